What follows belongs to an exercise in optimizing a design on an open flow for small area, a short achievable clock period and few clock cycles; a production flow would make more cautious choices. The RTL was checked by simulation tests, not by an equivalence proof against the original design. Runs are listed by start time; runs that overlapped did not see each other's results, and the first one shown may already differ from the original design. Some runs may be left out. An edit can pass the tests and still lose a function that they never use. No activity file was given, so power comes from the tool's default toggle rates.

[run.sh]
#!/bin/bash
# synth_recipe.tcl (not shown) runs the flow's synth.tcl, then flattens the netlist and writes it again
# the make line also repeats each setting of config.mk as NAME=value (left out here)
make -C /OpenROAD-flow-scripts/flow DESIGN_CONFIG=/design/flow/config.mk WORK_HOME=/design/flow/orfs CLKGATE_MAP_FILE= SYNTH_SCRIPT=/design/flow/synth_recipe.tcl finish
[config.mk]
export PLATFORM = sky130hd
export DESIGN_NAME = dab_fv
export DESIGN_NICKNAME = dab_fv
export VERILOG_FILES = /design/flow/design.v
export SDC_FILE = /design/flow/constraint.sdc
export NUM_CORES = 4
export LEC_CHECK = 0
export CAP_MARGIN = 30
export CELL_PAD_IN_SITES_DETAIL_PLACEMENT = 1
export CELL_PAD_IN_SITES_GLOBAL_PLACEMENT = 2
export CORE_MARGIN = 2
export CORE_UTILIZATION = 20
export PLACE_DENSITY = 0.45
export SLEW_MARGIN = 40
[design.v]
module dab_fv (
    input  wire        clk,
    input  wire        rst,           
    input  wire        req_valid,
    output wire        req_ready,
    input  wire [31:0] req_cw,
    input  wire [63:0] req_opa,
    input  wire [63:0] req_opb,
    output reg         rsp_valid,
    output reg  [3:0]  rsp_status,
    output reg  [63:0] rsp_res
);
    localparam CAP_BITS = 512;
    localparam NSUBCH   = 8;
    localparam ST_OK         = 4'd0;
    localparam ST_OVERFLOW   = 4'd1;
    localparam ST_UNDERFLOW  = 4'd2;
    localparam ST_RANGE      = 4'd3;
    localparam ST_LENMISM    = 4'd4;
    localparam ST_ILL_CMD    = 4'd8;
    localparam ST_ILL_OPND   = 4'd9;
    localparam ST_ILL_STATE  = 4'd10;
    localparam F_AWAIT = 2'd0;
    localparam F_FIBC  = 2'd1;
    localparam F_FRAME = 2'd2;
    localparam S_IDLE  = 3'd0;
    localparam S_EXEC  = 3'd1;
    localparam S_CRC   = 3'd2;
    localparam S_FIN   = 3'd3;
    localparam S_LATCH = 3'd4;
    localparam K_COMP   = 2'd0;
    localparam K_VERIFY = 2'd1;
    localparam K_FIB    = 2'd2;
    localparam K_MSC    = 2'd3;
    reg [CAP_BITS-1:0] bb;
    reg [9:0]  bbwr, bbrd;
    reg        vwvalid;
    reg [9:0]  vwbase, vwlen, vwrd;
    reg [2:0]  fibcount;
    reg [1:0]  fstate;
    reg [2:0]  fibn;
    reg [255:0] hold;                  
    reg [255:0] fibmem [0:3];
    reg [3:0]  fibvalid;
    reg        framevalid;
    reg [NSUBCH-1:0] sc_cfgd;
    reg [NSUBCH-1:0] sc_hc;
    reg [9:0]  sc_plen [0:NSUBCH-1];   
    reg        msc_present;
    reg [2:0]  msc_subch;
    reg [9:0]  msc_base, msc_len;
    reg        msc_hascrc, msc_valid;
    reg [2:0]  state;
    reg [31:0] cw;
    reg [63:0] opa, opb;
    reg [15:0] crc;
    reg [9:0]  ptr;         
    reg [6:0]  nbytes;      
    reg [4:0]  fib_idx;     
    reg [1:0]  kind;
    reg [1:0]  lcnt;        
    assign req_ready = (state == S_IDLE);
    function [15:0] crc_byte;
        input [15:0] c;
        input [7:0]  b;
        integer k;
        reg [15:0] r;
        begin
            r = c;
            for (k = 7; k >= 0; k = k - 1) begin
                if (r[15] ^ b[k]) r = {r[14:0], 1'b0} ^ 16'h1021;
                else              r = {r[14:0], 1'b0};
            end
            crc_byte = r;
        end
    endfunction
    wire [7:0] imm8  = cw[7:0];
    wire       tgt   = cw[23];
    wire [1:0] fidx  = cw[9:8];
    wire [4:0] foff  = cw[4:0];
    wire       hcbit = cw[8];
    wire is_rdsr   = (cw & 32'hFFFFFF00) == 32'h01000000;
    wire is_write  = (cw & 32'hFFFFFF00) == 32'h10000000;
    wire is_read   = (cw & 32'hFF7FFF00) == 32'h11000000;
    wire is_peek   = (cw & 32'hFF7FFF00) == 32'h12000000;
    wire is_rem    = (cw & 32'hFF7FFFFF) == 32'h13000000;
    wire is_bbrst  = cw == 32'h14000000;
    wire is_slice  = cw == 32'h15000000;
    wire is_ccomp  = cw == 32'h20000000;
    wire is_cver   = (cw & 32'hFFFF0000) == 32'h21000000;
    wire is_ficcfg = (cw & 32'hFFFFFF00) == 32'h30000000;
    wire is_ficnew = cw == 32'h31000000;
    wire is_latch  = cw == 32'h32000000;
    wire is_commit = cw == 32'h33000000;
    wire is_fibrd  = (cw & 32'hFFFFFCE0) == 32'h34000000;
    wire is_msccfg = (cw & 32'hFFFFFE00) == 32'h38000000;
    wire is_mscp   = (cw & 32'hFFFFFF00) == 32'h39000000;
    wire [64:0] range_end = {1'b0, opa} + {1'b0, opb};
    wire        range_bad = range_end > {55'd0, bbwr};
    wire width_bad = (imm8 == 8'd0) || (imm8 > 8'd64);
    wire [10:0] bb_rd_end = {1'b0, bbrd} + {3'b0, imm8};
    wire [10:0] vw_rd_end = {1'b0, vwrd} + {3'b0, imm8};
    wire        bb_rd_under = bb_rd_end > {1'b0, bbwr};
    wire        vw_rd_under = vw_rd_end > {1'b0, vwlen};
    wire [10:0] bb_wr_end = {1'b0, bbwr} + {3'b0, imm8};
    wire [2:0]  sid    = imm8[2:0];
    wire        sid_ok = imm8 < NSUBCH;
    wire [9:0]  p_len  = sc_plen[sid];
    wire        p_hc   = sc_hc[sid];
    wire [10:0] p_end  = {1'b0, p_len} + 11'd16;
    reg  [9:0]   rd_addr;
    wire [2:0]   rd_widx = rd_addr[8:6];
    wire [63:0]  rd_w0   = bb[CAP_BITS-1 - {rd_widx, 6'd0} -: 64];
    wire [63:0]  rd_w1   = (rd_widx == 3'd7) ? 64'd0
                                             : bb[CAP_BITS-1 - {rd_widx + 3'd1, 6'd0} -: 64];
    wire [127:0] rd_win  = {rd_w0, rd_w1} << rd_addr[5:0];
    wire [63:0]  rd_word = rd_win[127:64];
    always @(*) begin
        case (state)
            S_CRC, S_FIN: rd_addr = ptr;
            S_LATCH:      rd_addr = bbrd + {2'd0, lcnt, 6'd0};
            default:      rd_addr = tgt ? (vwbase + vwrd) : bbrd;
        endcase
    end
    wire [6:0]  rsh      = 7'd64 - imm8[6:0];
    wire [63:0] rd_value = rd_word >> rsh;
    wire [63:0]  wr_val_al  = opa << rsh;                  
    wire [63:0]  wr_mask_al = {64{1'b1}} << rsh;
    wire [2:0]   wr_widx    = bbwr[8:6];
    wire [127:0] wr_dwin    = {wr_val_al,  64'd0} >> bbwr[5:0];
    wire [127:0] wr_mwin    = {wr_mask_al, 64'd0} >> bbwr[5:0];
    reg  [CAP_BITS-1:0] wr_data, wr_mask;
    integer wk;
    always @(*) begin
        wr_data = {CAP_BITS{1'b0}};
        wr_mask = {CAP_BITS{1'b0}};
        for (wk = 0; wk < 8; wk = wk + 1) begin
            if (wk == {29'd0, wr_widx}) begin
                wr_data[CAP_BITS-1 - 64*wk -: 64] = wr_dwin[127:64];
                wr_mask[CAP_BITS-1 - 64*wk -: 64] = wr_mwin[127:64];
            end else if (wk == {29'd0, wr_widx} + 1) begin
                wr_data[CAP_BITS-1 - 64*wk -: 64] = wr_dwin[63:0];
                wr_mask[CAP_BITS-1 - 64*wk -: 64] = wr_mwin[63:0];
            end
        end
    end
    reg [63:0] sr_value;
    always @(*) begin
        case (imm8[3:0])
            4'd0:  sr_value = CAP_BITS;
            4'd1:  sr_value = {54'd0, bbwr};
            4'd2:  sr_value = {54'd0, bbrd};
            4'd3:  sr_value = {63'd0, vwvalid};
            4'd4:  sr_value = {54'd0, vwbase};
            4'd5:  sr_value = {54'd0, vwlen};
            4'd6:  sr_value = {54'd0, vwrd};
            4'd7:  sr_value = {61'd0, fibcount};
            4'd8:  sr_value = {54'd0, framevalid, fibvalid, fibn, fstate};
            4'd9:  sr_value = {48'd0, 5'd0, msc_subch, 5'd0, msc_valid, msc_hascrc, msc_present};
            4'd10: sr_value = {54'd0, msc_base};
            4'd11: sr_value = {54'd0, msc_len};
            default: sr_value = 64'd0;
        endcase
    end
    wire [7:0] hold_byte = hold[255 - {fib_idx, 3'b0} -: 8];
    wire [7:0] crc_in    = (kind == K_FIB) ? hold_byte : rd_word[63:56];
    wire [15:0] crc_next = crc_byte(crc, crc_in);
    wire [15:0] hold_crc = hold[15:0];
    integer i;
    always @(posedge clk) begin
        rsp_valid <= 1'b0;
        if (rst) begin
            state       <= S_IDLE;
            bbwr        <= 10'd0;
            bbrd        <= 10'd0;
            vwvalid     <= 1'b0;
            vwbase      <= 10'd0;
            vwlen       <= 10'd0;
            vwrd        <= 10'd0;
            fibcount    <= 3'd0;
            fstate      <= F_AWAIT;
            fibn        <= 3'd0;
            fibvalid    <= 4'd0;
            framevalid  <= 1'b1;
            sc_cfgd     <= {NSUBCH{1'b0}};
            sc_hc       <= {NSUBCH{1'b0}};
            for (i = 0; i < NSUBCH; i = i + 1)
                sc_plen[i] <= 10'd0;
            msc_present <= 1'b0;
            msc_subch   <= 3'd0;
            msc_base    <= 10'd0;
            msc_len     <= 10'd0;
            msc_hascrc  <= 1'b0;
            msc_valid   <= 1'b0;
        end else begin
            case (state)
            S_IDLE: begin
                if (req_valid) begin
                    cw    <= req_cw;
                    opa   <= req_opa;
                    opb   <= req_opb;
                    state <= S_EXEC;
                end
            end
            S_EXEC: begin
                state      <= S_IDLE;
                rsp_valid  <= 1'b1;
                rsp_status <= ST_OK;
                rsp_res    <= 64'd0;
                if (is_rdsr) begin
                    if (imm8 > 8'd11) rsp_status <= ST_ILL_OPND;
                    else              rsp_res    <= sr_value;
                end else if (is_write) begin
                    if (width_bad)                        rsp_status <= ST_ILL_OPND;
                    else if (bb_wr_end > CAP_BITS)        rsp_status <= ST_OVERFLOW;
                    else begin
                        bb   <= (bb & ~wr_mask) | (wr_data & wr_mask);
                        bbwr <= bb_wr_end[9:0];
                    end
                end else if (is_read || is_peek) begin
                    if (width_bad)                        rsp_status <= ST_ILL_OPND;
                    else if (tgt && !vwvalid)             rsp_status <= ST_ILL_STATE;
                    else if (!tgt && bb_rd_under)         rsp_status <= ST_UNDERFLOW;
                    else if (tgt && vw_rd_under)          rsp_status <= ST_UNDERFLOW;
                    else begin
                        rsp_res <= rd_value;
                        if (is_read) begin
                            if (tgt) vwrd <= vw_rd_end[9:0];
                            else     bbrd <= bb_rd_end[9:0];
                        end
                    end
                end else if (is_rem) begin
                    if (tgt && !vwvalid) rsp_status <= ST_ILL_STATE;
                    else if (tgt)        rsp_res    <= {54'd0, vwlen - vwrd};
                    else                 rsp_res    <= {54'd0, bbwr - bbrd};
                end else if (is_bbrst) begin
                    bbwr        <= 10'd0;
                    bbrd        <= 10'd0;
                    vwvalid     <= 1'b0;
                    vwbase      <= 10'd0;
                    vwlen       <= 10'd0;
                    vwrd        <= 10'd0;
                    msc_present <= 1'b0;
                    msc_subch   <= 3'd0;
                    msc_base    <= 10'd0;
                    msc_len     <= 10'd0;
                    msc_hascrc  <= 1'b0;
                    msc_valid   <= 1'b0;
                end else if (is_slice) begin
                    if (range_bad) rsp_status <= ST_RANGE;
                    else begin
                        vwvalid <= 1'b1;
                        vwbase  <= opa[9:0];
                        vwlen   <= opb[9:0];
                        vwrd    <= 10'd0;
                    end
                end else if (is_ccomp || is_cver) begin
                    if (opb[2:0] != 3'd0)  rsp_status <= ST_ILL_OPND;
                    else if (range_bad)    rsp_status <= ST_RANGE;
                    else begin
                        rsp_valid <= 1'b0;
                        crc    <= 16'hFFFF;
                        ptr    <= opa[9:0];
                        nbytes <= opb[9:3];
                        kind   <= is_ccomp ? K_COMP : K_VERIFY;
                        state  <= (opb[9:3] == 7'd0) ? S_FIN : S_CRC;
                    end
                end else if (is_ficcfg) begin
                    if (imm8 != 8'd3 && imm8 != 8'd4)          rsp_status <= ST_ILL_OPND;
                    else if (fstate != F_AWAIT || fibn != 3'd0) rsp_status <= ST_ILL_STATE;
                    else fibcount <= imm8[2:0];
                end else if (is_ficnew) begin
                    fstate     <= F_AWAIT;
                    fibn       <= 3'd0;
                    fibvalid   <= 4'd0;
                    framevalid <= 1'b1;
                end else if (is_latch) begin
                    if (fibcount == 3'd0)                 rsp_status <= ST_ILL_STATE;
                    else if (fstate != F_AWAIT)           rsp_status <= ST_ILL_STATE;
                    else if (bbwr - bbrd < 10'd256)       rsp_status <= ST_UNDERFLOW;
                    else begin
                        rsp_valid <= 1'b0;
                        lcnt  <= 2'd0;
                        state <= S_LATCH;
                    end
                end else if (is_commit) begin
                    if (fstate != F_FIBC) rsp_status <= ST_ILL_STATE;
                    else begin
                        rsp_valid <= 1'b0;
                        crc     <= 16'hFFFF;
                        fib_idx <= 5'd0;
                        nbytes  <= 7'd30;
                        kind    <= K_FIB;
                        state   <= S_CRC;
                    end
                end else if (is_fibrd) begin
                    if ({1'b0, fidx} >= fibn) rsp_status <= ST_ILL_STATE;
                    else rsp_res <= {56'd0, fibmem[fidx][255 - {foff, 3'b0} -: 8]};
                end else if (is_msccfg) begin
                    if (!sid_ok)                          rsp_status <= ST_ILL_OPND;
                    else if (hcbit && opa[2:0] != 3'd0)   rsp_status <= ST_ILL_OPND;
                    else begin
                        sc_cfgd[sid] <= 1'b1;
                        sc_hc[sid]   <= hcbit;
                        sc_plen[sid] <= (opa > 64'd1023) ? 10'd1023 : opa[9:0];
                    end
                end else if (is_mscp) begin
                    if (!sid_ok)                          rsp_status <= ST_ILL_OPND;
                    else if (!sc_cfgd[sid])               rsp_status <= ST_ILL_STATE;
                    else if (!vwvalid)                    rsp_status <= ST_ILL_STATE;
                    else if (vwlen < p_len)               rsp_status <= ST_LENMISM;
                    else if (!p_hc || {1'b0, vwlen} < p_end) begin
                        msc_present <= 1'b1;
                        msc_subch   <= sid;
                        msc_base    <= vwbase;
                        msc_len     <= p_len;
                        msc_hascrc  <= p_hc;
                        msc_valid   <= !p_hc;
                        rsp_res     <= {63'd0, !p_hc};
                    end else begin
                        rsp_valid <= 1'b0;
                        crc    <= 16'hFFFF;
                        ptr    <= vwbase;
                        nbytes <= p_len[9:3];
                        kind   <= K_MSC;
                        state  <= (p_len[9:3] == 7'd0) ? S_FIN : S_CRC;
                    end
                end else begin
                    rsp_status <= ST_ILL_CMD;
                end
            end
            S_CRC: begin
                crc     <= crc_next;
                ptr     <= ptr + 10'd8;
                fib_idx <= fib_idx + 5'd1;
                nbytes  <= nbytes - 7'd1;
                if (nbytes == 7'd1) state <= S_FIN;
            end
            S_FIN: begin
                state      <= S_IDLE;
                rsp_valid  <= 1'b1;
                rsp_status <= ST_OK;
                case (kind)
                    K_COMP:   rsp_res <= {48'd0, crc};
                    K_VERIFY: rsp_res <= {63'd0, crc == cw[15:0]};
                    K_FIB: begin
                        rsp_res          <= {63'd0, crc == hold_crc};
                        fibmem[fibn[1:0]] <= hold;
                        fibvalid[fibn[1:0]] <= (crc == hold_crc);
                        framevalid       <= framevalid & (crc == hold_crc);
                        fibn             <= fibn + 3'd1;
                        fstate           <= (fibn + 3'd1 < fibcount) ? F_AWAIT : F_FRAME;
                    end
                    K_MSC: begin
                        rsp_res     <= {63'd0, crc == rd_word[63:48]};
                        msc_present <= 1'b1;
                        msc_subch   <= sid;
                        msc_base    <= vwbase;
                        msc_len     <= p_len;
                        msc_hascrc  <= 1'b1;
                        msc_valid   <= (crc == rd_word[63:48]);
                    end
                endcase
            end
            S_LATCH: begin
                hold[255 - {lcnt, 6'd0} -: 64] <= rd_word;
                lcnt <= lcnt + 2'd1;
                if (lcnt == 2'd3) begin
                    bbrd       <= bbrd + 10'd256;
                    fstate     <= F_FIBC;
                    state      <= S_IDLE;
                    rsp_valid  <= 1'b1;
                    rsp_status <= ST_OK;
                    rsp_res    <= 64'd0;
                end
            end
            default: state <= S_IDLE;
            endcase
        end
    end
endmodule
[constraint.sdc]
create_clock -name core_clock -period 12.0 [get_ports {clk}]
set_input_delay 2.4000 -clock core_clock [delete_from_list [all_inputs] [get_ports {clk}]]
set_output_delay 2.4000 -clock core_clock [all_outputs]
set_load 0.01 [all_outputs]
==> metrics.md, run 1 <==
| Metric | Value |
|---|---|
| Status | `complete, no violations` |
| Max H-tree Level | `5` |
| Clock input transition at the sequential cells of the worst setup and hold paths | `0.05 ns` |
| Cell at the root of the clock tree | `sky130_fd_sc_hd__clkbuf_16` |
| Number of placement rows | `around 310` |
| Total track usage | `0.252` |
| Fillers | `81400` |
| Total clock sinks | `2256` |
| Post-place setup slack | `1.53 ns` |
| Hold buffers post-CTS | `0` |
| Floorplan core area | `about 0.73 mm^2` |
| Maximum clock rate | `between 0.09 and 0.1 GHz` |
| Final hold vios | `0` |
| Category of the worst setup path capture point | `flip-flop` |
| Die outline height | `between 800 and 900 um` |
| Initial antenna violation count | `72` |
| Sum Neg Setup Slack | `0 ns` |
| Most frequent cell on the critical path | `sky130_fd_sc_hd__mux2i_1` |
| Number of register bits inferred by synthesis | `between 2000 and 2500` |
| Cell with the largest stage delay on the worst path | `sky130_fd_sc_hd__a211oi_1` |
| Cell area after synthesis | `approximately 0.15 mm^2` |
| Busiest metal layer after global routing | `met2` |
| Data required time of the worst path | `roughly 13 ns` |
| RePlAce Congestion | `0.955` |
| Layout overhead on the synthesized area | `18.2%` |
| Kind of start point of the critical path | `flip-flop` |
| Unique masters post-synth | `128` |
| Kind of critical path | `reg2reg` |
| Wire length of the first global-routing pass | `1290000 um` |
| Worst path setup slack after routing | `1.45 ns` |
| CTS tree | `built` |
| Commonest non-fill, non-tap cell in the layout | `sky130_fd_sc_hd__edfxtp_1` |
| Average instance area after synthesis | `10.4 um^2` |
| Nets@finish | `between 10000 and 15000` |
| Residual DRC count | `0` |
| Instance count of the mapped netlist | `14000` |
| Actual transition at the worst max-transition pin | `1.02 ns` |
| Number of vias per cell after detailed routing | `5.61` |
| HPWL after detailed placement | `717000 um` |
| Length of the first detailed-routing pass in iterations | `5` |
| Min-delay worst type | `reg2reg` |
| Count of warnings emitted by yosys | `1` |
| Period utilization | `0.879` |
| Min Tclk post-route | `10.55 ns` |
| Wire per inst | `between 40 and 50 um` |
| Vias after detailed routing | `134000` |
| Post-CTS Setup Repair Bufs | `0` |
| Sequential area share after synthesis | `0.456` |
| Syn Nets | `14400` |
| EDFF count, synth | `2141` |
| Violation count after the first detailed-route iteration | `15800` |
| Slew Viols, Final | `0` |
| Relative slew slack | `0.316` |
| Peak per-stage delay on the critical path | `0.80 ns` |
| Max rail drop VDD | `roughly 0.11 mV` |
| Reported max-cap violation count | `0` |
| Setup repair after global routing missed its margin | `no` |
| Area used by multi-input combinational logic | `0.0747 mm^2` |
| Number of buffers created by CTS | `292` |
| Maximum fanout encountered on the critical timing path | `40` |
| Width of the chip | `about 860 um` |
| Share of flip-flops with an asynchronous set or reset after synthesis | `0` |
| Area occupied by registers | `0.0666 mm^2` |
| Power Dens Cells | `158 mW/mm^2` |
| Fraction of met1 tracks used by global routing | `0.343` |
| Die Footprint | `0.738 mm^2` |
| Leading cell types in the layout, fill and taps excluded | `2141 x sky130_fd_sc_hd__edfxtp_1, 1173 x sky130_fd_sc_hd__nor2_1, 1145 x sky130_fd_sc_hd__nand2_1` |
| Number of setup violations in the final report | `0` |
| Post-Route WL | `~970000 um` |
| Port buffer count | `232` |
| Maximum number of pins on one net before global-route repair | `approximately 100` |
| Vias in the first global route | `132000` |
| Total placed cells including tap cells | `~23000` |
| Fraction of layout cells with a size suffix above 1 | `0.165` |
| CTS max path bufs | `4` |
| Initial standard-cell utilization of the core | `0.201` |
| Ports | `233` |
| Remaining antenna violation count after routing | `0` |
| Count of cells resized by post-cts repair | `0` |
| GR Util met3 | `0.0401` |
| Arrival time at the worst endpoint | `around 11 ns` |
| Non-filler instance count after layout | `23800` |
| Clock network latency to the later pin of the worst-skew pair | `1.06 ns` |
| Global Route met2 Usage | `0.387` |
| GRT overflow | `0` |
| Main synth FF type | `sky130_fd_sc_hd__edfxtp_1` |
| Leakage Power | `56.7 nW` |
| Setup clock skew after layout | `0.148 ns` |
## synth_stat cells (all sizes together), types with 65 or more instances
cell,count,area share
xor2,68,0.0041
o31ai,109,0.0057
nor2,1210,0.031
a22oi,147,0.0077
mux4,508,0.078
buf,452,0.017
and3,81,0.0035
a22o,121,0.0073
mux2i,594,0.041
ha,192,0.016
clkbuf,887,0.023
a21oi,686,0.023
nand2,1180,0.030
nor3,262,0.0091
inv,360,0.0092
xnor2,113,0.0068
o211ai,171,0.0089
nor4,230,0.010
o21a,68,0.0035
a21o,127,0.0065
o21ai,583,0.020
o22a,135,0.0081
nand4,122,0.0052
mux2,181,0.014
or2,65,0.0028
o22ai,1105,0.047
nand2b,76,0.0033
a211oi,205,0.011
and2,97,0.0042
nand3,293,0.010
a221oi,77,0.0051
edfxtp,2141,0.44
a31oi,232,0.010
dfxtp,115,0.016
## path summary, 6_finish.rpt
path               from          end  slack, ns  depth (start not counted)
min          sc_cfgd[2]   sc_cfgd[2]       0.45                          2
min reg2reg  sc_cfgd[2]   sc_cfgd[2]       0.45                          2
max reg2reg    state[2]  rsp_res[20]       1.45                         26
max            state[2]  rsp_res[20]       1.45                         26
## kinds of logic after synthesis
kind of cell | share of synthesized area
AO/OA/AOI/OAI | 0.214
AND/OR/NAND/NOR | 0.120
adder cells (fa/ha/maj) | 0.0175
multiplexers | 0.133
XOR/XNOR | 0.0108
flip-flops | 0.456
buffers and inverters | 0.0491
## worst max-delay path, delay by kind of cell, from the launching register on
family | cells | cell delay [ns]
AND/OR/NAND/NOR | 6 | 1.88
multiplexers | 6 | 1.74
adder cells (fa/ha/maj) | 1 | 0.51
AO/OA/AOI/OAI | 8 | 4.20
buffers and inverters | 5 | 1.33
flip-flops | 1 | 0.56
## through the flow
stage	utilization	hold WS (ns)	instance area [um^2]	power (mW)
final	0.237	0.447	173000	27.2
after global routing	0.237	0.476	173000	27.8
after CTS	0.237	0.447	172000	27.2
after detailed placement	0.224	0.438	163000	18.4
after global placement	0.222	0.435	162000	18.3
after floorplan	-	0.422	146000	13.3
## report_power, final
group / switching [mW] / total (mW) / leakage [nW] / internal, mW
clock network: 3.86 / 8.74 / 4.40 / 4.88
registers: 0.146 / 8.76 / 21.2 / 8.62
logic: 6.97 / 9.74 / 31.1 / 2.77
total: 11.0 / 27.2 / 56.7 / 16.3
## area by class of cell
class,instances,share of cell area
diodes,37,0.000536
clock buffers,371,0.0445
clock inverters,147,0.00804
inverters,366,0.00820
multi-input cells,10000,0.432
flip-flops and latches,2256,0.386
well taps,9607,0.0696
repair buffers,988,0.0509
## routing by layer
layer | vias to the layer above | share of wire
met5 | - | 0.00016
met3 | 1437 | 0.065
met1 | 70900 | 0.44
li1 | 55400 | -
met4 | 20 | 0.060
met2 | 5916 | 0.44
Testbench counts, summed over its fixed seeds: cycles 20,952.
==> inputs of run 2 (changes only) <==
==> design.v (replaced) <==
module dab_fv (
    input  wire        clk,
    input  wire        rst,           
    input  wire        req_valid,
    output wire        req_ready,
    input  wire [31:0] req_cw,
    input  wire [63:0] req_opa,
    input  wire [63:0] req_opb,
    output reg         rsp_valid,
    output reg  [3:0]  rsp_status,
    output reg  [63:0] rsp_res
);
    localparam ST_OK         = 4'd0;
    localparam ST_OVERFLOW   = 4'd1;
    localparam ST_UNDERFLOW  = 4'd2;
    localparam ST_RANGE      = 4'd3;
    localparam ST_LENMISM    = 4'd4;
    localparam ST_ILL_CMD    = 4'd8;
    localparam ST_ILL_OPND   = 4'd9;
    localparam ST_ILL_STATE  = 4'd10;
    localparam C_RDSR = 0, C_WR = 1, C_RD = 2, C_PEEK = 3, C_REM = 4, C_BRST = 5,
               C_SLICE = 6, C_CCOMP = 7, C_CVER = 8, C_FCFG = 9, C_FNEW = 10,
               C_LATCH = 11, C_COMMIT = 12, C_FIBRD = 13, C_MCFG = 14, C_MPARSE = 15;
    localparam K_LATCH = 2'd0;
    localparam K_COMP  = 2'd1;
    localparam K_VER   = 2'd2;
    localparam K_MSC   = 2'd3;
    function [15:0] crc64;
        input [15:0] c;
        input [63:0] d;
        integer k;
        reg [15:0] r;
        begin
            r = c;
            for (k = 63; k >= 0; k = k - 1)
                r = {r[14:0], 1'b0} ^ ((r[15] ^ d[k]) ? 16'h1021 : 16'h0000);
            crc64 = r;
        end
    endfunction
    function [15:0] crc_init;
        input [2:0] p;
        begin
            case (p)
                3'd0: crc_init = 16'hFFFF;
                3'd1: crc_init = 16'h1E0C;
                3'd2: crc_init = 16'h84CF;
                3'd3: crc_init = 16'h2D71;
                3'd4: crc_init = 16'h5437;
                3'd5: crc_init = 16'hDA3E;
                3'd6: crc_init = 16'hF125;
                default: crc_init = 16'h8DB1;
            endcase
        end
    endfunction
    reg         rdy;
    assign req_ready = rdy;
    wire        take = req_valid & rdy & ~rst;
    wire [31:0] icw = req_cw;
    wire [15:0] i_cmd;
    assign i_cmd[C_RDSR]   = (icw & 32'hFFFFFF00) == 32'h01000000;
    assign i_cmd[C_WR]     = (icw & 32'hFFFFFF00) == 32'h10000000;
    assign i_cmd[C_RD]     = (icw & 32'hFF7FFF00) == 32'h11000000;
    assign i_cmd[C_PEEK]   = (icw & 32'hFF7FFF00) == 32'h12000000;
    assign i_cmd[C_REM]    = (icw & 32'hFF7FFFFF) == 32'h13000000;
    assign i_cmd[C_BRST]   = icw == 32'h14000000;
    assign i_cmd[C_SLICE]  = icw == 32'h15000000;
    assign i_cmd[C_CCOMP]  = icw == 32'h20000000;
    assign i_cmd[C_CVER]   = (icw & 32'hFFFF0000) == 32'h21000000;
    assign i_cmd[C_FCFG]   = (icw & 32'hFFFFFF00) == 32'h30000000;
    assign i_cmd[C_FNEW]   = icw == 32'h31000000;
    assign i_cmd[C_LATCH]  = icw == 32'h32000000;
    assign i_cmd[C_COMMIT] = icw == 32'h33000000;
    assign i_cmd[C_FIBRD]  = (icw & 32'hFFFFFCE0) == 32'h34000000;
    assign i_cmd[C_MCFG]   = (icw & 32'hFFFFFE00) == 32'h38000000;
    assign i_cmd[C_MPARSE] = (icw & 32'hFFFFFF00) == 32'h39000000;
    wire i_multi = i_cmd[C_LATCH] | i_cmd[C_CCOMP] | i_cmd[C_CVER] | i_cmd[C_MPARSE];
    wire [7:0]  iw    = icw[7:0];
    wire [6:0]  i_n   = req_opb[9:3];                  
    wire [2:0]  i_pad = 3'd0 - i_n[2:0];
    wire [4:0]  i_q   = ({1'b0, i_n[6:3]}) + {4'd0, (i_n[2:0] != 3'd0)};
    reg         q_valid;
    reg  [15:0] q_cmd;
    reg  [15:0] q_cw;            
    reg         q_t;             
    reg         q_wbad;          
    reg  [63:0] q_opa;
    reg         q_opa_hi;        
    reg  [9:0]  q_opb;
    reg         q_opb_hi;        
    reg  [10:0] q_sum;           
    reg  [8:0]  q_s;             
    reg  [2:0]  q_pad;           
    reg  [4:0]  q_q;             
    always @(posedge clk) begin
        q_valid  <= take;
        q_cmd    <= i_cmd;
        q_cw     <= icw[15:0];
        q_t      <= icw[23];
        q_wbad   <= (iw == 8'd0) || (iw > 8'd64);
        q_opa    <= req_opa;
        q_opa_hi <= |req_opa[63:10];
        q_opb    <= req_opb[9:0];
        q_opb_hi <= |req_opb[63:10];
        q_sum    <= {1'b0, req_opa[9:0]} + {1'b0, req_opb[9:0]};
        q_s      <= req_opa[8:0] - {3'd0, i_pad, 3'd0};
        q_pad    <= i_pad;
        q_q      <= i_q;
    end
    reg [511:0] bb;                    
    reg [9:0]  bbwr, bbrd, bbrem;      
    reg        vwvalid;
    reg [9:0]  vwbase, vwlen, vwrd;
    reg [9:0]  vwabs, vwrem;           
    reg [2:0]  fibcount;
    reg [1:0]  fstate;
    reg [2:0]  fibn;
    reg [255:0] fibmem [0:3];          
    reg [3:0]  fibvalid;
    reg        framevalid;
    reg        latch_v;                
    reg [7:0]  sc_cfgd;
    reg [7:0]  sc_hc;
    reg [9:0]  sc_plen [0:7];          
    reg        msc_present;
    reg [2:0]  msc_subch;
    reg [9:0]  msc_base, msc_len;
    reg        msc_hascrc, msc_valid;
    reg [3:0]  op_left;                
    reg [1:0]  op_kind;
    reg [8:0]  ptr;
    reg [15:0] crc;
    reg        op_first;
    reg [2:0]  op_pad;
    reg [15:0] op_exp;
    reg [1:0]  lj;
    wire opc  = op_left != 4'd0;       
    wire cons = q_valid & ~opc;        
    wire [7:0]  imm   = q_cw[7:0];
    wire [8:0]  q_wm64 = {3'b111, 6'd0} + {1'b0, imm};    
    wire [8:0]  rd_base = q_t ? vwabs[8:0] : bbrd[8:0];
    wire [8:0]  rd_x    = rd_base + q_wm64;
    reg  [8:0]  x;
    always @(*) begin
        if (opc)                  x = ptr;
        else if (q_cmd[C_LATCH])  x = bbrd[8:0];
        else if (q_cmd[C_CCOMP] | q_cmd[C_CVER]) x = q_s;
        else                      x = rd_x;
    end
    reg [127:0] pair;
    always @(*) begin
        case (x[8:6])
            3'd0: pair = {bb[127:64],  bb[63:0]};
            3'd1: pair = {bb[191:128], bb[127:64]};
            3'd2: pair = {bb[255:192], bb[191:128]};
            3'd3: pair = {bb[319:256], bb[255:192]};
            3'd4: pair = {bb[383:320], bb[319:256]};
            3'd5: pair = {bb[447:384], bb[383:320]};
            3'd6: pair = {bb[511:448], bb[447:384]};
            default: pair = {bb[63:0], bb[511:448]};
        endcase
    end
    wire [95:0] sh5 = x[5] ? pair[127:32] : pair[95:0];
    wire [79:0] sh4 = x[4] ? sh5[95:16]   : sh5[79:0];
    wire [71:0] sh3 = x[3] ? sh4[79:8]    : sh4[71:0];
    wire [67:0] sh2 = x[2] ? sh3[71:4]    : sh3[67:0];
    wire [65:0] sh1 = x[1] ? sh2[67:2]    : sh2[65:0];
    wire [63:0] sh0 = x[0] ? sh1[65:1]    : sh1[63:0];
    wire [63:0] rd_word;
    genvar gk;
    generate
        for (gk = 0; gk < 64; gk = gk + 1) begin : g_rev
            assign rd_word[63-gk] = sh0[gk];
        end
    endgenerate
    wire        e_first = opc ? op_first : 1'b1;
    wire [2:0]  e_pad   = opc ? op_pad : (q_cmd[C_LATCH] ? 3'd0 : q_pad);
    wire [63:0] e_mask  = e_first ? ({64{1'b1}} >> {e_pad, 3'b000}) : {64{1'b1}};
    wire [15:0] e_cin   = e_first ? crc_init(e_pad) : crc;
    wire [15:0] crc_nx  = crc64(e_cin, rd_word & e_mask);
    wire [6:0]  w7       = imm[6:0];
    wire        range_bad = q_opa_hi | q_opb_hi | (q_sum > {1'b0, bbwr});
    wire [10:0] wr_end   = {1'b0, bbwr} + {4'd0, w7};
    wire        wr_ovf   = wr_end > 11'd512;
    wire        rd_under = q_t ? ({3'd0, w7} > vwrem) : ({3'd0, w7} > bbrem);
    wire [63:0] rd_mask  = ~({64{1'b1}} << w7);
    wire [2:0]  sid    = imm[2:0];
    wire        sid_ok = imm[7:3] == 5'd0;
    wire [9:0]  p_len  = sc_plen[sid];
    wire        p_hc   = sc_hc[sid];
    wire [10:0] p_end  = {1'b0, p_len} + 11'd16;
    wire [6:0]  m_n    = p_len[9:3] + 7'd2;                
    wire [2:0]  m_pad  = 3'd0 - m_n[2:0];
    wire [3:0]  m_q    = m_n[6:3] + {3'd0, (m_n[2:0] != 3'd0)};
    reg [63:0] sr_value;
    always @(*) begin
        case (imm[3:0])
            4'd0:  sr_value = 64'd512;
            4'd1:  sr_value = {54'd0, bbwr};
            4'd2:  sr_value = {54'd0, bbrd};
            4'd3:  sr_value = {63'd0, vwvalid};
            4'd4:  sr_value = {54'd0, vwbase};
            4'd5:  sr_value = {54'd0, vwlen};
            4'd6:  sr_value = {54'd0, vwrd};
            4'd7:  sr_value = {61'd0, fibcount};
            4'd8:  sr_value = {54'd0, framevalid, fibvalid, fibn, fstate};
            4'd9:  sr_value = {53'd0, msc_subch, 5'd0, msc_valid, msc_hascrc, msc_present};
            4'd10: sr_value = {54'd0, msc_base};
            4'd11: sr_value = {54'd0, msc_len};
            default: sr_value = 64'd0;
        endcase
    end
    wire [255:0] fib_sel  = fibmem[q_cw[9:8]];
    wire [63:0]  fib_word = fib_sel[255 - {q_cw[4:3], 6'd0} -: 64];
    wire [7:0]   fib_byte = fib_word[63 - {q_cw[2:0], 3'd0} -: 8];
    wire        wr_go = cons & q_cmd[C_WR] & ~q_wbad & ~wr_ovf;
    wire [5:0]  wr_r  = bbwr[5:0] + imm[5:0] - 6'd1;       
    wire [5:0]  wr_m  = ~wr_r;
    wire [63:0] opa_rev;
    generate
        for (gk = 0; gk < 64; gk = gk + 1) begin : g_orev
            assign opa_rev[gk] = q_opa[63-gk];
        end
    endgenerate
    wire [127:0] wr_dbl = {opa_rev, opa_rev};
    wire [95:0]  wr5 = wr_m[5] ? wr_dbl[127:32] : wr_dbl[95:0];
    wire [79:0]  wr4 = wr_m[4] ? wr5[95:16] : wr5[79:0];
    wire [71:0]  wr3 = wr_m[3] ? wr4[79:8]  : wr4[71:0];
    wire [67:0]  wr2 = wr_m[2] ? wr3[71:4]  : wr3[67:0];
    wire [65:0]  wr1 = wr_m[1] ? wr2[67:2]  : wr2[65:0];
    wire [63:0]  wr_rot = wr_m[0] ? wr1[65:1] : wr1[63:0];
    wire [63:0]  wr_ge = {64{1'b1}} << bbwr[5:0];           
    integer wk, wt;
    always @(posedge clk) begin
        for (wk = 0; wk < 8; wk = wk + 1)
            for (wt = 0; wt < 64; wt = wt + 1)
                if (wr_go && (wr_ge[wt] ? (bbwr[8:6] == wk)
                                        : (bbwr[8:6] != 3'd7 && bbwr[8:6] + 3'd1 == wk)))
                    bb[64*wk + wt] <= wr_rot[wt];
    end
    wire        lat_go = (cons & q_cmd[C_LATCH] & (fibcount != 3'd0) & (fstate == 2'd0)
                          & (bbrem >= 10'd256)) | (opc & (op_kind == K_LATCH));
    wire [1:0]  lat_j  = opc ? lj : 2'd0;
    integer fk;
    always @(posedge clk) begin
        for (fk = 0; fk < 4; fk = fk + 1)
            if (lat_go && fibn[1:0] == fk)
                fibmem[fk][255 - {lat_j, 6'd0} -: 64] <= rd_word;
    end
    reg [3:0] left_nx;
    integer i;
    always @(posedge clk) begin
        rsp_valid <= 1'b0;
        if (rst) begin
            rdy         <= 1'b1;
            op_left     <= 4'd0;
            bbwr        <= 10'd0;
            bbrd        <= 10'd0;
            bbrem       <= 10'd0;
            vwvalid     <= 1'b0;
            vwbase      <= 10'd0;
            vwlen       <= 10'd0;
            vwrd        <= 10'd0;
            vwabs       <= 10'd0;
            vwrem       <= 10'd0;
            fibcount    <= 3'd0;
            fstate      <= 2'd0;
            fibn        <= 3'd0;
            fibvalid    <= 4'd0;
            framevalid  <= 1'b1;
            sc_cfgd     <= 8'd0;
            sc_hc       <= 8'd0;
            for (i = 0; i < 8; i = i + 1)
                sc_plen[i] <= 10'd0;
            msc_present <= 1'b0;
            msc_subch   <= 3'd0;
            msc_base    <= 10'd0;
            msc_len     <= 10'd0;
            msc_hascrc  <= 1'b0;
            msc_valid   <= 1'b0;
        end else begin
            left_nx = 4'd0;
            if (opc) begin
                left_nx  = op_left - 4'd1;
                crc      <= crc_nx;
                ptr      <= ptr + 9'd64;
                op_first <= 1'b0;
                lj       <= lj + 2'd1;
                if (op_left == 4'd1) begin
                    rsp_valid  <= 1'b1;
                    rsp_status <= ST_OK;
                    case (op_kind)
                        K_LATCH: begin
                            rsp_res <= 64'd0;
                            latch_v <= crc_nx == 16'd0;
                            bbrd    <= bbrd + 10'd256;
                            bbrem   <= bbrem - 10'd256;
                            fstate  <= 2'd1;
                        end
                        K_COMP: rsp_res <= {48'd0, crc_nx};
                        K_VER:  rsp_res <= {63'd0, crc_nx == op_exp};
                        default: begin
                            rsp_res   <= {63'd0, crc_nx == 16'd0};
                            msc_valid <= crc_nx == 16'd0;
                        end
                    endcase
                end
            end else if (q_valid) begin
                rsp_valid  <= 1'b1;
                rsp_status <= ST_OK;
                rsp_res    <= 64'd0;
                if (q_cmd[C_RDSR]) begin
                    if (imm > 8'd11) rsp_status <= ST_ILL_OPND;
                    else             rsp_res    <= sr_value;
                end else if (q_cmd[C_WR]) begin
                    if (q_wbad)      rsp_status <= ST_ILL_OPND;
                    else if (wr_ovf) rsp_status <= ST_OVERFLOW;
                    else begin
                        bbwr  <= wr_end[9:0];
                        bbrem <= bbrem + {3'd0, w7};
                    end
                end else if (q_cmd[C_RD] | q_cmd[C_PEEK]) begin
                    if (q_wbad)                 rsp_status <= ST_ILL_OPND;
                    else if (q_t && !vwvalid)   rsp_status <= ST_ILL_STATE;
                    else if (rd_under)          rsp_status <= ST_UNDERFLOW;
                    else begin
                        rsp_res <= rd_word & rd_mask;
                        if (q_cmd[C_RD]) begin
                            if (q_t) begin
                                vwrd  <= vwrd + {3'd0, w7};
                                vwabs <= vwabs + {3'd0, w7};
                                vwrem <= vwrem - {3'd0, w7};
                            end else begin
                                bbrd  <= bbrd + {3'd0, w7};
                                bbrem <= bbrem - {3'd0, w7};
                            end
                        end
                    end
                end else if (q_cmd[C_REM]) begin
                    if (q_t && !vwvalid) rsp_status <= ST_ILL_STATE;
                    else if (q_t)        rsp_res    <= {54'd0, vwrem};
                    else                 rsp_res    <= {54'd0, bbrem};
                end else if (q_cmd[C_BRST]) begin
                    bbwr        <= 10'd0;
                    bbrd        <= 10'd0;
                    bbrem       <= 10'd0;
                    vwvalid     <= 1'b0;
                    vwbase      <= 10'd0;
                    vwlen       <= 10'd0;
                    vwrd        <= 10'd0;
                    vwabs       <= 10'd0;
                    vwrem       <= 10'd0;
                    msc_present <= 1'b0;
                    msc_subch   <= 3'd0;
                    msc_base    <= 10'd0;
                    msc_len     <= 10'd0;
                    msc_hascrc  <= 1'b0;
                    msc_valid   <= 1'b0;
                end else if (q_cmd[C_SLICE]) begin
                    if (range_bad) rsp_status <= ST_RANGE;
                    else begin
                        vwvalid <= 1'b1;
                        vwbase  <= q_opa[9:0];
                        vwlen   <= q_opb;
                        vwrd    <= 10'd0;
                        vwabs   <= q_opa[9:0];
                        vwrem   <= q_opb;
                    end
                end else if (q_cmd[C_CCOMP] | q_cmd[C_CVER]) begin
                    if (q_opb[2:0] != 3'd0) rsp_status <= ST_ILL_OPND;
                    else if (range_bad)     rsp_status <= ST_RANGE;
                    else if (q_q == 5'd0) begin
                        rsp_res <= q_cmd[C_CCOMP] ? 64'h000000000000FFFF
                                                  : {63'd0, q_cw == 16'hFFFF};
                    end else if (q_q == 5'd1) begin
                        rsp_res <= q_cmd[C_CCOMP] ? {48'd0, crc_nx}
                                                  : {63'd0, crc_nx == q_cw};
                    end else begin
                        rsp_valid <= 1'b0;
                        left_nx   = q_q[3:0] - 4'd1;
                        op_kind   <= q_cmd[C_CCOMP] ? K_COMP : K_VER;
                        op_exp    <= q_cw;
                        crc       <= crc_nx;
                        ptr       <= x + 9'd64;
                        op_first  <= 1'b0;
                    end
                end else if (q_cmd[C_FCFG]) begin
                    if (imm != 8'd3 && imm != 8'd4)          rsp_status <= ST_ILL_OPND;
                    else if (fstate != 2'd0 || fibn != 3'd0)  rsp_status <= ST_ILL_STATE;
                    else fibcount <= imm[2:0];
                end else if (q_cmd[C_FNEW]) begin
                    fstate     <= 2'd0;
                    fibn       <= 3'd0;
                    fibvalid   <= 4'd0;
                    framevalid <= 1'b1;
                end else if (q_cmd[C_LATCH]) begin
                    if (fibcount == 3'd0)        rsp_status <= ST_ILL_STATE;
                    else if (fstate != 2'd0)     rsp_status <= ST_ILL_STATE;
                    else if (bbrem < 10'd256)    rsp_status <= ST_UNDERFLOW;
                    else begin
                        rsp_valid <= 1'b0;
                        left_nx   = 4'd3;
                        op_kind   <= K_LATCH;
                        crc       <= crc_nx;
                        ptr       <= x + 9'd64;
                        op_first  <= 1'b0;
                        lj        <= 2'd1;
                    end
                end else if (q_cmd[C_COMMIT]) begin
                    if (fstate != 2'd1) rsp_status <= ST_ILL_STATE;
                    else begin
                        rsp_res              <= {63'd0, latch_v};
                        fibvalid[fibn[1:0]]  <= latch_v;
                        framevalid           <= framevalid & latch_v;
                        fibn                 <= fibn + 3'd1;
                        fstate               <= (fibn + 3'd1 < fibcount) ? 2'd0 : 2'd2;
                    end
                end else if (q_cmd[C_FIBRD]) begin
                    if ({1'b0, q_cw[9:8]} >= fibn) rsp_status <= ST_ILL_STATE;
                    else rsp_res <= {56'd0, fib_byte};
                end else if (q_cmd[C_MCFG]) begin
                    if (!sid_ok)                          rsp_status <= ST_ILL_OPND;
                    else if (q_cw[8] && q_opa[2:0] != 3'd0) rsp_status <= ST_ILL_OPND;
                    else begin
                        sc_cfgd[sid] <= 1'b1;
                        sc_hc[sid]   <= q_cw[8];
                        sc_plen[sid] <= q_opa_hi ? 10'd1023 : q_opa[9:0];
                    end
                end else if (q_cmd[C_MPARSE]) begin
                    if (!sid_ok)                 rsp_status <= ST_ILL_OPND;
                    else if (!sc_cfgd[sid])      rsp_status <= ST_ILL_STATE;
                    else if (!vwvalid)           rsp_status <= ST_ILL_STATE;
                    else if (vwlen < p_len)      rsp_status <= ST_LENMISM;
                    else begin
                        msc_present <= 1'b1;
                        msc_subch   <= sid;
                        msc_base    <= vwbase;
                        msc_len     <= p_len;
                        msc_hascrc  <= p_hc;
                        if (!p_hc || {1'b0, vwlen} < p_end) begin
                            msc_valid <= !p_hc;
                            rsp_res   <= {63'd0, !p_hc};
                        end else begin
                            rsp_valid <= 1'b0;
                            left_nx   = m_q;
                            op_kind   <= K_MSC;
                            ptr       <= vwbase[8:0] - {3'd0, m_pad, 3'd0};
                            op_pad    <= m_pad;
                            op_first  <= 1'b1;
                        end
                    end
                end else begin
                    rsp_status <= ST_ILL_CMD;
                end
            end
            op_left <= left_nx;
            rdy     <= ~(take & i_multi) & (left_nx <= 4'd1);
        end
    end
endmodule
==> metrics.md, run 2 <==
| Metric | Value |
|---|---|
| Cell area after synthesis | `0.121 mm^2 (was 0.146 mm^2)` |
| Category of the worst setup path capture point | `flip-flop (unchanged)` |
| CTS tree | `built (unchanged)` |
| Number of setup violations in the final report | `0 (unchanged)` |
| Maximum number of pins on one net before global-route repair | `169 (was 103)` |
| Kind of start point of the critical path | `flip-flop (unchanged)` |
| Sum Neg Setup Slack | `0 ns (unchanged)` |
| Peak per-stage delay on the critical path | `0.48 ns (was 0.80 ns)` |
| Max FFs per register | `1024` |
| Cell at the root of the clock tree | `sky130_fd_sc_hd__clkbuf_16 (unchanged)` |
| Residual DRC count | `0 (unchanged)` |
| Count of warnings emitted by yosys | `2 (was 1)` |
| Average instance area after synthesis | `9.70 um^2 (was 10.4 um^2)` |
| Length of the first detailed-routing pass in iterations | `8 (was 5)` |
| Port buffer count | `232 (unchanged)` |
| Max H-tree Level | `5 (unchanged)` |
| Number of placement rows | `285 (was 313)` |
| Number of register bits inferred by synthesis | `2010 (was 2256)` |
| Syn Nets | `12800 (was 14400)` |
| Commonest non-fill, non-tap cell in the layout | `sky130_fd_sc_hd__edfxtp_1 (unchanged)` |
| Area contributors post-synth | `sky130_fd_sc_hd__edfxtp_1 43%, sky130_fd_sc_hd__o21ai_0 5.6%, sky130_fd_sc_hd__nor2_1 5.1% (was sky130_fd_sc_hd__edfxtp_1 44%, sky130_fd_sc_hd__mux4_2 7.8%, sky130_fd_sc_hd__o22ai_1 4.7%)` |
| Hold buffers post-CTS | `0 (unchanged)` |
| Fraction of layout cells with a size suffix above 1 | `0.160 (was 0.165)` |
| Ports | `233 (unchanged)` |
| Period utilization | `0.952 (was 0.879)` |
| Clock network latency to the later pin of the worst-skew pair | `1.00 ns (was 1.06 ns)` |
| Die Footprint | `0.609 mm^2 (was 0.738 mm^2)` |
| Initial antenna violation count | `59 (was 72)` |
| RePlAce Congestion | `0.886 (was 0.955)` |
| Count of cells resized by post-cts repair | `0 (unchanged)` |
| Actual transition at the worst max-transition pin | `0.983 ns (was 1.02 ns)` |
| Layout overhead on the synthesized area | `22.7% (was 18.2%)` |
| Instance count of the mapped netlist | `12400 (was 14000)` |
| Arrival time at the worst endpoint | `12.18 ns (was 11.34 ns)` |
| Worst hold path startpoint | `sc_hc[4] (was sc_cfgd[2])` |
| Total clock sinks | `2010 (was 2256)` |
| Endpoint of the worst-slack reg-to-reg timing path | `rsp_res[0] (was rsp_res[20])` |
| Post-CTS Setup Repair Bufs | `0 (unchanged)` |
| GRT overflow | `0 (unchanged)` |
| Library cell with the largest summed area after synthesis | `sky130_fd_sc_hd__edfxtp_1 (unchanged)` |
| Setup repair after global routing missed its margin | `no (unchanged)` |
| Unique masters post-synth | `120 (was 128)` |
| Post-route core utilization | `0.246 (was 0.237)` |
| Kind of critical path | `reg2reg (unchanged)` |
| Vias after detailed routing | `104000 (was 134000)` |
| Total track usage | `0.205 (was 0.252)` |
| Nets@finish | `13300 (was 14300)` |
| Die outline height | `781 um (was 859 um)` |
| Data required time of the worst path | `12.75 ns (was 12.80 ns)` |
| Share of flip-flops with an asynchronous set or reset after synthesis | `0 (unchanged)` |
| Reported max-cap violation count | `0 (unchanged)` |
| Final hold vios | `0 (unchanged)` |
| Status | `complete, no violations (unchanged)` |
| Floorplan core area | `0.602 mm^2 (was 0.727 mm^2)` |
| HPWL after detailed placement | `461000 um (was 717000 um)` |
| Hold Path Sink | `sc_hc[4] (was sc_cfgd[2])` |
| CTS max path bufs | `4 (unchanged)` |
| Vias in the first global route | `109000 (was 132000)` |
| Leading cell types in the layout, fill and taps excluded | `1734 x sky130_fd_sc_hd__edfxtp_1, 1629 x sky130_fd_sc_hd__nor2_1, 1326 x sky130_fd_sc_hd__o21ai_0 (was 2141 x sky130_fd_sc_hd__edfxtp_1, 1173 x sky130_fd_sc_hd__nor2_1, 1145 x sky130_fd_sc_hd__nand2_1)` |
| Relative slew slack | `0.341 (was 0.316)` |
| Fillers | `68300 (was 81400)` |
| Violation count after the first detailed-route iteration | `8644 (was 15800)` |
| EDFF count, synth | `1734 (was 2141)` |
| Number of cell instances on the worst register-to-register path | `48 (was 26)` |
| Number of vias per cell after detailed routing | `4.90 (was 5.61)` |
| Clock input transition at the sequential cells of the worst setup and hold paths | `0.06 ns (was 0.05 ns)` |
| Main synth FF type | `sky130_fd_sc_hd__edfxtp_1 (unchanged)` |
| Start point of the critical path | `q_t (was state[2])` |
| Maximum fanout encountered on the critical timing path | `12 (was 40)` |
| Number of buffers created by CTS | `275 (was 292)` |
| Biggest registers after layout | `fibmem x1024, bb x512, sc_plen x80` |
| Share of the synthesized area in the top cell type | `0.432 (was 0.440)` |
| Hold-critical path depth | `2 (unchanged)` |
| Setup clock skew after layout | `0.0928 ns (was 0.148 ns)` |
| Most flop-heavy register | `fibmem` |
| Wire length of the first global-routing pass | `900000 um (was 1290000 um)` |
| Remaining antenna violation count after routing | `0 (unchanged)` |
| Cell with the largest stage delay on the worst path | `sky130_fd_sc_hd__xnor3_1 (was sky130_fd_sc_hd__a211oi_1)` |
| Wire per inst | `30.5 um (was 40.6 um)` |
| Maximum clock rate | `0.0875 GHz (was 0.0948 GHz)` |
| Most repeated cell in the gate-level netlist after synthesis | `sky130_fd_sc_hd__edfxtp_1 (unchanged)` |
| Post-Route WL | `648000 um (was 968000 um)` |
| Initial standard-cell utilization of the core | `0.201 (about the same)` |
| Min Tclk post-route | `11.43 ns (was 10.55 ns)` |
| Min-delay worst type | `reg2reg (unchanged)` |
| Width of the chip | `781 um (was 859 um)` |
| Sequential area share after synthesis | `0.477 (was 0.456)` |
| Slew Viols, Final | `0 (unchanged)` |
| Leading cell types by count after synthesis | `1734 x sky130_fd_sc_hd__edfxtp_1, 1652 x sky130_fd_sc_hd__nor2_1, 1344 x sky130_fd_sc_hd__o21ai_0 (was 2141 x sky130_fd_sc_hd__edfxtp_1, 1208 x sky130_fd_sc_hd__nor2_1, 1178 x sky130_fd_sc_hd__nand2_1)` |
| Most frequent cell on the critical path | `sky130_fd_sc_hd__buf_4 (was sky130_fd_sc_hd__mux2i_1)` |
| Register-to-register setup slack | `0.57 ns (was 1.45 ns)` |
| Reg2Reg Launch Point | `q_t (was state[2])` |
## run 2: cell types whose count changed in the layout (fill, tap and decap cells not counted), moves of 282 or more
cell / previous run / this run
sky130_fd_sc_hd__o22ai_1: 1090 / 80
sky130_fd_sc_hd__o21ai_0: 503 / 1326
sky130_fd_sc_hd__inv_1: 346 / 1168
sky130_fd_sc_hd__nor2_1: 1173 / 1629
sky130_fd_sc_hd__edfxtp_1: 2141 / 1734
sky130_fd_sc_hd__nand2_1: 1145 / 826
sky130_fd_sc_hd__buf_4: 658 / 941
sky130_fd_sc_hd__a21oi_1: 660 / 942
## run 2: layout make-up
type / instances / area [um^2] / share of cell area
tap: 8036 / 10100 / 0.0679
sequential: 2010 / 57600 / 0.389
clock buffer: 347 / 7310 / 0.0493
multi-input combinational: 8269 / 56100 / 0.379
antenna: 16 / 40.0 / 0.000270
inverter: 1181 / 4440 / 0.0300
timing repair buffer: 1270 / 11100 / 0.0748
clock inverter: 145 / 1440 / 0.00973
## run 2: metal layers
metal / GRT usage / share of wire / routed length [um] / vias to the layer above
li1: - / - / - / 46300
met1: 0.277 / 0.45 / 293000 / 54400
met2: 0.344 / 0.47 / 304000 / 2846
met3: 0.0227 / 0.044 / 28300 / 729
met4: 0.0622 / 0.035 / 22800 / 8
met5: 0 / 0.00010 / 67 / -
## run 2: cells by family after synthesis
| kind of cell | share of synthesized area |
|---|---|
| AO/OA/AOI/OAI | 0.179 |
| AND/OR/NAND/NOR | 0.124 |
| buffers and inverters | 0.0697 |
| flip-flops | 0.477 |
| multiplexers | 0.102 |
| XOR/XNOR | 0.0302 |
| adder cells (fa/ha/maj) | 0.0184 |
## run 2: worst max-delay path, delay by kind of cell (launching register included)
kind	cells	cell delay [ns]
AO/OA/AOI/OAI	17	3.37
XOR/XNOR	10	3.32
adder cells (fa/ha/maj)	3	0.89
buffers and inverters	10	1.88
flip-flops	1	0.34
multiplexers	1	0.37
AND/OR/NAND/NOR	7	1.07
## run 2: worst max path at each step
stage / endpoint / slack [ns] / cells after the start
3_5_place_dp: rsp_res[0] / 0.37 / 49
3_3_place_gp: rsp_res[0] / 0.01 / 44
2_1_floorplan: rsp_res[0] / 0.03 / 50
4_1_cts: rsp_res[0] / 0.33 / 49
5_1_grt: msc_valid / 0.03 / 53
6_report: rsp_res[0] / 0.57 / 48
## run 2: stage by stage
stage / worst slack [ns] / area, um^2 / hold slack (ns) / std cells
after global routing: 0.0284 / 148000 / 0.478 / 21300
final: 0.573 / 148000 / 0.455 / 21300
after global placement: 0.0125 / 138000 / 0.437 / 20700
after detailed placement: 0.374 / 139000 / 0.450 / 20800
after floorplan: 0.0283 / 121000 / 0.406 / 12400
after CTS: 0.330 / 148000 / 0.456 / 21300
Testbench counts for the RTL of run 2, summed over its fixed seeds: cycles 5,507.
Power of run 2 is left out: the tool's default activity adds up to more than one toggle a clock period on the data nets, which glitch-free logic cannot reach.
==> inputs of run 3 (changes only) <==
==> design.v (replaced) <==
module dab_fv (
    input  wire        clk,
    input  wire        rst,           
    input  wire        req_valid,
    output wire        req_ready,
    input  wire [31:0] req_cw,
    input  wire [63:0] req_opa,
    input  wire [63:0] req_opb,
    output reg         rsp_valid,
    output reg  [3:0]  rsp_status,
    output reg  [63:0] rsp_res
);
    localparam ST_OK         = 4'd0;
    localparam ST_OVERFLOW   = 4'd1;
    localparam ST_UNDERFLOW  = 4'd2;
    localparam ST_RANGE      = 4'd3;
    localparam ST_LENMISM    = 4'd4;
    localparam ST_ILL_CMD    = 4'd8;
    localparam ST_ILL_OPND   = 4'd9;
    localparam ST_ILL_STATE  = 4'd10;
    localparam C_RDSR = 0, C_WR = 1, C_RD = 2, C_PEEK = 3, C_REM = 4, C_BRST = 5,
               C_SLICE = 6, C_CCOMP = 7, C_CVER = 8, C_FCFG = 9, C_FNEW = 10,
               C_LATCH = 11, C_COMMIT = 12, C_FIBRD = 13, C_MCFG = 14, C_MPARSE = 15;
    localparam K_LATCH = 2'd0;
    localparam K_COMP  = 2'd1;
    localparam K_VER   = 2'd2;
    localparam K_MSC   = 2'd3;
    function [15:0] crc64;
        input [15:0] c;
        input [63:0] d;
        integer k;
        reg [15:0] r;
        begin
            r = c;
            for (k = 63; k >= 0; k = k - 1)
                r = {r[14:0], 1'b0} ^ ((r[15] ^ d[k]) ? 16'h1021 : 16'h0000);
            crc64 = r;
        end
    endfunction
    function [15:0] crc_init;
        input [2:0] p;
        begin
            case (p)
                3'd0: crc_init = 16'hFFFF;
                3'd1: crc_init = 16'h1E0C;
                3'd2: crc_init = 16'h84CF;
                3'd3: crc_init = 16'h2D71;
                3'd4: crc_init = 16'h5437;
                3'd5: crc_init = 16'hDA3E;
                3'd6: crc_init = 16'hF125;
                default: crc_init = 16'h8DB1;
            endcase
        end
    endfunction
    reg         rdy;
    assign req_ready = rdy;
    wire        take = req_valid & rdy & ~rst;
    wire [31:0] icw = req_cw;
    wire [15:0] i_cmd;
    assign i_cmd[C_RDSR]   = (icw & 32'hFFFFFF00) == 32'h01000000;
    assign i_cmd[C_WR]     = (icw & 32'hFFFFFF00) == 32'h10000000;
    assign i_cmd[C_RD]     = (icw & 32'hFF7FFF00) == 32'h11000000;
    assign i_cmd[C_PEEK]   = (icw & 32'hFF7FFF00) == 32'h12000000;
    assign i_cmd[C_REM]    = (icw & 32'hFF7FFFFF) == 32'h13000000;
    assign i_cmd[C_BRST]   = icw == 32'h14000000;
    assign i_cmd[C_SLICE]  = icw == 32'h15000000;
    assign i_cmd[C_CCOMP]  = icw == 32'h20000000;
    assign i_cmd[C_CVER]   = (icw & 32'hFFFF0000) == 32'h21000000;
    assign i_cmd[C_FCFG]   = (icw & 32'hFFFFFF00) == 32'h30000000;
    assign i_cmd[C_FNEW]   = icw == 32'h31000000;
    assign i_cmd[C_LATCH]  = icw == 32'h32000000;
    assign i_cmd[C_COMMIT] = icw == 32'h33000000;
    assign i_cmd[C_FIBRD]  = (icw & 32'hFFFFFCE0) == 32'h34000000;
    assign i_cmd[C_MCFG]   = (icw & 32'hFFFFFE00) == 32'h38000000;
    assign i_cmd[C_MPARSE] = (icw & 32'hFFFFFF00) == 32'h39000000;
    wire [7:0]  iw    = icw[7:0];
    wire [6:0]  i_n   = req_opb[9:3];                  
    wire [2:0]  i_pad = 3'd0 - i_n[2:0];
    wire [4:0]  i_q   = ({1'b0, i_n[6:3]}) + {4'd0, (i_n[2:0] != 3'd0)};
    wire i_multi = i_cmd[C_LATCH] | i_cmd[C_MPARSE] |
                   ((i_cmd[C_CCOMP] | i_cmd[C_CVER]) & (i_n[6:3] != 4'd0) & (i_n != 7'd8));
    reg         q_valid;
    reg  [15:0] q_cmd;
    reg  [15:0] q_cw;            
    reg         q_t;             
    reg         q_wbad;          
    reg  [63:0] q_opa;
    reg         q_opa_hi;        
    reg  [9:0]  q_opb;
    reg         q_opb_hi;        
    reg  [10:0] q_sum;           
    reg  [8:0]  q_s;             
    reg  [2:0]  q_pad;           
    reg  [4:0]  q_q;             
    always @(posedge clk) begin
        q_valid  <= take;
        q_cmd    <= i_cmd;
        q_cw     <= icw[15:0];
        q_t      <= icw[23];
        q_wbad   <= (iw == 8'd0) || (iw > 8'd64);
        q_opa    <= req_opa;
        q_opa_hi <= |req_opa[63:10];
        q_opb    <= req_opb[9:0];
        q_opb_hi <= |req_opb[63:10];
        q_sum    <= {1'b0, req_opa[9:0]} + {1'b0, req_opb[9:0]};
        q_s      <= req_opa[8:0] - {3'd0, i_pad, 3'd0};
        q_pad    <= i_pad;
        q_q      <= i_q;
    end
    reg [511:0] bb;                    
    reg [9:0]  bbwr, bbrd, bbrem;      
    reg        vwvalid;
    reg [9:0]  vwbase, vwlen, vwrd;
    reg [9:0]  vwabs, vwrem;           
    reg [2:0]  fibcount;
    reg [1:0]  fstate;
    reg [2:0]  fibn;
    reg [255:0] fibmem [0:3];          
    reg [7:0]  sc_cfgd;
    reg [7:0]  sc_hc;
    reg [9:0]  sc_plen [0:7];          
    reg        msc_present;
    reg [2:0]  msc_subch;
    reg [9:0]  msc_base, msc_len;
    reg        msc_hascrc;
    reg [3:0]  fibvalid;
    reg        framevalid;
    reg        latch_v;                
    reg        msc_valid;
    reg [3:0]  op_left;                
    reg [1:0]  op_kind;
    reg [8:0]  ptr;
    reg [15:0] op_exp;
    reg [1:0]  op_slot;
    reg [1:0]  lj;
    wire opc  = op_left != 4'd0;       
    wire cons = q_valid & ~opc;        
    wire [7:0]  imm      = q_cw[7:0];
    wire [6:0]  w7       = imm[6:0];
    wire        range_bad = q_opa_hi | q_opb_hi | (q_sum > {1'b0, bbwr});
    wire [10:0] wr_end   = {1'b0, bbwr} + {4'd0, w7};
    wire        wr_ovf   = wr_end > 11'd512;
    wire        rd_under = q_t ? ({3'd0, w7} > vwrem) : ({3'd0, w7} > bbrem);
    wire [8:0]  rd_base  = q_t ? vwabs[8:0] : bbrd[8:0];
    wire [8:0]  rd_x     = rd_base + {3'b111, 6'd0} + {1'b0, imm};    
    wire [2:0]  sid    = imm[2:0];
    wire        sid_ok = imm[7:3] == 5'd0;
    wire [9:0]  p_len  = sc_plen[sid];
    wire        p_hc   = sc_hc[sid];
    wire [10:0] p_end  = {1'b0, p_len} + 11'd16;
    wire [6:0]  m_n    = p_len[9:3] + 7'd2;                
    wire [2:0]  m_pad  = 3'd0 - m_n[2:0];
    wire [3:0]  m_q    = m_n[6:3] + {3'd0, (m_n[2:0] != 3'd0)};
    wire [8:0]  m_x    = vwbase[8:0] - {3'd0, m_pad, 3'd0};
    reg [10:0] sr_value;                
    always @(*) begin
        case (imm[3:0])
            4'd0:  sr_value = 11'd512;
            4'd1:  sr_value = {1'b0, bbwr};
            4'd2:  sr_value = {1'b0, bbrd};
            4'd3:  sr_value = {10'd0, vwvalid};
            4'd4:  sr_value = {1'b0, vwbase};
            4'd5:  sr_value = {1'b0, vwlen};
            4'd6:  sr_value = {1'b0, vwrd};
            4'd7:  sr_value = {8'd0, fibcount};
            4'd8:  sr_value = {6'd0, fibn, fstate};
            4'd9:  sr_value = {msc_subch, 5'd0, 1'b0, msc_hascrc, msc_present};
            4'd10: sr_value = {1'b0, msc_base};
            4'd11: sr_value = {1'b0, msc_len};
            default: sr_value = 11'd0;
        endcase
    end
    wire        wr_go = cons & q_cmd[C_WR] & ~q_wbad & ~wr_ovf;
    wire [5:0]  wr_r  = bbwr[5:0] + imm[5:0] - 6'd1;       
    wire [5:0]  wr_m  = ~wr_r;
    wire [63:0] opa_rev;
    genvar gk;
    generate
        for (gk = 0; gk < 64; gk = gk + 1) begin : g_orev
            assign opa_rev[gk] = q_opa[63-gk];
        end
    endgenerate
    wire [127:0] wr_dbl = {opa_rev, opa_rev};
    wire [95:0]  wr5 = wr_m[5] ? wr_dbl[127:32] : wr_dbl[95:0];
    wire [79:0]  wr4 = wr_m[4] ? wr5[95:16] : wr5[79:0];
    wire [71:0]  wr3 = wr_m[3] ? wr4[79:8]  : wr4[71:0];
    wire [67:0]  wr2 = wr_m[2] ? wr3[71:4]  : wr3[67:0];
    wire [65:0]  wr1 = wr_m[1] ? wr2[67:2]  : wr2[65:0];
    wire [63:0]  wr_rot = wr_m[0] ? wr1[65:1] : wr1[63:0];
    wire [63:0]  wr_ge = {64{1'b1}} << bbwr[5:0];           
    integer wk, wt;
    always @(posedge clk) begin
        for (wk = 0; wk < 8; wk = wk + 1)
            for (wt = 0; wt < 64; wt = wt + 1)
                if (wr_go && (wr_ge[wt] ? (bbwr[8:6] == wk)
                                        : (bbwr[8:6] != 3'd7 && bbwr[8:6] + 3'd1 == wk)))
                    bb[64*wk + wt] <= wr_rot[wt];
    end
    reg        f_v, f_rsp;
    reg [3:0]  f_st;
    reg [10:0] f_res;
    reg        f_rd, f_fib, f_chunk, f_first, f_last;
    reg [1:0]  f_kind;
    reg [8:0]  f_x;
    reg [6:0]  f_keep;
    reg [2:0]  f_pad;
    reg [15:0] f_exp;
    reg [1:0]  f_slot, f_j;
    reg        f_sr8, f_sr9, f_commit, f_ficnew, f_bbrst, f_mscimm;
    reg [3:0] left_nx;
    integer i;
    always @(posedge clk) begin
        f_v      <= 1'b0;
        f_rsp    <= 1'b0;
        f_st     <= ST_OK;
        f_res    <= 11'd0;
        f_rd     <= 1'b0;
        f_fib    <= 1'b0;
        f_chunk  <= 1'b0;
        f_first  <= 1'b0;
        f_last   <= 1'b0;
        f_kind   <= op_kind;
        f_x      <= ptr;
        f_keep   <= 7'd64;
        f_pad    <= 3'd0;
        f_exp    <= op_exp;
        f_slot   <= op_slot;
        f_j      <= lj;
        f_sr8    <= 1'b0;
        f_sr9    <= 1'b0;
        f_commit <= 1'b0;
        f_ficnew <= 1'b0;
        f_bbrst  <= 1'b0;
        f_mscimm <= 1'b0;
        if (rst) begin
            rdy         <= 1'b1;
            op_left     <= 4'd0;
            bbwr        <= 10'd0;
            bbrd        <= 10'd0;
            bbrem       <= 10'd0;
            vwvalid     <= 1'b0;
            vwbase      <= 10'd0;
            vwlen       <= 10'd0;
            vwrd        <= 10'd0;
            vwabs       <= 10'd0;
            vwrem       <= 10'd0;
            fibcount    <= 3'd0;
            fstate      <= 2'd0;
            fibn        <= 3'd0;
            sc_cfgd     <= 8'd0;
            sc_hc       <= 8'd0;
            for (i = 0; i < 8; i = i + 1)
                sc_plen[i] <= 10'd0;
            msc_present <= 1'b0;
            msc_subch   <= 3'd0;
            msc_base    <= 10'd0;
            msc_len     <= 10'd0;
            msc_hascrc  <= 1'b0;
        end else begin
            left_nx = 4'd0;
            if (opc) begin
                left_nx  = op_left - 4'd1;
                f_v      <= 1'b1;
                f_chunk  <= 1'b1;
                f_last   <= op_left == 4'd1;
                f_rsp    <= op_left == 4'd1;
                ptr      <= ptr + 9'd64;
                lj       <= lj + 2'd1;
            end else if (q_valid) begin
                f_v   <= 1'b1;
                f_rsp <= 1'b1;
                if (q_cmd[C_RDSR]) begin
                    if (imm > 8'd11) f_st <= ST_ILL_OPND;
                    else begin
                        f_res <= sr_value;
                        f_sr8 <= imm[3:0] == 4'd8;
                        f_sr9 <= imm[3:0] == 4'd9;
                    end
                end else if (q_cmd[C_WR]) begin
                    if (q_wbad)      f_st <= ST_ILL_OPND;
                    else if (wr_ovf) f_st <= ST_OVERFLOW;
                    else begin
                        bbwr  <= wr_end[9:0];
                        bbrem <= bbrem + {3'd0, w7};
                    end
                end else if (q_cmd[C_RD] | q_cmd[C_PEEK]) begin
                    if (q_wbad)                 f_st <= ST_ILL_OPND;
                    else if (q_t && !vwvalid)   f_st <= ST_ILL_STATE;
                    else if (rd_under)          f_st <= ST_UNDERFLOW;
                    else begin
                        f_rd   <= 1'b1;
                        f_x    <= rd_x;
                        f_keep <= w7;
                        if (q_cmd[C_RD]) begin
                            if (q_t) begin
                                vwrd  <= vwrd + {3'd0, w7};
                                vwabs <= vwabs + {3'd0, w7};
                                vwrem <= vwrem - {3'd0, w7};
                            end else begin
                                bbrd  <= bbrd + {3'd0, w7};
                                bbrem <= bbrem - {3'd0, w7};
                            end
                        end
                    end
                end else if (q_cmd[C_REM]) begin
                    if (q_t && !vwvalid) f_st  <= ST_ILL_STATE;
                    else if (q_t)        f_res <= {1'b0, vwrem};
                    else                 f_res <= {1'b0, bbrem};
                end else if (q_cmd[C_BRST]) begin
                    bbwr        <= 10'd0;
                    bbrd        <= 10'd0;
                    bbrem       <= 10'd0;
                    vwvalid     <= 1'b0;
                    vwbase      <= 10'd0;
                    vwlen       <= 10'd0;
                    vwrd        <= 10'd0;
                    vwabs       <= 10'd0;
                    vwrem       <= 10'd0;
                    msc_present <= 1'b0;
                    msc_subch   <= 3'd0;
                    msc_base    <= 10'd0;
                    msc_len     <= 10'd0;
                    msc_hascrc  <= 1'b0;
                    f_bbrst     <= 1'b1;
                end else if (q_cmd[C_SLICE]) begin
                    if (range_bad) f_st <= ST_RANGE;
                    else begin
                        vwvalid <= 1'b1;
                        vwbase  <= q_opa[9:0];
                        vwlen   <= q_opb;
                        vwrd    <= 10'd0;
                        vwabs   <= q_opa[9:0];
                        vwrem   <= q_opb;
                    end
                end else if (q_cmd[C_CCOMP] | q_cmd[C_CVER]) begin
                    if (q_opb[2:0] != 3'd0) f_st <= ST_ILL_OPND;
                    else if (range_bad)     f_st <= ST_RANGE;
                    else begin
                        f_chunk <= 1'b1;
                        f_first <= 1'b1;
                        f_last  <= q_q[3:0] <= 4'd1;
                        f_rsp   <= q_q[3:0] <= 4'd1;
                        f_kind  <= q_cmd[C_CCOMP] ? K_COMP : K_VER;
                        f_x     <= q_s;
                        f_keep  <= (q_q == 5'd0) ? 7'd0 : 7'd64 - {1'b0, q_pad, 3'd0};
                        f_pad   <= q_pad;
                        f_exp   <= q_cw;
                        op_kind <= q_cmd[C_CCOMP] ? K_COMP : K_VER;
                        op_exp  <= q_cw;
                        ptr     <= q_s + 9'd64;
                        if (q_q[3:0] > 4'd1) begin
                            f_rsp   <= 1'b0;
                            left_nx = q_q[3:0] - 4'd1;
                        end
                    end
                end else if (q_cmd[C_FCFG]) begin
                    if (imm != 8'd3 && imm != 8'd4)          f_st <= ST_ILL_OPND;
                    else if (fstate != 2'd0 || fibn != 3'd0)  f_st <= ST_ILL_STATE;
                    else fibcount <= imm[2:0];
                end else if (q_cmd[C_FNEW]) begin
                    fstate   <= 2'd0;
                    fibn     <= 3'd0;
                    f_ficnew <= 1'b1;
                end else if (q_cmd[C_LATCH]) begin
                    if (fibcount == 3'd0)        f_st <= ST_ILL_STATE;
                    else if (fstate != 2'd0)     f_st <= ST_ILL_STATE;
                    else if (bbrem < 10'd256)    f_st <= ST_UNDERFLOW;
                    else begin
                        f_rsp   <= 1'b0;
                        f_chunk <= 1'b1;
                        f_first <= 1'b1;
                        f_kind  <= K_LATCH;
                        f_x     <= bbrd[8:0];
                        f_slot  <= fibn[1:0];
                        f_j     <= 2'd0;
                        op_kind <= K_LATCH;
                        op_slot <= fibn[1:0];
                        ptr     <= bbrd[8:0] + 9'd64;
                        lj      <= 2'd1;
                        left_nx = 4'd3;
                        bbrd    <= bbrd + 10'd256;
                        bbrem   <= bbrem - 10'd256;
                        fstate  <= 2'd1;
                    end
                end else if (q_cmd[C_COMMIT]) begin
                    if (fstate != 2'd1) f_st <= ST_ILL_STATE;
                    else begin
                        f_commit <= 1'b1;
                        f_slot   <= fibn[1:0];
                        fibn     <= fibn + 3'd1;
                        fstate   <= (fibn + 3'd1 < fibcount) ? 2'd0 : 2'd2;
                    end
                end else if (q_cmd[C_FIBRD]) begin
                    if ({1'b0, q_cw[9:8]} >= fibn) f_st <= ST_ILL_STATE;
                    else begin
                        f_fib <= 1'b1;
                        f_res <= {4'd0, q_cw[9:8], q_cw[4:0]};
                    end
                end else if (q_cmd[C_MCFG]) begin
                    if (!sid_ok)                            f_st <= ST_ILL_OPND;
                    else if (q_cw[8] && q_opa[2:0] != 3'd0) f_st <= ST_ILL_OPND;
                    else begin
                        sc_cfgd[sid] <= 1'b1;
                        sc_hc[sid]   <= q_cw[8];
                        sc_plen[sid] <= q_opa_hi ? 10'd1023 : q_opa[9:0];
                    end
                end else if (q_cmd[C_MPARSE]) begin
                    if (!sid_ok)                 f_st <= ST_ILL_OPND;
                    else if (!sc_cfgd[sid])      f_st <= ST_ILL_STATE;
                    else if (!vwvalid)           f_st <= ST_ILL_STATE;
                    else if (vwlen < p_len)      f_st <= ST_LENMISM;
                    else begin
                        msc_present <= 1'b1;
                        msc_subch   <= sid;
                        msc_base    <= vwbase;
                        msc_len     <= p_len;
                        msc_hascrc  <= p_hc;
                        if (!p_hc || {1'b0, vwlen} < p_end) begin
                            f_mscimm <= 1'b1;
                            f_res    <= {10'd0, !p_hc};
                        end else begin
                            f_chunk <= 1'b1;
                            f_first <= 1'b1;
                            f_last  <= m_q == 4'd1;
                            f_rsp   <= m_q == 4'd1;
                            f_kind  <= K_MSC;
                            f_x     <= m_x;
                            f_keep  <= 7'd64 - {1'b0, m_pad, 3'd0};
                            f_pad   <= m_pad;
                            op_kind <= K_MSC;
                            ptr     <= m_x + 9'd64;
                            left_nx = m_q - 4'd1;
                        end
                    end
                end else begin
                    f_st <= ST_ILL_CMD;
                end
            end
            op_left <= left_nx;
            rdy     <= ~(take & i_multi) & (left_nx <= 4'd1);
        end
    end
    reg [127:0] pair;
    always @(*) begin
        case (f_x[8:6])
            3'd0: pair = {bb[127:64],  bb[63:0]};
            3'd1: pair = {bb[191:128], bb[127:64]};
            3'd2: pair = {bb[255:192], bb[191:128]};
            3'd3: pair = {bb[319:256], bb[255:192]};
            3'd4: pair = {bb[383:320], bb[319:256]};
            3'd5: pair = {bb[447:384], bb[383:320]};
            3'd6: pair = {bb[511:448], bb[447:384]};
            default: pair = {bb[63:0], bb[511:448]};
        endcase
    end
    wire [95:0] sh5 = f_x[5] ? pair[127:32] : pair[95:0];
    wire [79:0] sh4 = f_x[4] ? sh5[95:16]   : sh5[79:0];
    wire [71:0] sh3 = f_x[3] ? sh4[79:8]    : sh4[71:0];
    wire [67:0] sh2 = f_x[2] ? sh3[71:4]    : sh3[67:0];
    wire [65:0] sh1 = f_x[1] ? sh2[67:2]    : sh2[65:0];
    wire [63:0] sh0 = f_x[0] ? sh1[65:1]    : sh1[63:0];
    wire [63:0] rd_word;
    generate
        for (gk = 0; gk < 64; gk = gk + 1) begin : g_rev
            assign rd_word[63-gk] = sh0[gk];
        end
    endgenerate
    wire [63:0] keep_mask = ~({64{1'b1}} << f_keep);
    wire [255:0] fib_sel  = fibmem[f_res[6:5]];
    wire [63:0]  fib_word = fib_sel[255 - {f_res[4:3], 6'd0} -: 64];
    wire [7:0]   fib_byte = fib_word[63 - {f_res[2:0], 3'd0} -: 8];
    integer fk, fj;
    always @(posedge clk) begin
        for (fk = 0; fk < 4; fk = fk + 1)
            for (fj = 0; fj < 4; fj = fj + 1)
                if (f_v && f_chunk && f_kind == K_LATCH && f_slot == fk && f_j == fj)
                    fibmem[fk][255 - 64*fj -: 64] <= rd_word;
    end
    reg        g_v, g_rsp;
    reg [3:0]  g_st;
    reg [63:0] g_data;
    reg        g_chunk, g_first, g_last, g_empty;
    reg [1:0]  g_kind;
    reg [2:0]  g_pad;
    reg [15:0] g_exp;
    reg [1:0]  g_slot;
    reg        g_sr8, g_sr9, g_commit, g_ficnew, g_bbrst, g_mscimm;
    always @(posedge clk) begin
        g_v      <= f_v & ~rst;
        g_rsp    <= f_rsp;
        g_st     <= f_st;
        g_data   <= f_fib ? {56'd0, fib_byte}
                  : (f_rd | f_chunk) ? (rd_word & keep_mask) : {53'd0, f_res};
        g_chunk  <= f_chunk;
        g_first  <= f_first;
        g_last   <= f_last;
        g_empty  <= f_keep == 7'd0;
        g_kind   <= f_kind;
        g_pad    <= f_pad;
        g_exp    <= f_exp;
        g_slot   <= f_slot;
        g_sr8    <= f_sr8;
        g_sr9    <= f_sr9;
        g_commit <= f_commit;
        g_ficnew <= f_ficnew;
        g_bbrst  <= f_bbrst;
        g_mscimm <= f_mscimm;
    end
    reg  [15:0] crc;
    wire [15:0] crc_nx  = crc64(g_first ? crc_init(g_pad) : crc, g_data);
    wire [15:0] crc_fin = g_empty ? 16'hFFFF : crc_nx;
    wire        crc_ok  = crc_nx == 16'd0;
    always @(posedge clk) begin
        rsp_valid <= 1'b0;
        if (rst) begin
            fibvalid   <= 4'd0;
            framevalid <= 1'b1;
            msc_valid  <= 1'b0;
        end else if (g_v) begin
            rsp_valid  <= g_rsp;
            rsp_status <= g_st;
            rsp_res    <= g_data;
            if (g_chunk) begin
                crc <= crc_nx;
                if (g_last) begin
                    case (g_kind)
                        K_LATCH: begin
                            rsp_res <= 64'd0;
                            latch_v <= crc_ok;
                        end
                        K_COMP:  rsp_res <= {48'd0, crc_fin};
                        K_VER:   rsp_res <= {63'd0, crc_fin == g_exp};
                        default: begin
                            rsp_res   <= {63'd0, crc_ok};
                            msc_valid <= crc_ok;
                        end
                    endcase
                end
            end
            if (g_sr8) rsp_res[9:5] <= {framevalid, fibvalid};
            if (g_sr9) rsp_res[2]   <= msc_valid;
            if (g_commit) begin
                rsp_res              <= {63'd0, latch_v};
                fibvalid[g_slot]     <= latch_v;
                framevalid           <= framevalid & latch_v;
            end
            if (g_ficnew) begin
                fibvalid   <= 4'd0;
                framevalid <= 1'b1;
            end
            if (g_bbrst)  msc_valid <= 1'b0;
            if (g_mscimm) msc_valid <= g_data[0];
        end
    end
endmodule
==> metrics.md, run 3 <==
| Metric | Value |
|---|---|
| Status | `complete, no violations (unchanged)` |
| Min-delay worst type | `reg2reg (unchanged)` |
| Total clock sinks | `2162 (was 2010)` |
| Maximum number of pins on one net before global-route repair | `176 (was 169)` |
| Post-CTS Setup Repair Bufs | `0 (unchanged)` |
| Most flop-heavy register | `fibmem (unchanged)` |
| Length of the first detailed-routing pass in iterations | `7 (was 8)` |
| Die Footprint | `0.560 mm^2 (was 0.609 mm^2)` |
| Worst path setup slack after routing | `4.90 ns (was 0.573 ns)` |
| Wire per inst | `29.6 um (was 30.5 um)` |
| Arrival time at the worst endpoint | `7.99 ns (was 12.18 ns)` |
| Hold-critical path depth | `0 (was 2)` |
| Floorplan core area | `0.552 mm^2 (was 0.602 mm^2)` |
| Hold Path Sink | `g_exp[8] (was sc_hc[4])` |
| Final hold vios | `0 (unchanged)` |
| Number of placement rows | `273 (was 285)` |
| Library cell with the largest summed area after synthesis | `sky130_fd_sc_hd__edfxtp_1 (unchanged)` |
| Fraction of layout cells with a size suffix above 1 | `0.144 (was 0.160)` |
| Reported max-cap violation count | `0 (unchanged)` |
| Post-place setup slack | `4.87 ns (was 0.374 ns)` |
| Setup clock skew after layout | `0.108 ns (was 0.0928 ns)` |
| Total placed cells including tap cells | `16900 (was 20800)` |
| Leading cell types in the layout, fill and taps excluded | `1732 x sky130_fd_sc_hd__edfxtp_1, 1703 x sky130_fd_sc_hd__nor2_1, 954 x sky130_fd_sc_hd__a21oi_1 (was 1734 x sky130_fd_sc_hd__edfxtp_1, 1629 x sky130_fd_sc_hd__nor2_1, 1326 x sky130_fd_sc_hd__o21ai_0)` |
| Vias in the first global route | `86200 (was 109000)` |
| Die outline height | `748 um (was 781 um)` |
| Area contributors post-synth | `sky130_fd_sc_hd__edfxtp_1 47%, sky130_fd_sc_hd__dfxtp_1 7.8%, sky130_fd_sc_hd__mux2i_1 6.4% (was sky130_fd_sc_hd__edfxtp_1 43%, sky130_fd_sc_hd__o21ai_0 5.6%, sky130_fd_sc_hd__nor2_1 5.1%)` |
| Max H-tree Level | `5 (unchanged)` |
| Sum Neg Setup Slack | `0 ns (unchanged)` |
| Min Tclk post-route | `7.10 ns (was 11.43 ns)` |
| Maximum clock rate | `0.141 GHz (was 0.0875 GHz)` |
| Slew Viols, Final | `0 (unchanged)` |
| Violation count after the first detailed-route iteration | `6553 (was 8644)` |
| Remaining antenna violation count after routing | `0 (unchanged)` |
| Relative slew slack | `0.373 (was 0.341)` |
| Nets@finish | `10200 (was 13300)` |
| Count of warnings emitted by yosys | `2 (unchanged)` |
| Residual DRC count | `0 (unchanged)` |
| Data required time of the worst path | `12.89 ns (was 12.75 ns)` |
| Commonest non-fill, non-tap cell in the layout | `sky130_fd_sc_hd__edfxtp_1 (unchanged)` |
| CTS max path bufs | `4 (unchanged)` |
| Cell area after synthesis | `0.111 mm^2 (was 0.121 mm^2)` |
| Clock network latency to the later pin of the worst-skew pair | `0.99 ns (was 1.00 ns)` |
| Biggest registers after layout | `fibmem x1024, bb x512, sc_plen x80 (unchanged)` |
| Post-Route WL | `516000 um (was 648000 um)` |
| Most repeated cell in the gate-level netlist after synthesis | `sky130_fd_sc_hd__nor2_1 (was sky130_fd_sc_hd__edfxtp_1)` |
| Endpoint of the worst-slack reg-to-reg timing path | `msc_valid (was rsp_res[0])` |
| Port buffer count | `232 (unchanged)` |
| Number of cell instances on the worst register-to-register path | `17 (was 48)` |
| Setup repair after global routing missed its margin | `no (unchanged)` |
| Cell at the root of the clock tree | `sky130_fd_sc_hd__clkbuf_16 (unchanged)` |
| HPWL after detailed placement | `349000 um (was 461000 um)` |
| Syn Nets | `10200 (was 12800)` |
| Share of flip-flops with an asynchronous set or reset after synthesis | `0 (unchanged)` |
| Width of the chip | `748 um (was 781 um)` |
| Max FFs per register | `1024 (unchanged)` |
| Hold buffers post-CTS | `0 (unchanged)` |
| Initial antenna violation count | `55 (was 59)` |
| Actual transition at the worst max-transition pin | `0.915 ns (was 0.983 ns)` |
| Period utilization | `0.592 (was 0.952)` |
| Number of buffers created by CTS | `276 (was 275)` |
| Vias after detailed routing | `82900 (was 104000)` |
| CTS tree | `built (unchanged)` |
| Reg2Reg Launch Point | `g_pad[2] (was q_t)` |
| EDFF count, synth | `1732 (was 1734)` |
| Sequential area share after synthesis | `0.547 (was 0.477)` |
| Register-to-register setup slack | `4.90 ns (was 0.57 ns)` |
| Leading cell types by count after synthesis | `1747 x sky130_fd_sc_hd__nor2_1, 1732 x sky130_fd_sc_hd__edfxtp_1, 964 x sky130_fd_sc_hd__a21oi_1 (was 1734 x sky130_fd_sc_hd__edfxtp_1, 1652 x sky130_fd_sc_hd__nor2_1, 1344 x sky130_fd_sc_hd__o21ai_0)` |
| Share of the synthesized area in the top cell type | `0.469 (was 0.432)` |
| Maximum fanout encountered on the critical timing path | `14 (was 12)` |
| Ports | `233 (unchanged)` |
| Kind of start point of the critical path | `flip-flop (unchanged)` |
| Clock input transition at the sequential cells of the worst setup and hold paths | `0.07 ns (was 0.06 ns)` |
| Category of the worst setup path capture point | `flip-flop (unchanged)` |
| Number of register bits inferred by synthesis | `2162 (was 2010)` |
| Count of cells resized by post-cts repair | `0 (unchanged)` |
| Unique masters post-synth | `92 (was 120)` |
| Instance count of the mapped netlist | `9832 (was 12400)` |
| Main synth FF type | `sky130_fd_sc_hd__edfxtp_1 (unchanged)` |
| Wire length of the first global-routing pass | `713000 um (was 900000 um)` |
| Worst hold slack | `0.263 ns (was 0.455 ns)` |
| Layout overhead on the synthesized area | `19.9% (was 22.7%)` |
| Initial standard-cell utilization of the core | `0.201 (about the same)` |
| RePlAce Congestion | `0.834 (was 0.886)` |
| Kind of critical path | `reg2reg (unchanged)` |
| Number of vias per cell after detailed routing | `4.76 (was 4.90)` |
| Number of setup violations in the final report | `0 (unchanged)` |
| Total track usage | `0.178 (was 0.205)` |
| Worst hold path startpoint | `op_exp[8] (was sc_hc[4])` |
| Average instance area after synthesis | `11.3 um^2 (was 9.70 um^2)` |
| GRT overflow | `0 (unchanged)` |
| Non-filler instance count after layout | `17400 (was 21300)` |
[run 3: kinds of logic (layout without fill, tap and decap cells)]
kind of cell	count (synthesis)	after routing	synth area share
DFF	2162	2162	0.547
and+or+nand+nor	2880	2880	0.110
AOI/OAI and AO/OA	2274	2274	0.128
adders and majority gates	164	164	0.0193
other	0	16	0
buffers and inverters	930	1223	0.0316
xor gates and xnor gates	290	290	0.0310
muxes	1132	1132	0.133
[run 3: worst max path at each step]
stage | depth (start not counted) | to | start | slack (ns)
6_report | 17 | msc_valid | g_pad[2] | 4.90
5_1_grt | 16 | msc_valid | g_pad[2] | 4.48
4_1_cts | 17 | msc_valid | g_pad[2] | 4.86
3_5_place_dp | 17 | msc_valid | g_pad[2] | 4.87
3_3_place_gp | 17 | msc_valid | g_first | 4.57
2_1_floorplan | 4 | latch_v | rst | 5.25
[run 3: metrics by stage]
stage	utilization	instance area, um^2
final	0.241	133000
after floorplan	-	111000
after global placement	0.222	123000
after detailed placement	0.224	124000
after global routing	0.241	133000
after CTS	0.240	133000
[run 3: layout make-up]
| type | count | area [um^2] |
|---|---|---|
| fill | 61100 | 419000 |
| inverter | 153 | 581 |
| clock buffer | 370 | 7680 |
| sequential | 2162 | 60700 |
| multi-input combinational | 6740 | 48200 |
| antenna | 16 | 40.0 |
| timing repair buffer | 577 | 5330 |
| tap | 7287 | 9120 |
| clock inverter | 123 | 1230 |
[run 3: worst max-delay path, stage by stage (launching register included)]
cell,delay [ns]
sky130_fd_sc_hd__dfxtp_1,0.58
sky130_fd_sc_hd__or3b_4,0.45
sky130_fd_sc_hd__a31oi_4,0.28
sky130_fd_sc_hd__xor2_4,0.27
sky130_fd_sc_hd__xnor3_2,0.52
sky130_fd_sc_hd__xnor2_4,0.30
sky130_fd_sc_hd__xnor3_1,0.40
sky130_fd_sc_hd__xor2_1,0.35
sky130_fd_sc_hd__xnor3_2,0.47
sky130_fd_sc_hd__xnor2_1,0.34
sky130_fd_sc_hd__xnor3_1,0.67
sky130_fd_sc_hd__or2_2,0.39
sky130_fd_sc_hd__and2_1,0.22
sky130_fd_sc_hd__or4_1,0.59
sky130_fd_sc_hd__a2111oi_2,0.58
sky130_fd_sc_hd__nor3b_1,0.28
sky130_fd_sc_hd__a21oi_1,0.06
sky130_fd_sc_hd__a311oi_1,0.28
[run 3: layer usage]
metal | vias up | track usage | wire (um)
li1 | 36800 | - | -
met1 | 43700 | 0.248 | 240000
met2 | 1889 | 0.299 | 243000
met3 | 524 | 0.0185 | 20700
met4 | 4 | 0.0389 | 12000
met5 | - | 0 | 27
Testbench counts for the RTL of run 3, summed over its fixed seeds: cycles 5,384.
Power of run 3 is not shown: the default activity estimate is doubtful for this run.
==> inputs of run 4 (changes only) <==
--- a/design.v
+++ b/design.v
@@ -25,30 +25,60 @@
     localparam K_COMP  = 2'd1;
     localparam K_VER   = 2'd2;
     localparam K_MSC   = 2'd3;
-    function [15:0] crc64;
+    function [15:0] crc_m;
         input [15:0] c;
+        begin
+            crc_m[0] = ^(c & 16'h859B);
+            crc_m[1] = ^(c & 16'h0B36);
+            crc_m[2] = ^(c & 16'h166C);
+            crc_m[3] = ^(c & 16'h2CD8);
+            crc_m[4] = ^(c & 16'h59B0);
+            crc_m[5] = ^(c & 16'h36FB);
+            crc_m[6] = ^(c & 16'h6DF7);
+            crc_m[7] = ^(c & 16'hDBEE);
+            crc_m[8] = ^(c & 16'hB7DC);
+            crc_m[9] = ^(c & 16'h6FB8);
+            crc_m[10] = ^(c & 16'hDF70);
+            crc_m[11] = ^(c & 16'hBEE1);
+            crc_m[12] = ^(c & 16'hF859);
+            crc_m[13] = ^(c & 16'hF0B3);
+            crc_m[14] = ^(c & 16'hE166);
+            crc_m[15] = ^(c & 16'hC2CD);
+        end
+    endfunction
+    function [15:0] crc_n;
         input [63:0] d;
-        integer k;
-        reg [15:0] r;
         begin
-            r = c;
-            for (k = 63; k >= 0; k = k - 1)
-                r = {r[14:0], 1'b0} ^ ((r[15] ^ d[k]) ? 16'h1021 : 16'h0000);
-            crc64 = r;
+            crc_n[0] = ^(d & 64'h859B040B1C581911);
+            crc_n[1] = ^(d & 64'h0B36081638B03222);
+            crc_n[2] = ^(d & 64'h166C102C71606444);
+            crc_n[3] = ^(d & 64'h2CD82058E2C0C888);
+            crc_n[4] = ^(d & 64'h59B040B1C5819110);
+            crc_n[5] = ^(d & 64'h36FB8568975B3B31);
+            crc_n[6] = ^(d & 64'h6DF70AD12EB67662);
+            crc_n[7] = ^(d & 64'hDBEE15A25D6CECC4);
+            crc_n[8] = ^(d & 64'hB7DC2B44BAD9D988);
+            crc_n[9] = ^(d & 64'h6FB8568975B3B310);
+            crc_n[10] = ^(d & 64'hDF70AD12EB676620);
+            crc_n[11] = ^(d & 64'hBEE15A25D6CECC40);
+            crc_n[12] = ^(d & 64'hF859B040B1C58191);
+            crc_n[13] = ^(d & 64'hF0B36081638B0322);
+            crc_n[14] = ^(d & 64'hE166C102C7160644);
+            crc_n[15] = ^(d & 64'hC2CD82058E2C0C88);
         end
     endfunction
-    function [15:0] crc_init;
+    function [15:0] crc_mk;
         input [2:0] p;
         begin
             case (p)
-                3'd0: crc_init = 16'hFFFF;
-                3'd1: crc_init = 16'h1E0C;
-                3'd2: crc_init = 16'h84CF;
-                3'd3: crc_init = 16'h2D71;
-                3'd4: crc_init = 16'h5437;
-                3'd5: crc_init = 16'hDA3E;
-                3'd6: crc_init = 16'hF125;
-                default: crc_init = 16'h8DB1;
+                3'd0: crc_mk = 16'h313E;
+                3'd1: crc_mk = 16'hF1CE;
+                3'd2: crc_mk = 16'h0E10;
+                3'd3: crc_mk = 16'h110C;
+                3'd4: crc_mk = 16'h84C0;
+                3'd5: crc_mk = 16'hCC9C;
+                3'd6: crc_mk = 16'h1D0F;
+                default: crc_mk = 16'hE1F0;
             endcase
         end
     endfunction
@@ -77,8 +107,6 @@
     wire [6:0]  i_n   = req_opb[9:3];                  
     wire [2:0]  i_pad = 3'd0 - i_n[2:0];
     wire [4:0]  i_q   = ({1'b0, i_n[6:3]}) + {4'd0, (i_n[2:0] != 3'd0)};
-    wire i_multi = i_cmd[C_LATCH] | i_cmd[C_MPARSE] |
-                   ((i_cmd[C_CCOMP] | i_cmd[C_CVER]) & (i_n[6:3] != 4'd0) & (i_n != 7'd8));
     reg         q_valid;
     reg  [15:0] q_cmd;
     reg  [15:0] q_cw;            
@@ -118,6 +146,7 @@
     reg [255:0] fibmem [0:3];          
     reg [7:0]  sc_cfgd;
     reg [7:0]  sc_hc;
+    reg [7:0]  sc_long;                
     reg [9:0]  sc_plen [0:7];          
     reg        msc_present;
     reg [2:0]  msc_subch;
@@ -125,14 +154,15 @@
     reg        msc_hascrc;
     reg [3:0]  fibvalid;
     reg        framevalid;
-    reg        latch_v;                
+    reg        fib_v;                  
     reg        msc_valid;
     reg [3:0]  op_left;                
     reg [1:0]  op_kind;
     reg [8:0]  ptr;
     reg [15:0] op_exp;
-    reg [1:0]  op_slot;
     reg [1:0]  lj;
+    reg [2:0]  sp_n;                   
+    reg [9:0]  sp_ptr;                 
     wire opc  = op_left != 4'd0;       
     wire cons = q_valid & ~opc;        
     wire [7:0]  imm      = q_cw[7:0];
@@ -152,7 +182,7 @@
     wire [2:0]  m_pad  = 3'd0 - m_n[2:0];
     wire [3:0]  m_q    = m_n[6:3] + {3'd0, (m_n[2:0] != 3'd0)};
     wire [8:0]  m_x    = vwbase[8:0] - {3'd0, m_pad, 3'd0};
-    reg [10:0] sr_value;                
+    reg [10:0] sr_value;               
     always @(*) begin
         case (imm[3:0])
             4'd0:  sr_value = 11'd512;
@@ -170,6 +200,13 @@
             default: sr_value = 11'd0;
         endcase
     end
+    wire e_rot = opc | (q_valid & (q_cmd[C_RD] | q_cmd[C_PEEK] | q_cmd[C_CCOMP] | q_cmd[C_CVER] |
+                                   q_cmd[C_MPARSE] | q_cmd[C_LATCH]));
+    wire e_restart = q_valid & ~opc & (q_cmd[C_BRST] | q_cmd[C_FNEW] | q_cmd[C_LATCH] |
+                                        q_cmd[C_COMMIT] | (q_cmd[C_RD] & ~q_t));
+    wire [4:0] sp_endh = {1'b0, sp_ptr[9:6]} + 5'd1;       
+    wire bg_go = ~e_rot & ~e_restart & ~rst_q & (fstate == 2'd0) & (sp_n != 3'd4) &
+                 ({1'b0, bbwr} >= {sp_endh, sp_ptr[5:0]});
     wire        wr_go = cons & q_cmd[C_WR] & ~q_wbad & ~wr_ovf;
     wire [5:0]  wr_r  = bbwr[5:0] + imm[5:0] - 6'd1;       
     wire [5:0]  wr_m  = ~wr_r;
@@ -192,14 +229,17 @@
     always @(posedge clk) begin
         for (wk = 0; wk < 8; wk = wk + 1)
             for (wt = 0; wt < 64; wt = wt + 1)
-                if (wr_go && (wr_ge[wt] ? (bbwr[8:6] == wk)
-                                        : (bbwr[8:6] != 3'd7 && bbwr[8:6] + 3'd1 == wk)))
+                if (!bbwr[9] && (wr_ge[wt] ? (bbwr[8:6] == wk)
+                                           : (bbwr[8:6] != 3'd7 && bbwr[8:6] + 3'd1 == wk)))
                     bb[64*wk + wt] <= wr_rot[wt];
     end
     reg        f_v, f_rsp;
     reg [3:0]  f_st;
     reg [10:0] f_res;
-    reg        f_rd, f_fib, f_chunk, f_first, f_last;
+    reg        f_rd, f_fib;
+    reg        f_fc;                   
+    reg        f_oc;                   
+    reg        f_first, f_last;
     reg [1:0]  f_kind;
     reg [8:0]  f_x;
     reg [6:0]  f_keep;
@@ -207,7 +247,13 @@
     reg [15:0] f_exp;
     reg [1:0]  f_slot, f_j;
     reg        f_sr8, f_sr9, f_commit, f_ficnew, f_bbrst, f_mscimm;
+    reg rst_q;
+    always @(posedge clk) rst_q <= rst;
     reg [3:0] left_nx;
+    reg [9:0] bbrd_n, bbrem_n;
+    reg [1:0] fstate_n;
+    reg [2:0] sp_n_n;
+    reg       mcfg_now;
     integer i;
     always @(posedge clk) begin
         f_v      <= 1'b0;
@@ -216,25 +262,24 @@
         f_res    <= 11'd0;
         f_rd     <= 1'b0;
         f_fib    <= 1'b0;
-        f_chunk  <= 1'b0;
+        f_fc     <= 1'b0;
+        f_oc     <= 1'b0;
         f_first  <= 1'b0;
         f_last   <= 1'b0;
         f_kind   <= op_kind;
-        f_x      <= ptr;
+        f_x      <= sp_ptr[8:0];
         f_keep   <= 7'd64;
         f_pad    <= 3'd0;
         f_exp    <= op_exp;
-        f_slot   <= op_slot;
-        f_j      <= lj;
+        f_slot   <= fibn[1:0];
+        f_j      <= sp_n[1:0];
         f_sr8    <= 1'b0;
         f_sr9    <= 1'b0;
         f_commit <= 1'b0;
         f_ficnew <= 1'b0;
         f_bbrst  <= 1'b0;
         f_mscimm <= 1'b0;
-        if (rst) begin
-            rdy         <= 1'b1;
-            op_left     <= 4'd0;
+        if (rst_q) begin
             bbwr        <= 10'd0;
             bbrd        <= 10'd0;
             bbrem       <= 10'd0;
@@ -249,6 +294,7 @@
             fibn        <= 3'd0;
             sc_cfgd     <= 8'd0;
             sc_hc       <= 8'd0;
+            sc_long     <= 8'd0;
             for (i = 0; i < 8; i = i + 1)
                 sc_plen[i] <= 10'd0;
             msc_present <= 1'b0;
@@ -256,14 +302,30 @@
             msc_base    <= 10'd0;
             msc_len     <= 10'd0;
             msc_hascrc  <= 1'b0;
+            sp_n        <= 3'd0;
+            sp_ptr      <= 10'd0;
         end else begin
-            left_nx = 4'd0;
+            left_nx  = 4'd0;
+            bbrd_n   = bbrd;
+            bbrem_n  = bbrem;
+            fstate_n = fstate;
+            mcfg_now = 1'b0;
+            if (bg_go) begin
+                f_fc    <= 1'b1;
+                f_first <= sp_n == 3'd0;
+            end
             if (opc) begin
                 left_nx  = op_left - 4'd1;
                 f_v      <= 1'b1;
-                f_chunk  <= 1'b1;
+                f_x      <= ptr;
                 f_last   <= op_left == 4'd1;
                 f_rsp    <= op_left == 4'd1;
+                f_j      <= lj;
+                if (op_kind == K_LATCH) begin
+                    f_fc    <= 1'b1;
+                end else begin
+                    f_oc    <= 1'b1;
+                end
                 ptr      <= ptr + 9'd64;
                 lj       <= lj + 2'd1;
             end else if (q_valid) begin
@@ -280,25 +342,25 @@
                     if (q_wbad)      f_st <= ST_ILL_OPND;
                     else if (wr_ovf) f_st <= ST_OVERFLOW;
                     else begin
-                        bbwr  <= wr_end[9:0];
-                        bbrem <= bbrem + {3'd0, w7};
+                        bbwr    <= wr_end[9:0];
+                        bbrem_n = bbrem + {3'd0, w7};
                     end
                 end else if (q_cmd[C_RD] | q_cmd[C_PEEK]) begin
+                    f_x    <= rd_x;
+                    f_keep <= w7;
                     if (q_wbad)                 f_st <= ST_ILL_OPND;
                     else if (q_t && !vwvalid)   f_st <= ST_ILL_STATE;
                     else if (rd_under)          f_st <= ST_UNDERFLOW;
                     else begin
-                        f_rd   <= 1'b1;
-                        f_x    <= rd_x;
-                        f_keep <= w7;
+                        f_rd <= 1'b1;
                         if (q_cmd[C_RD]) begin
                             if (q_t) begin
                                 vwrd  <= vwrd + {3'd0, w7};
                                 vwabs <= vwabs + {3'd0, w7};
                                 vwrem <= vwrem - {3'd0, w7};
                             end else begin
-                                bbrd  <= bbrd + {3'd0, w7};
-                                bbrem <= bbrem - {3'd0, w7};
+                                bbrd_n  = bbrd + {3'd0, w7};
+                                bbrem_n = bbrem - {3'd0, w7};
                             end
                         end
                     end
@@ -308,8 +370,8 @@
                     else                 f_res <= {1'b0, bbrem};
                 end else if (q_cmd[C_BRST]) begin
                     bbwr        <= 10'd0;
-                    bbrd        <= 10'd0;
-                    bbrem       <= 10'd0;
+                    bbrd_n      = 10'd0;
+                    bbrem_n     = 10'd0;
                     vwvalid     <= 1'b0;
                     vwbase      <= 10'd0;
                     vwlen       <= 10'd0;
@@ -333,21 +395,20 @@
                         vwrem   <= q_opb;
                     end
                 end else if (q_cmd[C_CCOMP] | q_cmd[C_CVER]) begin
+                    f_x     <= q_s;
+                    f_keep  <= (q_q == 5'd0) ? 7'd0 : 7'd64 - {1'b0, q_pad, 3'd0};
+                    f_pad   <= q_pad;
+                    f_exp   <= q_cw;
+                    f_kind  <= q_cmd[C_CCOMP] ? K_COMP : K_VER;
+                    f_first <= 1'b1;
+                    op_kind <= q_cmd[C_CCOMP] ? K_COMP : K_VER;
+                    op_exp  <= q_cw;
+                    ptr     <= q_s + 9'd64;
                     if (q_opb[2:0] != 3'd0) f_st <= ST_ILL_OPND;
                     else if (range_bad)     f_st <= ST_RANGE;
                     else begin
-                        f_chunk <= 1'b1;
-                        f_first <= 1'b1;
+                        f_oc    <= 1'b1;
                         f_last  <= q_q[3:0] <= 4'd1;
-                        f_rsp   <= q_q[3:0] <= 4'd1;
-                        f_kind  <= q_cmd[C_CCOMP] ? K_COMP : K_VER;
-                        f_x     <= q_s;
-                        f_keep  <= (q_q == 5'd0) ? 7'd0 : 7'd64 - {1'b0, q_pad, 3'd0};
-                        f_pad   <= q_pad;
-                        f_exp   <= q_cw;
-                        op_kind <= q_cmd[C_CCOMP] ? K_COMP : K_VER;
-                        op_exp  <= q_cw;
-                        ptr     <= q_s + 9'd64;
                         if (q_q[3:0] > 4'd1) begin
                             f_rsp   <= 1'b0;
                             left_nx = q_q[3:0] - 4'd1;
@@ -358,37 +419,37 @@
                     else if (fstate != 2'd0 || fibn != 3'd0)  f_st <= ST_ILL_STATE;
                     else fibcount <= imm[2:0];
                 end else if (q_cmd[C_FNEW]) begin
-                    fstate   <= 2'd0;
+                    fstate_n = 2'd0;
                     fibn     <= 3'd0;
                     f_ficnew <= 1'b1;
                 end else if (q_cmd[C_LATCH]) begin
+                    f_x     <= (sp_n == 3'd3) ? sp_ptr[8:0] : bbrd[8:0];
+                    f_j     <= (sp_n == 3'd3) ? 2'd3 : 2'd0;
+                    f_first <= sp_n != 3'd3;
+                    op_kind <= K_LATCH;
+                    ptr     <= bbrd[8:0] + 9'd64;
+                    lj      <= 2'd1;
                     if (fibcount == 3'd0)        f_st <= ST_ILL_STATE;
                     else if (fstate != 2'd0)     f_st <= ST_ILL_STATE;
                     else if (bbrem < 10'd256)    f_st <= ST_UNDERFLOW;
                     else begin
-                        f_rsp   <= 1'b0;
-                        f_chunk <= 1'b1;
-                        f_first <= 1'b1;
-                        f_kind  <= K_LATCH;
-                        f_x     <= bbrd[8:0];
-                        f_slot  <= fibn[1:0];
-                        f_j     <= 2'd0;
-                        op_kind <= K_LATCH;
-                        op_slot <= fibn[1:0];
-                        ptr     <= bbrd[8:0] + 9'd64;
-                        lj      <= 2'd1;
-                        left_nx = 4'd3;
-                        bbrd    <= bbrd + 10'd256;
-                        bbrem   <= bbrem - 10'd256;
-                        fstate  <= 2'd1;
+                        bbrd_n   = bbrd + 10'd256;
+                        bbrem_n  = bbrem - 10'd256;
+                        fstate_n = 2'd1;
+                        if (sp_n == 3'd3) begin
+                            f_fc <= 1'b1;
+                        end else if (sp_n != 3'd4) begin
+                            f_fc    <= 1'b1;
+                            f_rsp   <= 1'b0;
+                            left_nx = 4'd3;
+                        end
                     end
                 end else if (q_cmd[C_COMMIT]) begin
                     if (fstate != 2'd1) f_st <= ST_ILL_STATE;
                     else begin
                         f_commit <= 1'b1;
-                        f_slot   <= fibn[1:0];
                         fibn     <= fibn + 3'd1;
-                        fstate   <= (fibn + 3'd1 < fibcount) ? 2'd0 : 2'd2;
+                        fstate_n = (fibn + 3'd1 < fibcount) ? 2'd0 : 2'd2;
                     end
                 end else if (q_cmd[C_FIBRD]) begin
                     if ({1'b0, q_cw[9:8]} >= fibn) f_st <= ST_ILL_STATE;
@@ -397,14 +458,23 @@
                         f_res <= {4'd0, q_cw[9:8], q_cw[4:0]};
                     end
                 end else if (q_cmd[C_MCFG]) begin
+                    mcfg_now = 1'b1;
                     if (!sid_ok)                            f_st <= ST_ILL_OPND;
                     else if (q_cw[8] && q_opa[2:0] != 3'd0) f_st <= ST_ILL_OPND;
                     else begin
                         sc_cfgd[sid] <= 1'b1;
                         sc_hc[sid]   <= q_cw[8];
+                        sc_long[sid] <= q_cw[8] & (q_opa_hi | (q_opa[9:3] >= 7'd7));
                         sc_plen[sid] <= q_opa_hi ? 10'd1023 : q_opa[9:0];
                     end
                 end else if (q_cmd[C_MPARSE]) begin
+                    f_x     <= m_x;
+                    f_keep  <= 7'd64 - {1'b0, m_pad, 3'd0};
+                    f_pad   <= m_pad;
+                    f_kind  <= K_MSC;
+                    f_first <= 1'b1;
+                    op_kind <= K_MSC;
+                    ptr     <= m_x + 9'd64;
                     if (!sid_ok)                 f_st <= ST_ILL_OPND;
                     else if (!sc_cfgd[sid])      f_st <= ST_ILL_STATE;
                     else if (!vwvalid)           f_st <= ST_ILL_STATE;
@@ -419,25 +489,40 @@
                             f_mscimm <= 1'b1;
                             f_res    <= {10'd0, !p_hc};
                         end else begin
-                            f_chunk <= 1'b1;
-                            f_first <= 1'b1;
+                            f_oc    <= 1'b1;
                             f_last  <= m_q == 4'd1;
-                            f_rsp   <= m_q == 4'd1;
-                            f_kind  <= K_MSC;
-                            f_x     <= m_x;
-                            f_keep  <= 7'd64 - {1'b0, m_pad, 3'd0};
-                            f_pad   <= m_pad;
-                            op_kind <= K_MSC;
-                            ptr     <= m_x + 9'd64;
-                            left_nx = m_q - 4'd1;
+                            if (m_q != 4'd1) begin
+                                f_rsp   <= 1'b0;
+                                left_nx = m_q - 4'd1;
+                            end
                         end
                     end
                 end else begin
                     f_st <= ST_ILL_CMD;
                 end
             end
+            if (e_restart) begin
+                sp_n_n   = 3'd0;
+                sp_ptr   <= bbrd_n;
+            end else begin
+                sp_n_n   = sp_n + {2'd0, bg_go};
+                if (bg_go) sp_ptr <= {sp_endh[3:0], sp_ptr[5:0]};
+            end
+            sp_n    <= sp_n_n;
+            bbrd    <= bbrd_n;
+            bbrem   <= bbrem_n;
+            fstate  <= fstate_n;
             op_left <= left_nx;
-            rdy     <= ~(take & i_multi) & (left_nx <= 4'd1);
+            rdy     <= ~(take & ((i_cmd[C_LATCH] & (sp_n_n < 3'd3)) |
+                                 (i_cmd[C_MPARSE] & (mcfg_now | sc_long[iw[2:0]])) |
+                                 ((i_cmd[C_CCOMP] | i_cmd[C_CVER]) & (i_q > 5'd1))))
+                       & (left_nx <= 4'd1);
+        end
+        if (rst) begin
+            rdy     <= 1'b1;
+            op_left <= 4'd0;
+            f_v     <= 1'b0;
+            f_fc    <= 1'b0;
         end
     end
     reg [127:0] pair;
@@ -466,20 +551,26 @@
         end
     endgenerate
     wire [63:0] keep_mask = ~({64{1'b1}} << f_keep);
-    wire [255:0] fib_sel  = fibmem[f_res[6:5]];
-    wire [63:0]  fib_word = fib_sel[255 - {f_res[4:3], 6'd0} -: 64];
-    wire [7:0]   fib_byte = fib_word[63 - {f_res[2:0], 3'd0} -: 8];
+    reg [7:0] fib_byte;
+    integer fb;
+    always @(*) begin
+        fib_byte = 8'd0;
+        for (fb = 0; fb < 128; fb = fb + 1)
+            fib_byte = fib_byte | (fibmem[fb / 32][255 - 8*(fb % 32) -: 8] & {8{f_res[6:0] == fb}});
+    end
     integer fk, fj;
     always @(posedge clk) begin
         for (fk = 0; fk < 4; fk = fk + 1)
             for (fj = 0; fj < 4; fj = fj + 1)
-                if (f_v && f_chunk && f_kind == K_LATCH && f_slot == fk && f_j == fj)
+                if (f_fc && f_slot == fk && f_j == fj)
                     fibmem[fk][255 - 64*fj -: 64] <= rd_word;
     end
     reg        g_v, g_rsp;
     reg [3:0]  g_st;
     reg [63:0] g_data;
-    reg        g_chunk, g_first, g_last, g_empty;
+    reg [10:0] g_res;
+    reg        g_rd;
+    reg        g_fc, g_oc, g_first, g_last, g_empty, g_j3;
     reg [1:0]  g_kind;
     reg [2:0]  g_pad;
     reg [15:0] g_exp;
@@ -487,14 +578,17 @@
     reg        g_sr8, g_sr9, g_commit, g_ficnew, g_bbrst, g_mscimm;
     always @(posedge clk) begin
         g_v      <= f_v & ~rst;
+        g_fc     <= f_fc & ~rst;
         g_rsp    <= f_rsp;
         g_st     <= f_st;
-        g_data   <= f_fib ? {56'd0, fib_byte}
-                  : (f_rd | f_chunk) ? (rd_word & keep_mask) : {53'd0, f_res};
-        g_chunk  <= f_chunk;
+        g_data   <= rd_word & keep_mask;
+        g_res    <= f_fib ? {3'd0, fib_byte} : f_res;
+        g_rd     <= f_rd;
+        g_oc     <= f_oc;
         g_first  <= f_first;
         g_last   <= f_last;
         g_empty  <= f_keep == 7'd0;
+        g_j3     <= f_j == 2'd3;
         g_kind   <= f_kind;
         g_pad    <= f_pad;
         g_exp    <= f_exp;
@@ -506,50 +600,53 @@
         g_bbrst  <= f_bbrst;
         g_mscimm <= f_mscimm;
     end
-    reg  [15:0] crc;
-    wire [15:0] crc_nx  = crc64(g_first ? crc_init(g_pad) : crc, g_data);
+    reg  [15:0] fib_crc, op_crc;
+    wire [15:0] crc_nx  = (g_first ? crc_mk(g_pad) : crc_m(g_fc ? fib_crc : op_crc)) ^ crc_n(g_data);
     wire [15:0] crc_fin = g_empty ? 16'hFFFF : crc_nx;
     wire        crc_ok  = crc_nx == 16'd0;
     always @(posedge clk) begin
-        rsp_valid <= 1'b0;
-        if (rst) begin
+        if (rst_q) begin
             fibvalid   <= 4'd0;
             framevalid <= 1'b1;
             msc_valid  <= 1'b0;
-        end else if (g_v) begin
-            rsp_valid  <= g_rsp;
-            rsp_status <= g_st;
-            rsp_res    <= g_data;
-            if (g_chunk) begin
-                crc <= crc_nx;
-                if (g_last) begin
-                    case (g_kind)
-                        K_LATCH: begin
-                            rsp_res <= 64'd0;
-                            latch_v <= crc_ok;
-                        end
-                        K_COMP:  rsp_res <= {48'd0, crc_fin};
-                        K_VER:   rsp_res <= {63'd0, crc_fin == g_exp};
-                        default: begin
-                            rsp_res   <= {63'd0, crc_ok};
-                            msc_valid <= crc_ok;
-                        end
-                    endcase
-                end
+        end else begin
+            if (g_fc) begin
+                fib_crc <= crc_nx;
+                if (g_j3) fib_v <= crc_ok;
             end
-            if (g_sr8) rsp_res[9:5] <= {framevalid, fibvalid};
-            if (g_sr9) rsp_res[2]   <= msc_valid;
-            if (g_commit) begin
-                rsp_res              <= {63'd0, latch_v};
-                fibvalid[g_slot]     <= latch_v;
-                framevalid           <= framevalid & latch_v;
+            if (g_v) begin
+                if (g_oc) begin
+                    op_crc <= crc_nx;
+                    if (g_last && g_kind == K_MSC) msc_valid <= crc_ok;
+                end
+                if (g_commit) begin
+                    fibvalid[g_slot] <= fib_v;
+                    framevalid       <= framevalid & fib_v;
+                end
+                if (g_ficnew) begin
+                    fibvalid   <= 4'd0;
+                    framevalid <= 1'b1;
+                end
+                if (g_bbrst)  msc_valid <= 1'b0;
+                if (g_mscimm) msc_valid <= g_res[0];
             end
-            if (g_ficnew) begin
-                fibvalid   <= 4'd0;
-                framevalid <= 1'b1;
+        end
+    end
+    always @(posedge clk) begin
+        rsp_valid <= g_v & g_rsp & ~rst;
+        if (g_v) begin
+            rsp_status <= g_st;
+            rsp_res    <= g_rd ? g_data : {53'd0, g_res};
+            if (g_oc && g_last) begin
+                case (g_kind)
+                    K_COMP:  rsp_res <= {48'd0, crc_fin};
+                    K_VER:   rsp_res <= {63'd0, crc_fin == g_exp};
+                    default: rsp_res <= {63'd0, crc_ok};
+                endcase
             end
-            if (g_bbrst)  msc_valid <= 1'b0;
-            if (g_mscimm) msc_valid <= g_data[0];
+            if (g_sr8)    rsp_res[9:5] <= {framevalid, fibvalid};
+            if (g_sr9)    rsp_res[2]   <= msc_valid;
+            if (g_commit) rsp_res      <= {63'd0, fib_v};
         end
     end
 endmodule
==> metrics.md, run 4 <==
| Metric | Value |
|---|---|
| Ports | `233 (unchanged)` |
| Layout overhead on the synthesized area | `21.6% (was 19.9%)` |
| Relative slew slack | `0.358 (was 0.373)` |
| Biggest registers after layout | `fibmem x1024, bb x512, sc_plen x80 (unchanged)` |
| Wire per inst | `36.6 um (was 29.6 um)` |
| CTS tree | `built (unchanged)` |
| Leading cell types in the layout, fill and taps excluded | `1746 x sky130_fd_sc_hd__edfxtp_1, 1296 x sky130_fd_sc_hd__nor2_1, 694 x sky130_fd_sc_hd__a21oi_1 (was 1732 x sky130_fd_sc_hd__edfxtp_1, 1703 x sky130_fd_sc_hd__nor2_1, 954 x sky130_fd_sc_hd__a21oi_1)` |
| Max rail drop VDD | `approximately 0.91 mV` |
| Slew Viols, Final | `0 (unchanged)` |
| Violation count after the first detailed-route iteration | `10500 (was 6553)` |
| Cell area after synthesis | `0.113 mm^2 (was 0.111 mm^2)` |
| Average instance area after synthesis | `11.3 um^2 (about the same)` |
| Nets@finish | `10600 (was 10200)` |
| Most flop-heavy register | `fibmem (unchanged)` |
| Fraction of met1 tracks used by global routing | `0.303 (was 0.248)` |
| Count of cells resized by post-cts repair | `0 (unchanged)` |
| Initial antenna violation count | `76 (was 55)` |
| Period utilization | `0.507 (was 0.592)` |
| Cell at the root of the clock tree | `sky130_fd_sc_hd__clkbuf_16 (unchanged)` |
| Post-Route WL | `657000 um (was 516000 um)` |
| Max H-tree Level | `5 (unchanged)` |
| Area contributors post-synth | `sky130_fd_sc_hd__edfxtp_1 47%, sky130_fd_sc_hd__dfxtp_1 8.3%, sky130_fd_sc_hd__mux2i_1 5.9% (was sky130_fd_sc_hd__edfxtp_1 47%, sky130_fd_sc_hd__dfxtp_1 7.8%, sky130_fd_sc_hd__mux2i_1 6.4%)` |
| Share of flip-flops with an asynchronous set or reset after synthesis | `0 (unchanged)` |
| Min-delay worst type | `reg2reg (unchanged)` |
| Maximum clock rate | `0.165 GHz (was 0.141 GHz)` |
| Sequential area share after synthesis | `0.548 (was 0.547)` |
| Number of register bits inferred by synthesis | `2215 (was 2162)` |
| Power Dens Cells | `251 mW/mm^2` |
| Max FFs per register | `1024 (unchanged)` |
| Kind of start point of the critical path | `flip-flop (unchanged)` |
| Kind of critical path | `reg2reg (unchanged)` |
| Length of the first detailed-routing pass in iterations | `6 (was 7)` |
| Number of setup violations in the final report | `0 (unchanged)` |
| Post-CTS Setup Repair Bufs | `0 (unchanged)` |
| Number of placement rows | `275 (was 273)` |
| Category of the worst setup path capture point | `flip-flop (unchanged)` |
| Residual DRC count | `0 (unchanged)` |
| Data required time of the worst path | `12.48 ns (was 12.89 ns)` |
| Area share of fa/ha/maj cells after synthesis | `0.0206 (was 0.0193)` |
| Initial standard-cell utilization of the core | `0.201 (about the same)` |
| Share of the synthesized area in compound gates (AO/OA/AOI/OAI) | `0.151 (was 0.128)` |
| Floorplan core area | `0.561 mm^2 (was 0.552 mm^2)` |
| Reported max-cap violation count | `0 (unchanged)` |
| Maximum number of pins on one net before global-route repair | `132 (was 176)` |
| Sum Neg Setup Slack | `0 ns (unchanged)` |
| Maximum fanout encountered on the critical timing path | `94 (was 14)` |
| Status | `complete, no violations (unchanged)` |
| Number of vias per cell after detailed routing | `5.10 (was 4.76)` |
| Vias in the first global route | `91700 (was 86200)` |
| Total track usage | `0.222 (was 0.178)` |
| CTS max path bufs | `4 (unchanged)` |
| Min Tclk post-route | `6.08 ns (was 7.10 ns)` |
| EDFF count, synth | `1746 (was 1732)` |
| RePlAce Congestion | `0.879 (was 0.834)` |
| Syn Nets | `10300 (was 10200)` |
| Final hold vios | `0 (unchanged)` |
| Largest family of logic cells by synthesized area | `compound AO/OA/AOI/OAI gates (was multiplexers)` |
| Clock network latency to the later pin of the worst-skew pair | `1.01 ns (was 0.99 ns)` |
| Count of warnings emitted by yosys | `2 (unchanged)` |
| Leakage Power | `46.6 nW` |
| Share of the synthesized area in the top cell type | `0.465 (was 0.469)` |
| Actual transition at the worst max-transition pin | `0.961 ns (was 0.915 ns)` |
| Global Route met2 Usage | `0.356 (was 0.299)` |
| Wire length of the first global-routing pass | `872000 um (was 713000 um)` |
| Setup repair after global routing missed its margin | `no (unchanged)` |
| PnR Total Power | `34.4 mW` |
| Arrival time at the worst endpoint | `6.56 ns (was 7.99 ns)` |
| Worst hold slack | `0.236 ns (was 0.263 ns)` |
| Clock input transition at the sequential cells of the worst setup and hold paths | `0.06 ns (was 0.07 ns)` |
| Main synth FF type | `sky130_fd_sc_hd__edfxtp_1 (unchanged)` |
| Vias after detailed routing | `91600 (was 82900)` |
| Number of buffers created by CTS | `279 (was 276)` |
| Instance count of the mapped netlist | `9962 (was 9832)` |
| Port buffer count | `232 (unchanged)` |
| Commonest non-fill, non-tap cell in the layout | `sky130_fd_sc_hd__edfxtp_1 (unchanged)` |
| Hold buffers post-CTS | `0 (unchanged)` |
| GR Util met3 | `0.0315 (was 0.0185)` |
| Register-to-register setup slack | `5.92 ns (was 4.90 ns)` |
| Library cell with the largest summed area after synthesis | `sky130_fd_sc_hd__edfxtp_1 (unchanged)` |
| Die Footprint | `0.570 mm^2 (was 0.560 mm^2)` |
| Leading cell types by count after synthesis | `1746 x sky130_fd_sc_hd__edfxtp_1, 1450 x sky130_fd_sc_hd__nor2_1, 704 x sky130_fd_sc_hd__a21oi_1 (was 1747 x sky130_fd_sc_hd__nor2_1, 1732 x sky130_fd_sc_hd__edfxtp_1, 964 x sky130_fd_sc_hd__a21oi_1)` |
| Fraction of layout cells with a size suffix above 1 | `0.151 (was 0.144)` |
| Unique masters post-synth | `103 (was 92)` |
| Multiplexer fraction of the synthesized cell area | `0.0970 (was 0.133)` |
| Width of the chip | `755 um (was 748 um)` |
| HPWL after detailed placement | `463000 um (was 349000 um)` |
| Die outline height | `755 um (was 748 um)` |
| GRT overflow | `0 (unchanged)` |
| Simple-gate area share of the yosys netlist | `0.114 (was 0.110)` |
| Setup clock skew after layout | `0.103 ns (was 0.108 ns)` |
| Total clock sinks | `2215 (was 2162)` |
| Busiest metal layer after global routing | `met2 (unchanged)` |
| Most repeated cell in the gate-level netlist after synthesis | `sky130_fd_sc_hd__edfxtp_1 (was sky130_fd_sc_hd__nor2_1)` |
| XOR/XNOR share of the synthesized area | `0.0374 (was 0.0310)` |
| Remaining antenna violation count after routing | `0 (unchanged)` |
[run 4: cell count changes in the layout (fill, tap and decap cells not counted), sizes merged, moves of 137 or more]
cell   delta
a21oi   -260
a22o    +179
a22oi   +185
buf     +137
mux4    -142
nor2    -297
[run 4: routing by layer]
metal  part of all wire  routed length (um)
met1               0.44              291000
met2               0.45              297000
met3              0.059               38800
met4              0.045               29800
met5            0.00032                 207
[run 4: final cells by class]
type	count	area [um^2]
fill	62100	424000
sequential	2215	61900
multi-input combinational	6872	49400
tap	7479	9360
clock buffer	351	7570
timing repair buffer	714	6840
clock inverter	137	1210
inverter	182	686
antenna	20	50.0
[run 4: report_power, final]
part / switching, mW / internal [mW]
clock network: 3.63 / 4.78
logic: 10.1 / 5.25
registers: 0.652 / 10.0
[run 4: worst max-delay path, stage by stage, from the launching register on]
cell and delay [ns]:
sky130_fd_sc_hd__dfxtp_4 0.54, sky130_fd_sc_hd__buf_12 0.37, sky130_fd_sc_hd__nand3_4 0.77, sky130_fd_sc_hd__buf_12 0.52, sky130_fd_sc_hd__or2_2 0.38, sky130_fd_sc_hd__o311ai_1 0.09, sky130_fd_sc_hd__o31ai_1 0.18, sky130_fd_sc_hd__a221o_1 0.56
sky130_fd_sc_hd__mux2i_1 0.28, sky130_fd_sc_hd__mux2i_1 0.16, sky130_fd_sc_hd__o21ai_0 0.73, sky130_fd_sc_hd__or2_1 0.24, sky130_fd_sc_hd__nand2_1 0.48
[run 4: path summary, 6_finish.rpt]
check / startpoint / to / depth (start not counted)
worst max-delay path: f_x[8] / fibmem[1][251] / 12
worst min-delay path: f_mscimm / g_mscimm / 0
worst max register to register: f_x[8] / fibmem[1][251] / 12
worst min register to register: f_mscimm / g_mscimm / 0
[run 4: through the flow]
step,worst slack [ns],util,instances,area (um^2)
floorplan,6.23,-,9962,113000
global placement,5.46,0.225,17400,126000
detailed placement,5.91,0.228,17500,128000
CTS,5.93,0.244,17900,137000
global route,5.91,0.244,18000,137000
finish,5.92,0.244,18000,137000
[run 4: cells by family after synthesis]
kind of cell | count (synthesis)
multiplexers | 934
XOR/XNOR | 425
AO/OA/AOI/OAI | 2496
AND/OR/NAND/NOR | 2839
adder cells (fa/ha/maj) | 178
buffers and inverters | 875
flip-flops | 2215
Testbench counts for the RTL of run 4, summed over its fixed seeds: cycles 4,561.
==> inputs of run 5 (changes only) <==
==> config.mk (replaced) <==
export PLATFORM = sky130hd
export DESIGN_NAME = dab_fv
export DESIGN_NICKNAME = dab_fv
export VERILOG_FILES = /design/flow/design.v
export SDC_FILE = /design/flow/constraint.sdc
export NUM_CORES = 4
export LEC_CHECK = 0
export CAP_MARGIN = 20
export CELL_PAD_IN_SITES_DETAIL_PLACEMENT = 0
export CELL_PAD_IN_SITES_GLOBAL_PLACEMENT = 1
export CORE_MARGIN = 2
export CORE_UTILIZATION = 45
export PLACE_DENSITY = 0.65
export SLEW_MARGIN = 20
==> metrics.md, run 5 <==
| Metric | Value |
|---|---|
| Status | `complete, no violations (unchanged)` |
| Cell at the root of the clock tree | `sky130_fd_sc_hd__clkbuf_16 (unchanged)` |
| Ports | `233 (unchanged)` |
| Hold buffers post-CTS | `0 (unchanged)` |
| Post-Route WL | `531000 um (was 657000 um)` |
| Count of warnings emitted by yosys | `2 (unchanged)` |
| Post-CTS Setup Repair Bufs | `0 (unchanged)` |
| CTS tree | `built (unchanged)` |
| HPWL after detailed placement | `361000 um (was 463000 um)` |
| Wire per inst | `38.7 um (was 36.6 um)` |
| Total track usage | `0.405 (was 0.222)` |
| Relative slew slack | `0.0509 (was 0.358)` |
| Number of register bits inferred by synthesis | `2215 (unchanged)` |
| Category of the worst setup path capture point | `flip-flop (unchanged)` |
| Floorplan core area | `0.249 mm^2 (was 0.561 mm^2)` |
| Unique masters post-synth | `103 (unchanged)` |
| Register-to-register setup slack | `5.14 ns (was 5.92 ns)` |
| Min Tclk post-route | `6.86 ns (was 6.08 ns)` |
| RePlAce Congestion | `1.01 (was 0.879)` |
| Clock input transition at the sequential cells of the worst setup and hold paths | `0.06 ns (about the same)` |
| Biggest registers after layout | `fibmem x1024, bb x512, sc_plen x80 (unchanged)` |
| Arrival time at the worst endpoint | `7.32 ns (was 6.56 ns)` |
| Maximum fanout encountered on the critical timing path | `64 (was 94)` |
| Most repeated cell in the gate-level netlist after synthesis | `sky130_fd_sc_hd__edfxtp_1 (unchanged)` |
| Final design area excluding fillers | `0.129 mm^2 (was 0.137 mm^2)` |
| Share of the synthesized area in the top cell type | `0.465 (unchanged)` |
| Reported max-cap violation count | `0 (unchanged)` |
| Setup clock skew after layout | `0.123 ns (was 0.103 ns)` |
| GRT overflow | `0 (unchanged)` |
| Wire length of the first global-routing pass | `719000 um (was 872000 um)` |
| Sequential area share after synthesis | `0.548 (unchanged)` |
| Number of setup violations in the final report | `0 (unchanged)` |
| CTS max path bufs | `3 (was 4)` |
| Length of the first detailed-routing pass in iterations | `8 (was 6)` |
| Hold-critical path depth | `0 (unchanged)` |
| Residual DRC count | `0 (unchanged)` |
| Area used by multi-input combinational logic | `0.0486 mm^2 (was 0.0494 mm^2)` |
| Clock network latency to the later pin of the worst-skew pair | `0.96 ns (was 1.01 ns)` |
| Violation count after the first detailed-route iteration | `15500 (was 10500)` |
| Data required time of the worst path | `12.46 ns (was 12.48 ns)` |
| Fillers | `22000 (was 62100)` |
| Leading cell types in the layout, fill and taps excluded | `1746 x sky130_fd_sc_hd__edfxtp_1, 1306 x sky130_fd_sc_hd__nor2_1, 697 x sky130_fd_sc_hd__a21oi_1 (was 1746 x sky130_fd_sc_hd__edfxtp_1, 1296 x sky130_fd_sc_hd__nor2_1, 694 x sky130_fd_sc_hd__a21oi_1)` |
| Max FFs per register | `1024 (unchanged)` |
| Share of flip-flops with an asynchronous set or reset after synthesis | `0 (unchanged)` |
| Area contributors post-synth | `sky130_fd_sc_hd__edfxtp_1 47%, sky130_fd_sc_hd__dfxtp_1 8.3%, sky130_fd_sc_hd__mux2i_1 5.9% (unchanged)` |
| Number of buffers created by CTS | `234 (was 279)` |
| Cell area after synthesis | `0.113 mm^2 (unchanged)` |
| Library cell with the largest summed area after synthesis | `sky130_fd_sc_hd__edfxtp_1 (unchanged)` |
| Main synth FF type | `sky130_fd_sc_hd__edfxtp_1 (unchanged)` |
| Total clock sinks | `2215 (unchanged)` |
| Count of cells resized by post-cts repair | `0 (unchanged)` |
| Placed Instance Area | `0.120 mm^2 (was 0.128 mm^2)` |
| Min-delay worst type | `reg2reg (unchanged)` |
| Layout overhead on the synthesized area | `14.1% (was 21.6%)` |
| Number of cell instances on the worst register-to-register path | `13 (was 12)` |
| Die outline height | `504 um (was 755 um)` |
| Max H-tree Level | `4 (was 5)` |
| Final hold vios | `0 (unchanged)` |
| Maximum clock rate | `0.146 GHz (was 0.165 GHz)` |
| Vias in the first global route | `85900 (was 91700)` |
| Port buffer count | `232 (unchanged)` |
| Sum Neg Setup Slack | `0 ns (unchanged)` |
| Area occupied by registers | `0.0619 mm^2 (about the same)` |
| Nets@finish | `10500 (was 10600)` |
| Syn Nets | `10300 (unchanged)` |
| Remaining antenna violation count after routing | `0 (unchanged)` |
| Period utilization | `0.572 (was 0.507)` |
| Die Footprint | `0.255 mm^2 (was 0.570 mm^2)` |
| Instance count of the mapped netlist | `9962 (unchanged)` |
| Average instance area after synthesis | `11.3 um^2 (unchanged)` |
| Power Dens Cells | `246 mW/mm^2 (was 251 mW/mm^2)` |
| Width of the chip | `504 um (was 755 um)` |
| Maximum number of pins on one net before global-route repair | `221 (was 132)` |
| Kind of start point of the critical path | `flip-flop (unchanged)` |
| Initial antenna violation count | `60 (was 76)` |
| Worst hold slack | `0.291 ns (was 0.236 ns)` |
| Commonest non-fill, non-tap cell in the layout | `sky130_fd_sc_hd__edfxtp_1 (unchanged)` |
| Fraction of layout cells with a size suffix above 1 | `0.129 (was 0.151)` |
| Kind of critical path | `reg2reg (unchanged)` |
| Number of vias per cell after detailed routing | `6.79 (was 5.10)` |
| Worst path setup slack after routing | `5.14 ns (was 5.92 ns)` |
| Max rail drop VDD | `1.21 mV (was 0.911 mV)` |
| Initial standard-cell utilization of the core | `0.453 (was 0.201)` |
| Leading cell types by count after synthesis | `1746 x sky130_fd_sc_hd__edfxtp_1, 1450 x sky130_fd_sc_hd__nor2_1, 704 x sky130_fd_sc_hd__a21oi_1 (unchanged)` |
| Post-place setup slack | `5.30 ns (was 5.91 ns)` |
| PnR Total Power | `31.7 mW (was 34.4 mW)` |
| EDFF count, synth | `1746 (unchanged)` |
| Number of placement rows | `183 (was 275)` |
| Leakage Power | `45.3 nW (was 46.6 nW)` |
| Actual transition at the worst max-transition pin | `1.42 ns (was 0.961 ns)` |
| Most flop-heavy register | `fibmem (unchanged)` |
| Vias after detailed routing | `93200 (was 91600)` |
| Slew Viols, Final | `0 (unchanged)` |
| Setup repair after global routing missed its margin | `no (unchanged)` |
## run 5: cell count changes in the layout (fill, tap and decap cells not counted), sizes merged, moves of 5 or more
cell      previous run  this run
buf                481       372
diode               20        77
clkbuf             352       307
clkinv             100       109
clkinvlp            11         6
inv                194       189
## run 5: final timing paths
check,from,to
worst max-delay path,bbwr[2],bb[502]
worst min-delay path,f_rsp,g_rsp
worst max register to register,bbwr[2],bb[502]
worst min register to register,f_rsp,g_rsp
## run 5: worst max-delay path, stage by stage, from the launching register on
cell and delay [ns]:
sky130_fd_sc_hd__dfxtp_1 1.10, sky130_fd_sc_hd__inv_1 0.55, sky130_fd_sc_hd__ha_1 0.52, sky130_fd_sc_hd__inv_1 0.10
sky130_fd_sc_hd__fa_4 0.55, sky130_fd_sc_hd__a21o_1 0.18, sky130_fd_sc_hd__a21oi_1 0.36, sky130_fd_sc_hd__xnor2_4 0.17
sky130_fd_sc_hd__buf_4 0.75, sky130_fd_sc_hd__mux4_2 0.43, sky130_fd_sc_hd__mux2i_1 0.10, sky130_fd_sc_hd__mux2i_1 0.29
sky130_fd_sc_hd__mux2i_1 0.23, sky130_fd_sc_hd__mux2i_1 1.04
## run 5: stage by stage
stage	cells	util
final	13700	0.517
after global routing	13700	0.516
after CTS	13600	0.515
after detailed placement	13200	0.483
after global placement	13200	0.483
after floorplan	9962	-
## run 5: cell type report
class,count,area share
Sequential cell,2215,0.481
Multi-Input combinational cell,6872,0.378
Clock buffer,307,0.0501
Timing Repair Buffer,604,0.0402
Tap cell,3330,0.0324
Clock inverter,139,0.0115
Inverter,182,0.00531
Antenna cell,77,0.00150
## run 5: cells by family (layout without fill, tap and decap cells)
| family | after synthesis | count (layout) | synth area share |
|---|---|---|---|
| muxes | 934 | 934 | 0.0970 |
| adders and majority gates | 178 | 178 | 0.0206 |
| other | 0 | 77 | 0 |
| xor gates and xnor gates | 425 | 425 | 0.0374 |
| and+or+nand+nor | 2839 | 2839 | 0.114 |
| buffers and inverters | 875 | 1232 | 0.0309 |
| AOI/OAI and AO/OA | 2496 | 2496 | 0.151 |
| DFF | 2215 | 2215 | 0.548 |
## run 5: where the power goes
group | internal, mW | leakage (nW) | switching, mW
logic | 4.98 | 21.5 | 8.52
clock network | 4.18 | 3.87 | 3.32
registers | 10.0 | 19.9 | 0.632
total | 19.2 | 45.3 | 12.5
## run 5: routing by layer
layer,vias to the layer above,GRT usage,wire length [um]
met1,45900,0.518,197000
li1,38100,-,-
met4,32,0.251,40300
met3,1855,0.126,66300
met5,-,0.00169,268
met2,7329,0.598,227000
==> inputs of run 6 (changes only) <==
--- a/design.v
+++ b/design.v
@@ -82,6 +82,36 @@
             endcase
         end
     endfunction
+    reg [511:0] bb;                    
+    reg [9:0]  bbwr, bbrd, bbrem;      
+    reg        vwvalid;
+    reg [9:0]  vwbase, vwlen, vwrd;
+    reg [9:0]  vwabs, vwrem;           
+    reg [2:0]  fibcount;
+    reg [1:0]  fstate;
+    reg [2:0]  fibn;
+    reg [255:0] fibmem [0:3];          
+    reg [7:0]  sc_cfgd;
+    reg [7:0]  sc_hc;
+    reg [7:0]  sc_long;                
+    reg [9:0]  sc_plen [0:7];          
+    reg        msc_present;
+    reg [2:0]  msc_subch;
+    reg [9:0]  msc_base, msc_len;
+    reg        msc_hascrc;
+    reg [3:0]  fibvalid;
+    reg        framevalid;
+    reg        fib_v;                  
+    reg        msc_valid;
+    reg [3:0]  op_left;                
+    reg [1:0]  op_kind;
+    reg [8:0]  ptr;
+    reg [15:0] op_exp;
+    reg [1:0]  lj;
+    reg [2:0]  sp_n;                   
+    reg [9:0]  sp_ptr;                 
+    reg rst_q;
+    always @(posedge clk) rst_q <= rst;
     reg         rdy;
     assign req_ready = rdy;
     wire        take = req_valid & rdy & ~rst;
@@ -120,8 +150,44 @@
     reg  [8:0]  q_s;             
     reg  [2:0]  q_pad;           
     reg  [4:0]  q_q;             
+    reg  [63:0] q_wv;            
+    reg  [9:0]  q_plen;
+    reg  [10:0] q_pend;          
+    reg         q_phc, q_pcfgd;
+    reg  [2:0]  q_mpad;          
+    reg  [3:0]  q_mq;            
+    wire [63:0] i_rev;
+    genvar gk;
+    generate
+        for (gk = 0; gk < 64; gk = gk + 1) begin : g_irev
+            assign i_rev[gk] = req_opa[63-gk];
+        end
+    endgenerate
+    wire [5:0]   i_wm  = ~iw[5:0];                  
+    wire [127:0] i_w6 = {i_rev, i_rev};
+    wire [95:0]  i_w5 = i_wm[5] ? i_w6[127:32] : i_w6[95:0];
+    wire [79:0]  i_w4 = i_wm[4] ? i_w5[95:16] : i_w5[79:0];
+    wire [71:0]  i_w3 = i_wm[3] ? i_w4[79:8]  : i_w4[71:0];
+    wire [67:0]  i_w2 = i_wm[2] ? i_w3[71:4]  : i_w3[67:0];
+    wire [65:0]  i_w1 = i_wm[1] ? i_w2[67:2]  : i_w2[65:0];
+    wire [63:0]  i_wv = i_wm[0] ? i_w1[65:1]  : i_w1[63:0];
+    wire [2:0]  i_sid   = iw[2:0];
+    wire        i_fwd   = q_valid & q_cmd[C_MCFG] & (q_cw[7:3] == 5'd0) &
+                          ~(q_cw[8] & (q_opa[2:0] != 3'd0)) & (q_cw[2:0] == i_sid);
+    wire [9:0]  i_plen  = rst_q ? 10'd0 : i_fwd ? (q_opa_hi ? 10'd1023 : q_opa[9:0]) : sc_plen[i_sid];
+    wire        i_phc   = ~rst_q & (i_fwd ? q_cw[8] : sc_hc[i_sid]);
+    wire        i_pcfgd = ~rst_q & (i_fwd | sc_cfgd[i_sid]);
+    wire [6:0]  i_mn    = i_plen[9:3] + 7'd2;                
+    wire [2:0]  i_mpad  = 3'd0 - i_mn[2:0];
     always @(posedge clk) begin
         q_valid  <= take;
+        q_wv     <= i_wv;
+        q_plen   <= i_plen;
+        q_pend   <= {1'b0, i_plen} + 11'd16;
+        q_phc    <= i_phc;
+        q_pcfgd  <= i_pcfgd;
+        q_mpad   <= i_mpad;
+        q_mq     <= i_mn[6:3] + {3'd0, (i_mn[2:0] != 3'd0)};
         q_cmd    <= i_cmd;
         q_cw     <= icw[15:0];
         q_t      <= icw[23];
@@ -135,34 +201,6 @@
         q_pad    <= i_pad;
         q_q      <= i_q;
     end
-    reg [511:0] bb;                    
-    reg [9:0]  bbwr, bbrd, bbrem;      
-    reg        vwvalid;
-    reg [9:0]  vwbase, vwlen, vwrd;
-    reg [9:0]  vwabs, vwrem;           
-    reg [2:0]  fibcount;
-    reg [1:0]  fstate;
-    reg [2:0]  fibn;
-    reg [255:0] fibmem [0:3];          
-    reg [7:0]  sc_cfgd;
-    reg [7:0]  sc_hc;
-    reg [7:0]  sc_long;                
-    reg [9:0]  sc_plen [0:7];          
-    reg        msc_present;
-    reg [2:0]  msc_subch;
-    reg [9:0]  msc_base, msc_len;
-    reg        msc_hascrc;
-    reg [3:0]  fibvalid;
-    reg        framevalid;
-    reg        fib_v;                  
-    reg        msc_valid;
-    reg [3:0]  op_left;                
-    reg [1:0]  op_kind;
-    reg [8:0]  ptr;
-    reg [15:0] op_exp;
-    reg [1:0]  lj;
-    reg [2:0]  sp_n;                   
-    reg [9:0]  sp_ptr;                 
     wire opc  = op_left != 4'd0;       
     wire cons = q_valid & ~opc;        
     wire [7:0]  imm      = q_cw[7:0];
@@ -175,12 +213,11 @@
     wire [8:0]  rd_x     = rd_base + {3'b111, 6'd0} + {1'b0, imm};    
     wire [2:0]  sid    = imm[2:0];
     wire        sid_ok = imm[7:3] == 5'd0;
-    wire [9:0]  p_len  = sc_plen[sid];
-    wire        p_hc   = sc_hc[sid];
-    wire [10:0] p_end  = {1'b0, p_len} + 11'd16;
-    wire [6:0]  m_n    = p_len[9:3] + 7'd2;                
-    wire [2:0]  m_pad  = 3'd0 - m_n[2:0];
-    wire [3:0]  m_q    = m_n[6:3] + {3'd0, (m_n[2:0] != 3'd0)};
+    wire [9:0]  p_len  = q_plen;
+    wire        p_hc   = q_phc;
+    wire [10:0] p_end  = q_pend;
+    wire [2:0]  m_pad  = q_mpad;
+    wire [3:0]  m_q    = q_mq;
     wire [8:0]  m_x    = vwbase[8:0] - {3'd0, m_pad, 3'd0};
     reg [10:0] sr_value;               
     always @(*) begin
@@ -208,16 +245,8 @@
     wire bg_go = ~e_rot & ~e_restart & ~rst_q & (fstate == 2'd0) & (sp_n != 3'd4) &
                  ({1'b0, bbwr} >= {sp_endh, sp_ptr[5:0]});
     wire        wr_go = cons & q_cmd[C_WR] & ~q_wbad & ~wr_ovf;
-    wire [5:0]  wr_r  = bbwr[5:0] + imm[5:0] - 6'd1;       
-    wire [5:0]  wr_m  = ~wr_r;
-    wire [63:0] opa_rev;
-    genvar gk;
-    generate
-        for (gk = 0; gk < 64; gk = gk + 1) begin : g_orev
-            assign opa_rev[gk] = q_opa[63-gk];
-        end
-    endgenerate
-    wire [127:0] wr_dbl = {opa_rev, opa_rev};
+    reg  [5:0]   wr_m;
+    wire [127:0] wr_dbl = {q_wv, q_wv};
     wire [95:0]  wr5 = wr_m[5] ? wr_dbl[127:32] : wr_dbl[95:0];
     wire [79:0]  wr4 = wr_m[4] ? wr5[95:16] : wr5[79:0];
     wire [71:0]  wr3 = wr_m[3] ? wr4[79:8]  : wr4[71:0];
@@ -247,10 +276,8 @@
     reg [15:0] f_exp;
     reg [1:0]  f_slot, f_j;
     reg        f_sr8, f_sr9, f_commit, f_ficnew, f_bbrst, f_mscimm;
-    reg rst_q;
-    always @(posedge clk) rst_q <= rst;
     reg [3:0] left_nx;
-    reg [9:0] bbrd_n, bbrem_n;
+    reg [9:0] bbwr_n, bbrd_n, bbrem_n;
     reg [1:0] fstate_n;
     reg [2:0] sp_n_n;
     reg       mcfg_now;
@@ -281,6 +308,7 @@
         f_mscimm <= 1'b0;
         if (rst_q) begin
             bbwr        <= 10'd0;
+            wr_m        <= 6'd1;
             bbrd        <= 10'd0;
             bbrem       <= 10'd0;
             vwvalid     <= 1'b0;
@@ -306,6 +334,7 @@
             sp_ptr      <= 10'd0;
         end else begin
             left_nx  = 4'd0;
+            bbwr_n   = bbwr;
             bbrd_n   = bbrd;
             bbrem_n  = bbrem;
             fstate_n = fstate;
@@ -342,7 +371,7 @@
                     if (q_wbad)      f_st <= ST_ILL_OPND;
                     else if (wr_ovf) f_st <= ST_OVERFLOW;
                     else begin
-                        bbwr    <= wr_end[9:0];
+                        bbwr_n  = wr_end[9:0];
                         bbrem_n = bbrem + {3'd0, w7};
                     end
                 end else if (q_cmd[C_RD] | q_cmd[C_PEEK]) begin
@@ -369,7 +398,7 @@
                     else if (q_t)        f_res <= {1'b0, vwrem};
                     else                 f_res <= {1'b0, bbrem};
                 end else if (q_cmd[C_BRST]) begin
-                    bbwr        <= 10'd0;
+                    bbwr_n      = 10'd0;
                     bbrd_n      = 10'd0;
                     bbrem_n     = 10'd0;
                     vwvalid     <= 1'b0;
@@ -476,7 +505,7 @@
                     op_kind <= K_MSC;
                     ptr     <= m_x + 9'd64;
                     if (!sid_ok)                 f_st <= ST_ILL_OPND;
-                    else if (!sc_cfgd[sid])      f_st <= ST_ILL_STATE;
+                    else if (!q_pcfgd)           f_st <= ST_ILL_STATE;
                     else if (!vwvalid)           f_st <= ST_ILL_STATE;
                     else if (vwlen < p_len)      f_st <= ST_LENMISM;
                     else begin
@@ -509,6 +538,8 @@
                 if (bg_go) sp_ptr <= {sp_endh[3:0], sp_ptr[5:0]};
             end
             sp_n    <= sp_n_n;
+            bbwr    <= bbwr_n;
+            wr_m    <= 6'd1 - bbwr_n[5:0];
             bbrd    <= bbrd_n;
             bbrem   <= bbrem_n;
             fstate  <= fstate_n;
@@ -538,19 +569,6 @@
             default: pair = {bb[63:0], bb[511:448]};
         endcase
     end
-    wire [95:0] sh5 = f_x[5] ? pair[127:32] : pair[95:0];
-    wire [79:0] sh4 = f_x[4] ? sh5[95:16]   : sh5[79:0];
-    wire [71:0] sh3 = f_x[3] ? sh4[79:8]    : sh4[71:0];
-    wire [67:0] sh2 = f_x[2] ? sh3[71:4]    : sh3[67:0];
-    wire [65:0] sh1 = f_x[1] ? sh2[67:2]    : sh2[65:0];
-    wire [63:0] sh0 = f_x[0] ? sh1[65:1]    : sh1[63:0];
-    wire [63:0] rd_word;
-    generate
-        for (gk = 0; gk < 64; gk = gk + 1) begin : g_rev
-            assign rd_word[63-gk] = sh0[gk];
-        end
-    endgenerate
-    wire [63:0] keep_mask = ~({64{1'b1}} << f_keep);
     reg [7:0] fib_byte;
     integer fb;
     always @(*) begin
@@ -558,11 +576,61 @@
         for (fb = 0; fb < 128; fb = fb + 1)
             fib_byte = fib_byte | (fibmem[fb / 32][255 - 8*(fb % 32) -: 8] & {8{f_res[6:0] == fb}});
     end
+    reg        p_v, p_rsp;
+    reg [3:0]  p_st;
+    reg [10:0] p_res;
+    reg [127:0] p_pair;
+    reg [5:0]  p_x;
+    reg        p_rd, p_fc, p_oc, p_first, p_last;
+    reg [1:0]  p_kind;
+    reg [6:0]  p_keep;
+    reg [2:0]  p_pad;
+    reg [15:0] p_exp;
+    reg [1:0]  p_slot, p_j;
+    reg        p_sr8, p_sr9, p_commit, p_ficnew, p_bbrst, p_mscimm;
+    always @(posedge clk) begin
+        p_v      <= f_v & ~rst;
+        p_fc     <= f_fc & ~rst;
+        p_rsp    <= f_rsp;
+        p_st     <= f_st;
+        p_res    <= f_fib ? {3'd0, fib_byte} : f_res;
+        p_pair   <= pair;
+        p_x      <= f_x[5:0];
+        p_rd     <= f_rd;
+        p_oc     <= f_oc;
+        p_first  <= f_first;
+        p_last   <= f_last;
+        p_kind   <= f_kind;
+        p_keep   <= f_keep;
+        p_pad    <= f_pad;
+        p_exp    <= f_exp;
+        p_slot   <= f_slot;
+        p_j      <= f_j;
+        p_sr8    <= f_sr8;
+        p_sr9    <= f_sr9;
+        p_commit <= f_commit;
+        p_ficnew <= f_ficnew;
+        p_bbrst  <= f_bbrst;
+        p_mscimm <= f_mscimm;
+    end
+    wire [95:0] sh5 = p_x[5] ? p_pair[127:32] : p_pair[95:0];
+    wire [79:0] sh4 = p_x[4] ? sh5[95:16]   : sh5[79:0];
+    wire [71:0] sh3 = p_x[3] ? sh4[79:8]    : sh4[71:0];
+    wire [67:0] sh2 = p_x[2] ? sh3[71:4]    : sh3[67:0];
+    wire [65:0] sh1 = p_x[1] ? sh2[67:2]    : sh2[65:0];
+    wire [63:0] sh0 = p_x[0] ? sh1[65:1]    : sh1[63:0];
+    wire [63:0] rd_word;
+    generate
+        for (gk = 0; gk < 64; gk = gk + 1) begin : g_rev
+            assign rd_word[63-gk] = sh0[gk];
+        end
+    endgenerate
+    wire [63:0] keep_mask = ~({64{1'b1}} << p_keep);
     integer fk, fj;
     always @(posedge clk) begin
         for (fk = 0; fk < 4; fk = fk + 1)
             for (fj = 0; fj < 4; fj = fj + 1)
-                if (f_fc && f_slot == fk && f_j == fj)
+                if (p_fc && p_slot == fk && p_j == fj)
                     fibmem[fk][255 - 64*fj -: 64] <= rd_word;
     end
     reg        g_v, g_rsp;
@@ -577,28 +645,28 @@
     reg [1:0]  g_slot;
     reg        g_sr8, g_sr9, g_commit, g_ficnew, g_bbrst, g_mscimm;
     always @(posedge clk) begin
-        g_v      <= f_v & ~rst;
-        g_fc     <= f_fc & ~rst;
-        g_rsp    <= f_rsp;
-        g_st     <= f_st;
+        g_v      <= p_v & ~rst;
+        g_fc     <= p_fc & ~rst;
+        g_rsp    <= p_rsp;
+        g_st     <= p_st;
         g_data   <= rd_word & keep_mask;
-        g_res    <= f_fib ? {3'd0, fib_byte} : f_res;
-        g_rd     <= f_rd;
-        g_oc     <= f_oc;
-        g_first  <= f_first;
-        g_last   <= f_last;
-        g_empty  <= f_keep == 7'd0;
-        g_j3     <= f_j == 2'd3;
-        g_kind   <= f_kind;
-        g_pad    <= f_pad;
-        g_exp    <= f_exp;
-        g_slot   <= f_slot;
-        g_sr8    <= f_sr8;
-        g_sr9    <= f_sr9;
-        g_commit <= f_commit;
-        g_ficnew <= f_ficnew;
-        g_bbrst  <= f_bbrst;
-        g_mscimm <= f_mscimm;
+        g_res    <= p_res;
+        g_rd     <= p_rd;
+        g_oc     <= p_oc;
+        g_first  <= p_first;
+        g_last   <= p_last;
+        g_empty  <= p_keep == 7'd0;
+        g_j3     <= p_j == 2'd3;
+        g_kind   <= p_kind;
+        g_pad    <= p_pad;
+        g_exp    <= p_exp;
+        g_slot   <= p_slot;
+        g_sr8    <= p_sr8;
+        g_sr9    <= p_sr9;
+        g_commit <= p_commit;
+        g_ficnew <= p_ficnew;
+        g_bbrst  <= p_bbrst;
+        g_mscimm <= p_mscimm;
     end
     reg  [15:0] fib_crc, op_crc;
     wire [15:0] crc_nx  = (g_first ? crc_mk(g_pad) : crc_m(g_fc ? fib_crc : op_crc)) ^ crc_n(g_data);
==> config.mk (replaced) <==
export PLATFORM = sky130hd
export DESIGN_NAME = dab_fv
export DESIGN_NICKNAME = dab_fv
export VERILOG_FILES = /design/flow/design.v
export SDC_FILE = /design/flow/constraint.sdc
export NUM_CORES = 4
export LEC_CHECK = 0
export CAP_MARGIN = 30
export CELL_PAD_IN_SITES_DETAIL_PLACEMENT = 1
export CELL_PAD_IN_SITES_GLOBAL_PLACEMENT = 2
export CORE_MARGIN = 2
export CORE_UTILIZATION = 20
export PLACE_DENSITY = 0.45
export SLEW_MARGIN = 40
==> metrics.md, run 6 <==
| Metric | Value |
|---|---|
| Status | `complete, no violations (unchanged)` |
| Initial antenna violation count | `76 (was 60)` |
| Relative slew slack | `0.316 (was 0.0509)` |
| Syn Nets | `10900 (was 10300)` |
| Maximum fanout encountered on the critical timing path | `6 (was 64)` |
| Maximum number of pins on one net before global-route repair | `106 (was 221)` |
| Port buffer count | `232 (unchanged)` |
| Share of power burned in combinational logic | `0.418 (was 0.427)` |
| Hold buffers post-CTS | `0 (unchanged)` |
| Post-Route WL | `651000 um (was 531000 um)` |
| Nets@finish | `11200 (was 10500)` |
| EDFF count, synth | `1746 (unchanged)` |
| Share of the synthesized area in the top cell type | `0.431 (was 0.465)` |
| Die outline height | `784 um (was 504 um)` |
| Length of the first detailed-routing pass in iterations | `6 (was 8)` |
| CP bufs+invs | `2 (was 3)` |
| Worst hold path startpoint | `f_st[2] (was f_rsp)` |
| Most frequent cell on the critical path | `sky130_fd_sc_hd__a21o_1 (was sky130_fd_sc_hd__mux2i_1)` |
| Number of buffers created by CTS | `308 (was 234)` |
| Post-CTS Setup Repair Bufs | `0 (unchanged)` |
| Category of the worst setup path capture point | `flip-flop (unchanged)` |
| Library cell with the largest summed area after synthesis | `sky130_fd_sc_hd__edfxtp_1 (unchanged)` |
| Floorplan core area | `0.606 mm^2 (was 0.249 mm^2)` |
| Total clock sinks | `2448 (was 2215)` |
| Instance count of the mapped netlist | `10600 (was 9962)` |
| Cell area after synthesis | `0.122 mm^2 (was 0.113 mm^2)` |
| Fillers | `67200 (was 22000)` |
| Remaining antenna violation count after routing | `0 (unchanged)` |
| Arrival time at the worst endpoint | `6.03 ns (was 7.32 ns)` |
| Min Tclk post-route | `5.22 ns (was 6.86 ns)` |
| Wire length of the first global-routing pass | `874000 um (was 719000 um)` |
| Sum Neg Setup Slack | `0 ns (unchanged)` |
| Area contributors post-synth | `sky130_fd_sc_hd__edfxtp_1 43%, sky130_fd_sc_hd__dfxtp_1 12%, sky130_fd_sc_hd__mux4_2 6.9% (was sky130_fd_sc_hd__edfxtp_1 47%, sky130_fd_sc_hd__dfxtp_1 8.3%, sky130_fd_sc_hd__mux2i_1 5.9%)` |
| CTS max path bufs | `4 (was 3)` |
| Slew Viols, Final | `0 (unchanged)` |
| Cell family contributing the most delay on the critical path | `compound AO/OA/AOI/OAI gates (was multiplexers)` |
| Data required time of the worst path | `12.81 ns (was 12.46 ns)` |
| Number of placement rows | `286 (was 183)` |
| Number of vias per cell after detailed routing | `4.95 (was 6.79)` |
| Total track usage | `0.205 (was 0.405)` |
| Proportion of power drawn by flip-flops and latches | `0.317 (was 0.337)` |
| Actual transition at the worst max-transition pin | `1.03 ns (was 1.42 ns)` |
| Reported max-cap violation count | `0 (unchanged)` |
| Leakage Power | `51.0 nW (was 45.3 nW)` |
| Fraction of layout cells with a size suffix above 1 | `0.168 (was 0.129)` |
| List of cells traversed by the critical path | `buf_4 -> inv_1 -> ha_1 -> nand2b_1 -> a21o_1 -> a21o_1 -> a21o_1 -> a21o_1 -> a21o_1 -> a21o_1 -> a21o_1 -> a211oi_1 -> nor2_1 -> ha_1 -> ha_1 -> xor2_1 -> a21oi_1 -> o21ai_0 -> nand3_1 -> and2_1 -> nor3_1 -> a31o_2 (was inv_1 -> ha_1 -> inv_1 -> fa_4 -> a21o_1 -> a21oi_1 -> xnor2_4 -> buf_4 -> mux4_2 -> mux2i_1 -> mux2i_1 -> mux2i_1 -> mux2i_1)` |
| Setup clock skew after layout | `0.142 ns (was 0.123 ns)` |
| Net switching fraction of the power | `0.411 (was 0.394)` |
| Count of cells resized by post-cts repair | `0 (unchanged)` |
| Count of warnings emitted by yosys | `2 (unchanged)` |
| Initial standard-cell utilization of the core | `0.201 (was 0.453)` |
| Share of flip-flops with an asynchronous set or reset after synthesis | `0 (unchanged)` |
| Leading cell types in the layout, fill and taps excluded | `1746 x sky130_fd_sc_hd__edfxtp_1, 1357 x sky130_fd_sc_hd__nor2_1, 797 x sky130_fd_sc_hd__a21oi_1 (was 1746 x sky130_fd_sc_hd__edfxtp_1, 1306 x sky130_fd_sc_hd__nor2_1, 697 x sky130_fd_sc_hd__a21oi_1)` |
| Width of the chip | `784 um (was 504 um)` |
| Number of cell instances on the worst register-to-register path | `22 (was 13)` |
| Vias in the first global route | `96000 (was 85900)` |
| Endpoint of the worst-slack reg-to-reg timing path | `rdy (was bb[502])` |
| Reg2Reg Launch Point | `bbwr[0] (was bbwr[2])` |
| Hold Path Sink | `p_st[2] (was g_rsp)` |
| Maximum clock rate | `0.192 GHz (was 0.146 GHz)` |
| Main synth FF type | `sky130_fd_sc_hd__edfxtp_1 (unchanged)` |
| Layout overhead on the synthesized area | `21.3% (was 14.1%)` |
| Clock network latency to the later pin of the worst-skew pair | `1.05 ns (was 0.96 ns)` |
| Leading cell types by count after synthesis | `1746 x sky130_fd_sc_hd__edfxtp_1, 1495 x sky130_fd_sc_hd__nor2_1, 817 x sky130_fd_sc_hd__a21oi_1 (was 1746 x sky130_fd_sc_hd__edfxtp_1, 1450 x sky130_fd_sc_hd__nor2_1, 704 x sky130_fd_sc_hd__a21oi_1)` |
| Cell with the largest stage delay on the worst path | `sky130_fd_sc_hd__dfxtp_1 (unchanged)` |
| Worst hold slack | `0.261 ns (was 0.291 ns)` |
| Kind of start point of the critical path | `flip-flop (unchanged)` |
| Peak per-stage delay on the critical path | `0.57 ns (was 1.10 ns)` |
| Kind of critical path | `reg2reg (unchanged)` |
| Number of register bits inferred by synthesis | `2448 (was 2215)` |
| Average instance area after synthesis | `11.5 um^2 (was 11.3 um^2)` |
| Max FFs per register | `1024 (unchanged)` |
| RePlAce Congestion | `0.861 (was 1.01)` |
| HPWL after detailed placement | `460000 um (was 361000 um)` |
| Most repeated cell in the gate-level netlist after synthesis | `sky130_fd_sc_hd__edfxtp_1 (unchanged)` |
| Die Footprint | `0.614 mm^2 (was 0.255 mm^2)` |
| GRT overflow | `0 (unchanged)` |
| Biggest registers after layout | `fibmem x1024, bb x512, p_pair x127 (was fibmem x1024, bb x512, sc_plen x80)` |
| Switching power summed over all nets | `15.0 mW (was 12.5 mW)` |
| Vias after detailed routing | `95300 (was 93200)` |
| Power Dens Cells | `248 mW/mm^2 (was 246 mW/mm^2)` |
| Register-to-register setup slack | `6.78 ns (was 5.14 ns)` |
| Residual DRC count | `0 (unchanged)` |
| Cell-internal power | `21.5 mW (was 19.2 mW)` |
| Max H-tree Level | `5 (was 4)` |
| Ports | `233 (unchanged)` |
| Clock network fraction of total power | `0.265 (was 0.237)` |
| Most flop-heavy register | `fibmem (unchanged)` |
| Cell at the root of the clock tree | `sky130_fd_sc_hd__clkbuf_16 (unchanged)` |
| Clock input transition at the sequential cells of the worst setup and hold paths | `0.05 ns (was 0.06 ns)` |
| Final hold vios | `0 (unchanged)` |
| Unique masters post-synth | `97 (was 103)` |
| Period utilization | `0.435 (was 0.572)` |
| Hold-critical path depth | `0 (unchanged)` |
| Sequential area share after synthesis | `0.547 (was 0.548)` |
| Wire per inst | `33.8 um (was 38.7 um)` |
| Number of setup violations in the final report | `0 (unchanged)` |
| CTS tree | `built (unchanged)` |
| Setup repair after global routing missed its margin | `no (unchanged)` |
| Commonest non-fill, non-tap cell in the layout | `sky130_fd_sc_hd__edfxtp_1 (unchanged)` |
| Violation count after the first detailed-route iteration | `9556 (was 15500)` |
| Max rail drop VDD | `0.733 mV (was 1.21 mV)` |
| Min-delay worst type | `reg2reg (unchanged)` |
-- run 6: area by class of cell --
cell class,instances,area (um^2),share of cell area
flip-flops and latches,2448,66500,0.451
multi-input cells,7124,52700,0.357
well taps,8064,10100,0.0684
clock buffers,402,8430,0.0572
repair buffers,702,6550,0.0444
clock inverters,161,1920,0.0130
inverters,322,1210,0.00823
diodes,28,70.1,0.000475
-- run 6: cells by family after synthesis --
| logic type | count (synthesis) | share of synthesized area |
|---|---|---|
| muxes | 1083 | 0.130 |
| DFF | 2448 | 0.547 |
| AOI/OAI and AO/OA | 2435 | 0.132 |
| buffers and inverters | 1032 | 0.0321 |
| adders and majority gates | 169 | 0.0181 |
| and+or+nand+nor | 3029 | 0.108 |
| xor gates and xnor gates | 408 | 0.0332 |
-- run 6: power groups by stage --
stage               registers, mW  clock network (mW)  logic, mW
floorplan                    11.2                   0       7.84
global placement             11.7                   0       14.6
detailed placement           11.8                   0       15.1
CTS                          11.6                9.88       15.2
global route                 11.6                10.2       16.0
finish                       11.6                9.68       15.3
-- run 6: per-stage QoR --
stage,cell area [um^2],std cells,util,setup WS (ns),total power [mW]
2_1_floorplan,122000,10600,-,6.23,19.1
3_5_place_dp,137000,18700,0.226,6.05,26.8
4_1_cts,147000,19200,0.243,6.57,36.7
3_3_place_gp,136000,18600,0.224,5.71,26.3
5_1_grt,147000,19200,0.243,6.52,37.7
6_report,147000,19300,0.243,6.78,36.5
-- run 6: worst max-delay path by stage --
stage / cells after the start / from / endpoint
final: 22 / bbwr[0] / rdy
after global routing: 22 / bbwr[0] / rdy
after CTS: 13 / bbwr[2] / vwabs[7]
after detailed placement: 15 / req_cw[2] / q_mq[2]
after global placement: 15 / req_cw[2] / q_mq[2]
after floorplan: 2 / p_fc / fibmem[0][192]
-- run 6: layer usage --
metal	track usage	wire length (um)
met2	0.331	297000
met3	0.0294	37400
met1	0.279	291000
met5	0	164
met4	0.0694	25700
-- run 6: worst register-to-register path, cell delays in order, from the launching register on --
cell,delay (ns)
sky130_fd_sc_hd__dfxtp_1,0.57
sky130_fd_sc_hd__buf_4,0.29
sky130_fd_sc_hd__inv_1,0.21
sky130_fd_sc_hd__ha_1,0.33
sky130_fd_sc_hd__nand2b_1,0.14
sky130_fd_sc_hd__a21o_1,0.17
sky130_fd_sc_hd__a21o_1,0.17
sky130_fd_sc_hd__a21o_1,0.18
sky130_fd_sc_hd__a21o_1,0.18
sky130_fd_sc_hd__a21o_1,0.24
sky130_fd_sc_hd__a21o_1,0.23
sky130_fd_sc_hd__a21o_1,0.20
sky130_fd_sc_hd__a211oi_1,0.49
sky130_fd_sc_hd__nor2_1,0.20
sky130_fd_sc_hd__ha_1,0.23
sky130_fd_sc_hd__ha_1,0.19
sky130_fd_sc_hd__xor2_1,0.16
sky130_fd_sc_hd__a21oi_1,0.22
sky130_fd_sc_hd__o21ai_0,0.16
sky130_fd_sc_hd__nand3_1,0.12
sky130_fd_sc_hd__and2_1,0.14
sky130_fd_sc_hd__nor3_1,0.05
sky130_fd_sc_hd__a31o_2,0.26
Testbench counts for the RTL of run 6, summed over its fixed seeds: cycles 4,569.
==> inputs of run 7 (changes only) <==
--- a/design.v
+++ b/design.v
@@ -146,7 +146,8 @@
     reg         q_opa_hi;        
     reg  [9:0]  q_opb;
     reg         q_opb_hi;        
-    reg  [10:0] q_sum;           
+    reg         q_rbad;          
+    reg         q_wovf;          
     reg  [8:0]  q_s;             
     reg  [2:0]  q_pad;           
     reg  [4:0]  q_q;             
@@ -171,6 +172,16 @@
     wire [67:0]  i_w2 = i_wm[2] ? i_w3[71:4]  : i_w3[67:0];
     wire [65:0]  i_w1 = i_wm[1] ? i_w2[67:2]  : i_w2[65:0];
     wire [63:0]  i_wv = i_wm[0] ? i_w1[65:1]  : i_w1[63:0];
+    wire [10:0] wr_end  = {1'b0, bbwr} + {4'd0, q_cw[6:0]};
+    wire        e_cmd   = q_valid & (op_left == 4'd0);
+    wire        wr_ok   = e_cmd & q_cmd[C_WR] & ~q_wbad & ~q_wovf;
+    wire        bb_zero = rst_q | (e_cmd & q_cmd[C_BRST]);
+    wire [10:0] i_sum   = {1'b0, req_opa[9:0]} + {1'b0, req_opb[9:0]};
+    wire        i_rbad  = (|req_opa[63:10]) | (|req_opb[63:10]) |
+                          (bb_zero ? (i_sum != 11'd0) : wr_ok ? (i_sum > wr_end) : (i_sum > {1'b0, bbwr}));
+    wire [10:0] i_wend0 = {1'b0, bbwr} + {4'd0, iw[6:0]};
+    wire [10:0] i_wend1 = wr_end + {4'd0, iw[6:0]};
+    wire        i_wovf  = ~bb_zero & (wr_ok ? (i_wend1 > 11'd512) : (i_wend0 > 11'd512));
     wire [2:0]  i_sid   = iw[2:0];
     wire        i_fwd   = q_valid & q_cmd[C_MCFG] & (q_cw[7:3] == 5'd0) &
                           ~(q_cw[8] & (q_opa[2:0] != 3'd0)) & (q_cw[2:0] == i_sid);
@@ -196,7 +207,8 @@
         q_opa_hi <= |req_opa[63:10];
         q_opb    <= req_opb[9:0];
         q_opb_hi <= |req_opb[63:10];
-        q_sum    <= {1'b0, req_opa[9:0]} + {1'b0, req_opb[9:0]};
+        q_rbad   <= i_rbad;
+        q_wovf   <= i_wovf;
         q_s      <= req_opa[8:0] - {3'd0, i_pad, 3'd0};
         q_pad    <= i_pad;
         q_q      <= i_q;
@@ -205,9 +217,8 @@
     wire cons = q_valid & ~opc;        
     wire [7:0]  imm      = q_cw[7:0];
     wire [6:0]  w7       = imm[6:0];
-    wire        range_bad = q_opa_hi | q_opb_hi | (q_sum > {1'b0, bbwr});
-    wire [10:0] wr_end   = {1'b0, bbwr} + {4'd0, w7};
-    wire        wr_ovf   = wr_end > 11'd512;
+    wire        range_bad = q_rbad;
+    wire        wr_ovf   = q_wovf;
     wire        rd_under = q_t ? ({3'd0, w7} > vwrem) : ({3'd0, w7} > bbrem);
     wire [8:0]  rd_base  = q_t ? vwabs[8:0] : bbrd[8:0];
     wire [8:0]  rd_x     = rd_base + {3'b111, 6'd0} + {1'b0, imm};    
@@ -569,6 +580,8 @@
             default: pair = {bb[63:0], bb[511:448]};
         endcase
     end
+    wire [95:0] sh5 = f_x[5] ? pair[127:32] : pair[95:0];
+    wire [79:0] sh4 = f_x[4] ? sh5[95:16]   : sh5[79:0];
     reg [7:0] fib_byte;
     integer fb;
     always @(*) begin
@@ -579,8 +592,8 @@
     reg        p_v, p_rsp;
     reg [3:0]  p_st;
     reg [10:0] p_res;
-    reg [127:0] p_pair;
-    reg [5:0]  p_x;
+    reg [79:0] p_sh;
+    reg [3:0]  p_x;
     reg        p_rd, p_fc, p_oc, p_first, p_last;
     reg [1:0]  p_kind;
     reg [6:0]  p_keep;
@@ -594,8 +607,8 @@
         p_rsp    <= f_rsp;
         p_st     <= f_st;
         p_res    <= f_fib ? {3'd0, fib_byte} : f_res;
-        p_pair   <= pair;
-        p_x      <= f_x[5:0];
+        p_sh     <= sh4;
+        p_x      <= f_x[3:0];
         p_rd     <= f_rd;
         p_oc     <= f_oc;
         p_first  <= f_first;
@@ -613,9 +626,7 @@
         p_bbrst  <= f_bbrst;
         p_mscimm <= f_mscimm;
     end
-    wire [95:0] sh5 = p_x[5] ? p_pair[127:32] : p_pair[95:0];
-    wire [79:0] sh4 = p_x[4] ? sh5[95:16]   : sh5[79:0];
-    wire [71:0] sh3 = p_x[3] ? sh4[79:8]    : sh4[71:0];
+    wire [71:0] sh3 = p_x[3] ? p_sh[79:8]   : p_sh[71:0];
     wire [67:0] sh2 = p_x[2] ? sh3[71:4]    : sh3[67:0];
     wire [65:0] sh1 = p_x[1] ? sh2[67:2]    : sh2[65:0];
     wire [63:0] sh0 = p_x[0] ? sh1[65:1]    : sh1[63:0];
==> flow/run.sh (new file) <==
#!/bin/bash
set -euo pipefail
bash standard.sh SETUP_SLACK_MARGIN=7.5 finish > layout.log 2>&1
==> standard.sh (new file) <==
#!/bin/bash
# synth_recipe.tcl (not shown) runs the flow's synth.tcl, then flattens the netlist and writes it again
# the make line also repeats each setting of config.mk as NAME=value (left out here)
make -C /OpenROAD-flow-scripts/flow DESIGN_CONFIG=/design/flow/config.mk WORK_HOME=/design/flow/orfs CLKGATE_MAP_FILE= SYNTH_SCRIPT=/design/flow/synth_recipe.tcl "${@:-finish}"
removed: run.sh
==> metrics.md, run 7 <==
| Metric | Value |
|---|---|
| Status | `complete, no violations (unchanged)` |
| Start point of the critical path | `f_res[0] (was bbwr[0])` |
| Max rail drop VDD | `0.839 mV (was 0.733 mV)` |
| Final design area excluding fillers | `0.147 mm^2 (about the same)` |
| Width of the chip | `779 um (was 784 um)` |
| Syn Nets | `10700 (was 10900)` |
| Area contributors post-synth | `sky130_fd_sc_hd__edfxtp_1 44%, sky130_fd_sc_hd__dfxtp_1 11%, sky130_fd_sc_hd__mux4_2 8.0% (was sky130_fd_sc_hd__edfxtp_1 43%, sky130_fd_sc_hd__dfxtp_1 12%, sky130_fd_sc_hd__mux4_2 6.9%)` |
| Switching power summed over all nets | `14.8 mW (was 15.0 mW)` |
| Arrival time at the worst endpoint | `5.47 ns (was 6.03 ns)` |
| HPWL after detailed placement | `451000 um (was 460000 um)` |
| Ports | `233 (unchanged)` |
| Kind of start point of the critical path | `flip-flop (unchanged)` |
| Die Footprint | `0.608 mm^2 (was 0.614 mm^2)` |
| Max FFs per register | `1024 (unchanged)` |
| Share of the synthesized area in the top cell type | `0.436 (was 0.431)` |
| Total track usage | `0.206 (was 0.205)` |
| Residual DRC count | `0 (unchanged)` |
| Cell-internal power | `21.1 mW (was 21.5 mW)` |
| Min Tclk post-route | `4.65 ns (was 5.22 ns)` |
| CP bufs+invs | `1 (was 2)` |
| Area occupied by registers | `0.0654 mm^2 (was 0.0665 mm^2)` |
| Port buffer count | `232 (unchanged)` |
| Number of cell instances on the worst register-to-register path | `9 (was 22)` |
| EDFF count, synth | `1746 (unchanged)` |
| Most repeated cell in the gate-level netlist after synthesis | `sky130_fd_sc_hd__edfxtp_1 (unchanged)` |
| Number of vias per cell after detailed routing | `4.99 (was 4.95)` |
| Clock network fraction of total power | `0.260 (was 0.265)` |
| Fraction of layout cells with a size suffix above 1 | `0.184 (was 0.168)` |
| Commonest non-fill, non-tap cell in the layout | `sky130_fd_sc_hd__edfxtp_1 (unchanged)` |
| Cell area after synthesis | `0.120 mm^2 (was 0.122 mm^2)` |
| Clock network latency to the later pin of the worst-skew pair | `1.05 ns (about the same)` |
| Worst path setup slack after routing | `7.35 ns (was 6.78 ns)` |
| Power Dens Cells | `245 mW/mm^2 (was 248 mW/mm^2)` |
| Maximum clock rate | `0.215 GHz (was 0.192 GHz)` |
| Period utilization | `0.387 (was 0.435)` |
| Kind of critical path | `reg2reg (unchanged)` |
| CTS tree | `built (unchanged)` |
| Placed Instance Area | `0.136 mm^2 (was 0.137 mm^2)` |
| Fillers | `66100 (was 67200)` |
| Area used by multi-input combinational logic | `0.0532 mm^2 (was 0.0527 mm^2)` |
| Unique masters post-synth | `88 (was 97)` |
| Net switching fraction of the power | `0.413 (was 0.411)` |
| Nets@finish | `11000 (was 11200)` |
| Initial antenna violation count | `93 (was 76)` |
| Initial standard-cell utilization of the core | `0.201 (about the same)` |
| Biggest registers after layout | `fibmem x1024, bb x512, sc_plen x80 (was fibmem x1024, bb x512, p_pair x127)` |
| Remaining antenna violation count after routing | `0 (unchanged)` |
| Wire length of the first global-routing pass | `869000 um (was 874000 um)` |
| Leading cell types in the layout, fill and taps excluded | `1746 x sky130_fd_sc_hd__edfxtp_1, 1327 x sky130_fd_sc_hd__nor2_1, 695 x sky130_fd_sc_hd__a21oi_1 (was 1746 x sky130_fd_sc_hd__edfxtp_1, 1357 x sky130_fd_sc_hd__nor2_1, 797 x sky130_fd_sc_hd__a21oi_1)` |
| Vias in the first global route | `95600 (was 96000)` |
| Leakage Power | `50.0 nW (was 51.0 nW)` |
| Number of register bits inferred by synthesis | `2388 (was 2448)` |
| Main synth FF type | `sky130_fd_sc_hd__edfxtp_1 (unchanged)` |
| Setup repair after global routing missed its margin | `yes (was no)` |
| Min-delay worst type | `reg2reg (unchanged)` |
| Hold Path Sink | `p_x[0] (was p_st[2])` |
| Maximum fanout encountered on the critical timing path | `8 (was 6)` |
| Number of buffers created by CTS | `307 (was 308)` |
| Die outline height | `779 um (was 784 um)` |
| Maximum number of pins on one net before global-route repair | `99 (was 106)` |
| Sum Neg Setup Slack | `0 ns (unchanged)` |
| Post-place setup slack | `5.67 ns (was 6.05 ns)` |
| Clock input transition at the sequential cells of the worst setup and hold paths | `0.06 ns (was 0.05 ns)` |
| Register-to-register setup slack | `7.35 ns (was 6.78 ns)` |
| Leading cell types by count after synthesis | `1746 x sky130_fd_sc_hd__edfxtp_1, 1504 x sky130_fd_sc_hd__nor2_1, 720 x sky130_fd_sc_hd__a21oi_1 (was 1746 x sky130_fd_sc_hd__edfxtp_1, 1495 x sky130_fd_sc_hd__nor2_1, 817 x sky130_fd_sc_hd__a21oi_1)` |
| Library cell with the largest summed area after synthesis | `sky130_fd_sc_hd__edfxtp_1 (unchanged)` |
| Worst hold slack | `0.233 ns (was 0.261 ns)` |
| Cell family contributing the most delay on the critical path | `simple AND/OR/NAND/NOR gates (was compound AO/OA/AOI/OAI gates)` |
| Final hold vios | `0 (unchanged)` |
| Average instance area after synthesis | `11.6 um^2 (was 11.5 um^2)` |
| Hold buffers post-CTS | `0 (unchanged)` |
| Most flop-heavy register | `fibmem (unchanged)` |
| GRT overflow | `0 (unchanged)` |
| Reg2Reg Launch Point | `f_res[0] (was bbwr[0])` |
| Length of the first detailed-routing pass in iterations | `6 (unchanged)` |
| Data required time of the worst path | `12.82 ns (was 12.81 ns)` |
| Layout overhead on the synthesized area | `22.0% (was 21.3%)` |
| Cell with the largest stage delay on the worst path | `sky130_fd_sc_hd__nor4_2 (was sky130_fd_sc_hd__dfxtp_1)` |
| Share of flip-flops with an asynchronous set or reset after synthesis | `0 (unchanged)` |
| RePlAce Congestion | `0.878 (was 0.861)` |
| Floorplan core area | `0.599 mm^2 (was 0.606 mm^2)` |
| Worst hold path startpoint | `f_x[0] (was f_st[2])` |
| Relative slew slack | `0.333 (was 0.316)` |
| Count of warnings emitted by yosys | `2 (unchanged)` |
| PnR Total Power | `35.9 mW (was 36.5 mW)` |
| Endpoint of the worst-slack reg-to-reg timing path | `p_res[0] (was rdy)` |
| Violation count after the first detailed-route iteration | `9542 (was 9556)` |
| Hold-critical path depth | `0 (unchanged)` |
| Wire per inst | `34.2 um (was 33.8 um)` |
| Number of placement rows | `284 (was 286)` |
| Instance count of the mapped netlist | `10300 (was 10600)` |
| Share of power burned in combinational logic | `0.425 (was 0.418)` |
| Sequential area share after synthesis | `0.543 (was 0.547)` |
| List of cells traversed by the critical path | `nor2_1 -> nand2_1 -> nor2_4 -> buf_4 -> a22o_1 -> a221oi_1 -> nand4_1 -> nor4_2 -> a31oi_1 (was buf_4 -> inv_1 -> ha_1 -> nand2b_1 -> a21o_1 -> a21o_1 -> a21o_1 -> a21o_1 -> a21o_1 -> a21o_1 -> a21o_1 -> a211oi_1 -> nor2_1 -> ha_1 -> ha_1 -> xor2_1 -> a21oi_1 -> o21ai_0 -> nand3_1 -> and2_1 -> nor3_1 -> a31o_2)` |
| CTS max path bufs | `4 (unchanged)` |
| Slew Viols, Final | `0 (unchanged)` |
| Vias after detailed routing | `94500 (was 95300)` |
| Actual transition at the worst max-transition pin | `0.998 ns (was 1.03 ns)` |
| Setup clock skew after layout | `0.136 ns (was 0.142 ns)` |
| Peak per-stage delay on the critical path | `0.77 ns (was 0.57 ns)` |
| Proportion of power drawn by flip-flops and latches | `0.315 (was 0.317)` |
| Number of setup violations in the final report | `0 (unchanged)` |
| Total clock sinks | `2388 (was 2448)` |
| Category of the worst setup path capture point | `flip-flop (unchanged)` |
| Cell at the root of the clock tree | `sky130_fd_sc_hd__clkbuf_16 (unchanged)` |
| Reported max-cap violation count | `0 (unchanged)` |
| Max H-tree Level | `5 (unchanged)` |
| Post-Route WL | `648000 um (was 651000 um)` |
run 7: through the flow:
step	util	std cells
final	0.245	18900
after global routing	0.245	18900
after CTS	0.244	18900
after detailed placement	0.227	18300
after global placement	0.225	18300
after floorplan	-	10300
run 7: power groups by stage:
stage	combinational [mW]	clock (mW)	sequential, mW
after floorplan	7.98	0	11.0
after global placement	14.5	0	11.4
after detailed placement	15.1	0	11.5
after CTS	15.3	9.56	11.3
after global routing	16.1	9.84	11.4
final	15.3	9.36	11.3
run 7: per-layer routing:
| metal | track usage | up-vias | wire, um |
|---|---|---|---|
| li1 | - | 39700 | - |
| met1 | 0.284 | 50100 | 290000 |
| met2 | 0.329 | 3688 | 292000 |
| met3 | 0.0326 | 941 | 40200 |
| met4 | 0.0701 | 32 | 25400 |
| met5 | 0 | - | 210 |
run 7: cell families (layout without fill, tap and decap cells):
kind of cell | Yosys count | in the layout | synth area share
flops | 2388 | 2388 | 0.543
other cells | 0 | 32 | 0
mux | 1052 | 1052 | 0.134
simple gates | 2876 | 2876 | 0.104
fa+ha+maj | 196 | 196 | 0.0212
xor+xnor | 455 | 455 | 0.0350
compound gates | 2342 | 2342 | 0.131
buf+inv | 1030 | 1595 | 0.0325
run 7: cell type report:
type	count	area share
inverter	341	0.00884
clock inverter	160	0.0107
timing repair buffer	695	0.0460
clock buffer	399	0.0573
antenna	32	0.000546
tap	8008	0.0683
multi-input combinational	6921	0.363
sequential	2388	0.446
run 7: worst max path at each step:
stage | end | slack [ns] | cells after the start
CTS | q_rbad | 7.32 | 20
finish | p_res[0] | 7.35 | 9
floorplan | q_rbad | 6.92 | 15
global placement | q_rbad | 5.57 | 20
detailed placement | q_mq[2] | 5.67 | 12
global route | q_rbad | 7.27 | 17
run 7: what timing repair did:
action	CTS	global route
setup buffers	8	8
pin swaps	17	32
resized for setup	62	54
setup endpoints to repair	91	48
gates cloned	1	3
Testbench counts for the RTL of run 7, summed over its fixed seeds: cycles 4,569.
==> inputs of run 8 (changes only) <==
==> run.sh (new file) <==
#!/bin/bash
# synth_recipe.tcl (not shown) runs the flow's synth.tcl, then flattens the netlist and writes it again
# the make line also repeats each setting of config.mk as NAME=value (left out here)
make -C /OpenROAD-flow-scripts/flow DESIGN_CONFIG=/design/flow/config.mk WORK_HOME=/design/flow/orfs CLKGATE_MAP_FILE= SYNTH_SCRIPT=/design/flow/synth_recipe.tcl finish
removed: flow/run.sh
removed: standard.sh
==> metrics.md, run 8 <==
| Metric | Value |
|---|---|
| Min Tclk post-route | `5.66 ns (was 4.65 ns)` |
| Total clock sinks | `2388 (unchanged)` |
| Width of the chip | `779 um (unchanged)` |
| Hold buffers post-CTS | `0 (unchanged)` |
| Area contributors post-synth | `sky130_fd_sc_hd__edfxtp_1 44%, sky130_fd_sc_hd__dfxtp_1 11%, sky130_fd_sc_hd__mux4_2 8.0% (unchanged)` |
| Number of register bits inferred by synthesis | `2388 (unchanged)` |
| Sum Neg Setup Slack | `0 ns (unchanged)` |
| Area used by multi-input combinational logic | `0.0527 mm^2 (was 0.0532 mm^2)` |
| Area occupied by registers | `0.0653 mm^2 (was 0.0654 mm^2)` |
| Length of the first detailed-routing pass in iterations | `6 (unchanged)` |
| HPWL after detailed placement | `452000 um (was 451000 um)` |
| Leakage Power | `49.7 nW (was 50.0 nW)` |
| Syn Nets | `10700 (unchanged)` |
| Share of the synthesized area in the top cell type | `0.436 (unchanged)` |
| Peak per-stage delay on the critical path | `0.74 ns (was 0.77 ns)` |
| Wire per inst | `34.1 um (was 34.2 um)` |
| Fillers | `66000 (was 66100)` |
| Maximum number of pins on one net before global-route repair | `109 (was 99)` |
| Max H-tree Level | `5 (unchanged)` |
| Average instance area after synthesis | `11.6 um^2 (unchanged)` |
| RePlAce Congestion | `0.877 (was 0.878)` |
| Hold-critical path depth | `0 (unchanged)` |
| Maximum clock rate | `0.177 GHz (was 0.215 GHz)` |
| Clock input transition at the sequential cells of the worst setup and hold paths | `0.07 ns (was 0.06 ns)` |
| Post-place setup slack | `5.50 ns (was 5.67 ns)` |
| Leading cell types in the layout, fill and taps excluded | `1746 x sky130_fd_sc_hd__edfxtp_1, 1334 x sky130_fd_sc_hd__nor2_1, 708 x sky130_fd_sc_hd__a21oi_1 (was 1746 x sky130_fd_sc_hd__edfxtp_1, 1327 x sky130_fd_sc_hd__nor2_1, 695 x sky130_fd_sc_hd__a21oi_1)` |
| Number of setup violations in the final report | `0 (unchanged)` |
| Kind of start point of the critical path | `primary input (was flip-flop)` |
| Most frequent cell on the critical path | `sky130_fd_sc_hd__a21oi_1` |
| Slew Viols, Final | `0 (unchanged)` |
| Number of buffers created by CTS | `303 (was 307)` |
| Cell area after synthesis | `0.120 mm^2 (unchanged)` |
| GRT overflow | `0 (unchanged)` |
| CTS tree | `built (unchanged)` |
| Violation count after the first detailed-route iteration | `10500 (was 9542)` |
| Wire length of the first global-routing pass | `867000 um (was 869000 um)` |
| EDFF count, synth | `1746 (unchanged)` |
| Worst hold slack | `0.260 ns (was 0.233 ns)` |
| Cell at the root of the clock tree | `sky130_fd_sc_hd__clkbuf_16 (unchanged)` |
| Biggest registers after layout | `fibmem x1024, bb x512, sc_plen x80 (unchanged)` |
| Post-CTS Setup Repair Bufs | `0 (was 8)` |
| Status | `complete, no violations (unchanged)` |
| Setup repair after global routing missed its margin | `no (was yes)` |
| Final design area excluding fillers | `0.146 mm^2 (was 0.147 mm^2)` |
| Sequential area share after synthesis | `0.543 (unchanged)` |
| Ports | `233 (unchanged)` |
| Nets@finish | `11000 (about the same)` |
| Category of the worst setup path capture point | `flip-flop (unchanged)` |
| Post-route core utilization | `0.243 (was 0.245)` |
| Commonest non-fill, non-tap cell in the layout | `sky130_fd_sc_hd__edfxtp_1 (unchanged)` |
| Instance count of the mapped netlist | `10300 (unchanged)` |
| Remaining antenna violation count after routing | `0 (unchanged)` |
| Reported max-cap violation count | `0 (unchanged)` |
| Cell with the largest stage delay on the worst path | `sky130_fd_sc_hd__clkdlybuf4s50_1 (was sky130_fd_sc_hd__nor4_2)` |
| Count of warnings emitted by yosys | `2 (unchanged)` |
| Most repeated cell in the gate-level netlist after synthesis | `sky130_fd_sc_hd__edfxtp_1 (unchanged)` |
| Initial standard-cell utilization of the core | `0.201 (unchanged)` |
| Max FFs per register | `1024 (unchanged)` |
| PnR Total Power | `35.9 mW (about the same)` |
| Kind of critical path | `in2reg (was reg2reg)` |
| Placed Instance Area | `0.136 mm^2 (about the same)` |
| Residual DRC count | `0 (unchanged)` |
| Vias in the first global route | `95200 (was 95600)` |
| Number of cell instances on the worst register-to-register path | `13 (was 9)` |
| Leading cell types by count after synthesis | `1746 x sky130_fd_sc_hd__edfxtp_1, 1504 x sky130_fd_sc_hd__nor2_1, 720 x sky130_fd_sc_hd__a21oi_1 (unchanged)` |
| Die outline height | `779 um (unchanged)` |
| List of cells traversed by the critical path | `clkdlybuf4s50_1 -> ha_1 -> a21o_1 -> a21oi_1 -> o21bai_1 -> a21oi_1 -> o21bai_1 -> a21oi_1 -> o21bai_1 -> a21oi_1 -> xnor2_1 -> ha_1 -> nand4_1 -> nor3_1 -> nor2b_1 -> o21ai_0 -> o2111ai_1 -> a21oi_1 -> o21ai_0 (was nor2_1 -> nand2_1 -> nor2_4 -> buf_4 -> a22o_1 -> a221oi_1 -> nand4_1 -> nor4_2 -> a31oi_1)` |
| Most flop-heavy register | `fibmem (unchanged)` |
| Fraction of layout cells with a size suffix above 1 | `0.174 (was 0.184)` |
| Share of flip-flops with an asynchronous set or reset after synthesis | `0 (unchanged)` |
| Main synth FF type | `sky130_fd_sc_hd__edfxtp_1 (unchanged)` |
| Power Dens Cells | `246 mW/mm^2 (was 245 mW/mm^2)` |
| Die Footprint | `0.608 mm^2 (unchanged)` |
| CTS max path bufs | `4 (unchanged)` |
| Final hold vios | `0 (unchanged)` |
| Count of cells resized by post-cts repair | `0 (was 62)` |
| Min-delay worst type | `reg2reg (unchanged)` |
| Non-filler instance count after layout | `18900 (about the same)` |
| Floorplan core area | `0.599 mm^2 (unchanged)` |
| Total track usage | `0.206 (about the same)` |
| Max rail drop VDD | `1.22 mV (was 0.839 mV)` |
| Initial antenna violation count | `87 (was 93)` |
| Clock network latency to the later pin of the worst-skew pair | `1.01 ns (was 1.05 ns)` |
| Layout overhead on the synthesized area | `21.2% (was 22.0%)` |
| Unique masters post-synth | `88 (unchanged)` |
| Number of placement rows | `284 (unchanged)` |
| Arrival time at the worst endpoint | `6.41 ns (was 5.47 ns)` |
| Library cell with the largest summed area after synthesis | `sky130_fd_sc_hd__edfxtp_1 (unchanged)` |
| Number of vias per cell after detailed routing | `5.00 (was 4.99)` |
| Maximum fanout encountered on the critical timing path | `7 (was 8)` |
| Post-Route WL | `646000 um (was 648000 um)` |
| Vias after detailed routing | `94700 (was 94500)` |
| Period utilization | `0.472 (was 0.387)` |
| Setup clock skew after layout | `0.105 ns (was 0.136 ns)` |
| Actual transition at the worst max-transition pin | `1.06 ns (was 0.998 ns)` |
| Total placed cells including tap cells | `18300 (about the same)` |
| Worst path setup slack after routing | `6.34 ns (was 7.35 ns)` |
| Data required time of the worst path | `12.75 ns (was 12.82 ns)` |
| Port buffer count | `232 (unchanged)` |
| Relative slew slack | `0.292 (was 0.333)` |
## run 8: cell counts after synthesis
No cell type changed its count.
## run 8: layer usage
metal,up-vias,track usage,share of wire
met5,-,0,0.00030
met4,28,0.0653,0.037
met3,904,0.0297,0.064
met2,3913,0.327,0.45
met1,50100,0.287,0.45
li1,39700,-,-
## run 8: kinds of logic (layout without fill, tap and decap cells)
logic type / count (synthesis) / after routing / synth area share
AO/OA/AOI/OAI: 2342 / 2342 / 0.131
XOR/XNOR: 455 / 455 / 0.0350
adder cells (fa/ha/maj): 196 / 196 / 0.0212
buffers and inverters: 1030 / 1567 / 0.0325
flip-flops: 2388 / 2388 / 0.543
multiplexers: 1052 / 1052 / 0.134
other: 0 / 44 / 0
AND/OR/NAND/NOR: 2876 / 2876 / 0.104
## run 8: critical path: cells and delay by family
kind                       cells  cell delay [ns]
and+or+nand+nor                3             0.54
adders and majority gates      2             0.66
xor gates and xnor gates       1             0.15
AOI/OAI and AO/OA             12             1.89
buffers and inverters          1             0.74
## run 8: area by class of cell
type / instances / share of cell area
Timing Repair Buffer: 676 / 0.0446
Multi-Input combinational cell: 6921 / 0.361
Tap cell: 8008 / 0.0688
Inverter: 341 / 0.00883
Clock inverter: 144 / 0.00986
Antenna cell: 44 / 0.000756
Clock buffer: 406 / 0.0573
Sequential cell: 2388 / 0.448
## run 8: worst paths after layout
kind                                 start       endpoint  slack, ns
worst max-delay path            req_opa[1]         q_rbad       6.34
worst min-delay path               p_st[0]        g_st[0]       0.26
worst max register to register  op_left[0]  sc_plen[7][1]       6.56
worst min register to register     p_st[0]        g_st[0]       0.26
## run 8: where the power goes
| part | leakage (nW) | internal [mW] | total (mW) | switching, mW |
|---|---|---|---|---|
| Sequential | 21.2 | 10.6 | 11.4 | 0.765 |
| Combinational | 23.8 | 5.06 | 15.3 | 10.3 |
| Clock | 4.77 | 5.24 | 9.20 | 3.97 |
| Total | 49.7 | 20.9 | 35.9 | 15.0 |
==> inputs of run 9 (changes only) <==
--- a/design.v
+++ b/design.v
@@ -151,27 +151,13 @@
     reg  [8:0]  q_s;             
     reg  [2:0]  q_pad;           
     reg  [4:0]  q_q;             
-    reg  [63:0] q_wv;            
+    reg  [5:0]  q_wamt;          
     reg  [9:0]  q_plen;
     reg  [10:0] q_pend;          
     reg         q_phc, q_pcfgd;
     reg  [2:0]  q_mpad;          
     reg  [3:0]  q_mq;            
-    wire [63:0] i_rev;
     genvar gk;
-    generate
-        for (gk = 0; gk < 64; gk = gk + 1) begin : g_irev
-            assign i_rev[gk] = req_opa[63-gk];
-        end
-    endgenerate
-    wire [5:0]   i_wm  = ~iw[5:0];                  
-    wire [127:0] i_w6 = {i_rev, i_rev};
-    wire [95:0]  i_w5 = i_wm[5] ? i_w6[127:32] : i_w6[95:0];
-    wire [79:0]  i_w4 = i_wm[4] ? i_w5[95:16] : i_w5[79:0];
-    wire [71:0]  i_w3 = i_wm[3] ? i_w4[79:8]  : i_w4[71:0];
-    wire [67:0]  i_w2 = i_wm[2] ? i_w3[71:4]  : i_w3[67:0];
-    wire [65:0]  i_w1 = i_wm[1] ? i_w2[67:2]  : i_w2[65:0];
-    wire [63:0]  i_wv = i_wm[0] ? i_w1[65:1]  : i_w1[63:0];
     wire [10:0] wr_end  = {1'b0, bbwr} + {4'd0, q_cw[6:0]};
     wire        e_cmd   = q_valid & (op_left == 4'd0);
     wire        wr_ok   = e_cmd & q_cmd[C_WR] & ~q_wbad & ~q_wovf;
@@ -192,7 +178,9 @@
     wire [2:0]  i_mpad  = 3'd0 - i_mn[2:0];
     always @(posedge clk) begin
         q_valid  <= take;
-        q_wv     <= i_wv;
+        q_wamt   <= bb_zero ? 6'd0 - iw[5:0]
+                  : wr_ok   ? 6'd0 - wr_end[5:0] - iw[5:0]
+                  :           6'd0 - bbwr[5:0] - iw[5:0];
         q_plen   <= i_plen;
         q_pend   <= {1'b0, i_plen} + 11'd16;
         q_phc    <= i_phc;
@@ -256,8 +244,14 @@
     wire bg_go = ~e_rot & ~e_restart & ~rst_q & (fstate == 2'd0) & (sp_n != 3'd4) &
                  ({1'b0, bbwr} >= {sp_endh, sp_ptr[5:0]});
     wire        wr_go = cons & q_cmd[C_WR] & ~q_wbad & ~wr_ovf;
-    reg  [5:0]   wr_m;
-    wire [127:0] wr_dbl = {q_wv, q_wv};
+    wire [63:0] opa_rev;
+    generate
+        for (gk = 0; gk < 64; gk = gk + 1) begin : g_orev
+            assign opa_rev[gk] = q_opa[63-gk];
+        end
+    endgenerate
+    wire [5:0]   wr_m   = q_wamt;
+    wire [127:0] wr_dbl = {opa_rev, opa_rev};
     wire [95:0]  wr5 = wr_m[5] ? wr_dbl[127:32] : wr_dbl[95:0];
     wire [79:0]  wr4 = wr_m[4] ? wr5[95:16] : wr5[79:0];
     wire [71:0]  wr3 = wr_m[3] ? wr4[79:8]  : wr4[71:0];
@@ -265,17 +259,19 @@
     wire [65:0]  wr1 = wr_m[1] ? wr2[67:2]  : wr2[65:0];
     wire [63:0]  wr_rot = wr_m[0] ? wr1[65:1] : wr1[63:0];
     wire [63:0]  wr_ge = {64{1'b1}} << bbwr[5:0];           
-    integer wk, wt;
+    reg  [63:0]  wr_tail;
+    wire [63:0]  wr_word = (wr_ge & wr_rot) | (~wr_ge & wr_tail);
+    wire         wr_cross = wr_go & (wr_end[9:6] != {1'b0, bbwr[8:6]});
+    integer wk;
     always @(posedge clk) begin
+        wr_tail <= wr_cross ? wr_rot : wr_word;
         for (wk = 0; wk < 8; wk = wk + 1)
-            for (wt = 0; wt < 64; wt = wt + 1)
-                if (!bbwr[9] && (wr_ge[wt] ? (bbwr[8:6] == wk)
-                                           : (bbwr[8:6] != 3'd7 && bbwr[8:6] + 3'd1 == wk)))
-                    bb[64*wk + wt] <= wr_rot[wt];
+            if (!bbwr[9] && bbwr[8:6] == wk)
+                bb[64*wk +: 64] <= wr_word;
     end
     reg        f_v, f_rsp;
     reg [3:0]  f_st;
-    reg [10:0] f_res;
+    reg [15:0] f_res;                  
     reg        f_rd, f_fib;
     reg        f_fc;                   
     reg        f_oc;                   
@@ -284,7 +280,6 @@
     reg [8:0]  f_x;
     reg [6:0]  f_keep;
     reg [2:0]  f_pad;
-    reg [15:0] f_exp;
     reg [1:0]  f_slot, f_j;
     reg        f_sr8, f_sr9, f_commit, f_ficnew, f_bbrst, f_mscimm;
     reg [3:0] left_nx;
@@ -297,7 +292,7 @@
         f_v      <= 1'b0;
         f_rsp    <= 1'b0;
         f_st     <= ST_OK;
-        f_res    <= 11'd0;
+        f_res    <= 16'd0;
         f_rd     <= 1'b0;
         f_fib    <= 1'b0;
         f_fc     <= 1'b0;
@@ -308,7 +303,6 @@
         f_x      <= sp_ptr[8:0];
         f_keep   <= 7'd64;
         f_pad    <= 3'd0;
-        f_exp    <= op_exp;
         f_slot   <= fibn[1:0];
         f_j      <= sp_n[1:0];
         f_sr8    <= 1'b0;
@@ -319,7 +313,6 @@
         f_mscimm <= 1'b0;
         if (rst_q) begin
             bbwr        <= 10'd0;
-            wr_m        <= 6'd1;
             bbrd        <= 10'd0;
             bbrem       <= 10'd0;
             vwvalid     <= 1'b0;
@@ -357,6 +350,7 @@
             if (opc) begin
                 left_nx  = op_left - 4'd1;
                 f_v      <= 1'b1;
+                f_res    <= (op_kind == K_LATCH) ? 16'd0 : op_exp;
                 f_x      <= ptr;
                 f_last   <= op_left == 4'd1;
                 f_rsp    <= op_left == 4'd1;
@@ -374,7 +368,7 @@
                 if (q_cmd[C_RDSR]) begin
                     if (imm > 8'd11) f_st <= ST_ILL_OPND;
                     else begin
-                        f_res <= sr_value;
+                        f_res <= {5'd0, sr_value};
                         f_sr8 <= imm[3:0] == 4'd8;
                         f_sr9 <= imm[3:0] == 4'd9;
                     end
@@ -406,8 +400,8 @@
                     end
                 end else if (q_cmd[C_REM]) begin
                     if (q_t && !vwvalid) f_st  <= ST_ILL_STATE;
-                    else if (q_t)        f_res <= {1'b0, vwrem};
-                    else                 f_res <= {1'b0, bbrem};
+                    else if (q_t)        f_res <= {6'd0, vwrem};
+                    else                 f_res <= {6'd0, bbrem};
                 end else if (q_cmd[C_BRST]) begin
                     bbwr_n      = 10'd0;
                     bbrd_n      = 10'd0;
@@ -438,7 +432,6 @@
                     f_x     <= q_s;
                     f_keep  <= (q_q == 5'd0) ? 7'd0 : 7'd64 - {1'b0, q_pad, 3'd0};
                     f_pad   <= q_pad;
-                    f_exp   <= q_cw;
                     f_kind  <= q_cmd[C_CCOMP] ? K_COMP : K_VER;
                     f_first <= 1'b1;
                     op_kind <= q_cmd[C_CCOMP] ? K_COMP : K_VER;
@@ -448,6 +441,7 @@
                     else if (range_bad)     f_st <= ST_RANGE;
                     else begin
                         f_oc    <= 1'b1;
+                        f_res   <= q_cw;
                         f_last  <= q_q[3:0] <= 4'd1;
                         if (q_q[3:0] > 4'd1) begin
                             f_rsp   <= 1'b0;
@@ -495,7 +489,7 @@
                     if ({1'b0, q_cw[9:8]} >= fibn) f_st <= ST_ILL_STATE;
                     else begin
                         f_fib <= 1'b1;
-                        f_res <= {4'd0, q_cw[9:8], q_cw[4:0]};
+                        f_res <= {9'd0, q_cw[9:8], q_cw[4:0]};
                     end
                 end else if (q_cmd[C_MCFG]) begin
                     mcfg_now = 1'b1;
@@ -527,7 +521,7 @@
                         msc_hascrc  <= p_hc;
                         if (!p_hc || {1'b0, vwlen} < p_end) begin
                             f_mscimm <= 1'b1;
-                            f_res    <= {10'd0, !p_hc};
+                            f_res    <= {15'd0, !p_hc};
                         end else begin
                             f_oc    <= 1'b1;
                             f_last  <= m_q == 4'd1;
@@ -550,7 +544,6 @@
             end
             sp_n    <= sp_n_n;
             bbwr    <= bbwr_n;
-            wr_m    <= 6'd1 - bbwr_n[5:0];
             bbrd    <= bbrd_n;
             bbrem   <= bbrem_n;
             fstate  <= fstate_n;
@@ -591,14 +584,13 @@
     end
     reg        p_v, p_rsp;
     reg [3:0]  p_st;
-    reg [10:0] p_res;
+    reg [15:0] p_res;
     reg [79:0] p_sh;
     reg [3:0]  p_x;
     reg        p_rd, p_fc, p_oc, p_first, p_last;
     reg [1:0]  p_kind;
     reg [6:0]  p_keep;
     reg [2:0]  p_pad;
-    reg [15:0] p_exp;
     reg [1:0]  p_slot, p_j;
     reg        p_sr8, p_sr9, p_commit, p_ficnew, p_bbrst, p_mscimm;
     always @(posedge clk) begin
@@ -606,7 +598,7 @@
         p_fc     <= f_fc & ~rst;
         p_rsp    <= f_rsp;
         p_st     <= f_st;
-        p_res    <= f_fib ? {3'd0, fib_byte} : f_res;
+        p_res    <= f_fib ? {8'd0, fib_byte} : f_res;
         p_sh     <= sh4;
         p_x      <= f_x[3:0];
         p_rd     <= f_rd;
@@ -616,7 +608,6 @@
         p_kind   <= f_kind;
         p_keep   <= f_keep;
         p_pad    <= f_pad;
-        p_exp    <= f_exp;
         p_slot   <= f_slot;
         p_j      <= f_j;
         p_sr8    <= f_sr8;
@@ -647,12 +638,11 @@
     reg        g_v, g_rsp;
     reg [3:0]  g_st;
     reg [63:0] g_data;
-    reg [10:0] g_res;
+    reg [15:0] g_res;
     reg        g_rd;
     reg        g_fc, g_oc, g_first, g_last, g_empty, g_j3;
     reg [1:0]  g_kind;
     reg [2:0]  g_pad;
-    reg [15:0] g_exp;
     reg [1:0]  g_slot;
     reg        g_sr8, g_sr9, g_commit, g_ficnew, g_bbrst, g_mscimm;
     always @(posedge clk) begin
@@ -670,7 +660,6 @@
         g_j3     <= p_j == 2'd3;
         g_kind   <= p_kind;
         g_pad    <= p_pad;
-        g_exp    <= p_exp;
         g_slot   <= p_slot;
         g_sr8    <= p_sr8;
         g_sr9    <= p_sr9;
@@ -713,13 +702,13 @@
     end
     always @(posedge clk) begin
         rsp_valid <= g_v & g_rsp & ~rst;
-        if (g_v) begin
+        begin
             rsp_status <= g_st;
-            rsp_res    <= g_rd ? g_data : {53'd0, g_res};
+            rsp_res    <= g_rd ? g_data : {48'd0, g_res};
             if (g_oc && g_last) begin
                 case (g_kind)
                     K_COMP:  rsp_res <= {48'd0, crc_fin};
-                    K_VER:   rsp_res <= {63'd0, crc_fin == g_exp};
+                    K_VER:   rsp_res <= {63'd0, crc_fin == g_res};
                     default: rsp_res <= {63'd0, crc_ok};
                 endcase
             end
==> flow/run.sh (new file) <==
#!/bin/bash
set -euo pipefail
bash standard.sh SETUP_SLACK_MARGIN=7.5 finish > layout.log 2>&1
==> standard.sh (new file) <==
#!/bin/bash
# synth_recipe.tcl (not shown) runs the flow's synth.tcl, then flattens the netlist and writes it again
# the make line also repeats each setting of config.mk as NAME=value (left out here)
make -C /OpenROAD-flow-scripts/flow DESIGN_CONFIG=/design/flow/config.mk WORK_HOME=/design/flow/orfs CLKGATE_MAP_FILE= SYNTH_SCRIPT=/design/flow/synth_recipe.tcl "${@:-finish}"
--- a/config.mk
+++ b/config.mk
@@ -10,5 +10,7 @@
 export CELL_PAD_IN_SITES_GLOBAL_PLACEMENT = 2
 export CORE_MARGIN = 2
 export CORE_UTILIZATION = 20
+export CTS_CLUSTER_DIAMETER = 100
+export CTS_CLUSTER_SIZE = 20
 export PLACE_DENSITY = 0.45
 export SLEW_MARGIN = 40
removed: run.sh
==> metrics.md, run 9 <==
| Metric | Value |
|---|---|
| Hold buffers post-CTS | `0 (unchanged)` |
| Relative slew slack | `0.347 (was 0.292)` |
| Maximum clock rate | `0.215 GHz (was 0.177 GHz)` |
| Wire per inst | `33.7 um (was 34.1 um)` |
| Leading cell types by count after synthesis | `1678 x sky130_fd_sc_hd__edfxtp_1, 838 x sky130_fd_sc_hd__nor2_1, 747 x sky130_fd_sc_hd__dfxtp_1 (was 1746 x sky130_fd_sc_hd__edfxtp_1, 1504 x sky130_fd_sc_hd__nor2_1, 720 x sky130_fd_sc_hd__a21oi_1)` |
| Kind of start point of the critical path | `primary input (unchanged)` |
| Die outline height | `749 um (was 779 um)` |
| Width of the chip | `749 um (was 779 um)` |
| Setup clock skew after layout | `0.102 ns (was 0.105 ns)` |
| Leakage Power | `43.2 nW (was 49.7 nW)` |
| Layout overhead on the synthesized area | `18.6% (was 21.2%)` |
| Actual transition at the worst max-transition pin | `0.954 ns (was 1.06 ns)` |
| Number of vias per cell after detailed routing | `4.92 (was 5.00)` |
| Cell area after synthesis | `0.111 mm^2 (was 0.120 mm^2)` |
| Final hold vios | `0 (unchanged)` |
| Max FFs per register | `1024 (unchanged)` |
| Main synth FF type | `sky130_fd_sc_hd__edfxtp_1 (unchanged)` |
| RePlAce Congestion | `0.869 (was 0.877)` |
| Kind of critical path | `in2reg (unchanged)` |
| Sum Neg Setup Slack | `0 ns (unchanged)` |
| Period utilization | `0.387 (was 0.472)` |
| Syn Nets | `9102 (was 10700)` |
| Slew Viols, Final | `0 (unchanged)` |
| GRT overflow | `0 (unchanged)` |
| Data required time of the worst path | `12.78 ns (was 12.75 ns)` |
| Cell with the largest stage delay on the worst path | `sky130_fd_sc_hd__fa_2 (was sky130_fd_sc_hd__clkdlybuf4s50_1)` |
| Status | `complete, no violations (unchanged)` |
| Worst hold path startpoint | `g_st[2] (was p_st[0])` |
| Category of the worst setup path capture point | `flip-flop (unchanged)` |
| Nets@finish | `9474 (was 11000)` |
| Number of placement rows | `273 (was 284)` |
| Number of cell instances on the worst register-to-register path | `17 (was 13)` |
| Min-delay worst type | `reg2reg (unchanged)` |
| Power Dens Cells | `252 mW/mm^2 (was 246 mW/mm^2)` |
| Cell at the root of the clock tree | `sky130_fd_sc_hd__clkbuf_16 (unchanged)` |
| Library cell with the largest summed area after synthesis | `sky130_fd_sc_hd__edfxtp_1 (unchanged)` |
| Total track usage | `0.192 (was 0.206)` |
| Floorplan core area | `0.553 mm^2 (was 0.599 mm^2)` |
| CTS max path bufs | `4 (unchanged)` |
| Setup repair after global routing missed its margin | `yes (was no)` |
| Remaining antenna violation count after routing | `0 (unchanged)` |
| Ports | `233 (unchanged)` |
| Max H-tree Level | `4 (was 5)` |
| Placed Instance Area | `0.126 mm^2 (was 0.136 mm^2)` |
| Start point of the critical path | `req_opb[0] (was req_opa[1])` |
| Reg2Reg Launch Point | `q_cw[1] (was op_left[0])` |
| Most flop-heavy register | `fibmem (unchanged)` |
| Violation count after the first detailed-route iteration | `8847 (was 10500)` |
| Maximum fanout encountered on the critical timing path | `3 (was 7)` |
| Register-to-register setup slack | `7.47 ns (was 6.56 ns)` |
| Port buffer count | `232 (unchanged)` |
| Initial antenna violation count | `79 (was 87)` |
| Share of the synthesized area in the top cell type | `0.454 (was 0.436)` |
| Clock network latency to the later pin of the worst-skew pair | `0.97 ns (was 1.01 ns)` |
| Commonest non-fill, non-tap cell in the layout | `sky130_fd_sc_hd__edfxtp_1 (unchanged)` |
| Number of buffers created by CTS | `162 (was 303)` |
| Reported max-cap violation count | `0 (unchanged)` |
| Fraction of layout cells with a size suffix above 1 | `0.166 (was 0.174)` |
| Count of warnings emitted by yosys | `2 (unchanged)` |
| Hold-critical path depth | `0 (unchanged)` |
| Number of setup violations in the final report | `0 (unchanged)` |
| Non-filler instance count after layout | `16500 (was 18900)` |
| EDFF count, synth | `1678 (was 1746)` |
| HPWL after detailed placement | `393000 um (was 452000 um)` |
| Min Tclk post-route | `4.64 ns (was 5.66 ns)` |
| Number of register bits inferred by synthesis | `2425 (was 2388)` |
| Max rail drop VDD | `0.838 mV (was 1.22 mV)` |
| Arrival time at the worst endpoint | `5.42 ns (was 6.41 ns)` |
| Wire length of the first global-routing pass | `749000 um (was 867000 um)` |
| Final design area excluding fillers | `0.132 mm^2 (was 0.146 mm^2)` |
| Biggest registers after layout | `fibmem x1024, bb x512, sc_plen x80 (unchanged)` |
| Unique masters post-synth | `99 (was 88)` |
| Most repeated cell in the gate-level netlist after synthesis | `sky130_fd_sc_hd__edfxtp_1 (unchanged)` |
| Share of flip-flops with an asynchronous set or reset after synthesis | `0 (unchanged)` |
| Vias in the first global route | `82500 (was 95200)` |
| Most frequent cell on the critical path | `sky130_fd_sc_hd__o21a_1 (was sky130_fd_sc_hd__a21oi_1)` |
| Instance count of the mapped netlist | `8722 (was 10300)` |
| Average instance area after synthesis | `12.7 um^2 (was 11.6 um^2)` |
| Initial standard-cell utilization of the core | `0.201 (about the same)` |
| Post-route core utilization | `0.238 (was 0.243)` |
| Sequential area share after synthesis | `0.589 (was 0.543)` |
| Area contributors post-synth | `sky130_fd_sc_hd__edfxtp_1 45%, sky130_fd_sc_hd__dfxtp_1 13%, sky130_fd_sc_hd__mux4_2 6.0% (was sky130_fd_sc_hd__edfxtp_1 44%, sky130_fd_sc_hd__dfxtp_1 11%, sky130_fd_sc_hd__mux4_2 8.0%)` |
| CTS tree | `built (unchanged)` |
| Total placed cells including tap cells | `16200 (was 18300)` |
| Die Footprint | `0.561 mm^2 (was 0.608 mm^2)` |
| Post-Route WL | `558000 um (was 646000 um)` |
| Total clock sinks | `2425 (was 2388)` |
| Leading cell types in the layout, fill and taps excluded | `1678 x sky130_fd_sc_hd__edfxtp_1, 721 x sky130_fd_sc_hd__dfxtp_1, 706 x sky130_fd_sc_hd__nor2_1 (was 1746 x sky130_fd_sc_hd__edfxtp_1, 1334 x sky130_fd_sc_hd__nor2_1, 708 x sky130_fd_sc_hd__a21oi_1)` |
| Residual DRC count | `0 (unchanged)` |
| Clock input transition at the sequential cells of the worst setup and hold paths | `0.09 ns (was 0.07 ns)` |
| Length of the first detailed-routing pass in iterations | `6 (unchanged)` |
| Maximum number of pins on one net before global-route repair | `126 (was 109)` |
| Peak per-stage delay on the critical path | `0.35 ns (was 0.74 ns)` |
| List of cells traversed by the critical path | `buf_8 -> ha_4 -> fa_2 -> xor2_1 -> ha_1 -> o21a_1 -> o21a_1 -> o21a_1 -> o21a_1 -> o21a_1 -> o21a_1 -> o21a_1 -> o21ai_1 -> a21oi_2 -> nor4_2 -> nor3_2 (was clkdlybuf4s50_1 -> ha_1 -> a21o_1 -> a21oi_1 -> o21bai_1 -> a21oi_1 -> o21bai_1 -> a21oi_1 -> o21bai_1 -> a21oi_1 -> xnor2_1 -> ha_1 -> nand4_1 -> nor3_1 -> nor2b_1 -> o21ai_0 -> o2111ai_1 -> a21oi_1 -> o21ai_0)` |
| Vias after detailed routing | `81300 (was 94700)` |
==> run 9: cell types whose count changed in the layout (fill, tap and decap cells not counted), moves of 102 or more <==
cell,delta
sky130_fd_sc_hd__a22oi_1,-161
sky130_fd_sc_hd__mux4_2,-129
sky130_fd_sc_hd__clkbuf_16,-147
sky130_fd_sc_hd__dfxtp_1,+102
sky130_fd_sc_hd__nor2_1,-628
sky130_fd_sc_hd__nand2_1,-117
sky130_fd_sc_hd__a21oi_1,-222
sky130_fd_sc_hd__inv_1,-146
==> run 9: what timing repair did <==
| action | 4_1_cts | 5_1_grt |
|---|---|---|
| resized for setup | 45 | 70 |
| pin swaps | 8 | 32 |
| gates cloned | 0 | 2 |
| setup buffers | 2 | 17 |
| endpoints found under the setup margin | 72 | 84 |
==> run 9: final cells by class <==
| cell class | count | area, um^2 |
|---|---|---|
| diodes | 23 | 57.6 |
| clock buffers | 237 | 4400 |
| clock inverters | 51 | 556 |
| fillers | 60600 | 421000 |
| inverters | 193 | 763 |
| multi-input cells | 5625 | 44800 |
| flip-flops and latches | 2425 | 65400 |
| well taps | 7287 | 9120 |
| repair buffers | 687 | 6570 |
==> run 9: cells by family (layout without fill, tap and decap cells) <==
kind of cell / count (synthesis) / in the layout / share of synthesized area
compound gates: 2017 / 2017 / 0.124
xor+xnor: 469 / 469 / 0.0403
fa+ha+maj: 217 / 217 / 0.0255
buf+inv: 672 / 1168 / 0.0237
flops: 2425 / 2425 / 0.589
mux: 860 / 860 / 0.113
other cells: 0 / 23 / 0
simple gates: 2062 / 2062 / 0.0848
==> run 9: per-layer routing <==
metal,vias to the layer above,track usage,wire length (um)
met5,-,0,75
met4,10,0.0593,19800
met3,696,0.0209,31900
met2,3091,0.307,253000
met1,43400,0.271,253000
li1,34100,-,-
==> run 9: path summary, 6_finish.rpt <==
| kind | endpoint |
|---|---|
| min | rsp_status[2] |
| max | q_rbad |
| min reg2reg | rsp_status[2] |
| max reg2reg | q_rbad |
==> run 9: where the power goes <==
group | switching (mW) | internal [mW] | leakage [nW] | total, mW
logic | 10.2 | 5.45 | 19.3 | 15.6
clock network | 3.33 | 2.65 | 2.39 | 5.97
registers | 0.741 | 10.9 | 21.5 | 11.6
==> run 9: per-stage QoR <==
stage	power (mW)	hold slack, ns	worst slack [ns]
floorplan	19.8	0.310	6.88
global placement	27.1	0.316	5.57
detailed placement	27.3	0.313	5.78
CTS	33.3	0.305	7.27
global route	34.5	0.319	7.19
finish	33.2	0.302	7.36
==> run 9: critical path, delay by kind of cell <==
kind | cells | cell delay, ns
AOI/OAI and AO/OA | 9 | 1.39
and+or+nand+nor | 2 | 0.37
adders and majority gates | 3 | 0.81
buffers and inverters | 1 | 0.10
xor gates and xnor gates | 1 | 0.34
Testbench counts for the RTL of run 9, summed over its fixed seeds: cycles 4,569.
==> inputs of run 10 (changes only) <==
--- a/config.mk
+++ b/config.mk
@@ -9,8 +9,8 @@
 export CELL_PAD_IN_SITES_DETAIL_PLACEMENT = 1
 export CELL_PAD_IN_SITES_GLOBAL_PLACEMENT = 2
 export CORE_MARGIN = 2
-export CORE_UTILIZATION = 20
+export CORE_UTILIZATION = 30
 export CTS_CLUSTER_DIAMETER = 100
 export CTS_CLUSTER_SIZE = 20
-export PLACE_DENSITY = 0.45
+export PLACE_DENSITY = 0.5
 export SLEW_MARGIN = 40
==> metrics.md, run 10 <==
| Metric | Value |
|---|---|
| Multiplexer fraction of the synthesized cell area | `0.113 (unchanged)` |
| Commonest non-fill, non-tap cell in the layout | `sky130_fd_sc_hd__edfxtp_1 (unchanged)` |
| Most flop-heavy register | `fibmem (unchanged)` |
| Number of gates on the worst path with buffers counted | `21 (was 16)` |
| Relative slew slack | `0.330 (was 0.347)` |
| Total clock sinks | `2425 (unchanged)` |
| Post-route core utilization | `0.350 (was 0.238)` |
| Vias in the first global route | `81000 (was 82500)` |
| Actual transition at the worst max-transition pin | `1.00 ns (was 0.954 ns)` |
| Simple-gate area share of the yosys netlist | `0.0848 (unchanged)` |
| Violation count after the first detailed-route iteration | `8538 (was 8847)` |
| Clock network latency to the later pin of the worst-skew pair | `0.98 ns (was 0.97 ns)` |
| Kind of start point of the critical path | `primary input (unchanged)` |
| Syn Nets | `9102 (unchanged)` |
| Length of the first detailed-routing pass in iterations | `6 (unchanged)` |
| Hold-critical path depth | `0 (unchanged)` |
| Cell family contributing the most delay on the critical path | `compound AO/OA/AOI/OAI gates (unchanged)` |
| Post-Route WL | `536000 um (was 558000 um)` |
| Layout overhead on the synthesized area | `16.4% (was 18.6%)` |
| EDFF count, synth | `1678 (unchanged)` |
| Final hold vios | `0 (unchanged)` |
| Fillers | `38700 (was 60600)` |
| Maximum number of pins on one net before global-route repair | `109 (was 126)` |
| Number of placement rows | `223 (was 273)` |
| Max rail drop VDD | `0.660 mV (was 0.838 mV)` |
| Data required time of the worst path | `12.76 ns (was 12.78 ns)` |
| Number of vias per cell after detailed routing | `5.71 (was 4.92)` |
| HPWL after detailed placement | `377000 um (was 393000 um)` |
| Leading cell types by count after synthesis | `1678 x sky130_fd_sc_hd__edfxtp_1, 838 x sky130_fd_sc_hd__nor2_1, 747 x sky130_fd_sc_hd__dfxtp_1 (unchanged)` |
| CTS max path bufs | `4 (unchanged)` |
| Clock input transition at the sequential cells of the worst setup and hold paths | `0.09 ns (about the same)` |
| Ports | `233 (unchanged)` |
| Wire length of the first global-routing pass | `724000 um (was 749000 um)` |
| Initial standard-cell utilization of the core | `0.301 (was 0.201)` |
| Non-filler instance count after layout | `14200 (was 16500)` |
| Leakage Power | `43.2 nW (about the same)` |
| Instance count of the mapped netlist | `8722 (unchanged)` |
| Vias after detailed routing | `80800 (was 81300)` |
| Period utilization | `0.387 (about the same)` |
| Category of the worst setup path capture point | `flip-flop (unchanged)` |
| Min-delay worst type | `reg2reg (unchanged)` |
| Sum Neg Setup Slack | `0 ns (unchanged)` |
| List of cells traversed by the critical path | `buf_8 -> ha_4 -> fa_2 -> a21oi_4 -> o21bai_4 -> a21oi_2 -> o21bai_2 -> a21oi_2 -> nor2_1 -> nor2_2 -> nor2b_1 -> o21ai_1 -> nand2b_1 -> ha_4 -> nand4_1 -> nor2_2 -> a41oi_2 -> o21ai_1 -> a21oi_2 -> nor4_2 -> nor3_2 (was buf_8 -> ha_4 -> fa_2 -> xor2_1 -> ha_1 -> o21a_1 -> o21a_1 -> o21a_1 -> o21a_1 -> o21a_1 -> o21a_1 -> o21a_1 -> o21ai_1 -> a21oi_2 -> nor4_2 -> nor3_2)` |
| Number of register bits inferred by synthesis | `2425 (unchanged)` |
| CTS tree | `built (unchanged)` |
| Max H-tree Level | `4 (unchanged)` |
| Cell with the largest stage delay on the worst path | `sky130_fd_sc_hd__fa_2 (unchanged)` |
| Area share of fa/ha/maj cells after synthesis | `0.0255 (unchanged)` |
| Port buffer count | `232 (unchanged)` |
| Max FFs per register | `1024 (unchanged)` |
| Arrival time at the worst endpoint | `5.40 ns (was 5.42 ns)` |
| CP bufs+invs | `1 (unchanged)` |
| Area contributors post-synth | `sky130_fd_sc_hd__edfxtp_1 45%, sky130_fd_sc_hd__dfxtp_1 13%, sky130_fd_sc_hd__mux4_2 6.0% (unchanged)` |
| Total track usage | `0.280 (was 0.192)` |
| Largest family of logic cells by synthesized area | `compound AO/OA/AOI/OAI gates (unchanged)` |
| Cell area after synthesis | `0.111 mm^2 (unchanged)` |
| Biggest registers after layout | `fibmem x1024, bb x512, sc_plen x80 (unchanged)` |
| Setup repair after global routing missed its margin | `yes (unchanged)` |
| Share of the synthesized area in compound gates (AO/OA/AOI/OAI) | `0.124 (unchanged)` |
| Kind of critical path | `in2reg (unchanged)` |
| Maximum clock rate | `0.216 GHz (was 0.215 GHz)` |
| Number of cell instances on the worst register-to-register path | `9 (was 17)` |
| Die outline height | `612 um (was 749 um)` |
| Most frequent cell on the critical path | `sky130_fd_sc_hd__a21oi_2 (was sky130_fd_sc_hd__o21a_1)` |
| Peak per-stage delay on the critical path | `0.41 ns (was 0.35 ns)` |
| Width of the chip | `612 um (was 749 um)` |
| Reported max-cap violation count | `0 (unchanged)` |
| Library cell with the largest summed area after synthesis | `sky130_fd_sc_hd__edfxtp_1 (unchanged)` |
| Remaining antenna violation count after routing | `0 (unchanged)` |
| Min Tclk post-route | `4.64 ns (about the same)` |
| Unique masters post-synth | `99 (unchanged)` |
| GRT overflow | `0 (unchanged)` |
| Number of buffers created by CTS | `160 (was 162)` |
| Most repeated cell in the gate-level netlist after synthesis | `sky130_fd_sc_hd__edfxtp_1 (unchanged)` |
| Die Footprint | `0.375 mm^2 (was 0.561 mm^2)` |
| RePlAce Congestion | `0.906 (was 0.869)` |
| Nets@finish | `9460 (was 9474)` |
| Cell at the root of the clock tree | `sky130_fd_sc_hd__clkbuf_16 (unchanged)` |
| Status | `complete, no violations (unchanged)` |
| Main synth FF type | `sky130_fd_sc_hd__edfxtp_1 (unchanged)` |
| Wire per inst | `37.9 um (was 33.7 um)` |
| Share of the synthesized area in the top cell type | `0.454 (unchanged)` |
| Power Dens Cells | `248 mW/mm^2 (was 252 mW/mm^2)` |
| Setup clock skew after layout | `0.128 ns (was 0.102 ns)` |
| Maximum fanout encountered on the critical timing path | `2 (was 3)` |
| Fraction of layout cells with a size suffix above 1 | `0.167 (was 0.166)` |
| Floorplan core area | `0.369 mm^2 (was 0.553 mm^2)` |
| XOR/XNOR share of the synthesized area | `0.0403 (unchanged)` |
| Average instance area after synthesis | `12.7 um^2 (unchanged)` |
| Number of setup violations in the final report | `0 (unchanged)` |
| Total placed cells including tap cells | `13800 (was 16200)` |
| Count of warnings emitted by yosys | `2 (unchanged)` |
| Residual DRC count | `0 (unchanged)` |
| Slew Viols, Final | `0 (unchanged)` |
| Sequential area share after synthesis | `0.589 (unchanged)` |
| Initial antenna violation count | `76 (was 79)` |
| Share of flip-flops with an asynchronous set or reset after synthesis | `0 (unchanged)` |
| Leading cell types in the layout, fill and taps excluded | `1678 x sky130_fd_sc_hd__edfxtp_1, 720 x sky130_fd_sc_hd__dfxtp_1, 695 x sky130_fd_sc_hd__nor2_1 (was 1678 x sky130_fd_sc_hd__edfxtp_1, 721 x sky130_fd_sc_hd__dfxtp_1, 706 x sky130_fd_sc_hd__nor2_1)` |
## run 10: cell counts after synthesis
Identical to the previous run, type by type.
## run 10: logic make-up (layout without fill, tap and decap cells)
kind of cell / count (synthesis) / in the layout
compound gates: 2017 / 2017
xor+xnor: 469 / 469
fa+ha+maj: 217 / 217
buf+inv: 672 / 1114
flops: 2425 / 2425
mux: 860 / 860
other cells: 0 / 54
simple gates: 2062 / 2063
## run 10: worst register-to-register path, cell delays in order, from the launching register on
cell,delay [ns]
sky130_fd_sc_hd__dfxtp_1,0.70
sky130_fd_sc_hd__nor2b_1,0.53
sky130_fd_sc_hd__nand3_1,0.73
sky130_fd_sc_hd__nor2_2,0.88
sky130_fd_sc_hd__buf_4,0.36
sky130_fd_sc_hd__a22o_1,0.17
sky130_fd_sc_hd__a221oi_1,0.05
sky130_fd_sc_hd__nand4_1,0.14
sky130_fd_sc_hd__nor4_1,0.08
sky130_fd_sc_hd__a31oi_2,0.71
## run 10: what timing repair did
item | CTS | global route
hold buffers | 0 | 0
resized for setup | 65 | 70
setup buffers | 15 | 9
gates cloned | 2 | 0
setup endpoints to repair | 58 | 108
pin swaps | 22 | 40
## run 10: cell type report
| cell class | count | area, um^2 | share of cell area |
|---|---|---|---|
| Clock buffer | 203 | 4320 | 0.0335 |
| Antenna cell | 54 | 135 | 0.00105 |
| Tap cell | 4950 | 6190 | 0.0480 |
| Sequential cell | 2425 | 65400 | 0.506 |
| Multi-Input combinational cell | 5626 | 45100 | 0.349 |
| Timing Repair Buffer | 674 | 6730 | 0.0521 |
| Clock inverter | 44 | 544 | 0.00421 |
| Inverter | 193 | 753 | 0.00583 |
## run 10: per-layer routing
| metal | share of wire | GRT usage | vias up |
|---|---|---|---|
| met3 | 0.063 | 0.0401 | 775 |
| met2 | 0.47 | 0.463 | 3103 |
| met1 | 0.43 | 0.374 | 42900 |
| met4 | 0.041 | 0.0995 | 22 |
| li1 | - | - | 34100 |
| met5 | 0.00027 | 0.000646 | - |
## run 10: path summary, 6_finish.rpt
kind | slack (ns) | to | startpoint
worst max-delay path | 7.36 | q_rbad | req_opb[0]
worst min-delay path | 0.33 | p_oc | f_oc
worst min register to register | 0.33 | p_oc | f_oc
worst max register to register | 7.45 | p_res[4] | f_res[3]
## run 10: power breakdown
group / switching (mW) / total (mW) / internal, mW
Sequential: 0.669 / 11.6 / 10.9
Combinational: 9.22 / 14.5 / 5.32
Clock: 3.23 / 5.91 / 2.68
Total: 13.1 / 32.0 / 18.9
## run 10: per-stage QoR
stage | hold WS (ns) | setup slack [ns] | power [mW] | cell area, um^2
after floorplan | 0.310 | 6.88 | 19.8 | 111000
after global placement | 0.310 | 5.67 | 26.1 | 122000
after detailed placement | 0.313 | 5.71 | 26.3 | 123000
after CTS | 0.324 | 7.35 | 32.3 | 129000
after global routing | 0.338 | 7.22 | 33.4 | 129000
final | 0.327 | 7.36 | 32.0 | 129000
==> inputs of run 11 (changes only) <==
==> flow/run.sh (replaced) <==
#!/bin/bash
set -euo pipefail
bash standard.sh SETUP_SLACK_MARGIN=8 finish > layout.log 2>&1
--- a/config.mk
+++ b/config.mk
@@ -9,8 +9,8 @@
 export CELL_PAD_IN_SITES_DETAIL_PLACEMENT = 1
 export CELL_PAD_IN_SITES_GLOBAL_PLACEMENT = 2
 export CORE_MARGIN = 2
-export CORE_UTILIZATION = 30
+export CORE_UTILIZATION = 20
 export CTS_CLUSTER_DIAMETER = 100
 export CTS_CLUSTER_SIZE = 20
-export PLACE_DENSITY = 0.5
+export PLACE_DENSITY = 0.45
 export SLEW_MARGIN = 40
==> metrics.md, run 11 <==
| Metric | Value |
|---|---|
| GRT overflow | `0 (unchanged)` |
| Hold buffers post-CTS | `0 (unchanged)` |
| Share of the synthesized area in the top cell type | `0.454 (unchanged)` |
| CTS tree | `built (unchanged)` |
| Clock network latency to the later pin of the worst-skew pair | `0.96 ns (was 0.98 ns)` |
| Worst path setup slack after routing | `7.32 ns (was 7.36 ns)` |
| Cell area after synthesis | `0.111 mm^2 (unchanged)` |
| Vias after detailed routing | `81300 (was 80800)` |
| Maximum clock rate | `0.214 GHz (was 0.216 GHz)` |
| Biggest registers after layout | `fibmem x1024, bb x512, sc_plen x80 (unchanged)` |
| Cell at the root of the clock tree | `sky130_fd_sc_hd__clkbuf_16 (unchanged)` |
| Kind of start point of the critical path | `primary input (unchanged)` |
| Sum Neg Setup Slack | `0 ns (unchanged)` |
| Max rail drop VDD | `0.723 mV (was 0.660 mV)` |
| Residual DRC count | `0 (unchanged)` |
| Arrival time at the worst endpoint | `5.45 ns (was 5.40 ns)` |
| Instance count of the mapped netlist | `8722 (unchanged)` |
| Cell family contributing the most delay on the critical path | `compound AO/OA/AOI/OAI gates (unchanged)` |
| Syn Nets | `9102 (unchanged)` |
| Number of vias per cell after detailed routing | `4.91 (was 5.71)` |
| Fraction of layout cells with a size suffix above 1 | `0.186 (was 0.167)` |
| Area contributors post-synth | `sky130_fd_sc_hd__edfxtp_1 45%, sky130_fd_sc_hd__dfxtp_1 13%, sky130_fd_sc_hd__mux4_2 6.0% (unchanged)` |
| Nets@finish | `9518 (was 9460)` |
| Area used by multi-input combinational logic | `0.0453 mm^2 (was 0.0451 mm^2)` |
| Actual transition at the worst max-transition pin | `1.03 ns (was 1.00 ns)` |
| Post-place setup slack | `5.68 ns (was 5.71 ns)` |
| Ports | `233 (unchanged)` |
| Total track usage | `0.192 (was 0.280)` |
| Leading cell types in the layout, fill and taps excluded | `1678 x sky130_fd_sc_hd__edfxtp_1, 705 x sky130_fd_sc_hd__nor2_1, 699 x sky130_fd_sc_hd__dfxtp_1 (was 1678 x sky130_fd_sc_hd__edfxtp_1, 720 x sky130_fd_sc_hd__dfxtp_1, 695 x sky130_fd_sc_hd__nor2_1)` |
| Main synth FF type | `sky130_fd_sc_hd__edfxtp_1 (unchanged)` |
| Data required time of the worst path | `12.77 ns (was 12.76 ns)` |
| Power Dens Cells | `253 mW/mm^2 (was 248 mW/mm^2)` |
| Die Footprint | `0.561 mm^2 (was 0.375 mm^2)` |
| Total placed cells including tap cells | `16200 (was 13800)` |
| Total clock sinks | `2425 (unchanged)` |
| Number of setup violations in the final report | `0 (unchanged)` |
| Most flop-heavy register | `fibmem (unchanged)` |
| Status | `complete, no violations (unchanged)` |
| Floorplan core area | `0.553 mm^2 (was 0.369 mm^2)` |
| Die outline height | `749 um (was 612 um)` |
| Area occupied by registers | `0.0654 mm^2 (about the same)` |
| Count of warnings emitted by yosys | `2 (unchanged)` |
| Reported max-cap violation count | `0 (unchanged)` |
| Most repeated cell in the gate-level netlist after synthesis | `sky130_fd_sc_hd__edfxtp_1 (unchanged)` |
| Vias in the first global route | `82800 (was 81000)` |
| Clock input transition at the sequential cells of the worst setup and hold paths | `0.09 ns (about the same)` |
| Length of the first detailed-routing pass in iterations | `6 (unchanged)` |
| Cell with the largest stage delay on the worst path | `sky130_fd_sc_hd__fa_2 (unchanged)` |
| Relative slew slack | `0.311 (was 0.330)` |
| Remaining antenna violation count after routing | `0 (unchanged)` |
| Initial standard-cell utilization of the core | `0.201 (was 0.301)` |
| Min-delay worst type | `reg2reg (unchanged)` |
| Most frequent cell on the critical path | `sky130_fd_sc_hd__o21a_1 (was sky130_fd_sc_hd__a21oi_2)` |
| Period utilization | `0.390 (was 0.387)` |
| Min Tclk post-route | `4.68 ns (was 4.64 ns)` |
| HPWL after detailed placement | `392000 um (was 377000 um)` |
| Max FFs per register | `1024 (unchanged)` |
| Violation count after the first detailed-route iteration | `8707 (was 8538)` |
| Share of flip-flops with an asynchronous set or reset after synthesis | `0 (unchanged)` |
| Port buffer count | `232 (unchanged)` |
| Worst hold slack | `0.308 ns (was 0.327 ns)` |
| EDFF count, synth | `1678 (unchanged)` |
| Peak per-stage delay on the critical path | `0.37 ns (was 0.41 ns)` |
| Average instance area after synthesis | `12.7 um^2 (unchanged)` |
| CTS max path bufs | `4 (unchanged)` |
| Post-Route WL | `557000 um (was 536000 um)` |
| Category of the worst setup path capture point | `flip-flop (unchanged)` |
| Library cell with the largest summed area after synthesis | `sky130_fd_sc_hd__edfxtp_1 (unchanged)` |
| CP bufs+invs | `2 (was 1)` |
| Kind of critical path | `in2reg (unchanged)` |
| Wire per inst | `33.6 um (was 37.9 um)` |
| Layout overhead on the synthesized area | `19.9% (was 16.4%)` |
| Unique masters post-synth | `99 (unchanged)` |
| Setup repair after global routing missed its margin | `yes (unchanged)` |
| Maximum number of pins on one net before global-route repair | `118 (was 109)` |
| Initial antenna violation count | `79 (was 76)` |
| Number of buffers created by CTS | `160 (unchanged)` |
| Final hold vios | `0 (unchanged)` |
| Wire length of the first global-routing pass | `752000 um (was 724000 um)` |
| Max H-tree Level | `4 (unchanged)` |
| Commonest non-fill, non-tap cell in the layout | `sky130_fd_sc_hd__edfxtp_1 (unchanged)` |
| Sequential area share after synthesis | `0.589 (unchanged)` |
| Fillers | `60600 (was 38700)` |
| Slew Viols, Final | `0 (unchanged)` |
| Width of the chip | `749 um (was 612 um)` |
| Leading cell types by count after synthesis | `1678 x sky130_fd_sc_hd__edfxtp_1, 838 x sky130_fd_sc_hd__nor2_1, 747 x sky130_fd_sc_hd__dfxtp_1 (unchanged)` |
| Number of register bits inferred by synthesis | `2425 (unchanged)` |
| Non-filler instance count after layout | `16600 (was 14200)` |
| Maximum fanout encountered on the critical timing path | `3 (was 2)` |
| Leakage Power | `43.7 nW (was 43.2 nW)` |
| List of cells traversed by the critical path | `buf_8 -> ha_4 -> fa_2 -> buf_4 -> xor2_4 -> ha_1 -> o21a_1 -> o21a_1 -> o21a_1 -> o21a_1 -> o21a_1 -> o21a_1 -> o21a_1 -> o21ai_2 -> a21oi_2 -> nor4_2 -> nor3_2 (was buf_8 -> ha_4 -> fa_2 -> a21oi_4 -> o21bai_4 -> a21oi_2 -> o21bai_2 -> a21oi_2 -> nor2_1 -> nor2_2 -> nor2b_1 -> o21ai_1 -> nand2b_1 -> ha_4 -> nand4_1 -> nor2_2 -> a41oi_2 -> o21ai_1 -> a21oi_2 -> nor4_2 -> nor3_2)` |
| Number of placement rows | `273 (was 223)` |
| Setup clock skew after layout | `0.0906 ns (was 0.128 ns)` |
| RePlAce Congestion | `0.877 (was 0.906)` |
-- run 11: routing by layer --
layer / up-vias / wire length (um) / GRT usage
met5: - / 159 / 0
met4: 22 / 20000 / 0.0589
met3: 722 / 32900 / 0.0246
met2: 2995 / 251000 / 0.305
met1: 43400 / 253000 / 0.272
li1: 34200 / - / -
-- run 11: layout make-up --
type | instances | share of cell area
Clock inverter | 42 | 0.00395
Inverter | 193 | 0.00580
Clock buffer | 238 | 0.0339
Tap cell | 7287 | 0.0685
Sequential cell | 2425 | 0.492
Timing Repair Buffer | 733 | 0.0546
Antenna cell | 27 | 0.000508
Multi-Input combinational cell | 5625 | 0.341
-- run 11: worst reg2reg max path: cells and delay by family, from the launching register on --
kind / cells / cell delay (ns)
XOR/XNOR: 1 / 0.35
buffers and inverters: 2 / 0.47
AND/OR/NAND/NOR: 2 / 0.36
adder cells (fa/ha/maj): 2 / 0.63
AO/OA/AOI/OAI: 10 / 2.02
flip-flops: 1 / 0.35
-- run 11: kinds of logic after synthesis --
group	count (synthesis)	synth area share
multiplexers	860	0.113
buffers and inverters	672	0.0237
adder cells (fa/ha/maj)	217	0.0255
flip-flops	2425	0.589
AO/OA/AOI/OAI	2017	0.124
AND/OR/NAND/NOR	2062	0.0848
XOR/XNOR	469	0.0403
-- run 11: where the power goes --
group / switching [mW] / leakage (nW) / internal (mW)
combinational: 10.3 / 19.8 / 5.69
clock: 3.31 / 2.42 / 2.72
sequential: 0.734 / 21.5 / 10.9
-- run 11: timing repair --
| action | 4_1_cts | 5_1_grt |
|---|---|---|
| setup endpoints to repair | 353 | 192 |
| gates cloned | 5 | 2 |
| hold endpoints to repair | 0 | 0 |
| setup buffers | 44 | 27 |
| gates resized for setup | 389 | 85 |
| pin swaps | 45 | 53 |
-- run 11: worst paths after layout --
path         depth (start not counted)  slack [ns]      to       start
max                                 17        7.32  q_rbad  req_opb[0]
min                                  0        0.31  p_x[2]      f_x[2]
max reg2reg                         17        7.67  q_rbad     bbwr[1]
min reg2reg                          0        0.31  p_x[2]      f_x[2]
-- run 11: metrics by stage --
stage / cell area (um^2) / power, mW / util
6_report: 133000 / 33.6 / 0.241
5_1_grt: 133000 / 35.0 / 0.241
4_1_cts: 132000 / 33.3 / 0.239
3_5_place_dp: 126000 / 27.1 / 0.228
3_3_place_gp: 125000 / 27.0 / 0.226
2_1_floorplan: 111000 / 19.8 / -
==> inputs of run 12 (changes only) <==
--- a/design.v
+++ b/design.v
@@ -162,12 +162,16 @@
     wire        e_cmd   = q_valid & (op_left == 4'd0);
     wire        wr_ok   = e_cmd & q_cmd[C_WR] & ~q_wbad & ~q_wovf;
     wire        bb_zero = rst_q | (e_cmd & q_cmd[C_BRST]);
-    wire [10:0] i_sum   = {1'b0, req_opa[9:0]} + {1'b0, req_opb[9:0]};
-    wire        i_rbad  = (|req_opa[63:10]) | (|req_opb[63:10]) |
-                          (bb_zero ? (i_sum != 11'd0) : wr_ok ? (i_sum > wr_end) : (i_sum > {1'b0, bbwr}));
-    wire [10:0] i_wend0 = {1'b0, bbwr} + {4'd0, iw[6:0]};
-    wire [10:0] i_wend1 = wr_end + {4'd0, iw[6:0]};
-    wire        i_wovf  = ~bb_zero & (wr_ok ? (i_wend1 > 11'd512) : (i_wend0 > 11'd512));
+    wire [10:0] nx_bbwr = bb_zero ? 11'd0 : wr_ok ? wr_end : {1'b0, bbwr};
+    wire [10:0] nx_free = 11'd512 - nx_bbwr;
+    wire [10:0] cs_a    = {1'b0, req_opa[9:0]};
+    wire [10:0] cs_b    = {1'b0, req_opb[9:0]};
+    wire [10:0] cs_c    = ~nx_bbwr;
+    wire [10:0] cs_s    = cs_a ^ cs_b ^ cs_c;
+    wire [11:0] cs_y    = {(cs_a & cs_b) | (cs_a & cs_c) | (cs_b & cs_c), 1'b0};
+    wire [12:0] cs_t    = {2'b00, cs_s} + {1'b0, cs_y};
+    wire        i_rbad  = (|req_opa[63:10]) | (|req_opb[63:10]) | (cs_t[12:11] != 2'b00);
+    wire        i_wovf  = {4'd0, iw[6:0]} > nx_free;
     wire [2:0]  i_sid   = iw[2:0];
     wire        i_fwd   = q_valid & q_cmd[C_MCFG] & (q_cw[7:3] == 5'd0) &
                           ~(q_cw[8] & (q_opa[2:0] != 3'd0)) & (q_cw[2:0] == i_sid);
==> flow/run.sh (replaced) <==
#!/bin/bash
set -euo pipefail
bash standard.sh SETUP_SLACK_MARGIN=7.5 finish > layout.log 2>&1
==> metrics.md, run 12 <==
| Metric | Value |
|---|---|
| Area used by multi-input combinational logic | `0.0439 mm^2 (was 0.0453 mm^2)` |
| Post-Route WL | `547000 um (was 557000 um)` |
| Min-delay worst type | `reg2reg (unchanged)` |
| Count of warnings emitted by yosys | `2 (unchanged)` |
| Placed Instance Area | `0.125 mm^2 (was 0.126 mm^2)` |
| Layout overhead on the synthesized area | `18.9% (was 19.9%)` |
| Worst hold slack | `0.305 ns (was 0.308 ns)` |
| Average instance area after synthesis | `12.7 um^2 (about the same)` |
| CTS max path bufs | `4 (unchanged)` |
| Hold buffers post-CTS | `0 (unchanged)` |
| Period utilization | `0.374 (was 0.390)` |
| Violation count after the first detailed-route iteration | `8695 (was 8707)` |
| Most flop-heavy register | `fibmem (unchanged)` |
| Sequential area share after synthesis | `0.593 (was 0.589)` |
| Max H-tree Level | `4 (unchanged)` |
| Max rail drop VDD | `0.537 mV (was 0.723 mV)` |
| Wire per inst | `33.3 um (was 33.6 um)` |
| Die outline height | `746 um (was 749 um)` |
| Number of placement rows | `272 (was 273)` |
| Syn Nets | `9010 (was 9102)` |
| Relative slew slack | `0.311 (about the same)` |
| Clock input transition at the sequential cells of the worst setup and hold paths | `0.09 ns (about the same)` |
| Fraction of layout cells with a size suffix above 1 | `0.163 (was 0.186)` |
| Detailed route wirelength on metal3 | `33600 um (was 32900 um)` |
| Number of buffers created by CTS | `162 (was 160)` |
| Maximum fanout encountered on the critical timing path | `17 (was 3)` |
| Initial standard-cell utilization of the core | `0.201 (about the same)` |
| Library cell with the largest summed area after synthesis | `sky130_fd_sc_hd__edfxtp_1 (unchanged)` |
| Commonest non-fill, non-tap cell in the layout | `sky130_fd_sc_hd__edfxtp_1 (unchanged)` |
| Cell at the root of the clock tree | `sky130_fd_sc_hd__clkbuf_16 (unchanged)` |
| Arrival time at the worst endpoint | `5.21 ns (was 5.45 ns)` |
| Number of setup violations in the final report | `0 (unchanged)` |
| Post-place setup slack | `6.33 ns (was 5.68 ns)` |
| Share of the synthesized area in the top cell type | `0.457 (was 0.454)` |
| Total clock sinks | `2425 (unchanged)` |
| Vias in the first global route | `81000 (was 82800)` |
| Power Dens Cells | `252 mW/mm^2 (was 253 mW/mm^2)` |
| Die Footprint | `0.557 mm^2 (was 0.561 mm^2)` |
| Leading cell types by count after synthesis | `1678 x sky130_fd_sc_hd__edfxtp_1, 783 x sky130_fd_sc_hd__nor2_1, 747 x sky130_fd_sc_hd__dfxtp_1 (was 1678 x sky130_fd_sc_hd__edfxtp_1, 838 x sky130_fd_sc_hd__nor2_1, 747 x sky130_fd_sc_hd__dfxtp_1)` |
| Clock network latency to the later pin of the worst-skew pair | `0.97 ns (was 0.96 ns)` |
| Maximum number of pins on one net before global-route repair | `122 (was 118)` |
| Maximum clock rate | `0.223 GHz (was 0.214 GHz)` |
| Total track usage | `0.190 (was 0.192)` |
| Cell area after synthesis | `0.110 mm^2 (was 0.111 mm^2)` |
| Setup repair after global routing missed its margin | `yes (unchanged)` |
| Area occupied by registers | `0.0654 mm^2 (about the same)` |
| Initial antenna violation count | `93 (was 79)` |
| Residual DRC count | `0 (unchanged)` |
| HPWL after detailed placement | `388000 um (was 392000 um)` |
| Sum Neg Setup Slack | `0 ns (unchanged)` |
| Reported max-cap violation count | `0 (unchanged)` |
| Number of register bits inferred by synthesis | `2425 (unchanged)` |
| Post-Route M1 WL | `249000 um (was 253000 um)` |
| Instance count of the mapped netlist | `8654 (was 8722)` |
| Main synth FF type | `sky130_fd_sc_hd__edfxtp_1 (unchanged)` |
| CTS tree | `built (unchanged)` |
| Floorplan core area | `0.549 mm^2 (was 0.553 mm^2)` |
| Actual transition at the worst max-transition pin | `1.03 ns (about the same)` |
| Data required time of the worst path | `12.72 ns (was 12.77 ns)` |
| Kind of critical path | `reg2reg (was in2reg)` |
| Remaining antenna violation count after routing | `0 (unchanged)` |
| Routed length on met2 | `246000 um (was 251000 um)` |
| Setup clock skew after layout | `0.0885 ns (was 0.0906 ns)` |
| Worst path setup slack after routing | `7.51 ns (was 7.32 ns)` |
| Slew Viols, Final | `0 (unchanged)` |
| RePlAce Congestion | `0.865 (was 0.877)` |
| Share of flip-flops with an asynchronous set or reset after synthesis | `0 (unchanged)` |
| Nets@finish | `9381 (was 9518)` |
| Unique masters post-synth | `97 (was 99)` |
| Min Tclk post-route | `4.49 ns (was 4.68 ns)` |
| Kind of start point of the critical path | `flip-flop (was primary input)` |
| Status | `complete, no violations (unchanged)` |
| Fillers | `60200 (was 60600)` |
| Number of vias per cell after detailed routing | `4.88 (was 4.91)` |
| Max FFs per register | `1024 (unchanged)` |
| Biggest registers after layout | `fibmem x1024, bb x512, sc_plen x80 (unchanged)` |
| Vias after detailed routing | `80100 (was 81300)` |
| Length of the first detailed-routing pass in iterations | `6 (unchanged)` |
| Ports | `233 (unchanged)` |
| Most repeated cell in the gate-level netlist after synthesis | `sky130_fd_sc_hd__edfxtp_1 (unchanged)` |
| Final design area excluding fillers | `0.131 mm^2 (was 0.133 mm^2)` |
| Leakage Power | `43.1 nW (was 43.7 nW)` |
| Area contributors post-synth | `sky130_fd_sc_hd__edfxtp_1 46%, sky130_fd_sc_hd__dfxtp_1 14%, sky130_fd_sc_hd__mux4_2 5.8% (was sky130_fd_sc_hd__edfxtp_1 45%, sky130_fd_sc_hd__dfxtp_1 13%, sky130_fd_sc_hd__mux4_2 6.0%)` |
| Leading cell types in the layout, fill and taps excluded | `1678 x sky130_fd_sc_hd__edfxtp_1, 725 x sky130_fd_sc_hd__dfxtp_1, 640 x sky130_fd_sc_hd__nor2_1 (was 1678 x sky130_fd_sc_hd__edfxtp_1, 705 x sky130_fd_sc_hd__nor2_1, 699 x sky130_fd_sc_hd__dfxtp_1)` |
| Final hold vios | `0 (unchanged)` |
| EDFF count, synth | `1678 (unchanged)` |
| Category of the worst setup path capture point | `flip-flop (unchanged)` |
| GRT overflow | `0 (unchanged)` |
| Wire length of the first global-routing pass | `737000 um (was 752000 um)` |
| Port buffer count | `232 (unchanged)` |
| Width of the chip | `746 um (was 749 um)` |
| Highest metal layer with signal wires | `met5 (unchanged)` |
-- run 12: cell count changes after synthesis, moves of 30 or more --
cell                       delta
sky130_fd_sc_hd__nor2_1      -55
sky130_fd_sc_hd__o21ai_0     +43
sky130_fd_sc_hd__a21oi_1     -39
sky130_fd_sc_hd__nor2b_1     +39
sky130_fd_sc_hd__a211oi_1    +35
sky130_fd_sc_hd__a22oi_1     -31
sky130_fd_sc_hd__ha_1        -30
-- run 12: worst max-delay path, cell delays in order (launching register included) --
cell,delay (ns)
sky130_fd_sc_hd__dfxtp_1,0.73
sky130_fd_sc_hd__or3b_2,0.80
sky130_fd_sc_hd__nor2_2,0.31
sky130_fd_sc_hd__buf_4,0.31
sky130_fd_sc_hd__a22o_1,0.25
sky130_fd_sc_hd__a221oi_1,0.61
sky130_fd_sc_hd__nand4_1,0.29
sky130_fd_sc_hd__nor4_2,0.59
sky130_fd_sc_hd__a31oi_1,0.33
-- run 12: stage by stage --
step,cells,utilization,total power [mW]
6_report,16400,0.239,33.1
5_1_grt,16400,0.239,34.5
4_1_cts,16400,0.238,33.2
3_5_place_dp,16100,0.228,27.0
3_3_place_gp,16100,0.226,26.8
2_1_floorplan,8654,-,19.5
-- run 12: cells by family after synthesis --
group | after synthesis | synth area share
flops | 2425 | 0.593
simple gates | 2022 | 0.0851
compound gates | 2005 | 0.124
mux | 873 | 0.113
buf+inv | 689 | 0.0239
xor+xnor | 446 | 0.0373
fa+ha+maj | 194 | 0.0234
-- run 12: where the power goes --
group          switching [mW]  internal [mW]
clock network            3.32           2.78
registers               0.694           10.9
logic                    10.1           5.22
-- run 12: final timing paths --
check / cells after the start / slack (ns) / to / start
min: 0 / 0.31 / p_st[2] / f_st[2]
min reg2reg: 0 / 0.31 / p_st[2] / f_st[2]
max reg2reg: 8 / 7.51 / p_res[1] / f_res[6]
max: 8 / 7.51 / p_res[1] / f_res[6]
-- run 12: repair_timing --
action                                  in CTS  in global routing
cloned                                       0                  2
endpoints found under the setup margin      78                106
setup buffers                                4                  8
pin swaps                                    1                 15
resized for setup                           18                 42
-- run 12: metal layers --
layer | up-vias | GRT usage
met3 | 685 | 0.0282
met2 | 2987 | 0.300
li1 | 33800 | -
met4 | 20 | 0.0570
met5 | - | 0
met1 | 42600 | 0.266
-- run 12: area by class of cell --
| cell class | count | area share |
|---|---|---|
| Multi-Input combinational cell | 5540 | 0.335 |
| Tap cell | 7261 | 0.0693 |
| Timing Repair Buffer | 685 | 0.0504 |
| Clock inverter | 52 | 0.00510 |
| Clock buffer | 229 | 0.0343 |
| Antenna cell | 24 | 0.000458 |
| Inverter | 211 | 0.00610 |
| Sequential cell | 2425 | 0.499 |
Testbench counts for the RTL of run 12, summed over its fixed seeds: cycles 4,569.
==> inputs of run 13 (changes only) <==
==> flow/run.sh (replaced) <==
#!/bin/bash
set -euo pipefail
bash standard.sh SETUP_SLACK_MARGIN=8 finish > layout.log 2>&1
==> metrics.md, run 13 <==
| Metric | Value |
|---|---|
| Fraction of layout cells with a size suffix above 1 | `0.186 (was 0.163)` |
| Die outline height | `746 um (unchanged)` |
| Nets@finish | `9470 (was 9381)` |
| Cell at the root of the clock tree | `sky130_fd_sc_hd__clkbuf_16 (unchanged)` |
| Share of flip-flops with an asynchronous set or reset after synthesis | `0 (unchanged)` |
| HPWL after detailed placement | `393000 um (was 388000 um)` |
| Final hold vios | `0 (unchanged)` |
| Length of the first detailed-routing pass in iterations | `6 (unchanged)` |
| Number of buffers created by CTS | `161 (was 162)` |
| Initial standard-cell utilization of the core | `0.201 (unchanged)` |
| Die Footprint | `0.557 mm^2 (unchanged)` |
| Leading cell types by count after synthesis | `1678 x sky130_fd_sc_hd__edfxtp_1, 783 x sky130_fd_sc_hd__nor2_1, 747 x sky130_fd_sc_hd__dfxtp_1 (unchanged)` |
| Ports | `233 (unchanged)` |
| Kind of start point of the critical path | `primary input (was flip-flop)` |
| Width of the chip | `746 um (unchanged)` |
| Kind of critical path | `in2reg (was reg2reg)` |
| Category of the worst setup path capture point | `flip-flop (unchanged)` |
| Hold buffers post-CTS | `0 (unchanged)` |
| Most repeated cell in the gate-level netlist after synthesis | `sky130_fd_sc_hd__edfxtp_1 (unchanged)` |
| CTS max path bufs | `4 (unchanged)` |
| Min-delay worst type | `reg2reg (unchanged)` |
| Setup clock skew after layout | `0.0802 ns (was 0.0885 ns)` |
| Post-Route WL | `555000 um (was 547000 um)` |
| RePlAce Congestion | `0.881 (was 0.865)` |
| Reg2Reg Launch Point | `bbwr[1] (was f_res[6])` |
| Wire length of the first global-routing pass | `745000 um (was 737000 um)` |
| Slew Viols, Final | `0 (unchanged)` |
| GRT overflow | `0 (unchanged)` |
| Max rail drop VDD | `0.925 mV (was 0.537 mV)` |
| Area contributors post-synth | `sky130_fd_sc_hd__edfxtp_1 46%, sky130_fd_sc_hd__dfxtp_1 14%, sky130_fd_sc_hd__mux4_2 5.8% (unchanged)` |
| Maximum number of pins on one net before global-route repair | `101 (was 122)` |
| Floorplan core area | `0.549 mm^2 (unchanged)` |
| Clock network latency to the later pin of the worst-skew pair | `0.95 ns (was 0.97 ns)` |
| CTS tree | `built (unchanged)` |
| Status | `complete, no violations (unchanged)` |
| Vias in the first global route | `81900 (was 81000)` |
| Main synth FF type | `sky130_fd_sc_hd__edfxtp_1 (unchanged)` |
| Setup repair after global routing missed its margin | `yes (unchanged)` |
| Sequential area share after synthesis | `0.593 (unchanged)` |
| Max H-tree Level | `4 (unchanged)` |
| PnR Total Power | `33.3 mW (was 33.1 mW)` |
| Total track usage | `0.191 (was 0.190)` |
| Endpoint of the worst-slack reg-to-reg timing path | `rdy (was p_res[1])` |
| Hold Path Sink | `g_res[11] (was p_st[2])` |
| Instance count of the mapped netlist | `8654 (unchanged)` |
| Data required time of the worst path | `12.83 ns (was 12.72 ns)` |
| Biggest registers after layout | `fibmem x1024, bb x512, sc_plen x80 (unchanged)` |
| Count of warnings emitted by yosys | `2 (unchanged)` |
| Hold-critical path depth | `0 (unchanged)` |
| Syn Nets | `9010 (unchanged)` |
| Share of the synthesized area in the top cell type | `0.457 (unchanged)` |
| Number of cell instances on the worst register-to-register path | `20 (was 8)` |
| Initial antenna violation count | `79 (was 93)` |
| Actual transition at the worst max-transition pin | `0.969 ns (was 1.03 ns)` |
| Violation count after the first detailed-route iteration | `8710 (was 8695)` |
| Worst hold path startpoint | `p_res[11] (was f_st[2])` |
| Clock input transition at the sequential cells of the worst setup and hold paths | `0.09 ns (about the same)` |
| Layout overhead on the synthesized area | `20.6% (was 18.9%)` |
| Number of placement rows | `272 (unchanged)` |
| EDFF count, synth | `1678 (unchanged)` |
| Maximum clock rate | `0.243 GHz (was 0.223 GHz)` |
| Arrival time at the worst endpoint | `4.95 ns (was 5.21 ns)` |
| Sum Neg Setup Slack | `0 ns (unchanged)` |
| Min Tclk post-route | `4.12 ns (was 4.49 ns)` |
| Period utilization | `0.343 (was 0.374)` |
| Power Dens Cells | `251 mW/mm^2 (was 252 mW/mm^2)` |
| Worst hold slack | `0.320 ns (was 0.305 ns)` |
| Number of register bits inferred by synthesis | `2425 (unchanged)` |
| Maximum fanout encountered on the critical timing path | `3 (was 17)` |
| Cell area after synthesis | `0.110 mm^2 (unchanged)` |
| Residual DRC count | `0 (unchanged)` |
| Post-route core utilization | `0.242 (was 0.239)` |
| Commonest non-fill, non-tap cell in the layout | `sky130_fd_sc_hd__edfxtp_1 (unchanged)` |
| Leading cell types in the layout, fill and taps excluded | `1678 x sky130_fd_sc_hd__edfxtp_1, 704 x sky130_fd_sc_hd__dfxtp_1, 634 x sky130_fd_sc_hd__nor2_1 (was 1678 x sky130_fd_sc_hd__edfxtp_1, 725 x sky130_fd_sc_hd__dfxtp_1, 640 x sky130_fd_sc_hd__nor2_1)` |
| Register-to-register setup slack | `8.05 ns (was 7.51 ns)` |
| Number of setup violations in the final report | `0 (unchanged)` |
| Number of vias per cell after detailed routing | `4.90 (was 4.88)` |
| Wire per inst | `33.6 um (was 33.3 um)` |
| Total clock sinks | `2425 (unchanged)` |
| Max FFs per register | `1024 (unchanged)` |
| Vias after detailed routing | `80900 (was 80100)` |
| Average instance area after synthesis | `12.7 um^2 (unchanged)` |
| Remaining antenna violation count after routing | `0 (unchanged)` |
| Fillers | `60000 (was 60200)` |
| Relative slew slack | `0.354 (was 0.311)` |
| Unique masters post-synth | `97 (unchanged)` |
| Most flop-heavy register | `fibmem (unchanged)` |
| Reported max-cap violation count | `0 (unchanged)` |
| Port buffer count | `232 (unchanged)` |
| Leakage Power | `43.9 nW (was 43.1 nW)` |
| Library cell with the largest summed area after synthesis | `sky130_fd_sc_hd__edfxtp_1 (unchanged)` |
## run 13: changes by cell type in the layout (fill, tap and decap cells not counted), moves of 12 or more
cell / change
sky130_fd_sc_hd__dfxtp_1: -21
sky130_fd_sc_hd__clkdlybuf4s50_1: -76
sky130_fd_sc_hd__clkdlybuf4s15_1: +29
sky130_fd_sc_hd__clkbuf_1: +12
sky130_fd_sc_hd__ha_1: -14
sky130_fd_sc_hd__dfxtp_2: +19
sky130_fd_sc_hd__buf_6: +23
sky130_fd_sc_hd__clkdlybuf4s15_2: +17
sky130_fd_sc_hd__dlygate4sd2_1: +28
sky130_fd_sc_hd__ha_4: +14
sky130_fd_sc_hd__buf_4: +35
## run 13: metal layers
metal,vias up,part of all wire,global-route usage,wire length [um]
li1,34000,-,-,-
met5,-,0.00036,0,201
met1,43300,0.45,0.268,251000
met2,2866,0.46,0.311,254000
met4,30,0.031,0.0513,17500
met3,666,0.057,0.0235,31700
## run 13: layout make-up
| cell class | instances | area (um^2) | share of cell area |
|---|---|---|---|
| Sequential cell | 2425 | 65400 | 0.492 |
| Multi-Input combinational cell | 5542 | 44700 | 0.336 |
| Tap cell | 7261 | 9080 | 0.0683 |
| Timing Repair Buffer | 773 | 7810 | 0.0587 |
| Clock buffer | 237 | 4410 | 0.0332 |
| Inverter | 211 | 820 | 0.00617 |
| Clock inverter | 47 | 639 | 0.00481 |
| Antenna cell | 28 | 70.1 | 0.000527 |
## run 13: stage by stage
step	cells	worst slack (ns)	area (um^2)
6_report	16500	7.88	133000
5_1_grt	16500	7.83	133000
4_1_cts	16500	7.89	132000
3_5_place_dp	16100	6.29	126000
3_3_place_gp	16000	6.29	124000
2_1_floorplan	8654	7.27	111000
## run 13: worst max-delay path by stage
stage / slack [ns] / cells after the start / to / start
final: 7.88 / 9 / rdy / req_cw[7]
after global routing: 7.83 / 22 / rdy / req_cw[16]
after global placement: 6.29 / 12 / q_mq[3] / req_cw[2]
after floorplan: 7.27 / 10 / rdy / req_cw[18]
after detailed placement: 6.29 / 12 / q_mq[3] / req_cw[2]
after CTS: 7.89 / 10 / sc_plen[6][5] / q_cmd[1]
## run 13: power by group
| part | total (mW) | internal (mW) | switching, mW |
|---|---|---|---|
| sequential | 11.6 | 10.9 | 0.721 |
| clock | 6.07 | 2.74 | 3.32 |
| combinational | 15.6 | 5.44 | 10.2 |
| total | 33.3 | 19.1 | 14.2 |
## run 13: cell families after synthesis
group / count (synthesis) / share of synthesized area
compound gates: 2005 / 0.124
xor+xnor: 446 / 0.0373
fa+ha+maj: 194 / 0.0234
buf+inv: 689 / 0.0239
flops: 2425 / 0.593
mux: 873 / 0.113
simple gates: 2022 / 0.0851
## run 13: what timing repair did
item                       4_1_cts  5_1_grt
gates resized for setup        324       91
gates cloned                     7        6
setup endpoints to repair      487      206
pin swaps                       33       44
setup buffers                   51       37
## run 13: worst max-delay path, cell delays in order
cell and delay (ns):
sky130_fd_sc_hd__clkdlybuf4s50_1 0.47, sky130_fd_sc_hd__or3_4 0.45, sky130_fd_sc_hd__or2_4 0.32, sky130_fd_sc_hd__or4_4 0.53, sky130_fd_sc_hd__nor3_2 0.26, sky130_fd_sc_hd__a22oi_2 0.07
sky130_fd_sc_hd__o21ai_1 0.11, sky130_fd_sc_hd__a21oi_1 0.08, sky130_fd_sc_hd__a41o_1 0.24
==> inputs of run 14 (changes only) <==
==> flow/run.sh (replaced) <==
#!/bin/bash
set -euo pipefail
bash standard.sh SETUP_SLACK_MARGIN=8.5 finish > layout.log 2>&1
==> metrics.md, run 14 <==
| Metric | Value |
|---|---|
| Status | `complete, no violations (unchanged)` |
| Length of the first detailed-routing pass in iterations | `5 (was 6)` |
| Setup repair after global routing missed its margin | `yes (unchanged)` |
| Relative slew slack | `0.398 (was 0.354)` |
| Net switching fraction of the power | `0.426 (was 0.427)` |
| Die outline height | `746 um (unchanged)` |
| Layout overhead on the synthesized area | `23.3% (was 20.6%)` |
| Maximum number of pins on one net before global-route repair | `87 (was 101)` |
| Most flop-heavy register | `fibmem (unchanged)` |
| Number of register bits inferred by synthesis | `2425 (unchanged)` |
| Reported max-cap violation count | `0 (unchanged)` |
| Initial antenna violation count | `87 (was 79)` |
| Slew Viols, Final | `0 (unchanged)` |
| Proportion of power drawn by flip-flops and latches | `0.332 (was 0.349)` |
| Data required time of the worst path | `12.83 ns (about the same)` |
| Remaining antenna violation count after routing | `0 (unchanged)` |
| Maximum fanout encountered on the critical timing path | `3 (unchanged)` |
| CTS max path bufs | `4 (unchanged)` |
| Instance count of the mapped netlist | `8654 (unchanged)` |
| Setup clock skew after layout | `0.0700 ns (was 0.0802 ns)` |
| Register-to-register setup slack | `8.10 ns (was 8.05 ns)` |
| Min Tclk post-route | `4.11 ns (was 4.12 ns)` |
| Share of flip-flops with an asynchronous set or reset after synthesis | `0 (unchanged)` |
| Leading cell types in the layout, fill and taps excluded | `1678 x sky130_fd_sc_hd__edfxtp_1, 619 x sky130_fd_sc_hd__nor2_1, 605 x sky130_fd_sc_hd__dfxtp_1 (was 1678 x sky130_fd_sc_hd__edfxtp_1, 704 x sky130_fd_sc_hd__dfxtp_1, 634 x sky130_fd_sc_hd__nor2_1)` |
| Number of buffers created by CTS | `161 (unchanged)` |
| Die Footprint | `0.557 mm^2 (unchanged)` |
| Kind of start point of the critical path | `primary input (unchanged)` |
| Initial standard-cell utilization of the core | `0.201 (unchanged)` |
| Floorplan core area | `0.549 mm^2 (unchanged)` |
| Biggest registers after layout | `fibmem x1024, bb x512, sc_plen x80 (unchanged)` |
| Max rail drop VDD | `0.707 mV (was 0.925 mV)` |
| Count of warnings emitted by yosys | `2 (unchanged)` |
| Fillers | `60000 (about the same)` |
| Final hold vios | `0 (unchanged)` |
| Average instance area after synthesis | `12.7 um^2 (unchanged)` |
| Library cell with the largest summed area after synthesis | `sky130_fd_sc_hd__edfxtp_1 (unchanged)` |
| Leading cell types by count after synthesis | `1678 x sky130_fd_sc_hd__edfxtp_1, 783 x sky130_fd_sc_hd__nor2_1, 747 x sky130_fd_sc_hd__dfxtp_1 (unchanged)` |
| Ports | `233 (unchanged)` |
| Cell-internal power | `20.1 mW (was 19.1 mW)` |
| Hold buffers post-CTS | `0 (unchanged)` |
| Commonest non-fill, non-tap cell in the layout | `sky130_fd_sc_hd__edfxtp_1 (unchanged)` |
| Port buffer count | `232 (unchanged)` |
| Number of placement rows | `272 (unchanged)` |
| Sequential area share after synthesis | `0.593 (unchanged)` |
| Area used by multi-input combinational logic | `0.0461 mm^2 (was 0.0447 mm^2)` |
| Wire per inst | `33.6 um (about the same)` |
| Cell at the root of the clock tree | `sky130_fd_sc_hd__clkbuf_16 (unchanged)` |
| Max FFs per register | `1024 (unchanged)` |
| Power Dens Cells | `258 mW/mm^2 (was 251 mW/mm^2)` |
| Clock input transition at the sequential cells of the worst setup and hold paths | `0.09 ns (about the same)` |
| Min-delay worst type | `reg2reg (unchanged)` |
| GRT overflow | `0 (unchanged)` |
| Clock network fraction of total power | `0.172 (was 0.182)` |
| Total clock sinks | `2425 (unchanged)` |
| Period utilization | `0.342 (was 0.343)` |
| Switching power summed over all nets | `14.9 mW (was 14.2 mW)` |
| Vias after detailed routing | `81600 (was 80900)` |
| Post-route core utilization | `0.248 (was 0.242)` |
| Vias in the first global route | `82400 (was 81900)` |
| Fraction of layout cells with a size suffix above 1 | `0.233 (was 0.186)` |
| RePlAce Congestion | `0.865 (was 0.881)` |
| Most repeated cell in the gate-level netlist after synthesis | `sky130_fd_sc_hd__edfxtp_1 (unchanged)` |
| Clock network latency to the later pin of the worst-skew pair | `0.95 ns (about the same)` |
| Number of vias per cell after detailed routing | `4.90 (about the same)` |
| Kind of critical path | `in2reg (unchanged)` |
| Maximum clock rate | `0.243 GHz (about the same)` |
| Arrival time at the worst endpoint | `4.94 ns (was 4.95 ns)` |
| Cell area after synthesis | `0.110 mm^2 (unchanged)` |
| Post-Route WL | `560000 um (was 555000 um)` |
| CTS tree | `built (unchanged)` |
| Wire length of the first global-routing pass | `750000 um (was 745000 um)` |
| Max H-tree Level | `4 (unchanged)` |
| Width of the chip | `746 um (unchanged)` |
| Category of the worst setup path capture point | `flip-flop (unchanged)` |
| Violation count after the first detailed-route iteration | `8612 (was 8710)` |
| Share of power burned in combinational logic | `0.495 (was 0.469)` |
| Leakage Power | `45.1 nW (was 43.9 nW)` |
| HPWL after detailed placement | `391000 um (was 393000 um)` |
| Residual DRC count | `0 (unchanged)` |
| Area contributors post-synth | `sky130_fd_sc_hd__edfxtp_1 46%, sky130_fd_sc_hd__dfxtp_1 14%, sky130_fd_sc_hd__mux4_2 5.8% (unchanged)` |
| Unique masters post-synth | `97 (unchanged)` |
| Syn Nets | `9010 (unchanged)` |
| Area occupied by registers | `0.0656 mm^2 (was 0.0654 mm^2)` |
| EDFF count, synth | `1678 (unchanged)` |
| Actual transition at the worst max-transition pin | `0.903 ns (was 0.969 ns)` |
| Sum Neg Setup Slack | `0 ns (unchanged)` |
| Nets@finish | `9592 (was 9470)` |
| Main synth FF type | `sky130_fd_sc_hd__edfxtp_1 (unchanged)` |
| Share of the synthesized area in the top cell type | `0.457 (unchanged)` |
| Number of setup violations in the final report | `0 (unchanged)` |
| Total track usage | `0.193 (was 0.191)` |
run 14: cell counts after synthesis:
No cell type changed its count.
run 14: kinds of logic after synthesis:
family / Yosys count / synth area share
flip-flops: 2425 / 0.593
AND/OR/NAND/NOR: 2022 / 0.0851
AO/OA/AOI/OAI: 2005 / 0.124
multiplexers: 873 / 0.113
buffers and inverters: 689 / 0.0239
XOR/XNOR: 446 / 0.0373
adder cells (fa/ha/maj): 194 / 0.0234
run 14: cell type report:
type / count / share of cell area
Timing Repair Buffer: 893 / 0.0675
Multi-Input combinational cell: 5544 / 0.339
Sequential cell: 2425 / 0.483
Inverter: 211 / 0.00610
Clock inverter: 53 / 0.00481
Tap cell: 7261 / 0.0669
Antenna cell: 34 / 0.000626
Clock buffer: 223 / 0.0323
run 14: routing by layer:
metal,vias to the layer above,GRT usage,routed length [um]
met4,22,0.0499,16700
met1,43800,0.271,255000
met3,634,0.0269,33500
li1,34300,-,-
met5,-,0,137
met2,2907,0.311,255000
run 14: timing repair:
item	in CTS	in global routing
resized for setup	836	229
gates cloned	13	7
endpoints found under the setup margin	1078	407
pin swaps	90	84
setup buffers	126	73
run 14: final timing paths:
kind	start	to	cells past startpoint
max	req_cw[21]	rdy	11
min	g_st[3]	rsp_status[3]	0
max reg2reg	bbwr[0]	rdy	22
min reg2reg	g_st[3]	rsp_status[3]	0
run 14: per-stage QoR:
stage               worst slack [ns]  area [um^2]  hold slack (ns)  power [mW]  instances
global placement                6.16       124000            0.311        26.9      16100
floorplan                       7.27       111000            0.310        19.6       8654
CTS                             7.94       134000            0.330        34.7      16500
detailed placement              6.22       126000            0.313        27.1      16100
finish                          7.89       136000            0.328        35.1      16600
global route                    7.83       136000            0.333        36.5      16600
run 14: worst max-delay path: stages:
cell,delay (ns)
sky130_fd_sc_hd__buf_6,0.10
sky130_fd_sc_hd__nor4_4,0.32
sky130_fd_sc_hd__nand4_1,0.16
sky130_fd_sc_hd__or3_4,0.36
sky130_fd_sc_hd__or2_4,0.25
sky130_fd_sc_hd__or4b_4,0.51
sky130_fd_sc_hd__nor4_4,0.32
sky130_fd_sc_hd__nor2_2,0.08
sky130_fd_sc_hd__o21ai_2,0.12
sky130_fd_sc_hd__a21oi_1,0.08
sky130_fd_sc_hd__a41o_1,0.24
run 14: power by group through the flow:
stage               clock network (mW)  registers [mW]  logic (mW)
floorplan                            0            11.3        8.23
global placement                     0            11.8        15.0
detailed placement                   0            11.8        15.2
CTS                               6.22            11.7        16.8
global route                      6.46            11.7        18.3
finish                            6.04            11.7        17.4
==> inputs of run 15 (changes only) <==
==> flow/run.sh (replaced) <==
#!/bin/bash
set -euo pipefail
bash standard.sh SETUP_SLACK_MARGIN=9 finish > layout.log 2>&1
==> metrics.md, run 15 <==
| Metric | Value |
|---|---|
| Status | `complete, no violations (unchanged)` |
| Min Tclk post-route | `4.15 ns (was 4.11 ns)` |
| Hold Path Sink | `p_ficnew (was rsp_status[3])` |
| PnR Total Power | `38.2 mW (was 35.1 mW)` |
| Floorplan core area | `0.549 mm^2 (unchanged)` |
| CTS tree | `built (unchanged)` |
| Commonest non-fill, non-tap cell in the layout | `sky130_fd_sc_hd__edfxtp_1 (unchanged)` |
| Residual DRC count | `0 (unchanged)` |
| Endpoint of the worst-slack reg-to-reg timing path | `q_rbad (was rdy)` |
| Number of cell instances on the worst register-to-register path | `18 (was 22)` |
| Layout overhead on the synthesized area | `31.2% (was 23.3%)` |
| Number of placement rows | `272 (unchanged)` |
| Library cell with the largest summed area after synthesis | `sky130_fd_sc_hd__edfxtp_1 (unchanged)` |
| EDFF count, synth | `1678 (unchanged)` |
| Worst hold path startpoint | `f_ficnew (was g_st[3])` |
| Min-delay worst type | `reg2reg (unchanged)` |
| Area contributors post-synth | `sky130_fd_sc_hd__edfxtp_1 46%, sky130_fd_sc_hd__dfxtp_1 14%, sky130_fd_sc_hd__mux4_2 5.8% (unchanged)` |
| Main synth FF type | `sky130_fd_sc_hd__edfxtp_1 (unchanged)` |
| Wire per inst | `34.0 um (was 33.6 um)` |
| Cell area after synthesis | `0.110 mm^2 (unchanged)` |
| Length of the first detailed-routing pass in iterations | `6 (was 5)` |
| Clock network latency to the later pin of the worst-skew pair | `0.95 ns (about the same)` |
| Instance count of the mapped netlist | `8654 (unchanged)` |
| Kind of critical path | `in2reg (unchanged)` |
| Final hold vios | `0 (unchanged)` |
| Leakage Power | `48.8 nW (was 45.1 nW)` |
| Switching power summed over all nets | `16.1 mW (was 14.9 mW)` |
| Register-to-register setup slack | `8.22 ns (was 8.10 ns)` |
| Hold-critical path depth | `0 (unchanged)` |
| Sequential area share after synthesis | `0.593 (unchanged)` |
| Count of warnings emitted by yosys | `2 (unchanged)` |
| Vias in the first global route | `84500 (was 82400)` |
| Slew Viols, Final | `0 (unchanged)` |
| Power Dens Cells | `264 mW/mm^2 (was 258 mW/mm^2)` |
| Width of the chip | `746 um (unchanged)` |
| Maximum number of pins on one net before global-route repair | `80 (was 87)` |
| Number of vias per cell after detailed routing | `4.94 (was 4.90)` |
| Max H-tree Level | `4 (unchanged)` |
| Sum Neg Setup Slack | `0 ns (unchanged)` |
| Data required time of the worst path | `12.80 ns (was 12.83 ns)` |
| Share of flip-flops with an asynchronous set or reset after synthesis | `0 (unchanged)` |
| Relative slew slack | `0.205 (was 0.398)` |
| Remaining antenna violation count after routing | `0 (unchanged)` |
| Biggest registers after layout | `fibmem x1024, bb x512, sc_plen x80 (unchanged)` |
| Maximum fanout encountered on the critical timing path | `2 (was 3)` |
| Actual transition at the worst max-transition pin | `1.19 ns (was 0.903 ns)` |
| Period utilization | `0.346 (was 0.342)` |
| Cell-internal power | `22.2 mW (was 20.1 mW)` |
| Number of setup violations in the final report | `0 (unchanged)` |
| Unique masters post-synth | `97 (unchanged)` |
| Number of register bits inferred by synthesis | `2425 (unchanged)` |
| Die outline height | `746 um (unchanged)` |
| GRT overflow | `0 (unchanged)` |
| Most flop-heavy register | `fibmem (unchanged)` |
| Proportion of power drawn by flip-flops and latches | `0.306 (was 0.332)` |
| Fraction of layout cells with a size suffix above 1 | `0.314 (was 0.233)` |
| Nets@finish | `9951 (was 9592)` |
| Initial standard-cell utilization of the core | `0.201 (unchanged)` |
| Post-Route WL | `578000 um (was 560000 um)` |
| Max rail drop VDD | `0.716 mV (was 0.707 mV)` |
| Maximum clock rate | `0.241 GHz (was 0.243 GHz)` |
| CTS max path bufs | `4 (unchanged)` |
| Share of power burned in combinational logic | `0.537 (was 0.495)` |
| Setup clock skew after layout | `0.0861 ns (was 0.0700 ns)` |
| Clock network fraction of total power | `0.156 (was 0.172)` |
| Net switching fraction of the power | `0.420 (was 0.426)` |
| Arrival time at the worst endpoint | `4.95 ns (was 4.94 ns)` |
| Cell at the root of the clock tree | `sky130_fd_sc_hd__clkbuf_16 (unchanged)` |
| Reg2Reg Launch Point | `op_left[1] (was bbwr[0])` |
| Leading cell types by count after synthesis | `1678 x sky130_fd_sc_hd__edfxtp_1, 783 x sky130_fd_sc_hd__nor2_1, 747 x sky130_fd_sc_hd__dfxtp_1 (unchanged)` |
| Port buffer count | `232 (unchanged)` |
| Vias after detailed routing | `83800 (was 81600)` |
| Setup repair after global routing missed its margin | `yes (unchanged)` |
| Category of the worst setup path capture point | `flip-flop (unchanged)` |
| Die Footprint | `0.557 mm^2 (unchanged)` |
| Max FFs per register | `1024 (unchanged)` |
| Clock input transition at the sequential cells of the worst setup and hold paths | `0.08 ns (was 0.09 ns)` |
| Most repeated cell in the gate-level netlist after synthesis | `sky130_fd_sc_hd__edfxtp_1 (unchanged)` |
| Ports | `233 (unchanged)` |
| Reported max-cap violation count | `0 (unchanged)` |
| Average instance area after synthesis | `12.7 um^2 (unchanged)` |
| Syn Nets | `9010 (unchanged)` |
| Leading cell types in the layout, fill and taps excluded | `1678 x sky130_fd_sc_hd__edfxtp_1, 626 x sky130_fd_sc_hd__buf_4, 594 x sky130_fd_sc_hd__dfxtp_1 (was 1678 x sky130_fd_sc_hd__edfxtp_1, 619 x sky130_fd_sc_hd__nor2_1, 605 x sky130_fd_sc_hd__dfxtp_1)` |
| Number of buffers created by CTS | `160 (was 161)` |
| Share of the synthesized area in the top cell type | `0.457 (unchanged)` |
| Initial antenna violation count | `84 (was 87)` |
| Kind of start point of the critical path | `primary input (unchanged)` |
| Violation count after the first detailed-route iteration | `8700 (was 8612)` |
| Total clock sinks | `2425 (unchanged)` |
| RePlAce Congestion | `0.867 (was 0.865)` |
| Wire length of the first global-routing pass | `770000 um (was 750000 um)` |
| Total track usage | `0.198 (was 0.193)` |
| HPWL after detailed placement | `390000 um (was 391000 um)` |
==> run 15: timing repair <==
action | in CTS | in global routing
cloned | 44 | 12
resized for setup | 1440 | 685
setup endpoints to repair | 2206 | 942
pin swaps | 238 | 297
hold buffers | 0 | 0
setup buffers | 386 | 175
==> run 15: worst max path at each step <==
stage	end	from	cells past startpoint
6_report	rdy	req_cw[21]	11
5_1_grt	rdy	req_cw[21]	11
3_3_place_gp	q_mq[2]	req_cw[0]	14
4_1_cts	rdy	req_cw[22]	11
3_5_place_dp	q_mq[2]	req_cw[0]	14
2_1_floorplan	rdy	req_cw[18]	10
==> run 15: cells by family (layout without fill, tap and decap cells) <==
group                    Yosys count  count (layout)  share of synthesized area
AO/OA/AOI/OAI                   2005            2005                      0.124
XOR/XNOR                         446             446                     0.0373
adder cells (fa/ha/maj)          194             194                     0.0234
buffers and inverters            689            1714                     0.0239
flip-flops                      2425            2425                      0.593
multiplexers                     873             873                      0.113
other                              0              24                          0
AND/OR/NAND/NOR                 2022            2037                     0.0851
==> run 15: power groups by stage <==
stage	clock (mW)	sequential (mW)	combinational, mW
4_1_cts	6.16	11.7	18.5
2_1_floorplan	0	11.3	8.24
3_5_place_dp	0	11.9	15.1
6_report	5.97	11.7	20.5
3_3_place_gp	0	11.9	14.4
5_1_grt	6.39	11.8	21.5
==> run 15: critical path, cell delays in order <==
cell and delay (ns):
sky130_fd_sc_hd__buf_6 0.10, sky130_fd_sc_hd__nor4_4 0.33, sky130_fd_sc_hd__nand4_1 0.18, sky130_fd_sc_hd__or3_4 0.37, sky130_fd_sc_hd__or2_4 0.24, sky130_fd_sc_hd__or4b_4 0.51
sky130_fd_sc_hd__nor4_4 0.30, sky130_fd_sc_hd__nor2_1 0.09, sky130_fd_sc_hd__o21ai_1 0.12, sky130_fd_sc_hd__a21oi_1 0.08, sky130_fd_sc_hd__a41o_1 0.24
==> run 15: metal layers <==
layer  vias to the layer above  track usage  routed length (um)
met5                         -            0                 149
met4                        22       0.0667               22600
met3                       773       0.0268               35800
met2                      3230        0.320              264000
met1                     44800        0.273              255000
li1                      35000            -                   -
==> run 15: through the flow <==
stage	setup slack (ns)	area, um^2	util	hold WS (ns)	instances
floorplan	7.26	111000	-	0.310	8654
global placement	6.23	124000	0.227	0.313	16000
detailed placement	6.28	126000	0.230	0.313	16100
CTS	7.92	140000	0.255	0.299	16800
global route	7.76	145000	0.263	0.312	17000
finish	7.85	145000	0.264	0.298	17000
==> run 15: layout make-up <==
class | instances | area (um^2)
inverters | 211 | 887
diodes | 24 | 60.1
fillers | 59200 | 404000
flip-flops and latches | 2425 | 65700
well taps | 7261 | 9080
multi-input cells | 5555 | 50000
repair buffers | 1242 | 13900
clock inverters | 49 | 646
clock buffers | 212 | 4290
==> inputs of run 16 (changes only) <==
--- a/design.v
+++ b/design.v
@@ -552,9 +552,9 @@
             bbrem   <= bbrem_n;
             fstate  <= fstate_n;
             op_left <= left_nx;
-            rdy     <= ~(take & ((i_cmd[C_LATCH] & (sp_n_n < 3'd3)) |
-                                 (i_cmd[C_MPARSE] & (mcfg_now | sc_long[iw[2:0]])) |
-                                 ((i_cmd[C_CCOMP] | i_cmd[C_CVER]) & (i_q > 5'd1))))
+            rdy     <= ~(take & (((icw[31:24] == 8'h32) & (sp_n_n < 3'd3)) |
+                                 ((icw[31:24] == 8'h39) & (mcfg_now | sc_long[iw[2:0]])) |
+                                 ((icw[31:25] == 7'h10) & (i_q > 5'd1))))
                        & (left_nx <= 4'd1);
         end
         if (rst) begin
==> flow/run.sh (replaced) <==
#!/bin/bash
set -euo pipefail
bash standard.sh SETUP_SLACK_MARGIN=8 finish > layout.log 2>&1
==> metrics.md, run 16 <==
| Metric | Value |
|---|---|
| Number of placement rows | `272 (unchanged)` |
| Maximum number of pins on one net before global-route repair | `111 (was 80)` |
| Leading cell types by count after synthesis | `1678 x sky130_fd_sc_hd__edfxtp_1, 888 x sky130_fd_sc_hd__nor2_1, 747 x sky130_fd_sc_hd__dfxtp_1 (was 1678 x sky130_fd_sc_hd__edfxtp_1, 783 x sky130_fd_sc_hd__nor2_1, 747 x sky130_fd_sc_hd__dfxtp_1)` |
| Main synth FF type | `sky130_fd_sc_hd__edfxtp_1 (unchanged)` |
| Cell family contributing the most delay on the critical path | `compound AO/OA/AOI/OAI gates (was simple AND/OR/NAND/NOR gates)` |
| Floorplan core area | `0.549 mm^2 (unchanged)` |
| Start point of the critical path | `bbwr[0] (was req_cw[21])` |
| Initial standard-cell utilization of the core | `0.201 (about the same)` |
| Share of the synthesized area in the top cell type | `0.457 (about the same)` |
| Number of register bits inferred by synthesis | `2425 (unchanged)` |
| EDFF count, synth | `1678 (unchanged)` |
| CP bufs+invs | `1 (unchanged)` |
| Total track usage | `0.191 (was 0.198)` |
| Peak per-stage delay on the critical path | `0.39 ns (was 0.51 ns)` |
| Kind of critical path | `reg2reg (was in2reg)` |
| Cell area after synthesis | `0.110 mm^2 (about the same)` |
| Sequential area share after synthesis | `0.593 (about the same)` |
| Vias after detailed routing | `80700 (was 83800)` |
| Die outline height | `746 um (about the same)` |
| Maximum clock rate | `0.232 GHz (was 0.241 GHz)` |
| Commonest non-fill, non-tap cell in the layout | `sky130_fd_sc_hd__edfxtp_1 (unchanged)` |
| Setup clock skew after layout | `0.113 ns (was 0.0861 ns)` |
| Final hold vios | `0 (unchanged)` |
| Most flop-heavy register | `fibmem (unchanged)` |
| HPWL after detailed placement | `391000 um (was 390000 um)` |
| Share of flip-flops with an asynchronous set or reset after synthesis | `0 (unchanged)` |
| Worst path setup slack after routing | `7.68 ns (was 7.85 ns)` |
| Total clock sinks | `2425 (unchanged)` |
| Sum Neg Setup Slack | `0 ns (unchanged)` |
| Min-delay worst type | `reg2reg (unchanged)` |
| Clock network latency to the later pin of the worst-skew pair | `0.99 ns (was 0.95 ns)` |
| Power Dens Cells | `236 mW/mm^2 (was 264 mW/mm^2)` |
| Area contributors post-synth | `sky130_fd_sc_hd__edfxtp_1 46%, sky130_fd_sc_hd__dfxtp_1 14%, sky130_fd_sc_hd__mux4_2 5.5% (was sky130_fd_sc_hd__edfxtp_1 46%, sky130_fd_sc_hd__dfxtp_1 14%, sky130_fd_sc_hd__mux4_2 5.8%)` |
| Capture point of the critical path | `rdy (unchanged)` |
| Violation count after the first detailed-route iteration | `8448 (was 8700)` |
| Max rail drop VDD | `0.674 mV (was 0.716 mV)` |
| Leading cell types in the layout, fill and taps excluded | `1678 x sky130_fd_sc_hd__edfxtp_1, 725 x sky130_fd_sc_hd__nor2_1, 689 x sky130_fd_sc_hd__dfxtp_1 (was 1678 x sky130_fd_sc_hd__edfxtp_1, 626 x sky130_fd_sc_hd__buf_4, 594 x sky130_fd_sc_hd__dfxtp_1)` |
| Layout overhead on the synthesized area | `20.3% (was 31.2%)` |
| Reg2Reg Launch Point | `bbwr[0] (was op_left[1])` |
| CTS max path bufs | `4 (unchanged)` |
| Die Footprint | `0.557 mm^2 (about the same)` |
| Most repeated cell in the gate-level netlist after synthesis | `sky130_fd_sc_hd__edfxtp_1 (unchanged)` |
| Register-to-register setup slack | `7.68 ns (was 8.22 ns)` |
| Actual transition at the worst max-transition pin | `0.963 ns (was 1.19 ns)` |
| Port buffer count | `232 (unchanged)` |
| Category of the worst setup path capture point | `flip-flop (unchanged)` |
| Status | `complete, no violations (unchanged)` |
| Cell at the root of the clock tree | `sky130_fd_sc_hd__clkbuf_16 (unchanged)` |
| Cell with the largest stage delay on the worst path | `sky130_fd_sc_hd__dfxtp_4 (was sky130_fd_sc_hd__or4b_4)` |
| Number of gates on the worst path with buffers counted | `24 (was 11)` |
| Number of setup violations in the final report | `0 (unchanged)` |
| Vias in the first global route | `81900 (was 84500)` |
| Hold buffers post-CTS | `0 (unchanged)` |
| Reported max-cap violation count | `0 (unchanged)` |
| RePlAce Congestion | `0.853 (was 0.867)` |
| Worst hold slack | `0.314 ns (was 0.298 ns)` |
| Max FFs per register | `1024 (unchanged)` |
| Number of vias per cell after detailed routing | `4.90 (was 4.94)` |
| Average instance area after synthesis | `12.7 um^2 (about the same)` |
| Fraction of layout cells with a size suffix above 1 | `0.183 (was 0.314)` |
| GRT overflow | `0 (unchanged)` |
| Arrival time at the worst endpoint | `5.10 ns (was 4.95 ns)` |
| Number of cell instances on the worst register-to-register path | `24 (was 18)` |
| Initial antenna violation count | `73 (was 84)` |
| Library cell with the largest summed area after synthesis | `sky130_fd_sc_hd__edfxtp_1 (unchanged)` |
| Data required time of the worst path | `12.78 ns (was 12.80 ns)` |
| Wire per inst | `33.5 um (was 34.0 um)` |
| Clock input transition at the sequential cells of the worst setup and hold paths | `0.10 ns (was 0.08 ns)` |
| Setup repair after global routing missed its margin | `yes (unchanged)` |
| List of cells traversed by the critical path | `inv_6 -> ha_4 -> nand2b_4 -> a21o_1 -> a21o_1 -> a21o_1 -> a21o_1 -> a21o_1 -> a21o_1 -> a21o_1 -> a21o_1 -> a21oi_4 -> nor4_4 -> ha_2 -> ha_4 -> xnor2_4 -> a21oi_4 -> nor4b_2 -> a31oi_1 -> nor3_2 -> o21ai_1 -> nand2_1 -> a211oi_2 -> a221o_1 (was buf_6 -> nor4_4 -> nand4_1 -> or3_4 -> or2_4 -> or4b_4 -> nor4_4 -> nor2_1 -> o21ai_1 -> a21oi_1 -> a41o_1)` |
| Ports | `233 (unchanged)` |
| Count of warnings emitted by yosys | `2 (unchanged)` |
| Nets@finish | `9438 (was 9951)` |
| Syn Nets | `9036 (was 9010)` |
| Max H-tree Level | `4 (unchanged)` |
| Number of buffers created by CTS | `158 (was 160)` |
| Endpoint of the worst-slack reg-to-reg timing path | `rdy (was q_rbad)` |
| Slew Viols, Final | `0 (unchanged)` |
| Maximum fanout encountered on the critical timing path | `2 (unchanged)` |
| Remaining antenna violation count after routing | `0 (unchanged)` |
| CTS tree | `built (unchanged)` |
| Post-place setup slack | `6.22 ns (was 6.28 ns)` |
| Relative slew slack | `0.357 (was 0.205)` |
| Instance count of the mapped netlist | `8680 (was 8654)` |
| Kind of start point of the critical path | `flip-flop (was primary input)` |
| Period utilization | `0.360 (was 0.346)` |
| Length of the first detailed-routing pass in iterations | `5 (was 6)` |
| Residual DRC count | `0 (unchanged)` |
| Post-Route WL | `552000 um (was 578000 um)` |
| Width of the chip | `746 um (about the same)` |
| Wire length of the first global-routing pass | `744000 um (was 770000 um)` |
| Most frequent cell on the critical path | `sky130_fd_sc_hd__a21o_1 (was sky130_fd_sc_hd__nor4_4)` |
| Biggest registers after layout | `fibmem x1024, bb x512, sc_plen x80 (unchanged)` |
| Unique masters post-synth | `88 (was 97)` |
| Leakage Power | `43.5 nW (was 48.8 nW)` |
| Min Tclk post-route | `4.32 ns (was 4.15 ns)` |
[run 16: kinds of logic after synthesis]
logic type / count (synthesis) / share of synthesized area
buf+inv: 697 / 0.0241
mux: 849 / 0.109
flops: 2425 / 0.593
compound gates: 2016 / 0.126
fa+ha+maj: 193 / 0.0234
xor+xnor: 447 / 0.0385
simple gates: 2053 / 0.0853
[run 16: worst reg2reg max path, stage by stage, from the launching register on]
cell	delay (ns)
sky130_fd_sc_hd__dfxtp_4	0.39
sky130_fd_sc_hd__inv_6	0.05
sky130_fd_sc_hd__ha_4	0.22
sky130_fd_sc_hd__nand2b_4	0.13
sky130_fd_sc_hd__a21o_1	0.15
sky130_fd_sc_hd__a21o_1	0.17
sky130_fd_sc_hd__a21o_1	0.15
sky130_fd_sc_hd__a21o_1	0.21
sky130_fd_sc_hd__a21o_1	0.22
sky130_fd_sc_hd__a21o_1	0.17
sky130_fd_sc_hd__a21o_1	0.16
sky130_fd_sc_hd__a21o_1	0.18
sky130_fd_sc_hd__a21oi_4	0.16
sky130_fd_sc_hd__nor4_4	0.06
sky130_fd_sc_hd__ha_2	0.23
sky130_fd_sc_hd__ha_4	0.17
sky130_fd_sc_hd__xnor2_4	0.19
sky130_fd_sc_hd__a21oi_4	0.12
sky130_fd_sc_hd__nor4b_2	0.25
sky130_fd_sc_hd__a31oi_1	0.08
sky130_fd_sc_hd__nor3_2	0.18
sky130_fd_sc_hd__o21ai_1	0.10
sky130_fd_sc_hd__nand2_1	0.08
sky130_fd_sc_hd__a211oi_2	0.04
sky130_fd_sc_hd__a221o_1	0.30
[run 16: worst min path at each step]
stage	start	endpoint	slack (ns)	depth (start not counted)
final	p_res[2]	g_res[2]	0.31	0
after floorplan	p_bbrst	g_bbrst	0.31	0
after CTS	f_keep[1]	p_keep[1]	0.33	0
after global placement	p_st[0]	g_st[0]	0.31	0
after global routing	p_res[2]	g_res[2]	0.34	0
after detailed placement	p_res[7]	g_res[7]	0.31	0
[run 16: report_power, final]
part / internal (mW) / switching [mW] / total (mW)
combinational: 5.33 / 8.86 / 14.2
sequential: 10.5 / 0.661 / 11.2
clock: 2.61 / 3.27 / 5.89
total: 18.5 / 12.8 / 31.3
[run 16: routing by layer]
| metal | GRT usage | share of wire | vias up |
|---|---|---|---|
| met5 | 0 | 0.00033 | - |
| met4 | 0.0595 | 0.036 | 22 |
| met1 | 0.267 | 0.45 | 43200 |
| li1 | - | - | 34000 |
| met2 | 0.307 | 0.45 | 2827 |
| met3 | 0.0248 | 0.056 | 667 |
[run 16: repair_timing]
action / in CTS / in global routing
resized for setup: 233 / 102
pin swaps: 26 / 33
cloned: 4 / 2
setup endpoints to repair: 310 / 161
setup buffers: 32 / 34
[run 16: area by class of cell]
type / count / area (um^2)
antenna: 35 / 87.6
clock buffer: 224 / 4310
clock inverter: 44 / 553
timing repair buffer: 726 / 7250
sequential: 2425 / 65500
inverter: 211 / 835
tap: 7261 / 9080
multi-input combinational: 5560 / 44900
fill: 60100 / 416000
[run 16: per-stage QoR]
step	std cells	instance area (um^2)	util	power, mW
after floorplan	8680	111000	-	18.2
after global placement	16000	124000	0.226	24.1
after detailed placement	16100	126000	0.229	24.2
after CTS	16400	132000	0.240	30.7
after global routing	16500	132000	0.241	32.6
final	16500	132000	0.241	31.3
Testbench counts for the RTL of run 16, summed over its fixed seeds: cycles 4,569.
==> inputs of run 17 (changes only) <==
==> flow/run.sh (replaced) <==
#!/bin/bash
set -euo pipefail
bash standard.sh SETUP_SLACK_MARGIN=7.75 finish > layout.log 2>&1
==> metrics.md, run 17 <==
| Metric | Value |
|---|---|
| Min Tclk post-route | `4.36 ns (was 4.32 ns)` |
| Reg2Reg Launch Point | `f_res[1] (was bbwr[0])` |
| Vias after detailed routing | `80600 (was 80700)` |
| Share of power burned in combinational logic | `0.439 (was 0.454)` |
| Slew Viols, Final | `0 (unchanged)` |
| Sequential area share after synthesis | `0.593 (unchanged)` |
| Most repeated cell in the gate-level netlist after synthesis | `sky130_fd_sc_hd__edfxtp_1 (unchanged)` |
| Maximum fanout encountered on the critical timing path | `2 (unchanged)` |
| Number of placement rows | `272 (unchanged)` |
| Busiest metal layer after global routing | `met2 (unchanged)` |
| Length of the first detailed-routing pass in iterations | `6 (was 5)` |
| Fraction of layout cells with a size suffix above 1 | `0.170 (was 0.183)` |
| HPWL after detailed placement | `388000 um (was 391000 um)` |
| Wire per inst | `33.2 um (was 33.5 um)` |
| Count of warnings emitted by yosys | `2 (unchanged)` |
| Initial standard-cell utilization of the core | `0.201 (unchanged)` |
| Non-filler instance count after layout | `16400 (was 16500)` |
| Category of the worst setup path capture point | `flip-flop (unchanged)` |
| Cell-internal power | `18.1 mW (was 18.5 mW)` |
| Cell at the root of the clock tree | `sky130_fd_sc_hd__clkbuf_16 (unchanged)` |
| Number of register bits inferred by synthesis | `2425 (unchanged)` |
| Setup clock skew after layout | `0.102 ns (was 0.113 ns)` |
| Leakage Power | `43.1 nW (was 43.5 nW)` |
| Register-to-register setup slack | `7.71 ns (was 7.68 ns)` |
| Instance count of the mapped netlist | `8680 (unchanged)` |
| Leading cell types by count after synthesis | `1678 x sky130_fd_sc_hd__edfxtp_1, 888 x sky130_fd_sc_hd__nor2_1, 747 x sky130_fd_sc_hd__dfxtp_1 (unchanged)` |
| Share of the synthesized area in the top cell type | `0.457 (unchanged)` |
| Main synth FF type | `sky130_fd_sc_hd__edfxtp_1 (unchanged)` |
| Remaining antenna violation count after routing | `0 (unchanged)` |
| Die outline height | `746 um (unchanged)` |
| Leading cell types in the layout, fill and taps excluded | `1678 x sky130_fd_sc_hd__edfxtp_1, 732 x sky130_fd_sc_hd__nor2_1, 716 x sky130_fd_sc_hd__dfxtp_1 (was 1678 x sky130_fd_sc_hd__edfxtp_1, 725 x sky130_fd_sc_hd__nor2_1, 689 x sky130_fd_sc_hd__dfxtp_1)` |
| Number of buffers created by CTS | `161 (was 158)` |
| Sum Neg Setup Slack | `0 ns (unchanged)` |
| Library cell with the largest summed area after synthesis | `sky130_fd_sc_hd__edfxtp_1 (unchanged)` |
| Switching power summed over all nets | `12.5 mW (was 12.8 mW)` |
| Max rail drop VDD | `0.734 mV (was 0.674 mV)` |
| Post-Route WL | `546000 um (was 552000 um)` |
| Maximum clock rate | `0.229 GHz (was 0.232 GHz)` |
| Worst hold slack | `0.297 ns (was 0.314 ns)` |
| Vias in the first global route | `81400 (was 81900)` |
| Die Footprint | `0.557 mm^2 (unchanged)` |
| Reported max-cap violation count | `0 (unchanged)` |
| Clock input transition at the sequential cells of the worst setup and hold paths | `0.08 ns (was 0.10 ns)` |
| Period utilization | `0.364 (was 0.360)` |
| Ports | `233 (unchanged)` |
| Unique masters post-synth | `88 (unchanged)` |
| Setup repair after global routing missed its margin | `yes (unchanged)` |
| Violation count after the first detailed-route iteration | `8129 (was 8448)` |
| Hold buffers post-CTS | `0 (unchanged)` |
| Data required time of the worst path | `12.83 ns (was 12.78 ns)` |
| Kind of critical path | `in2reg (was reg2reg)` |
| Clock network latency to the later pin of the worst-skew pair | `0.96 ns (was 0.99 ns)` |
| Placed Instance Area | `0.125 mm^2 (was 0.126 mm^2)` |
| Start point of the critical path | `req_opb[4] (was bbwr[0])` |
| Number of setup violations in the final report | `0 (unchanged)` |
| Nets@finish | `9399 (was 9438)` |
| Layout overhead on the synthesized area | `19.2% (was 20.3%)` |
| EDFF count, synth | `1678 (unchanged)` |
| Max H-tree Level | `4 (unchanged)` |
| Area contributors post-synth | `sky130_fd_sc_hd__edfxtp_1 46%, sky130_fd_sc_hd__dfxtp_1 14%, sky130_fd_sc_hd__mux4_2 5.5% (unchanged)` |
| RePlAce Congestion | `0.857 (was 0.853)` |
| Share of flip-flops with an asynchronous set or reset after synthesis | `0 (unchanged)` |
| Number of vias per cell after detailed routing | `4.90 (about the same)` |
| Final design area excluding fillers | `0.131 mm^2 (was 0.132 mm^2)` |
| Total track usage | `0.189 (was 0.191)` |
| Residual DRC count | `0 (unchanged)` |
| Wire length of the first global-routing pass | `736000 um (was 744000 um)` |
| Port buffer count | `232 (unchanged)` |
| Max FFs per register | `1024 (unchanged)` |
| Net switching fraction of the power | `0.409 (about the same)` |
| Final hold vios | `0 (unchanged)` |
| Capture point of the critical path | `rdy (unchanged)` |
| Fraction of met1 tracks used by global routing | `0.265 (was 0.267)` |
| Total placed cells including tap cells | `16100 (about the same)` |
| Arrival time at the worst endpoint | `5.19 ns (was 5.10 ns)` |
| Biggest registers after layout | `fibmem x1024, bb x512, sc_plen x80 (unchanged)` |
| Power Dens Cells | `233 mW/mm^2 (was 236 mW/mm^2)` |
| Area used by multi-input combinational logic | `0.0444 mm^2 (was 0.0449 mm^2)` |
| Number of cell instances on the worst register-to-register path | `8 (was 24)` |
| Width of the chip | `746 um (unchanged)` |
| Maximum number of pins on one net before global-route repair | `127 (was 111)` |
| Min-delay worst type | `reg2reg (unchanged)` |
| GR Util met3 | `0.0259 (was 0.0248)` |
| Proportion of power drawn by flip-flops and latches | `0.365 (was 0.358)` |
| Clock network fraction of total power | `0.196 (was 0.188)` |
| Most flop-heavy register | `fibmem (unchanged)` |
| Cell area after synthesis | `0.110 mm^2 (unchanged)` |
| Relative slew slack | `0.329 (was 0.357)` |
| Kind of start point of the critical path | `primary input (was flip-flop)` |
| GRT overflow | `0 (unchanged)` |
| Average instance area after synthesis | `12.7 um^2 (unchanged)` |
| Global Route met2 Usage | `0.301 (was 0.307)` |
| CTS tree | `built (unchanged)` |
| Initial antenna violation count | `72 (was 73)` |
| Area occupied by registers | `0.0654 mm^2 (was 0.0655 mm^2)` |
| Floorplan core area | `0.549 mm^2 (unchanged)` |
| CTS max path bufs | `4 (unchanged)` |
| Commonest non-fill, non-tap cell in the layout | `sky130_fd_sc_hd__edfxtp_1 (unchanged)` |
| Status | `complete, no violations (unchanged)` |
| Syn Nets | `9036 (unchanged)` |
| Actual transition at the worst max-transition pin | `1.01 ns (was 0.963 ns)` |
| Post-route core utilization | `0.239 (was 0.241)` |
| Total clock sinks | `2425 (unchanged)` |
| Endpoint of the worst-slack reg-to-reg timing path | `p_res[6] (was rdy)` |
| Fillers | `60200 (was 60100)` |
-- run 17: cell counts after synthesis --
No cell type changed its count.
-- run 17: cell families (layout without fill, tap and decap cells) --
family,Yosys count,after routing,share of synthesized area
and+or+nand+nor,2053,2057,0.0853
other,0,25,0
AOI/OAI and AO/OA,2016,2016,0.126
DFF,2425,2425,0.593
muxes,849,849,0.109
buffers and inverters,697,1167,0.0241
xor gates and xnor gates,447,447,0.0385
adders and majority gates,193,193,0.0234
-- run 17: worst min path at each step --
| stage | startpoint | end | slack [ns] | cells past startpoint |
|---|---|---|---|---|
| after floorplan | p_bbrst | g_bbrst | 0.31 | 0 |
| after global placement | f_x[2] | p_x[2] | 0.31 | 0 |
| after detailed placement | f_slot[0] | p_slot[0] | 0.31 | 0 |
| after CTS | g_st[3] | rsp_status[3] | 0.30 | 0 |
| after global routing | g_st[1] | rsp_status[1] | 0.31 | 0 |
| final | g_st[3] | rsp_status[3] | 0.30 | 0 |
-- run 17: power by group through the flow --
stage	Clock, mW	Sequential, mW	Combinational (mW)
after floorplan	0	10.9	7.26
after global placement	0	11.4	12.6
after detailed placement	0	11.4	12.8
after CTS	6.20	11.2	13.0
after global routing	6.43	11.2	14.3
final	6.00	11.2	13.4
-- run 17: metal layers --
metal	routed length (um)	up-vias
met4	18400	22
met3	30700	645
met1	251000	43100
met5	150	-
met2	246000	2825
li1	-	33900
-- run 17: final cells by class --
cell class / instances / share of cell area
Sequential cell: 2425 / 0.498
Multi-Input combinational cell: 5562 / 0.338
Tap cell: 7261 / 0.0692
Timing Repair Buffer: 682 / 0.0503
Clock buffer: 224 / 0.0334
Inverter: 211 / 0.00619
Clock inverter: 50 / 0.00482
Antenna cell: 25 / 0.000476
-- run 17: per-stage QoR --
stage / setup WS [ns] / power [mW]
2_1_floorplan: 7.36 / 18.2
6_report: 7.64 / 30.6
3_5_place_dp: 6.29 / 24.2
3_3_place_gp: 5.95 / 23.9
5_1_grt: 7.47 / 32.0
4_1_cts: 7.57 / 30.4
-- run 17: worst max-delay path: stages --
cell	delay (ns)
sky130_fd_sc_hd__clkdlybuf4s50_1	0.44
sky130_fd_sc_hd__inv_2	0.09
sky130_fd_sc_hd__ha_1	0.14
sky130_fd_sc_hd__ha_1	0.17
sky130_fd_sc_hd__inv_2	0.07
sky130_fd_sc_hd__ha_4	0.17
sky130_fd_sc_hd__ha_1	0.20
sky130_fd_sc_hd__and3_1	0.23
sky130_fd_sc_hd__nor4_4	0.53
sky130_fd_sc_hd__nor4bb_1	0.12
sky130_fd_sc_hd__o21ai_1	0.18
sky130_fd_sc_hd__nand2_1	0.10
sky130_fd_sc_hd__a211oi_2	0.18
sky130_fd_sc_hd__a221o_1	0.16
-- run 17: repair_timing --
action | 4_1_cts | 5_1_grt
resized for setup | 120 | 61
cloned | 4 | 2
pin swaps | 21 | 20
setup endpoints to repair | 163 | 182
setup buffers | 20 | 14

afterwards: timing with drivers on the ports:
The results above use ideal ports. As a check the final layouts listed here were re-extracted and re-timed, cells and wires unchanged. Step 1 sets driving cells, clkbuf_16 on the clock port and buf_2 on the other inputs (assumed; they add their load-dependent delay and slew). Step 2 also shifts input and output timing later by t, the mid clock arrival at the registers, as if the neighbouring blocks saw the same clock. a / b / c = ideal / step 1 / step 2; a / b = the first two.
run	shift t [ns]	setup WS [ns]	worst setup path at the end
run 1	1.131	1.453 / 1.453 / 1.453	register to register
run 2	1.085	0.573 / 0.573 / 0.573	register to register
run 3	1.055	4.896 / 4.896 / 4.896	register to register
run 4	1.083	5.922 / 5.922 / 5.922	register to register
run 5	0.990	5.141 / 5.141 / 5.141	register to register
run 6	1.120	6.778 / 6.778 / 6.057	input to register
run 7	1.119	7.354 / 7.354 / 6.255	input to register
run 8	1.095	6.341 / 6.438 / 5.343	input to register
run 9	1.054	7.358 / 7.445 / 6.391	input to register
run 10	1.006	7.362 / 7.416 / 6.410	input to register
run 11	1.040	7.319 / 7.406 / 6.367	input to register
run 12	1.042	7.511 / 7.511 / 6.688	input to register
run 13	1.028	7.878 / 7.949 / 6.921	input to register
run 14	1.035	7.891 / 7.980 / 6.945	input to register
run 15	1.047	7.853 / 7.950 / 6.902	input to register
run 16	1.052	7.681 / 7.681 / 6.783	input to register
run 17	1.031	7.635 / 7.707 / 6.688	input to register
After both steps every run listed still meets setup and hold. The setup slack of run 7, which loses most, moves by 0.000 ns with the drivers and by -1.099 ns with both steps.
